Source: an optimization exercise on an open RTL-to-GDS flow (aim: small area, a short achievable clock period and few clock cycles per item). Production flows keep margins and buffers that such runs may drop.
Where RTL was checked, it was by simulation tests only, not by an equivalence proof against the original.
The runs stand in the order in which they began. Some may have run side by side, so a run need not build on the results above it, and the first need not be the original design.
The series may have gaps, and a smaller design here may also do less where the tests do not look.
No functional check of the RTL was part of runs 2 to 10, 13, 15 and 17 to 20.
No activity file was given, so power comes from the tool's default toggle rates.

==> design/flow/design.v <==
module mix_fadd (
    input  wire [31:0] a,
    input  wire [31:0] b,
    output wire [31:0] y
);
    wire [7:0]  ea = a[30:23];
    wire [7:0]  eb = b[30:23];
    wire        inf_in = (&ea) | (&eb);
    wire [7:0]  Ea = (ea == 8'd0) ? 8'd1 : ea;
    wire [7:0]  Eb = (eb == 8'd0) ? 8'd1 : eb;
    wire [23:0] Ma = {ea != 8'd0, a[22:0]};
    wire [23:0] Mb = {eb != 8'd0, b[22:0]};
    wire        a_hi = (Ea >= Eb);
    wire [7:0]  e_hi = a_hi ? Ea : Eb;
    wire [7:0]  e_lo = a_hi ? Eb : Ea;
    wire [23:0] m_hi = a_hi ? Ma : Mb;
    wire [23:0] m_lo = a_hi ? Mb : Ma;
    wire [7:0]  d     = e_hi - e_lo;
    wire [4:0]  dsh   = (d > 8'd27) ? 5'd27 : d[4:0];
    wire [53:0] sh    = {m_lo, 3'b000, 27'd0} >> dsh;
    wire [26:0] lo_al = {sh[53:28], sh[27] | (|sh[26:0])};
    wire [26:0] hi_ex = {m_hi, 3'b000};
    wire [27:0] sum = {1'b0, hi_ex} + {1'b0, lo_al};
    wire [26:0] s  = sum[27] ? {sum[27:2], sum[1] | sum[0]} : sum[26:0];
    wire [8:0]  e  = sum[27] ? {1'b0, e_hi} + 9'd1 : {1'b0, e_hi};
    wire [7:0]  field = s[26] ? e[7:0] : 8'd0;
    wire        rup   = s[2] & (s[1] | s[0] | s[3]);
    wire [30:0] rounded = {field, s[25:3]} + {30'd0, rup};
    assign y = (inf_in || e >= 9'd255) ? 32'h7F800000 : {1'b0, rounded};
endmodule
module mix_fdiv (
    input  wire [31:0] x,
    input  wire [1:0]  n,
    output wire [31:0] y
);
    wire [7:0]  ex = x[30:23];
    wire [7:0]  E  = (ex == 8'd0) ? 8'd1 : ex;
    wire [23:0] M  = {ex != 8'd0, x[22:0]};
    wire [48:0] N  = {M, 25'd0};
    wire [48:0] Q  = (n == 2'd3) ? N / 49'd3 : N >> 1;
    wire [48:0] R  = (n == 2'd3) ? N % 49'd3 : {48'd0, N[0]};
    wire        nz = (R != 49'd0);
    wire signed [9:0] f0 = Q[47] ? $signed({2'b00, E}) - 10'sd1
                                 : $signed({2'b00, E}) - 10'sd2;
    wire        normal = (f0 >= 10'sd1);
    wire [22:0] n_man = Q[47] ? Q[46:24] : Q[45:23];
    wire        n_g   = Q[47] ? Q[23] : Q[22];
    wire        n_s   = (Q[47] ? (|Q[22:0]) : (|Q[21:0])) | nz;
    wire        n_rup = n_g & (n_s | n_man[0]);
    wire [30:0] n_res = {f0[7:0], n_man} + {30'd0, n_rup};
    wire [22:0] s_man = (E == 8'd1) ? Q[47:25] : Q[46:24];
    wire        s_g   = (E == 8'd1) ? Q[24] : Q[23];
    wire        s_s   = ((E == 8'd1) ? (|Q[23:0]) : (|Q[22:0])) | nz;
    wire        s_rup = s_g & (s_s | s_man[0]);
    wire [30:0] s_res = {8'd0, s_man} + {30'd0, s_rup};
    assign y = (n == 2'd1 || ex == 8'hFF) ? x
             : {1'b0, normal ? n_res : s_res};
endmodule
module chord_mixer (
    input  wire        clk,
    input  wire        rst,
    input  wire        in_valid,
    output wire        in_ready,
    input  wire [1:0]  in_n,
    input  wire [31:0] in_s0,
    input  wire [31:0] in_s1,
    input  wire [31:0] in_s2,
    output wire        out_valid,
    input  wire        out_ready,
    output wire [31:0] out_data
);
    localparam [1:0] S_IDLE = 2'd0,
                     S_ADD  = 2'd1,
                     S_DIV  = 2'd2,
                     S_OUT  = 2'd3;
    reg  [1:0]  state;
    reg  [1:0]  n;
    reg  [1:0]  k;
    reg  [31:0] s0, s1, s2;
    reg  [31:0] acc;
    reg  [31:0] res;
    wire [31:0] voice = (k == 2'd0) ? s0 : (k == 2'd1) ? s1 : s2;
    wire [31:0] sum;
    wire [31:0] quo;
    mix_fadd u_add (.a(acc), .b(voice), .y(sum));
    mix_fdiv u_div (.x(acc), .n(n), .y(quo));
    always @(posedge clk) begin
        if (rst) begin
            state <= S_IDLE;
        end else begin
            case (state)
                S_IDLE: if (in_valid) begin
                    n     <= in_n;
                    s0    <= in_s0;
                    s1    <= in_s1;
                    s2    <= in_s2;
                    acc   <= 32'd0;
                    k     <= 2'd0;
                    state <= S_ADD;
                end
                S_ADD: begin
                    acc <= sum;
                    k   <= k + 2'd1;
                    if (k + 2'd1 == n)
                        state <= S_DIV;
                end
                S_DIV: begin
                    res   <= quo;
                    state <= S_OUT;
                end
                S_OUT: if (out_ready)
                    state <= S_IDLE;
            endcase
        end
    end
    assign in_ready  = (state == S_IDLE);
    assign out_valid = (state == S_OUT);
    assign out_data  = res;
endmodule
==> design/flow/run.sh <==
#!/bin/bash
# synth_recipe.tcl (not shown) runs the flow's synth.tcl, then flattens the netlist and writes it again
# the make line also repeats each setting of config.mk as NAME=value (left out here)
make -C /OpenROAD-flow-scripts/flow DESIGN_CONFIG=/design/flow/config.mk WORK_HOME=/design/flow/orfs CLKGATE_MAP_FILE= SYNTH_SCRIPT=/design/flow/synth_recipe.tcl finish
==> design/flow/config.mk <==
export PLATFORM = sky130hd
export DESIGN_NAME = chord_mixer
export DESIGN_NICKNAME = chord_mixer
export VERILOG_FILES = /design/flow/design.v
export SDC_FILE = /design/flow/constraint.sdc
export NUM_CORES = 4
export LEC_CHECK = 0
export CAP_MARGIN = 20
export CORE_MARGIN = 2
export CORE_UTILIZATION = 40
export SLEW_MARGIN = 20
==> design/flow/constraint.sdc <==
create_clock -name core_clock -period 14.0 [get_ports {clk}]
set_input_delay 2.8000 -clock core_clock [delete_from_list [all_inputs] [get_ports {clk}]]
set_output_delay 2.8000 -clock core_clock [all_outputs]
set_load 0.01 [all_outputs]
==> impl_metrics.py, run 1 <==
metrics = {
    "status": {
        "run_status": "finished clean",
    },
    "placement": {
        "numPlacedInstances": 2917,
        "finalWeightedCongestion": 0.953,
        "io_buffers": 131,
        "hpwlAfterDp_mm": 43.1,
    },
    "timing": {
        "final_period_minus_worst_setup_slack_ps": 12820,
        "min_period_over_period": 0.915,
        "timing.final.hold_violations": 0,
        "slew-limit-headroom": 0.247,
        "fin_setup_tns_ps": 0,
        "grt_setup_unrepaired": "false",
        "clock-skew-final_ps": 15.0,
        "timing.final.setup_violations": 0,
        "slew_at_the_pin_closest_to_its_max_slew_limit_ps": 1120,
        "max_freq_ghz": 0.0780,
        "final_max_slew_viol_count": 0,
    },
    "layout": {
        "num_antenna_cells": 0,
        "layout.cells.non_filler": 2949,
        "nFillCells": 4350,
        "syn2layout_area_growth_pct": 14.7,
        "layout-drive-gt1-share": 0.0799,
        "design.final.nets": 2504,
    },
    "detailed_routing": {
        "drtPass1Iterations": 6,
        "vias": 17800,
        "routedWlPerCell_um": 19.0,
        "sum_of_routed_wire_length_over_all_layers_mm": 56.0,
        "route.antenna.remaining_nets": 0,
        "detail_route.drc_violations": 0,
        "drt_iter0_markers": 1633,
        "route.detailed.vias_per_inst": 6.02,
    },
    "grt": {
        "grt_max_degree": 70,
        "grt_pass1_vias": 16400,
        "grt_antenna_before_repair": 0,
        "grt_first_pass_wirelength_mm": 88.7,
        "grtUsageTotal": 0.248,
        "global_route.overflow_total": 0,
    },
    "clock_tree": {
        "cts-htree-levels": 4,
        "cts-root-to-sink-buffers": 2,
        "clock_slew_at_the_register_clock_pins_of_the_worst_setup_and_hold_paths_ps": 70,
        "cts_tree": "built",
        "cts.hold.buffers_added": 0,
        "root_buffer": "clkbuf_16",
        "cts_buffers": 17,
        "clk_latency_ps": 460,
        "clkSinkCount": 161,
    },
    "die": {
        "row_count": 76,
        "i_o_pin_total": 136,
        "die_w_um": 212,
        "design.core.area_um2": 43000,
        "floorplan.die_area_um2": 45200,
        "die_y_um": 212,
        "start_util": 0.405,
    },
    "setup_path": {
        "critPathLaunchType": "flop",
        "critical_path_sink_type": "flop",
        "setup.worst_path.class": "flop to flop",
        "worst_r2r_startpoint": "k[1]",
        "setup.reg_to_reg.worst_slack_ps": 1180,
        "r2r.worst_path.cells": 62,
        "worst_ep_arrival_time_ps": 13110,
        "cp_slowest_cell": "fa_1",
        "max_stage_delay_ps": 410,
        "crit_top_cell": "a21oi_1",
        "path_max_fanout": 14,
        "critical_path.reg2reg.endpoint": "acc[22]",
        "crit_required_ps": 14290,
    },
    "synthesis": {
        "synthTopCellsByCount": "287 x nor2_1, 256 x nand2_1, 190 x a21oi_1",
        "post_synth_instance_area_um2": 17400,
        "post_synth.cell_area_avg_um2": 7.53,
        "synth_top_flop_cell": "edfxtp_1",
        "yosys_warns": 1,
        "post-synth-top-area-fraction": 0.275,
        "post-synth-top-area-cell": "edfxtp_1",
        "synth-async-reset-ratio": 0,
        "edff_count_synth": 159,
        "synth.distinct_cells": 104,
        "postSynthNetCount": 2462,
        "synth.most_common_cell": "nor2_1",
        "synth_cells": 2309,
        "postSynthRegisterBits": 161,
        "biggest_area_contributors_in_the_synthesized_netlist": "edfxtp_1 27%, nor2_1 6.2%, nand2_1 5.5%",
        "seq_area_frac_synth": 0.277,
    },
    "worst_hold_path": {
        "worst_min_path_class": "flop to flop",
        "min_delay_worst_endpoint": "state[0]",
        "worstHoldPathCells": 2,
        "min-delay-start": "state[0]",
    },
    "job": {
        "maxCapViolations": 0,
    },
}
[placed cells by master (no fill, tap or decap), types with 17 or more instances in the layout]
master,instances
o31ai_1,18
o211ai_1,22
xnor2_1,66
nor2_1,285
clkbuf_16,17
and2_1,26
nor4_1,24
o21bai_1,17
inv_1,56
nand3_1,113
ha_1,48
nand2b_1,24
nor3_1,54
a21oi_1,186
mux2i_1,51
o21ai_0,163
a31oi_1,46
nand4_1,39
buf_4,74
edfxtp_1,159
o22ai_1,18
a22oi_1,18
nand2_1,256
and3_1,26
clkdlybuf4s50_1,131
a211oi_1,41
xor2_1,47
[critical path, delay by kind of cell, from the launching register on]
| kind | cells | cell delay (ps) |
|---|---|---|
| XOR/XNOR | 1 | 150 |
| AND/OR/NAND/NOR | 17 | 3230 |
| adder cells (fa/ha/maj) | 6 | 1600 |
| flip-flops | 1 | 360 |
| AO/OA/AOI/OAI | 33 | 6300 |
| multiplexers | 3 | 610 |
| buffers and inverters | 2 | 390 |
[layout make-up]
cell class	instances	area (um2)	area share
multi-input combinational	1903	11700	0.586
sequential	161	4810	0.241
timing repair buffer	206	1880	0.0941
tap	585	732	0.0367
clock buffer	17	425	0.0213
inverter	62	233	0.0117
clock inverter	15	169	0.00847
[metrics by stage]
| step | instance area, um2 | setup WS (ps) | utilization | hold WS, ps |
|---|---|---|---|---|
| 6_report | 20000 | 1180 | 0.464 | 568 |
| 3_5_place_dp | 19300 | 383 | 0.449 | 555 |
| 3_3_place_gp | 19300 | 481 | 0.449 | 524 |
| 5_1_grt | 20000 | 4.68 | 0.464 | 608 |
| 2_1_floorplan | 17400 | 633 | - | 499 |
| 4_1_cts | 19900 | 312 | 0.463 | 568 |
[routing by layer]
metal,share of wire,wire length (um),track usage
met3,0.060,3370,0.0319
met2,0.46,25500,0.400
met4,0.036,2020,0.102
met1,0.45,25100,0.335
met5,0,0,0
[kinds of logic (layout without fill, tap and decap cells)]
logic type | count (synthesis) | count (layout) | synth area share
adder cells (fa/ha/maj) | 51 | 51 | 0.0371
multiplexers | 67 | 67 | 0.0399
other | 1 | 1 | 0.000216
AO/OA/AOI/OAI | 729 | 729 | 0.274
flip-flops | 161 | 161 | 0.277
AND/OR/NAND/NOR | 942 | 942 | 0.257
XOR/XNOR | 113 | 113 | 0.0569
buffers and inverters | 245 | 300 | 0.0575
[timing repair]
action                                  CTS  global route
setup buffers                             0             0
endpoints found under the setup margin    0            30
resized for setup                         0            15
[worst max-delay path by stage]
stage | from | endpoint | depth (start not counted)
floorplan | k[1] | acc[22] | 69
global placement | k[0] | acc[22] | 59
detailed placement | k[0] | acc[22] | 59
CTS | k[0] | acc[22] | 59
global route | k[1] | acc[22] | 61
finish | k[1] | acc[22] | 62
[registers in the layout, indices dropped and copies added, names as in the netlist]
signal,flops
acc,31
s1,31
n,2
state,2
s0,31
k,2
res,31
s2,31
Testbench counts, summed over its fixed seeds: cycles 80,023, items 16,000.
Power of run 1 is not shown: the default activity estimate is doubtful for this run.
==> run 2, diff against run 1 <==
==> design/flow/design.v (replaced) <==
module mix_fadd (
    input  wire [30:0] a,
    input  wire [30:0] b,
    output wire [30:0] y
);
    wire [7:0]  ea = a[30:23];
    wire [7:0]  eb = b[30:23];
    wire        inf_in = (&ea) | (&eb);
    wire        na = |ea;
    wire        nb = |eb;
    wire [7:0]  Ea = {ea[7:1], ea[0] | ~na};
    wire [7:0]  Eb = {eb[7:1], eb[0] | ~nb};
    wire [8:0]  dab = {1'b0, Ea} - {1'b0, Eb};
    wire [7:0]  dba = Eb - Ea;
    wire        a_hi = ~dab[8];
    wire [7:0]  d    = a_hi ? dab[7:0] : dba;
    wire [7:0]  e_hi = a_hi ? Ea : Eb;
    wire [23:0] m_hi = a_hi ? {na, a[22:0]} : {nb, b[22:0]};
    wire [23:0] m_lo = a_hi ? {nb, b[22:0]} : {na, a[22:0]};
    wire        big = |d[7:5];
    wire [25:0] l0 = {m_lo, 2'b00};
    wire [25:0] l1 = d[0] ? {1'b0,  l0[25:2],  l0[1]   | l0[0]}      : l0;
    wire [25:0] l2 = d[1] ? {2'b0,  l1[25:3],  |l1[2:0]}             : l1;
    wire [25:0] l3 = d[2] ? {4'b0,  l2[25:5],  |l2[4:0]}             : l2;
    wire [25:0] l4 = d[3] ? {8'b0,  l3[25:9],  |l3[8:0]}             : l3;
    wire [25:0] l5 = d[4] ? {16'b0, l4[25:17], |l4[16:0]}            : l4;
    wire [25:0] al = big ? {25'd0, |m_lo} : l5;
    wire [24:0] sum = {1'b0, m_hi} + {1'b0, al[25:2]};
    wire        c  = sum[24];
    wire [23:0] m  = c ? sum[24:1] : sum[23:0];
    wire        g  = c ? sum[0] : al[1];
    wire        s  = c ? (al[1] | al[0]) : al[0];
    wire        ov = c & (&e_hi[7:1]);           
    wire [7:0]  field = c ? e_hi + 8'd1 : (m[23] ? e_hi : 8'd0);
    wire        rup   = g & (s | m[0]);
    wire [30:0] rounded = {field, m[22:0]} + {30'd0, rup};
    assign y = (inf_in | ov) ? 31'h7F800000 : rounded;
endmodule
module mix_fdiv (
    input  wire [30:0] x,
    input  wire [1:0]  n,
    output wire [30:0] y
);
    wire [7:0]  ex = x[30:23];
    wire        nx = |ex;
    wire        e1 = (ex[7:1] == 7'd0);         
    wire [23:0] M  = {nx, x[22:0]};
    wire [22:0] h_man = M[23:1];
    wire        h_rup = M[0] & M[1];
    wire [30:0] h_sub = {8'd0, h_man} + {30'd0, h_rup};
    wire [30:0] h_res = e1 ? h_sub : {ex - 8'd1, x[22:0]};
    wire [1:0]  r;
    wire [22:0] q;
    mix_div3 u_d3 (.m(M), .q(q), .r(r));
    wire        f24 = r[1];             
    wire        f23 = r[0];             
    wire        f22 = r[1];
    wire        nz  = r[1] | r[0];
    wire        top = q[22];            
    wire [8:0]  f0  = top ? {1'b0, ex} - 9'd1 : {1'b0, ex} - 9'd2;
    wire        normal = ~f0[8] & (|f0[7:0]) & nx;
    wire [22:0] n_man = top ? {q[21:0], f24} : {q[20:0], f24, f23};
    wire        n_g   = top ? f23 : f22;
    wire        n_rup = n_g & (nz | n_man[0]);
    wire [30:0] n_res = {f0[7:0], n_man} + {30'd0, n_rup};
    wire        E1    = e1;             
    wire [22:0] s_man = E1 ? q : {q[21:0], f24};
    wire        s_g   = E1 ? f24 : f23;
    wire        s_rup = s_g & (nz | s_man[0]);
    wire [30:0] s_res = {8'd0, s_man} + {30'd0, s_rup};
    wire [30:0] t_res = normal ? n_res : s_res;
    assign y = (n == 2'd1 || (&ex)) ? x : (n == 2'd2) ? h_res : t_res;
endmodule
module mix_div3 (
    input  wire [23:0] m,
    output wire [22:0] q,
    output wire [1:0]  r
);
    wire [1:0] rem [0:24];
    assign rem[24] = 2'd0;
    genvar i;
    generate for (i = 23; i >= 0; i = i - 1) begin : g
        wire [2:0] t = {rem[i+1], 1'b0} + {2'b00, m[i]};
        wire       qb = (t >= 3'd3);
        assign rem[i] = qb ? t[1:0] - 2'd3 : t[1:0];
        if (i < 23) begin : gq
            assign q[i] = qb;
        end
    end endgenerate
    assign r = rem[0];
endmodule
module chord_mixer (
    input  wire        clk,
    input  wire        rst,
    input  wire        in_valid,
    output wire        in_ready,
    input  wire [1:0]  in_n,
    input  wire [31:0] in_s0,
    input  wire [31:0] in_s1,
    input  wire [31:0] in_s2,
    output wire        out_valid,
    input  wire        out_ready,
    output wire [31:0] out_data
);
    reg         full;        
    reg         more;        
    reg  [1:0]  n;
    reg  [30:0] acc;
    reg  [30:0] s2;
    wire        take = in_valid & in_ready;
    wire [30:0] a = more ? acc : in_s0[30:0];
    wire [30:0] b = more ? s2  : (in_n[1] ? in_s1[30:0] : 31'd0);
    wire [30:0] sum;
    wire [30:0] quo;
    mix_fadd u_add (.a(a), .b(b), .y(sum));
    mix_fdiv u_div (.x(acc), .n(n), .y(quo));
    always @(posedge clk) begin
        s2 <= in_s2[30:0];
        if (take | more)
            acc <= sum;
        if (take)
            n <= in_n;
        if (rst) begin
            full <= 1'b0;
            more <= 1'b0;
        end else begin
            more <= take & (in_n == 2'd3);
            if (take)
                full <= (in_n != 2'd3);
            else if (more)
                full <= 1'b1;
            else if (out_ready)
                full <= 1'b0;
        end
    end
    assign in_ready  = ~more & (~full | out_ready);
    assign out_valid = full;
    assign out_data  = {1'b0, quo};
endmodule
==> impl_metrics.py, run 2 <==
metrics = {
    "status": {
        "run_status": "complete, but fails checks",
        "so.violations": "setup timing",
    },
    "synthesis": {
        "synth.distinct_cells": 107,
        "postSynthNetCount": 2146,
        "seq_area_frac_synth": 0.121,
        "postSynthRegisterBits": 66,
        "post_synth.cell_area_avg_um2": 6.93,
        "synth.most_common_cell": "nor2_1",
        "synthTopCellsByCount": "211 x nor2_1, 191 x nand2_1, 162 x a21oi_1",
        "yosys_warns": 2,
        "synth-async-reset-ratio": 0,
        "edff_count_synth": 33,
        "synth_top_flop_cell": "edfxtp_1",
        "synth_cells": 1966,
        "biggest_area_contributors_in_the_synthesized_netlist": "mux2i_1 7.9%, edfxtp_1 7.3%, ha_1 6.9%",
        "post-synth-top-area-fraction": 0.0793,
        "post_synth_instance_area_um2": 13600,
        "post-synth-top-area-cell": "mux2i_1",
    },
    "detailed_routing": {
        "detail_route.drc_violations": 0,
        "routedWlPerCell_um": 20.3,
        "vias": 18600,
        "drtPass1Iterations": 6,
        "sum_of_routed_wire_length_over_all_layers_mm": 62.5,
        "route.detailed.vias_per_inst": 6.03,
        "route.antenna.remaining_nets": 0,
        "drt_iter0_markers": 1733,
    },
    "timing": {
        "final_max_slew_viol_count": 0,
        "final_period_minus_worst_setup_slack_ps": 23370,
        "clock-skew-final_ps": 12.9,
        "slew-limit-headroom": 0.348,
        "slew_at_the_pin_closest_to_its_max_slew_limit_ps": 979,
        "timing.final.setup_violations": 31,
        "max_freq_ghz": 0.0428,
        "fin_setup_tns_ps": -284610,
        "min_period_over_period": 1.67,
        "grt_setup_unrepaired": "true",
        "fin_worst_hold_slack_ps": 581,
        "timing.final.hold_violations": 0,
        "timing.final.ws_setup_ps": -9370,
    },
    "grt": {
        "grt_pass1_vias": 18000,
        "grt_max_degree": 56,
        "grt_first_pass_wirelength_mm": 95.6,
        "grt_antenna_before_repair": 0,
        "grtUsageTotal": 0.335,
        "global_route.overflow_total": 0,
    },
    "layout": {
        "layout.cells.non_filler": 3077,
        "syn2layout_area_growth_pct": 59.2,
        "num_antenna_cells": 0,
        "layout_commonest_cell": "buf_4",
        "largestRegisters": "acc x31, s2 x31, n x2",
        "design.final.nets": 2804,
        "layout.cells.most_common_list": "607 x buf_4, 194 x nor2_1, 181 x nand2_1",
        "layout-drive-gt1-share": 0.377,
    },
    "placement": {
        "finalWeightedCongestion": 1.00,
        "hpwlAfterDp_mm": 47.6,
        "io_buffers": 131,
        "place_ws_ps": -9310,
        "numPlacedInstances": 2927,
    },
    "setup_path": {
        "crit_required_ps": 11200,
        "cp_slowest_cell": "or4_4",
        "critPathLaunchType": "flop",
        "crit_top_cell": "ha_4",
        "setup.worst_path.class": "flop to output port",
        "worst_ep_arrival_time_ps": 20570,
        "r2r.worst_path.cells": 68,
        "path_max_fanout": 6,
        "critical_path_sink_type": "output port",
        "max_stage_delay_ps": 460,
    },
    "job": {
        "maxCapViolations": 0,
    },
    "die": {
        "row_count": 67,
        "design.core.area_um2": 33500,
        "die_y_um": 189,
        "floorplan.die_area_um2": 35600,
        "i_o_pin_total": 136,
        "start_util": 0.406,
        "die_w_um": 189,
    },
    "clock_tree": {
        "clk_latency_ps": 360,
        "cts_tree": "built",
        "root_buffer": "clkbuf_16",
        "cts-root-to-sink-buffers": 2,
        "clkSinkCount": 66,
        "clock_slew_at_the_register_clock_pins_of_the_worst_setup_and_hold_paths_ps": 60,
        "cts-htree-levels": 3,
        "cts_buffers": 9,
    },
    "worst_hold_path": {
        "worstHoldPathCells": 2,
        "worst_min_path_class": "flop to flop",
    },
}
-- run 2: final cells by class --
type / instances / area (um2)
clock buffer: 13 / 272
clock inverter: 3 / 43.8
fill: 2892 / 11800
inverter: 90 / 353
multi-input combinational: 1686 / 12700
sequential: 66 / 1660
tap: 448 / 561
timing repair buffer: 771 / 6120
-- run 2: critical path: cells and delay by family, from the launching register on --
family                     cells  cell delay [ps]
adders and majority gates     23             4520
and+or+nand+nor               41             5750
AOI/OAI and AO/OA             40             6010
muxes                          5              820
buffers and inverters         23             2430
xor gates and xnor gates       2              210
DFF                            1              450
-- run 2: routing by layer --
| metal | wire, um | vias up | GRT usage |
|---|---|---|---|
| met5 | 0 | - | 0 |
| met4 | 3330 | 0 | 0.162 |
| met3 | 3940 | 197 | 0.0404 |
| met2 | 29900 | 848 | 0.588 |
| met1 | 25300 | 8777 | 0.405 |
| li1 | - | 8737 | - |
-- run 2: what timing repair did --
item | 4_1_cts | 5_1_grt
pin swaps | 114 | 90
gates resized for setup | 258 | 106
cloned | 1 | 0
hold buffers | 0 | 0
endpoints found under the setup margin | 62 | 62
setup buffers | 96 | 42
-- run 2: worst paths after layout --
check | slack (ps) | endpoint | start
setup / recovery | -9370 | out_data[16] | acc[30]
hold / removal | 580 | full | full
setup reg to reg | 2910 | acc[28] | acc[26]
hold reg to reg | 580 | full | full
-- run 2: per-stage QoR --
stage / instance area, um2 / utilization
2_1_floorplan: 14200 / -
3_3_place_gp: 19500 / 0.580
3_5_place_dp: 19500 / 0.580
4_1_cts: 20900 / 0.624
5_1_grt: 21700 / 0.647
6_report: 21700 / 0.647
-- run 2: logic make-up after synthesis --
group,share of synthesized area
muxes,0.105
other,0.000275
DFF,0.121
buffers and inverters,0.0620
adders and majority gates,0.0733
AOI/OAI and AO/OA,0.312
and+or+nand+nor,0.274
xor gates and xnor gates,0.0527
Power of run 2 is not shown: default switching activity piles up to over one toggle a cycle in this logic, so the estimate is an artifact.
==> run 3, diff against run 2 <==
--- a/design/flow/design.v
+++ b/design/flow/design.v
@@ -76,18 +76,51 @@
     output wire [22:0] q,
     output wire [1:0]  r
 );
-    wire [1:0] rem [0:24];
-    assign rem[24] = 2'd0;
-    genvar i;
-    generate for (i = 23; i >= 0; i = i - 1) begin : g
-        wire [2:0] t = {rem[i+1], 1'b0} + {2'b00, m[i]};
-        wire       qb = (t >= 3'd3);
-        assign rem[i] = qb ? t[1:0] - 2'd3 : t[1:0];
-        if (i < 23) begin : gq
-            assign q[i] = qb;
+    function [1:0] add3;                
+        input [1:0] a, b;
+        reg   [2:0] t;
+        begin
+            t = a + b;
+            add3 = (t >= 3'd3) ? t - 3'd3 : t[1:0];
         end
-    end endgenerate
-    assign r = rem[0];
+    endfunction
+    wire [1:0] s [0:4][0:11];
+    genvar t, k;
+    generate
+        for (t = 0; t < 12; t = t + 1) begin : gp
+            wire [1:0] p = m[2*t+1:2*t];
+            assign s[0][t] = (p == 2'd3) ? 2'd0 : p;
+        end
+        for (k = 0; k < 4; k = k + 1) begin : gl
+            for (t = 0; t < 12; t = t + 1) begin : gt
+                localparam integer P = 11 - t;
+                localparam integer Q = ((P >> k) << k) - 1;
+                if ((P >> k) & 1)
+                    assign s[k+1][t] = add3(s[k][11 - Q], s[k][t]);
+                else
+                    assign s[k+1][t] = s[k][t];
+            end
+        end
+        for (t = 0; t < 12; t = t + 1) begin : gq
+            wire [1:0] rin = (t == 11) ? 2'd0 : s[4][(t == 11) ? 11 : t + 1];
+            wire [3:0] v   = {rin, m[2*t+1:2*t]};
+            reg  [1:0] qd;
+            always @(*) begin
+                case (v)
+                    4'd0, 4'd1, 4'd2:   qd = 2'd0;
+                    4'd3, 4'd4, 4'd5:   qd = 2'd1;
+                    4'd6, 4'd7, 4'd8:   qd = 2'd2;
+                    default:            qd = 2'd3;
+                endcase
+            end
+            if (t == 11) begin : gtop
+                assign q[22] = qd[0];
+            end else begin : glow
+                assign q[2*t+1:2*t] = qd;
+            end
+        end
+    endgenerate
+    assign r = s[4][0];
 endmodule
 module chord_mixer (
     input  wire        clk,
==> impl_metrics.py, run 3 <==
metrics = {
    "status": {
        "run_status": "finished clean",
    },
    "grt": {
        "grtUsageTotal": 0.324,
        "global_route.overflow_total": 0,
        "grt_first_pass_wirelength_mm": 97.8,
        "grt_max_degree": 45,
        "grt_antenna_before_repair": 1,
        "grt_pass1_vias": 16700,
    },
    "synthesis": {
        "post_synth.cell_area_avg_um2": 7.05,
        "biggest_area_contributors_in_the_synthesized_netlist": "ha_1 8.1%, edfxtp_1 6.6%, nor2_1 5.3%",
        "synth_cells": 2145,
        "synth-async-reset-ratio": 0,
        "synthTopCellsByCount": "213 x nor2_1, 200 x nand2_1, 151 x a21oi_1",
        "post_synth_instance_area_um2": 15100,
        "synth_top_flop_cell": "edfxtp_1",
        "post-synth-top-area-cell": "ha_1",
        "post-synth-top-area-fraction": 0.0811,
        "synth.distinct_cells": 106,
        "seq_area_frac_synth": 0.109,
        "postSynthNetCount": 2360,
        "yosys_warns": 2,
        "postSynthRegisterBits": 66,
        "synth.most_common_cell": "nor2_1",
        "edff_count_synth": 33,
    },
    "die": {
        "die_y_um": 198,
        "design.core.area_um2": 37500,
        "row_count": 71,
        "i_o_pin_total": 136,
        "die_w_um": 198,
        "start_util": 0.404,
        "floorplan.die_area_um2": 39400,
    },
    "setup_path": {
        "crit_required_ps": 11200,
        "path_max_fanout": 8,
        "worst_ep_arrival_time_ps": 10730,
        "r2r.worst_path.cells": 34,
        "crit_top_cell": "ha_1",
        "max_stage_delay_ps": 560,
        "setup.reg_to_reg.worst_slack_ps": 3340,
        "critPathLaunchType": "flop",
        "cp_slowest_cell": "fa_1",
        "setup.worst_path.class": "flop to output port",
        "critical_path_sink_type": "output port",
    },
    "timing": {
        "timing.final.hold_violations": 0,
        "fin_worst_hold_slack_ps": 583,
        "min_period_over_period": 0.967,
        "fin_setup_tns_ps": 0,
        "max_freq_ghz": 0.0739,
        "slew_at_the_pin_closest_to_its_max_slew_limit_ps": 1060,
        "final_period_minus_worst_setup_slack_ps": 13530,
        "final_max_slew_viol_count": 0,
        "clock-skew-final_ps": 9.07,
        "slew-limit-headroom": 0.293,
        "timing.final.setup_violations": 0,
    },
    "worst_hold_path": {
        "worstHoldPathCells": 2,
        "worst_min_path_class": "flop to flop",
    },
    "clock_tree": {
        "clk_latency_ps": 360,
        "clock_slew_at_the_register_clock_pins_of_the_worst_setup_and_hold_paths_ps": 60,
        "cts_buffers": 9,
        "clkSinkCount": 66,
        "cts_tree": "built",
        "root_buffer": "clkbuf_16",
        "cts-htree-levels": 3,
        "cts-root-to-sink-buffers": 2,
    },
    "detailed_routing": {
        "routedWlPerCell_um": 23.3,
        "route.antenna.remaining_nets": 0,
        "detail_route.drc_violations": 0,
        "route.detailed.vias_per_inst": 6.46,
        "drt_iter0_markers": 1907,
        "vias": 17900,
        "sum_of_routed_wire_length_over_all_layers_mm": 64.8,
        "drtPass1Iterations": 8,
    },
    "layout": {
        "design.final.nets": 2473,
        "flip_flop_and_latch_area_um2": 1660,
        "multi_input_area_um2": 12800,
        "nFillCells": 3798,
        "layout_commonest_cell": "nor2_1",
        "layout.cells.most_common_list": "210 x nor2_1, 200 x nand2_1, 147 x a21oi_1",
        "syn2layout_area_growth_pct": 17.7,
        "layout-drive-gt1-share": 0.0950,
        "largestRegisters": "acc x31, s2 x31, n x2",
    },
    "placement": {
        "hpwlAfterDp_mm": 51.6,
        "io_buffers": 131,
        "finalWeightedCongestion": 1.03,
    },
    "job": {
        "maxCapViolations": 0,
    },
}
run 3: final cells by class:
cell class / count / share of cell area
Antenna cell: 1 / 0.000141
Clock buffer: 12 / 0.0169
Clock inverter: 4 / 0.00190
Multi-Input combinational cell: 1868 / 0.718
Inverter: 78 / 0.0164
Tap cell: 511 / 0.0359
Timing Repair Buffer: 235 / 0.118
Sequential cell: 66 / 0.0930
run 3: path summary, 6_finish.rpt:
path | end | from
hold reg to reg | full | full
setup reg to reg | acc[30] | more
setup / recovery | out_data[23] | acc[28]
hold / removal | full | full
run 3: metal layers:
layer,routed length (um),track usage
met5,0,0
met4,1890,0.0984
met3,6570,0.0693
met2,28400,0.510
met1,27900,0.442
run 3: per-stage QoR:
step	instances	area, um2	setup WS [ps]	util
after global placement	2750	17300	491	0.462
after detailed placement	2750	17300	269	0.462
after global routing	2775	17800	-72.7	0.475
final	2775	17800	468	0.475
after floorplan	2145	15100	1240	-
after CTS	2766	17700	56.5	0.471
run 3: timing repair:
| action | 4_1_cts | 5_1_grt |
|---|---|---|
| setup buffers | 0 | 8 |
| hold buffers | 0 | 0 |
| endpoints found under the setup margin | 4 | 27 |
| resized for setup | 3 | 13 |
| pin swaps | 0 | 6 |
| gates cloned | 0 | 0 |
run 3: worst max-delay path, delay by kind of cell (launching register included):
| family | cells | cell delay (ps) |
|---|---|---|
| muxes | 1 | 270 |
| adders and majority gates | 10 | 3020 |
| xor gates and xnor gates | 2 | 340 |
| and+or+nand+nor | 9 | 2470 |
| DFF | 1 | 420 |
| AOI/OAI and AO/OA | 7 | 2420 |
| buffers and inverters | 8 | 1430 |
run 3: cell families after synthesis:
logic type | Yosys count | share of synthesized area
and+or+nand+nor | 844 | 0.278
muxes | 89 | 0.0645
adders and majority gates | 115 | 0.102
DFF | 66 | 0.109
AOI/OAI and AO/OA | 707 | 0.327
other | 1 | 0.000248
xor gates and xnor gates | 112 | 0.0648
buffers and inverters | 211 | 0.0541
Power of run 3 is left out for the same reason.
==> run 4, diff against run 3 <==
--- a/design/flow/config.mk
+++ b/design/flow/config.mk
@@ -5,6 +5,7 @@
 export SDC_FILE = /design/flow/constraint.sdc
 export NUM_CORES = 4
 export LEC_CHECK = 0
+export ABC_AREA = 1
 export CAP_MARGIN = 20
 export CORE_MARGIN = 2
 export CORE_UTILIZATION = 40
==> impl_metrics.py, run 4 <==
metrics = {
    "synthesis": {
        "edff_count_synth": 33,
        "seq_area_frac_synth": 0.115,
        "synth-async-reset-ratio": 0,
        "synthTopCellsByCount": "715 x nand2_1, 311 x inv_1, 254 x o21ai_0",
        "postSynthNetCount": 2734,
        "yosys_warns": 2,
        "synth.distinct_cells": 70,
        "postSynthRegisterBits": 66,
        "biggest_area_contributors_in_the_synthesized_netlist": "nand2_1 19%, o21ai_0 8.9%, ha_1 8.5%",
        "post-synth-top-area-fraction": 0.187,
        "post_synth.cell_area_avg_um2": 5.70,
        "post_synth_instance_area_um2": 14300,
        "synth_cells": 2519,
        "synth.most_common_cell": "nand2_1",
        "post-synth-top-area-cell": "nand2_1",
        "synth_top_flop_cell": "edfxtp_1",
    },
    "grt": {
        "grtUsageTotal": 0.280,
        "global_route.overflow_total": 0,
        "grt_max_degree": 85,
        "grt_first_pass_wirelength_mm": 83.9,
        "grt_pass1_vias": 15600,
        "grt_antenna_before_repair": 0,
    },
    "timing": {
        "fin_setup_tns_ps": 0,
        "final_max_slew_viol_count": 0,
        "slew_at_the_pin_closest_to_its_max_slew_limit_ps": 860,
        "clock-skew-final_ps": 11.8,
        "grt_setup_unrepaired": "false",
        "timing.final.hold_violations": 0,
        "timing.final.ws_setup_ps": 792,
        "max_freq_ghz": 0.0757,
        "timing.final.setup_violations": 0,
        "slew-limit-headroom": 0.420,
        "final_period_minus_worst_setup_slack_ps": 13210,
        "min_period_over_period": 0.943,
    },
    "detailed_routing": {
        "drtPass1Iterations": 6,
        "sum_of_routed_wire_length_over_all_layers_mm": 53.9,
        "route.detailed.vias_per_inst": 5.48,
        "detail_route.drc_violations": 0,
        "drt_iter0_markers": 1068,
        "vias": 16700,
        "routedWlPerCell_um": 17.7,
        "route.antenna.remaining_nets": 0,
    },
    "die": {
        "row_count": 69,
        "floorplan.die_area_um2": 37400,
        "die_w_um": 193,
        "die_y_um": 193,
        "start_util": 0.404,
        "i_o_pin_total": 136,
        "design.core.area_um2": 35500,
    },
    "status": {
        "run_status": "finished clean",
    },
    "layout": {
        "largestRegisters": "acc x31, s2 x31, n x2",
        "design.final.nets": 2799,
        "layout.cells.most_common_list": "715 x nand2_1, 311 x inv_1, 254 x o21ai_0",
        "syn2layout_area_growth_pct": 13.3,
        "num_antenna_cells": 0,
        "layout-drive-gt1-share": 0.0657,
        "layout_commonest_cell": "nand2_1",
        "nFillCells": 3833,
    },
    "setup_path": {
        "path_max_fanout": 6,
        "setup.worst_path.class": "flop to output port",
        "critPathLaunchType": "flop",
        "cp_slowest_cell": "clkdlybuf4s50_1",
        "worst_ep_arrival_time_ps": 10410,
        "critical_path_sink_type": "output port",
        "crit_top_cell": "ha_1",
        "max_stage_delay_ps": 630,
        "crit_required_ps": 11200,
    },
    "clock_tree": {
        "postCtsSetupRepairBufs": 0,
        "cts_buffers": 9,
        "clk_latency_ps": 360,
        "cts-htree-levels": 3,
        "clock_slew_at_the_register_clock_pins_of_the_worst_setup_and_hold_paths_ps": 60,
        "root_buffer": "clkbuf_16",
        "cts_tree": "built",
        "cts-root-to-sink-buffers": 2,
        "clkSinkCount": 66,
    },
    "job": {
        "maxCapViolations": 0,
    },
    "worst_hold_path": {
        "worst_min_path_class": "flop to flop",
    },
    "placement": {
        "place_ws_ps": 1240,
        "finalWeightedCongestion": 1.04,
        "io_buffers": 131,
        "hpwlAfterDp_mm": 45.6,
    },
}
run 4: cell types whose count changed after synthesis, sizes merged, moves of 37 or more:
cell	delta
a21o	-37
a21oi	-45
clkbuf	-65
inv	+253
mux2i	-58
nand2	+551
nand3	+116
nor2b	-40
nor3	-55
o21ai	+172
xnor2	-50
run 4: timing repair:
item / in CTS / in global routing
resized for setup: 0 / 1
endpoints found under the setup margin: 0 / 2
hold buffers: 0 / 0
run 4: final cells by class:
type / instances / area, um2 / area share
multi-input cells: 2027 / 11000 / 0.678
clock buffers: 11 / 254 / 0.0156
inverters: 331 / 1240 / 0.0766
well taps: 461 / 577 / 0.0355
repair buffers: 149 / 1450 / 0.0890
flip-flops and latches: 66 / 1650 / 0.102
clock inverters: 5 / 58.8 / 0.00362
run 4: final timing paths:
path                            startpoint          end  slack (ps)  cells past startpoint
worst min-delay path                  full         full         590                      2
worst max register to register        more      acc[26]        4190                     49
worst min register to register        full         full         590                      2
worst max-delay path               acc[26]  out_data[8]         790                     56
run 4: kinds of logic (layout without fill, tap and decap cells):
kind of cell | Yosys count | after routing | share of synthesized area
AOI/OAI and AO/OA | 510 | 510 | 0.202
xor gates and xnor gates | 68 | 68 | 0.0420
adders and majority gates | 113 | 113 | 0.106
buffers and inverters | 426 | 496 | 0.117
DFF | 66 | 66 | 0.115
muxes | 10 | 10 | 0.00715
other | 1 | 1 | 0.000261
and+or+nand+nor | 1325 | 1325 | 0.409
run 4: per-layer routing:
metal,GRT usage,vias to the layer above,wire (um)
met3,0.0281,99,3230
li1,-,8464,-
met2,0.497,584,25800
met4,0.119,0,2260
met5,0,-,0
met1,0.345,7565,22600
run 4: through the flow:
step | area, um2 | hold slack, ps | utilization | cells
2_1_floorplan | 14300 | 664 | - | 2519
3_3_place_gp | 15900 | 553 | 0.449 | 3034
3_5_place_dp | 15900 | 576 | 0.449 | 3034
4_1_cts | 16300 | 589 | 0.458 | 3050
5_1_grt | 16300 | 616 | 0.458 | 3050
6_report | 16300 | 588 | 0.458 | 3050
run 4: worst max-delay path: cells and delay by family, from the launching register on:
kind	cells	cell delay, ps
simple gates	26	3450
compound gates	5	800
buf+inv	11	1600
fa+ha+maj	13	3410
xor+xnor	1	270
flops	1	510
Power of run 4 is left out for the same reason.
==> run 5, diff against run 4 <==
--- a/design/flow/design.v
+++ b/design/flow/design.v
@@ -45,10 +45,8 @@
     wire        nx = |ex;
     wire        e1 = (ex[7:1] == 7'd0);         
     wire [23:0] M  = {nx, x[22:0]};
-    wire [22:0] h_man = M[23:1];
-    wire        h_rup = M[0] & M[1];
-    wire [30:0] h_sub = {8'd0, h_man} + {30'd0, h_rup};
-    wire [30:0] h_res = e1 ? h_sub : {ex - 8'd1, x[22:0]};
+    wire [30:0] h_pre = e1 ? {8'd0, M[23:1]} : {ex - 8'd1, x[22:0]};
+    wire        h_rup = e1 & M[0] & M[1];
     wire [1:0]  r;
     wire [22:0] q;
     mix_div3 u_d3 (.m(M), .q(q), .r(r));
@@ -57,19 +55,19 @@
     wire        f22 = r[1];
     wire        nz  = r[1] | r[0];
     wire        top = q[22];            
-    wire [8:0]  f0  = top ? {1'b0, ex} - 9'd1 : {1'b0, ex} - 9'd2;
+    wire [8:0]  f0  = {1'b0, ex} - {7'd0, ~top, top};
     wire        normal = ~f0[8] & (|f0[7:0]) & nx;
     wire [22:0] n_man = top ? {q[21:0], f24} : {q[20:0], f24, f23};
     wire        n_g   = top ? f23 : f22;
-    wire        n_rup = n_g & (nz | n_man[0]);
-    wire [30:0] n_res = {f0[7:0], n_man} + {30'd0, n_rup};
-    wire        E1    = e1;             
-    wire [22:0] s_man = E1 ? q : {q[21:0], f24};
-    wire        s_g   = E1 ? f24 : f23;
-    wire        s_rup = s_g & (nz | s_man[0]);
-    wire [30:0] s_res = {8'd0, s_man} + {30'd0, s_rup};
-    wire [30:0] t_res = normal ? n_res : s_res;
-    assign y = (n == 2'd1 || (&ex)) ? x : (n == 2'd2) ? h_res : t_res;
+    wire [22:0] s_man = e1 ? q : {q[21:0], f24};
+    wire        s_g   = e1 ? f24 : f23;
+    wire [30:0] t_pre = normal ? {f0[7:0], n_man} : {8'd0, s_man};
+    wire        t_g   = normal ? n_g : s_g;
+    wire        t_rup = t_g & (nz | t_pre[0]);
+    wire        pass = n[0] & ~n[1] | (&ex);
+    wire [30:0] pre  = pass ? x : (n[1] & ~n[0]) ? h_pre : t_pre;
+    wire        rup  = ~pass & ((n[1] & ~n[0]) ? h_rup : t_rup);
+    assign y = pre + {30'd0, rup};
 endmodule
 module mix_div3 (
     input  wire [23:0] m,
@@ -78,10 +76,12 @@
 );
     function [1:0] add3;                
         input [1:0] a, b;
-        reg   [2:0] t;
         begin
-            t = a + b;
-            add3 = (t >= 3'd3) ? t - 3'd3 : t[1:0];
+            case ({a, b})
+                4'b0000, 4'b0110, 4'b1001: add3 = 2'd0;
+                4'b0001, 4'b0100, 4'b1010: add3 = 2'd1;
+                default:                   add3 = 2'd2;
+            endcase
         end
     endfunction
     wire [1:0] s [0:4][0:11];
==> impl_metrics.py, run 5 <==
metrics = {
    "die": {
        "i_o_pin_total": 136,
        "die_y_um": 189,
        "start_util": 0.406,
        "design.core.area_um2": 33500,
        "die_w_um": 189,
        "floorplan.die_area_um2": 35600,
        "row_count": 67,
    },
    "clock_tree": {
        "cts.hold.buffers_added": 0,
        "root_buffer": "clkbuf_16",
        "post_cts_resized": 0,
        "clock_slew_at_the_register_clock_pins_of_the_worst_setup_and_hold_paths_ps": 60,
        "cts-htree-levels": 3,
        "postCtsSetupRepairBufs": 0,
        "clkSinkCount": 66,
        "cts_buffers": 9,
        "clk_latency_ps": 360,
        "cts_tree": "built",
        "cts-root-to-sink-buffers": 2,
    },
    "timing": {
        "clock-skew-final_ps": 14.1,
        "fin_setup_tns_ps": 0,
        "final_period_minus_worst_setup_slack_ps": 12250,
        "min_period_over_period": 0.875,
        "grt_setup_unrepaired": "false",
        "max_freq_ghz": 0.0816,
        "timing.final.setup_violations": 0,
        "slew-limit-headroom": 0.442,
        "slew_at_the_pin_closest_to_its_max_slew_limit_ps": 836,
        "final_max_slew_viol_count": 0,
        "timing.final.hold_violations": 0,
    },
    "grt": {
        "grt_pass1_vias": 14500,
        "grtUsageTotal": 0.263,
        "global_route.overflow_total": 0,
        "grt_first_pass_wirelength_mm": 75.3,
        "grt_antenna_before_repair": 0,
        "grt_max_degree": 73,
    },
    "layout": {
        "num_antenna_cells": 0,
        "design.final.nets": 2668,
        "largestRegisters": "acc x31, s2 x31, n x2",
        "layout-drive-gt1-share": 0.0776,
        "layout_commonest_cell": "nand2_1",
        "layout.cells.most_common_list": "704 x nand2_1, 282 x inv_1, 248 x nand3_1",
        "syn2layout_area_growth_pct": 13.8,
        "post_route_cell_area_um2": 15500,
    },
    "synthesis": {
        "postSynthNetCount": 2593,
        "post_synth_instance_area_um2": 13600,
        "post_synth.cell_area_avg_um2": 5.70,
        "synth-async-reset-ratio": 0,
        "edff_count_synth": 33,
        "synthTopCellsByCount": "705 x nand2_1, 282 x inv_1, 248 x nand3_1",
        "synth_cells": 2393,
        "post-synth-top-area-fraction": 0.194,
        "synth.most_common_cell": "nand2_1",
        "seq_area_frac_synth": 0.121,
        "biggest_area_contributors_in_the_synthesized_netlist": "nand2_1 19%, nand3_1 9.1%, ha_1 8.6%",
        "yosys_warns": 2,
        "post-synth-top-area-cell": "nand2_1",
        "synth.distinct_cells": 69,
        "postSynthRegisterBits": 66,
        "synth_top_flop_cell": "edfxtp_1",
    },
    "setup_path": {
        "setup.worst_path.class": "input pin to flop",
        "cp_slowest_cell": "clkdlybuf4s50_1",
        "r2r.worst_path.cells": 52,
        "worst_ep_arrival_time_ps": 12320,
        "crit_required_ps": 14070,
        "crit_top_cell": "nand2_1",
        "max_stage_delay_ps": 520,
        "critPathLaunchType": "input pin",
        "critical_path.reg2reg.endpoint": "acc[26]",
        "critical_path_sink_type": "flop",
        "worst_r2r_startpoint": "more",
        "setup.reg_to_reg.worst_slack_ps": 3740,
        "endpoint": "acc[26]",
        "worst_setup_path_startpoint": "in_n[1]",
        "path_max_fanout": 30,
    },
    "placement": {
        "hpwlAfterDp_mm": 39.3,
        "io_buffers": 131,
        "placement.cell_area_um2": 15200,
        "finalWeightedCongestion": 0.971,
    },
    "detailed_routing": {
        "detail_route.drc_violations": 0,
        "route.detailed.vias_per_inst": 5.31,
        "routedWlPerCell_um": 16.3,
        "vias": 15500,
        "sum_of_routed_wire_length_over_all_layers_mm": 47.7,
        "route.antenna.remaining_nets": 0,
        "drt_iter0_markers": 1156,
        "drtPass1Iterations": 5,
    },
    "power": {
        "leakagePower_uw": 0.00750,
        "power_density_nw_per_um2": 184,
        "max-vdd-ir-drop_uv": 154,
    },
    "worst_hold_path": {
        "worst_min_path_class": "flop to flop",
    },
    "job": {
        "maxCapViolations": 0,
    },
    "status": {
        "run_status": "finished clean",
    },
}
-- run 5: changes by cell type in the layout (fill, tap and decap cells not counted), moves of 8 or more --
cell,before,now
nand3_1,174,248
o21ai_0,254,200
inv_1,311,282
nor3_1,36,14
nor2_1,214,193
xor2_1,49,28
nor4_1,25,5
inv_2,17,31
or2_2,16,3
fa_1,15,4
nand2_1,715,704
nor2_4,5,16
xnor2_1,18,10
-- run 5: how the worst min path moves through the flow --
stage | to | cells after the start | startpoint | slack, ps
CTS | more | 3 | full | 610
global route | more | 3 | full | 650
floorplan | full | 2 | full | 650
finish | full | 2 | full | 610
global placement | full | 2 | full | 560
detailed placement | more | 3 | full | 590
-- run 5: critical path: cells and delay by family --
family	cells	cell delay, ps
simple gates	35	4680
fa+ha+maj	4	1360
buf+inv	14	2830
compound gates	2	620
-- run 5: kinds of logic after synthesis --
family / count (synthesis) / share of synthesized area
AND/OR/NAND/NOR: 1351 / 0.458
AO/OA/AOI/OAI: 436 / 0.183
buffers and inverters: 400 / 0.117
adder cells (fa/ha/maj): 98 / 0.0922
flip-flops: 66 / 0.121
XOR/XNOR: 40 / 0.0268
other: 1 / 0.000275
multiplexers: 1 / 0.000734
-- run 5: routing by layer --
layer  track usage  part of all wire  wire length (um)  up-vias
met5             0                 0                 0        -
met4         0.121             0.045              2120        0
met3        0.0184             0.033              1590       89
met2         0.464              0.48             23000      355
met1         0.327              0.44             21000     7065
li1              -                 -                 -     8015
-- run 5: power breakdown --
part | leakage [uW] | internal [uW] | total (uW) | switching [uW]
registers | 0.000606 | 243 | 285 | 42.7
clock network | 0.000139 | 142 | 235 | 92.8
logic | 0.00676 | 783 | 2330 | 1550
total | 0.00750 | 1170 | 2850 | 1690
-- run 5: layout make-up --
class | instances | area [um2]
tap | 448 | 561
inverter | 318 | 1200
timing repair buffer | 146 | 1420
sequential | 66 | 1650
fill | 3692 | 18000
multi-input combinational | 1927 | 10400
clock inverter | 5 | 53.8
clock buffer | 11 | 243
-- run 5: per-stage QoR --
stage | total power (uW) | hold WS, ps | utilization | cells | setup slack (ps)
after floorplan | 1990 | 650 | - | 2393 | 4060
after global placement | 2580 | 559 | 0.454 | 2905 | 1550
after detailed placement | 2600 | 594 | 0.454 | 2905 | 1420
after CTS | 2850 | 608 | 0.463 | 2921 | 1760
after global routing | 3160 | 646 | 0.463 | 2921 | 796
final | 2850 | 608 | 0.463 | 2921 | 1750
==> run 6, diff against run 5 <==
--- a/design/flow/config.mk
+++ b/design/flow/config.mk
@@ -9,4 +9,5 @@
 export CAP_MARGIN = 20
 export CORE_MARGIN = 2
 export CORE_UTILIZATION = 40
+export SETUP_SLACK_MARGIN = 4
 export SLEW_MARGIN = 20
==> impl_metrics.py, run 6 <==
metrics = {
    "setup_path": {
        "max_stage_delay_ps": 470,
        "cp_slowest_cell": "clkdlybuf4s50_1",
        "setup.reg_to_reg.worst_slack_ps": 5330,
        "worst_setup_path_startpoint": "in_s0[29]",
        "worst_ep_arrival_time_ps": 10110,
        "top_family_by_delay_on_critical_path": "buffers and inverters",
        "setup.worst_path.class": "input pin to flop",
        "crit_required_ps": 14220,
        "worst_r2r_startpoint": "more",
        "crit_top_cell": "buf_4",
        "critical_path_sink_type": "flop",
        "critPathLaunchType": "input pin",
        "path_max_fanout": 7,
        "cp_num_buf_inv": 33,
    },
    "timing": {
        "timing.final.ws_setup_ps": 4110,
        "slew-limit-headroom": 0.326,
        "grt_setup_unrepaired": "false",
        "slew_at_the_pin_closest_to_its_max_slew_limit_ps": 1010,
        "fin_setup_tns_ps": 0,
        "clock-skew-final_ps": 18.9,
        "min_period_over_period": 0.707,
        "final_max_slew_viol_count": 0,
        "timing.final.setup_violations": 0,
        "final_period_minus_worst_setup_slack_ps": 9890,
        "max_freq_ghz": 0.101,
        "timing.final.hold_violations": 0,
    },
    "power": {
        "leakagePower_uw": 0.00812,
        "power_frac_clock": 0.079,
        "p_int_uw": 1230,
        "power.share.combinational": 0.825,
        "seq_power_share": 0.096,
        "power.net_switching_uw": 1740,
        "swShare": 0.584,
        "power_density_nw_per_um2": 177,
        "max-vdd-ir-drop_uv": 155,
    },
    "status": {
        "run_status": "finished clean",
    },
    "synthesis": {
        "synth.mux.area_fraction": 0.000734,
        "synth_top_flop_cell": "edfxtp_1",
        "synth-simple-area-share": 0.458,
        "yosys_warns": 2,
        "synthTopCellsByCount": "705 x nand2_1, 282 x inv_1, 248 x nand3_1",
        "synth.most_common_cell": "nand2_1",
        "postSynthRegisterBits": 66,
        "postSynthNetCount": 2593,
        "post-synth-top-area-cell": "nand2_1",
        "synth_comb_area_leader": "simple AND/OR/NAND/NOR gates",
        "biggest_area_contributors_in_the_synthesized_netlist": "nand2_1 19%, nand3_1 9.1%, ha_1 8.6%",
        "synth_xor_xnor_area_share": 0.0268,
        "seq_area_frac_synth": 0.121,
        "post-synth-top-area-fraction": 0.194,
        "synth_compound_area_frac": 0.183,
        "synth_cells": 2393,
        "synth_fa_ha_area_frac": 0.0922,
        "post_synth.cell_area_avg_um2": 5.70,
        "post_synth_instance_area_um2": 13600,
        "synth-async-reset-ratio": 0,
        "synth.distinct_cells": 69,
        "edff_count_synth": 33,
    },
    "detailed_routing": {
        "detail_route.drc_violations": 0,
        "vias": 16200,
        "routedWlPerCell_um": 16.8,
        "route.detailed.vias_per_inst": 5.36,
        "drt_iter0_markers": 1239,
        "sum_of_routed_wire_length_over_all_layers_mm": 50.8,
        "drtPass1Iterations": 6,
        "route.antenna.remaining_nets": 0,
    },
    "layout": {
        "layout.cells.most_common_list": "692 x nand2_1, 271 x inv_1, 239 x nand3_1",
        "layout-drive-gt1-share": 0.142,
        "nFillCells": 3538,
        "layout_commonest_cell": "nand2_1",
        "syn2layout_area_growth_pct": 23.2,
        "design.final.nets": 2765,
        "largestRegisters": "acc x31, s2 x31, n x2",
        "num_antenna_cells": 0,
    },
    "clock_tree": {
        "clock_slew_at_the_register_clock_pins_of_the_worst_setup_and_hold_paths_ps": 60,
        "clkSinkCount": 66,
        "cts_tree": "built",
        "cts-root-to-sink-buffers": 2,
        "root_buffer": "clkbuf_16",
        "cts.hold.buffers_added": 0,
        "cts-htree-levels": 3,
        "cts_buffers": 9,
        "clk_latency_ps": 370,
    },
    "die": {
        "start_util": 0.406,
        "i_o_pin_total": 136,
        "die_y_um": 189,
        "row_count": 67,
        "die_w_um": 189,
        "design.core.area_um2": 33500,
        "floorplan.die_area_um2": 35600,
    },
    "grt": {
        "gr-usage-met1": 0.332,
        "grtUsageMet3": 0.0278,
        "grt_first_pass_wirelength_mm": 78.7,
        "grt_max_degree": 73,
        "grt_antenna_before_repair": 0,
        "gr-usage-met2": 0.484,
        "grtUsageTotal": 0.276,
        "globalRoute.busiestLayer": "met2",
        "global_route.overflow_total": 0,
        "grt_pass1_vias": 15100,
    },
    "worst_hold_path": {
        "min-delay-start": "full",
        "worst_min_path_class": "flop to flop",
    },
    "placement": {
        "place_ws_ps": 1420,
        "io_buffers": 131,
        "finalWeightedCongestion": 0.971,
        "hpwlAfterDp_mm": 39.3,
    },
    "job": {
        "maxCapViolations": 0,
    },
}
[run 6: path summary, 6_finish.rpt]
kind,cells after the start,to
setup / recovery,52,acc[28]
hold / removal,2,full
setup reg to reg,54,acc[28]
hold reg to reg,2,full
[run 6: worst reg2reg max path, delay by kind of cell, from the launching register on]
| family | cells | cell delay (ps) |
|---|---|---|
| and+or+nand+nor | 13 | 1980 |
| buffers and inverters | 34 | 4550 |
| DFF | 1 | 760 |
| adders and majority gates | 3 | 680 |
| AOI/OAI and AO/OA | 4 | 600 |
[run 6: cell families (layout without fill, tap and decap cells)]
group,Yosys count,after routing
muxes,1,1
adders and majority gates,98,98
AOI/OAI and AO/OA,436,436
and+or+nand+nor,1351,1352
buffers and inverters,400,576
xor gates and xnor gates,40,40
DFF,66,66
other,1,1
[run 6: repair_timing]
action,CTS,global route
setup buffers,58,34
endpoints found under the hold margin,0,0
cloned,4,1
endpoints found under the setup margin,31,49
pin swaps,19,40
resized for setup,81,83
[run 6: power groups by stage]
| stage | logic [uW] | registers (uW) | clock network, uW |
|---|---|---|---|
| global route | 2740 | 289 | 248 |
| finish | 2450 | 285 | 236 |
| detailed placement | 2320 | 288 | 0 |
| global placement | 2290 | 288 | 0 |
| floorplan | 1720 | 268 | 0 |
| CTS | 2390 | 284 | 239 |
[run 6: through the flow]
| step | util | total power [uW] | cell area, um2 | hold slack [ps] | instances |
|---|---|---|---|---|---|
| CTS | 0.485 | 2920 | 16300 | 608 | 2983 |
| global placement | 0.454 | 2580 | 15200 | 559 | 2905 |
| global route | 0.501 | 3280 | 16800 | 646 | 3018 |
| finish | 0.501 | 2970 | 16800 | 609 | 3018 |
| detailed placement | 0.454 | 2600 | 15200 | 594 | 2905 |
| floorplan | - | 1990 | 13600 | 650 | 2393 |
[run 6: layer usage]
layer | wire [um] | share of wire | vias up
met1 | 21600 | 0.43 | 7364
met3 | 1940 | 0.038 | 133
met5 | 0 | 0 | -
li1 | - | - | 8214
met4 | 2880 | 0.057 | 0
met2 | 24400 | 0.48 | 462
[run 6: layout make-up]
class | count | area, um2 | area share
clock buffers | 11 | 243 | 0.0145
flip-flops and latches | 66 | 1650 | 0.0984
repair inverters | 2 | 15.0 | 0.000894
repair buffers | 240 | 2250 | 0.134
well taps | 448 | 561 | 0.0334
multi-input cells | 1928 | 10800 | 0.642
clock inverters | 5 | 53.8 | 0.00320
inverters | 318 | 1230 | 0.0735
==> run 7, diff against run 6 <==
--- a/design/flow/design.v
+++ b/design/flow/design.v
@@ -74,53 +74,36 @@
     output wire [22:0] q,
     output wire [1:0]  r
 );
-    function [1:0] add3;                
-        input [1:0] a, b;
-        begin
-            case ({a, b})
-                4'b0000, 4'b0110, 4'b1001: add3 = 2'd0;
-                4'b0001, 4'b0100, 4'b1010: add3 = 2'd1;
-                default:                   add3 = 2'd2;
+    wire [1:0] rem [0:12];
+    assign rem[12] = 2'd0;
+    genvar t;
+    generate for (t = 11; t >= 0; t = t - 1) begin : g
+        wire [3:0] v = {rem[t+1], m[2*t+1:2*t]};
+        reg  [1:0] qd, rd;
+        always @(*) begin
+            case (v)
+                4'd0:  begin qd = 2'd0; rd = 2'd0; end
+                4'd1:  begin qd = 2'd0; rd = 2'd1; end
+                4'd2:  begin qd = 2'd0; rd = 2'd2; end
+                4'd3:  begin qd = 2'd1; rd = 2'd0; end
+                4'd4:  begin qd = 2'd1; rd = 2'd1; end
+                4'd5:  begin qd = 2'd1; rd = 2'd2; end
+                4'd6:  begin qd = 2'd2; rd = 2'd0; end
+                4'd7:  begin qd = 2'd2; rd = 2'd1; end
+                4'd8:  begin qd = 2'd2; rd = 2'd2; end
+                4'd9:  begin qd = 2'd3; rd = 2'd0; end
+                4'd10: begin qd = 2'd3; rd = 2'd1; end
+                default: begin qd = 2'd3; rd = 2'd2; end
             endcase
         end
-    endfunction
-    wire [1:0] s [0:4][0:11];
-    genvar t, k;
-    generate
-        for (t = 0; t < 12; t = t + 1) begin : gp
-            wire [1:0] p = m[2*t+1:2*t];
-            assign s[0][t] = (p == 2'd3) ? 2'd0 : p;
+        assign rem[t] = rd;
+        if (t == 11) begin : gtop
+            assign q[22] = qd[0];
+        end else begin : glow
+            assign q[2*t+1:2*t] = qd;
         end
-        for (k = 0; k < 4; k = k + 1) begin : gl
-            for (t = 0; t < 12; t = t + 1) begin : gt
-                localparam integer P = 11 - t;
-                localparam integer Q = ((P >> k) << k) - 1;
-                if ((P >> k) & 1)
-                    assign s[k+1][t] = add3(s[k][11 - Q], s[k][t]);
-                else
-                    assign s[k+1][t] = s[k][t];
-            end
-        end
-        for (t = 0; t < 12; t = t + 1) begin : gq
-            wire [1:0] rin = (t == 11) ? 2'd0 : s[4][(t == 11) ? 11 : t + 1];
-            wire [3:0] v   = {rin, m[2*t+1:2*t]};
-            reg  [1:0] qd;
-            always @(*) begin
-                case (v)
-                    4'd0, 4'd1, 4'd2:   qd = 2'd0;
-                    4'd3, 4'd4, 4'd5:   qd = 2'd1;
-                    4'd6, 4'd7, 4'd8:   qd = 2'd2;
-                    default:            qd = 2'd3;
-                endcase
-            end
-            if (t == 11) begin : gtop
-                assign q[22] = qd[0];
-            end else begin : glow
-                assign q[2*t+1:2*t] = qd;
-            end
-        end
-    endgenerate
-    assign r = s[4][0];
+    end endgenerate
+    assign r = rem[0];
 endmodule
 module chord_mixer (
     input  wire        clk,
--- a/design/flow/config.mk
+++ b/design/flow/config.mk
@@ -5,9 +5,10 @@
 export SDC_FILE = /design/flow/constraint.sdc
 export NUM_CORES = 4
 export LEC_CHECK = 0
-export ABC_AREA = 1
+export ABC_AREA = 0
+export ABC_CLOCK_PERIOD_IN_PS = 8000
 export CAP_MARGIN = 20
 export CORE_MARGIN = 2
 export CORE_UTILIZATION = 40
-export SETUP_SLACK_MARGIN = 4
+export SETUP_SLACK_MARGIN = 5
 export SLEW_MARGIN = 20
==> impl_metrics.py, run 7 <==
metrics = {
    "status": {
        "run_status": "finished clean",
    },
    "synthesis": {
        "synth-async-reset-ratio": 0,
        "postSynthRegisterBits": 66,
        "post_synth_instance_area_um2": 12500,
        "post-synth-top-area-fraction": 0.0919,
        "synth.distinct_cells": 110,
        "postSynthNetCount": 1896,
        "synthTopCellsByCount": "155 x nand2_1, 136 x nor2_1, 122 x a21oi_1",
        "edff_count_synth": 33,
        "post_synth.cell_area_avg_um2": 7.37,
        "post-synth-top-area-cell": "mux2i_1",
        "seq_area_frac_synth": 0.132,
        "biggest_area_contributors_in_the_synthesized_netlist": "mux2i_1 9.2%, ha_1 9.1%, edfxtp_1 7.9%",
        "synth_cells": 1699,
        "synth.most_common_cell": "nand2_1",
        "synth_top_flop_cell": "edfxtp_1",
        "yosys_warns": 2,
    },
    "timing": {
        "grt_setup_unrepaired": "true",
        "clock-skew-final_ps": 6.41,
        "fin_setup_tns_ps": 0,
        "timing.final.setup_violations": 0,
        "timing.final.hold_violations": 0,
        "fin_worst_hold_slack_ps": 611,
        "final_period_minus_worst_setup_slack_ps": 11820,
        "max_freq_ghz": 0.0846,
        "slew-limit-headroom": 0.272,
        "final_max_slew_viol_count": 0,
        "min_period_over_period": 0.844,
        "slew_at_the_pin_closest_to_its_max_slew_limit_ps": 1090,
    },
    "layout": {
        "fraction_of_the_core_area_covered_by_cells_at_the_end_of_the_flow": 0.631,
        "layout_commonest_cell": "buf_4",
        "layout.cells.most_common_list": "263 x buf_4, 140 x nand2_1, 119 x nor2_1",
        "largestRegisters": "acc x31, s2 x31, n x2",
        "nFillCells": 2641,
        "flip_flop_and_latch_area_um2": 1660,
        "syn2layout_area_growth_pct": 55.0,
        "layout.cells.non_filler": 2485,
        "layout-drive-gt1-share": 0.362,
        "design.final.nets": 2280,
        "multi_input_area_um2": 12400,
    },
    "setup_path": {
        "crit_top_cell": "a21oi_2",
        "top_family_by_delay_on_critical_path": "compound AO/OA/AOI/OAI gates",
        "path_max_fanout": 5,
        "cp_num_buf_inv": 9,
        "critical_path_sink_type": "flop",
        "cp_slowest_cell": "fa_2",
        "crit_required_ps": 14090,
        "max_stage_delay_ps": 390,
        "setup.worst_path.class": "input pin to flop",
        "worst_ep_arrival_time_ps": 11920,
        "critPathLaunchType": "input pin",
    },
    "grt": {
        "grt_pass1_vias": 14700,
        "grtUsageTotal": 0.314,
        "global_route.overflow_total": 0,
        "gr-usage-met2": 0.499,
        "grt_first_pass_wirelength_mm": 82.2,
        "grt_max_degree": 67,
        "grtUsageMet3": 0.0460,
        "globalRoute.busiestLayer": "met2",
        "grt_antenna_before_repair": 2,
        "gr-usage-met1": 0.434,
    },
    "die": {
        "design.core.area_um2": 30700,
        "i_o_pin_total": 136,
        "die_w_um": 181,
        "start_util": 0.407,
        "floorplan.die_area_um2": 32700,
        "die_y_um": 181,
        "row_count": 64,
    },
    "power": {
        "leakagePower_uw": 0.00788,
        "p_int_uw": 1720,
        "power_frac_clock": 0.067,
        "power.share.combinational": 0.853,
        "seq_power_share": 0.080,
        "swShare": 0.519,
        "max-vdd-ir-drop_uv": 161,
        "power_density_nw_per_um2": 184,
        "power.net_switching_uw": 1860,
    },
    "detailed_routing": {
        "sum_of_routed_wire_length_over_all_layers_mm": 54.9,
        "detail_route.drc_violations": 0,
        "drt_iter0_markers": 1608,
        "drtPass1Iterations": 6,
        "routedWlPerCell_um": 22.1,
        "route.detailed.vias_per_inst": 6.22,
        "route.antenna.remaining_nets": 0,
        "vias": 15500,
    },
    "clock_tree": {
        "cts-htree-levels": 3,
        "cts_tree": "built",
        "cts-root-to-sink-buffers": 2,
        "clkSinkCount": 66,
        "cts_buffers": 9,
        "clock_slew_at_the_register_clock_pins_of_the_worst_setup_and_hold_paths_ps": 60,
        "cts.hold.buffers_added": 0,
        "root_buffer": "clkbuf_16",
        "clk_latency_ps": 350,
    },
    "job": {
        "maxCapViolations": 0,
    },
    "placement": {
        "numPlacedInstances": 2185,
        "finalWeightedCongestion": 0.946,
        "hpwlAfterDp_mm": 37.9,
        "io_buffers": 131,
    },
    "worst_hold_path": {
        "worst_min_path_class": "flop to flop",
    },
}
-- run 7: logic make-up after synthesis --
| family | count (synthesis) | share of synthesized area |
|---|---|---|
| compound gates | 538 | 0.296 |
| flops | 66 | 0.132 |
| xor+xnor | 86 | 0.0601 |
| other cells | 1 | 0.000299 |
| buf+inv | 196 | 0.0608 |
| fa+ha+maj | 95 | 0.0973 |
| mux | 144 | 0.125 |
| simple gates | 573 | 0.229 |
-- run 7: final timing paths --
kind | from | cells past startpoint | endpoint | slack [ps]
setup / recovery | in_n[1] | 59 | acc[14] | 2180
hold / removal | full | 2 | full | 610
setup reg to reg | more | 58 | acc[14] | 3670
hold reg to reg | full | 2 | full | 610
-- run 7: routing by layer --
layer,part of all wire,up-vias
met2,0.45,714
met5,0.00024,-
li1,-,7163
met1,0.44,7462
met4,0.036,2
met3,0.077,124
-- run 7: per-stage QoR --
stage	setup slack (ps)	area, um2	power [uW]
3_3_place_gp	748	15200	2510
5_1_grt	1820	19400	3790
6_report	2180	19400	3580
3_5_place_dp	525	15200	2530
2_1_floorplan	2550	13600	1950
4_1_cts	2480	18200	3270
-- run 7: area by class of cell --
class / count / area share
Antenna cell: 1 / 0.000129
Clock buffer: 13 / 0.0134
Clock inverter: 3 / 0.00206
Inverter: 109 / 0.0212
Multi-Input combinational cell: 1437 / 0.641
Sequential cell: 66 / 0.0853
Tap cell: 396 / 0.0255
Timing Repair Buffer: 460 / 0.211
-- run 7: worst reg2reg max path, delay by kind of cell (launching register included) --
| kind | cells | cell delay [ps] |
|---|---|---|
| xor gates and xnor gates | 2 | 390 |
| DFF | 1 | 1040 |
| AOI/OAI and AO/OA | 32 | 4910 |
| and+or+nand+nor | 11 | 1470 |
| buffers and inverters | 8 | 1060 |
| adders and majority gates | 5 | 1200 |
-- run 7: power groups by stage --
stage / sequential (uW) / clock, uW / combinational (uW)
after floorplan: 261 / 0 / 1690
after global placement: 299 / 0 / 2210
after detailed placement: 299 / 0 / 2230
after CTS: 285 / 240 / 2750
after global routing: 287 / 250 / 3250
final: 286 / 240 / 3050
-- run 7: timing repair --
item / in CTS / in global routing
pin swaps: 162 / 143
setup buffers: 181 / 95
resized for setup: 409 / 101
setup endpoints to repair: 62 / 62
cloned: 5 / 2
==> run 8, diff against run 7 <==
--- a/design/flow/config.mk
+++ b/design/flow/config.mk
@@ -5,8 +5,7 @@
 export SDC_FILE = /design/flow/constraint.sdc
 export NUM_CORES = 4
 export LEC_CHECK = 0
-export ABC_AREA = 0
-export ABC_CLOCK_PERIOD_IN_PS = 8000
+export ABC_AREA = 1
 export CAP_MARGIN = 20
 export CORE_MARGIN = 2
 export CORE_UTILIZATION = 40
==> impl_metrics.py, run 8 <==
metrics = {
    "die": {
        "i_o_pin_total": 136,
        "design.core.area_um2": 29700,
        "floorplan.die_area_um2": 31700,
        "row_count": 63,
        "die_w_um": 178,
        "die_y_um": 178,
        "start_util": 0.407,
    },
    "timing": {
        "fin_worst_hold_slack_ps": 613,
        "slew-limit-headroom": 0.349,
        "timing.final.hold_violations": 0,
        "final_max_slew_viol_count": 0,
        "fin_setup_tns_ps": 0,
        "timing.final.setup_violations": 0,
        "min_period_over_period": 0.778,
        "grt_setup_unrepaired": "true",
        "final_period_minus_worst_setup_slack_ps": 10900,
        "clock-skew-final_ps": 5.34,
        "slew_at_the_pin_closest_to_its_max_slew_limit_ps": 967,
        "max_freq_ghz": 0.0918,
    },
    "synthesis": {
        "biggest_area_contributors_in_the_synthesized_netlist": "nand2_1 15%, o21ai_0 12%, ha_1 9.4%",
        "seq_area_frac_synth": 0.136,
        "synthTopCellsByCount": "499 x nand2_1, 295 x o21ai_0, 259 x inv_1",
        "edff_count_synth": 33,
        "synth_top_flop_cell": "edfxtp_1",
        "postSynthRegisterBits": 66,
        "post-synth-top-area-cell": "nand2_1",
        "post_synth.cell_area_avg_um2": 5.87,
        "post_synth_instance_area_um2": 12100,
        "synth.distinct_cells": 60,
        "yosys_warns": 2,
        "synth_cells": 2063,
        "post-synth-top-area-fraction": 0.155,
        "postSynthNetCount": 2260,
        "synth-async-reset-ratio": 0,
        "synth.most_common_cell": "nand2_1",
    },
    "layout": {
        "layout-drive-gt1-share": 0.350,
        "largestRegisters": "acc x31, s2 x31, n x2",
        "design.final.nets": 2729,
        "layout_commonest_cell": "nand2_1",
        "layout.cells.most_common_list": "442 x nand2_1, 298 x buf_4, 212 x inv_1",
        "num_antenna_cells": 0,
        "multi_input_area_um2": 11000,
        "post_route_cell_area_um2": 19600,
        "syn2layout_area_growth_pct": 61.7,
        "nFillCells": 2429,
        "flip_flop_and_latch_area_um2": 1660,
        "fraction_of_the_core_area_covered_by_cells_at_the_end_of_the_flow": 0.659,
    },
    "grt": {
        "grt_antenna_before_repair": 0,
        "grt_first_pass_wirelength_mm": 75.6,
        "grt_pass1_vias": 15000,
        "grt_max_degree": 96,
        "grtUsageTotal": 0.300,
        "global_route.overflow_total": 0,
    },
    "setup_path": {
        "crit_top_cell": "inv_2",
        "critPathLaunchType": "input pin",
        "setup.worst_path.class": "input pin to flop",
        "worst_ep_arrival_time_ps": 11130,
        "crit_required_ps": 14230,
        "critical_path_sink_type": "flop",
        "max_stage_delay_ps": 450,
        "path_max_fanout": 26,
        "cp_slowest_cell": "or3_4",
    },
    "clock_tree": {
        "cts.hold.buffers_added": 0,
        "cts-root-to-sink-buffers": 2,
        "clk_latency_ps": 360,
        "cts_buffers": 9,
        "cts_tree": "built",
        "root_buffer": "clkbuf_16",
        "clkSinkCount": 66,
        "cts-htree-levels": 3,
        "clock_slew_at_the_register_clock_pins_of_the_worst_setup_and_hold_paths_ps": 60,
    },
    "detailed_routing": {
        "route.antenna.remaining_nets": 0,
        "vias": 16300,
        "detail_route.drc_violations": 0,
        "routedWlPerCell_um": 18.0,
        "sum_of_routed_wire_length_over_all_layers_mm": 52.8,
        "drt_iter0_markers": 1412,
        "drtPass1Iterations": 6,
        "route.detailed.vias_per_inst": 5.58,
    },
    "worst_hold_path": {
        "worst_min_path_class": "flop to flop",
    },
    "power": {
        "leakagePower_uw": 0.00903,
        "max-vdd-ir-drop_uv": 205,
        "power_density_nw_per_um2": 206,
    },
    "placement": {
        "placement.cell_area_um2": 13900,
        "finalWeightedCongestion": 0.950,
        "hpwlAfterDp_mm": 31.9,
        "io_buffers": 131,
    },
    "job": {
        "maxCapViolations": 0,
    },
    "status": {
        "run_status": "finished clean",
    },
}
## run 8: changes by cell type after synthesis, sizes merged, moves of 17 or more
cell    previous run  this run
mux2i            115         4
nor3              62        25
mux2              21         0
a211oi            27         3
a31oi             29        12
xnor2             55         9
o22ai             34         8
nand2            157       543
inv              109       274
nand3             47       162
a22oi             41        13
a21oi            125       101
nor2             137       160
o21ai             99       309
## run 8: final cells by class
| cell class | instances | share of cell area |
|---|---|---|
| clock inverters | 4 | 0.00249 |
| inverters | 279 | 0.0597 |
| flip-flops and latches | 66 | 0.0846 |
| clock buffers | 12 | 0.0137 |
| multi-input cells | 1635 | 0.564 |
| repair inverters | 9 | 0.00332 |
| well taps | 390 | 0.0249 |
| repair buffers | 532 | 0.247 |
## run 8: kinds of logic after synthesis
kind of cell / count (synthesis) / synth area share
simple gates: 962 / 0.367
compound gates: 522 / 0.242
buf+inv: 364 / 0.115
fa+ha+maj: 95 / 0.101
flops: 66 / 0.136
xor+xnor: 49 / 0.0355
mux: 4 / 0.00331
other cells: 1 / 0.000310
## run 8: layer usage
metal / share of wire / global-route usage
met4: 0.057 / 0.152
met2: 0.49 / 0.535
met3: 0.061 / 0.0291
met1: 0.39 / 0.356
met5: 0 / 0
## run 8: final timing paths
check / start / to / slack, ps / depth (start not counted)
max reg2reg: more / acc[24] / 4530 / 59
max: in_s1[27] / acc[24] / 3100 / 56
min reg2reg: full / full / 610 / 2
min: full / full / 610 / 2
## run 8: report_power, final
part	internal (uW)	total (uW)	switching (uW)	leakage (uW)
sequential	240	272	32.4	0.000606
combinational	1440	3520	2070	0.00826
clock	153	242	89.3	0.000158
## run 8: what timing repair did
item,4_1_cts,5_1_grt
endpoints found under the setup margin,62,62
gates resized for setup,410,355
setup buffers,275,99
pin swaps,157,145
cloned,14,3
## run 8: worst max-delay path: cells and delay by family
kind                       cells  cell delay (ps)
xor gates and xnor gates       1              180
AOI/OAI and AO/OA             16             2150
and+or+nand+nor               21             3210
muxes                          1              210
adders and majority gates      4              900
buffers and inverters         13             1660
## run 8: stage by stage
stage	total power [uW]	setup slack, ps	std cells
2_1_floorplan	1960	3440	2063
3_3_place_gp	2470	1020	2519
3_5_place_dp	2500	878	2519
4_1_cts	3350	3660	2824
5_1_grt	4340	2870	2927
6_report	4030	3100	2927
==> run 9, diff against run 8 <==
--- a/design/flow/design.v
+++ b/design/flow/design.v
@@ -74,36 +74,53 @@
     output wire [22:0] q,
     output wire [1:0]  r
 );
-    wire [1:0] rem [0:12];
-    assign rem[12] = 2'd0;
-    genvar t;
-    generate for (t = 11; t >= 0; t = t - 1) begin : g
-        wire [3:0] v = {rem[t+1], m[2*t+1:2*t]};
-        reg  [1:0] qd, rd;
-        always @(*) begin
-            case (v)
-                4'd0:  begin qd = 2'd0; rd = 2'd0; end
-                4'd1:  begin qd = 2'd0; rd = 2'd1; end
-                4'd2:  begin qd = 2'd0; rd = 2'd2; end
-                4'd3:  begin qd = 2'd1; rd = 2'd0; end
-                4'd4:  begin qd = 2'd1; rd = 2'd1; end
-                4'd5:  begin qd = 2'd1; rd = 2'd2; end
-                4'd6:  begin qd = 2'd2; rd = 2'd0; end
-                4'd7:  begin qd = 2'd2; rd = 2'd1; end
-                4'd8:  begin qd = 2'd2; rd = 2'd2; end
-                4'd9:  begin qd = 2'd3; rd = 2'd0; end
-                4'd10: begin qd = 2'd3; rd = 2'd1; end
-                default: begin qd = 2'd3; rd = 2'd2; end
+    function [1:0] add3;                
+        input [1:0] a, b;
+        begin
+            case ({a, b})
+                4'b0000, 4'b0110, 4'b1001: add3 = 2'd0;
+                4'b0001, 4'b0100, 4'b1010: add3 = 2'd1;
+                default:                   add3 = 2'd2;
             endcase
         end
-        assign rem[t] = rd;
-        if (t == 11) begin : gtop
-            assign q[22] = qd[0];
-        end else begin : glow
-            assign q[2*t+1:2*t] = qd;
+    endfunction
+    wire [1:0] s [0:4][0:11];
+    genvar t, k;
+    generate
+        for (t = 0; t < 12; t = t + 1) begin : gp
+            wire [1:0] p = m[2*t+1:2*t];
+            assign s[0][t] = (p == 2'd3) ? 2'd0 : p;
         end
-    end endgenerate
-    assign r = rem[0];
+        for (k = 0; k < 4; k = k + 1) begin : gl
+            for (t = 0; t < 12; t = t + 1) begin : gt
+                localparam integer P = 11 - t;
+                localparam integer Q = ((P >> k) << k) - 1;
+                if ((P >> k) & 1)
+                    assign s[k+1][t] = add3(s[k][11 - Q], s[k][t]);
+                else
+                    assign s[k+1][t] = s[k][t];
+            end
+        end
+        for (t = 0; t < 12; t = t + 1) begin : gq
+            wire [1:0] rin = (t == 11) ? 2'd0 : s[4][(t == 11) ? 11 : t + 1];
+            wire [3:0] v   = {rin, m[2*t+1:2*t]};
+            reg  [1:0] qd;
+            always @(*) begin
+                case (v)
+                    4'd0, 4'd1, 4'd2:   qd = 2'd0;
+                    4'd3, 4'd4, 4'd5:   qd = 2'd1;
+                    4'd6, 4'd7, 4'd8:   qd = 2'd2;
+                    default:            qd = 2'd3;
+                endcase
+            end
+            if (t == 11) begin : gtop
+                assign q[22] = qd[0];
+            end else begin : glow
+                assign q[2*t+1:2*t] = qd;
+            end
+        end
+    endgenerate
+    assign r = s[4][0];
 endmodule
 module chord_mixer (
     input  wire        clk,
@@ -118,38 +135,45 @@
     input  wire        out_ready,
     output wire [31:0] out_data
 );
-    reg         full;        
+    reg         busy;        
     reg         more;        
     reg  [1:0]  n;
+    reg  [30:0] s0, s1, s2;
+    reg         full;        
+    reg  [1:0]  na;
     reg  [30:0] acc;
-    reg  [30:0] s2;
-    wire        take = in_valid & in_ready;
-    wire [30:0] a = more ? acc : in_s0[30:0];
-    wire [30:0] b = more ? s2  : (in_n[1] ? in_s1[30:0] : 31'd0);
+    wire        free  = ~full | out_ready;           
+    wire        step  = busy & (more | free);        
+    wire        done  = step & (more | n != 2'd3);   
+    assign      in_ready = ~busy | done;
+    wire        take  = in_valid & in_ready;
+    wire [30:0] a = more ? acc : s0;
+    wire [30:0] b = more ? s2  : s1;
     wire [30:0] sum;
     wire [30:0] quo;
     mix_fadd u_add (.a(a), .b(b), .y(sum));
-    mix_fdiv u_div (.x(acc), .n(n), .y(quo));
+    mix_fdiv u_div (.x(acc), .n(na), .y(quo));
     always @(posedge clk) begin
-        s2 <= in_s2[30:0];
-        if (take | more)
+        if (take) begin
+            n  <= in_n;
+            s0 <= in_s0[30:0];
+            s1 <= in_n[1] ? in_s1[30:0] : 31'd0;
+            s2 <= in_s2[30:0];
+        end
+        if (step)
             acc <= sum;
-        if (take)
-            n <= in_n;
+        if (step & ~more)
+            na <= n;
         if (rst) begin
+            busy <= 1'b0;
+            more <= 1'b0;
             full <= 1'b0;
-            more <= 1'b0;
         end else begin
-            more <= take & (in_n == 2'd3);
-            if (take)
-                full <= (in_n != 2'd3);
-            else if (more)
-                full <= 1'b1;
-            else if (out_ready)
-                full <= 1'b0;
+            busy <= take | (busy & ~done);
+            more <= step & ~more & (n == 2'd3);
+            full <= done | (full & ~out_ready & ~step);
         end
     end
-    assign in_ready  = ~more & (~full | out_ready);
     assign out_valid = full;
     assign out_data  = {1'b0, quo};
 endmodule
--- a/design/flow/config.mk
+++ b/design/flow/config.mk
@@ -9,5 +9,4 @@
 export CAP_MARGIN = 20
 export CORE_MARGIN = 2
 export CORE_UTILIZATION = 40
-export SETUP_SLACK_MARGIN = 5
 export SLEW_MARGIN = 20
==> impl_metrics.py, run 9 <==
metrics = {
    "status": {
        "run_status": "finished clean",
    },
    "power": {
        "max-vdd-ir-drop_uv": 94.8,
        "leakagePower_uw": 0.00848,
        "seq_power_share": 0.183,
        "p_int_uw": 1340,
        "swShare": 0.522,
        "power.net_switching_uw": 1460,
        "power_density_nw_per_um2": 153,
        "power_frac_clock": 0.162,
        "totalPowerFinal_uw": 2790,
        "power.share.combinational": 0.655,
    },
    "placement": {
        "numPlacedInstances": 3133,
        "io_buffers": 131,
        "hpwlAfterDp_mm": 41.4,
        "placement.cell_area_um2": 17700,
        "finalWeightedCongestion": 0.991,
    },
    "grt": {
        "grt_antenna_before_repair": 1,
        "grt_pass1_vias": 15600,
        "grtUsageTotal": 0.243,
        "grt_first_pass_wirelength_mm": 80.6,
        "global_route.overflow_total": 0,
        "grt_max_degree": 95,
    },
    "setup_path": {
        "r2r.worst_path.cells": 45,
        "path_max_fanout": 94,
        "crit_top_cell": "nand2_1",
        "worst_ep_arrival_time_ps": 10590,
        "cp_num_buf_inv": 8,
        "max_stage_delay_ps": 970,
        "critPathLaunchType": "flop",
        "setup.worst_path.class": "flop to flop",
        "top_family_by_delay_on_critical_path": "simple AND/OR/NAND/NOR gates",
        "cp_slowest_cell": "dfxtp_4",
        "crit_required_ps": 14140,
        "critical_path_depth": 45,
        "critical_path_sink_type": "flop",
    },
    "clock_tree": {
        "postCtsSetupRepairBufs": 0,
        "cts_tree": "built",
        "cts-root-to-sink-buffers": 2,
        "post_cts_resized": 0,
        "clkSinkCount": 131,
        "clock_slew_at_the_register_clock_pins_of_the_worst_setup_and_hold_paths_ps": 60,
        "cts_buffers": 17,
        "clk_latency_ps": 430,
        "cts.hold.buffers_added": 0,
        "root_buffer": "clkbuf_16",
        "cts-htree-levels": 4,
    },
    "detailed_routing": {
        "drtPass1Iterations": 8,
        "route.antenna.remaining_nets": 0,
        "detail_route.drc_violations": 0,
        "route.detailed.vias_per_inst": 5.26,
        "sum_of_routed_wire_length_over_all_layers_mm": 51.3,
        "vias": 16600,
        "drt_iter0_markers": 1262,
        "routedWlPerCell_um": 16.2,
    },
    "timing": {
        "grt_setup_unrepaired": "false",
        "slew_at_the_pin_closest_to_its_max_slew_limit_ps": 1020,
        "fin_setup_tns_ps": 0,
        "final_period_minus_worst_setup_slack_ps": 10450,
        "max_freq_ghz": 0.0957,
        "min_period_over_period": 0.747,
        "timing.final.setup_violations": 0,
        "final_max_slew_viol_count": 0,
        "timing.final.hold_violations": 0,
        "clock-skew-final_ps": 14.7,
        "slew-limit-headroom": 0.317,
    },
    "die": {
        "die_w_um": 204,
        "row_count": 73,
        "design.core.area_um2": 39600,
        "floorplan.die_area_um2": 41700,
        "start_util": 0.405,
        "i_o_pin_total": 136,
        "die_y_um": 204,
    },
    "synthesis": {
        "synthTopCellsByCount": "788 x nand2_1, 333 x inv_1, 223 x nand3_1",
        "postSynthNetCount": 2752,
        "synth.distinct_cells": 65,
        "post-synth-top-area-fraction": 0.239,
        "seq_area_frac_synth": 0.243,
        "synth.most_common_cell": "nand2_1",
        "postSynthRegisterBits": 131,
        "yosys_warns": 2,
        "post_synth.cell_area_avg_um2": 6.29,
        "synth_top_flop_cell": "edfxtp_1",
        "synth-async-reset-ratio": 0,
        "edff_count_synth": 128,
        "synth_cells": 2552,
        "post-synth-top-area-cell": "edfxtp_1",
        "biggest_area_contributors_in_the_synthesized_netlist": "edfxtp_1 24%, nand2_1 18%, inv_1 7.8%",
        "post_synth_instance_area_um2": 16100,
    },
    "worst_hold_path": {
        "worstHoldPathCells": 0,
        "worst_min_path_class": "flop to flop",
    },
    "layout": {
        "layout_commonest_cell": "nand2_1",
        "layout.cells.most_common_list": "788 x nand2_1, 332 x inv_1, 223 x nand3_1",
        "layout.cells.non_filler": 3165,
        "num_antenna_cells": 0,
        "design.final.nets": 2827,
        "nFillCells": 4156,
        "layout-drive-gt1-share": 0.0708,
        "fraction_of_the_core_area_covered_by_cells_at_the_end_of_the_flow": 0.461,
        "post_route_cell_area_um2": 18300,
        "syn2layout_area_growth_pct": 13.8,
    },
    "job": {
        "maxCapViolations": 0,
    },
}
run 9: cell families after synthesis:
kind of cell	after synthesis	share of synthesized area
other	1	0.000234
adder cells (fa/ha/maj)	98	0.0783
XOR/XNOR	41	0.0228
multiplexers	10	0.00624
AO/OA/AOI/OAI	458	0.158
buffers and inverters	442	0.111
AND/OR/NAND/NOR	1371	0.380
flip-flops	131	0.243
run 9: power by group through the flow:
| stage | combinational, uW | sequential, uW | clock (uW) |
|---|---|---|---|
| floorplan | 1330 | 507 | 0 |
| global placement | 1790 | 519 | 0 |
| detailed placement | 1810 | 520 | 0 |
| CTS | 1820 | 511 | 458 |
| global route | 2060 | 515 | 474 |
| finish | 1830 | 511 | 453 |
run 9: area by class of cell:
class	count	area [um2]	share of cell area
tap	525	657	0.0360
timing repair buffer	141	1380	0.0756
sequential	131	3910	0.214
clock buffer	17	425	0.0233
multi-input combinational	1979	10400	0.569
clock inverter	15	165	0.00904
inverter	357	1340	0.0734
run 9: per-stage QoR:
stage / setup slack (ps) / hold WS (ps)
2_1_floorplan: 5830 / 427
3_3_place_gp: 3690 / 445
3_5_place_dp: 3580 / 441
4_1_cts: 3570 / 458
5_1_grt: 2560 / 486
6_report: 3550 / 458
run 9: final timing paths:
kind | start | end | slack [ps]
setup / recovery | more | acc[30] | 3550
setup reg to reg | more | acc[30] | 3550
hold / removal | n[0] | na[0] | 460
hold reg to reg | n[0] | na[0] | 460
run 9: routing by layer:
layer  GRT usage  wire length, um  vias up
met4       0.101             2040        0
met3      0.0220             2520       89
li1            -                -     8521
met2       0.425            24600      513
met1       0.306            22100     7518
met5           0                0        -
run 9: worst register-to-register path: cells and delay by family, from the launching register on:
kind | cells | cell delay [ps]
flip-flops | 1 | 970
buffers and inverters | 8 | 2170
AO/OA/AOI/OAI | 4 | 800
adder cells (fa/ha/maj) | 5 | 1430
AND/OR/NAND/NOR | 28 | 4760
==> run 10, diff against run 9 <==
--- a/design/flow/config.mk
+++ b/design/flow/config.mk
@@ -9,4 +9,5 @@
 export CAP_MARGIN = 20
 export CORE_MARGIN = 2
 export CORE_UTILIZATION = 40
+export SETUP_SLACK_MARGIN = 5
 export SLEW_MARGIN = 20
==> impl_metrics.py, run 10 <==
metrics = {
    "status": {
        "run_status": "finished clean",
    },
    "setup_path": {
        "crit_required_ps": 11200,
        "setup.worst_path.class": "flop to output port",
        "critPathLaunchType": "flop",
        "critical_path_sink_type": "output port",
        "cp_slowest_cell": "clkdlybuf4s50_1",
        "top_family_by_delay_on_critical_path": "simple AND/OR/NAND/NOR gates",
        "max_stage_delay_ps": 550,
        "path_max_fanout": 7,
        "crit_top_cell": "nand2_1",
        "setup.reg_to_reg.worst_slack_ps": 5520,
        "cp_num_buf_inv": 3,
        "worst_ep_arrival_time_ps": 5860,
    },
    "placement": {
        "finalWeightedCongestion": 0.991,
        "io_buffers": 131,
        "hpwlAfterDp_mm": 41.4,
        "numPlacedInstances": 3133,
    },
    "synthesis": {
        "post-synth-top-area-cell": "edfxtp_1",
        "synth.most_common_cell": "nand2_1",
        "synth_cells": 2552,
        "synthTopCellsByCount": "788 x nand2_1, 333 x inv_1, 223 x nand3_1",
        "edff_count_synth": 128,
        "post_synth_instance_area_um2": 16100,
        "synth_top_flop_cell": "edfxtp_1",
        "post-synth-top-area-fraction": 0.239,
        "postSynthNetCount": 2752,
        "synth-async-reset-ratio": 0,
        "biggest_area_contributors_in_the_synthesized_netlist": "edfxtp_1 24%, nand2_1 18%, inv_1 7.8%",
        "yosys_warns": 2,
        "seq_area_frac_synth": 0.243,
        "synth.distinct_cells": 65,
        "post_synth.cell_area_avg_um2": 6.29,
        "postSynthRegisterBits": 131,
    },
    "timing": {
        "timing.final.setup_violations": 0,
        "slew_at_the_pin_closest_to_its_max_slew_limit_ps": 1030,
        "timing.final.hold_violations": 0,
        "max_freq_ghz": 0.115,
        "final_period_minus_worst_setup_slack_ps": 8660,
        "clock-skew-final_ps": 17.0,
        "grt_setup_unrepaired": "true",
        "min_period_over_period": 0.619,
        "fin_setup_tns_ps": 0,
        "slew-limit-headroom": 0.310,
        "final_max_slew_viol_count": 0,
    },
    "layout": {
        "layout.cells.most_common_list": "787 x nand2_1, 327 x inv_1, 219 x nand3_1",
        "syn2layout_area_growth_pct": 16.4,
        "design.final.nets": 2855,
        "num_antenna_cells": 0,
        "nFillCells": 4144,
        "layout-drive-gt1-share": 0.0877,
        "layout_commonest_cell": "nand2_1",
        "fraction_of_the_core_area_covered_by_cells_at_the_end_of_the_flow": 0.471,
        "layout.cells.non_filler": 3193,
    },
    "grt": {
        "grt_antenna_before_repair": 0,
        "grt_pass1_vias": 15700,
        "grt_max_degree": 92,
        "grtUsageTotal": 0.248,
        "grt_first_pass_wirelength_mm": 81.8,
        "global_route.overflow_total": 0,
    },
    "detailed_routing": {
        "vias": 16800,
        "detail_route.drc_violations": 0,
        "sum_of_routed_wire_length_over_all_layers_mm": 53.1,
        "route.antenna.remaining_nets": 0,
        "drtPass1Iterations": 6,
        "drt_iter0_markers": 1269,
        "route.detailed.vias_per_inst": 5.26,
        "routedWlPerCell_um": 16.6,
    },
    "power": {
        "max-vdd-ir-drop_uv": 96.1,
        "leakagePower_uw": 0.00866,
        "power_density_nw_per_um2": 153,
    },
    "clock_tree": {
        "clkSinkCount": 131,
        "root_buffer": "clkbuf_16",
        "cts_tree": "built",
        "clock_slew_at_the_register_clock_pins_of_the_worst_setup_and_hold_paths_ps": 60,
        "cts.hold.buffers_added": 0,
        "cts-htree-levels": 4,
        "cts-root-to-sink-buffers": 2,
        "clk_latency_ps": 430,
        "cts_buffers": 17,
    },
    "die": {
        "start_util": 0.405,
        "i_o_pin_total": 136,
        "floorplan.die_area_um2": 41700,
        "row_count": 73,
        "design.core.area_um2": 39600,
        "die_y_um": 204,
        "die_w_um": 204,
    },
    "worst_hold_path": {
        "worst_min_path_class": "flop to flop",
    },
    "job": {
        "maxCapViolations": 0,
    },
}
## run 10: power breakdown
group / total [uW] / switching (uW) / internal, uW
clock network: 453 / 200 / 253
registers: 509 / 28.5 / 481
logic: 1890 / 1260 / 634
## run 10: repair_timing
item	CTS	global route
gates cloned	2	5
setup endpoints to repair	61	50
gates resized for setup	14	33
setup buffers	7	14
endpoints found under the hold margin	0	0
pin swaps	2	8
## run 10: worst paths after layout
| path | startpoint | endpoint | cells after the start |
|---|---|---|---|
| max | acc[23] | out_data[14] | 32 |
| min | n[0] | na[0] | 0 |
| max reg2reg | more | acc[24] | 43 |
| min reg2reg | n[0] | na[0] | 0 |
## run 10: final cells by class
class,instances,area (um2),share of cell area
sequential,131,3910,0.209
inverter,357,1370,0.0735
clock inverter,15,165,0.00884
timing repair buffer,162,1600,0.0855
timing repair inverter,3,20.0,0.00107
tap,525,657,0.0352
multi-input combinational,1983,10500,0.564
clock buffer,17,425,0.0228
## run 10: logic make-up after synthesis
group / share of synthesized area
xor+xnor: 0.0228
other cells: 0.000234
flops: 0.243
fa+ha+maj: 0.0783
buf+inv: 0.111
compound gates: 0.158
simple gates: 0.380
mux: 0.00624
## run 10: routing by layer
metal  part of all wire  track usage
met1               0.43        0.310
met3              0.046       0.0258
met4              0.043       0.0999
met5                  0            0
met2               0.48        0.435
## run 10: stage by stage
step                total power (uW)  hold slack (ps)  setup WS, ps  cell area (um2)
finish                          2850              455          5340            18700
global route                    3110              487          4950            18700
CTS                             2800              458          5000            18400
detailed placement              2330              441          3580            17700
global placement                2300              445          3690            17700
floorplan                       1840              427          5830            16100
==> run 11, diff against run 10 <==
--- a/design/flow/design.v
+++ b/design/flow/design.v
@@ -17,24 +17,62 @@
     wire [7:0]  e_hi = a_hi ? Ea : Eb;
     wire [23:0] m_hi = a_hi ? {na, a[22:0]} : {nb, b[22:0]};
     wire [23:0] m_lo = a_hi ? {nb, b[22:0]} : {na, a[22:0]};
-    wire        big = |d[7:5];
+    wire [4:0]  ds = (|d[7:5]) ? 5'd31 : d[4:0];
     wire [25:0] l0 = {m_lo, 2'b00};
-    wire [25:0] l1 = d[0] ? {1'b0,  l0[25:2],  l0[1]   | l0[0]}      : l0;
-    wire [25:0] l2 = d[1] ? {2'b0,  l1[25:3],  |l1[2:0]}             : l1;
-    wire [25:0] l3 = d[2] ? {4'b0,  l2[25:5],  |l2[4:0]}             : l2;
-    wire [25:0] l4 = d[3] ? {8'b0,  l3[25:9],  |l3[8:0]}             : l3;
-    wire [25:0] l5 = d[4] ? {16'b0, l4[25:17], |l4[16:0]}            : l4;
-    wire [25:0] al = big ? {25'd0, |m_lo} : l5;
-    wire [24:0] sum = {1'b0, m_hi} + {1'b0, al[25:2]};
-    wire        c  = sum[24];
-    wire [23:0] m  = c ? sum[24:1] : sum[23:0];
-    wire        g  = c ? sum[0] : al[1];
-    wire        s  = c ? (al[1] | al[0]) : al[0];
-    wire        ov = c & (&e_hi[7:1]);           
-    wire [7:0]  field = c ? e_hi + 8'd1 : (m[23] ? e_hi : 8'd0);
-    wire        rup   = g & (s | m[0]);
-    wire [30:0] rounded = {field, m[22:0]} + {30'd0, rup};
-    assign y = (inf_in | ov) ? 31'h7F800000 : rounded;
+    wire [25:0] l1 = ds[0] ? {1'b0,  l0[25:2],  l0[1]   | l0[0]} : l0;
+    wire [25:0] l2 = ds[1] ? {2'b0,  l1[25:3],  |l1[2:0]}        : l1;
+    wire [25:0] l3 = ds[2] ? {4'b0,  l2[25:5],  |l2[4:0]}        : l2;
+    wire [25:0] l4 = ds[3] ? {8'b0,  l3[25:9],  |l3[8:0]}        : l3;
+    wire [25:0] al = ds[4] ? {16'b0, l4[25:17], |l4[16:0]}       : l4;
+    wire [23:0] lo = al[25:2];
+    wire        G  = al[1];
+    wire        S  = al[0];
+    wire [23:0] p = m_hi ^ lo;
+    wire [23:0] g = m_hi & lo;
+    wire        rup_n = G & (S | p[0]);          
+    wire        rup_c = p[0] & (G | S | p[1]);   
+    wire        cn    = g[0] | (p[0] & rup_n);   
+    wire        cc    = g[0] | rup_c;
+    wire [23:1] gp, pp;
+    mix_prefix u_pre (.g(g[23:1]), .p(p[23:1]), .G(gp), .P(pp));
+    wire [24:1] kn = {gp | (pp & {23{cn}}), cn};
+    wire [24:1] kc = {gp | (pp & {23{cc}}), cc};
+    wire        co = gp[23] | (pp[23] & g[0]);    
+    wire [24:0] sn = {kn[24], p[23:1] ^ kn[23:1], p[0] ^ rup_n};
+    wire [23:1] sc = p[23:1] ^ kc[23:1];
+    wire [7:0]  e_up = e_hi + 8'd1;
+    wire [7:0]  field = (co | sn[24]) ? e_up : (sn[23] ? e_hi : 8'd0);
+    wire [22:0] man   = co ? sc[23:1] : sn[22:0];
+    wire        ov    = (co | sn[24]) & (&e_hi[7:1]);   
+    assign y = (inf_in | ov) ? 31'h7F800000 : {field, man};
+endmodule
+module mix_prefix (
+    input  wire [23:1] g,
+    input  wire [23:1] p,
+    output wire [23:1] G,
+    output wire [23:1] P
+);
+    wire [22:0] gl [0:5];
+    wire [22:0] pl [0:5];
+    assign gl[0] = g;
+    assign pl[0] = p;
+    genvar k, i;
+    generate
+        for (k = 0; k < 5; k = k + 1) begin : gk
+            for (i = 0; i < 23; i = i + 1) begin : gi
+                if ((i >> k) & 1) begin : gc
+                    localparam integer J = ((i >> k) << k) - 1;
+                    assign gl[k+1][i] = gl[k][i] | (pl[k][i] & gl[k][J]);
+                    assign pl[k+1][i] = pl[k][i] & pl[k][J];
+                end else begin : gn
+                    assign gl[k+1][i] = gl[k][i];
+                    assign pl[k+1][i] = pl[k][i];
+                end
+            end
+        end
+    endgenerate
+    assign G = gl[5];
+    assign P = pl[5];
 endmodule
 module mix_fdiv (
     input  wire [30:0] x,
==> impl_metrics.py, run 11 <==
metrics = {
    "clock_tree": {
        "cts.hold.buffers_added": 0,
        "clk_latency_ps": 440,
        "clock_slew_at_the_register_clock_pins_of_the_worst_setup_and_hold_paths_ps": 60,
        "cts-root-to-sink-buffers": 2,
        "cts_buffers": 17,
        "clkSinkCount": 131,
        "cts-htree-levels": 4,
        "root_buffer": "clkbuf_16",
        "cts_tree": "built",
    },
    "synthesis": {
        "edff_count_synth": 128,
        "postSynthRegisterBits": 131,
        "post_synth.cell_area_avg_um2": 6.57,
        "synth.distinct_cells": 65,
        "synth_cells": 2370,
        "post-synth-top-area-cell": "edfxtp_1",
        "post_synth_instance_area_um2": 15600,
        "synth-async-reset-ratio": 0,
        "post-synth-top-area-fraction": 0.247,
        "biggest_area_contributors_in_the_synthesized_netlist": "edfxtp_1 25%, nand2_1 16%, nand3_1 8.9%",
        "synth.most_common_cell": "nand2_1",
        "yosys_warns": 3,
        "postSynthNetCount": 2570,
        "synth_top_flop_cell": "edfxtp_1",
        "seq_area_frac_synth": 0.251,
        "synthTopCellsByCount": "662 x nand2_1, 282 x inv_1, 277 x nand3_1",
    },
    "setup_path": {
        "worst_ep_arrival_time_ps": 5800,
        "critical_path.reg2reg.endpoint": "acc[27]",
        "r2r.worst_path.cells": 55,
        "crit_top_cell": "nand2_1",
        "crit_required_ps": 11200,
        "critPathLaunchType": "flop",
        "path_max_fanout": 7,
        "worst_r2r_startpoint": "more",
        "max_stage_delay_ps": 550,
        "setup.reg_to_reg.worst_slack_ps": 5780,
        "cp_slowest_cell": "clkdlybuf4s50_1",
        "setup.worst_path.class": "flop to output port",
        "critical_path_sink_type": "output port",
    },
    "detailed_routing": {
        "route.detailed.vias_per_inst": 5.41,
        "drtPass1Iterations": 5,
        "detail_route.drc_violations": 0,
        "vias": 16400,
        "drt_iter0_markers": 1493,
        "routedWlPerCell_um": 16.9,
        "sum_of_routed_wire_length_over_all_layers_mm": 51.1,
        "route.antenna.remaining_nets": 0,
    },
    "layout": {
        "post_route_cell_area_um2": 18500,
        "layout.cells.most_common_list": "658 x nand2_1, 276 x nand3_1, 274 x inv_1",
        "num_antenna_cells": 0,
        "nFillCells": 4050,
        "layout_commonest_cell": "nand2_1",
        "design.final.nets": 2697,
        "syn2layout_area_growth_pct": 18.8,
        "layout-drive-gt1-share": 0.113,
    },
    "power": {
        "leakagePower_uw": 0.00840,
        "max-vdd-ir-drop_uv": 97.3,
        "power_density_nw_per_um2": 142,
    },
    "die": {
        "floorplan.die_area_um2": 40500,
        "row_count": 72,
        "start_util": 0.404,
        "die_y_um": 201,
        "design.core.area_um2": 38600,
        "i_o_pin_total": 136,
        "die_w_um": 201,
    },
    "timing": {
        "slew-limit-headroom": 0.351,
        "max_freq_ghz": 0.116,
        "slew_at_the_pin_closest_to_its_max_slew_limit_ps": 973,
        "min_period_over_period": 0.614,
        "timing.final.hold_violations": 0,
        "final_max_slew_viol_count": 0,
        "timing.final.setup_violations": 0,
        "final_period_minus_worst_setup_slack_ps": 8600,
        "fin_setup_tns_ps": 0,
        "clock-skew-final_ps": 14.0,
        "grt_setup_unrepaired": "true",
    },
    "grt": {
        "grtUsageTotal": 0.239,
        "grt_first_pass_wirelength_mm": 77.7,
        "grt_max_degree": 94,
        "grt_antenna_before_repair": 0,
        "grt_pass1_vias": 14800,
        "global_route.overflow_total": 0,
    },
    "worst_hold_path": {
        "worst_min_path_class": "flop to flop",
        "worstHoldPathCells": 0,
        "min_delay_worst_endpoint": "na[0]",
        "min-delay-start": "n[0]",
    },
    "job": {
        "maxCapViolations": 0,
    },
    "placement": {
        "placement.cell_area_um2": 17200,
        "io_buffers": 131,
        "hpwlAfterDp_mm": 38.5,
        "finalWeightedCongestion": 0.937,
    },
    "status": {
        "run_status": "finished clean",
    },
}
==> run 11: changes by cell type in the layout (fill, tap and decap cells not counted), sizes merged, moves of 6 or more <==
cell	change
a31oi	-6
buf	+26
inv	-47
mux2i	+16
nand2	-118
nand3	+56
nand3b	+6
nand4	+19
nor2	-22
nor4	-6
o211ai	+6
o21ai	-92
o22ai	+7
or2	-9
==> run 11: where the power goes <==
part / leakage, uW / internal [uW] / total (uW) / switching, uW
Combinational: 0.00686 / 603 / 1690 / 1090
Clock: 0.000269 / 252 / 441 / 189
Sequential: 0.00127 / 476 / 500 / 24.5
==> run 11: repair_timing <==
| item | 4_1_cts | 5_1_grt |
|---|---|---|
| setup buffers | 6 | 38 |
| gates resized for setup | 17 | 68 |
| pin swaps | 4 | 11 |
| endpoints found under the setup margin | 44 | 57 |
| cloned | 1 | 11 |
==> run 11: worst max path at each step <==
stage,start,end
2_1_floorplan,out_ready,n[0]
3_3_place_gp,more,acc[4]
3_5_place_dp,more,acc[4]
4_1_cts,acc[24],out_data[12]
5_1_grt,acc[28],out_data[27]
6_report,acc[24],out_data[11]
==> run 11: metrics by stage <==
| stage | setup WS [ps] | cells | power (uW) | utilization | hold slack [ps] |
|---|---|---|---|---|---|
| finish | 5400 | 3028 | 2630 | 0.480 | 458 |
| floorplan | 5830 | 2370 | 1660 | - | 427 |
| detailed placement | 3540 | 2940 | 2030 | 0.446 | 447 |
| global placement | 3770 | 2940 | 2010 | 0.446 | 434 |
| CTS | 5000 | 2979 | 2510 | 0.464 | 462 |
| global route | 4970 | 3028 | 2850 | 0.480 | 471 |
==> run 11: worst max-delay path, delay by kind of cell, from the launching register on <==
kind	cells	cell delay [ps]
buffers and inverters	6	1300
DFF	1	410
adders and majority gates	2	500
AOI/OAI and AO/OA	2	300
xor gates and xnor gates	1	270
and+or+nand+nor	22	2610
==> run 11: layout make-up <==
| class | instances | area, um2 | area share |
|---|---|---|---|
| repair inverters | 4 | 28.8 | 0.00156 |
| multi-input cells | 1842 | 10300 | 0.558 |
| inverters | 313 | 1210 | 0.0653 |
| clock buffers | 19 | 443 | 0.0240 |
| well taps | 518 | 648 | 0.0350 |
| clock inverters | 13 | 125 | 0.00677 |
| flip-flops and latches | 131 | 3910 | 0.211 |
| repair buffers | 188 | 1810 | 0.0978 |
==> run 11: kinds of logic after synthesis <==
| group | count (synthesis) | share of synthesized area |
|---|---|---|
| buf+inv | 405 | 0.105 |
| compound gates | 386 | 0.143 |
| fa+ha+maj | 98 | 0.0812 |
| xor+xnor | 37 | 0.0237 |
| simple gates | 1286 | 0.379 |
| mux | 26 | 0.0167 |
| flops | 131 | 0.251 |
| other cells | 1 | 0.000241 |
==> run 11: layer usage <==
layer | wire, um | vias up | part of all wire | track usage
li1 | - | 8158 | - | -
met1 | 21900 | 7481 | 0.43 | 0.308
met2 | 24000 | 623 | 0.47 | 0.409
met3 | 3000 | 118 | 0.059 | 0.0313
met4 | 2110 | 0 | 0.041 | 0.0856
met5 | 0 | - | 0 | 0
Testbench counts for the RTL of run 11, summed over its fixed seeds: cycles 21,334, items 16,000.
==> run 12, diff against run 11 <==
--- a/design/flow/design.v
+++ b/design/flow/design.v
@@ -1,7 +1,7 @@
-module mix_fadd (
+module mix_fadd_a (
     input  wire [30:0] a,
     input  wire [30:0] b,
-    output wire [30:0] y
+    output wire [58:0] f         
 );
     wire [7:0]  ea = a[30:23];
     wire [7:0]  eb = b[30:23];
@@ -24,9 +24,18 @@
     wire [25:0] l3 = ds[2] ? {4'b0,  l2[25:5],  |l2[4:0]}        : l2;
     wire [25:0] l4 = ds[3] ? {8'b0,  l3[25:9],  |l3[8:0]}        : l3;
     wire [25:0] al = ds[4] ? {16'b0, l4[25:17], |l4[16:0]}       : l4;
-    wire [23:0] lo = al[25:2];
-    wire        G  = al[1];
-    wire        S  = al[0];
+    assign f = {inf_in, e_hi, m_hi, al};
+endmodule
+module mix_fadd_b (
+    input  wire [58:0] f,
+    output wire [30:0] y
+);
+    wire        inf_in = f[58];
+    wire [7:0]  e_hi   = f[57:50];
+    wire [23:0] m_hi   = f[49:26];
+    wire [23:0] lo     = f[25:2];
+    wire        G      = f[1];
+    wire        S      = f[0];
     wire [23:0] p = m_hi ^ lo;
     wire [23:0] g = m_hi & lo;
     wire        rup_n = G & (S | p[0]);          
@@ -40,7 +49,7 @@
     wire        co = gp[23] | (pp[23] & g[0]);    
     wire [24:0] sn = {kn[24], p[23:1] ^ kn[23:1], p[0] ^ rup_n};
     wire [23:1] sc = p[23:1] ^ kc[23:1];
-    wire [7:0]  e_up = e_hi + 8'd1;
+    wire [7:0]  e_up  = e_hi + 8'd1;
     wire [7:0]  field = (co | sn[24]) ? e_up : (sn[23] ? e_hi : 8'd0);
     wire [22:0] man   = co ? sc[23:1] : sn[22:0];
     wire        ov    = (co | sn[24]) & (&e_hi[7:1]);   
@@ -77,7 +86,8 @@
 module mix_fdiv (
     input  wire [30:0] x,
     input  wire [1:0]  n,
-    output wire [30:0] y
+    output wire [30:0] y,
+    output wire        rup
 );
     wire [7:0]  ex = x[30:23];
     wire        nx = |ex;
@@ -103,9 +113,8 @@
     wire        t_g   = normal ? n_g : s_g;
     wire        t_rup = t_g & (nz | t_pre[0]);
     wire        pass = n[0] & ~n[1] | (&ex);
-    wire [30:0] pre  = pass ? x : (n[1] & ~n[0]) ? h_pre : t_pre;
-    wire        rup  = ~pass & ((n[1] & ~n[0]) ? h_rup : t_rup);
-    assign y = pre + {30'd0, rup};
+    assign y   = pass ? x : (n[1] & ~n[0]) ? h_pre : t_pre;
+    assign rup = ~pass & ((n[1] & ~n[0]) ? h_rup : t_rup);
 endmodule
 module mix_div3 (
     input  wire [23:0] m,
@@ -173,45 +182,63 @@
     input  wire        out_ready,
     output wire [31:0] out_data
 );
-    reg         busy;        
-    reg         more;        
-    reg  [1:0]  n;
-    reg  [30:0] s0, s1, s2;
-    reg         full;        
-    reg  [1:0]  na;
-    reg  [30:0] acc;
-    wire        free  = ~full | out_ready;           
-    wire        step  = busy & (more | free);        
-    wire        done  = step & (more | n != 2'd3);   
-    assign      in_ready = ~busy | done;
-    wire        take  = in_valid & in_ready;
-    wire [30:0] a = more ? acc : s0;
-    wire [30:0] b = more ? s2  : s1;
-    wire [30:0] sum;
-    wire [30:0] quo;
-    mix_fadd u_add (.a(a), .b(b), .y(sum));
-    mix_fdiv u_div (.x(acc), .n(na), .y(quo));
+    reg         v0, v1, v2, v3, v4, v5;
+    reg  [1:0]  n0, n1, n2, n3, n4;
+    reg  [30:0] x0, x1, x2;          
+    reg  [58:0] f1;                  
+    reg  [30:0] y1;
+    reg  [30:0] s01;                 
+    reg  [30:0] y2;
+    reg  [58:0] f3;                  
+    reg  [30:0] sum;                 
+    reg  [30:0] pre;                 
+    reg         rup;
+    reg         ov, sv;              
+    reg  [30:0] od, sd;
+    wire        adv = ~sv;           
+    wire [58:0] f1_d, f3_d;
+    wire [30:0] s01_d, sum_d, pre_d;
+    wire        rup_d;
+    mix_fadd_a u_a1 (.a(x0),  .b(x1), .f(f1_d));
+    mix_fadd_b u_b1 (.f(f1),  .y(s01_d));
+    mix_fadd_a u_a2 (.a(s01), .b(y2), .f(f3_d));
+    mix_fadd_b u_b2 (.f(f3),  .y(sum_d));
+    mix_fdiv   u_d  (.x(sum), .n(n4), .y(pre_d), .rup(rup_d));
+    wire [30:0] res = pre + {30'd0, rup};
+    wire        pop = ov & out_ready;
     always @(posedge clk) begin
-        if (take) begin
-            n  <= in_n;
-            s0 <= in_s0[30:0];
-            s1 <= in_n[1] ? in_s1[30:0] : 31'd0;
-            s2 <= in_s2[30:0];
-        end
-        if (step)
-            acc <= sum;
-        if (step & ~more)
-            na <= n;
+        if (adv) begin
+            x0  <= in_s0[30:0];
+            x1  <= in_n[1] ? in_s1[30:0] : 31'd0;
+            x2  <= (in_n == 2'd3) ? in_s2[30:0] : 31'd0;
+            n0  <= in_n;
+            f1  <= f1_d;   y1 <= x2;  n1 <= n0;
+            s01 <= s01_d;  y2 <= y1;  n2 <= n1;
+            f3  <= f3_d;              n3 <= n2;
+            sum <= sum_d;             n4 <= n3;
+            pre <= pre_d;  rup <= rup_d;
+            if (v5 & ov & ~pop)
+                sd <= res;
+            if (v5 & (~ov | pop))
+                od <= res;
+        end else if (pop) begin
+            od <= sd;
+        end
         if (rst) begin
-            busy <= 1'b0;
-            more <= 1'b0;
-            full <= 1'b0;
+            {v0, v1, v2, v3, v4, v5} <= 6'd0;
+            ov <= 1'b0;
+            sv <= 1'b0;
         end else begin
-            busy <= take | (busy & ~done);
-            more <= step & ~more & (n == 2'd3);
-            full <= done | (full & ~out_ready & ~step);
+            if (adv) begin
+                {v0, v1, v2, v3, v4, v5} <= {in_valid, v0, v1, v2, v3, v4};
+                ov <= v5 | (ov & ~pop);
+                sv <= v5 & ov & ~pop;
+            end else if (pop) begin
+                sv <= 1'b0;
+            end
         end
     end
-    assign out_valid = full;
-    assign out_data  = {1'b0, quo};
-endmodule
+    assign in_ready  = adv;
+    assign out_valid = ov;
+    assign out_data  = {1'b0, od};
+endmodule
==> impl_metrics.py, run 12 <==
metrics = {
    "worst_hold_path": {
        "min-delay-start": "n3[0]",
        "worst_min_path_class": "flop to flop",
        "worstHoldPathCells": 0,
    },
    "detailed_routing": {
        "sum_of_routed_wire_length_over_all_layers_mm": 68.3,
        "drtPass1Iterations": 6,
        "vias": 23000,
        "detail_route.drc_violations": 0,
        "route.antenna.remaining_nets": 0,
        "routedWlPerCell_um": 15.1,
        "route.detailed.vias_per_inst": 5.09,
        "drt_iter0_markers": 1544,
    },
    "timing": {
        "timing.final.setup_violations": 0,
        "slew-limit-headroom": 0.321,
        "clock-skew-final_ps": 31.3,
        "min_period_over_period": 0.440,
        "timing.final.hold_violations": 0,
        "grt_setup_unrepaired": "false",
        "fin_setup_tns_ps": 0,
        "final_period_minus_worst_setup_slack_ps": 6160,
        "timing.final.ws_setup_ps": 7840,
        "max_freq_ghz": 0.162,
        "final_max_slew_viol_count": 0,
        "slew_at_the_pin_closest_to_its_max_slew_limit_ps": 1020,
        "fin_worst_hold_slack_ps": 408,
    },
    "clock_tree": {
        "cts_tree": "built",
        "cts_buffers": 50,
        "cts.hold.buffers_added": 0,
        "clk_latency_ps": 600,
        "postCtsSetupRepairBufs": 0,
        "clock_slew_at_the_register_clock_pins_of_the_worst_setup_and_hold_paths_ps": 70,
        "post_cts_resized": 0,
        "cts-htree-levels": 2,
        "clkSinkCount": 447,
        "root_buffer": "clkbuf_16",
        "cts-root-to-sink-buffers": 3,
    },
    "setup_path": {
        "critical_path_sink_type": "flop",
        "worst_setup_path_startpoint": "y2[24]",
        "path_max_fanout": 111,
        "worst_ep_arrival_time_ps": 6500,
        "crit_top_cell": "nand2_1",
        "worst_r2r_startpoint": "y2[24]",
        "cp_slowest_cell": "buf_4",
        "setup.worst_path.class": "flop to flop",
        "max_stage_delay_ps": 690,
        "crit_required_ps": 14340,
        "critPathLaunchType": "flop",
        "r2r.worst_path.cells": 30,
    },
    "die": {
        "floorplan.die_area_um2": 73800,
        "row_count": 98,
        "die_w_um": 272,
        "design.core.area_um2": 71200,
        "i_o_pin_total": 136,
        "start_util": 0.402,
        "die_y_um": 272,
    },
    "grt": {
        "grt_first_pass_wirelength_mm": 112,
        "grt_antenna_before_repair": 0,
        "grt_pass1_vias": 21600,
        "grtUsageTotal": 0.185,
        "global_route.overflow_total": 0,
        "grt_max_degree": 155,
    },
    "layout": {
        "nFillCells": 7021,
        "multi_input_area_um2": 13300,
        "layout.cells.non_filler": 4511,
        "num_antenna_cells": 0,
        "layout.cells.most_common_list": "833 x nand2_1, 439 x edfxtp_1, 384 x nand3_1",
        "design.final.nets": 3770,
        "flip_flop_and_latch_area_um2": 13300,
        "layout_commonest_cell": "nand2_1",
        "syn2layout_area_growth_pct": 12.7,
        "largestRegisters": "f1 x59, f3 x59",
        "layout-drive-gt1-share": 0.0503,
    },
    "synthesis": {
        "post-synth-top-area-fraction": 0.460,
        "synth_top_flop_cell": "edfxtp_1",
        "post_synth_instance_area_um2": 28700,
        "yosys_warns": 3,
        "edff_count_synth": 439,
        "synth.distinct_cells": 63,
        "postSynthRegisterBits": 447,
        "biggest_area_contributors_in_the_synthesized_netlist": "edfxtp_1 46%, nand2_1 11%, nand3_1 6.7%",
        "synth-async-reset-ratio": 0,
        "post_synth.cell_area_avg_um2": 8.30,
        "postSynthNetCount": 3698,
        "seq_area_frac_synth": 0.466,
        "synth.most_common_cell": "nand2_1",
        "post-synth-top-area-cell": "edfxtp_1",
        "synth_cells": 3452,
        "synthTopCellsByCount": "834 x nand2_1, 439 x edfxtp_1, 384 x nand3_1",
    },
    "power": {
        "power_density_nw_per_um2": 200,
        "totalPowerFinal_uw": 6470,
        "leakagePower_uw": 0.0143,
        "max-vdd-ir-drop_uv": 169,
    },
    "job": {
        "maxCapViolations": 0,
    },
    "placement": {
        "numPlacedInstances": 4422,
        "finalWeightedCongestion": 0.888,
        "hpwlAfterDp_mm": 51.1,
        "place_ws_ps": 7860,
        "io_buffers": 131,
    },
    "status": {
        "run_status": "finished clean",
    },
}
-- run 12: changes by cell type after synthesis, sizes merged, moves of 14 or more --
cell	previous run	this run
xor2	29	84
a21oi	116	159
nand4	55	78
edfxtp	128	439
clkbuf	41	75
a221oi	0	22
inv	309	395
nand3	292	390
o21ai	189	279
nand2	691	844
ha	93	133
nor2	192	284
xnor2	8	22
mux2i	26	1
-- run 12: critical path: cells and delay by family, from the launching register on --
| family | cells | cell delay [ps] |
|---|---|---|
| and+or+nand+nor | 22 | 3140 |
| buffers and inverters | 6 | 1540 |
| DFF | 1 | 530 |
| adders and majority gates | 2 | 680 |
-- run 12: cell type report --
class / instances / share of cell area
flip-flops and latches: 447 / 0.413
multi-input cells: 2476 / 0.411
inverters: 397 / 0.0464
repair buffers: 152 / 0.0459
clock buffers: 60 / 0.0399
well taps: 950 / 0.0368
clock inverters: 29 / 0.00709
-- run 12: path summary, 6_finish.rpt --
path	slack (ps)	endpoint
max	7840	f3[0]
min	410	n4[0]
max reg2reg	7840	f3[0]
min reg2reg	410	n4[0]
-- run 12: logic make-up (layout without fill, tap and decap cells) --
logic type	Yosys count	count (layout)	share of synthesized area
simple gates	1673	1673	0.254
compound gates	551	551	0.110
buf+inv	529	638	0.0718
flops	447	447	0.466
fa+ha+maj	144	144	0.0658
xor+xnor	106	106	0.0327
other cells	1	1	0.000131
mux	1	1	0.000349
-- run 12: layer usage --
metal | share of wire | GRT usage | vias to the layer above
met3 | 0.036 | 0.0202 | 85
met2 | 0.51 | 0.339 | 419
met5 | 0 | 0 | -
met1 | 0.43 | 0.232 | 10600
met4 | 0.020 | 0.0434 | 0
li1 | - | - | 11900
-- run 12: metrics by stage --
stage / util / area [um2]
finish: 0.453 / 32300
global placement: 0.432 / 30800
detailed placement: 0.432 / 30800
global route: 0.453 / 32300
floorplan: - / 28700
CTS: 0.453 / 32300
-- run 12: power by group --
part	switching, uW	total, uW	internal (uW)
clock network	531	1220	694
logic	2240	3350	1110
registers	159	1900	1740
total	2930	6470	3540
Testbench counts for the RTL of run 12, summed over its fixed seeds: cycles 16,056, items 16,000.
==> run 13, diff against run 12 <==
--- a/design/flow/design.v
+++ b/design/flow/design.v
@@ -1,23 +1,35 @@
-module mix_fadd_a (
-    input  wire [30:0] a,
-    input  wire [30:0] b,
-    output wire [58:0] f         
-);
-    wire [7:0]  ea = a[30:23];
-    wire [7:0]  eb = b[30:23];
-    wire        inf_in = (&ea) | (&eb);
-    wire        na = |ea;
-    wire        nb = |eb;
-    wire [7:0]  Ea = {ea[7:1], ea[0] | ~na};
-    wire [7:0]  Eb = {eb[7:1], eb[0] | ~nb};
+module mix_fadd_e (
+    input  wire [7:0] e,
+    output wire [7:0] E
+);
+    assign E = {e[7:1], e[0] | ~(|e)};
+endmodule
+module mix_fadd_o (
+    input  wire [7:0]  Ea,
+    input  wire [7:0]  Eb,
+    output wire [13:0] o
+);
     wire [8:0]  dab = {1'b0, Ea} - {1'b0, Eb};
     wire [7:0]  dba = Eb - Ea;
     wire        a_hi = ~dab[8];
     wire [7:0]  d    = a_hi ? dab[7:0] : dba;
-    wire [7:0]  e_hi = a_hi ? Ea : Eb;
+    wire [4:0]  ds   = (|d[7:5]) ? 5'd31 : d[4:0];
+    assign o = {a_hi, ds, a_hi ? Ea : Eb};
+endmodule
+module mix_fadd_a (
+    input  wire [30:0] a,
+    input  wire [30:0] b,
+    input  wire [13:0] o,
+    output wire [58:0] f         
+);
+    wire        a_hi = o[13];
+    wire [4:0]  ds   = o[12:8];
+    wire [7:0]  e_hi = o[7:0];
+    wire        inf_in = (&a[30:23]) | (&b[30:23]);
+    wire        na = |a[30:23];
+    wire        nb = |b[30:23];
     wire [23:0] m_hi = a_hi ? {na, a[22:0]} : {nb, b[22:0]};
     wire [23:0] m_lo = a_hi ? {nb, b[22:0]} : {na, a[22:0]};
-    wire [4:0]  ds = (|d[7:5]) ? 5'd31 : d[4:0];
     wire [25:0] l0 = {m_lo, 2'b00};
     wire [25:0] l1 = ds[0] ? {1'b0,  l0[25:2],  l0[1]   | l0[0]} : l0;
     wire [25:0] l2 = ds[1] ? {2'b0,  l1[25:3],  |l1[2:0]}        : l1;
@@ -28,7 +40,8 @@
 endmodule
 module mix_fadd_b (
     input  wire [58:0] f,
-    output wire [30:0] y
+    output wire [30:0] y,
+    output wire        up
 );
     wire        inf_in = f[58];
     wire [7:0]  e_hi   = f[57:50];
@@ -49,10 +62,11 @@
     wire        co = gp[23] | (pp[23] & g[0]);    
     wire [24:0] sn = {kn[24], p[23:1] ^ kn[23:1], p[0] ^ rup_n};
     wire [23:1] sc = p[23:1] ^ kc[23:1];
+    assign      up    = co | sn[24];
     wire [7:0]  e_up  = e_hi + 8'd1;
-    wire [7:0]  field = (co | sn[24]) ? e_up : (sn[23] ? e_hi : 8'd0);
+    wire [7:0]  field = up ? e_up : (sn[23] ? e_hi : 8'd0);
     wire [22:0] man   = co ? sc[23:1] : sn[22:0];
-    wire        ov    = (co | sn[24]) & (&e_hi[7:1]);   
+    wire        ov    = up & (&e_hi[7:1]);         
     assign y = (inf_in | ov) ? 31'h7F800000 : {field, man};
 endmodule
 module mix_prefix (
@@ -93,7 +107,9 @@
     wire        nx = |ex;
     wire        e1 = (ex[7:1] == 7'd0);         
     wire [23:0] M  = {nx, x[22:0]};
-    wire [30:0] h_pre = e1 ? {8'd0, M[23:1]} : {ex - 8'd1, x[22:0]};
+    wire [7:0]  ex1 = ex - 8'd1;
+    wire [7:0]  ex2 = ex - 8'd2;
+    wire [30:0] h_pre = e1 ? {8'd0, M[23:1]} : {ex1, x[22:0]};
     wire        h_rup = e1 & M[0] & M[1];
     wire [1:0]  r;
     wire [22:0] q;
@@ -102,16 +118,18 @@
     wire        f23 = r[0];             
     wire        f22 = r[1];
     wire        nz  = r[1] | r[0];
-    wire        top = q[22];            
-    wire [8:0]  f0  = {1'b0, ex} - {7'd0, ~top, top};
-    wire        normal = ~f0[8] & (|f0[7:0]) & nx;
-    wire [22:0] n_man = top ? {q[21:0], f24} : {q[20:0], f24, f23};
-    wire        n_g   = top ? f23 : f22;
-    wire [22:0] s_man = e1 ? q : {q[21:0], f24};
-    wire        s_g   = e1 ? f24 : f23;
-    wire [30:0] t_pre = normal ? {f0[7:0], n_man} : {8'd0, s_man};
-    wire        t_g   = normal ? n_g : s_g;
-    wire        t_rup = t_g & (nz | t_pre[0]);
+    wire        top = q[22];
+    wire        nrm1 = ~e1;                         
+    wire        nrm0 = ~e1 & (ex != 8'd2);          
+    wire        normal = top ? nrm1 : nrm0;
+    wire [22:0] al0 = q;
+    wire [22:0] al1 = {q[21:0], f24};
+    wire [22:0] al2 = {q[20:0], f24, f23};
+    wire [22:0] t_man = normal ? (top ? al1 : al2) : (e1 ? al0 : al1);
+    wire        t_g   = normal ? (top ? f23 : f22) : (e1 ? f24 : f23);
+    wire [7:0]  t_exp = normal ? (top ? ex1 : ex2) : 8'd0;
+    wire [30:0] t_pre = {t_exp, t_man};
+    wire        t_rup = t_g & (nz | t_man[0]);
     wire        pass = n[0] & ~n[1] | (&ex);
     assign y   = pass ? x : (n[1] & ~n[0]) ? h_pre : t_pre;
     assign rup = ~pass & ((n[1] & ~n[0]) ? h_rup : t_rup);
@@ -185,9 +203,11 @@
     reg         v0, v1, v2, v3, v4, v5;
     reg  [1:0]  n0, n1, n2, n3, n4;
     reg  [30:0] x0, x1, x2;          
+    reg  [13:0] o1;
     reg  [58:0] f1;                  
     reg  [30:0] y1;
     reg  [30:0] s01;                 
+    reg  [13:0] o2;
     reg  [30:0] y2;
     reg  [58:0] f3;                  
     reg  [30:0] sum;                 
@@ -195,25 +215,45 @@
     reg         rup;
     reg         ov, sv;              
     reg  [30:0] od, sd;
+    reg         rdy;                 
     wire        adv = ~sv;           
-    wire [58:0] f1_d, f3_d;
-    wire [30:0] s01_d, sum_d, pre_d;
+    wire [7:0]  E0, E1, Ey, Eh, Eh1;
+    wire [13:0] o1_n2, o2_up, o2_eq;
+    mix_fadd_e u_e0 (.e(in_s0[30:23]), .E(E0));
+    mix_fadd_e u_e1 (.e(in_s1[30:23]), .E(E1));
+    mix_fadd_o u_o1 (.Ea(E0), .Eb(E1), .o(o1_n2));
+    wire [13:0] o1_d = in_n[1] ? o1_n2 : {1'b1, 5'd31, E0};
+    wire [58:0] f1_d;
+    wire [30:0] s01_d;
+    wire        up1;
+    mix_fadd_a u_a1 (.a(x0), .b(x1), .o(o1), .f(f1_d));
+    mix_fadd_b u_b1 (.f(f1), .y(s01_d), .up(up1));
+    assign Eh  = f1[57:50];
+    assign Eh1 = Eh + 8'd1;
+    mix_fadd_e u_ey (.e(y1[30:23]), .E(Ey));
+    mix_fadd_o u_o2 (.Ea(Eh1), .Eb(Ey), .o(o2_up));
+    mix_fadd_o u_o3 (.Ea(Eh),  .Eb(Ey), .o(o2_eq));
+    wire [13:0] o2_d = up1 ? o2_up : o2_eq;
+    wire [58:0] f3_d;
+    wire [30:0] sum_d;
+    wire        up2;
+    mix_fadd_a u_a2 (.a(s01), .b(y2), .o(o2), .f(f3_d));
+    mix_fadd_b u_b2 (.f(f3), .y(sum_d), .up(up2));
+    wire [30:0] pre_d;
     wire        rup_d;
-    mix_fadd_a u_a1 (.a(x0),  .b(x1), .f(f1_d));
-    mix_fadd_b u_b1 (.f(f1),  .y(s01_d));
-    mix_fadd_a u_a2 (.a(s01), .b(y2), .f(f3_d));
-    mix_fadd_b u_b2 (.f(f3),  .y(sum_d));
-    mix_fdiv   u_d  (.x(sum), .n(n4), .y(pre_d), .rup(rup_d));
+    mix_fdiv    u_d  (.x(sum), .n(n4), .y(pre_d), .rup(rup_d));
     wire [30:0] res = pre + {30'd0, rup};
     wire        pop = ov & out_ready;
+    wire        sv_d = adv ? (v5 & ov & ~pop) : (sv & ~pop);
     always @(posedge clk) begin
         if (adv) begin
             x0  <= in_s0[30:0];
             x1  <= in_n[1] ? in_s1[30:0] : 31'd0;
             x2  <= (in_n == 2'd3) ? in_s2[30:0] : 31'd0;
+            o1  <= o1_d;
             n0  <= in_n;
             f1  <= f1_d;   y1 <= x2;  n1 <= n0;
-            s01 <= s01_d;  y2 <= y1;  n2 <= n1;
+            s01 <= s01_d;  o2 <= o2_d;  y2 <= y1;  n2 <= n1;
             f3  <= f3_d;              n3 <= n2;
             sum <= sum_d;             n4 <= n3;
             pre <= pre_d;  rup <= rup_d;
@@ -226,19 +266,19 @@
         end
         if (rst) begin
             {v0, v1, v2, v3, v4, v5} <= 6'd0;
-            ov <= 1'b0;
-            sv <= 1'b0;
+            ov  <= 1'b0;
+            sv  <= 1'b0;
+            rdy <= 1'b1;
         end else begin
             if (adv) begin
                 {v0, v1, v2, v3, v4, v5} <= {in_valid, v0, v1, v2, v3, v4};
                 ov <= v5 | (ov & ~pop);
-                sv <= v5 & ov & ~pop;
-            end else if (pop) begin
-                sv <= 1'b0;
-            end
+            end
+            sv  <= sv_d;
+            rdy <= ~sv_d;
         end
     end
-    assign in_ready  = adv;
+    assign in_ready  = rdy;
     assign out_valid = ov;
     assign out_data  = {1'b0, od};
 endmodule
==> design/flow/flow/run.sh (new file) <==
#!/bin/bash
set -euo pipefail
MARGIN=${MARGIN:-9.5}
bash standard.sh synth > synth.log 2>&1
bash standard.sh finish SETUP_SLACK_MARGIN=$MARGIN > layout.log 2>&1
==> design/flow/standard.sh (new file) <==
#!/bin/bash
# synth_recipe.tcl (not shown) runs the flow's synth.tcl, then flattens the netlist and writes it again
# the make line also repeats each setting of config.mk as NAME=value (left out here)
make -C /OpenROAD-flow-scripts/flow DESIGN_CONFIG=/design/flow/config.mk WORK_HOME=/design/flow/orfs CLKGATE_MAP_FILE= SYNTH_SCRIPT=/design/flow/synth_recipe.tcl "${@:-finish}"
--- a/design/flow/config.mk
+++ b/design/flow/config.mk
@@ -9,5 +9,4 @@
 export CAP_MARGIN = 20
 export CORE_MARGIN = 2
 export CORE_UTILIZATION = 40
-export SETUP_SLACK_MARGIN = 5
 export SLEW_MARGIN = 20
removed: design/flow/run.sh
==> impl_metrics.py, run 13 <==
metrics = {
    "synthesis": {
        "synthTopCellsByCount": "932 x nand2_1, 467 x edfxtp_1, 402 x o21ai_0",
        "post_synth_instance_area_um2": 30300,
        "seq_area_frac_synth": 0.468,
        "synth.most_common_cell": "nand2_1",
        "synth_top_flop_cell": "edfxtp_1",
        "postSynthNetCount": 3832,
        "biggest_area_contributors_in_the_synthesized_netlist": "edfxtp_1 46%, nand2_1 12%, o21ai_0 6.6%",
        "post_synth.cell_area_avg_um2": 8.51,
        "synth_cells": 3566,
        "edff_count_synth": 467,
        "synth-async-reset-ratio": 0,
        "post-synth-top-area-fraction": 0.462,
        "post-synth-top-area-cell": "edfxtp_1",
        "synth.distinct_cells": 66,
        "postSynthRegisterBits": 476,
        "yosys_warns": 3,
    },
    "detailed_routing": {
        "detail_route.drc_violations": 0,
        "route.antenna.remaining_nets": 0,
        "drtPass1Iterations": 6,
        "drt_iter0_markers": 1496,
        "sum_of_routed_wire_length_over_all_layers_mm": 68.7,
        "route.detailed.vias_per_inst": 5.01,
        "routedWlPerCell_um": 14.7,
        "vias": 23500,
    },
    "layout": {
        "largestRegisters": "f1 x59, f3 x59",
        "num_antenna_cells": 0,
        "design.final.nets": 3940,
        "syn2layout_area_growth_pct": 14.0,
        "layout-drive-gt1-share": 0.0802,
        "layout_commonest_cell": "nand2_1",
        "fraction_of_the_core_area_covered_by_cells_at_the_end_of_the_flow": 0.463,
        "layout.cells.most_common_list": "930 x nand2_1, 467 x edfxtp_1, 396 x o21ai_0",
        "post_route_cell_area_um2": 34600,
    },
    "power": {
        "max-vdd-ir-drop_uv": 132,
        "totalPowerFinal_uw": 5930,
        "leakagePower_uw": 0.0153,
        "power_density_nw_per_um2": 171,
    },
    "timing": {
        "final_max_slew_viol_count": 0,
        "fin_worst_hold_slack_ps": 396,
        "final_period_minus_worst_setup_slack_ps": 5050,
        "min_period_over_period": 0.361,
        "timing.final.hold_violations": 0,
        "slew-limit-headroom": 0.296,
        "timing.final.setup_violations": 0,
        "clock-skew-final_ps": 44.7,
        "fin_setup_tns_ps": 0,
        "max_freq_ghz": 0.198,
        "slew_at_the_pin_closest_to_its_max_slew_limit_ps": 1060,
        "grt_setup_unrepaired": "true",
    },
    "die": {
        "die_y_um": 279,
        "die_w_um": 279,
        "i_o_pin_total": 136,
        "row_count": 100,
        "floorplan.die_area_um2": 78100,
        "start_util": 0.406,
        "design.core.area_um2": 74700,
    },
    "grt": {
        "gr-usage-met2": 0.308,
        "grtUsageMet3": 0.0218,
        "grt_antenna_before_repair": 2,
        "grt_pass1_vias": 21900,
        "grt_first_pass_wirelength_mm": 112,
        "grt_max_degree": 113,
        "global_route.overflow_total": 0,
        "grtUsageTotal": 0.173,
        "globalRoute.busiestLayer": "met2",
        "gr-usage-met1": 0.224,
    },
    "setup_path": {
        "critPathLaunchType": "input pin",
        "worst_ep_arrival_time_ps": 5380,
        "worst_r2r_startpoint": "y1[26]",
        "critical_path_sink_type": "flop",
        "path_max_fanout": 7,
        "crit_required_ps": 14330,
        "setup.reg_to_reg.worst_slack_ps": 9870,
        "setup.worst_path.class": "input pin to flop",
        "worst_setup_path_startpoint": "in_s0[27]",
    },
    "placement": {
        "placement.cell_area_um2": 32500,
        "io_buffers": 131,
        "hpwlAfterDp_mm": 51.5,
        "finalWeightedCongestion": 0.894,
    },
    "job": {
        "maxCapViolations": 0,
    },
    "clock_tree": {
        "cts.hold.buffers_added": 0,
        "cts_buffers": 52,
        "root_buffer": "clkbuf_16",
        "cts_tree": "built",
        "cts-htree-levels": 2,
        "clkSinkCount": 476,
        "cts-root-to-sink-buffers": 3,
        "clk_latency_ps": 610,
        "clock_slew_at_the_register_clock_pins_of_the_worst_setup_and_hold_paths_ps": 70,
    },
    "worst_hold_path": {
        "min-delay-start": "x2[19]",
        "worst_min_path_class": "flop to flop",
    },
    "status": {
        "run_status": "finished clean",
    },
}
## run 13: changes by cell type after synthesis, moves of 32 or more
cell,before,now
nand3_1,384,150
o21ai_0,263,402
nand2_1,834,932
nand4_1,78,42
mux2i_1,1,36
buf_2,49,17
## run 13: layout make-up
cell class,instances,area (um2)
Timing Repair Buffer,181,1700
Tap cell,969,1210
Sequential cell,476,14200
Multi-Input combinational cell,2546,14100
Clock inverter,40,443
Clock buffer,57,1340
Inverter,417,1600
Fill cell,7246,40100
## run 13: stage by stage
stage	setup slack, ps	cells
floorplan	8610	3566
global placement	7480	4562
detailed placement	7480	4562
CTS	8930	4677
global route	8850	4686
finish	8950	4686
## run 13: cell families after synthesis
group,share of synthesized area
multiplexers,0.0126
other,0.000124
XOR/XNOR,0.0352
AND/OR/NAND/NOR,0.211
flip-flops,0.468
AO/OA/AOI/OAI,0.131
buffers and inverters,0.0709
adder cells (fa/ha/maj),0.0706
## run 13: worst max-delay path, stage by stage
cell and delay [ps]:
buf_4 130, nor4_2 280, nor2_1 100, ha_2 200, fa_2 420, o21ai_4 180
nand2_2 90, nand2_4 120, mux2_4 330, xnor2_2 130, nor2_1 90, nand2_1 90
nor3_4 300, nand2_1 100
## run 13: final timing paths
check / to / cells past startpoint
setup / recovery: o1[8] / 14
setup reg to reg: o2[11] / 18
hold reg to reg: y1[19] / 0
hold / removal: y1[19] / 0
## run 13: where the power goes
group / switching (uW) / total (uW) / internal [uW]
registers: 167 / 1990 / 1820
clock network: 570 / 1410 / 841
logic: 1660 / 2530 / 866
total: 2400 / 5930 / 3530
## run 13: what timing repair did
action | 4_1_cts | 5_1_grt
setup buffers | 18 | 9
pin swaps | 17 | 6
endpoints found under the setup margin | 19 | 21
resized for setup | 93 | 16
endpoints found under the hold margin | 0 | 0
## run 13: per-layer routing
layer	vias to the layer above	wire (um)
li1	12200	-
met1	10800	30600
met3	92	2350
met2	398	34400
met5	-	23
met4	4	1260
==> run 14, diff against run 13 <==
==> design/flow/design.v: back to that of run 12 <==
==> design/flow/flow/run.sh (replaced) <==
#!/bin/bash
set -euo pipefail
MARGIN=${MARGIN:-9}
bash standard.sh synth > synth.log 2>&1
bash standard.sh finish SETUP_SLACK_MARGIN=$MARGIN > layout.log 2>&1
==> impl_metrics.py, run 14 <==
metrics = {
    "placement": {
        "io_buffers": 131,
        "hpwlAfterDp_mm": 51.3,
        "placement.cell_area_um2": 30800,
        "finalWeightedCongestion": 0.886,
    },
    "power": {
        "leakagePower_uw": 0.0146,
        "power.share.combinational": 0.521,
        "power_frac_clock": 0.195,
        "seq_power_share": 0.284,
        "p_int_uw": 3690,
        "max-vdd-ir-drop_uv": 136,
        "power_density_nw_per_um2": 203,
        "totalPowerFinal_uw": 6700,
        "swShare": 0.450,
        "power.net_switching_uw": 3020,
    },
    "synthesis": {
        "seq_area_frac_synth": 0.466,
        "yosys_warns": 3,
        "synth-async-reset-ratio": 0,
        "synth_top_flop_cell": "edfxtp_1",
        "post_synth.cell_area_avg_um2": 8.30,
        "biggest_area_contributors_in_the_synthesized_netlist": "edfxtp_1 46%, nand2_1 11%, nand3_1 6.7%",
        "post_synth_instance_area_um2": 28700,
        "synthTopCellsByCount": "834 x nand2_1, 439 x edfxtp_1, 384 x nand3_1",
        "postSynthNetCount": 3698,
        "post-synth-top-area-fraction": 0.460,
        "post-synth-top-area-cell": "edfxtp_1",
        "synth_cells": 3452,
        "postSynthRegisterBits": 447,
        "edff_count_synth": 439,
        "synth.most_common_cell": "nand2_1",
        "synth.distinct_cells": 63,
    },
    "grt": {
        "grtUsageTotal": 0.190,
        "grt_antenna_before_repair": 0,
        "grt_pass1_vias": 21900,
        "grt_first_pass_wirelength_mm": 114,
        "global_route.overflow_total": 0,
        "grt_max_degree": 124,
    },
    "timing": {
        "timing.final.hold_violations": 0,
        "clock-skew-final_ps": 23.1,
        "final_period_minus_worst_setup_slack_ps": 4930,
        "fin_worst_hold_slack_ps": 415,
        "grt_setup_unrepaired": "true",
        "fin_setup_tns_ps": 0,
        "max_freq_ghz": 0.203,
        "timing.final.setup_violations": 0,
        "final_max_slew_viol_count": 0,
        "slew-limit-headroom": 0.332,
        "slew_at_the_pin_closest_to_its_max_slew_limit_ps": 1000,
        "min_period_over_period": 0.352,
    },
    "die": {
        "die_w_um": 272,
        "floorplan.die_area_um2": 73800,
        "design.core.area_um2": 71200,
        "i_o_pin_total": 136,
        "start_util": 0.402,
        "die_y_um": 272,
        "row_count": 98,
    },
    "worst_hold_path": {
        "worst_min_path_class": "flop to flop",
        "worstHoldPathCells": 0,
        "min_delay_worst_endpoint": "y1[24]",
        "min-delay-start": "x2[24]",
    },
    "layout": {
        "layout.cells.most_common_list": "831 x nand2_1, 439 x edfxtp_1, 382 x nand3_1",
        "largestRegisters": "f1 x59, f3 x59",
        "syn2layout_area_growth_pct": 15.0,
        "design.final.nets": 3804,
        "layout-drive-gt1-share": 0.0640,
        "layout_commonest_cell": "nand2_1",
        "post_route_cell_area_um2": 33000,
        "fraction_of_the_core_area_covered_by_cells_at_the_end_of_the_flow": 0.463,
        "num_antenna_cells": 0,
    },
    "job": {
        "maxCapViolations": 0,
    },
    "clock_tree": {
        "cts-htree-levels": 2,
        "cts-root-to-sink-buffers": 3,
        "clk_latency_ps": 590,
        "clock_slew_at_the_register_clock_pins_of_the_worst_setup_and_hold_paths_ps": 60,
        "cts_tree": "built",
        "clkSinkCount": 447,
        "cts.hold.buffers_added": 0,
        "cts_buffers": 49,
        "root_buffer": "clkbuf_16",
    },
    "setup_path": {
        "critical_path_sink_type": "flop",
        "cp_slowest_cell": "a21oi_2",
        "worst_ep_arrival_time_ps": 5270,
        "worst_r2r_startpoint": "x0[25]",
        "r2r.worst_path.cells": 27,
        "top_family_by_delay_on_critical_path": "simple AND/OR/NAND/NOR gates",
        "setup.worst_path.class": "flop to flop",
        "setup.reg_to_reg.worst_slack_ps": 9070,
        "crit_required_ps": 14340,
        "critical_path.reg2reg.endpoint": "f1[0]",
        "path_max_fanout": 61,
        "critPathLaunchType": "flop",
        "crit_top_cell": "nand2_1",
        "max_stage_delay_ps": 600,
        "cp_num_buf_inv": 3,
    },
    "detailed_routing": {
        "sum_of_routed_wire_length_over_all_layers_mm": 72.1,
        "route.antenna.remaining_nets": 0,
        "route.detailed.vias_per_inst": 5.16,
        "vias": 23500,
        "detail_route.drc_violations": 0,
        "routedWlPerCell_um": 15.9,
        "drt_iter0_markers": 1733,
        "drtPass1Iterations": 8,
    },
    "status": {
        "run_status": "finished clean",
    },
}
[run 14: power by group through the flow]
stage                     logic [uW]  registers (uW)  clock network, uW
after floorplan                 2610            1850                  0
after global placement          3280            1930                  0
after detailed placement        3300            1940                  0
after CTS                       3350            1910               1340
after global routing            3980            1930               1390
final                           3490            1900               1310
[run 14: cell families (layout without fill, tap and decap cells)]
| family | Yosys count | count (layout) | share of synthesized area |
|---|---|---|---|
| and+or+nand+nor | 1673 | 1681 | 0.254 |
| AOI/OAI and AO/OA | 551 | 552 | 0.110 |
| buffers and inverters | 529 | 664 | 0.0718 |
| DFF | 447 | 447 | 0.466 |
| adders and majority gates | 144 | 144 | 0.0658 |
| xor gates and xnor gates | 106 | 106 | 0.0327 |
| other | 1 | 1 | 0.000131 |
| muxes | 1 | 1 | 0.000349 |
[run 14: what timing repair did]
action / in CTS / in global routing
endpoints found under the setup margin: 52 / 76
gates cloned: 5 / 8
setup buffers: 2 / 18
resized for setup: 17 / 31
pin swaps: 4 / 9
[run 14: worst max-delay path by stage]
| stage | endpoint | startpoint | cells past startpoint | slack [ps] |
|---|---|---|---|---|
| 2_1_floorplan | in_ready | sv | 2 | 9140 |
| 3_3_place_gp | f1[0] | x0[24] | 31 | 8050 |
| 3_5_place_dp | f1[0] | x0[24] | 31 | 8050 |
| 4_1_cts | f1[0] | x0[24] | 31 | 8930 |
| 5_1_grt | f1[0] | x0[25] | 30 | 8720 |
| 6_report | f1[0] | x0[25] | 27 | 9070 |
[run 14: final cells by class]
class                      instances  area (um2)
tap                              950        1190
multi-input combinational       2485       13500
clock buffer                      65        1360
timing repair buffer             178        1810
fill                            6912       38300
clock inverter                    24         258
inverter                         397        1520
sequential                       447       13300
[run 14: per-layer routing]
metal | vias up | track usage | wire, um
met2 | 609 | 0.347 | 36400
met5 | - | 0 | 0
li1 | 12000 | - | -
met3 | 111 | 0.0224 | 3360
met1 | 10800 | 0.236 | 30600
met4 | 0 | 0.0493 | 1710
[run 14: stage by stage]
step / worst slack (ps) / instances
floorplan: 9140 / 3452
global placement: 8050 / 4423
detailed placement: 8050 / 4423
CTS: 8930 / 4519
global route: 8720 / 4546
finish: 9070 / 4546
[run 14: worst reg2reg max path: cells and delay by family (launching register included)]
| family | cells | cell delay (ps) |
|---|---|---|
| flops | 1 | 490 |
| fa+ha+maj | 2 | 700 |
| compound gates | 2 | 810 |
| simple gates | 20 | 2300 |
| buf+inv | 3 | 400 |
Testbench counts for the RTL of run 14, summed over its fixed seeds: cycles 16,056, items 16,000.
==> run 15, diff against run 14 <==
--- a/design/flow/design.v
+++ b/design/flow/design.v
@@ -1,23 +1,35 @@
-module mix_fadd_a (
-    input  wire [30:0] a,
-    input  wire [30:0] b,
-    output wire [58:0] f         
-);
-    wire [7:0]  ea = a[30:23];
-    wire [7:0]  eb = b[30:23];
-    wire        inf_in = (&ea) | (&eb);
-    wire        na = |ea;
-    wire        nb = |eb;
-    wire [7:0]  Ea = {ea[7:1], ea[0] | ~na};
-    wire [7:0]  Eb = {eb[7:1], eb[0] | ~nb};
+module mix_fadd_e (
+    input  wire [7:0] e,
+    output wire [7:0] E
+);
+    assign E = {e[7:1], e[0] | ~(|e)};
+endmodule
+module mix_fadd_o (
+    input  wire [7:0]  Ea,
+    input  wire [7:0]  Eb,
+    output wire [13:0] o
+);
     wire [8:0]  dab = {1'b0, Ea} - {1'b0, Eb};
     wire [7:0]  dba = Eb - Ea;
     wire        a_hi = ~dab[8];
     wire [7:0]  d    = a_hi ? dab[7:0] : dba;
-    wire [7:0]  e_hi = a_hi ? Ea : Eb;
+    wire [4:0]  ds   = (|d[7:5]) ? 5'd31 : d[4:0];
+    assign o = {a_hi, ds, a_hi ? Ea : Eb};
+endmodule
+module mix_fadd_a (
+    input  wire [30:0] a,
+    input  wire [30:0] b,
+    input  wire [13:0] o,
+    output wire [58:0] f         
+);
+    wire        a_hi = o[13];
+    wire [4:0]  ds   = o[12:8];
+    wire [7:0]  e_hi = o[7:0];
+    wire        inf_in = (&a[30:23]) | (&b[30:23]);
+    wire        na = |a[30:23];
+    wire        nb = |b[30:23];
     wire [23:0] m_hi = a_hi ? {na, a[22:0]} : {nb, b[22:0]};
     wire [23:0] m_lo = a_hi ? {nb, b[22:0]} : {na, a[22:0]};
-    wire [4:0]  ds = (|d[7:5]) ? 5'd31 : d[4:0];
     wire [25:0] l0 = {m_lo, 2'b00};
     wire [25:0] l1 = ds[0] ? {1'b0,  l0[25:2],  l0[1]   | l0[0]} : l0;
     wire [25:0] l2 = ds[1] ? {2'b0,  l1[25:3],  |l1[2:0]}        : l1;
@@ -26,9 +38,40 @@
     wire [25:0] al = ds[4] ? {16'b0, l4[25:17], |l4[16:0]}       : l4;
     assign f = {inf_in, e_hi, m_hi, al};
 endmodule
+module mix_fadd_a3 (
+    input  wire [30:0] a,
+    input  wire [30:0] b,
+    input  wire [13:0] o,
+    output wire [60:0] g
+);
+    wire        a_hi = o[13];
+    wire [4:0]  ds   = o[12:8];
+    wire [7:0]  e_hi = o[7:0];
+    wire        inf_in = (&a[30:23]) | (&b[30:23]);
+    wire        na = |a[30:23];
+    wire        nb = |b[30:23];
+    wire [23:0] m_hi = a_hi ? {na, a[22:0]} : {nb, b[22:0]};
+    wire [23:0] m_lo = a_hi ? {nb, b[22:0]} : {na, a[22:0]};
+    wire [25:0] l0 = {m_lo, 2'b00};
+    wire [25:0] l3 = ds[2] ? {4'b0,  l0[25:5],  |l0[4:0]}        : l0;
+    wire [25:0] l4 = ds[3] ? {8'b0,  l3[25:9],  |l3[8:0]}        : l3;
+    wire [25:0] al = ds[4] ? {16'b0, l4[25:17], |l4[16:0]}       : l4;
+    assign g = {ds[1:0], inf_in, e_hi, m_hi, al};
+endmodule
+module mix_fadd_s (
+    input  wire [60:0] g,
+    output wire [58:0] f
+);
+    wire [1:0]  ds = g[60:59];
+    wire [25:0] l0 = g[25:0];
+    wire [25:0] l1 = ds[0] ? {1'b0,  l0[25:2],  l0[1]   | l0[0]} : l0;
+    wire [25:0] al = ds[1] ? {2'b0,  l1[25:3],  |l1[2:0]}        : l1;
+    assign f = {g[58:26], al};
+endmodule
 module mix_fadd_b (
     input  wire [58:0] f,
-    output wire [30:0] y
+    output wire [30:0] y,
+    output wire        up
 );
     wire        inf_in = f[58];
     wire [7:0]  e_hi   = f[57:50];
@@ -49,10 +92,11 @@
     wire        co = gp[23] | (pp[23] & g[0]);    
     wire [24:0] sn = {kn[24], p[23:1] ^ kn[23:1], p[0] ^ rup_n};
     wire [23:1] sc = p[23:1] ^ kc[23:1];
+    assign      up    = co | sn[24];
     wire [7:0]  e_up  = e_hi + 8'd1;
-    wire [7:0]  field = (co | sn[24]) ? e_up : (sn[23] ? e_hi : 8'd0);
+    wire [7:0]  field = up ? e_up : (sn[23] ? e_hi : 8'd0);
     wire [22:0] man   = co ? sc[23:1] : sn[22:0];
-    wire        ov    = (co | sn[24]) & (&e_hi[7:1]);   
+    wire        ov    = up & (&e_hi[7:1]);         
     assign y = (inf_in | ov) ? 31'h7F800000 : {field, man};
 endmodule
 module mix_prefix (
@@ -93,7 +137,9 @@
     wire        nx = |ex;
     wire        e1 = (ex[7:1] == 7'd0);         
     wire [23:0] M  = {nx, x[22:0]};
-    wire [30:0] h_pre = e1 ? {8'd0, M[23:1]} : {ex - 8'd1, x[22:0]};
+    wire [7:0]  ex1 = ex - 8'd1;
+    wire [7:0]  ex2 = ex - 8'd2;
+    wire [30:0] h_pre = e1 ? {8'd0, M[23:1]} : {ex1, x[22:0]};
     wire        h_rup = e1 & M[0] & M[1];
     wire [1:0]  r;
     wire [22:0] q;
@@ -102,16 +148,18 @@
     wire        f23 = r[0];             
     wire        f22 = r[1];
     wire        nz  = r[1] | r[0];
-    wire        top = q[22];            
-    wire [8:0]  f0  = {1'b0, ex} - {7'd0, ~top, top};
-    wire        normal = ~f0[8] & (|f0[7:0]) & nx;
-    wire [22:0] n_man = top ? {q[21:0], f24} : {q[20:0], f24, f23};
-    wire        n_g   = top ? f23 : f22;
-    wire [22:0] s_man = e1 ? q : {q[21:0], f24};
-    wire        s_g   = e1 ? f24 : f23;
-    wire [30:0] t_pre = normal ? {f0[7:0], n_man} : {8'd0, s_man};
-    wire        t_g   = normal ? n_g : s_g;
-    wire        t_rup = t_g & (nz | t_pre[0]);
+    wire        top = q[22];
+    wire        nrm1 = ~e1;                         
+    wire        nrm0 = ~e1 & (ex != 8'd2);          
+    wire        normal = top ? nrm1 : nrm0;
+    wire [22:0] al0 = q;
+    wire [22:0] al1 = {q[21:0], f24};
+    wire [22:0] al2 = {q[20:0], f24, f23};
+    wire [22:0] t_man = normal ? (top ? al1 : al2) : (e1 ? al0 : al1);
+    wire        t_g   = normal ? (top ? f23 : f22) : (e1 ? f24 : f23);
+    wire [7:0]  t_exp = normal ? (top ? ex1 : ex2) : 8'd0;
+    wire [30:0] t_pre = {t_exp, t_man};
+    wire        t_rup = t_g & (nz | t_man[0]);
     wire        pass = n[0] & ~n[1] | (&ex);
     assign y   = pass ? x : (n[1] & ~n[0]) ? h_pre : t_pre;
     assign rup = ~pass & ((n[1] & ~n[0]) ? h_rup : t_rup);
@@ -185,27 +233,46 @@
     reg         v0, v1, v2, v3, v4, v5;
     reg  [1:0]  n0, n1, n2, n3, n4;
     reg  [30:0] x0, x1, x2;          
-    reg  [58:0] f1;                  
+    reg  [60:0] f1;                  
     reg  [30:0] y1;
     reg  [30:0] s01;                 
     reg  [30:0] y2;
-    reg  [58:0] f3;                  
+    reg  [60:0] f3;                  
     reg  [30:0] sum;                 
     reg  [30:0] pre;                 
     reg         rup;
     reg         ov, sv;              
     reg  [30:0] od, sd;
+    reg         rdy;                 
     wire        adv = ~sv;           
-    wire [58:0] f1_d, f3_d;
-    wire [30:0] s01_d, sum_d, pre_d;
+    wire [7:0]  E0, E1, E2, E3;
+    wire [13:0] o1, o2;
+    wire [60:0] f1_d;
+    wire [58:0] f1s;
+    wire [30:0] s01_d;
+    wire        up1;
+    mix_fadd_e  u_e0 (.e(x0[30:23]), .E(E0));
+    mix_fadd_e  u_e1 (.e(x1[30:23]), .E(E1));
+    mix_fadd_o  u_o1 (.Ea(E0), .Eb(E1), .o(o1));
+    mix_fadd_a3 u_a1 (.a(x0), .b(x1), .o(o1), .g(f1_d));
+    mix_fadd_s  u_s1 (.g(f1), .f(f1s));
+    mix_fadd_b  u_b1 (.f(f1s), .y(s01_d), .up(up1));
+    wire [60:0] f3_d;
+    wire [58:0] f3s;
+    wire [30:0] sum_d;
+    wire        up2;
+    mix_fadd_e  u_e2 (.e(s01[30:23]), .E(E2));
+    mix_fadd_e  u_e3 (.e(y2[30:23]),  .E(E3));
+    mix_fadd_o  u_o2 (.Ea(E2), .Eb(E3), .o(o2));
+    mix_fadd_a3 u_a2 (.a(s01), .b(y2), .o(o2), .g(f3_d));
+    mix_fadd_s  u_s2 (.g(f3), .f(f3s));
+    mix_fadd_b  u_b2 (.f(f3s), .y(sum_d), .up(up2));
+    wire [30:0] pre_d;
     wire        rup_d;
-    mix_fadd_a u_a1 (.a(x0),  .b(x1), .f(f1_d));
-    mix_fadd_b u_b1 (.f(f1),  .y(s01_d));
-    mix_fadd_a u_a2 (.a(s01), .b(y2), .f(f3_d));
-    mix_fadd_b u_b2 (.f(f3),  .y(sum_d));
-    mix_fdiv   u_d  (.x(sum), .n(n4), .y(pre_d), .rup(rup_d));
+    mix_fdiv    u_d  (.x(sum), .n(n4), .y(pre_d), .rup(rup_d));
     wire [30:0] res = pre + {30'd0, rup};
     wire        pop = ov & out_ready;
+    wire        sv_d = adv ? (v5 & ov & ~pop) : (sv & ~pop);
     always @(posedge clk) begin
         if (adv) begin
             x0  <= in_s0[30:0];
@@ -226,19 +293,19 @@
         end
         if (rst) begin
             {v0, v1, v2, v3, v4, v5} <= 6'd0;
-            ov <= 1'b0;
-            sv <= 1'b0;
+            ov  <= 1'b0;
+            sv  <= 1'b0;
+            rdy <= 1'b1;
         end else begin
             if (adv) begin
                 {v0, v1, v2, v3, v4, v5} <= {in_valid, v0, v1, v2, v3, v4};
                 ov <= v5 | (ov & ~pop);
-                sv <= v5 & ov & ~pop;
-            end else if (pop) begin
-                sv <= 1'b0;
-            end
+            end
+            sv  <= sv_d;
+            rdy <= ~sv_d;
         end
     end
-    assign in_ready  = adv;
+    assign in_ready  = rdy;
     assign out_valid = ov;
     assign out_data  = {1'b0, od};
 endmodule
==> design/flow/flow/run.sh (replaced) <==
#!/bin/bash
set -euo pipefail
MARGIN=${MARGIN:-9.5}
bash standard.sh synth > synth.log 2>&1
bash standard.sh finish SETUP_SLACK_MARGIN=$MARGIN > layout.log 2>&1
==> impl_metrics.py, run 15 <==
metrics = {
    "setup_path": {
        "crit_required_ps": 11200,
        "setup.reg_to_reg.worst_slack_ps": 9870,
        "cp_num_buf_inv": 1,
        "path_max_fanout": 5,
        "crit_path_cell_trace": "clkdlybuf4s50_1",
        "critPathLaunchType": "flop",
        "max_stage_delay_ps": 560,
        "critical_path_sink_type": "output port",
        "cp_slowest_cell": "clkdlybuf4s50_1",
        "setup.worst_path.class": "flop to output port",
        "top_family_by_delay_on_critical_path": "buffers and inverters",
        "worst_ep_arrival_time_ps": 1580,
    },
    "power": {
        "power.share.combinational": 0.555,
        "power_frac_clock": 0.174,
        "max-vdd-ir-drop_uv": 142,
        "power_density_nw_per_um2": 216,
        "seq_power_share": 0.271,
        "p_int_uw": 3910,
        "swShare": 0.468,
        "leakagePower_uw": 0.0156,
        "power.net_switching_uw": 3430,
    },
    "grt": {
        "grt_pass1_vias": 22200,
        "global_route.overflow_total": 0,
        "grt_antenna_before_repair": 0,
        "grt_first_pass_wirelength_mm": 116,
        "grtUsageTotal": 0.190,
        "grt_max_degree": 91,
    },
    "die": {
        "start_util": 0.403,
        "design.core.area_um2": 72700,
        "floorplan.die_area_um2": 75500,
        "i_o_pin_total": 136,
        "die_y_um": 275,
        "row_count": 99,
        "die_w_um": 275,
    },
    "timing": {
        "final_max_slew_viol_count": 0,
        "grt_setup_unrepaired": "true",
        "slew_at_the_pin_closest_to_its_max_slew_limit_ps": 957,
        "min_period_over_period": 0.313,
        "fin_setup_tns_ps": 0,
        "timing.final.setup_violations": 0,
        "max_freq_ghz": 0.228,
        "clock-skew-final_ps": 44.1,
        "timing.final.hold_violations": 0,
        "slew-limit-headroom": 0.360,
        "final_period_minus_worst_setup_slack_ps": 4380,
    },
    "clock_tree": {
        "clock_slew_at_the_register_clock_pins_of_the_worst_setup_and_hold_paths_ps": 60,
        "cts_buffers": 51,
        "cts-htree-levels": 2,
        "clk_latency_ps": 620,
        "clkSinkCount": 452,
        "cts.hold.buffers_added": 0,
        "cts_tree": "built",
        "cts-root-to-sink-buffers": 3,
        "root_buffer": "clkbuf_16",
    },
    "detailed_routing": {
        "route.antenna.remaining_nets": 0,
        "detail_route.drc_violations": 0,
        "route.detailed.vias_per_inst": 5.08,
        "met2_layer_wire_length_in_the_routed_design_mm": 34.7,
        "dr.max_layer_used": "met4",
        "routedWlPerCell_um": 15.3,
        "drt_iter0_markers": 1944,
        "vias": 24200,
        "drtPass1Iterations": 8,
        "sum_of_routed_wire_length_over_all_layers_mm": 72.8,
        "route.met3.wl_mm": 3.43,
        "wirelength_met1_mm": 33.0,
    },
    "layout": {
        "design.final.nets": 4017,
        "syn2layout_area_growth_pct": 16.0,
        "num_antenna_cells": 0,
        "post_route_cell_area_um2": 34000,
        "largestRegisters": "f1 x61, f3 x61",
        "layout_commonest_cell": "nand2_1",
        "layout-drive-gt1-share": 0.0687,
        "layout.cells.most_common_list": "985 x nand2_1, 443 x edfxtp_1, 437 x inv_1",
    },
    "job": {
        "maxCapViolations": 0,
    },
    "status": {
        "run_status": "finished clean",
    },
    "synthesis": {
        "synth.mux.area_fraction": 0.00819,
        "edff_count_synth": 443,
        "yosys_warns": 3,
        "synth.distinct_cells": 64,
        "postSynthRegisterBits": 452,
        "synth_cells": 3638,
        "synth_comb_area_leader": "simple AND/OR/NAND/NOR gates",
        "synth-simple-area-share": 0.244,
        "synth.most_common_cell": "nand2_1",
        "post-synth-top-area-cell": "edfxtp_1",
        "synth_fa_ha_area_frac": 0.0636,
        "synth_compound_area_frac": 0.115,
        "post-synth-top-area-fraction": 0.454,
        "postSynthNetCount": 3883,
        "synth_top_flop_cell": "edfxtp_1",
        "seq_area_frac_synth": 0.460,
        "post_synth.cell_area_avg_um2": 8.06,
        "post_synth_instance_area_um2": 29300,
        "synthTopCellsByCount": "991 x nand2_1, 443 x edfxtp_1, 442 x inv_1",
        "biggest_area_contributors_in_the_synthesized_netlist": "edfxtp_1 45%, nand2_1 13%, ha_1 5.7%",
        "synth_xor_xnor_area_share": 0.0284,
        "synth-async-reset-ratio": 0,
    },
    "placement": {
        "io_buffers": 131,
        "finalWeightedCongestion": 0.876,
        "hpwlAfterDp_mm": 51.4,
        "placement.cell_area_um2": 31400,
    },
    "worst_hold_path": {
        "worst_min_path_class": "flop to flop",
    },
}
## run 15: cell count changes in the layout (fill, tap and decap cells not counted), sizes merged, moves of 47 or more
cell	previous run	this run
inv	398	462
nand2	846	1004
nand3	391	292
nand4	78	23
nor2	289	336
o21ai	279	335
## run 15: through the flow
step	setup slack [ps]	total power (uW)	hold slack, ps	util	std cells
floorplan	9510	4890	400	-	3638
finish	9620	7350	414	0.468	4771
global placement	8020	5730	403	0.432	4620
detailed placement	8070	5770	405	0.432	4620
global route	9480	8020	420	0.468	4771
CTS	9460	7210	415	0.460	4730
## run 15: final cells by class
cell class	count	area, um2
repair buffers	204	2100
multi-input cells	2595	13800
flip-flops and latches	452	13500
well taps	959	1200
inverters	466	1790
clock inverters	34	289
clock buffers	59	1310
fillers	7087	38700
repair inverters	2	12.5
## run 15: worst paths after layout
check	startpoint	end	cells past startpoint
max	ov	out_valid	1
min	y1[4]	y2[4]	0
max reg2reg	f3[59]	sum[29]	17
min reg2reg	y1[4]	y2[4]	0
## run 15: kinds of logic after synthesis
group / Yosys count
and+or+nand+nor: 1715
AOI/OAI and AO/OA: 611
buffers and inverters: 597
DFF: 452
adders and majority gates: 143
xor gates and xnor gates: 95
muxes: 24
other: 1
## run 15: repair_timing
item / CTS / global route
resized for setup: 40 / 43
setup buffers: 10 / 34
cloned: 7 / 7
pin swaps: 6 / 13
setup endpoints to repair: 121 / 122
## run 15: metal layers
layer,vias to the layer above,GRT usage
li1,12400,-
met1,11100,0.255
met2,611,0.323
met3,112,0.0212
met4,0,0.0529
met5,-,0
## run 15: power by group through the flow
stage / combinational (uW) / clock (uW) / sequential (uW)
3_5_place_dp: 3740 / 0 / 2030
5_1_grt: 4640 / 1360 / 2020
6_report: 4070 / 1280 / 1990
4_1_cts: 3890 / 1320 / 2000
3_3_place_gp: 3710 / 0 / 2020
2_1_floorplan: 2950 / 0 / 1940
==> run 16, diff against run 15 <==
--- a/design/flow/design.v
+++ b/design/flow/design.v
@@ -236,8 +236,9 @@
     reg  [60:0] f1;                  
     reg  [30:0] y1;
     reg  [30:0] s01;                 
+    reg  [13:0] o2;
     reg  [30:0] y2;
-    reg  [60:0] f3;                  
+    reg  [58:0] f3;                  
     reg  [30:0] sum;                 
     reg  [30:0] pre;                 
     reg         rup;
@@ -245,8 +246,8 @@
     reg  [30:0] od, sd;
     reg         rdy;                 
     wire        adv = ~sv;           
-    wire [7:0]  E0, E1, E2, E3;
-    wire [13:0] o1, o2;
+    wire [7:0]  E0, E1, Ey, Eh, Eh1;
+    wire [13:0] o1, o2_up, o2_eq;
     wire [60:0] f1_d;
     wire [58:0] f1s;
     wire [30:0] s01_d;
@@ -257,16 +258,17 @@
     mix_fadd_a3 u_a1 (.a(x0), .b(x1), .o(o1), .g(f1_d));
     mix_fadd_s  u_s1 (.g(f1), .f(f1s));
     mix_fadd_b  u_b1 (.f(f1s), .y(s01_d), .up(up1));
-    wire [60:0] f3_d;
-    wire [58:0] f3s;
+    assign Eh  = f1[57:50];
+    assign Eh1 = Eh + 8'd1;
+    mix_fadd_e u_ey (.e(y1[30:23]), .E(Ey));
+    mix_fadd_o u_o2 (.Ea(Eh1), .Eb(Ey), .o(o2_up));
+    mix_fadd_o u_o3 (.Ea(Eh),  .Eb(Ey), .o(o2_eq));
+    wire [13:0] o2_d = up1 ? o2_up : o2_eq;
+    wire [58:0] f3_d;
     wire [30:0] sum_d;
     wire        up2;
-    mix_fadd_e  u_e2 (.e(s01[30:23]), .E(E2));
-    mix_fadd_e  u_e3 (.e(y2[30:23]),  .E(E3));
-    mix_fadd_o  u_o2 (.Ea(E2), .Eb(E3), .o(o2));
-    mix_fadd_a3 u_a2 (.a(s01), .b(y2), .o(o2), .g(f3_d));
-    mix_fadd_s  u_s2 (.g(f3), .f(f3s));
-    mix_fadd_b  u_b2 (.f(f3s), .y(sum_d), .up(up2));
+    mix_fadd_a u_a2 (.a(s01), .b(y2), .o(o2), .f(f3_d));
+    mix_fadd_b u_b2 (.f(f3), .y(sum_d), .up(up2));
     wire [30:0] pre_d;
     wire        rup_d;
     mix_fdiv    u_d  (.x(sum), .n(n4), .y(pre_d), .rup(rup_d));
@@ -280,7 +282,7 @@
             x2  <= (in_n == 2'd3) ? in_s2[30:0] : 31'd0;
             n0  <= in_n;
             f1  <= f1_d;   y1 <= x2;  n1 <= n0;
-            s01 <= s01_d;  y2 <= y1;  n2 <= n1;
+            s01 <= s01_d;  o2 <= o2_d;  y2 <= y1;  n2 <= n1;
             f3  <= f3_d;              n3 <= n2;
             sum <= sum_d;             n4 <= n3;
             pre <= pre_d;  rup <= rup_d;
==> impl_metrics.py, run 16 <==
metrics = {
    "status": {
        "run_status": "finished clean",
    },
    "clock_tree": {
        "clk_latency_ps": 610,
        "cts_buffers": 53,
        "cts-root-to-sink-buffers": 3,
        "cts_tree": "built",
        "clock_slew_at_the_register_clock_pins_of_the_worst_setup_and_hold_paths_ps": 60,
        "clkSinkCount": 464,
        "cts-htree-levels": 2,
        "root_buffer": "clkbuf_16",
    },
    "layout": {
        "post_route_cell_area_um2": 34600,
        "nFillCells": 7299,
        "syn2layout_area_growth_pct": 14.7,
        "multi_input_area_um2": 14300,
        "largestRegisters": "f1 x61, f3 x59",
        "design.final.nets": 4024,
        "flip_flop_and_latch_area_um2": 13800,
        "layout_commonest_cell": "nand2_1",
        "layout.cells.most_common_list": "929 x nand2_1, 455 x edfxtp_1, 425 x inv_1",
        "layout-drive-gt1-share": 0.0694,
        "top_register": "f1",
        "number_of_flip_flops_in_the_largest_register": 61,
        "num_antenna_cells": 0,
        "layout.cells.non_filler": 4771,
    },
    "placement": {
        "hpwlAfterDp_mm": 52.3,
        "numPlacedInstances": 4641,
        "placement.cell_area_um2": 32300,
        "place_ws_ps": 8320,
        "finalWeightedCongestion": 0.886,
        "io_buffers": 131,
    },
    "timing": {
        "final_max_slew_viol_count": 0,
        "slew-limit-headroom": 0.356,
        "clock-skew-final_ps": 29.3,
        "grt_setup_unrepaired": "true",
        "timing.final.ws_setup_ps": 9630,
        "min_period_over_period": 0.312,
        "timing.final.setup_violations": 0,
        "final_period_minus_worst_setup_slack_ps": 4370,
        "fin_worst_hold_slack_ps": 415,
        "fin_setup_tns_ps": 0,
        "slew_at_the_pin_closest_to_its_max_slew_limit_ps": 966,
        "timing.final.hold_violations": 0,
        "max_freq_ghz": 0.229,
    },
    "setup_path": {
        "crit_path_cell_trace": "nor2_1, nand2_1, o21ai_2, inv_1, ha_1, fa_1, inv_1, nand3_1, nand2_1, nand4_1, buf_4, nand2_8, mux2i_4, nand3b_4, nand3_1, nand2_1, nor2_1, nand2_1, nor2_1, nand2_1, nand2_1, nand2_1",
        "path_max_fanout": 24,
        "worst_ep_arrival_time_ps": 4720,
        "max_stage_delay_ps": 610,
        "worst_r2r_startpoint": "x0[27]",
        "critPathLaunchType": "flop",
        "setup.reg_to_reg.worst_slack_ps": 9630,
        "r2r.worst_path.cells": 22,
        "critical_path_sink_type": "flop",
        "cp_slowest_cell": "mux2i_4",
        "setup.worst_path.class": "flop to flop",
        "critical_path.reg2reg.endpoint": "f1[0]",
        "crit_required_ps": 14350,
        "crit_top_cell": "nand2_1",
    },
    "synthesis": {
        "post_synth_instance_area_um2": 30200,
        "post_synth.cell_area_avg_um2": 8.26,
        "yosys_warns": 3,
        "post-synth-top-area-fraction": 0.452,
        "synth_top_flop_cell": "edfxtp_1",
        "biggest_area_contributors_in_the_synthesized_netlist": "edfxtp_1 45%, nand2_1 12%, ha_1 6.3%",
        "edff_count_synth": 455,
        "seq_area_frac_synth": 0.458,
        "postSynthRegisterBits": 464,
        "synth_cells": 3656,
        "synth.most_common_cell": "nand2_1",
        "synth-async-reset-ratio": 0,
        "synthTopCellsByCount": "933 x nand2_1, 455 x edfxtp_1, 431 x inv_1",
        "synth.distinct_cells": 67,
        "postSynthNetCount": 3921,
        "post-synth-top-area-cell": "edfxtp_1",
    },
    "detailed_routing": {
        "routedWlPerCell_um": 15.2,
        "vias": 24100,
        "detail_route.drc_violations": 0,
        "route.detailed.vias_per_inst": 5.06,
        "route.antenna.remaining_nets": 0,
        "drt_iter0_markers": 1523,
        "sum_of_routed_wire_length_over_all_layers_mm": 72.6,
        "drtPass1Iterations": 8,
    },
    "worst_hold_path": {
        "worstHoldPathCells": 0,
        "worst_min_path_class": "flop to flop",
        "min-delay-start": "x2[9]",
        "min_delay_worst_endpoint": "y1[9]",
    },
    "die": {
        "start_util": 0.405,
        "design.core.area_um2": 74600,
        "row_count": 100,
        "die_w_um": 279,
        "i_o_pin_total": 136,
        "die_y_um": 279,
        "floorplan.die_area_um2": 77700,
    },
    "power": {
        "power_density_nw_per_um2": 193,
        "leakagePower_uw": 0.0155,
        "max-vdd-ir-drop_uv": 147,
    },
    "grt": {
        "grt_antenna_before_repair": 0,
        "global_route.overflow_total": 0,
        "grt_pass1_vias": 22800,
        "grt_first_pass_wirelength_mm": 117,
        "grtUsageTotal": 0.184,
        "grt_max_degree": 122,
    },
    "job": {
        "maxCapViolations": 0,
    },
}
## run 16: changes by cell type after synthesis, moves of 16 or more
cell / previous run / this run
nor2_1: 323 / 306
nand4_1: 23 / 55
o21ai_0: 306 / 373
a21oi_2: 3 / 24
ha_1: 133 / 151
o21ai_1: 29 / 5
nand2_1: 991 / 933
clkbuf_1: 77 / 93
nand3_1: 280 / 210
## run 16: worst max path at each step
stage | from | depth (start not counted) | endpoint
3_3_place_gp | x0[24] | 28 | f1[0]
6_report | x0[27] | 22 | f1[0]
4_1_cts | x0[27] | 28 | f1[0]
3_5_place_dp | x0[27] | 26 | f1[0]
5_1_grt | x0[25] | 25 | f1[0]
2_1_floorplan | out_ready | 1 | sd[0]
## run 16: timing repair
action / in CTS / in global routing
pin swaps: 4 / 5
gates resized for setup: 14 / 30
setup endpoints to repair: 81 / 85
cloned: 6 / 2
hold buffers: 0 / 0
setup buffers: 8 / 16
## run 16: area by class of cell
class | count | share of cell area
clock buffers | 64 | 0.0419
clock inverters | 34 | 0.0112
inverters | 448 | 0.0495
multi-input cells | 2615 | 0.414
flip-flops and latches | 464 | 0.400
well taps | 969 | 0.0350
repair buffers | 177 | 0.0490
## run 16: cell families (layout without fill, tap and decap cells)
logic type	count (synthesis)	count (layout)	synth area share
flip-flops	464	464	0.458
AO/OA/AOI/OAI	677	677	0.126
XOR/XNOR	110	110	0.0319
multiplexers	35	36	0.0120
adder cells (fa/ha/maj)	163	163	0.0705
AND/OR/NAND/NOR	1621	1628	0.226
other	1	1	0.000124
buffers and inverters	585	723	0.0750
## run 16: worst max-delay path: cells and delay by family (launching register included)
kind / cells / cell delay (ps)
AND/OR/NAND/NOR: 15 / 1830
buffers and inverters: 3 / 360
flip-flops: 1 / 450
multiplexers: 1 / 610
adder cells (fa/ha/maj): 2 / 640
AO/OA/AOI/OAI: 1 / 220
## run 16: power by group
part	internal, uW	total, uW	switching [uW]
Combinational	1080	3220	2140
Sequential	1850	2040	183
Clock	870	1440	573
## run 16: stage by stage
step	util	total power, uW
floorplan	-	4430
detailed placement	0.434	5200
global placement	0.434	5170
global route	0.464	7290
finish	0.464	6700
CTS	0.461	6690
## run 16: per-layer routing
layer,share of wire,up-vias,routed length [um],global-route usage
met5,0,-,0,0
li1,-,12500,-,-
met3,0.035,138,2550,0.0225
met2,0.50,483,36500,0.332
met4,0.035,0,2520,0.0653
met1,0.43,11000,31100,0.226
Testbench counts for the RTL of run 16, summed over its fixed seeds: cycles 16,056, items 16,000.
==> run 17, diff against run 16 <==
--- a/design/flow/design.v
+++ b/design/flow/design.v
@@ -217,6 +217,28 @@
     endgenerate
     assign r = s[4][0];
 endmodule
+module mix_inc31 (
+    input  wire [30:0] x,
+    input  wire        c,
+    output wire [30:0] y
+);
+    wire [30:0] a [0:5];
+    assign a[0] = {x[29:0], c};         
+    genvar k, i;
+    generate
+        for (k = 0; k < 5; k = k + 1) begin : gk
+            for (i = 0; i < 31; i = i + 1) begin : gi
+                if ((i >> k) & 1) begin : gc
+                    localparam integer J = ((i >> k) << k) - 1;
+                    assign a[k+1][i] = a[k][i] & a[k][J];
+                end else begin : gn
+                    assign a[k+1][i] = a[k][i];
+                end
+            end
+        end
+    endgenerate
+    assign y = x ^ a[5];
+endmodule
 module chord_mixer (
     input  wire        clk,
     input  wire        rst,
@@ -236,9 +258,8 @@
     reg  [60:0] f1;                  
     reg  [30:0] y1;
     reg  [30:0] s01;                 
-    reg  [13:0] o2;
     reg  [30:0] y2;
-    reg  [58:0] f3;                  
+    reg  [60:0] f3;                  
     reg  [30:0] sum;                 
     reg  [30:0] pre;                 
     reg         rup;
@@ -246,8 +267,8 @@
     reg  [30:0] od, sd;
     reg         rdy;                 
     wire        adv = ~sv;           
-    wire [7:0]  E0, E1, Ey, Eh, Eh1;
-    wire [13:0] o1, o2_up, o2_eq;
+    wire [7:0]  E0, E1, E2, E3;
+    wire [13:0] o1, o2;
     wire [60:0] f1_d;
     wire [58:0] f1s;
     wire [30:0] s01_d;
@@ -258,21 +279,21 @@
     mix_fadd_a3 u_a1 (.a(x0), .b(x1), .o(o1), .g(f1_d));
     mix_fadd_s  u_s1 (.g(f1), .f(f1s));
     mix_fadd_b  u_b1 (.f(f1s), .y(s01_d), .up(up1));
-    assign Eh  = f1[57:50];
-    assign Eh1 = Eh + 8'd1;
-    mix_fadd_e u_ey (.e(y1[30:23]), .E(Ey));
-    mix_fadd_o u_o2 (.Ea(Eh1), .Eb(Ey), .o(o2_up));
-    mix_fadd_o u_o3 (.Ea(Eh),  .Eb(Ey), .o(o2_eq));
-    wire [13:0] o2_d = up1 ? o2_up : o2_eq;
-    wire [58:0] f3_d;
+    wire [60:0] f3_d;
+    wire [58:0] f3s;
     wire [30:0] sum_d;
     wire        up2;
-    mix_fadd_a u_a2 (.a(s01), .b(y2), .o(o2), .f(f3_d));
-    mix_fadd_b u_b2 (.f(f3), .y(sum_d), .up(up2));
+    mix_fadd_e  u_e2 (.e(s01[30:23]), .E(E2));
+    mix_fadd_e  u_e3 (.e(y2[30:23]),  .E(E3));
+    mix_fadd_o  u_o2 (.Ea(E2), .Eb(E3), .o(o2));
+    mix_fadd_a3 u_a2 (.a(s01), .b(y2), .o(o2), .g(f3_d));
+    mix_fadd_s  u_s2 (.g(f3), .f(f3s));
+    mix_fadd_b  u_b2 (.f(f3s), .y(sum_d), .up(up2));
     wire [30:0] pre_d;
     wire        rup_d;
     mix_fdiv    u_d  (.x(sum), .n(n4), .y(pre_d), .rup(rup_d));
-    wire [30:0] res = pre + {30'd0, rup};
+    wire [30:0] res;
+    mix_inc31   u_i  (.x(pre), .c(rup), .y(res));
     wire        pop = ov & out_ready;
     wire        sv_d = adv ? (v5 & ov & ~pop) : (sv & ~pop);
     always @(posedge clk) begin
@@ -282,7 +303,7 @@
             x2  <= (in_n == 2'd3) ? in_s2[30:0] : 31'd0;
             n0  <= in_n;
             f1  <= f1_d;   y1 <= x2;  n1 <= n0;
-            s01 <= s01_d;  o2 <= o2_d;  y2 <= y1;  n2 <= n1;
+            s01 <= s01_d;  y2 <= y1;  n2 <= n1;
             f3  <= f3_d;              n3 <= n2;
             sum <= sum_d;             n4 <= n3;
             pre <= pre_d;  rup <= rup_d;
==> impl_metrics.py, run 17 <==
metrics = {
    "status": {
        "run_status": "finished clean",
    },
    "clock_tree": {
        "clk_latency_ps": 610,
        "clkSinkCount": 452,
        "cts_tree": "built",
        "cts-root-to-sink-buffers": 3,
        "cts-htree-levels": 2,
        "clock_slew_at_the_register_clock_pins_of_the_worst_setup_and_hold_paths_ps": 60,
        "cts_buffers": 51,
        "root_buffer": "clkbuf_16",
    },
    "timing": {
        "final_period_minus_worst_setup_slack_ps": 4380,
        "max_freq_ghz": 0.229,
        "clock-skew-final_ps": 33.8,
        "grt_setup_unrepaired": "true",
        "timing.final.hold_violations": 0,
        "fin_setup_tns_ps": 0,
        "slew-limit-headroom": 0.327,
        "min_period_over_period": 0.313,
        "timing.final.setup_violations": 0,
        "final_max_slew_viol_count": 0,
        "slew_at_the_pin_closest_to_its_max_slew_limit_ps": 1010,
        "fin_worst_hold_slack_ps": 417,
    },
    "synthesis": {
        "synth-async-reset-ratio": 0,
        "postSynthRegisterBits": 452,
        "seq_area_frac_synth": 0.461,
        "synthTopCellsByCount": "998 x nand2_1, 443 x edfxtp_1, 441 x inv_1",
        "postSynthNetCount": 3886,
        "post-synth-top-area-cell": "edfxtp_1",
        "biggest_area_contributors_in_the_synthesized_netlist": "edfxtp_1 45%, nand2_1 13%, ha_1 5.8%",
        "synth_top_flop_cell": "edfxtp_1",
        "synth_cells": 3638,
        "synth.most_common_cell": "nand2_1",
        "post-synth-top-area-fraction": 0.454,
        "edff_count_synth": 443,
        "post_synth_instance_area_um2": 29300,
        "synth.distinct_cells": 65,
        "yosys_warns": 4,
        "post_synth.cell_area_avg_um2": 8.05,
    },
    "die": {
        "i_o_pin_total": 136,
        "row_count": 99,
        "start_util": 0.403,
        "die_w_um": 275,
        "design.core.area_um2": 72700,
        "floorplan.die_area_um2": 75400,
        "die_y_um": 275,
    },
    "placement": {
        "numPlacedInstances": 4616,
        "io_buffers": 131,
        "hpwlAfterDp_mm": 50.9,
        "placement.cell_area_um2": 31400,
        "finalWeightedCongestion": 0.880,
    },
    "power": {
        "max-vdd-ir-drop_uv": 139,
        "leakagePower_uw": 0.0158,
        "seq_power_share": 0.268,
        "power.net_switching_uw": 3430,
        "power_density_nw_per_um2": 217,
        "power.share.combinational": 0.549,
        "swShare": 0.462,
        "p_int_uw": 3990,
        "power_frac_clock": 0.183,
    },
    "setup_path": {
        "worst_r2r_startpoint": "s01[26]",
        "setup.reg_to_reg.worst_slack_ps": 9740,
        "worst_ep_arrival_time_ps": 1580,
        "setup.worst_path.class": "flop to output port",
        "r2r.worst_path.cells": 28,
        "cp_slowest_cell": "clkdlybuf4s50_1",
        "cp_num_buf_inv": 1,
        "critical_path.reg2reg.endpoint": "f3[0]",
        "crit_required_ps": 11200,
        "crit_path_cell_trace": "clkdlybuf4s50_1",
        "critical_path_sink_type": "output port",
        "top_family_by_delay_on_critical_path": "buffers and inverters",
        "worst_setup_path_startpoint": "ov",
        "critPathLaunchType": "flop",
        "path_max_fanout": 5,
        "max_stage_delay_ps": 570,
    },
    "grt": {
        "global_route.overflow_total": 0,
        "grt_max_degree": 122,
        "grtUsageTotal": 0.188,
        "grt_pass1_vias": 22100,
        "grt_first_pass_wirelength_mm": 115,
        "grt_antenna_before_repair": 0,
    },
    "worst_hold_path": {
        "worst_min_path_class": "flop to flop",
        "worstHoldPathCells": 0,
        "min-delay-start": "y1[17]",
        "min_delay_worst_endpoint": "y2[17]",
    },
    "layout": {
        "nFillCells": 7026,
        "layout.cells.most_common_list": "992 x nand2_1, 443 x edfxtp_1, 435 x inv_1",
        "post_route_cell_area_um2": 34200,
        "num_antenna_cells": 0,
        "layout_commonest_cell": "nand2_1",
        "flip_flop_and_latch_area_um2": 13500,
        "syn2layout_area_growth_pct": 16.9,
        "multi_input_area_um2": 13900,
        "design.final.nets": 4038,
        "layout.cells.non_filler": 4786,
        "layout-drive-gt1-share": 0.0742,
        "largestRegisters": "f1 x61, f3 x61",
    },
    "detailed_routing": {
        "vias": 24400,
        "drt_iter0_markers": 1682,
        "detail_route.drc_violations": 0,
        "routedWlPerCell_um": 15.5,
        "sum_of_routed_wire_length_over_all_layers_mm": 74.0,
        "route.detailed.vias_per_inst": 5.09,
        "drtPass1Iterations": 6,
        "route.antenna.remaining_nets": 0,
    },
    "job": {
        "maxCapViolations": 0,
    },
}
-- run 17: repair_timing --
item | in CTS | in global routing
pin swaps | 9 | 8
resized for setup | 40 | 54
setup endpoints to repair | 126 | 117
gates cloned | 6 | 9
setup buffers | 19 | 46
hold buffers | 0 | 0
-- run 17: power groups by stage --
stage	clock, uW	sequential [uW]	combinational [uW]
final	1360	1990	4070
after global routing	1440	2010	4620
after CTS	1390	1990	3870
after detailed placement	0	2020	3720
after global placement	0	2020	3680
after floorplan	0	1940	2910
-- run 17: area by class of cell --
cell class	instances	area share
Multi-Input combinational cell	2602	0.405
Clock buffer	62	0.0397
Tap cell	959	0.0351
Timing Repair Buffer	225	0.0652
Sequential cell	452	0.394
Clock inverter	28	0.00965
Inverter	456	0.0512
Timing Repair inverter	2	0.000293
-- run 17: metrics by stage --
| step | power (uW) | setup slack [ps] | util |
|---|---|---|---|
| after global routing | 8080 | 9430 | 0.471 |
| after detailed placement | 5740 | 8110 | 0.432 |
| final | 7420 | 9620 | 0.471 |
| after floorplan | 4850 | 9510 | - |
| after CTS | 7250 | 9410 | 0.461 |
| after global placement | 5700 | 8130 | 0.432 |
-- run 17: logic make-up (layout without fill, tap and decap cells) --
kind of cell    Yosys count  in the layout  synth area share
simple gates           1709           1717             0.244
xor+xnor                 88             88            0.0263
buf+inv                 592            773            0.0792
fa+ha+maj               146            146            0.0650
mux                      25             25           0.00855
flops                   452            452             0.461
compound gates          625            625             0.117
other cells               1              1          0.000128
-- run 17: worst max-delay path by stage --
stage | to | slack [ps] | cells after the start
3_3_place_gp | f3[0] | 8130 | 27
3_5_place_dp | f3[0] | 8110 | 27
2_1_floorplan | sd[0] | 9510 | 1
6_report | out_valid | 9620 | 1
4_1_cts | f3[0] | 9410 | 30
5_1_grt | f3[0] | 9430 | 30
-- run 17: metal layers --
layer / global-route usage / vias up / wire length, um
met5: 0 / - / 0
met4: 0.0556 / 0 / 1980
li1: - / 12500 / -
met3: 0.0217 / 126 / 3450
met2: 0.328 / 632 / 35900
met1: 0.246 / 11200 / 32700
==> run 18, diff against run 17 <==
--- a/design/flow/design.v
+++ b/design/flow/design.v
@@ -16,28 +16,6 @@
     wire [4:0]  ds   = (|d[7:5]) ? 5'd31 : d[4:0];
     assign o = {a_hi, ds, a_hi ? Ea : Eb};
 endmodule
-module mix_fadd_a (
-    input  wire [30:0] a,
-    input  wire [30:0] b,
-    input  wire [13:0] o,
-    output wire [58:0] f         
-);
-    wire        a_hi = o[13];
-    wire [4:0]  ds   = o[12:8];
-    wire [7:0]  e_hi = o[7:0];
-    wire        inf_in = (&a[30:23]) | (&b[30:23]);
-    wire        na = |a[30:23];
-    wire        nb = |b[30:23];
-    wire [23:0] m_hi = a_hi ? {na, a[22:0]} : {nb, b[22:0]};
-    wire [23:0] m_lo = a_hi ? {nb, b[22:0]} : {na, a[22:0]};
-    wire [25:0] l0 = {m_lo, 2'b00};
-    wire [25:0] l1 = ds[0] ? {1'b0,  l0[25:2],  l0[1]   | l0[0]} : l0;
-    wire [25:0] l2 = ds[1] ? {2'b0,  l1[25:3],  |l1[2:0]}        : l1;
-    wire [25:0] l3 = ds[2] ? {4'b0,  l2[25:5],  |l2[4:0]}        : l2;
-    wire [25:0] l4 = ds[3] ? {8'b0,  l3[25:9],  |l3[8:0]}        : l3;
-    wire [25:0] al = ds[4] ? {16'b0, l4[25:17], |l4[16:0]}       : l4;
-    assign f = {inf_in, e_hi, m_hi, al};
-endmodule
 module mix_fadd_a3 (
     input  wire [30:0] a,
     input  wire [30:0] b,
@@ -266,6 +244,7 @@
     reg         ov, sv;              
     reg  [30:0] od, sd;
     reg         rdy;                 
+    reg         ovn;                 
     wire        adv = ~sv;           
     wire [7:0]  E0, E1, E2, E3;
     wire [13:0] o1, o2;
@@ -296,6 +275,7 @@
     mix_inc31   u_i  (.x(pre), .c(rup), .y(res));
     wire        pop = ov & out_ready;
     wire        sv_d = adv ? (v5 & ov & ~pop) : (sv & ~pop);
+    wire        ov_d = adv ? (v5 | (ov & ~pop)) : ov;
     always @(posedge clk) begin
         if (adv) begin
             x0  <= in_s0[30:0];
@@ -319,16 +299,17 @@
             ov  <= 1'b0;
             sv  <= 1'b0;
             rdy <= 1'b1;
+            ovn <= 1'b1;
         end else begin
-            if (adv) begin
+            if (adv)
                 {v0, v1, v2, v3, v4, v5} <= {in_valid, v0, v1, v2, v3, v4};
-                ov <= v5 | (ov & ~pop);
-            end
+            ov  <= ov_d;
+            ovn <= ~ov_d;
             sv  <= sv_d;
             rdy <= ~sv_d;
         end
     end
     assign in_ready  = rdy;
-    assign out_valid = ov;
+    assign out_valid = ~ovn;
     assign out_data  = {1'b0, od};
 endmodule
==> impl_metrics.py, run 18 <==
metrics = {
    "status": {
        "run_status": "finished clean",
    },
    "die": {
        "design.core.area_um2": 72700,
        "die_w_um": 275,
        "start_util": 0.403,
        "die_y_um": 275,
        "row_count": 99,
        "floorplan.die_area_um2": 75500,
        "i_o_pin_total": 136,
    },
    "detailed_routing": {
        "detail_route.drc_violations": 0,
        "drtPass1Iterations": 8,
        "route.detailed.vias_per_inst": 5.07,
        "vias": 23800,
        "drt_iter0_markers": 1909,
        "sum_of_routed_wire_length_over_all_layers_mm": 72.3,
        "route.antenna.remaining_nets": 0,
        "routedWlPerCell_um": 15.4,
    },
    "synthesis": {
        "yosys_warns": 4,
        "post_synth_instance_area_um2": 29300,
        "edff_count_synth": 443,
        "synth_top_flop_cell": "edfxtp_1",
        "synth.most_common_cell": "nand2_1",
        "post-synth-top-area-fraction": 0.454,
        "synth_xor_xnor_area_share": 0.0293,
        "synthTopCellsByCount": "909 x nand2_1, 443 x edfxtp_1, 443 x inv_1",
        "biggest_area_contributors_in_the_synthesized_netlist": "edfxtp_1 45%, nand2_1 12%, ha_1 5.8%",
        "synth.distinct_cells": 72,
        "synth_fa_ha_area_frac": 0.0649,
        "postSynthRegisterBits": 453,
        "post_synth.cell_area_avg_um2": 8.20,
        "synth_cells": 3575,
        "synth-simple-area-share": 0.230,
        "synth_comb_area_leader": "simple AND/OR/NAND/NOR gates",
        "synth_compound_area_frac": 0.125,
        "synth-async-reset-ratio": 0,
        "seq_area_frac_synth": 0.460,
        "synth.mux.area_fraction": 0.00888,
        "postSynthNetCount": 3823,
        "post-synth-top-area-cell": "edfxtp_1",
    },
    "setup_path": {
        "r2r.worst_path.cells": 29,
        "crit_required_ps": 11200,
        "path_max_fanout": 1,
        "setup.worst_path.class": "flop to output port",
        "critPathLaunchType": "flop",
        "critical_path_depth": 1,
        "max_stage_delay_ps": 560,
        "top_family_by_delay_on_critical_path": "buffers and inverters",
        "cp_slowest_cell": "clkdlybuf4s50_1",
        "crit_path_cell_trace": "clkdlybuf4s50_1",
        "setup.reg_to_reg.worst_slack_ps": 9780,
        "cp_num_buf_inv": 1,
        "critical_path_sink_type": "output port",
        "worst_ep_arrival_time_ps": 1450,
    },
    "layout": {
        "num_antenna_cells": 0,
        "nFillCells": 7085,
        "flip_flop_and_latch_area_um2": 13500,
        "largestRegisters": "f1 x61, f3 x61",
        "design.final.nets": 3943,
        "layout_commonest_cell": "nand2_1",
        "layout-drive-gt1-share": 0.0755,
        "syn2layout_area_growth_pct": 15.6,
        "layout.cells.most_common_list": "905 x nand2_1, 443 x edfxtp_1, 434 x inv_1",
        "multi_input_area_um2": 13800,
    },
    "clock_tree": {
        "cts_tree": "built",
        "cts_buffers": 51,
        "clkSinkCount": 453,
        "cts-root-to-sink-buffers": 3,
        "cts-htree-levels": 2,
        "clock_slew_at_the_register_clock_pins_of_the_worst_setup_and_hold_paths_ps": 60,
        "cts.hold.buffers_added": 0,
        "root_buffer": "clkbuf_16",
        "clk_latency_ps": 610,
    },
    "grt": {
        "grt_first_pass_wirelength_mm": 114,
        "global_route.overflow_total": 0,
        "grt_pass1_vias": 21700,
        "grt_antenna_before_repair": 0,
        "grt_max_degree": 118,
        "grtUsageTotal": 0.187,
    },
    "timing": {
        "min_period_over_period": 0.304,
        "final_max_slew_viol_count": 0,
        "timing.final.setup_violations": 0,
        "max_freq_ghz": 0.235,
        "timing.final.hold_violations": 0,
        "slew-limit-headroom": 0.314,
        "clock-skew-final_ps": 45.3,
        "grt_setup_unrepaired": "false",
        "final_period_minus_worst_setup_slack_ps": 4250,
        "timing.final.ws_setup_ps": 9750,
        "fin_setup_tns_ps": 0,
        "slew_at_the_pin_closest_to_its_max_slew_limit_ps": 1030,
    },
    "placement": {
        "hpwlAfterDp_mm": 51.1,
        "place_ws_ps": 8530,
        "finalWeightedCongestion": 0.909,
        "io_buffers": 131,
    },
    "power": {
        "leakagePower_uw": 0.0156,
        "max-vdd-ir-drop_uv": 162,
        "power_density_nw_per_um2": 227,
    },
    "job": {
        "maxCapViolations": 0,
    },
    "worst_hold_path": {
        "worstHoldPathCells": 0,
        "worst_min_path_class": "flop to flop",
    },
}
[run 18: layout make-up]
| cell class | instances | share of cell area |
|---|---|---|
| clock inverter | 33 | 0.00952 |
| inverter | 466 | 0.0530 |
| tap | 959 | 0.0354 |
| multi-input combinational | 2525 | 0.407 |
| timing repair inverter | 1 | 0.000148 |
| clock buffer | 60 | 0.0393 |
| timing repair buffer | 197 | 0.0575 |
| sequential | 453 | 0.398 |
[run 18: kinds of logic (layout without fill, tap and decap cells)]
group	after synthesis	after routing
adder cells (fa/ha/maj)	146	146
XOR/XNOR	98	98
flip-flops	453	453
multiplexers	26	26
other	1	1
AND/OR/NAND/NOR	1596	1603
buffers and inverters	605	757
AO/OA/AOI/OAI	650	651
[run 18: through the flow]
| stage | cell area [um2] | hold WS (ps) | util | power, uW | instances |
|---|---|---|---|---|---|
| 3_5_place_dp | 31400 | 405 | 0.432 | 6050 | 4550 |
| 3_3_place_gp | 31400 | 401 | 0.432 | 6000 | 4549 |
| 5_1_grt | 33900 | 417 | 0.466 | 8370 | 4694 |
| 4_1_cts | 33300 | 412 | 0.458 | 7520 | 4657 |
| 6_report | 33900 | 411 | 0.466 | 7710 | 4694 |
| 2_1_floorplan | 29300 | 400 | - | 5130 | 3575 |
[run 18: power breakdown]
group	internal, uW	switching, uW
combinational	1500	2870
clock	787	543
sequential	1830	180
[run 18: routing by layer]
| layer | share of wire | track usage | vias up |
|---|---|---|---|
| li1 | - | - | 12200 |
| met5 | 0 | 0 | - |
| met3 | 0.048 | 0.0202 | 116 |
| met1 | 0.45 | 0.250 | 10900 |
| met2 | 0.48 | 0.319 | 617 |
| met4 | 0.027 | 0.0556 | 0 |
[run 18: worst paths after layout]
kind	end	from
max reg2reg	f1[0]	x0[27]
max	out_data[2]	od[2]
min	y2[20]	y1[20]
min reg2reg	y2[20]	y1[20]
[run 18: repair_timing]
action | CTS | global route
cloned | 6 | 4
endpoints found under the setup margin | 122 | 200
pin swaps | 4 | 12
setup buffers | 8 | 33
resized for setup | 26 | 58
==> run 19, diff against run 18 <==
--- a/design/flow/config.mk
+++ b/design/flow/config.mk
@@ -5,7 +5,7 @@
 export SDC_FILE = /design/flow/constraint.sdc
 export NUM_CORES = 4
 export LEC_CHECK = 0
-export ABC_AREA = 1
+export ABC_AREA = 0
 export CAP_MARGIN = 20
 export CORE_MARGIN = 2
 export CORE_UTILIZATION = 40
==> impl_metrics.py, run 19 <==
metrics = {
    "status": {
        "run_status": "finished clean",
    },
    "layout": {
        "layout-drive-gt1-share": 0.190,
        "fraction_of_the_core_area_covered_by_cells_at_the_end_of_the_flow": 0.503,
        "syn2layout_area_growth_pct": 24.2,
        "layout_commonest_cell": "edfxtp_1",
        "layout.cells.most_common_list": "443 x edfxtp_1, 324 x nand2_1, 212 x nor2_1",
        "num_antenna_cells": 0,
        "largestRegisters": "f1 x61, f3 x61",
        "design.final.nets": 3218,
    },
    "worst_hold_path": {
        "min_delay_worst_endpoint": "y2[13]",
        "worst_min_path_class": "flop to flop",
        "min-delay-start": "y1[13]",
        "worstHoldPathCells": 0,
    },
    "synthesis": {
        "synth.distinct_cells": 96,
        "post_synth_instance_area_um2": 28500,
        "synth_comb_area_leader": "simple AND/OR/NAND/NOR gates",
        "postSynthNetCount": 2965,
        "post_synth.cell_area_avg_um2": 10.5,
        "synth_compound_area_frac": 0.146,
        "synth_fa_ha_area_frac": 0.0668,
        "biggest_area_contributors_in_the_synthesized_netlist": "edfxtp_1 47%, ha_1 6.0%, nand2_1 4.4%",
        "synth.most_common_cell": "edfxtp_1",
        "postSynthRegisterBits": 453,
        "synth-async-reset-ratio": 0,
        "seq_area_frac_synth": 0.474,
        "synth.mux.area_fraction": 0.0905,
        "synth_xor_xnor_area_share": 0.0380,
        "synth_top_flop_cell": "edfxtp_1",
        "yosys_warns": 4,
        "edff_count_synth": 443,
        "post-synth-top-area-fraction": 0.467,
        "synth-simple-area-share": 0.151,
        "synth_cells": 2717,
        "synthTopCellsByCount": "443 x edfxtp_1, 333 x nand2_1, 231 x nor2_1",
        "post-synth-top-area-cell": "edfxtp_1",
    },
    "timing": {
        "timing.final.setup_violations": 0,
        "grt_setup_unrepaired": "true",
        "final_period_minus_worst_setup_slack_ps": 5200,
        "slew_at_the_pin_closest_to_its_max_slew_limit_ps": 1040,
        "fin_setup_tns_ps": 0,
        "clock-skew-final_ps": 33.2,
        "min_period_over_period": 0.371,
        "timing.final.hold_violations": 0,
        "final_max_slew_viol_count": 0,
        "slew-limit-headroom": 0.304,
        "max_freq_ghz": 0.192,
    },
    "setup_path": {
        "critical_path.reg2reg.endpoint": "f3[0]",
        "worst_r2r_startpoint": "y2[27]",
        "setup.reg_to_reg.worst_slack_ps": 8800,
        "critical_path_sink_type": "flop",
        "crit_required_ps": 14360,
        "r2r.worst_path.cells": 20,
        "path_max_fanout": 4,
        "setup.worst_path.class": "flop to flop",
        "critPathLaunchType": "flop",
        "worst_ep_arrival_time_ps": 5560,
    },
    "detailed_routing": {
        "dr.max_layer_used": "met5",
        "route.detailed.vias_per_inst": 5.76,
        "vias": 22700,
        "drtPass1Iterations": 6,
        "met2_layer_wire_length_in_the_routed_design_mm": 39.6,
        "detail_route.drc_violations": 0,
        "wirelength_met1_mm": 33.0,
        "drt_iter0_markers": 1777,
        "route.met3.wl_mm": 4.26,
        "sum_of_routed_wire_length_over_all_layers_mm": 79.5,
        "routedWlPerCell_um": 20.1,
        "route.antenna.remaining_nets": 0,
    },
    "placement": {
        "finalWeightedCongestion": 0.912,
        "io_buffers": 131,
        "hpwlAfterDp_mm": 53.4,
    },
    "power": {
        "seq_power_share": 0.285,
        "swShare": 0.404,
        "max-vdd-ir-drop_uv": 148,
        "power_frac_clock": 0.203,
        "p_int_uw": 4040,
        "power.share.combinational": 0.512,
        "power_density_nw_per_um2": 192,
        "power.net_switching_uw": 2740,
        "leakagePower_uw": 0.0146,
    },
    "die": {
        "floorplan.die_area_um2": 73300,
        "start_util": 0.405,
        "design.core.area_um2": 70300,
        "i_o_pin_total": 136,
        "row_count": 97,
        "die_w_um": 271,
        "die_y_um": 271,
    },
    "clock_tree": {
        "cts_buffers": 50,
        "clk_latency_ps": 620,
        "cts.hold.buffers_added": 0,
        "cts-htree-levels": 2,
        "cts-root-to-sink-buffers": 3,
        "clkSinkCount": 453,
        "cts_tree": "built",
        "root_buffer": "clkbuf_16",
        "clock_slew_at_the_register_clock_pins_of_the_worst_setup_and_hold_paths_ps": 60,
    },
    "grt": {
        "grtUsageTotal": 0.207,
        "grt_first_pass_wirelength_mm": 122,
        "grt_antenna_before_repair": 3,
        "global_route.overflow_total": 0,
        "grt_max_degree": 105,
        "grt_pass1_vias": 21900,
    },
    "job": {
        "maxCapViolations": 0,
    },
}
## run 19: area by class of cell
cell class	instances	area [um2]
Clock buffer	57	1290
Clock inverter	35	440
Fill cell	6183	34900
Inverter	114	435
Multi-Input combinational cell	2032	15500
Sequential cell	453	13500
Tap cell	940	1180
Timing Repair Buffer	319	3070
## run 19: how the worst max path moves through the flow
stage                      start     to  slack, ps  cells past startpoint
after detailed placement  y2[24]  f3[0]       7500                     18
after CTS                 y2[28]  f3[0]       8780                     17
after floorplan           y2[24]  f3[0]       9060                     17
after global routing      x0[30]  f1[0]       8660                     17
after global placement    y2[24]  f3[0]       7550                     18
final                     y2[27]  f3[0]       8800                     20
## run 19: repair_timing
| item | CTS | global route |
|---|---|---|
| setup endpoints to repair | 136 | 129 |
| pin swaps | 48 | 60 |
| setup buffers | 105 | 48 |
| gates cloned | 15 | 4 |
| resized for setup | 160 | 129 |
## run 19: cell families after synthesis
kind of cell    Yosys count
buf+inv                 245
fa+ha+maj               146
flops                   453
mux                     204
compound gates          630
xor+xnor                122
simple gates            916
other cells               1
## run 19: critical path, stage by stage, from the launching register on
cell and delay (ps):
edfxtp_1 470, or4_4 560, nor2_4 140, nor2_2 60
inv_2 60, ha_4 130, fa_2 200, and3b_2 250
o21ai_4 170, buf_12 130, nand2_8 60, mux2_4 370
or4_4 470, a211oi_4 330, o21ai_2 110, buf_6 150
o2bb2ai_2 130, a221oi_2 70, or4b_1 550, o31a_1 250
a311o_1 290
## run 19: per-stage QoR
step                power (uW)  std cells  hold WS, ps  instance area, um2  worst slack [ps]
floorplan                 3950       2717          400               28600              9060
global placement          4590       3684          405               30800              7550
detailed placement        4660       3684          405               30800              7500
CTS                       6380       3896          418               34300              8780
global route              7190       3950          422               35400              8660
finish                    6780       3950          417               35400              8800
## run 19: power by group through the flow
stage	Combinational (uW)	Sequential (uW)	Clock [uW]
after floorplan	2080	1880	0
after global placement	2650	1950	0
after detailed placement	2700	1960	0
after CTS	3040	1930	1410
after global routing	3770	1950	1460
final	3470	1930	1370
## run 19: per-layer routing
layer  vias up  global-route usage
li1      10700                   -
met1     11100               0.262
met2       761               0.362
met3       181              0.0314
met4         4              0.0686
met5         -                   0
==> run 20, diff against run 19 <==
--- a/design/flow/config.mk
+++ b/design/flow/config.mk
@@ -5,8 +5,9 @@
 export SDC_FILE = /design/flow/constraint.sdc
 export NUM_CORES = 4
 export LEC_CHECK = 0
-export ABC_AREA = 0
+export ABC_AREA = 1
 export CAP_MARGIN = 20
 export CORE_MARGIN = 2
 export CORE_UTILIZATION = 40
+export CTS_BUF_LIST = sky130_fd_sc_hd__clkbuf_8
 export SLEW_MARGIN = 20
==> impl_metrics.py, run 20 <==
metrics = {
    "timing": {
        "timing.final.setup_violations": 0,
        "slew_at_the_pin_closest_to_its_max_slew_limit_ps": 1010,
        "timing.final.hold_violations": 0,
        "final_period_minus_worst_setup_slack_ps": 4340,
        "max_freq_ghz": 0.231,
        "final_max_slew_viol_count": 0,
        "clock-skew-final_ps": 46.6,
        "slew-limit-headroom": 0.325,
        "grt_setup_unrepaired": "true",
        "min_period_over_period": 0.310,
        "fin_setup_tns_ps": 0,
        "fin_worst_hold_slack_ps": 414,
        "timing.final.ws_setup_ps": 9660,
    },
    "setup_path": {
        "worst_r2r_startpoint": "f1[60]",
        "path_max_fanout": 1,
        "crit_path_cell_trace": "clkdlybuf4s50_1",
        "top_family_by_delay_on_critical_path": "buffers and inverters",
        "r2r.worst_path.cells": 12,
        "max_stage_delay_ps": 530,
        "cp_num_buf_inv": 1,
        "cp_slowest_cell": "clkdlybuf4s50_1",
        "worst_setup_path_startpoint": "od[12]",
        "critical_path_depth": 1,
        "critPathLaunchType": "flop",
        "setup.reg_to_reg.worst_slack_ps": 9760,
        "setup.worst_path.class": "flop to output port",
        "critical_path_sink_type": "output port",
        "crit_required_ps": 11200,
        "worst_ep_arrival_time_ps": 1540,
        "critical_path.reg2reg.endpoint": "s01[26]",
        "endpoint": "out_data[12]",
    },
    "clock_tree": {
        "cts-root-to-sink-buffers": 3,
        "cts_tree": "built",
        "cts-htree-levels": 3,
        "clkSinkCount": 453,
        "clock_slew_at_the_register_clock_pins_of_the_worst_setup_and_hold_paths_ps": 60,
        "root_buffer": "clkbuf_8",
        "cts_buffers": 81,
        "clk_latency_ps": 670,
        "cts.hold.buffers_added": 0,
    },
    "detailed_routing": {
        "detail_route.drc_violations": 0,
        "route.detailed.vias_per_inst": 5.04,
        "routedWlPerCell_um": 15.4,
        "route.antenna.remaining_nets": 0,
        "drtPass1Iterations": 8,
        "vias": 23900,
        "drt_iter0_markers": 1826,
        "sum_of_routed_wire_length_over_all_layers_mm": 72.9,
    },
    "synthesis": {
        "post_synth_instance_area_um2": 29300,
        "synth_cells": 3575,
        "post-synth-top-area-fraction": 0.454,
        "synth.distinct_cells": 72,
        "synth_top_flop_cell": "edfxtp_1",
        "post_synth.cell_area_avg_um2": 8.20,
        "post-synth-top-area-cell": "edfxtp_1",
        "edff_count_synth": 443,
        "biggest_area_contributors_in_the_synthesized_netlist": "edfxtp_1 45%, nand2_1 12%, ha_1 5.8%",
        "seq_area_frac_synth": 0.460,
        "postSynthNetCount": 3823,
        "synth.most_common_cell": "nand2_1",
        "synth-async-reset-ratio": 0,
        "postSynthRegisterBits": 453,
        "yosys_warns": 4,
        "synthTopCellsByCount": "909 x nand2_1, 443 x edfxtp_1, 443 x inv_1",
    },
    "die": {
        "die_y_um": 275,
        "design.core.area_um2": 72700,
        "start_util": 0.403,
        "floorplan.die_area_um2": 75500,
        "die_w_um": 275,
        "row_count": 99,
        "i_o_pin_total": 136,
    },
    "placement": {
        "io_buffers": 131,
        "hpwlAfterDp_mm": 51.1,
        "place_ws_ps": 8530,
        "finalWeightedCongestion": 0.909,
    },
    "power": {
        "leakagePower_uw": 0.0156,
        "power_density_nw_per_um2": 225,
        "max-vdd-ir-drop_uv": 189,
    },
    "grt": {
        "global_route.overflow_total": 0,
        "grt_max_degree": 118,
        "grt_first_pass_wirelength_mm": 114,
        "grt_antenna_before_repair": 1,
        "grt_pass1_vias": 21900,
        "grtUsageTotal": 0.189,
    },
    "layout": {
        "layout_commonest_cell": "nand2_1",
        "fraction_of_the_core_area_covered_by_cells_at_the_end_of_the_flow": 0.465,
        "layout.cells.most_common_list": "903 x nand2_1, 462 x inv_1, 443 x edfxtp_1",
        "largestRegisters": "f1 x61, f3 x61",
        "layout-drive-gt1-share": 0.0825,
        "design.final.nets": 3973,
        "syn2layout_area_growth_pct": 15.2,
    },
    "status": {
        "run_status": "finished clean",
    },
    "job": {
        "maxCapViolations": 0,
    },
    "worst_hold_path": {
        "worst_min_path_class": "flop to flop",
    },
}
[run 20: cell count changes in the layout (fill, tap and decap cells not counted), moves of 92 or more]
cell / previous run / this run
nand2_1: 324 / 903
inv_1: 109 / 462
o21ai_0: 94 / 306
nand3_1: 51 / 223
buf_4: 146 / 50
nor2_1: 212 / 304
[run 20: kinds of logic (layout without fill, tap and decap cells)]
| logic type | after synthesis | after routing | synth area share |
|---|---|---|---|
| AOI/OAI and AO/OA | 650 | 651 | 0.125 |
| muxes | 26 | 26 | 0.00888 |
| buffers and inverters | 605 | 802 | 0.0821 |
| and+or+nand+nor | 1596 | 1605 | 0.230 |
| other | 1 | 2 | 0.000128 |
| adders and majority gates | 146 | 146 | 0.0649 |
| DFF | 453 | 453 | 0.460 |
| xor gates and xnor gates | 98 | 98 | 0.0293 |
[run 20: per-stage QoR]
| step | cells | cell area, um2 | total power [uW] |
|---|---|---|---|
| 2_1_floorplan | 3575 | 29300 | 5130 |
| 3_3_place_gp | 4549 | 31400 | 6000 |
| 3_5_place_dp | 4550 | 31400 | 6050 |
| 4_1_cts | 4703 | 33200 | 7390 |
| 5_1_grt | 4742 | 33800 | 8260 |
| 6_report | 4742 | 33800 | 7590 |
[run 20: area by class of cell]
class	instances	area (um2)
Clock inverter	57	408
Fill cell	7134	38900
Timing Repair inverter	1	5.00
Inverter	466	1790
Antenna cell	1	2.50
Clock buffer	83	1140
Timing Repair Buffer	195	1920
Tap cell	959	1200
Multi-Input combinational cell	2527	13800
Sequential cell	453	13500
[run 20: repair_timing]
action,4_1_cts,5_1_grt
gates cloned,6,6
setup buffers,7,32
pin swaps,4,13
gates resized for setup,26,61
endpoints found under the setup margin,122,199
[run 20: where the power goes]
part           leakage [uW]  switching [uW]  internal [uW]
combinational       0.00973            2880           1500
sequential          0.00502             179           1830
clock              0.000886             559            646
[run 20: worst min path at each step]
stage | start | endpoint | depth (start not counted)
2_1_floorplan | n0[0] | n1[0] | 0
3_3_place_gp | x2[20] | y1[20] | 0
3_5_place_dp | n0[1] | n1[1] | 0
4_1_cts | n0[1] | n1[1] | 0
5_1_grt | n0[0] | n1[0] | 0
6_report | y1[15] | y2[15] | 0
[run 20: metal layers]
layer | vias up | wire (um) | track usage | share of wire
li1 | 12200 | - | - | -
met1 | 10900 | 32600 | 0.248 | 0.45
met2 | 631 | 34600 | 0.317 | 0.47
met3 | 124 | 3700 | 0.0295 | 0.051
met4 | 0 | 2060 | 0.0612 | 0.028
met5 | - | 0 | 0 | 0
==> run 21, diff against run 20 <==
--- a/design/flow/design.v
+++ b/design/flow/design.v
@@ -230,7 +230,8 @@
     input  wire        out_ready,
     output wire [31:0] out_data
 );
-    reg         v0, v1, v2, v3, v4, v5;
+    reg         v0, v1, v2, v3, v4, v5;      
+    reg         t0, t1, t2, t3, t4, t5;      
     reg  [1:0]  n0, n1, n2, n3, n4;
     reg  [30:0] x0, x1, x2;          
     reg  [60:0] f1;                  
@@ -241,11 +242,12 @@
     reg  [30:0] sum;                 
     reg  [30:0] pre;                 
     reg         rup;
-    reg         ov, sv;              
-    reg  [30:0] od, sd;
+    reg         ov, ovn;             
+    reg  [30:0] od;
+    reg         sv, st;              
+    reg  [30:0] sd;
+    reg         hd;                  
     reg         rdy;                 
-    reg         ovn;                 
-    wire        adv = ~sv;           
     wire [7:0]  E0, E1, E2, E3;
     wire [13:0] o1, o2;
     wire [60:0] f1_d;
@@ -273,40 +275,41 @@
     mix_fdiv    u_d  (.x(sum), .n(n4), .y(pre_d), .rup(rup_d));
     wire [30:0] res;
     mix_inc31   u_i  (.x(pre), .c(rup), .y(res));
-    wire        pop = ov & out_ready;
-    wire        sv_d = adv ? (v5 & ov & ~pop) : (sv & ~pop);
-    wire        ov_d = adv ? (v5 | (ov & ~pop)) : ov;
+    wire        pop   = ov & out_ready;
+    wire        take  = v5 & (~ov | pop) & (~hd | t5);
+    wire        again = v5 & ~take;
+    wire        ov_d  = take | (ov & ~pop);
+    wire        hd_d  = again | (hd & ~(take & t5));
+    wire        acc   = in_valid & rdy;
     always @(posedge clk) begin
-        if (adv) begin
-            x0  <= in_s0[30:0];
-            x1  <= in_n[1] ? in_s1[30:0] : 31'd0;
-            x2  <= (in_n == 2'd3) ? in_s2[30:0] : 31'd0;
-            n0  <= in_n;
-            f1  <= f1_d;   y1 <= x2;  n1 <= n0;
-            s01 <= s01_d;  y2 <= y1;  n2 <= n1;
-            f3  <= f3_d;              n3 <= n2;
-            sum <= sum_d;             n4 <= n3;
-            pre <= pre_d;  rup <= rup_d;
-            if (v5 & ov & ~pop)
-                sd <= res;
-            if (v5 & (~ov | pop))
-                od <= res;
-        end else if (pop) begin
-            od <= sd;
-        end
+        x0  <= sv ? sd : in_s0[30:0];
+        x1  <= (~sv & in_n[1]) ? in_s1[30:0] : 31'd0;
+        x2  <= (~sv & (in_n == 2'd3)) ? in_s2[30:0] : 31'd0;
+        n0  <= sv ? 2'd1 : in_n;
+        f1  <= f1_d;   y1 <= x2;  n1 <= n0;
+        s01 <= s01_d;  y2 <= y1;  n2 <= n1;
+        f3  <= f3_d;              n3 <= n2;
+        sum <= sum_d;             n4 <= n3;
+        pre <= pre_d;  rup <= rup_d;
+        sd  <= res;
+        {t0, t1, t2, t3, t4, t5} <= {sv & st, t0, t1, t2, t3, t4};
+        st  <= again & (~hd | t5);
+        if (take)
+            od <= res;
         if (rst) begin
             {v0, v1, v2, v3, v4, v5} <= 6'd0;
             ov  <= 1'b0;
+            ovn <= 1'b1;
             sv  <= 1'b0;
+            hd  <= 1'b0;
             rdy <= 1'b1;
-            ovn <= 1'b1;
         end else begin
-            if (adv)
-                {v0, v1, v2, v3, v4, v5} <= {in_valid, v0, v1, v2, v3, v4};
+            {v0, v1, v2, v3, v4, v5} <= {sv | acc, v0, v1, v2, v3, v4};
             ov  <= ov_d;
             ovn <= ~ov_d;
-            sv  <= sv_d;
-            rdy <= ~sv_d;
+            sv  <= again;
+            hd  <= hd_d;
+            rdy <= ~again & ~hd_d;
         end
     end
     assign in_ready  = rdy;
--- a/design/flow/config.mk
+++ b/design/flow/config.mk
@@ -9,5 +9,4 @@
 export CAP_MARGIN = 20
 export CORE_MARGIN = 2
 export CORE_UTILIZATION = 40
-export CTS_BUF_LIST = sky130_fd_sc_hd__clkbuf_8
 export SLEW_MARGIN = 20
==> impl_metrics.py, run 21 <==
metrics = {
    "detailed_routing": {
        "drt_iter0_markers": 1979,
        "vias": 22600,
        "routedWlPerCell_um": 16.1,
        "route.antenna.remaining_nets": 0,
        "detail_route.drc_violations": 0,
        "drtPass1Iterations": 6,
        "sum_of_routed_wire_length_over_all_layers_mm": 73.0,
        "route.detailed.vias_per_inst": 4.98,
    },
    "grt": {
        "grt_pass1_vias": 20700,
        "grtUsageTotal": 0.216,
        "grtUsageMet3": 0.0336,
        "global_route.overflow_total": 0,
        "gr-usage-met2": 0.334,
        "grt_max_degree": 100,
        "gr-usage-met1": 0.310,
        "globalRoute.busiestLayer": "met2",
        "grt_antenna_before_repair": 2,
        "grt_first_pass_wirelength_mm": 113,
    },
    "power": {
        "max-vdd-ir-drop_uv": 194,
        "swShare": 0.485,
        "power_density_nw_per_um2": 243,
        "power.net_switching_uw": 3470,
        "power.share.combinational": 0.553,
        "totalPowerFinal_uw": 7150,
        "power_frac_clock": 0.190,
        "p_int_uw": 3680,
        "leakagePower_uw": 0.0140,
        "seq_power_share": 0.256,
    },
    "timing": {
        "slew-limit-headroom": 0.335,
        "min_period_over_period": 0.311,
        "max_freq_ghz": 0.230,
        "grt_setup_unrepaired": "true",
        "final_max_slew_viol_count": 0,
        "fin_setup_tns_ps": 0,
        "slew_at_the_pin_closest_to_its_max_slew_limit_ps": 991,
        "clock-skew-final_ps": 22.9,
        "timing.final.setup_violations": 0,
        "timing.final.ws_setup_ps": 9650,
        "final_period_minus_worst_setup_slack_ps": 4350,
        "timing.final.hold_violations": 0,
    },
    "setup_path": {
        "top_family_by_delay_on_critical_path": "buffers and inverters",
        "r2r.worst_path.cells": 25,
        "crit_required_ps": 11200,
        "crit_path_cell_trace": "clkdlybuf4s50_1",
        "cp_num_buf_inv": 1,
        "setup.worst_path.class": "flop to output port",
        "worst_r2r_startpoint": "x1[24]",
        "setup.reg_to_reg.worst_slack_ps": 9720,
        "critical_path_sink_type": "output port",
        "max_stage_delay_ps": 560,
        "worst_ep_arrival_time_ps": 1550,
        "path_max_fanout": 1,
        "critical_path.reg2reg.endpoint": "f1[0]",
        "critPathLaunchType": "flop",
        "cp_slowest_cell": "clkdlybuf4s50_1",
    },
    "die": {
        "floorplan.die_area_um2": 65500,
        "die_w_um": 256,
        "start_util": 0.404,
        "i_o_pin_total": 136,
        "die_y_um": 256,
        "design.core.area_um2": 62900,
        "row_count": 92,
    },
    "synthesis": {
        "postSynthRegisterBits": 461,
        "synth-async-reset-ratio": 0,
        "postSynthNetCount": 3825,
        "biggest_area_contributors_in_the_synthesized_netlist": "dfxtp_1 34%, nand2_1 14%, ha_1 6.7%",
        "post-synth-top-area-fraction": 0.339,
        "seq_area_frac_synth": 0.376,
        "post_synth.cell_area_avg_um2": 7.09,
        "edff_count_synth": 31,
        "post_synth_instance_area_um2": 25400,
        "synth.most_common_cell": "nand2_1",
        "yosys_warns": 4,
        "synth_cells": 3577,
        "post-synth-top-area-cell": "dfxtp_1",
        "synth.distinct_cells": 64,
        "synthTopCellsByCount": "913 x nand2_1, 434 x inv_1, 430 x dfxtp_1",
        "synth_top_flop_cell": "dfxtp_1",
    },
    "worst_hold_path": {
        "worst_min_path_class": "flop to flop",
        "worstHoldPathCells": 0,
        "min_delay_worst_endpoint": "y1[5]",
        "min-delay-start": "x2[5]",
    },
    "placement": {
        "hpwlAfterDp_mm": 54.0,
        "io_buffers": 131,
        "finalWeightedCongestion": 0.910,
        "place_ws_ps": 8690,
        "placement.cell_area_um2": 27200,
    },
    "clock_tree": {
        "root_buffer": "clkbuf_16",
        "cts-root-to-sink-buffers": 3,
        "clock_slew_at_the_register_clock_pins_of_the_worst_setup_and_hold_paths_ps": 70,
        "clkSinkCount": 461,
        "cts-htree-levels": 2,
        "clk_latency_ps": 610,
        "cts_buffers": 48,
        "cts_tree": "built",
    },
    "layout": {
        "multi_input_area_um2": 13700,
        "layout.cells.most_common_list": "911 x nand2_1, 430 x inv_1, 429 x dfxtp_1",
        "post_route_cell_area_um2": 29400,
        "flip_flop_and_latch_area_um2": 9540,
        "syn2layout_area_growth_pct": 15.8,
        "nFillCells": 6478,
        "layout-drive-gt1-share": 0.0635,
        "fraction_of_the_core_area_covered_by_cells_at_the_end_of_the_flow": 0.467,
        "num_antenna_cells": 0,
        "largestRegisters": "f1 x61, f3 x61",
        "design.final.nets": 3909,
        "layout_commonest_cell": "nand2_1",
    },
    "job": {
        "maxCapViolations": 0,
    },
    "status": {
        "run_status": "finished clean",
    },
}
[run 21: cell count changes in the layout (fill, tap and decap cells not counted), sizes merged, moves of 12 or more]
cell | before | now
nand4 | 47 | 71
edfxtp | 443 | 31
buf | 63 | 37
o21ai | 325 | 290
inv | 489 | 452
clkbuf | 84 | 57
a21oi | 214 | 202
nand3 | 242 | 217
dfxtp | 10 | 430
nor2 | 335 | 370
[run 21: kinds of logic after synthesis]
| group | count (synthesis) | synth area share |
|---|---|---|
| simple gates | 1647 | 0.278 |
| buf+inv | 591 | 0.0928 |
| compound gates | 588 | 0.128 |
| flops | 461 | 0.376 |
| fa+ha+maj | 146 | 0.0749 |
| xor+xnor | 113 | 0.0390 |
| mux | 30 | 0.0118 |
| other cells | 1 | 0.000148 |
[run 21: stage by stage]
stage | std cells | hold slack (ps)
CTS | 4522 | 326
global placement | 4430 | 310
floorplan | 3577 | 310
global route | 4546 | 327
detailed placement | 4430 | 312
finish | 4546 | 322
[run 21: layout make-up]
class | instances | area share
multi-input cells | 2531 | 0.465
flip-flops and latches | 461 | 0.325
inverters | 447 | 0.0580
repair buffers | 169 | 0.0573
clock buffers | 56 | 0.0440
well taps | 846 | 0.0360
clock inverters | 33 | 0.0141
repair inverters | 3 | 0.000596
[run 21: repair_timing]
| item | in CTS | in global routing |
|---|---|---|
| setup endpoints to repair | 66 | 126 |
| setup buffers | 0 | 17 |
| resized for setup | 15 | 34 |
| pin swaps | 1 | 7 |
| hold buffers | 0 | 0 |
| gates cloned | 3 | 7 |
[run 21: routing by layer]
layer	vias to the layer above	share of wire	wire length [um]
li1	11700	-	-
met1	10200	0.49	35600
met2	646	0.43	31000
met3	104	0.062	4510
met4	4	0.025	1840
met5	-	0.00034	25
[run 21: power groups by stage]
stage                     sequential (uW)  combinational [uW]  clock, uW
after detailed placement             1860                3780          0
after CTS                            1830                3830       1390
after floorplan                      1740                2950          0
after global routing                 1860                4490       1440
after global placement               1860                3780          0
final                                1830                3950       1360
[run 21: worst max-delay path by stage]
stage                     cells after the start       from      endpoint  slack, ps
after floorplan                               6  out_ready            hd       9770
after global placement                       24     x1[24]         f1[0]       8640
after detailed placement                     24     x1[24]         f1[0]       8690
after CTS                                    24     x1[24]         f1[0]       9380
after global routing                         24     x1[24]         f1[0]       9260
final                                         1     od[22]  out_data[22]       9650
Testbench counts for the RTL of run 21, summed over its fixed seeds: cycles 16,056, items 16,000.
==> run 22, diff against run 21 <==
==> design/flow/flow/run.sh (replaced) <==
#!/bin/bash
set -euo pipefail
MARGIN=${MARGIN:-9.7}
bash standard.sh synth > synth.log 2>&1
bash standard.sh finish SETUP_SLACK_MARGIN=$MARGIN > layout.log 2>&1
==> impl_metrics.py, run 22 <==
metrics = {
    "placement": {
        "hpwlAfterDp_mm": 54.0,
        "io_buffers": 131,
        "finalWeightedCongestion": 0.910,
    },
    "layout": {
        "nFillCells": 6481,
        "layout.cells.most_common_list": "911 x nand2_1, 429 x inv_1, 428 x dfxtp_1",
        "layout_commonest_cell": "nand2_1",
        "design.final.nets": 3915,
        "num_antenna_cells": 0,
        "largestRegisters": "f1 x61, f3 x61",
        "layout-drive-gt1-share": 0.0666,
        "fraction_of_the_core_area_covered_by_cells_at_the_end_of_the_flow": 0.470,
        "syn2layout_area_growth_pct": 16.3,
    },
    "setup_path": {
        "setup.reg_to_reg.worst_slack_ps": 9800,
        "max_stage_delay_ps": 540,
        "setup.worst_path.class": "flop to output port",
        "critical_path_sink_type": "output port",
        "path_max_fanout": 1,
        "top_family_by_delay_on_critical_path": "buffers and inverters",
        "worst_ep_arrival_time_ps": 1480,
        "cp_num_buf_inv": 1,
        "crit_required_ps": 11200,
        "cp_slowest_cell": "clkdlybuf4s50_1",
        "critPathLaunchType": "flop",
        "crit_path_cell_trace": "clkdlybuf4s50_1",
    },
    "synthesis": {
        "post-synth-top-area-fraction": 0.339,
        "synth_xor_xnor_area_share": 0.0390,
        "postSynthNetCount": 3825,
        "synth-simple-area-share": 0.278,
        "synth.distinct_cells": 64,
        "synth-async-reset-ratio": 0,
        "synth.mux.area_fraction": 0.0118,
        "biggest_area_contributors_in_the_synthesized_netlist": "dfxtp_1 34%, nand2_1 14%, ha_1 6.7%",
        "postSynthRegisterBits": 461,
        "post_synth.cell_area_avg_um2": 7.09,
        "edff_count_synth": 31,
        "yosys_warns": 4,
        "synth_fa_ha_area_frac": 0.0749,
        "synth_cells": 3577,
        "synth.most_common_cell": "nand2_1",
        "synth_compound_area_frac": 0.128,
        "post_synth_instance_area_um2": 25400,
        "seq_area_frac_synth": 0.376,
        "synthTopCellsByCount": "913 x nand2_1, 434 x inv_1, 430 x dfxtp_1",
        "post-synth-top-area-cell": "dfxtp_1",
        "synth_comb_area_leader": "simple AND/OR/NAND/NOR gates",
        "synth_top_flop_cell": "dfxtp_1",
    },
    "worst_hold_path": {
        "worst_min_path_class": "flop to flop",
    },
    "grt": {
        "grt_first_pass_wirelength_mm": 114,
        "gr-usage-met2": 0.335,
        "gr-usage-met1": 0.312,
        "global_route.overflow_total": 0,
        "globalRoute.busiestLayer": "met2",
        "grt_antenna_before_repair": 2,
        "grt_pass1_vias": 20900,
        "grtUsageTotal": 0.218,
        "grt_max_degree": 73,
        "grtUsageMet3": 0.0355,
    },
    "clock_tree": {
        "clkSinkCount": 461,
        "root_buffer": "clkbuf_16",
        "cts_buffers": 48,
        "cts.hold.buffers_added": 0,
        "cts-htree-levels": 2,
        "cts_tree": "built",
        "clock_slew_at_the_register_clock_pins_of_the_worst_setup_and_hold_paths_ps": 60,
        "clk_latency_ps": 600,
        "cts-root-to-sink-buffers": 3,
    },
    "die": {
        "start_util": 0.404,
        "i_o_pin_total": 136,
        "floorplan.die_area_um2": 65500,
        "die_w_um": 256,
        "die_y_um": 256,
        "design.core.area_um2": 62900,
        "row_count": 92,
    },
    "detailed_routing": {
        "detail_route.drc_violations": 0,
        "vias": 22700,
        "drtPass1Iterations": 6,
        "routedWlPerCell_um": 16.1,
        "sum_of_routed_wire_length_over_all_layers_mm": 73.3,
        "route.detailed.vias_per_inst": 4.98,
        "drt_iter0_markers": 2073,
        "route.antenna.remaining_nets": 0,
    },
    "timing": {
        "grt_setup_unrepaired": "true",
        "clock-skew-final_ps": 21.8,
        "fin_setup_tns_ps": 0,
        "max_freq_ghz": 0.234,
        "slew_at_the_pin_closest_to_its_max_slew_limit_ps": 995,
        "timing.final.hold_violations": 0,
        "timing.final.setup_violations": 0,
        "slew-limit-headroom": 0.332,
        "final_period_minus_worst_setup_slack_ps": 4280,
        "final_max_slew_viol_count": 0,
        "min_period_over_period": 0.306,
    },
    "job": {
        "maxCapViolations": 0,
    },
    "status": {
        "run_status": "finished clean",
    },
    "power": {
        "leakagePower_uw": 0.0141,
        "power_density_nw_per_um2": 246,
        "totalPowerFinal_uw": 7250,
        "max-vdd-ir-drop_uv": 205,
    },
}
==> run 22: power by group <==
group | switching [uW] | internal, uW | total (uW)
Combinational | 2710 | 1340 | 4050
Clock | 575 | 788 | 1360
Sequential | 224 | 1610 | 1830
Total | 3510 | 3740 | 7250
==> run 22: layout make-up <==
class / count / area (um2) / area share
timing repair inverter: 4 / 25.0 / 0.000848
timing repair buffer: 174 / 1750 / 0.0592
sequential: 461 / 9540 / 0.323
clock inverter: 33 / 414 / 0.0140
clock buffer: 56 / 1290 / 0.0438
multi-input combinational: 2531 / 13700 / 0.465
inverter: 447 / 1720 / 0.0581
tap: 846 / 1060 / 0.0359
==> run 22: what timing repair did <==
action                     in CTS  in global routing
resized for setup              44                 56
cloned                          6                  6
pin swaps                       3                 14
setup endpoints to repair     122                144
setup buffers                   6                 15
==> run 22: final timing paths <==
check	startpoint	endpoint	cells after the start
hold / removal	x2[19]	y1[19]	0
setup / recovery	od[10]	out_data[10]	1
hold reg to reg	x2[19]	y1[19]	0
setup reg to reg	x0[24]	f1[0]	23
==> run 22: metrics by stage <==
step	worst slack, ps	area (um2)	std cells	hold slack, ps
final	9720	29500	4552	323
after floorplan	9770	25400	3577	310
after global routing	9390	29500	4552	327
after CTS	9610	29100	4531	326
after detailed placement	8690	27200	4430	312
after global placement	8640	27200	4430	310
==> run 22: cell families (layout without fill, tap and decap cells) <==
logic type,Yosys count,count (layout)
DFF,461,461
xor gates and xnor gates,113,113
adders and majority gates,146,146
muxes,30,30
other,1,1
buffers and inverters,591,714
and+or+nand+nor,1647,1653
AOI/OAI and AO/OA,588,588
==> run 22: metal layers <==
metal,share of wire,up-vias,routed length [um]
li1,-,11700,-
met1,0.49,10200,35600
met2,0.42,679,31000
met3,0.064,104,4720
met4,0.027,4,1970
met5,0.00037,-,27
==> run 23, diff against run 22 <==
==> design/flow/flow/run.sh (replaced) <==
#!/bin/bash
set -euo pipefail
MARGIN=${MARGIN:-9.8}
PORTBUF=${PORTBUF:-sky130_fd_sc_hd__buf_2}
bash standard.sh synth > synth.log 2>&1
bash standard.sh finish SETUP_SLACK_MARGIN=$MARGIN \
    "BUFFER_PORTS_ARGS=-inputs -outputs -buffer_cell $PORTBUF" > layout.log 2>&1
==> impl_metrics.py, run 23 <==
metrics = {
    "synthesis": {
        "synth.distinct_cells": 64,
        "postSynthNetCount": 3825,
        "synth_top_flop_cell": "dfxtp_1",
        "synth.mux.area_fraction": 0.0118,
        "synth_compound_area_frac": 0.128,
        "edff_count_synth": 31,
        "postSynthRegisterBits": 461,
        "synth_fa_ha_area_frac": 0.0749,
        "biggest_area_contributors_in_the_synthesized_netlist": "dfxtp_1 34%, nand2_1 14%, ha_1 6.7%",
        "synthTopCellsByCount": "913 x nand2_1, 434 x inv_1, 430 x dfxtp_1",
        "synth-async-reset-ratio": 0,
        "post_synth_instance_area_um2": 25400,
        "yosys_warns": 4,
        "synth.most_common_cell": "nand2_1",
        "synth-simple-area-share": 0.278,
        "synth_comb_area_leader": "simple AND/OR/NAND/NOR gates",
        "post-synth-top-area-fraction": 0.339,
        "post_synth.cell_area_avg_um2": 7.09,
        "synth_cells": 3577,
        "post-synth-top-area-cell": "dfxtp_1",
        "seq_area_frac_synth": 0.376,
        "synth_xor_xnor_area_share": 0.0390,
    },
    "clock_tree": {
        "root_buffer": "clkbuf_16",
        "cts_buffers": 47,
        "cts-root-to-sink-buffers": 3,
        "cts-htree-levels": 2,
        "clkSinkCount": 461,
        "clk_latency_ps": 590,
        "cts_tree": "built",
        "clock_slew_at_the_register_clock_pins_of_the_worst_setup_and_hold_paths_ps": 60,
    },
    "power": {
        "leakagePower_uw": 0.0140,
        "power_density_nw_per_um2": 247,
        "totalPowerFinal_uw": 7130,
        "max-vdd-ir-drop_uv": 247,
    },
    "placement": {
        "hpwlAfterDp_mm": 53.5,
        "io_buffers": 131,
        "finalWeightedCongestion": 0.927,
        "numPlacedInstances": 4429,
    },
    "grt": {
        "grt_pass1_vias": 20600,
        "grtUsageTotal": 0.214,
        "global_route.overflow_total": 0,
        "grt_max_degree": 86,
        "grt_first_pass_wirelength_mm": 112,
        "grt_antenna_before_repair": 3,
    },
    "timing": {
        "slew-limit-headroom": 0.320,
        "final_period_minus_worst_setup_slack_ps": 3960,
        "timing.final.setup_violations": 0,
        "slew_at_the_pin_closest_to_its_max_slew_limit_ps": 1010,
        "timing.final.hold_violations": 0,
        "final_max_slew_viol_count": 0,
        "max_freq_ghz": 0.252,
        "grt_setup_unrepaired": "true",
        "min_period_over_period": 0.283,
        "fin_setup_tns_ps": 0,
        "clock-skew-final_ps": 24.8,
        "fin_worst_hold_slack_ps": 324,
    },
    "status": {
        "run_status": "finished clean",
    },
    "die": {
        "i_o_pin_total": 136,
        "die_w_um": 256,
        "die_y_um": 256,
        "design.core.area_um2": 62900,
        "start_util": 0.404,
        "floorplan.die_area_um2": 65500,
        "row_count": 92,
    },
    "setup_path": {
        "crit_required_ps": 11200,
        "worst_ep_arrival_time_ps": 1160,
        "setup.worst_path.class": "flop to output port",
        "crit_path_cell_trace": "buf_2",
        "critPathLaunchType": "flop",
        "critical_path_sink_type": "output port",
        "max_stage_delay_ps": 420,
        "path_max_fanout": 1,
        "cp_num_buf_inv": 1,
        "cp_slowest_cell": "edfxtp_1",
        "top_family_by_delay_on_critical_path": "flip-flops",
    },
    "worst_hold_path": {
        "worst_min_path_class": "flop to flop",
    },
    "job": {
        "maxCapViolations": 0,
    },
    "layout": {
        "layout-drive-gt1-share": 0.106,
        "flip_flop_and_latch_area_um2": 9540,
        "nFillCells": 6498,
        "layout.cells.most_common_list": "908 x nand2_1, 429 x inv_1, 427 x dfxtp_1",
        "layout_commonest_cell": "nand2_1",
        "multi_input_area_um2": 13800,
        "design.final.nets": 3927,
        "layout.cells.non_filler": 4560,
        "largestRegisters": "f1 x61, f3 x61",
        "syn2layout_area_growth_pct": 13.8,
        "num_antenna_cells": 0,
    },
    "detailed_routing": {
        "route.antenna.remaining_nets": 0,
        "vias": 22800,
        "sum_of_routed_wire_length_over_all_layers_mm": 72.8,
        "detail_route.drc_violations": 0,
        "routedWlPerCell_um": 16.0,
        "route.detailed.vias_per_inst": 5.00,
        "drtPass1Iterations": 5,
        "drt_iter0_markers": 2034,
    },
}
## run 23: cell counts after synthesis
Identical to the previous run, type by type.
## run 23: path summary, 6_finish.rpt
kind / startpoint / end / cells past startpoint / slack (ps)
worst max register to register: x0[24] / f1[0] / 25 / 10080
worst min-delay path: t3 / t4 / 0 / 320
worst min register to register: t3 / t4 / 0 / 320
worst max-delay path: od[6] / out_data[6] / 1 / 10040
## run 23: what timing repair did
action                                  in CTS  in global routing
hold buffers                                 0                  0
endpoints found under the setup margin     106                134
setup buffers                                9                 24
pin swaps                                    5                 14
cloned                                       4                 10
gates resized for setup                     25                 64
## run 23: kinds of logic (layout without fill, tap and decap cells)
kind of cell	after synthesis	count (layout)
AO/OA/AOI/OAI	588	588
XOR/XNOR	113	113
adder cells (fa/ha/maj)	146	146
buffers and inverters	591	719
flip-flops	461	461
multiplexers	30	30
other	1	1
AND/OR/NAND/NOR	1647	1656
## run 23: metrics by stage
| stage | utilization | cell area, um2 | setup WS, ps |
|---|---|---|---|
| floorplan | - | 25400 | 10120 |
| detailed placement | 0.423 | 26600 | 8830 |
| finish | 0.459 | 28900 | 10040 |
| global placement | 0.423 | 26600 | 8850 |
| CTS | 0.451 | 28300 | 9730 |
| global route | 0.459 | 28900 | 9740 |
## run 23: area by class of cell
type,instances,area share
multi-input cells,2534,0.479
flip-flops and latches,461,0.330
inverters,447,0.0600
clock buffers,63,0.0456
repair buffers,184,0.0399
well taps,846,0.0367
clock inverters,21,0.00784
repair inverters,4,0.000867
## run 23: power by group
part	switching, uW	internal [uW]	total [uW]
clock network	533	719	1250
logic	2700	1350	4050
registers	216	1610	1820
## run 23: routing by layer
layer	vias up	part of all wire	global-route usage
met3	131	0.065	0.0332
li1	11700	-	-
met2	665	0.40	0.311
met5	-	0.00056	0
met4	6	0.040	0.0866
met1	10300	0.49	0.313
==> run 24, diff against run 23 <==
--- a/design/flow/design.v
+++ b/design/flow/design.v
@@ -9,11 +9,40 @@
     input  wire [7:0]  Eb,
     output wire [13:0] o
 );
-    wire [8:0]  dab = {1'b0, Ea} - {1'b0, Eb};
-    wire [7:0]  dba = Eb - Ea;
-    wire        a_hi = ~dab[8];
-    wire [7:0]  d    = a_hi ? dab[7:0] : dba;
-    wire [4:0]  ds   = (|d[7:5]) ? 5'd31 : d[4:0];
+    wire [7:0] p = Ea ^ ~Eb;
+    wire [7:0] g = Ea & ~Eb;
+    wire [7:0] G1, P1, G2, P2, G3, P3;
+    genvar i;
+    generate for (i = 0; i < 8; i = i + 1) begin : gl
+        if (i & 1) begin : a1
+            assign G1[i] = g[i] | (p[i] & g[i-1]);
+            assign P1[i] = p[i] & p[i-1];
+        end else begin : b1
+            assign G1[i] = g[i];
+            assign P1[i] = p[i];
+        end
+        if (i & 2) begin : a2
+            assign G2[i] = G1[i] | (P1[i] & G1[(i & ~3) + 1]);
+            assign P2[i] = P1[i] & P1[(i & ~3) + 1];
+        end else begin : b2
+            assign G2[i] = G1[i];
+            assign P2[i] = P1[i];
+        end
+        if (i & 4) begin : a3
+            assign G3[i] = G2[i] | (P2[i] & G2[3]);
+            assign P3[i] = P2[i] & P2[3];
+        end else begin : b3
+            assign G3[i] = G2[i];
+            assign P3[i] = P2[i];
+        end
+    end endgenerate
+    wire [7:0] c0 = {G3[6:0], 1'b0};
+    wire [7:0] c1 = {G3[6:0] | P3[6:0], 1'b1};
+    wire [7:0] d1 = p ^ c1;                  
+    wire [7:0] d0 = p ^ c0;                  
+    wire       a_hi = G3[7] | P3[7];         
+    wire [7:0] d  = a_hi ? d1 : ~d0;
+    wire [4:0] ds = (|d[7:5]) ? 5'd31 : d[4:0];
     assign o = {a_hi, ds, a_hi ? Ea : Eb};
 endmodule
 module mix_fadd_a3 (
@@ -117,15 +146,15 @@
     wire [23:0] M  = {nx, x[22:0]};
     wire [7:0]  ex1 = ex - 8'd1;
     wire [7:0]  ex2 = ex - 8'd2;
-    wire [30:0] h_pre = e1 ? {8'd0, M[23:1]} : {ex1, x[22:0]};
-    wire        h_rup = e1 & M[0] & M[1];
+    wire        three = n[1] & n[0];
     wire [1:0]  r;
-    wire [22:0] q;
-    mix_div3 u_d3 (.m(M), .q(q), .r(r));
-    wire        f24 = r[1];             
-    wire        f23 = r[0];             
-    wire        f22 = r[1];
-    wire        nz  = r[1] | r[0];
+    wire [22:0] q3;
+    mix_div3 u_d3 (.m(M), .q(q3), .r(r));
+    wire [22:0] q   = three ? q3 : M[23:1];
+    wire        f24 = three ? r[1] : M[0];
+    wire        f23 = three & r[0];
+    wire        f22 = three & r[1];
+    wire        nz  = three ? (r[1] | r[0]) : M[0];    
     wire        top = q[22];
     wire        nrm1 = ~e1;                         
     wire        nrm0 = ~e1 & (ex != 8'd2);          
@@ -136,11 +165,11 @@
     wire [22:0] t_man = normal ? (top ? al1 : al2) : (e1 ? al0 : al1);
     wire        t_g   = normal ? (top ? f23 : f22) : (e1 ? f24 : f23);
     wire [7:0]  t_exp = normal ? (top ? ex1 : ex2) : 8'd0;
-    wire [30:0] t_pre = {t_exp, t_man};
-    wire        t_rup = t_g & (nz | t_man[0]);
-    wire        pass = n[0] & ~n[1] | (&ex);
-    assign y   = pass ? x : (n[1] & ~n[0]) ? h_pre : t_pre;
-    assign rup = ~pass & ((n[1] & ~n[0]) ? h_rup : t_rup);
+    wire        stk   = three & nz;
+    wire        t_rup = t_g & (stk | t_man[0]);
+    wire        pass = ~n[1] | (&ex);               
+    assign y   = pass ? x : {t_exp, t_man};
+    assign rup = ~pass & t_rup;
 endmodule
 module mix_div3 (
     input  wire [23:0] m,
==> impl_metrics.py, run 24 <==
metrics = {
    "timing": {
        "timing.final.ws_setup_ps": 9900,
        "slew-limit-headroom": 0.371,
        "timing.final.hold_violations": 0,
        "fin_worst_hold_slack_ps": 320,
        "final_max_slew_viol_count": 0,
        "fin_setup_tns_ps": 0,
        "grt_setup_unrepaired": "true",
        "slew_at_the_pin_closest_to_its_max_slew_limit_ps": 941,
        "final_period_minus_worst_setup_slack_ps": 4100,
        "max_freq_ghz": 0.244,
        "clock-skew-final_ps": 17.5,
        "min_period_over_period": 0.293,
        "timing.final.setup_violations": 0,
    },
    "grt": {
        "grt_pass1_vias": 20500,
        "grt_max_degree": 96,
        "grt_antenna_before_repair": 2,
        "grtUsageTotal": 0.212,
        "grt_first_pass_wirelength_mm": 108,
        "global_route.overflow_total": 0,
    },
    "placement": {
        "place_ws_ps": 8340,
        "finalWeightedCongestion": 0.900,
        "hpwlAfterDp_mm": 51.1,
        "io_buffers": 131,
    },
    "synthesis": {
        "yosys_warns": 4,
        "synth_top_flop_cell": "dfxtp_1",
        "synth.distinct_cells": 73,
        "edff_count_synth": 31,
        "synth_cells": 3415,
        "post-synth-top-area-cell": "dfxtp_1",
        "postSynthNetCount": 3655,
        "synth.most_common_cell": "nand2_1",
        "seq_area_frac_synth": 0.384,
        "post_synth.cell_area_avg_um2": 7.27,
        "biggest_area_contributors_in_the_synthesized_netlist": "dfxtp_1 35%, nand2_1 13%, ha_1 6.3%",
        "postSynthRegisterBits": 461,
        "synth-async-reset-ratio": 0,
        "post-synth-top-area-fraction": 0.347,
        "synthTopCellsByCount": "841 x nand2_1, 430 x dfxtp_1, 408 x inv_1",
        "post_synth_instance_area_um2": 24800,
    },
    "setup_path": {
        "critPathLaunchType": "flop",
        "critical_path_sink_type": "flop",
        "crit_required_ps": 14480,
        "r2r.worst_path.cells": 26,
        "path_max_fanout": 48,
        "worst_ep_arrival_time_ps": 4570,
        "critical_path.reg2reg.endpoint": "f3[0]",
        "worst_r2r_startpoint": "y2[28]",
        "setup.reg_to_reg.worst_slack_ps": 9900,
        "setup.worst_path.class": "flop to flop",
    },
    "worst_hold_path": {
        "worstHoldPathCells": 0,
        "min-delay-start": "y1[18]",
        "min_delay_worst_endpoint": "y2[18]",
        "worst_min_path_class": "flop to flop",
    },
    "job": {
        "maxCapViolations": 0,
    },
    "die": {
        "die_w_um": 253,
        "design.core.area_um2": 61600,
        "row_count": 91,
        "die_y_um": 253,
        "floorplan.die_area_um2": 64100,
        "start_util": 0.403,
        "i_o_pin_total": 136,
    },
    "clock_tree": {
        "root_buffer": "clkbuf_16",
        "clk_latency_ps": 590,
        "clock_slew_at_the_register_clock_pins_of_the_worst_setup_and_hold_paths_ps": 60,
        "cts.hold.buffers_added": 0,
        "cts-htree-levels": 2,
        "clkSinkCount": 461,
        "cts-root-to-sink-buffers": 3,
        "cts_tree": "built",
        "cts_buffers": 48,
    },
    "detailed_routing": {
        "met2_layer_wire_length_in_the_routed_design_mm": 32.1,
        "vias": 21900,
        "drtPass1Iterations": 6,
        "dr.max_layer_used": "met4",
        "detail_route.drc_violations": 0,
        "sum_of_routed_wire_length_over_all_layers_mm": 69.2,
        "route.met3.wl_mm": 3.14,
        "route.antenna.remaining_nets": 0,
        "drt_iter0_markers": 1551,
        "route.detailed.vias_per_inst": 4.95,
        "wirelength_met1_mm": 32.1,
        "routedWlPerCell_um": 15.6,
    },
    "power": {
        "power.share.combinational": 0.514,
        "power.net_switching_uw": 2940,
        "power_frac_clock": 0.202,
        "max-vdd-ir-drop_uv": 124,
        "swShare": 0.463,
        "seq_power_share": 0.284,
        "p_int_uw": 3400,
        "power_density_nw_per_um2": 222,
        "leakagePower_uw": 0.0138,
    },
    "layout": {
        "layout.cells.most_common_list": "836 x nand2_1, 424 x dfxtp_1, 404 x inv_1",
        "fraction_of_the_core_area_covered_by_cells_at_the_end_of_the_flow": 0.463,
        "layout-drive-gt1-share": 0.130,
        "design.final.nets": 3791,
        "syn2layout_area_growth_pct": 14.8,
        "layout_commonest_cell": "nand2_1",
        "largestRegisters": "f1 x61, f3 x61",
    },
    "status": {
        "run_status": "finished clean",
    },
}
run 24: worst max path at each step:
stage               startpoint     to  slack [ps]  depth (start not counted)
floorplan            out_ready     hd       10120                          6
global placement       s01[27]  f3[0]        8360                         25
detailed placement     s01[27]  f3[0]        8340                         25
CTS                     x1[25]  f1[9]        9800                         20
global route            y2[28]  f3[0]        9540                         26
finish                  y2[28]  f3[0]        9900                         26
run 24: per-stage QoR:
step / cell area [um2] / power (uW) / instances
after detailed placement: 26100 / 4840 / 4276
after global routing: 28500 / 6900 / 4429
final: 28500 / 6340 / 4430
after global placement: 26100 / 4830 / 4276
after CTS: 27900 / 6210 / 4385
after floorplan: 24800 / 4110 / 3415
run 24: cell type report:
| type | count | area, um2 |
|---|---|---|
| antenna | 3 | 7.51 |
| clock buffer | 57 | 1290 |
| clock inverter | 32 | 308 |
| fill | 6272 | 33100 |
| inverter | 432 | 1650 |
| multi-input combinational | 2407 | 13400 |
| sequential | 461 | 9550 |
| tap | 837 | 1050 |
| timing repair buffer | 200 | 1240 |
| timing repair inverter | 1 | 5.00 |
run 24: cells by family after synthesis:
logic type / after synthesis / share of synthesized area
multiplexers: 22 / 0.00887
flip-flops: 461 / 0.384
adder cells (fa/ha/maj): 138 / 0.0731
AO/OA/AOI/OAI: 571 / 0.130
XOR/XNOR: 115 / 0.0405
buffers and inverters: 556 / 0.0910
AND/OR/NAND/NOR: 1551 / 0.272
other: 1 / 0.000151
run 24: timing repair:
item                       4_1_cts  5_1_grt
setup endpoints to repair       68      128
gates cloned                     8        3
pin swaps                        9       24
setup buffers                   12       39
resized for setup               26       64
run 24: per-layer routing:
layer	track usage	vias to the layer above
li1	-	11300
met3	0.0243	88
met4	0.0642	0
met2	0.357	523
met5	0	-
met1	0.286	10100
run 24: power groups by stage:
stage	clock, uW	sequential [uW]	combinational [uW]
3_3_place_gp	0	1830	3000
3_5_place_dp	0	1820	3020
2_1_floorplan	0	1720	2390
6_report	1280	1800	3250
4_1_cts	1310	1800	3100
5_1_grt	1360	1830	3710
run 24: critical path, cell delays in order, from the launching register on:
cell,delay (ps)
dfxtp_1,330
nor4_2,320
nand2_1,120
inv_1,80
nor2_1,60
ha_1,200
fa_1,420
nand3_1,110
nand3_2,150
o21ai_4,260
nand2_8,140
buf_16,240
clkinvlp_4,150
nand2_1,60
nand2_1,100
nor2_4,70
buf_4,190
nand3_4,170
nand2_1,100
nand3_1,100
nand2_1,70
nor2_1,130
nand2_1,70
nor2_1,130
nand2_1,60
nand2_1,50
nand2_1,60
Testbench counts for the RTL of run 24, summed over its fixed seeds: cycles 16,056, items 16,000.
==> run 25, diff against run 24 <==
==> design/flow/flow/run.sh (replaced) <==
#!/bin/bash
set -euo pipefail
MARGIN=${MARGIN:-10}
PORTBUF=${PORTBUF:-sky130_fd_sc_hd__buf_2}
bash standard.sh synth > synth.log 2>&1
bash standard.sh finish SETUP_SLACK_MARGIN=$MARGIN \
    "BUFFER_PORTS_ARGS=-inputs -outputs -buffer_cell $PORTBUF" > layout.log 2>&1
--- a/design/flow/config.mk
+++ b/design/flow/config.mk
@@ -9,4 +9,6 @@
 export CAP_MARGIN = 20
 export CORE_MARGIN = 2
 export CORE_UTILIZATION = 40
+export CTS_CLUSTER_DIAMETER = 120
+export CTS_CLUSTER_SIZE = 24
 export SLEW_MARGIN = 20
==> impl_metrics.py, run 25 <==
metrics = {
    "synthesis": {
        "post_synth_instance_area_um2": 24800,
        "postSynthNetCount": 3655,
        "synth.most_common_cell": "nand2_1",
        "synthTopCellsByCount": "841 x nand2_1, 430 x dfxtp_1, 408 x inv_1",
        "post-synth-top-area-fraction": 0.347,
        "yosys_warns": 4,
        "postSynthRegisterBits": 461,
        "synth_cells": 3415,
        "biggest_area_contributors_in_the_synthesized_netlist": "dfxtp_1 35%, nand2_1 13%, ha_1 6.3%",
        "synth-async-reset-ratio": 0,
        "synth_top_flop_cell": "dfxtp_1",
        "post_synth.cell_area_avg_um2": 7.27,
        "seq_area_frac_synth": 0.384,
        "edff_count_synth": 31,
        "post-synth-top-area-cell": "dfxtp_1",
        "synth.distinct_cells": 73,
    },
    "clock_tree": {
        "cts_buffers": 23,
        "clkSinkCount": 461,
        "cts.hold.buffers_added": 0,
        "cts_tree": "built",
        "root_buffer": "clkbuf_16",
        "clock_slew_at_the_register_clock_pins_of_the_worst_setup_and_hold_paths_ps": 100,
        "cts-root-to-sink-buffers": 3,
        "clk_latency_ps": 580,
        "cts-htree-levels": 1,
    },
    "setup_path": {
        "critical_path_sink_type": "output port",
        "setup.reg_to_reg.worst_slack_ps": 10100,
        "cp_slowest_cell": "edfxtp_1",
        "worst_r2r_startpoint": "x1[23]",
        "setup.worst_path.class": "flop to output port",
        "crit_path_cell_trace": "buf_2",
        "cp_num_buf_inv": 1,
        "crit_required_ps": 11200,
        "r2r.worst_path.cells": 26,
        "path_max_fanout": 1,
        "worst_ep_arrival_time_ps": 1220,
        "critical_path.reg2reg.endpoint": "f1[0]",
        "critPathLaunchType": "flop",
        "max_stage_delay_ps": 470,
        "top_family_by_delay_on_critical_path": "flip-flops",
    },
    "die": {
        "floorplan.die_area_um2": 64100,
        "die_w_um": 253,
        "design.core.area_um2": 61600,
        "i_o_pin_total": 136,
        "start_util": 0.403,
        "row_count": 91,
        "die_y_um": 253,
    },
    "worst_hold_path": {
        "min-delay-start": "x2[19]",
        "worst_min_path_class": "flop to flop",
        "min_delay_worst_endpoint": "y1[19]",
        "worstHoldPathCells": 0,
    },
    "detailed_routing": {
        "route.detailed.vias_per_inst": 5.01,
        "sum_of_routed_wire_length_over_all_layers_mm": 70.4,
        "drtPass1Iterations": 6,
        "routedWlPerCell_um": 16.0,
        "detail_route.drc_violations": 0,
        "vias": 22100,
        "route.antenna.remaining_nets": 0,
        "drt_iter0_markers": 1693,
    },
    "layout": {
        "nFillCells": 6321,
        "layout.cells.most_common_list": "827 x nand2_1, 417 x dfxtp_1, 401 x inv_1",
        "layout-drive-gt1-share": 0.135,
        "layout.cells.non_filler": 4404,
        "post_route_cell_area_um2": 28100,
        "multi_input_area_um2": 13700,
        "flip_flop_and_latch_area_um2": 9570,
        "largestRegisters": "f1 x61, f3 x61",
        "syn2layout_area_growth_pct": 13.1,
        "design.final.nets": 3797,
        "layout_commonest_cell": "nand2_1",
    },
    "timing": {
        "slew-limit-headroom": 0.362,
        "timing.final.setup_violations": 0,
        "timing.final.hold_violations": 0,
        "final_period_minus_worst_setup_slack_ps": 4020,
        "slew_at_the_pin_closest_to_its_max_slew_limit_ps": 955,
        "clock-skew-final_ps": 33.4,
        "fin_worst_hold_slack_ps": 322,
        "grt_setup_unrepaired": "true",
        "min_period_over_period": 0.287,
        "fin_setup_tns_ps": 0,
        "final_max_slew_viol_count": 0,
        "max_freq_ghz": 0.249,
        "timing.final.ws_setup_ps": 9980,
    },
    "power": {
        "leakagePower_uw": 0.0135,
        "power_density_nw_per_um2": 210,
        "max-vdd-ir-drop_uv": 124,
    },
    "grt": {
        "grt_max_degree": 62,
        "grt_first_pass_wirelength_mm": 108,
        "grt_antenna_before_repair": 2,
        "global_route.overflow_total": 0,
        "grtUsageTotal": 0.212,
        "grt_pass1_vias": 20300,
    },
    "placement": {
        "place_ws_ps": 8340,
        "hpwlAfterDp_mm": 51.1,
        "io_buffers": 131,
        "numPlacedInstances": 4276,
        "finalWeightedCongestion": 0.900,
        "placement.cell_area_um2": 26100,
    },
    "job": {
        "maxCapViolations": 0,
    },
    "status": {
        "run_status": "finished clean",
    },
}
==> run 25: stage by stage <==
step	total power, uW	utilization
3_3_place_gp	4830	0.423
6_report	5890	0.456
3_5_place_dp	4840	0.423
5_1_grt	6430	0.456
2_1_floorplan	4110	-
4_1_cts	5690	0.442
==> run 25: cells by family (layout without fill, tap and decap cells) <==
logic type                 count (synthesis)  count (layout)  share of synthesized area
and+or+nand+nor                         1551            1563                      0.272
AOI/OAI and AO/OA                        571             573                      0.130
buffers and inverters                    556             690                     0.0910
DFF                                      461             461                      0.384
adders and majority gates                138             138                     0.0731
xor gates and xnor gates                 115             115                     0.0405
muxes                                     22              22                    0.00887
other                                      1               5                   0.000151
==> run 25: power by group <==
group / leakage, uW / internal, uW / switching [uW] / total (uW)
clock: 0.000305 / 306 / 425 / 731
combinational: 0.00935 / 1140 / 2220 / 3360
sequential: 0.00385 / 1590 / 214 / 1800
==> run 25: cell type report <==
cell class                      count  area share
Timing Repair inverter              2    0.000356
Tap cell                          837      0.0373
Clock buffer                       29      0.0213
Timing Repair Buffer              225      0.0544
Multi-Input combinational cell   2412       0.486
Inverter                          432      0.0592
Antenna cell                        4    0.000356
Clock inverter                      2     0.00102
Sequential cell                   461       0.340
==> run 25: worst max-delay path by stage <==
stage               from            to  slack (ps)  cells after the start
2_1_floorplan  out_ready            hd       10120                      6
3_3_place_gp     s01[27]         f3[0]        8360                     25
3_5_place_dp     s01[27]         f3[0]        8340                     25
4_1_cts          s01[24]         f3[0]        9910                     27
5_1_grt           y2[27]         f3[0]        9840                     26
6_report          od[30]  out_data[30]        9980                      1
==> run 25: timing repair <==
| action | 4_1_cts | 5_1_grt |
|---|---|---|
| gates cloned | 11 | 8 |
| resized for setup | 41 | 121 |
| setup buffers | 28 | 46 |
| pin swaps | 10 | 43 |
| setup endpoints to repair | 110 | 133 |
==> run 25: layer usage <==
layer | vias to the layer above | GRT usage | routed length, um
met2 | 519 | 0.356 | 32300
met5 | - | 0 | 0
li1 | 11300 | - | -
met4 | 0 | 0.0593 | 2290
met3 | 117 | 0.0159 | 3050
met1 | 10200 | 0.291 | 32700
==> run 26, diff against run 25 <==
==> design/flow/flow/run.sh (replaced) <==
#!/bin/bash
set -euo pipefail
MARGIN=${MARGIN:-10.2}
PORTBUF=${PORTBUF:-sky130_fd_sc_hd__buf_2}
bash standard.sh synth > synth.log 2>&1
bash standard.sh finish SETUP_SLACK_MARGIN=$MARGIN \
    "BUFFER_PORTS_ARGS=-inputs -outputs -buffer_cell $PORTBUF" > layout.log 2>&1
--- a/design/flow/config.mk
+++ b/design/flow/config.mk
@@ -9,6 +9,6 @@
 export CAP_MARGIN = 20
 export CORE_MARGIN = 2
 export CORE_UTILIZATION = 40
-export CTS_CLUSTER_DIAMETER = 120
-export CTS_CLUSTER_SIZE = 24
+export CTS_CLUSTER_DIAMETER = 100
+export CTS_CLUSTER_SIZE = 20
 export SLEW_MARGIN = 20
==> impl_metrics.py, run 26 <==
metrics = {
    "timing": {
        "min_period_over_period": 0.285,
        "max_freq_ghz": 0.250,
        "timing.final.hold_violations": 0,
        "timing.final.setup_violations": 0,
        "grt_setup_unrepaired": "true",
        "fin_setup_tns_ps": 0,
        "final_period_minus_worst_setup_slack_ps": 3990,
        "clock-skew-final_ps": 19.2,
        "slew-limit-headroom": 0.328,
        "slew_at_the_pin_closest_to_its_max_slew_limit_ps": 997,
        "final_max_slew_viol_count": 0,
    },
    "clock_tree": {
        "cts_tree": "built",
        "clock_slew_at_the_register_clock_pins_of_the_worst_setup_and_hold_paths_ps": 90,
        "root_buffer": "clkbuf_16",
        "clkSinkCount": 461,
        "cts-root-to-sink-buffers": 3,
        "cts-htree-levels": 1,
        "cts.hold.buffers_added": 0,
        "cts_buffers": 28,
        "clk_latency_ps": 590,
    },
    "setup_path": {
        "crit_path_cell_trace": "buf_2",
        "top_family_by_delay_on_critical_path": "flip-flops",
        "critical_path_sink_type": "output port",
        "path_max_fanout": 1,
        "crit_required_ps": 11200,
        "setup.worst_path.class": "flop to output port",
        "cp_slowest_cell": "edfxtp_1",
        "cp_num_buf_inv": 1,
        "worst_ep_arrival_time_ps": 1190,
        "max_stage_delay_ps": 440,
        "critPathLaunchType": "flop",
    },
    "detailed_routing": {
        "routedWlPerCell_um": 16.2,
        "vias": 22200,
        "sum_of_routed_wire_length_over_all_layers_mm": 71.8,
        "route.antenna.remaining_nets": 0,
        "drt_iter0_markers": 1889,
        "detail_route.drc_violations": 0,
        "route.detailed.vias_per_inst": 5.02,
        "drtPass1Iterations": 6,
    },
    "synthesis": {
        "synth_top_flop_cell": "dfxtp_1",
        "synthTopCellsByCount": "841 x nand2_1, 430 x dfxtp_1, 408 x inv_1",
        "synth_cells": 3415,
        "yosys_warns": 4,
        "synth-async-reset-ratio": 0,
        "synth.most_common_cell": "nand2_1",
        "post_synth_instance_area_um2": 24800,
        "post_synth.cell_area_avg_um2": 7.27,
        "postSynthNetCount": 3655,
        "post-synth-top-area-fraction": 0.347,
        "seq_area_frac_synth": 0.384,
        "postSynthRegisterBits": 461,
        "post-synth-top-area-cell": "dfxtp_1",
        "biggest_area_contributors_in_the_synthesized_netlist": "dfxtp_1 35%, nand2_1 13%, ha_1 6.3%",
        "edff_count_synth": 31,
        "synth.distinct_cells": 73,
    },
    "die": {
        "i_o_pin_total": 136,
        "floorplan.die_area_um2": 64100,
        "start_util": 0.403,
        "die_w_um": 253,
        "design.core.area_um2": 61600,
        "die_y_um": 253,
        "row_count": 91,
    },
    "placement": {
        "io_buffers": 131,
        "finalWeightedCongestion": 0.906,
        "hpwlAfterDp_mm": 51.0,
    },
    "layout": {
        "design.final.nets": 3818,
        "layout_commonest_cell": "nand2_1",
        "nFillCells": 6207,
        "multi_input_area_um2": 14000,
        "layout.cells.most_common_list": "821 x nand2_1, 410 x dfxtp_1, 397 x inv_1",
        "syn2layout_area_growth_pct": 16.5,
        "layout-drive-gt1-share": 0.160,
        "largestRegisters": "f1 x61, f3 x61",
        "flip_flop_and_latch_area_um2": 9580,
    },
    "status": {
        "run_status": "finished clean",
    },
    "grt": {
        "global_route.overflow_total": 0,
        "grt_antenna_before_repair": 2,
        "grt_first_pass_wirelength_mm": 109,
        "grt_max_degree": 117,
        "grtUsageTotal": 0.214,
        "grt_pass1_vias": 20200,
    },
    "power": {
        "max-vdd-ir-drop_uv": 132,
        "totalPowerFinal_uw": 6200,
        "leakagePower_uw": 0.0138,
        "power_density_nw_per_um2": 214,
    },
    "worst_hold_path": {
        "worst_min_path_class": "flop to flop",
    },
    "job": {
        "maxCapViolations": 0,
    },
}
run 26: cell counts after synthesis:
No cell type changed its count.
run 26: where the power goes:
group / internal (uW) / switching (uW) / total [uW]
registers: 1590 / 214 / 1800
logic: 1220 / 2310 / 3520
clock network: 432 / 438 / 870
total: 3240 / 2960 / 6200
run 26: cells by family (layout without fill, tap and decap cells):
| group | Yosys count | count (layout) | synth area share |
|---|---|---|---|
| compound gates | 571 | 574 | 0.130 |
| xor+xnor | 115 | 115 | 0.0405 |
| fa+ha+maj | 138 | 138 | 0.0731 |
| buf+inv | 556 | 715 | 0.0910 |
| flops | 461 | 461 | 0.384 |
| mux | 22 | 22 | 0.00887 |
| other cells | 1 | 5 | 0.000151 |
| simple gates | 1551 | 1563 | 0.272 |
run 26: final timing paths:
path,startpoint,depth (start not counted),slack [ps],to
setup / recovery,od[26],1,10010,out_data[26]
hold / removal,n2[0],0,320,n3[0]
setup reg to reg,x1[29],26,10050,f1[0]
hold reg to reg,n2[0],0,320,n3[0]
run 26: metrics by stage:
step                setup slack (ps)  area [um2]  cells   util  hold slack (ps)
global route                    9780       28900   4428  0.470              331
CTS                             9980       27700   4365  0.450              317
floorplan                      10180       24900   3415      -              310
detailed placement              8650       26000   4273  0.423              312
finish                         10010       28900   4430  0.470              316
global placement                8600       26000   4273  0.423              310
run 26: timing repair:
item / in CTS / in global routing
endpoints found under the setup margin: 181 / 170
resized for setup: 96 / 181
setup buffers: 34 / 52
cloned: 17 / 9
pin swaps: 19 / 60
run 26: area by class of cell:
type,count,share of cell area
well taps,837,0.0362
multi-input cells,2413,0.484
inverters,432,0.0581
repair inverters,3,0.000692
repair buffers,239,0.0596
diodes,4,0.000346
clock buffers,36,0.0271
clock inverters,5,0.00311
flip-flops and latches,461,0.331
run 26: metal layers:
metal	track usage	routed length, um	part of all wire
met1	0.293	32900	0.46
met2	0.357	33200	0.46
met3	0.0178	3330	0.046
met4	0.0663	2400	0.033
met5	0	0	0
==> run 27, diff against run 26 <==
==> design/flow/flow/run.sh (replaced) <==
#!/bin/bash
set -euo pipefail
MARGIN=${MARGIN:-10}
PORTBUF=${PORTBUF:-sky130_fd_sc_hd__buf_2}
bash standard.sh synth > synth.log 2>&1
bash standard.sh finish SETUP_SLACK_MARGIN=$MARGIN \
    "BUFFER_PORTS_ARGS=-inputs -outputs -buffer_cell $PORTBUF" > layout.log 2>&1
--- a/design/flow/config.mk
+++ b/design/flow/config.mk
@@ -8,7 +8,7 @@
 export ABC_AREA = 1
 export CAP_MARGIN = 20
 export CORE_MARGIN = 2
-export CORE_UTILIZATION = 40
-export CTS_CLUSTER_DIAMETER = 100
-export CTS_CLUSTER_SIZE = 20
+export CORE_UTILIZATION = 50
+export CTS_CLUSTER_DIAMETER = 120
+export CTS_CLUSTER_SIZE = 24
 export SLEW_MARGIN = 20
==> impl_metrics.py, run 27 <==
metrics = {
    "die": {
        "row_count": 81,
        "start_util": 0.507,
        "die_y_um": 227,
        "design.core.area_um2": 49000,
        "i_o_pin_total": 136,
        "die_w_um": 227,
        "floorplan.die_area_um2": 51500,
    },
    "clock_tree": {
        "clkSinkCount": 461,
        "clk_latency_ps": 600,
        "cts_tree": "built",
        "cts-root-to-sink-buffers": 3,
        "clock_slew_at_the_register_clock_pins_of_the_worst_setup_and_hold_paths_ps": 90,
        "cts_buffers": 23,
        "root_buffer": "clkbuf_16",
        "cts.hold.buffers_added": 0,
        "cts-htree-levels": 1,
    },
    "synthesis": {
        "post-synth-top-area-cell": "dfxtp_1",
        "synth.most_common_cell": "nand2_1",
        "synthTopCellsByCount": "841 x nand2_1, 430 x dfxtp_1, 408 x inv_1",
        "synth_top_flop_cell": "dfxtp_1",
        "biggest_area_contributors_in_the_synthesized_netlist": "dfxtp_1 35%, nand2_1 13%, ha_1 6.3%",
        "synth-async-reset-ratio": 0,
        "postSynthNetCount": 3655,
        "postSynthRegisterBits": 461,
        "post_synth_instance_area_um2": 24800,
        "synth.distinct_cells": 73,
        "edff_count_synth": 31,
        "seq_area_frac_synth": 0.384,
        "synth_cells": 3415,
        "post_synth.cell_area_avg_um2": 7.27,
        "post-synth-top-area-fraction": 0.347,
        "yosys_warns": 4,
    },
    "grt": {
        "grt_first_pass_wirelength_mm": 111,
        "global_route.overflow_total": 0,
        "grtUsageTotal": 0.273,
        "grt_pass1_vias": 20800,
        "grt_max_degree": 90,
        "grt_antenna_before_repair": 0,
    },
    "placement": {
        "place_ws_ps": 8580,
        "io_buffers": 131,
        "finalWeightedCongestion": 0.918,
        "hpwlAfterDp_mm": 53.1,
    },
    "timing": {
        "timing.final.setup_violations": 0,
        "final_period_minus_worst_setup_slack_ps": 3990,
        "min_period_over_period": 0.285,
        "slew-limit-headroom": 0.333,
        "clock-skew-final_ps": 41.0,
        "max_freq_ghz": 0.251,
        "fin_setup_tns_ps": 0,
        "final_max_slew_viol_count": 0,
        "timing.final.ws_setup_ps": 10010,
        "slew_at_the_pin_closest_to_its_max_slew_limit_ps": 1000,
        "timing.final.hold_violations": 0,
        "grt_setup_unrepaired": "true",
    },
    "setup_path": {
        "critPathLaunchType": "flop",
        "cp_slowest_cell": "edfxtp_1",
        "cp_num_buf_inv": 1,
        "path_max_fanout": 1,
        "top_family_by_delay_on_critical_path": "flip-flops",
        "setup.reg_to_reg.worst_slack_ps": 10020,
        "critical_path_sink_type": "output port",
        "setup.worst_path.class": "flop to output port",
        "crit_required_ps": 11200,
        "crit_path_cell_trace": "buf_2",
        "max_stage_delay_ps": 430,
        "worst_ep_arrival_time_ps": 1190,
    },
    "detailed_routing": {
        "routedWlPerCell_um": 17.2,
        "detail_route.drc_violations": 0,
        "vias": 22500,
        "route.antenna.remaining_nets": 0,
        "drtPass1Iterations": 8,
        "sum_of_routed_wire_length_over_all_layers_mm": 72.7,
        "drt_iter0_markers": 1727,
        "route.detailed.vias_per_inst": 5.31,
    },
    "layout": {
        "layout-drive-gt1-share": 0.145,
        "design.final.nets": 3795,
        "syn2layout_area_growth_pct": 13.4,
        "flip_flop_and_latch_area_um2": 9580,
        "layout_commonest_cell": "nand2_1",
        "largestRegisters": "f1 x61, f3 x61",
        "layout.cells.most_common_list": "820 x nand2_1, 411 x dfxtp_1, 400 x inv_1",
        "nFillCells": 4633,
        "multi_input_area_um2": 13800,
    },
    "power": {
        "leakagePower_uw": 0.0136,
        "max-vdd-ir-drop_uv": 153,
        "power_density_nw_per_um2": 217,
    },
    "job": {
        "maxCapViolations": 0,
    },
    "worst_hold_path": {
        "worst_min_path_class": "flop to flop",
    },
    "status": {
        "run_status": "finished clean",
    },
}
run 27: cell types whose count changed in the layout (fill, tap and decap cells not counted), moves of 6 or more:
cell       before  now
buf_4          81   64
o21ai_1        24   36
clkbuf_16      33   27
o21ai_0       253  243
buf_6          14    8
a21oi_1       145  158
a21oi_2        25   13
run 27: final timing paths:
check                               endpoint  depth (start not counted)   start
worst max-delay path            out_data[22]                          1  od[22]
worst min-delay path                  y2[23]                          0  y1[23]
worst max register to register         f3[0]                         28  y2[23]
worst min register to register        y2[23]                          0  y1[23]
run 27: final cells by class:
class,count,area share
Clock inverter,4,0.00151
Timing Repair inverter,4,0.000977
Sequential cell,461,0.340
Multi-Input combinational cell,2411,0.489
Antenna cell,2,0.000178
Tap cell,664,0.0295
Inverter,432,0.0590
Clock buffer,30,0.0221
Timing Repair Buffer,222,0.0575
run 27: metrics by stage:
step	utilization	std cells	instance area, um2	hold slack [ps]	total power [uW]
global placement	0.527	4102	25800	310	4840
floorplan	-	3415	24800	310	4110
CTS	0.554	4175	27100	329	5770
detailed placement	0.527	4102	25800	312	4890
global route	0.575	4228	28200	338	6640
finish	0.575	4230	28200	325	6130
run 27: repair_timing:
item / 4_1_cts / 5_1_grt
pin swaps: 15 / 37
setup buffers: 25 / 44
resized for setup: 62 / 158
cloned: 14 / 9
endpoints found under the setup margin: 117 / 139
run 27: power breakdown:
group          internal [uW]  switching, uW
logic                   1220           2360
clock network            319            423
registers               1590            213
total                   3130           3000
run 27: cell families after synthesis:
| family | count (synthesis) | synth area share |
|---|---|---|
| xor+xnor | 115 | 0.0405 |
| other cells | 1 | 0.000151 |
| flops | 461 | 0.384 |
| fa+ha+maj | 138 | 0.0731 |
| mux | 22 | 0.00887 |
| buf+inv | 556 | 0.0910 |
| simple gates | 1551 | 0.272 |
| compound gates | 571 | 0.130 |
run 27: per-layer routing:
metal	global-route usage	part of all wire	up-vias
li1	-	-	11300
met1	0.375	0.45	10500
met3	0.0268	0.051	103
met4	0.0690	0.029	0
met5	0	0	-
met2	0.461	0.47	631
==> run 28, diff against run 27 <==
--- a/design/flow/design.v
+++ b/design/flow/design.v
@@ -49,12 +49,11 @@
     input  wire [30:0] a,
     input  wire [30:0] b,
     input  wire [13:0] o,
-    output wire [60:0] g
+    output wire [59:0] g
 );
     wire        a_hi = o[13];
     wire [4:0]  ds   = o[12:8];
     wire [7:0]  e_hi = o[7:0];
-    wire        inf_in = (&a[30:23]) | (&b[30:23]);
     wire        na = |a[30:23];
     wire        nb = |b[30:23];
     wire [23:0] m_hi = a_hi ? {na, a[22:0]} : {nb, b[22:0]};
@@ -63,25 +62,25 @@
     wire [25:0] l3 = ds[2] ? {4'b0,  l0[25:5],  |l0[4:0]}        : l0;
     wire [25:0] l4 = ds[3] ? {8'b0,  l3[25:9],  |l3[8:0]}        : l3;
     wire [25:0] al = ds[4] ? {16'b0, l4[25:17], |l4[16:0]}       : l4;
-    assign g = {ds[1:0], inf_in, e_hi, m_hi, al};
+    assign g = {ds[1:0], e_hi, m_hi, al};
 endmodule
 module mix_fadd_s (
-    input  wire [60:0] g,
-    output wire [58:0] f
+    input  wire [59:0] g,
+    output wire [57:0] f
 );
-    wire [1:0]  ds = g[60:59];
+    wire [1:0]  ds = g[59:58];
     wire [25:0] l0 = g[25:0];
     wire [25:0] l1 = ds[0] ? {1'b0,  l0[25:2],  l0[1]   | l0[0]} : l0;
     wire [25:0] al = ds[1] ? {2'b0,  l1[25:3],  |l1[2:0]}        : l1;
-    assign f = {g[58:26], al};
+    assign f = {g[57:26], al};
 endmodule
 module mix_fadd_b (
-    input  wire [58:0] f,
+    input  wire [57:0] f,
     output wire [30:0] y,
     output wire        up
 );
-    wire        inf_in = f[58];
     wire [7:0]  e_hi   = f[57:50];
+    wire        inf_in = &e_hi;
     wire [23:0] m_hi   = f[49:26];
     wire [23:0] lo     = f[25:2];
     wire        G      = f[1];
@@ -263,11 +262,11 @@
     reg         t0, t1, t2, t3, t4, t5;      
     reg  [1:0]  n0, n1, n2, n3, n4;
     reg  [30:0] x0, x1, x2;          
-    reg  [60:0] f1;                  
+    reg  [59:0] f1;                  
     reg  [30:0] y1;
     reg  [30:0] s01;                 
     reg  [30:0] y2;
-    reg  [60:0] f3;                  
+    reg  [59:0] f3;                  
     reg  [30:0] sum;                 
     reg  [30:0] pre;                 
     reg         rup;
@@ -279,8 +278,8 @@
     reg         rdy;                 
     wire [7:0]  E0, E1, E2, E3;
     wire [13:0] o1, o2;
-    wire [60:0] f1_d;
-    wire [58:0] f1s;
+    wire [59:0] f1_d;
+    wire [57:0] f1s;
     wire [30:0] s01_d;
     wire        up1;
     mix_fadd_e  u_e0 (.e(x0[30:23]), .E(E0));
@@ -289,8 +288,8 @@
     mix_fadd_a3 u_a1 (.a(x0), .b(x1), .o(o1), .g(f1_d));
     mix_fadd_s  u_s1 (.g(f1), .f(f1s));
     mix_fadd_b  u_b1 (.f(f1s), .y(s01_d), .up(up1));
-    wire [60:0] f3_d;
-    wire [58:0] f3s;
+    wire [59:0] f3_d;
+    wire [57:0] f3s;
     wire [30:0] sum_d;
     wire        up2;
     mix_fadd_e  u_e2 (.e(s01[30:23]), .E(E2));
--- a/design/flow/config.mk
+++ b/design/flow/config.mk
@@ -8,7 +8,7 @@
 export ABC_AREA = 1
 export CAP_MARGIN = 20
 export CORE_MARGIN = 2
-export CORE_UTILIZATION = 50
+export CORE_UTILIZATION = 40
 export CTS_CLUSTER_DIAMETER = 120
 export CTS_CLUSTER_SIZE = 24
 export SLEW_MARGIN = 20
==> impl_metrics.py, run 28 <==
metrics = {
    "clock_tree": {
        "root_buffer": "clkbuf_16",
        "cts_tree": "built",
        "clk_latency_ps": 590,
        "cts-root-to-sink-buffers": 3,
        "cts_buffers": 23,
        "cts-htree-levels": 1,
        "clkSinkCount": 459,
        "clock_slew_at_the_register_clock_pins_of_the_worst_setup_and_hold_paths_ps": 100,
    },
    "detailed_routing": {
        "sum_of_routed_wire_length_over_all_layers_mm": 68.4,
        "drt_iter0_markers": 1543,
        "vias": 21400,
        "route.detailed.vias_per_inst": 4.94,
        "drtPass1Iterations": 5,
        "detail_route.drc_violations": 0,
        "routedWlPerCell_um": 15.8,
        "route.antenna.remaining_nets": 0,
    },
    "setup_path": {
        "r2r.worst_path.cells": 25,
        "max_stage_delay_ps": 430,
        "cp_slowest_cell": "edfxtp_1",
        "top_family_by_delay_on_critical_path": "flip-flops",
        "critical_path_sink_type": "output port",
        "critical_path.reg2reg.endpoint": "f3[0]",
        "crit_required_ps": 11200,
        "worst_ep_arrival_time_ps": 1170,
        "setup.reg_to_reg.worst_slack_ps": 10110,
        "worst_r2r_startpoint": "y2[24]",
        "critPathLaunchType": "flop",
        "setup.worst_path.class": "flop to output port",
        "path_max_fanout": 1,
        "cp_num_buf_inv": 1,
        "crit_path_cell_trace": "buf_2",
    },
    "worst_hold_path": {
        "worstHoldPathCells": 0,
        "min-delay-start": "y1[7]",
        "min_delay_worst_endpoint": "y2[7]",
        "worst_min_path_class": "flop to flop",
    },
    "grt": {
        "grt_first_pass_wirelength_mm": 104,
        "grtUsageTotal": 0.206,
        "global_route.overflow_total": 0,
        "grt_max_degree": 61,
        "grt_antenna_before_repair": 0,
        "grt_pass1_vias": 19200,
    },
    "synthesis": {
        "post_synth.cell_area_avg_um2": 7.21,
        "synth.most_common_cell": "nand2_1",
        "synth.distinct_cells": 65,
        "post-synth-top-area-fraction": 0.348,
        "post-synth-top-area-cell": "dfxtp_1",
        "seq_area_frac_synth": 0.385,
        "synth-async-reset-ratio": 0,
        "postSynthRegisterBits": 459,
        "post_synth_instance_area_um2": 24700,
        "synth_top_flop_cell": "dfxtp_1",
        "edff_count_synth": 31,
        "synth_cells": 3419,
        "postSynthNetCount": 3659,
        "synthTopCellsByCount": "837 x nand2_1, 430 x inv_1, 428 x dfxtp_1",
        "yosys_warns": 4,
        "biggest_area_contributors_in_the_synthesized_netlist": "dfxtp_1 35%, nand2_1 13%, inv_1 6.5%",
    },
    "power": {
        "leakagePower_uw": 0.0132,
        "power_density_nw_per_um2": 222,
        "max-vdd-ir-drop_uv": 172,
    },
    "layout": {
        "multi_input_area_um2": 13400,
        "flip_flop_and_latch_area_um2": 9510,
        "layout-drive-gt1-share": 0.121,
        "nFillCells": 6292,
        "num_antenna_cells": 0,
        "layout.cells.non_filler": 4331,
        "layout_commonest_cell": "nand2_1",
        "syn2layout_area_growth_pct": 11.8,
        "largestRegisters": "f1 x60, f3 x60",
        "layout.cells.most_common_list": "827 x nand2_1, 420 x dfxtp_1, 416 x inv_1",
        "design.final.nets": 3775,
    },
    "timing": {
        "fin_setup_tns_ps": 0,
        "slew_at_the_pin_closest_to_its_max_slew_limit_ps": 1050,
        "slew-limit-headroom": 0.298,
        "clock-skew-final_ps": 25.4,
        "final_period_minus_worst_setup_slack_ps": 3970,
        "timing.final.hold_violations": 0,
        "final_max_slew_viol_count": 0,
        "timing.final.setup_violations": 0,
        "min_period_over_period": 0.284,
        "grt_setup_unrepaired": "true",
        "max_freq_ghz": 0.252,
    },
    "die": {
        "row_count": 91,
        "die_w_um": 252,
        "start_util": 0.402,
        "design.core.area_um2": 61400,
        "die_y_um": 252,
        "i_o_pin_total": 136,
        "floorplan.die_area_um2": 63600,
    },
    "placement": {
        "hpwlAfterDp_mm": 51.0,
        "numPlacedInstances": 4236,
        "io_buffers": 131,
        "finalWeightedCongestion": 0.913,
    },
    "job": {
        "maxCapViolations": 0,
    },
    "status": {
        "run_status": "finished clean",
    },
}
[run 28: final cells by class]
cell class                      instances  share of cell area
Clock inverter                          3             0.00163
Timing Repair inverter                  5             0.00118
Inverter                              450              0.0634
Tap cell                              790              0.0358
Clock buffer                           28              0.0216
Sequential cell                       459               0.345
Multi-Input combinational cell       2403               0.488
Timing Repair Buffer                  193              0.0439
[run 28: kinds of logic (layout without fill, tap and decap cells)]
group | after synthesis | count (layout) | share of synthesized area
and+or+nand+nor | 1520 | 1528 | 0.263
AOI/OAI and AO/OA | 590 | 592 | 0.134
buffers and inverters | 567 | 679 | 0.0922
DFF | 459 | 459 | 0.385
adders and majority gates | 138 | 138 | 0.0737
xor gates and xnor gates | 123 | 123 | 0.0437
muxes | 21 | 21 | 0.00853
other | 1 | 1 | 0.000152
[run 28: through the flow]
step | total power (uW) | area, um2 | util | setup slack [ps] | hold WS (ps)
5_1_grt | 6650 | 27600 | 0.449 | 9860 | 320
2_1_floorplan | 4210 | 24700 | - | 10120 | 310
3_5_place_dp | 5000 | 25800 | 0.421 | 8830 | 312
6_report | 6110 | 27600 | 0.449 | 10030 | 315
3_3_place_gp | 4990 | 25800 | 0.421 | 8820 | 310
4_1_cts | 5850 | 26900 | 0.438 | 9930 | 321
[run 28: worst max path at each step]
stage | start | to | slack, ps | cells after the start
after detailed placement | y2[24] | f3[0] | 8830 | 24
after CTS | y2[24] | f3[0] | 9930 | 25
after global routing | y2[24] | f3[0] | 9860 | 25
final | od[29] | out_data[29] | 10030 | 1
after global placement | y2[24] | f3[0] | 8820 | 24
after floorplan | out_ready | hd | 10120 | 6
[run 28: report_power, final]
| part | internal [uW] | leakage (uW) | total (uW) | switching (uW) |
|---|---|---|---|---|
| Sequential | 1590 | 0.00383 | 1790 | 196 |
| Combinational | 1250 | 0.00904 | 3600 | 2350 |
| Clock | 308 | 0.000313 | 723 | 416 |
[run 28: routing by layer]
layer / share of wire / wire length (um) / global-route usage / vias to the layer above
met5: 0 / 0 / 0 / -
met4: 0.035 / 2400 / 0.0683 / 0
met3: 0.037 / 2510 / 0.0136 / 111
met2: 0.47 / 32200 / 0.352 / 502
met1: 0.46 / 31200 / 0.275 / 9618
li1: - / - / - / 11200
[run 28: repair_timing]
| item | CTS | global route |
|---|---|---|
| setup buffers | 21 | 28 |
| pin swaps | 9 | 19 |
| setup endpoints to repair | 99 | 142 |
| hold buffers | 0 | 0 |
| gates cloned | 7 | 8 |
| gates resized for setup | 31 | 124 |
Testbench counts for the RTL of run 28, summed over its fixed seeds: cycles 16,056, items 16,000.
==> run 29, diff against run 28 <==
==> design/flow/flow/run.sh (replaced) <==
#!/bin/bash
set -euo pipefail
MARGIN=${MARGIN:-10.1}
PORTBUF=${PORTBUF:-sky130_fd_sc_hd__buf_2}
bash standard.sh synth > synth.log 2>&1
bash standard.sh finish SETUP_SLACK_MARGIN=$MARGIN \
    "BUFFER_PORTS_ARGS=-inputs -outputs -buffer_cell $PORTBUF" > layout.log 2>&1
==> impl_metrics.py, run 29 <==
metrics = {
    "layout": {
        "largestRegisters": "f1 x60, f3 x60",
        "layout-drive-gt1-share": 0.131,
        "layout_commonest_cell": "nand2_1",
        "num_antenna_cells": 0,
        "design.final.nets": 3788,
        "multi_input_area_um2": 13500,
        "syn2layout_area_growth_pct": 13.0,
        "flip_flop_and_latch_area_um2": 9520,
        "nFillCells": 6251,
        "layout.cells.most_common_list": "829 x nand2_1, 416 x dfxtp_1, 415 x inv_1",
        "fraction_of_the_core_area_covered_by_cells_at_the_end_of_the_flow": 0.454,
    },
    "synthesis": {
        "post_synth.cell_area_avg_um2": 7.21,
        "post-synth-top-area-cell": "dfxtp_1",
        "synth-async-reset-ratio": 0,
        "synthTopCellsByCount": "837 x nand2_1, 430 x inv_1, 428 x dfxtp_1",
        "post-synth-top-area-fraction": 0.348,
        "seq_area_frac_synth": 0.385,
        "postSynthRegisterBits": 459,
        "postSynthNetCount": 3659,
        "synth_cells": 3419,
        "yosys_warns": 4,
        "biggest_area_contributors_in_the_synthesized_netlist": "dfxtp_1 35%, nand2_1 13%, inv_1 6.5%",
        "synth.distinct_cells": 65,
        "post_synth_instance_area_um2": 24700,
        "edff_count_synth": 31,
        "synth_top_flop_cell": "dfxtp_1",
        "synth.most_common_cell": "nand2_1",
    },
    "worst_hold_path": {
        "min_delay_worst_endpoint": "y2[7]",
        "worst_min_path_class": "flop to flop",
        "worstHoldPathCells": 0,
        "min-delay-start": "y1[7]",
    },
    "timing": {
        "slew_at_the_pin_closest_to_its_max_slew_limit_ps": 1180,
        "max_freq_ghz": 0.252,
        "final_max_slew_viol_count": 0,
        "timing.final.hold_violations": 0,
        "final_period_minus_worst_setup_slack_ps": 3960,
        "slew-limit-headroom": 0.211,
        "fin_setup_tns_ps": 0,
        "grt_setup_unrepaired": "true",
        "min_period_over_period": 0.283,
        "clock-skew-final_ps": 24.2,
        "timing.final.setup_violations": 0,
    },
    "detailed_routing": {
        "route.detailed.vias_per_inst": 4.97,
        "drt_iter0_markers": 1562,
        "route.antenna.remaining_nets": 0,
        "drtPass1Iterations": 6,
        "routedWlPerCell_um": 15.9,
        "detail_route.drc_violations": 0,
        "vias": 21600,
        "sum_of_routed_wire_length_over_all_layers_mm": 69.0,
    },
    "die": {
        "start_util": 0.402,
        "die_w_um": 252,
        "design.core.area_um2": 61400,
        "i_o_pin_total": 136,
        "floorplan.die_area_um2": 63600,
        "die_y_um": 252,
        "row_count": 91,
    },
    "placement": {
        "io_buffers": 131,
        "hpwlAfterDp_mm": 51.0,
        "finalWeightedCongestion": 0.913,
    },
    "status": {
        "run_status": "finished clean",
    },
    "setup_path": {
        "cp_slowest_cell": "edfxtp_1",
        "top_family_by_delay_on_critical_path": "flip-flops",
        "crit_required_ps": 11200,
        "crit_path_cell_trace": "buf_2",
        "worst_ep_arrival_time_ps": 1160,
        "max_stage_delay_ps": 420,
        "setup.reg_to_reg.worst_slack_ps": 10060,
        "path_max_fanout": 1,
        "worst_setup_path_startpoint": "od[15]",
        "critPathLaunchType": "flop",
        "setup.worst_path.class": "flop to output port",
        "cp_num_buf_inv": 1,
        "critical_path.reg2reg.endpoint": "f1[0]",
        "critical_path_sink_type": "output port",
        "r2r.worst_path.cells": 25,
        "worst_r2r_startpoint": "x1[29]",
    },
    "grt": {
        "grt_first_pass_wirelength_mm": 104,
        "globalRoute.busiestLayer": "met2",
        "gr-usage-met1": 0.275,
        "grtUsageTotal": 0.206,
        "grtUsageMet3": 0.0136,
        "global_route.overflow_total": 0,
        "grt_max_degree": 61,
        "grt_pass1_vias": 19200,
        "gr-usage-met2": 0.354,
        "grt_antenna_before_repair": 0,
    },
    "clock_tree": {
        "cts-htree-levels": 1,
        "cts-root-to-sink-buffers": 3,
        "clkSinkCount": 459,
        "clock_slew_at_the_register_clock_pins_of_the_worst_setup_and_hold_paths_ps": 110,
        "clk_latency_ps": 590,
        "cts_buffers": 23,
        "cts.hold.buffers_added": 0,
        "cts_tree": "built",
        "root_buffer": "clkbuf_16",
    },
    "power": {
        "max-vdd-ir-drop_uv": 171,
        "power_density_nw_per_um2": 221,
        "leakagePower_uw": 0.0133,
    },
    "job": {
        "maxCapViolations": 0,
    },
}
-- run 29: cells by family (layout without fill, tap and decap cells) --
logic type,after synthesis,after routing,synth area share
and+or+nand+nor,1520,1530,0.263
DFF,459,459,0.385
other,1,1,0.000152
buffers and inverters,567,691,0.0922
adders and majority gates,138,138,0.0737
AOI/OAI and AO/OA,590,591,0.134
muxes,21,21,0.00853
xor gates and xnor gates,123,123,0.0437
-- run 29: area by class of cell --
class,instances,area share
repair inverters,6,0.00153
repair buffers,204,0.0491
multi-input cells,2404,0.486
inverters,450,0.0628
flip-flops and latches,459,0.342
well taps,790,0.0355
clock inverters,3,0.00162
clock buffers,28,0.0213
-- run 29: where the power goes --
group,switching [uW],internal (uW)
sequential,197,1600
combinational,2370,1270
clock,415,308
-- run 29: what timing repair did --
item	4_1_cts	5_1_grt
setup endpoints to repair	182	174
gates resized for setup	47	143
setup buffers	21	37
cloned	8	11
pin swaps	9	41
-- run 29: through the flow --
stage	hold WS [ps]	setup slack [ps]	instance area [um2]	total power, uW	cells
2_1_floorplan	310	10120	24700	4210	3419
3_3_place_gp	310	8820	25800	4990	4236
3_5_place_dp	312	8830	25800	5000	4236
4_1_cts	321	9930	26900	5880	4296
5_1_grt	320	9850	27900	6700	4344
6_report	314	10040	27900	6160	4344
-- run 29: how the worst max path moves through the flow --
stage	end	slack [ps]	depth (start not counted)
2_1_floorplan	hd	10120	6
3_3_place_gp	f3[0]	8820	24
3_5_place_dp	f3[0]	8830	24
4_1_cts	f3[0]	9930	25
5_1_grt	f3[0]	9850	26
6_report	out_data[15]	10040	1
-- run 29: metal layers --
metal  part of all wire  vias to the layer above
li1                   -                    11200
met1               0.45                     9763
met2               0.47                      505
met5                  0                        -
met4              0.039                        0
met3              0.036                      128
==> run 30, diff against run 29 <==
==> design/flow/flow/run.sh (replaced) <==
#!/bin/bash
set -euo pipefail
MARGIN=${MARGIN:-10}
PORTBUF=${PORTBUF:-sky130_fd_sc_hd__buf_2}
bash standard.sh synth > synth.log 2>&1
bash standard.sh finish SETUP_SLACK_MARGIN=$MARGIN \
    "BUFFER_PORTS_ARGS=-inputs -outputs -buffer_cell $PORTBUF" > layout.log 2>&1
--- a/design/flow/config.mk
+++ b/design/flow/config.mk
@@ -10,5 +10,5 @@
 export CORE_MARGIN = 2
 export CORE_UTILIZATION = 40
 export CTS_CLUSTER_DIAMETER = 120
-export CTS_CLUSTER_SIZE = 24
+export CTS_CLUSTER_SIZE = 28
 export SLEW_MARGIN = 20
==> impl_metrics.py, run 30 <==
metrics = {
    "synthesis": {
        "post-synth-top-area-fraction": 0.348,
        "synth.distinct_cells": 65,
        "postSynthRegisterBits": 459,
        "post_synth_instance_area_um2": 24700,
        "synth.most_common_cell": "nand2_1",
        "edff_count_synth": 31,
        "synth-async-reset-ratio": 0,
        "synth_top_flop_cell": "dfxtp_1",
        "postSynthNetCount": 3659,
        "synth_cells": 3419,
        "post-synth-top-area-cell": "dfxtp_1",
        "seq_area_frac_synth": 0.385,
        "post_synth.cell_area_avg_um2": 7.21,
        "yosys_warns": 4,
        "biggest_area_contributors_in_the_synthesized_netlist": "dfxtp_1 35%, nand2_1 13%, inv_1 6.5%",
        "synthTopCellsByCount": "837 x nand2_1, 430 x inv_1, 428 x dfxtp_1",
    },
    "clock_tree": {
        "cts_tree": "built",
        "root_buffer": "clkbuf_16",
        "cts_buffers": 20,
        "cts-htree-levels": 1,
        "clkSinkCount": 459,
        "clk_latency_ps": 570,
        "cts-root-to-sink-buffers": 3,
        "cts.hold.buffers_added": 0,
        "clock_slew_at_the_register_clock_pins_of_the_worst_setup_and_hold_paths_ps": 120,
    },
    "setup_path": {
        "max_stage_delay_ps": 430,
        "cp_num_buf_inv": 1,
        "setup.worst_path.class": "flop to output port",
        "top_family_by_delay_on_critical_path": "flip-flops",
        "worst_ep_arrival_time_ps": 1150,
        "crit_required_ps": 11200,
        "crit_path_cell_trace": "buf_2",
        "cp_slowest_cell": "edfxtp_1",
        "path_max_fanout": 1,
        "critPathLaunchType": "flop",
        "critical_path_sink_type": "output port",
    },
    "layout": {
        "nFillCells": 6298,
        "layout-drive-gt1-share": 0.126,
        "design.final.nets": 3779,
        "syn2layout_area_growth_pct": 12.0,
        "post_route_cell_area_um2": 27600,
        "flip_flop_and_latch_area_um2": 9520,
        "num_antenna_cells": 0,
        "layout.cells.non_filler": 4335,
        "layout.cells.most_common_list": "824 x nand2_1, 418 x dfxtp_1, 415 x inv_1",
        "layout_commonest_cell": "nand2_1",
        "multi_input_area_um2": 13500,
        "largestRegisters": "f1 x60, f3 x60",
    },
    "grt": {
        "grtUsageTotal": 0.205,
        "grt_max_degree": 61,
        "global_route.overflow_total": 0,
        "grt_pass1_vias": 19100,
        "grt_antenna_before_repair": 1,
        "grt_first_pass_wirelength_mm": 104,
    },
    "detailed_routing": {
        "drt_iter0_markers": 1515,
        "route.detailed.vias_per_inst": 4.95,
        "route.antenna.remaining_nets": 0,
        "drtPass1Iterations": 6,
        "routedWlPerCell_um": 15.8,
        "sum_of_routed_wire_length_over_all_layers_mm": 68.4,
        "vias": 21400,
        "detail_route.drc_violations": 0,
    },
    "power": {
        "power.net_switching_uw": 2990,
        "power.share.combinational": 0.597,
        "power_density_nw_per_um2": 221,
        "p_int_uw": 3120,
        "swShare": 0.489,
        "max-vdd-ir-drop_uv": 157,
        "seq_power_share": 0.293,
        "power_frac_clock": 0.110,
        "leakagePower_uw": 0.0132,
    },
    "die": {
        "die_y_um": 252,
        "die_w_um": 252,
        "i_o_pin_total": 136,
        "row_count": 91,
        "floorplan.die_area_um2": 63600,
        "start_util": 0.402,
        "design.core.area_um2": 61400,
    },
    "timing": {
        "fin_setup_tns_ps": 0,
        "fin_worst_hold_slack_ps": 315,
        "grt_setup_unrepaired": "true",
        "timing.final.ws_setup_ps": 10050,
        "slew-limit-headroom": 0.286,
        "final_period_minus_worst_setup_slack_ps": 3950,
        "max_freq_ghz": 0.253,
        "final_max_slew_viol_count": 0,
        "slew_at_the_pin_closest_to_its_max_slew_limit_ps": 1060,
        "timing.final.hold_violations": 0,
        "min_period_over_period": 0.282,
        "clock-skew-final_ps": 20.3,
        "timing.final.setup_violations": 0,
    },
    "placement": {
        "numPlacedInstances": 4236,
        "placement.cell_area_um2": 25800,
        "io_buffers": 131,
        "finalWeightedCongestion": 0.913,
        "place_ws_ps": 8830,
        "hpwlAfterDp_mm": 51.0,
    },
    "job": {
        "maxCapViolations": 0,
    },
    "status": {
        "run_status": "finished clean",
    },
    "worst_hold_path": {
        "worst_min_path_class": "flop to flop",
    },
}
run 30: cell counts after synthesis:
No cell type changed its count.
run 30: worst paths after layout:
kind,startpoint,to,slack [ps],cells after the start
hold / removal,y1[7],y2[7],320,0
setup / recovery,od[27],out_data[27],10050,1
hold reg to reg,y1[7],y2[7],320,0
setup reg to reg,x1[29],f1[0],10140,24
run 30: kinds of logic (layout without fill, tap and decap cells):
group | after synthesis | count (layout) | synth area share
AOI/OAI and AO/OA | 590 | 592 | 0.134
adders and majority gates | 138 | 138 | 0.0737
and+or+nand+nor | 1520 | 1528 | 0.263
muxes | 21 | 21 | 0.00853
DFF | 459 | 459 | 0.385
buffers and inverters | 567 | 683 | 0.0922
other | 1 | 1 | 0.000152
xor gates and xnor gates | 123 | 123 | 0.0437
run 30: what timing repair did:
item / in CTS / in global routing
gates resized for setup: 30 / 146
setup buffers: 24 / 33
endpoints found under the setup margin: 101 / 140
gates cloned: 6 / 8
pin swaps: 10 / 30
run 30: through the flow:
step | utilization | power [uW]
2_1_floorplan | - | 4210
3_3_place_gp | 0.421 | 4990
3_5_place_dp | 0.421 | 5000
4_1_cts | 0.436 | 5800
5_1_grt | 0.450 | 6640
6_report | 0.450 | 6110
run 30: area by class of cell:
type                            count  share of cell area
Multi-Input combinational cell   2403               0.489
Sequential cell                   459               0.345
Inverter                          450              0.0632
Timing Repair Buffer              201              0.0463
Tap cell                          790              0.0358
Clock buffer                       25              0.0188
Clock inverter                      3             0.00131
Timing Repair inverter              4            0.000997
run 30: routing by layer:
| metal | up-vias | wire (um) | global-route usage |
|---|---|---|---|
| li1 | 11200 | - | - |
| met1 | 9638 | 31200 | 0.273 |
| met2 | 512 | 32200 | 0.350 |
| met3 | 121 | 2450 | 0.0144 |
| met4 | 0 | 2590 | 0.0719 |
| met5 | - | 0 | 0 |
run 30: power groups by stage:
stage                     clock (uW)  sequential (uW)  combinational (uW)
after global placement             0             1810                3180
after floorplan                    0             1730                2490
final                            671             1790                3640
after detailed placement           0             1810                3190
after CTS                        699             1790                3320
after global routing             738             1820                4090
==> run 31, diff against run 30 <==
--- a/design/flow/config.mk
+++ b/design/flow/config.mk
@@ -6,9 +6,9 @@
 export NUM_CORES = 4
 export LEC_CHECK = 0
 export ABC_AREA = 1
-export CAP_MARGIN = 20
+export CAP_MARGIN = 5
 export CORE_MARGIN = 2
 export CORE_UTILIZATION = 40
 export CTS_CLUSTER_DIAMETER = 120
-export CTS_CLUSTER_SIZE = 28
-export SLEW_MARGIN = 20
+export CTS_CLUSTER_SIZE = 24
+export SLEW_MARGIN = 5
==> impl_metrics.py, run 31 <==
metrics = {
    "status": {
        "run_status": "finished clean",
    },
    "grt": {
        "grt_antenna_before_repair": 0,
        "grt_pass1_vias": 19200,
        "global_route.overflow_total": 0,
        "grt_first_pass_wirelength_mm": 104,
        "grtUsageTotal": 0.206,
        "grt_max_degree": 61,
    },
    "setup_path": {
        "crit_path_cell_trace": "buf_2",
        "r2r.worst_path.cells": 25,
        "max_stage_delay_ps": 420,
        "cp_slowest_cell": "edfxtp_1",
        "critical_path.reg2reg.endpoint": "f3[0]",
        "worst_ep_arrival_time_ps": 1160,
        "setup.reg_to_reg.worst_slack_ps": 10110,
        "critPathLaunchType": "flop",
        "crit_required_ps": 11200,
        "path_max_fanout": 1,
        "cp_num_buf_inv": 1,
        "top_family_by_delay_on_critical_path": "flip-flops",
        "setup.worst_path.class": "flop to output port",
        "critical_path_sink_type": "output port",
        "worst_r2r_startpoint": "y2[24]",
    },
    "synthesis": {
        "edff_count_synth": 31,
        "biggest_area_contributors_in_the_synthesized_netlist": "dfxtp_1 35%, nand2_1 13%, inv_1 6.5%",
        "post_synth.cell_area_avg_um2": 7.21,
        "post_synth_instance_area_um2": 24700,
        "synth_top_flop_cell": "dfxtp_1",
        "synth.distinct_cells": 65,
        "seq_area_frac_synth": 0.385,
        "post-synth-top-area-cell": "dfxtp_1",
        "postSynthNetCount": 3659,
        "postSynthRegisterBits": 459,
        "synthTopCellsByCount": "837 x nand2_1, 430 x inv_1, 428 x dfxtp_1",
        "synth-async-reset-ratio": 0,
        "synth_cells": 3419,
        "yosys_warns": 4,
        "post-synth-top-area-fraction": 0.348,
        "synth.most_common_cell": "nand2_1",
    },
    "placement": {
        "finalWeightedCongestion": 0.913,
        "hpwlAfterDp_mm": 51.0,
        "numPlacedInstances": 4236,
        "io_buffers": 131,
    },
    "worst_hold_path": {
        "worst_min_path_class": "flop to flop",
        "min_delay_worst_endpoint": "y2[7]",
        "worstHoldPathCells": 0,
        "min-delay-start": "y1[7]",
    },
    "layout": {
        "layout_commonest_cell": "nand2_1",
        "design.final.nets": 3775,
        "num_antenna_cells": 0,
        "largestRegisters": "f1 x60, f3 x60",
        "layout-drive-gt1-share": 0.121,
        "nFillCells": 6292,
        "layout.cells.non_filler": 4331,
        "flip_flop_and_latch_area_um2": 9510,
        "multi_input_area_um2": 13400,
        "syn2layout_area_growth_pct": 11.8,
        "layout.cells.most_common_list": "827 x nand2_1, 420 x dfxtp_1, 417 x inv_1",
    },
    "clock_tree": {
        "cts_tree": "built",
        "root_buffer": "clkbuf_16",
        "clock_slew_at_the_register_clock_pins_of_the_worst_setup_and_hold_paths_ps": 100,
        "clkSinkCount": 459,
        "cts-htree-levels": 1,
        "cts-root-to-sink-buffers": 3,
        "cts_buffers": 23,
        "clk_latency_ps": 590,
    },
    "die": {
        "i_o_pin_total": 136,
        "row_count": 91,
        "die_y_um": 252,
        "start_util": 0.402,
        "design.core.area_um2": 61400,
        "floorplan.die_area_um2": 63600,
        "die_w_um": 252,
    },
    "power": {
        "totalPowerFinal_uw": 6110,
        "max-vdd-ir-drop_uv": 171,
        "power_density_nw_per_um2": 222,
        "leakagePower_uw": 0.0132,
    },
    "timing": {
        "clock-skew-final_ps": 27.7,
        "fin_worst_hold_slack_ps": 315,
        "final_max_slew_viol_count": 0,
        "timing.final.setup_violations": 0,
        "slew_at_the_pin_closest_to_its_max_slew_limit_ps": 1130,
        "final_period_minus_worst_setup_slack_ps": 3960,
        "timing.final.hold_violations": 0,
        "fin_setup_tns_ps": 0,
        "min_period_over_period": 0.283,
        "max_freq_ghz": 0.252,
        "slew-limit-headroom": 0.247,
        "grt_setup_unrepaired": "true",
    },
    "detailed_routing": {
        "drt_iter0_markers": 1568,
        "vias": 21400,
        "detail_route.drc_violations": 0,
        "drtPass1Iterations": 7,
        "route.detailed.vias_per_inst": 4.94,
        "route.antenna.remaining_nets": 0,
        "routedWlPerCell_um": 15.8,
        "sum_of_routed_wire_length_over_all_layers_mm": 68.4,
    },
    "job": {
        "maxCapViolations": 0,
    },
}
-- run 31: final cells by class --
type                       count  share of cell area
clock buffer                  28              0.0216
clock inverter                 3             0.00163
inverter                     450              0.0634
multi-input combinational   2403               0.488
sequential                   459               0.345
tap                          790              0.0358
timing repair buffer         193              0.0439
timing repair inverter         5             0.00118
-- run 31: through the flow --
stage                util  worst slack (ps)  area, um2
floorplan               -             10120      24700
detailed placement  0.421              8830      25800
global placement    0.421              8820      25800
CTS                 0.438              9930      26900
finish              0.449             10040      27600
global route        0.449              9860      27600
-- run 31: how the worst max path moves through the flow --
stage / start / slack, ps / end / depth (start not counted)
6_report: od[15] / 10040 / out_data[15] / 1
5_1_grt: y2[24] / 9860 / f3[0] / 25
4_1_cts: y2[24] / 9930 / f3[0] / 25
3_5_place_dp: y2[24] / 8830 / f3[0] / 24
3_3_place_gp: y2[24] / 8820 / f3[0] / 24
2_1_floorplan: out_ready / 10120 / hd / 6
-- run 31: cell families after synthesis --
logic type	after synthesis	share of synthesized area
flip-flops	459	0.385
AO/OA/AOI/OAI	590	0.134
XOR/XNOR	123	0.0437
other	1	0.000152
adder cells (fa/ha/maj)	138	0.0737
buffers and inverters	567	0.0922
AND/OR/NAND/NOR	1520	0.263
multiplexers	21	0.00853
-- run 31: layer usage --
layer | vias to the layer above | GRT usage | part of all wire
met5 | - | 0 | 0
met4 | 0 | 0.0683 | 0.035
li1 | 11200 | - | -
met1 | 9615 | 0.275 | 0.46
met3 | 111 | 0.0136 | 0.036
met2 | 512 | 0.352 | 0.47
-- run 31: worst reg2reg max path: stages (launching register included) --
cell and delay, ps:
dfxtp_1 310, inv_2 70, nand4_1 100, nor4_2 350
nor2_1 130, ha_2 200, fa_2 380, nand3_2 90
nand2_4 80, fa_2 400, a21oi_2 130, xnor2_1 90
nand2_2 60, o21ai_2 70, nor2_4 200, nand3_4 180
buf_4 220, nor2_1 90, inv_1 60, o21ai_1 240
nor2_1 70, nand2_1 60, nor2_1 50, nand2_1 60
nand2_1 40, nand2_1 80
-- run 31: timing repair --
item | in CTS | in global routing
hold buffers | 0 | 0
gates resized for setup | 31 | 124
pin swaps | 9 | 19
gates cloned | 7 | 8
endpoints found under the setup margin | 99 | 142
setup buffers | 21 | 28
-- run 31: where the power goes --
part / total (uW) / switching [uW] / internal [uW]
Clock: 723 / 416 / 308
Combinational: 3600 / 2350 / 1250
Sequential: 1790 / 196 / 1590

-- afterwards: timing with drivers on the ports --
No port has a modelled driver above. Below, the same layouts with a new extraction and two added sets of constraints. Step 1: set_driving_cell puts a clkbuf_16 on clk and a buf_2 on each other input, an assumption about the parent block. Step 2 moves the port delays by t, midway between the first and last clock arrival at a register: inputs arrive t later, outputs are due t later. That takes back most of the time a late clock gives input paths. Slacks: ideal ports / drivers / drivers and shift; pairs: ideal ports / drivers.
run | shift t [ns] | setup slack, ns | worst hold slack (ns) | worst slew at a driven data input, ns
run 1 | 0.515 | 1.183 / 1.183 / 1.183 | 0.568 / 0.568 / 0.568 | 0.06
run 2 | 0.400 | -9.368 / -9.415 / -9.015 | 0.581 / 0.581 / 0.581 | 0.06
run 3 | 0.398 | 0.468 / 0.421 / 0.818 | 0.583 / 0.583 / 0.583 | 0.09
run 4 | 0.397 | 0.792 / 0.748 / 1.145 | 0.588 / 0.588 / 0.588 | 0.06
run 5 | 0.398 | 1.752 / 1.775 / 1.377 | 0.608 / 0.608 / 0.608 | 0.06
run 6 | 0.404 | 4.108 / 4.134 / 3.730 | 0.609 / 0.609 / 0.609 | 0.06
run 7 | 0.389 | 2.177 / 2.172 / 1.783 | 0.611 / 0.611 / 0.611 | 0.07
run 8 | 0.407 | 3.104 / 3.117 / 2.709 | 0.613 / 0.613 / 0.613 | 0.07
run 9 | 0.468 | 3.546 / 3.546 / 3.546 | 0.458 / 0.458 / 0.458 | 0.06
run 10 | 0.469 | 5.341 / 5.294 / 5.516 | 0.455 / 0.455 / 0.455 | 0.06
run 11 | 0.479 | 5.402 / 5.352 / 5.783 | 0.458 / 0.458 / 0.458 | 0.07
run 12 | 0.647 | 7.844 / 7.844 / 7.844 | 0.408 / 0.408 / 0.408 | 0.05
run 13 | 0.647 | 8.950 / 8.979 / 8.332 | 0.396 / 0.396 / 0.396 | 0.08
run 14 | 0.645 | 9.069 / 9.069 / 9.069 | 0.415 / 0.415 / 0.415 | 0.05
run 15 | 0.653 | 9.615 / 9.556 / 9.248 | 0.414 / 0.414 / 0.414 | 0.05
run 16 | 0.660 | 9.627 / 9.572 / 9.155 | 0.415 / 0.415 / 0.415 | 0.06
run 17 | 0.657 | 9.624 / 9.564 / 9.611 | 0.417 / 0.417 / 0.417 | 0.05
run 18 | 0.653 | 9.749 / 9.689 / 9.562 | 0.411 / 0.411 / 0.411 | 0.06
run 19 | 0.672 | 8.803 / 8.803 / 8.803 | 0.417 / 0.417 / 0.417 | 0.04
run 20 | 0.715 | 9.665 / 9.606 / 9.534 | 0.414 / 0.414 / 0.414 | 0.06
run 21 | 0.657 | 9.649 / 9.582 / 9.578 | 0.322 / 0.322 / 0.322 | 0.08
run 22 | 0.658 | 9.721 / 9.653 / 9.588 | 0.323 / 0.323 / 0.323 | 0.09
run 23 | 0.655 | 10.038 / 9.965 / 9.770 | 0.324 / 0.324 / 0.324 | 0.08
run 24 | 0.649 | 9.904 / 9.904 / 9.748 | 0.320 / 0.320 / 0.320 | 0.08
run 25 | 0.629 | 9.977 / 9.914 / 9.754 | 0.322 / 0.322 / 0.322 | 0.09
run 26 | 0.647 | 10.007 / 9.942 / 9.762 | 0.316 / 0.316 / 0.316 | 0.08
run 27 | 0.641 | 10.012 / 9.950 / 9.783 | 0.325 / 0.325 / 0.325 | 0.06
run 28 | 0.629 | 10.027 / 9.971 / 9.621 | 0.315 / 0.315 / 0.315 | 0.06
run 29 | 0.629 | 10.035 / 9.979 / 9.614 | 0.314 / 0.314 / 0.314 | 0.07
run 30 | 0.619 | 10.046 / 9.989 / 9.641 | 0.315 / 0.315 / 0.315 | 0.07
run 31 | 0.631 | 10.036 / 9.980 / 9.638 | 0.315 / 0.315 / 0.315 | 0.06
The setup slack of run 13, which loses most, moves by +0.029 ns with the drivers and by -0.618 ns with both steps.
